From an optimization exercise on the open Yosys and OpenROAD flow, aimed at small area, a short achievable clock period and few clock cycles per item; shortcuts taken in it are not production practice.
Where RTL was checked, it was by simulation tests only, not by an equivalence proof against the original.
Runs are listed by start time; runs that overlapped did not see each other's results, and the first one shown may already differ from the original design.
Not every run is shown, and edits may drop behaviour that the tests do not exercise.
Function not checked in runs 3 to 6, 18, 19 and 25: the RTL went through the layout flow alone.

--- flow/design.v ---
module bodega_tx (
    input  wire        clk,
    input  wire        rst,
    input  wire        req_valid,
    input  wire [31:0] req_word,
    output wire        req_ready,
    input  wire [11:0] rd_addr,
    output reg  [15:0] rd_data
);
    localparam [3:0] OP_BIND = 4'h7, OP_QUERY = 4'h8, OP_TARGET = 4'h9,
                     OP_SETP = 4'hA, OP_SET = 4'hB;
    localparam integer TXBUF_BYTES = 31;    
    reg [15:0] p [0:15];
    reg [7:0]  txbuf [0:TXBUF_BYTES-1];
    reg [8:0]  txlen;
    reg [15:0] tx_ck;
    reg        tx_err, bad_op;
    reg [1:0]  tx_cause;
    assign req_ready = 1'b1;
    wire       accept = req_valid && req_ready;
    wire [3:0] op     = req_word[31:28];
    function [7:0] clamp8;
        input [15:0] x;
        reg signed [17:0] v, r;
        begin
            v = {{2{x[15]}}, x};
            if (!x[15])
                r = (v + 18'sd8) >>> 4;
            else
                r = -((-v + 18'sd8) >>> 4);
            if (r > 18'sd127)
                clamp8 = 8'h7F;
            else if (r < -18'sd128)
                clamp8 = 8'h80;
            else
                clamp8 = r[7:0];
        end
    endfunction
    reg [7:0] dreg [0:25];
    reg [4:0] dlen;
    reg       build, fail;
    wire [6:0] f = p[0][6:0];
    integer i;
    always @(*) begin
        for (i = 0; i < 26; i = i + 1)
            dreg[i] = 8'h00;
        dlen  = 5'd0;
        build = 1'b0;
        fail  = 1'b0;
        case (op)
        OP_BIND: begin
            build = 1'b1; dlen = 5'd1; dreg[0] = 8'h00;
        end
        OP_QUERY: begin
            build = 1'b1; dlen = 5'd1; dreg[0] = 8'h01;
        end
        OP_TARGET: begin
            build = 1'b1; dlen = 5'd2;
            dreg[0] = req_word[16] ? 8'h06 : 8'h05;
            dreg[1] = clamp8(req_word[15:0]);
        end
        OP_SET: begin
            if (f[4:3] == 2'd3) begin
                fail = 1'b1;
            end else begin
                build = 1'b1;
                dlen  = f[6] ? 5'd26 : 5'd15;
                dreg[0]  = 8'h02;
                dreg[1]  = {7'd0, f[0]};
                dreg[2]  = {7'd0, f[1]};
                dreg[3]  = {7'd0, f[2]};
                dreg[4]  = {6'd0, f[4:3]};
                dreg[5]  = clamp8(p[1]);
                dreg[6]  = clamp8(p[2]);
                dreg[7]  = clamp8(p[3]);
                dreg[8]  = clamp8(p[4]);
                dreg[9]  = p[5][7:0];
                dreg[10] = {7'd0, f[5]};
                dreg[11] = clamp8(p[6]);
                dreg[12] = clamp8(p[7]);
                dreg[13] = clamp8(p[8]);
                dreg[14] = clamp8(p[9]);
                if (f[6]) begin
                    dreg[15] = clamp8(p[10]);
                    dreg[18] = clamp8(p[11]);
                    dreg[19] = clamp8(p[12]);
                    dreg[20] = clamp8(p[13]);
                    dreg[21] = clamp8(p[14]);
                    dreg[22] = clamp8(p[15]);
                end
            end
        end
        default: ;
        endcase
    end
    reg [7:0]  frame [0:TXBUF_BYTES-1];
    reg [15:0] ck;
    integer k;
    always @(*) begin
        ck = 16'h00FE + 16'h00FE + {11'd0, dlen} + 16'd2;   
        for (k = 0; k < 26; k = k + 1)
            ck = ck + {8'd0, dreg[k]};
        for (k = 0; k < TXBUF_BYTES; k = k + 1) begin
            if (k == 0 || k == 1)
                frame[k] = 8'hFE;
            else if (k == 2)
                frame[k] = {3'd0, dlen} + 8'd2;
            else if (k <= 28 && k < 3 + {27'd0, dlen})
                frame[k] = dreg[(k <= 28) ? k - 3 : 0];
            else if (k == 3 + {27'd0, dlen})
                frame[k] = ck[15:8];
            else if (k == 4 + {27'd0, dlen})
                frame[k] = ck[7:0];
            else
                frame[k] = 8'h00;
        end
    end
    integer j;
    always @(posedge clk) begin
        if (accept && build)
            for (j = 0; j < TXBUF_BYTES; j = j + 1)
                txbuf[j] <= frame[j];
    end
    always @(posedge clk) begin
        if (rst) begin
            for (j = 0; j < 16; j = j + 1)
                p[j] <= 16'd0;
            txlen    <= 9'd0;
            tx_ck    <= 16'd0;
            tx_err   <= 1'b0;
            tx_cause <= 2'd0;
            bad_op   <= 1'b0;
        end else if (accept) begin
            bad_op <= (op >= 4'hC);
            if (op == OP_SETP) begin
                if (req_word[19:16] == 4'd0)
                    p[0] <= {9'd0, req_word[6:0]};
                else
                    p[req_word[19:16]] <= req_word[15:0];
            end
            if (build) begin
                txlen    <= {4'd0, dlen} + 9'd5;
                tx_ck    <= ck;
                tx_err   <= 1'b0;
                tx_cause <= 2'd0;
            end else if (fail) begin
                txlen    <= 9'd0;
                tx_err   <= 1'b1;
                tx_cause <= 2'd2;
            end
        end
    end
    wire [8:0] bidx = rd_addr[8:0];
    always @(*) begin
        rd_data = 16'd0;
        if (rd_addr[11:9] == 3'b100) begin
            if (bidx < txlen)
                rd_data = {8'd0, txbuf[bidx[4:0]]};
        end else if (rd_addr[11:4] == 8'h02) begin
            rd_data = p[rd_addr[3:0]];
        end else begin
            case (rd_addr)
            12'h000: rd_data = {6'd0, bad_op, tx_cause, tx_err, 6'd0};
            12'h003: rd_data = {7'd0, txlen};
            12'h005: rd_data = tx_ck;
            default: rd_data = 16'd0;
            endcase
        end
    end
endmodule
--- flow/run.sh ---
#!/bin/bash
# synth_recipe.tcl (not shown) runs the flow's synth.tcl, then flattens the netlist and writes it again
# the make line also repeats each setting of config.mk as NAME=value (left out here)
make -C /OpenROAD-flow-scripts/flow DESIGN_CONFIG=/design/flow/config.mk WORK_HOME=/design/flow/orfs CLKGATE_MAP_FILE= SYNTH_SCRIPT=/design/flow/synth_recipe.tcl finish
--- flow/config.mk ---
export PLATFORM = sky130hd
export DESIGN_NAME = bodega_tx
export DESIGN_NICKNAME = bodega_tx
export VERILOG_FILES = /design/flow/design.v
export SDC_FILE = /design/flow/constraint.sdc
export NUM_CORES = 4
export LEC_CHECK = 0
export CAP_MARGIN = 20
export CORE_MARGIN = 2
export CORE_UTILIZATION = 40
export SLEW_MARGIN = 20
--- flow/constraint.sdc ---
create_clock -name core_clock -period 12.0 [get_ports {clk}]
set_input_delay 2.4000 -clock core_clock [delete_from_list [all_inputs] [get_ports {clk}]]
set_output_delay 2.4000 -clock core_clock [all_outputs]
set_load 0.01 [all_outputs]
==> results of run 1 <==
-- logic make-up after synthesis --
family	share of synthesized area
DFF	0.356
AOI/OAI and AO/OA	0.172
adders and majority gates	0.0878
and+or+nand+nor	0.223
other	0.000178
muxes	0.0531
buffers and inverters	0.0521
xor gates and xnor gates	0.0556
-- final cells by class --
cell class                      count  area (sq um)  share of cell area
Clock inverter                     42           566              0.0121
Multi-Input combinational cell   3485         25200               0.541
Antenna cell                        4          10.0            0.000215
Inverter                          255           965              0.0207
Clock buffer                       65          1520              0.0327
Tap cell                         1391          1740              0.0374
Sequential cell                   507         15000               0.323
Timing Repair Buffer              189          1560              0.0336
-- stage by stage --
| step | setup WS, ps | cell area (sq um) | instances | util |
|---|---|---|---|---|
| after floorplan | 12.7 | 42300 | 4557 | - |
| after global placement | 349 | 44400 | 5827 | 0.423 |
| after detailed placement | 336 | 44400 | 5827 | 0.423 |
| after CTS | 1050 | 46500 | 5934 | 0.443 |
| after global routing | 550 | 46500 | 5934 | 0.443 |
| final | 989 | 46500 | 5938 | 0.443 |
-- worst max-delay path, delay by kind of cell --
kind	cells	cell delay [ps]
fa+ha+maj	9	3970
compound gates	11	1820
buf+inv	8	1420
simple gates	5	1570
mux	1	80
xor+xnor	1	140
-- routing by layer --
| layer | routed length [um] | track usage | vias to the layer above |
|---|---|---|---|
| met3 | 20000 | 0.0736 | 425 |
| met2 | 75100 | 0.472 | 2238 |
| li1 | - | - | 16700 |
| met1 | 69700 | 0.435 | 18600 |
| met5 | 50 | 0 | - |
| met4 | 11100 | 0.165 | 8 |
-- cells in the final DEF (no fill, tap or decap), types with 40 or more instances in the layout --
cell	count
or3_1	52
a22oi_1	64
mux4_2	79
nor2_1	421
a22o_1	40
o21ai_0	153
xnor2_1	159
and2_1	255
o211ai_1	45
nand3_1	162
clkdlybuf4s50_1	50
o31ai_1	43
nor4_1	55
ha_1	97
inv_1	250
buf_4	135
a21oi_1	219
nand2_1	324
a31oi_1	40
nor3_1	162
nand4_1	73
nand2b_1	41
xor2_1	102
clkbuf_16	60
edfxtp_1	486
fa_1	124
o22ai_1	58
and3_1	41
-- state kept, by name, indices dropped and copies added, names as in the netlist --
signal	cells
txlen	6
tx_ck	13
tx_err	1
txbuf	230
bad_op	1
p	256
-- path summary, 6_finish.rpt --
check                                             from                   endpoint  slack (ps)
worst max-delay path                       req_word[3]  txbuf[7][2]$_SDFFCE_PN0P_         990
worst min-delay path             tx_ck[0]$_SDFFE_PP0P_      tx_ck[0]$_SDFFE_PP0P_         460
worst max register to register  p[11][4]$_SDFFCE_PN0P_  txbuf[7][2]$_SDFFCE_PN0P_        1090
worst min register to register   tx_ck[0]$_SDFFE_PP0P_      tx_ck[0]$_SDFFE_PP0P_         460
==> impl_results.md, run 1 <==
* TritonCTS clock tree: done
* Port bufs at 54
* Longest Clk Path Bufs at 3
* Largest net degree at the start of global routing at 95
* Setup-failing EPs final at 0
* Vias in the first global route at 34300
* Die W at 329 um
* GR Overflow Total at 0
* Run status: timing/DRC/antenna clean
* Worst path slowest cell: or4b_2
* Num CTS Buffers at 60
* Routed wire length at 176 mm
* EDFF count, synth at 486
* CP dominant cell by count: fa_1
* Share of Yosys cell area claimed by the top area cell type at 0.346
* #FFs+latches synth at 507
* Layout cell share with drive strength beyond 1 at 0.0964
* # DRC at 0
* Synth area leader: edfxtp_1
* Vias at 37900
* CP peak stage delay at 610 ps
* Fillers at 10100
* Reg clk slew, reported paths at 60 ps
* Clock Latency Late Sink at 710 ps
* Final nets at 4766
* Die Footprint at 108000 sq um
* Cell with the most instances after synthesis: edfxtp_1
* Overall Global Routing Usage at 0.319
* DP Wirelength at 136 mm
* Starting Density at 0.402
* Post-Syn Area at 42200 sq um
* Worst Hold Class: reg2reg
* Crit end category: flop
* Slew of the pin with the lowest slew margin at 1220 ps
* Critical path data arrival time at 11440 ps
* DR iter-0 viols at 5279
* Post-Synthesis Cells at 4529
* YS warnings at 4
* Final Hold Fails at 0
* R2r worst-path depth at 38
* Initial antenna violation count at 14
* Post-synth ARST share at 0
* Drt first pass iters at 8
* Drt wl/cell at 29.6 um
* I/O pin count at 64
* Period minus WS final at 11010 ps
* Post-CTS Resized at 0
* Via-per-instance ratio at 6.39
* Worst Setup Start Kind: primary input
* Final Hold Slack at 457 ps
* Total negative setup slack at 0 ps
* Max Slew Vio Count at 0
* Fmax at 0.0908 GHz
* Mean Syn Cell Area at 9.32 sq um
* Hold buffers post-CTS at 0
* Number of max-cap violations at 0
* Gpl congestion at 1.04
* Die H at 329 um
* Worst Skew at 55.7 ps
* Floorplan core area at 105000 sq um
* Worst hold stages at 2
* Area contributors post-synth: edfxtp_1, fa_1, mux4_2
* Clk sinks at 507
* Post-route ant nets at 0
* First-pass GRT wire length at 249 mm
* Root Buffer: clkbuf_16
* Critical path class: in2reg
* Most used flip-flop cell after synthesis: edfxtp_1
* Register area share after synthesis at 0.356
* CTS H-Tree Depth at 2
* Num rows at 119
* # Post-CTS Setup Buffers at 0
* Crit path max fanout at 10
* Max-slew headroom at 0.187
* Period utilisation layout at 0.918
* Distinct cells, synth at 118
* RSZ-0062 raised after global routing: no
* Commonest cells post-synth: edfxtp_1, nor2_1, nand2_1, clkbuf_1, and2_1
* Area Growth Syn to Fin at 10.3%
* Critical Path RT at 12430 ps
Testbench counts, summed over its fixed seeds: cycles 3,588, frames 918.
Power of run 1 is not shown: the default activity estimate is doubtful for this run.
==> run 2: changes to the inputs <==
==> flow/design.v (replaced) <==
module bodega_tx (
    input  wire        clk,
    input  wire        rst,
    input  wire        req_valid,
    input  wire [31:0] req_word,
    output wire        req_ready,
    input  wire [11:0] rd_addr,
    output reg  [15:0] rd_data
);
    localparam [3:0] OP_BIND = 4'h7, OP_QUERY = 4'h8, OP_TARGET = 4'h9,
                     OP_SETP = 4'hA, OP_SET = 4'hB;
    function [7:0] clamp8;
        input [15:0] x;
        reg       inc;
        reg [7:0] s;
        begin
            inc = x[3] & (~x[15] | (|x[2:0]));
            s   = x[11:4] + {7'd0, inc};
            if (x[15])
                clamp8 = (x[14:11] != 4'hF) ? 8'h80 : s;
            else
                clamp8 = ((x[14:11] != 4'h0) || s[7]) ? 8'h7F : s;
        end
    endfunction
    reg [6:0]  p0;
    reg [15:0] p [1:15];
    reg        tx_err, bad_op;
    reg        k_bq, k_tgt, k_set, k_dual, lenok;
    reg        s_lock;             
    reg        s_power, s_run, s_unitf;
    reg [1:0]  s_bsaver;
    reg [7:0]  s_c [1:15];         
    assign req_ready = 1'b1;
    wire       accept = req_valid;
    wire [3:0] op     = req_word[31:28];
    wire       is_set = accept && op == OP_SET;
    wire       set_ok = is_set && p0[4:3] != 2'd3;
    wire       is_tgt = accept && op == OP_TARGET;
    wire       is_bq  = accept && (op == OP_BIND || op == OP_QUERY);
    wire       build  = set_ok || is_tgt || is_bq;
    integer j;
    always @(posedge clk) begin
        if (rst) begin
            p0 <= 7'd0;
            for (j = 1; j < 16; j = j + 1)
                p[j] <= 16'd0;
            tx_err <= 1'b0;
            bad_op <= 1'b0;
            k_bq   <= 1'b0;
            k_tgt  <= 1'b0;
            k_set  <= 1'b0;
            lenok  <= 1'b0;
        end else if (accept) begin
            bad_op <= (op >= 4'hC);
            if (op == OP_SETP) begin
                if (req_word[19:16] == 4'd0)
                    p0 <= req_word[6:0];
                else
                    p[req_word[19:16]] <= req_word[15:0];
            end
            if (build) begin
                k_bq   <= is_bq;
                k_tgt  <= is_tgt;
                k_set  <= set_ok;
                lenok  <= 1'b1;
                tx_err <= 1'b0;
            end else if (is_set) begin
                lenok  <= 1'b0;
                tx_err <= 1'b1;
            end
        end
    end
    always @(posedge clk) begin
        if (is_tgt || is_bq)
            s_lock <= is_tgt ? req_word[16] : op[3];
        else if (set_ok)
            s_lock <= p0[0];
        if (is_tgt)
            s_c[1] <= clamp8(req_word[15:0]);
        else if (set_ok)
            s_c[1] <= clamp8(p[1]);
        if (set_ok) begin
            k_dual   <= p0[6];
            s_power  <= p0[1];
            s_run    <= p0[2];
            s_bsaver <= p0[4:3];
            s_unitf  <= p0[5];
            for (j = 2; j < 16; j = j + 1)
                s_c[j] <= (j == 5) ? p[5][7:0] : clamp8(p[j]);
        end
    end
    wire [10:0] sum1 = s_c[2] + s_c[3] + s_c[4] + s_c[5] + s_c[6] + s_c[7]
                     + s_c[8] + s_c[9] + s_power + s_run + s_bsaver + s_unitf;
    wire [10:0] sum2 = s_c[10] + s_c[11] + s_c[12] + s_c[13] + s_c[14] + s_c[15];
    reg  [15:0] ck;
    always @(*) begin
        if (k_set)
            ck = (k_dual ? 16'h021A : 16'h020F) + s_lock + s_c[1] + sum1
               + (k_dual ? sum2 : 11'd0);
        else if (k_tgt)
            ck = 16'h0205 + s_lock + s_c[1];
        else if (k_bq)
            ck = 16'h01FF + s_lock;
        else
            ck = 16'h0000;
    end
    reg [4:0] len5;
    always @(*) begin
        if (!lenok)      len5 = 5'd0;
        else if (k_bq)   len5 = 5'd6;
        else if (k_tgt)  len5 = 5'd7;
        else if (k_dual) len5 = 5'd31;
        else             len5 = 5'd20;
    end
    wire [4:0] b = rd_addr[4:0];
    reg  [7:0] byte_at;
    always @(*) begin
        case (b)
        5'd0, 5'd1: byte_at = 8'hFE;
        5'd2:  byte_at = k_bq ? 8'h03 : k_tgt ? 8'h04 : k_dual ? 8'h1C : 8'h11;
        5'd3:  byte_at = k_set ? 8'h02 : k_tgt ? {6'd1, s_lock, ~s_lock} : {7'd0, s_lock};
        5'd4:  byte_at = k_bq ? ck[15:8] : k_tgt ? s_c[1] : {7'd0, s_lock};
        5'd5:  byte_at = k_bq ? ck[7:0] : k_tgt ? ck[15:8] : {7'd0, s_power};
        5'd6:  byte_at = k_tgt ? ck[7:0] : {7'd0, s_run};
        5'd7:  byte_at = {6'd0, s_bsaver};
        5'd8:  byte_at = s_c[1];
        5'd9:  byte_at = s_c[2];
        5'd10: byte_at = s_c[3];
        5'd11: byte_at = s_c[4];
        5'd12: byte_at = s_c[5];
        5'd13: byte_at = {7'd0, s_unitf};
        5'd14: byte_at = s_c[6];
        5'd15: byte_at = s_c[7];
        5'd16: byte_at = s_c[8];
        5'd17: byte_at = s_c[9];
        5'd18: byte_at = k_dual ? s_c[10] : ck[15:8];
        5'd19: byte_at = k_dual ? 8'h00 : ck[7:0];
        5'd21: byte_at = s_c[11];
        5'd22: byte_at = s_c[12];
        5'd23: byte_at = s_c[13];
        5'd24: byte_at = s_c[14];
        5'd25: byte_at = s_c[15];
        5'd29: byte_at = ck[15:8];
        5'd30: byte_at = ck[7:0];
        default: byte_at = 8'h00;
        endcase
    end
    always @(*) begin
        rd_data = 16'd0;
        if (rd_addr[11:9] == 3'b100) begin
            if (rd_addr[8:5] == 4'd0 && b < len5)
                rd_data = {8'd0, byte_at};
        end else if (rd_addr[11:4] == 8'h02) begin
            rd_data = (rd_addr[3:0] == 4'd0) ? {9'd0, p0} : p[rd_addr[3:0]];
        end else begin
            case (rd_addr)
            12'h000: rd_data = {6'd0, bad_op, tx_err, 1'b0, tx_err, 6'd0};
            12'h003: rd_data = {11'd0, len5};
            12'h005: rd_data = ck;
            default: rd_data = 16'd0;
            endcase
        end
    end
endmodule
==> impl_results.md, run 2 <==
* Post-Synthesis Cells at 2064 (-54%)
* Mean Syn Cell Area at 11.9 sq um (+28%)
* Number of max-cap violations at 0 (unchanged)
* Layout cell share with drive strength beyond 1 at 0.101 (+0.00423)
* Overall Global Routing Usage at 0.276 (-0.0428)
* Register area share after synthesis at 0.477 (+0.121)
* Run status: timing/DRC/antenna clean
* Clock Latency Late Sink at 580 ps (-130 ps)
* Crit path max fanout at 3 (-7)
* Fmax at 0.0907 GHz (about the same)
* RSZ-0062 raised after global routing: no
* Regs by FF count: p (255), s_c (120), p0 (7)
* Routed wire length at 87.2 mm (-50%)
* Floorplan core area at 60600 sq um (-42%)
* YS warnings at 2 (-2)
* Root Buffer: clkbuf_16
* Setup-failing EPs final at 0 (unchanged)
* Worst path slowest cell: edfxtp_1
* Largest Register: p
* GR Overflow Total at 0 (unchanged)
* Via-per-instance ratio at 5.89 (-7.8%)
* Critical path data arrival time at 8620 ps (-2820 ps)
* Synth area leader: edfxtp_1
* Starting Density at 0.406 (+0.00386)
* Final nets at 2353 (-51%)
* DR iter-0 viols at 2010 (-62%)
* N_diodes at 0 (-4)
* TritonCTS clock tree: done
* Reg clk slew, reported paths at 60 ps (about the same)
* Max-slew headroom at 0.159 (-0.0276)
* EDFF count, synth at 382 (-21%)
* Commonest cells post-synth: edfxtp_1, and2_1, inv_1, fa_1, nand2_1
* Crit end category: output port
* Hold buffers post-CTS at 0 (unchanged)
* First-pass GRT wire length at 124 mm (-50%)
* Gpl congestion at 1.05 (+1.2%)
* Slew of the pin with the lowest slew margin at 1260 ps (+43.2 ps)
* Post-Syn Area at 24600 sq um (-42%)
* Die H at 252 um (-23%)
* Vias at 17400 (-54%)
* Post-CTS Resized at 0 (unchanged)
* Critical path class: reg2out
* DP Wirelength at 68.0 mm (-50%)
* CP peak stage delay at 580 ps (-30 ps)
* Period minus WS final at 11020 ps (+8.55 ps)
* I/O pin count at 64 (unchanged)
* # Post-CTS Setup Buffers at 0 (unchanged)
* Die W at 252 um (-23%)
* Post-synth ARST share at 0 (unchanged)
* #FFs+latches synth at 395 (-22%)
* Most used flip-flop cell after synthesis: edfxtp_1
* Initial antenna violation count at 5 (-9)
* Largest net degree at the start of global routing at 69 (-27%)
* Most frequent cells in the layout: edfxtp_1, and2_1, inv_1
* Die Footprint at 63500 sq um (-41%)
* Share of Yosys cell area claimed by the top area cell type at 0.467 (+0.121)
* Max Slew Vio Count at 0 (unchanged)
* Area contributors post-synth: edfxtp_1, fa_1, mux4_2
* Distinct cells, synth at 85 (-28%)
* Longest Clk Path Bufs at 3 (unchanged)
* Critical Path RT at 9600 ps (-2830 ps)
* Crit path launch: s_c[10][1]$_DFFE_PP_
* Largest register FFs at 255 (-0.39%)
* Drt first pass iters at 6 (-2)
* Commonest non-fill, non-tap cell in the layout: edfxtp_1
* Final Hold Fails at 0 (unchanged)
* Worst Skew at 17.2 ps (-38.6 ps)
* Worst Setup Start Kind: flop
* Num CTS Buffers at 44 (-27%)
* Worst Hold Class: reg2reg
* Port bufs at 54 (unchanged)
* Clk sinks at 395 (-22%)
* Vias in the first global route at 17100 (-50%)
* HP Start: p[5][6]$_SDFFCE_PN0P_
* Drt wl/cell at 29.6 um (-0.27%)
* CTS H-Tree Depth at 2 (unchanged)
* Total negative setup slack at 0 ps (unchanged)
* Num rows at 90 (-24%)
* Cell with the most instances after synthesis: edfxtp_1
* # DRC at 0 (unchanged)
* Area Growth Syn to Fin at 11.6%
* Post-route ant nets at 0 (unchanged)
* Period utilisation layout at 0.918 (about the same)
* R2R Path Start: p0[4]$_SDFFE_PP0P_
## run 2: changes by cell type after synthesis, sizes merged, moves of 104 or more
cell	change
a21oi	-148
clkbuf	-224
edfxtp	-104
nand2	-221
nor2	-346
nor3	-129
xnor2	-132
## run 2: layer usage
metal,global-route usage,wire (um),part of all wire,vias to the layer above
met2,0.423,38800,0.44,790
li1,-,-,-,7605
met5,0,27,0.00031,-
met1,0.375,36500,0.42,8783
met4,0.156,5670,0.065,4
met3,0.0443,6180,0.071,189
## run 2: cell type report
| cell class | count | area (sq um) |
|---|---|---|
| Clock inverter | 27 | 277 |
| Clock buffer | 53 | 1130 |
| Timing Repair Buffer | 91 | 803 |
| Multi-Input combinational cell | 1370 | 11600 |
| Sequential cell | 395 | 11700 |
| Inverter | 230 | 863 |
| Tap cell | 782 | 978 |
| Fill cell | 5562 | 33200 |
## run 2: cell families (layout without fill, tap and decap cells)
family / Yosys count / after routing / synth area share
adder cells (fa/ha/maj): 174 / 174 / 0.120
buffers and inverters: 313 / 401 / 0.0522
AO/OA/AOI/OAI: 343 / 343 / 0.0949
multiplexers: 91 / 91 / 0.0764
flip-flops: 395 / 395 / 0.477
other: 2 / 16 / 0.000305
AND/OR/NAND/NOR: 654 / 654 / 0.146
XOR/XNOR: 92 / 92 / 0.0328
## run 2: final timing paths
path / endpoint / slack [ps] / cells after the start
worst min register to register: s_c[5][6]$_DFFE_PP_ / 450 / 0
worst max-delay path: rd_data[0] / 980 / 30
worst max register to register: s_c[8][6]$_DFFE_PP_ / 9430 / 3
worst min-delay path: s_c[5][6]$_DFFE_PP_ / 450 / 0
## run 2: metrics by stage
stage	std cells	utilization	instance area (sq um)	setup WS (ps)	hold slack, ps
final	2948	0.453	27400	981	452
after global routing	2948	0.453	27400	548	462
after CTS	2947	0.453	27400	941	446
after detailed placement	2867	0.429	26000	1580	449
after global placement	2867	0.429	26000	1530	447
after floorplan	2078	-	24600	2200	421
## run 2: critical path: cells and delay by family (launching register included)
kind                     cells  cell delay (ps)
flip-flops                   1              580
AO/OA/AOI/OAI                6             1370
adder cells (fa/ha/maj)     10             4330
AND/OR/NAND/NOR              6              770
buffers and inverters        8              990
Testbench counts for the RTL of run 2, summed over its fixed seeds: cycles 3,588, frames 918.
Power of run 2 is not shown: the default activity estimate is doubtful for this run.
==> run 3: changes to the inputs <==
--- a/flow/design.v
+++ b/flow/design.v
@@ -30,5 +30,6 @@
     reg        s_power, s_run, s_unitf;
     reg [1:0]  s_bsaver;
-    reg [7:0]  s_c [1:15];         
+    reg [7:0]  s_c1, s_c2, s_c3, s_c4, s_c5, s_c6, s_c7, s_c8, s_c9,
+               s_c10, s_c11, s_c12, s_c13, s_c14, s_c15;    
     assign req_ready = 1'b1;
     wire       accept = req_valid;
@@ -39,10 +40,16 @@
     wire       is_bq  = accept && (op == OP_BIND || op == OP_QUERY);
     wire       build  = set_ok || is_tgt || is_bq;
+    wire        is_setp = accept && op == OP_SETP;
+    wire [15:0] wdata   = rst ? 16'd0 : req_word[15:0];
     integer j;
     always @(posedge clk) begin
+        if (rst || (is_setp && req_word[19:16] == 4'd0))
+            p0 <= wdata[6:0];
+        for (j = 1; j < 16; j = j + 1)
+            if (rst || (is_setp && req_word[19:16] == j))
+                p[j] <= wdata;
+    end
+    always @(posedge clk) begin
         if (rst) begin
-            p0 <= 7'd0;
-            for (j = 1; j < 16; j = j + 1)
-                p[j] <= 16'd0;
             tx_err <= 1'b0;
             bad_op <= 1'b0;
@@ -53,10 +60,4 @@
         end else if (accept) begin
             bad_op <= (op >= 4'hC);
-            if (op == OP_SETP) begin
-                if (req_word[19:16] == 4'd0)
-                    p0 <= req_word[6:0];
-                else
-                    p[req_word[19:16]] <= req_word[15:0];
-            end
             if (build) begin
                 k_bq   <= is_bq;
@@ -77,7 +78,7 @@
             s_lock <= p0[0];
         if (is_tgt)
-            s_c[1] <= clamp8(req_word[15:0]);
+            s_c1 <= clamp8(req_word[15:0]);
         else if (set_ok)
-            s_c[1] <= clamp8(p[1]);
+            s_c1 <= clamp8(p[1]);
         if (set_ok) begin
             k_dual   <= p0[6];
@@ -86,23 +87,293 @@
             s_bsaver <= p0[4:3];
             s_unitf  <= p0[5];
-            for (j = 2; j < 16; j = j + 1)
-                s_c[j] <= (j == 5) ? p[5][7:0] : clamp8(p[j]);
+            s_c2  <= clamp8(p[2]);
+            s_c3  <= clamp8(p[3]);
+            s_c4  <= clamp8(p[4]);
+            s_c5  <= p[5][7:0];
+            s_c6  <= clamp8(p[6]);
+            s_c7  <= clamp8(p[7]);
+            s_c8  <= clamp8(p[8]);
+            s_c9  <= clamp8(p[9]);
+            s_c10 <= clamp8(p[10]);
+            s_c11 <= clamp8(p[11]);
+            s_c12 <= clamp8(p[12]);
+            s_c13 <= clamp8(p[13]);
+            s_c14 <= clamp8(p[14]);
+            s_c15 <= clamp8(p[15]);
         end
     end
-    wire [10:0] sum1 = s_c[2] + s_c[3] + s_c[4] + s_c[5] + s_c[6] + s_c[7]
-                     + s_c[8] + s_c[9] + s_power + s_run + s_bsaver + s_unitf;
-    wire [10:0] sum2 = s_c[10] + s_c[11] + s_c[12] + s_c[13] + s_c[14] + s_c[15];
-    reg  [15:0] ck;
-    always @(*) begin
-        if (k_set)
-            ck = (k_dual ? 16'h021A : 16'h020F) + s_lock + s_c[1] + sum1
-               + (k_dual ? sum2 : 11'd0);
-        else if (k_tgt)
-            ck = 16'h0205 + s_lock + s_c[1];
-        else if (k_bq)
-            ck = 16'h01FF + s_lock;
-        else
-            ck = 16'h0000;
-    end
+    wire        built  = k_bq | k_tgt | k_set;
+    wire        m_dual = k_set & k_dual;
+    wire        lockm  = s_lock & built;
+    wire [7:0]  c1m    = s_c1 & {8{k_set | k_tgt}};
+    wire [12:0] ck_k   = k_bq ? 13'h1FF : k_tgt ? 13'h205 : !k_set ? 13'h000 :
+                         k_dual ? 13'h21A : 13'h20F;
+    wire ca_1 = s_c2[0] ^ s_c3[0] ^ s_c4[0];
+    wire ca_2 = (s_c2[0] & s_c3[0]) | (s_c2[0] & s_c4[0]) | (s_c3[0] & s_c4[0]);
+    wire ca_3 = s_c5[0] ^ s_c6[0] ^ s_c7[0];
+    wire ca_4 = (s_c5[0] & s_c6[0]) | (s_c5[0] & s_c7[0]) | (s_c6[0] & s_c7[0]);
+    wire ca_5 = s_c8[0] ^ s_c9[0] ^ s_power;
+    wire ca_6 = (s_c8[0] & s_c9[0]) | (s_c8[0] & s_power) | (s_c9[0] & s_power);
+    wire ca_7 = s_run ^ s_unitf ^ s_bsaver[0];
+    wire ca_8 = (s_run & s_unitf) | (s_run & s_bsaver[0]) | (s_unitf & s_bsaver[0]);
+    wire ca_9 = s_c2[1] ^ s_c3[1] ^ s_c4[1];
+    wire ca_10 = (s_c2[1] & s_c3[1]) | (s_c2[1] & s_c4[1]) | (s_c3[1] & s_c4[1]);
+    wire ca_11 = s_c5[1] ^ s_c6[1] ^ s_c7[1];
+    wire ca_12 = (s_c5[1] & s_c6[1]) | (s_c5[1] & s_c7[1]) | (s_c6[1] & s_c7[1]);
+    wire ca_13 = s_c8[1] ^ s_c9[1] ^ s_bsaver[1];
+    wire ca_14 = (s_c8[1] & s_c9[1]) | (s_c8[1] & s_bsaver[1]) | (s_c9[1] & s_bsaver[1]);
+    wire ca_15 = s_c2[2] ^ s_c3[2] ^ s_c4[2];
+    wire ca_16 = (s_c2[2] & s_c3[2]) | (s_c2[2] & s_c4[2]) | (s_c3[2] & s_c4[2]);
+    wire ca_17 = s_c5[2] ^ s_c6[2] ^ s_c7[2];
+    wire ca_18 = (s_c5[2] & s_c6[2]) | (s_c5[2] & s_c7[2]) | (s_c6[2] & s_c7[2]);
+    wire ca_19 = s_c2[3] ^ s_c3[3] ^ s_c4[3];
+    wire ca_20 = (s_c2[3] & s_c3[3]) | (s_c2[3] & s_c4[3]) | (s_c3[3] & s_c4[3]);
+    wire ca_21 = s_c5[3] ^ s_c6[3] ^ s_c7[3];
+    wire ca_22 = (s_c5[3] & s_c6[3]) | (s_c5[3] & s_c7[3]) | (s_c6[3] & s_c7[3]);
+    wire ca_23 = s_c2[4] ^ s_c3[4] ^ s_c4[4];
+    wire ca_24 = (s_c2[4] & s_c3[4]) | (s_c2[4] & s_c4[4]) | (s_c3[4] & s_c4[4]);
+    wire ca_25 = s_c5[4] ^ s_c6[4] ^ s_c7[4];
+    wire ca_26 = (s_c5[4] & s_c6[4]) | (s_c5[4] & s_c7[4]) | (s_c6[4] & s_c7[4]);
+    wire ca_27 = s_c2[5] ^ s_c3[5] ^ s_c4[5];
+    wire ca_28 = (s_c2[5] & s_c3[5]) | (s_c2[5] & s_c4[5]) | (s_c3[5] & s_c4[5]);
+    wire ca_29 = s_c5[5] ^ s_c6[5] ^ s_c7[5];
+    wire ca_30 = (s_c5[5] & s_c6[5]) | (s_c5[5] & s_c7[5]) | (s_c6[5] & s_c7[5]);
+    wire ca_31 = s_c2[6] ^ s_c3[6] ^ s_c4[6];
+    wire ca_32 = (s_c2[6] & s_c3[6]) | (s_c2[6] & s_c4[6]) | (s_c3[6] & s_c4[6]);
+    wire ca_33 = s_c5[6] ^ s_c6[6] ^ s_c7[6];
+    wire ca_34 = (s_c5[6] & s_c6[6]) | (s_c5[6] & s_c7[6]) | (s_c6[6] & s_c7[6]);
+    wire ca_35 = s_c2[7] ^ s_c3[7] ^ s_c4[7];
+    wire ca_36 = (s_c2[7] & s_c3[7]) | (s_c2[7] & s_c4[7]) | (s_c3[7] & s_c4[7]);
+    wire ca_37 = s_c5[7] ^ s_c6[7] ^ s_c7[7];
+    wire ca_38 = (s_c5[7] & s_c6[7]) | (s_c5[7] & s_c7[7]) | (s_c6[7] & s_c7[7]);
+    wire ca_39 = ca_1 ^ ca_3 ^ ca_5;
+    wire ca_40 = (ca_1 & ca_3) | (ca_1 & ca_5) | (ca_3 & ca_5);
+    wire ca_41 = ca_2 ^ ca_4 ^ ca_6;
+    wire ca_42 = (ca_2 & ca_4) | (ca_2 & ca_6) | (ca_4 & ca_6);
+    wire ca_43 = ca_8 ^ ca_9 ^ ca_11;
+    wire ca_44 = (ca_8 & ca_9) | (ca_8 & ca_11) | (ca_9 & ca_11);
+    wire ca_45 = ca_10 ^ ca_12 ^ ca_14;
+    wire ca_46 = (ca_10 & ca_12) | (ca_10 & ca_14) | (ca_12 & ca_14);
+    wire ca_47 = ca_15 ^ ca_17 ^ s_c8[2];
+    wire ca_48 = (ca_15 & ca_17) | (ca_15 & s_c8[2]) | (ca_17 & s_c8[2]);
+    wire ca_49 = ca_16 ^ ca_18 ^ ca_19;
+    wire ca_50 = (ca_16 & ca_18) | (ca_16 & ca_19) | (ca_18 & ca_19);
+    wire ca_51 = ca_21 ^ s_c8[3] ^ s_c9[3];
+    wire ca_52 = (ca_21 & s_c8[3]) | (ca_21 & s_c9[3]) | (s_c8[3] & s_c9[3]);
+    wire ca_53 = ca_20 ^ ca_22 ^ ca_23;
+    wire ca_54 = (ca_20 & ca_22) | (ca_20 & ca_23) | (ca_22 & ca_23);
+    wire ca_55 = ca_25 ^ s_c8[4] ^ s_c9[4];
+    wire ca_56 = (ca_25 & s_c8[4]) | (ca_25 & s_c9[4]) | (s_c8[4] & s_c9[4]);
+    wire ca_57 = ca_24 ^ ca_26 ^ ca_27;
+    wire ca_58 = (ca_24 & ca_26) | (ca_24 & ca_27) | (ca_26 & ca_27);
+    wire ca_59 = ca_29 ^ s_c8[5] ^ s_c9[5];
+    wire ca_60 = (ca_29 & s_c8[5]) | (ca_29 & s_c9[5]) | (s_c8[5] & s_c9[5]);
+    wire ca_61 = ca_28 ^ ca_30 ^ ca_31;
+    wire ca_62 = (ca_28 & ca_30) | (ca_28 & ca_31) | (ca_30 & ca_31);
+    wire ca_63 = ca_33 ^ s_c8[6] ^ s_c9[6];
+    wire ca_64 = (ca_33 & s_c8[6]) | (ca_33 & s_c9[6]) | (s_c8[6] & s_c9[6]);
+    wire ca_65 = ca_32 ^ ca_34 ^ ca_35;
+    wire ca_66 = (ca_32 & ca_34) | (ca_32 & ca_35) | (ca_34 & ca_35);
+    wire ca_67 = ca_37 ^ s_c8[7] ^ s_c9[7];
+    wire ca_68 = (ca_37 & s_c8[7]) | (ca_37 & s_c9[7]) | (s_c8[7] & s_c9[7]);
+    wire ca_69 = ca_40 ^ ca_41 ^ ca_43;
+    wire ca_70 = (ca_40 & ca_41) | (ca_40 & ca_43) | (ca_41 & ca_43);
+    wire ca_71 = ca_42 ^ ca_44 ^ ca_45;
+    wire ca_72 = (ca_42 & ca_44) | (ca_42 & ca_45) | (ca_44 & ca_45);
+    wire ca_73 = ca_46 ^ ca_48 ^ ca_49;
+    wire ca_74 = (ca_46 & ca_48) | (ca_46 & ca_49) | (ca_48 & ca_49);
+    wire ca_75 = ca_50 ^ ca_52 ^ ca_53;
+    wire ca_76 = (ca_50 & ca_52) | (ca_50 & ca_53) | (ca_52 & ca_53);
+    wire ca_77 = ca_54 ^ ca_56 ^ ca_57;
+    wire ca_78 = (ca_54 & ca_56) | (ca_54 & ca_57) | (ca_56 & ca_57);
+    wire ca_79 = ca_58 ^ ca_60 ^ ca_61;
+    wire ca_80 = (ca_58 & ca_60) | (ca_58 & ca_61) | (ca_60 & ca_61);
+    wire ca_81 = ca_62 ^ ca_64 ^ ca_65;
+    wire ca_82 = (ca_62 & ca_64) | (ca_62 & ca_65) | (ca_64 & ca_65);
+    wire ca_83 = ca_66 ^ ca_68 ^ ca_36;
+    wire ca_84 = (ca_66 & ca_68) | (ca_66 & ca_36) | (ca_68 & ca_36);
+    wire ca_85 = ca_70 ^ ca_71 ^ ca_47;
+    wire ca_86 = (ca_70 & ca_71) | (ca_70 & ca_47) | (ca_71 & ca_47);
+    wire ca_87 = ca_72 ^ ca_73 ^ ca_51;
+    wire ca_88 = (ca_72 & ca_73) | (ca_72 & ca_51) | (ca_73 & ca_51);
+    wire ca_89 = ca_74 ^ ca_75 ^ ca_55;
+    wire ca_90 = (ca_74 & ca_75) | (ca_74 & ca_55) | (ca_75 & ca_55);
+    wire ca_91 = ca_76 ^ ca_77 ^ ca_59;
+    wire ca_92 = (ca_76 & ca_77) | (ca_76 & ca_59) | (ca_77 & ca_59);
+    wire ca_93 = ca_78 ^ ca_79 ^ ca_63;
+    wire ca_94 = (ca_78 & ca_79) | (ca_78 & ca_63) | (ca_79 & ca_63);
+    wire ca_95 = ca_80 ^ ca_81 ^ ca_67;
+    wire ca_96 = (ca_80 & ca_81) | (ca_80 & ca_67) | (ca_81 & ca_67);
+    wire ca_97 = ca_82 ^ ca_83 ^ ca_38;
+    wire ca_98 = (ca_82 & ca_83) | (ca_82 & ca_38) | (ca_83 & ca_38);
+    wire cb_1 = s_c10[0] ^ s_c11[0] ^ s_c12[0];
+    wire cb_2 = (s_c10[0] & s_c11[0]) | (s_c10[0] & s_c12[0]) | (s_c11[0] & s_c12[0]);
+    wire cb_3 = s_c13[0] ^ s_c14[0] ^ s_c15[0];
+    wire cb_4 = (s_c13[0] & s_c14[0]) | (s_c13[0] & s_c15[0]) | (s_c14[0] & s_c15[0]);
+    wire cb_5 = s_c10[1] ^ s_c11[1] ^ s_c12[1];
+    wire cb_6 = (s_c10[1] & s_c11[1]) | (s_c10[1] & s_c12[1]) | (s_c11[1] & s_c12[1]);
+    wire cb_7 = s_c13[1] ^ s_c14[1] ^ s_c15[1];
+    wire cb_8 = (s_c13[1] & s_c14[1]) | (s_c13[1] & s_c15[1]) | (s_c14[1] & s_c15[1]);
+    wire cb_9 = s_c10[2] ^ s_c11[2] ^ s_c12[2];
+    wire cb_10 = (s_c10[2] & s_c11[2]) | (s_c10[2] & s_c12[2]) | (s_c11[2] & s_c12[2]);
+    wire cb_11 = s_c13[2] ^ s_c14[2] ^ s_c15[2];
+    wire cb_12 = (s_c13[2] & s_c14[2]) | (s_c13[2] & s_c15[2]) | (s_c14[2] & s_c15[2]);
+    wire cb_13 = s_c10[3] ^ s_c11[3] ^ s_c12[3];
+    wire cb_14 = (s_c10[3] & s_c11[3]) | (s_c10[3] & s_c12[3]) | (s_c11[3] & s_c12[3]);
+    wire cb_15 = s_c13[3] ^ s_c14[3] ^ s_c15[3];
+    wire cb_16 = (s_c13[3] & s_c14[3]) | (s_c13[3] & s_c15[3]) | (s_c14[3] & s_c15[3]);
+    wire cb_17 = s_c10[4] ^ s_c11[4] ^ s_c12[4];
+    wire cb_18 = (s_c10[4] & s_c11[4]) | (s_c10[4] & s_c12[4]) | (s_c11[4] & s_c12[4]);
+    wire cb_19 = s_c13[4] ^ s_c14[4] ^ s_c15[4];
+    wire cb_20 = (s_c13[4] & s_c14[4]) | (s_c13[4] & s_c15[4]) | (s_c14[4] & s_c15[4]);
+    wire cb_21 = s_c10[5] ^ s_c11[5] ^ s_c12[5];
+    wire cb_22 = (s_c10[5] & s_c11[5]) | (s_c10[5] & s_c12[5]) | (s_c11[5] & s_c12[5]);
+    wire cb_23 = s_c13[5] ^ s_c14[5] ^ s_c15[5];
+    wire cb_24 = (s_c13[5] & s_c14[5]) | (s_c13[5] & s_c15[5]) | (s_c14[5] & s_c15[5]);
+    wire cb_25 = s_c10[6] ^ s_c11[6] ^ s_c12[6];
+    wire cb_26 = (s_c10[6] & s_c11[6]) | (s_c10[6] & s_c12[6]) | (s_c11[6] & s_c12[6]);
+    wire cb_27 = s_c13[6] ^ s_c14[6] ^ s_c15[6];
+    wire cb_28 = (s_c13[6] & s_c14[6]) | (s_c13[6] & s_c15[6]) | (s_c14[6] & s_c15[6]);
+    wire cb_29 = s_c10[7] ^ s_c11[7] ^ s_c12[7];
+    wire cb_30 = (s_c10[7] & s_c11[7]) | (s_c10[7] & s_c12[7]) | (s_c11[7] & s_c12[7]);
+    wire cb_31 = s_c13[7] ^ s_c14[7] ^ s_c15[7];
+    wire cb_32 = (s_c13[7] & s_c14[7]) | (s_c13[7] & s_c15[7]) | (s_c14[7] & s_c15[7]);
+    wire cb_33 = cb_2 ^ cb_4 ^ cb_5;
+    wire cb_34 = (cb_2 & cb_4) | (cb_2 & cb_5) | (cb_4 & cb_5);
+    wire cb_35 = cb_6 ^ cb_8 ^ cb_9;
+    wire cb_36 = (cb_6 & cb_8) | (cb_6 & cb_9) | (cb_8 & cb_9);
+    wire cb_37 = cb_10 ^ cb_12 ^ cb_13;
+    wire cb_38 = (cb_10 & cb_12) | (cb_10 & cb_13) | (cb_12 & cb_13);
+    wire cb_39 = cb_14 ^ cb_16 ^ cb_17;
+    wire cb_40 = (cb_14 & cb_16) | (cb_14 & cb_17) | (cb_16 & cb_17);
+    wire cb_41 = cb_18 ^ cb_20 ^ cb_21;
+    wire cb_42 = (cb_18 & cb_20) | (cb_18 & cb_21) | (cb_20 & cb_21);
+    wire cb_43 = cb_22 ^ cb_24 ^ cb_25;
+    wire cb_44 = (cb_22 & cb_24) | (cb_22 & cb_25) | (cb_24 & cb_25);
+    wire cb_45 = cb_26 ^ cb_28 ^ cb_29;
+    wire cb_46 = (cb_26 & cb_28) | (cb_26 & cb_29) | (cb_28 & cb_29);
+    wire cb_47 = cb_34 ^ cb_35 ^ cb_11;
+    wire cb_48 = (cb_34 & cb_35) | (cb_34 & cb_11) | (cb_35 & cb_11);
+    wire cb_49 = cb_36 ^ cb_37 ^ cb_15;
+    wire cb_50 = (cb_36 & cb_37) | (cb_36 & cb_15) | (cb_37 & cb_15);
+    wire cb_51 = cb_38 ^ cb_39 ^ cb_19;
+    wire cb_52 = (cb_38 & cb_39) | (cb_38 & cb_19) | (cb_39 & cb_19);
+    wire cb_53 = cb_40 ^ cb_41 ^ cb_23;
+    wire cb_54 = (cb_40 & cb_41) | (cb_40 & cb_23) | (cb_41 & cb_23);
+    wire cb_55 = cb_42 ^ cb_43 ^ cb_27;
+    wire cb_56 = (cb_42 & cb_43) | (cb_42 & cb_27) | (cb_43 & cb_27);
+    wire cb_57 = cb_44 ^ cb_45 ^ cb_31;
+    wire cb_58 = (cb_44 & cb_45) | (cb_44 & cb_31) | (cb_45 & cb_31);
+    wire cb_59 = cb_46 ^ cb_30 ^ cb_32;
+    wire cb_60 = (cb_46 & cb_30) | (cb_46 & cb_32) | (cb_30 & cb_32);
+    wire [12:0] ra0 = {1'b0, 1'b0, 1'b0, ca_98, ca_96, ca_94, ca_92, ca_90, ca_88, ca_86, ca_85, ca_69, ca_39} & {13{k_set}};
+    wire [12:0] ra1 = {1'b0, 1'b0, 1'b0, ca_84, ca_97, ca_95, ca_93, ca_91, ca_89, ca_87, s_c9[2], ca_13, ca_7} & {13{k_set}};
+    wire [12:0] rb0 = {1'b0, 1'b0, 1'b0, cb_60, cb_58, cb_56, cb_54, cb_52, cb_50, cb_48, cb_47, cb_33, cb_1} & {13{m_dual}};
+    wire [12:0] rb1 = {1'b0, 1'b0, 1'b0, 1'b0, cb_59, cb_57, cb_55, cb_53, cb_51, cb_49, 1'b0, cb_7, cb_3} & {13{m_dual}};
+    wire cf_1 = ra0[0] ^ ra1[0] ^ rb0[0];
+    wire cf_2 = (ra0[0] & ra1[0]) | (ra0[0] & rb0[0]) | (ra1[0] & rb0[0]);
+    wire cf_3 = rb1[0] ^ ck_k[0] ^ c1m[0];
+    wire cf_4 = (rb1[0] & ck_k[0]) | (rb1[0] & c1m[0]) | (ck_k[0] & c1m[0]);
+    wire cf_5 = ra0[1] ^ ra1[1] ^ rb0[1];
+    wire cf_6 = (ra0[1] & ra1[1]) | (ra0[1] & rb0[1]) | (ra1[1] & rb0[1]);
+    wire cf_7 = rb1[1] ^ ck_k[1] ^ c1m[1];
+    wire cf_8 = (rb1[1] & ck_k[1]) | (rb1[1] & c1m[1]) | (ck_k[1] & c1m[1]);
+    wire cf_9 = ra0[2] ^ ra1[2] ^ rb0[2];
+    wire cf_10 = (ra0[2] & ra1[2]) | (ra0[2] & rb0[2]) | (ra1[2] & rb0[2]);
+    wire cf_11 = rb1[2] ^ ck_k[2] ^ c1m[2];
+    wire cf_12 = (rb1[2] & ck_k[2]) | (rb1[2] & c1m[2]) | (ck_k[2] & c1m[2]);
+    wire cf_13 = ra0[3] ^ ra1[3] ^ rb0[3];
+    wire cf_14 = (ra0[3] & ra1[3]) | (ra0[3] & rb0[3]) | (ra1[3] & rb0[3]);
+    wire cf_15 = rb1[3] ^ ck_k[3] ^ c1m[3];
+    wire cf_16 = (rb1[3] & ck_k[3]) | (rb1[3] & c1m[3]) | (ck_k[3] & c1m[3]);
+    wire cf_17 = ra0[4] ^ ra1[4] ^ rb0[4];
+    wire cf_18 = (ra0[4] & ra1[4]) | (ra0[4] & rb0[4]) | (ra1[4] & rb0[4]);
+    wire cf_19 = rb1[4] ^ ck_k[4] ^ c1m[4];
+    wire cf_20 = (rb1[4] & ck_k[4]) | (rb1[4] & c1m[4]) | (ck_k[4] & c1m[4]);
+    wire cf_21 = ra0[5] ^ ra1[5] ^ rb0[5];
+    wire cf_22 = (ra0[5] & ra1[5]) | (ra0[5] & rb0[5]) | (ra1[5] & rb0[5]);
+    wire cf_23 = rb1[5] ^ ck_k[5] ^ c1m[5];
+    wire cf_24 = (rb1[5] & ck_k[5]) | (rb1[5] & c1m[5]) | (ck_k[5] & c1m[5]);
+    wire cf_25 = ra0[6] ^ ra1[6] ^ rb0[6];
+    wire cf_26 = (ra0[6] & ra1[6]) | (ra0[6] & rb0[6]) | (ra1[6] & rb0[6]);
+    wire cf_27 = rb1[6] ^ ck_k[6] ^ c1m[6];
+    wire cf_28 = (rb1[6] & ck_k[6]) | (rb1[6] & c1m[6]) | (ck_k[6] & c1m[6]);
+    wire cf_29 = ra0[7] ^ ra1[7] ^ rb0[7];
+    wire cf_30 = (ra0[7] & ra1[7]) | (ra0[7] & rb0[7]) | (ra1[7] & rb0[7]);
+    wire cf_31 = rb1[7] ^ ck_k[7] ^ c1m[7];
+    wire cf_32 = (rb1[7] & ck_k[7]) | (rb1[7] & c1m[7]) | (ck_k[7] & c1m[7]);
+    wire cf_33 = ra0[8] ^ ra1[8] ^ rb0[8];
+    wire cf_34 = (ra0[8] & ra1[8]) | (ra0[8] & rb0[8]) | (ra1[8] & rb0[8]);
+    wire cf_35 = ra0[9] ^ ra1[9] ^ rb0[9];
+    wire cf_36 = (ra0[9] & ra1[9]) | (ra0[9] & rb0[9]) | (ra1[9] & rb0[9]);
+    wire cf_37 = ra0[10] ^ ra1[10] ^ rb0[10];
+    wire cf_38 = (ra0[10] & ra1[10]) | (ra0[10] & rb0[10]) | (ra1[10] & rb0[10]);
+    wire cf_39 = ra0[11] ^ ra1[11] ^ rb0[11];
+    wire cf_40 = (ra0[11] & ra1[11]) | (ra0[11] & rb0[11]) | (ra1[11] & rb0[11]);
+    wire cf_41 = ra0[12] ^ ra1[12] ^ rb0[12];
+    wire cf_42 = (ra0[12] & ra1[12]) | (ra0[12] & rb0[12]) | (ra1[12] & rb0[12]);
+    wire cf_43 = cf_1 ^ cf_3 ^ lockm;
+    wire cf_44 = (cf_1 & cf_3) | (cf_1 & lockm) | (cf_3 & lockm);
+    wire cf_45 = cf_2 ^ cf_4 ^ cf_5;
+    wire cf_46 = (cf_2 & cf_4) | (cf_2 & cf_5) | (cf_4 & cf_5);
+    wire cf_47 = cf_6 ^ cf_8 ^ cf_9;
+    wire cf_48 = (cf_6 & cf_8) | (cf_6 & cf_9) | (cf_8 & cf_9);
+    wire cf_49 = cf_10 ^ cf_12 ^ cf_13;
+    wire cf_50 = (cf_10 & cf_12) | (cf_10 & cf_13) | (cf_12 & cf_13);
+    wire cf_51 = cf_14 ^ cf_16 ^ cf_17;
+    wire cf_52 = (cf_14 & cf_16) | (cf_14 & cf_17) | (cf_16 & cf_17);
+    wire cf_53 = cf_18 ^ cf_20 ^ cf_21;
+    wire cf_54 = (cf_18 & cf_20) | (cf_18 & cf_21) | (cf_20 & cf_21);
+    wire cf_55 = cf_22 ^ cf_24 ^ cf_25;
+    wire cf_56 = (cf_22 & cf_24) | (cf_22 & cf_25) | (cf_24 & cf_25);
+    wire cf_57 = cf_26 ^ cf_28 ^ cf_29;
+    wire cf_58 = (cf_26 & cf_28) | (cf_26 & cf_29) | (cf_28 & cf_29);
+    wire cf_59 = cf_30 ^ cf_32 ^ cf_33;
+    wire cf_60 = (cf_30 & cf_32) | (cf_30 & cf_33) | (cf_32 & cf_33);
+    wire cf_61 = cf_34 ^ cf_35 ^ rb1[9];
+    wire cf_62 = (cf_34 & cf_35) | (cf_34 & rb1[9]) | (cf_35 & rb1[9]);
+    wire cf_63 = cf_36 ^ cf_37 ^ rb1[10];
+    wire cf_64 = (cf_36 & cf_37) | (cf_36 & rb1[10]) | (cf_37 & rb1[10]);
+    wire cf_65 = cf_38 ^ cf_39 ^ rb1[11];
+    wire cf_66 = (cf_38 & cf_39) | (cf_38 & rb1[11]) | (cf_39 & rb1[11]);
+    wire cf_67 = cf_40 ^ cf_41 ^ rb1[12];
+    wire cf_68 = (cf_40 & cf_41) | (cf_40 & rb1[12]) | (cf_41 & rb1[12]);
+    wire cf_69 = cf_44 ^ cf_45 ^ cf_7;
+    wire cf_70 = (cf_44 & cf_45) | (cf_44 & cf_7) | (cf_45 & cf_7);
+    wire cf_71 = cf_46 ^ cf_47 ^ cf_11;
+    wire cf_72 = (cf_46 & cf_47) | (cf_46 & cf_11) | (cf_47 & cf_11);
+    wire cf_73 = cf_48 ^ cf_49 ^ cf_15;
+    wire cf_74 = (cf_48 & cf_49) | (cf_48 & cf_15) | (cf_49 & cf_15);
+    wire cf_75 = cf_50 ^ cf_51 ^ cf_19;
+    wire cf_76 = (cf_50 & cf_51) | (cf_50 & cf_19) | (cf_51 & cf_19);
+    wire cf_77 = cf_52 ^ cf_53 ^ cf_23;
+    wire cf_78 = (cf_52 & cf_53) | (cf_52 & cf_23) | (cf_53 & cf_23);
+    wire cf_79 = cf_54 ^ cf_55 ^ cf_27;
+    wire cf_80 = (cf_54 & cf_55) | (cf_54 & cf_27) | (cf_55 & cf_27);
+    wire cf_81 = cf_56 ^ cf_57 ^ cf_31;
+    wire cf_82 = (cf_56 & cf_57) | (cf_56 & cf_31) | (cf_57 & cf_31);
+    wire cf_83 = cf_58 ^ cf_59 ^ rb1[8];
+    wire cf_84 = (cf_58 & cf_59) | (cf_58 & rb1[8]) | (cf_59 & rb1[8]);
+    wire cf_85 = cf_60 ^ cf_61 ^ ck_k[9];
+    wire cf_86 = (cf_60 & cf_61) | (cf_60 & ck_k[9]) | (cf_61 & ck_k[9]);
+    wire cf_87 = cf_62 ^ cf_63 ^ ck_k[10];
+    wire cf_88 = (cf_62 & cf_63) | (cf_62 & ck_k[10]) | (cf_63 & ck_k[10]);
+    wire cf_89 = cf_64 ^ cf_65 ^ ck_k[11];
+    wire cf_90 = (cf_64 & cf_65) | (cf_64 & ck_k[11]) | (cf_65 & ck_k[11]);
+    wire cf_91 = cf_66 ^ cf_67 ^ ck_k[12];
+    wire cf_92 = (cf_66 & cf_67) | (cf_66 & ck_k[12]) | (cf_67 & ck_k[12]);
+    wire cf_93 = cf_82 ^ cf_83 ^ ck_k[8];
+    wire cf_94 = (cf_82 & cf_83) | (cf_82 & ck_k[8]) | (cf_83 & ck_k[8]);
+    wire cf_95 = cf_94 ^ cf_84 ^ cf_85;
+    wire cf_96 = (cf_94 & cf_84) | (cf_94 & cf_85) | (cf_84 & cf_85);
+    wire cf_97 = cf_96 ^ cf_86 ^ cf_87;
+    wire cf_98 = (cf_96 & cf_86) | (cf_96 & cf_87) | (cf_86 & cf_87);
+    wire cf_99 = cf_98 ^ cf_88 ^ cf_89;
+    wire cf_100 = (cf_98 & cf_88) | (cf_98 & cf_89) | (cf_88 & cf_89);
+    wire cf_101 = cf_100 ^ cf_90 ^ cf_91;
+    wire cf_102 = (cf_100 & cf_90) | (cf_100 & cf_91) | (cf_90 & cf_91);
+    wire [12:0] ck_s0 = {cf_101, cf_99, cf_97, cf_95, cf_93, cf_80, cf_78, cf_76, cf_74, cf_72, cf_70, cf_69, cf_43};
+    wire [12:0] ck_s1 = {1'b0, 1'b0, 1'b0, 1'b0, 1'b0, cf_81, cf_79, cf_77, cf_75, cf_73, cf_71, 1'b0, 1'b0};
+    wire [15:0] ck = {3'd0, ck_s0 + ck_s1};
     reg [4:0] len5;
     always @(*) begin
@@ -120,25 +391,25 @@
         5'd2:  byte_at = k_bq ? 8'h03 : k_tgt ? 8'h04 : k_dual ? 8'h1C : 8'h11;
         5'd3:  byte_at = k_set ? 8'h02 : k_tgt ? {6'd1, s_lock, ~s_lock} : {7'd0, s_lock};
-        5'd4:  byte_at = k_bq ? ck[15:8] : k_tgt ? s_c[1] : {7'd0, s_lock};
+        5'd4:  byte_at = k_bq ? ck[15:8] : k_tgt ? s_c1 : {7'd0, s_lock};
         5'd5:  byte_at = k_bq ? ck[7:0] : k_tgt ? ck[15:8] : {7'd0, s_power};
         5'd6:  byte_at = k_tgt ? ck[7:0] : {7'd0, s_run};
         5'd7:  byte_at = {6'd0, s_bsaver};
-        5'd8:  byte_at = s_c[1];
-        5'd9:  byte_at = s_c[2];
-        5'd10: byte_at = s_c[3];
-        5'd11: byte_at = s_c[4];
-        5'd12: byte_at = s_c[5];
+        5'd8:  byte_at = s_c1;
+        5'd9:  byte_at = s_c2;
+        5'd10: byte_at = s_c3;
+        5'd11: byte_at = s_c4;
+        5'd12: byte_at = s_c5;
         5'd13: byte_at = {7'd0, s_unitf};
-        5'd14: byte_at = s_c[6];
-        5'd15: byte_at = s_c[7];
-        5'd16: byte_at = s_c[8];
-        5'd17: byte_at = s_c[9];
-        5'd18: byte_at = k_dual ? s_c[10] : ck[15:8];
+        5'd14: byte_at = s_c6;
+        5'd15: byte_at = s_c7;
+        5'd16: byte_at = s_c8;
+        5'd17: byte_at = s_c9;
+        5'd18: byte_at = k_dual ? s_c10 : ck[15:8];
         5'd19: byte_at = k_dual ? 8'h00 : ck[7:0];
-        5'd21: byte_at = s_c[11];
-        5'd22: byte_at = s_c[12];
-        5'd23: byte_at = s_c[13];
-        5'd24: byte_at = s_c[14];
-        5'd25: byte_at = s_c[15];
+        5'd21: byte_at = s_c11;
+        5'd22: byte_at = s_c12;
+        5'd23: byte_at = s_c13;
+        5'd24: byte_at = s_c14;
+        5'd25: byte_at = s_c15;
         5'd29: byte_at = ck[15:8];
         5'd30: byte_at = ck[7:0];
--- a/flow/config.mk
+++ b/flow/config.mk
@@ -9,3 +9,4 @@
 export CORE_MARGIN = 2
 export CORE_UTILIZATION = 40
+export SETUP_SLACK_MARGIN = 5
 export SLEW_MARGIN = 20
==> impl_results.md, run 3 <==
* Run status: timing/DRC/antenna clean
* # DRC at 0 (unchanged)
* Period minus WS final at 9970 ps (-1050 ps)
* Commonest non-fill, non-tap cell in the layout: edfxtp_1
* PnR worst setup slack at 2030 ps (+1050 ps)
* Drt wl/cell at 34.5 um (+17%)
* Clock Latency Late Sink at 590 ps (about the same)
* Post-placement setup slack at 1930 ps (+350 ps)
* Final Hold Fails at 0 (unchanged)
* GR Overflow Total at 0 (unchanged)
* EDFF count, synth at 374 (-2.1%)
* Setup-failing EPs final at 0 (unchanged)
* Post-Syn Area at 22700 sq um (-7.8%)
* Crit end category: output port
* Worst Hold Class: reg2reg
* Worst Skew at 21.9 ps (+4.76 ps)
* Via-per-instance ratio at 6.32 (+7.2%)
* Period utilisation layout at 0.831 (-0.0876)
* Area Growth Syn to Fin at 17.6%
* Post-Synthesis Cells at 1945 (-5.8%)
* #FFs+latches synth at 380 (-3.8%)
* Worst path slowest cell: fa_1
* Vias at 18000 (+3.5%)
* Post-route ant nets at 0 (unchanged)
* Max Slew Vio Count at 0 (unchanged)
* CTS H-Tree Depth at 2 (unchanged)
* I/O pin count at 64 (unchanged)
* Mean Syn Cell Area at 11.7 sq um (-2.2%)
* Share of Yosys cell area claimed by the top area cell type at 0.496 (+0.0290)
* Reg clk slew, reported paths at 60 ps (about the same)
* Synth area leader: edfxtp_1
* Max-slew headroom at 0.171 (+0.0114)
* Commonest cells post-synth: edfxtp_1, inv_1, fa_1, nand2_1, o21ai_0
* Fmax at 0.100 GHz (+11%)
* TritonCTS clock tree: done
* Largest net degree at the start of global routing at 81 (+17%)
* Root Buffer: clkbuf_16
* DP Wirelength at 74.9 mm (+10%)
* Final nets at 2268 (-3.6%)
* Die W at 242 um (-3.9%)
* Vias in the first global route at 17300 (+1.3%)
* Slew of the pin with the lowest slew margin at 1230 ps (-30.6 ps)
* Most frequent cells in the layout: edfxtp_1, inv_1, nand2_1
* Initial antenna violation count at 3 (-2)
* Most used flip-flop cell after synthesis: edfxtp_1
* YS warnings at 18 (+16)
* Worst Setup Start Kind: flop
* Distinct cells, synth at 85 (unchanged)
* Critical path class: reg2out
* Largest register FFs at 240 (-5.9%)
* Routed wire length at 98.3 mm (+13%)
* Total negative setup slack at 0 ps (unchanged)
* Layout cell share with drive strength beyond 1 at 0.156 (+0.0553)
* Num rows at 87 (-3.3%)
* CP peak stage delay at 590 ps (about the same)
* Drt first pass iters at 6 (unchanged)
* FF+latch area at 11400 sq um (-3.2%)
* Floorplan core area at 56200 sq um (-7.3%)
* Fillers at 5150 (-7.4%)
* Area occupied by multi-input gates at 10600 sq um (-8.7%)
* Number of max-cap violations at 0 (unchanged)
* Clk sinks at 380 (-3.8%)
* Hold buffers post-CTS at 0 (unchanged)
* Overall Global Routing Usage at 0.331 (+0.0545)
* DR iter-0 viols at 2957 (+47%)
* Cell with the most instances after synthesis: edfxtp_1
* Register area share after synthesis at 0.501 (+0.0237)
* Port bufs at 54 (unchanged)
* Largest Register: p
* First-pass GRT wire length at 135 mm (+9.1%)
* Area contributors post-synth: edfxtp_1, fa_1, inv_1
* Die Footprint at 58600 sq um (-7.7%)
* Die H at 242 um (-3.9%)
* Critical path data arrival time at 7570 ps (-1050 ps)
* Crit path max fanout at 3 (unchanged)
* Longest Clk Path Bufs at 3 (unchanged)
* Critical Path RT at 9600 ps (about the same)
* Gpl congestion at 1.01 (-4.1%)
* RSZ-0062 raised after global routing: yes
* Post-synth ARST share at 0 (unchanged)
* Starting Density at 0.403 (-0.00237)
* Num CTS Buffers at 42 (-4.5%)
## run 3: changes by cell type after synthesis, moves of 18 or more
cell      delta
and2_1     -220
xor2_1      -18
clkbuf_1    -18
a22o_1      +29
ha_1        -25
nor2b_1     +19
mux4_2      -76
## run 3: final timing paths
check	startpoint	slack, ps	end	cells after the start
max reg2reg	p[8][15]$_DFFE_PP_	8740	s_c8[0]$_DFFE_PP_	9
min	bad_op$_SDFFE_PP0P_	480	bad_op$_SDFFE_PP0P_	2
min reg2reg	bad_op$_SDFFE_PP0P_	480	bad_op$_SDFFE_PP0P_	2
max	s_c2[6]$_DFFE_PP_	2030	rd_data[4]	27
## run 3: what timing repair did
| action | in CTS | in global routing |
|---|---|---|
| resized for setup | 136 | 42 |
| setup endpoints to repair | 16 | 16 |
| gates cloned | 3 | 0 |
| pin swaps | 26 | 25 |
| setup buffers | 29 | 10 |
## run 3: final cells by class
class	count	area share
well taps	756	0.0355
diodes	1	0.0000939
multi-input cells	1248	0.399
inverters	243	0.0342
clock inverters	27	0.0113
clock buffers	49	0.0412
flip-flops and latches	380	0.426
repair buffers	143	0.0528
## run 3: metrics by stage
stage | instances | utilization | hold slack [ps] | area (sq um)
6_report | 2847 | 0.474 | 475 | 26700
5_1_grt | 2846 | 0.474 | 489 | 26600
4_1_cts | 2836 | 0.470 | 471 | 26400
3_5_place_dp | 2728 | 0.433 | 455 | 24300
3_3_place_gp | 2728 | 0.433 | 443 | 24300
2_1_floorplan | 1945 | - | 420 | 22900
## run 3: cell families (layout without fill, tap and decap cells)
| group | after synthesis | in the layout | share of synthesized area |
|---|---|---|---|
| adder cells (fa/ha/maj) | 163 | 163 | 0.129 |
| buffers and inverters | 317 | 462 | 0.0590 |
| AO/OA/AOI/OAI | 497 | 497 | 0.157 |
| multiplexers | 33 | 33 | 0.0157 |
| AND/OR/NAND/NOR | 472 | 472 | 0.106 |
| XOR/XNOR | 82 | 82 | 0.0317 |
| other | 1 | 2 | 0.000165 |
| flip-flops | 380 | 380 | 0.501 |
## run 3: layer usage
metal  routed length [um]  track usage  part of all wire  up-vias
met5                  108      0.00654            0.0011        -
met4                 6430        0.193             0.065        6
met3                10800       0.0770              0.11      266
met2                42500        0.491              0.43     1202
met1                38500        0.443              0.39     9087
li1                     -            -                 -     7425
## run 3: critical path, delay by kind of cell (launching register included)
| kind | cells | cell delay, ps |
|---|---|---|
| multiplexers | 1 | 120 |
| buffers and inverters | 8 | 560 |
| AND/OR/NAND/NOR | 2 | 280 |
| AO/OA/AOI/OAI | 5 | 980 |
| adder cells (fa/ha/maj) | 11 | 4640 |
| flip-flops | 1 | 420 |
Power of run 3 is not shown: the default activity estimate is doubtful for this run.
==> run 4: changes to the inputs <==
--- a/flow/design.v
+++ b/flow/design.v
@@ -26,4 +26,5 @@
     reg [15:0] p [1:15];
     reg        tx_err, bad_op;
+    reg [12:0] tx_ck;              
     reg        k_bq, k_tgt, k_set, k_dual, lenok;
     reg        s_lock;             
@@ -72,79 +73,55 @@
         end
     end
-    always @(posedge clk) begin
-        if (is_tgt || is_bq)
-            s_lock <= is_tgt ? req_word[16] : op[3];
-        else if (set_ok)
-            s_lock <= p0[0];
-        if (is_tgt)
-            s_c1 <= clamp8(req_word[15:0]);
-        else if (set_ok)
-            s_c1 <= clamp8(p[1]);
-        if (set_ok) begin
-            k_dual   <= p0[6];
-            s_power  <= p0[1];
-            s_run    <= p0[2];
-            s_bsaver <= p0[4:3];
-            s_unitf  <= p0[5];
-            s_c2  <= clamp8(p[2]);
-            s_c3  <= clamp8(p[3]);
-            s_c4  <= clamp8(p[4]);
-            s_c5  <= p[5][7:0];
-            s_c6  <= clamp8(p[6]);
-            s_c7  <= clamp8(p[7]);
-            s_c8  <= clamp8(p[8]);
-            s_c9  <= clamp8(p[9]);
-            s_c10 <= clamp8(p[10]);
-            s_c11 <= clamp8(p[11]);
-            s_c12 <= clamp8(p[12]);
-            s_c13 <= clamp8(p[13]);
-            s_c14 <= clamp8(p[14]);
-            s_c15 <= clamp8(p[15]);
-        end
-    end
-    wire        built  = k_bq | k_tgt | k_set;
-    wire        m_dual = k_set & k_dual;
-    wire        lockm  = s_lock & built;
-    wire [7:0]  c1m    = s_c1 & {8{k_set | k_tgt}};
-    wire [12:0] ck_k   = k_bq ? 13'h1FF : k_tgt ? 13'h205 : !k_set ? 13'h000 :
-                         k_dual ? 13'h21A : 13'h20F;
-    wire ca_1 = s_c2[0] ^ s_c3[0] ^ s_c4[0];
-    wire ca_2 = (s_c2[0] & s_c3[0]) | (s_c2[0] & s_c4[0]) | (s_c3[0] & s_c4[0]);
-    wire ca_3 = s_c5[0] ^ s_c6[0] ^ s_c7[0];
-    wire ca_4 = (s_c5[0] & s_c6[0]) | (s_c5[0] & s_c7[0]) | (s_c6[0] & s_c7[0]);
-    wire ca_5 = s_c8[0] ^ s_c9[0] ^ s_power;
-    wire ca_6 = (s_c8[0] & s_c9[0]) | (s_c8[0] & s_power) | (s_c9[0] & s_power);
-    wire ca_7 = s_run ^ s_unitf ^ s_bsaver[0];
-    wire ca_8 = (s_run & s_unitf) | (s_run & s_bsaver[0]) | (s_unitf & s_bsaver[0]);
-    wire ca_9 = s_c2[1] ^ s_c3[1] ^ s_c4[1];
-    wire ca_10 = (s_c2[1] & s_c3[1]) | (s_c2[1] & s_c4[1]) | (s_c3[1] & s_c4[1]);
-    wire ca_11 = s_c5[1] ^ s_c6[1] ^ s_c7[1];
-    wire ca_12 = (s_c5[1] & s_c6[1]) | (s_c5[1] & s_c7[1]) | (s_c6[1] & s_c7[1]);
-    wire ca_13 = s_c8[1] ^ s_c9[1] ^ s_bsaver[1];
-    wire ca_14 = (s_c8[1] & s_c9[1]) | (s_c8[1] & s_bsaver[1]) | (s_c9[1] & s_bsaver[1]);
-    wire ca_15 = s_c2[2] ^ s_c3[2] ^ s_c4[2];
-    wire ca_16 = (s_c2[2] & s_c3[2]) | (s_c2[2] & s_c4[2]) | (s_c3[2] & s_c4[2]);
-    wire ca_17 = s_c5[2] ^ s_c6[2] ^ s_c7[2];
-    wire ca_18 = (s_c5[2] & s_c6[2]) | (s_c5[2] & s_c7[2]) | (s_c6[2] & s_c7[2]);
-    wire ca_19 = s_c2[3] ^ s_c3[3] ^ s_c4[3];
-    wire ca_20 = (s_c2[3] & s_c3[3]) | (s_c2[3] & s_c4[3]) | (s_c3[3] & s_c4[3]);
-    wire ca_21 = s_c5[3] ^ s_c6[3] ^ s_c7[3];
-    wire ca_22 = (s_c5[3] & s_c6[3]) | (s_c5[3] & s_c7[3]) | (s_c6[3] & s_c7[3]);
-    wire ca_23 = s_c2[4] ^ s_c3[4] ^ s_c4[4];
-    wire ca_24 = (s_c2[4] & s_c3[4]) | (s_c2[4] & s_c4[4]) | (s_c3[4] & s_c4[4]);
-    wire ca_25 = s_c5[4] ^ s_c6[4] ^ s_c7[4];
-    wire ca_26 = (s_c5[4] & s_c6[4]) | (s_c5[4] & s_c7[4]) | (s_c6[4] & s_c7[4]);
-    wire ca_27 = s_c2[5] ^ s_c3[5] ^ s_c4[5];
-    wire ca_28 = (s_c2[5] & s_c3[5]) | (s_c2[5] & s_c4[5]) | (s_c3[5] & s_c4[5]);
-    wire ca_29 = s_c5[5] ^ s_c6[5] ^ s_c7[5];
-    wire ca_30 = (s_c5[5] & s_c6[5]) | (s_c5[5] & s_c7[5]) | (s_c6[5] & s_c7[5]);
-    wire ca_31 = s_c2[6] ^ s_c3[6] ^ s_c4[6];
-    wire ca_32 = (s_c2[6] & s_c3[6]) | (s_c2[6] & s_c4[6]) | (s_c3[6] & s_c4[6]);
-    wire ca_33 = s_c5[6] ^ s_c6[6] ^ s_c7[6];
-    wire ca_34 = (s_c5[6] & s_c6[6]) | (s_c5[6] & s_c7[6]) | (s_c6[6] & s_c7[6]);
-    wire ca_35 = s_c2[7] ^ s_c3[7] ^ s_c4[7];
-    wire ca_36 = (s_c2[7] & s_c3[7]) | (s_c2[7] & s_c4[7]) | (s_c3[7] & s_c4[7]);
-    wire ca_37 = s_c5[7] ^ s_c6[7] ^ s_c7[7];
-    wire ca_38 = (s_c5[7] & s_c6[7]) | (s_c5[7] & s_c7[7]) | (s_c6[7] & s_c7[7]);
+    wire [7:0] cl1 = clamp8(p[1]),   cl2 = clamp8(p[2]),   cl3 = clamp8(p[3]),
+               cl4 = clamp8(p[4]),   cl5 = p[5][7:0],      cl6 = clamp8(p[6]),
+               cl7 = clamp8(p[7]),   cl8 = clamp8(p[8]),   cl9 = clamp8(p[9]),
+               cl10 = clamp8(p[10]), cl11 = clamp8(p[11]), cl12 = clamp8(p[12]),
+               cl13 = clamp8(p[13]), cl14 = clamp8(p[14]), cl15 = clamp8(p[15]);
+    wire       op_set = op == OP_SET;
+    wire       op_tgt = op == OP_TARGET;
+    wire       op_bq  = op == OP_BIND || op == OP_QUERY;
+    wire       lock_d = op_tgt ? req_word[16] : op_bq ? op[3] : p0[0];
+    wire [7:0] c1_d   = op_tgt ? clamp8(req_word[15:0]) : cl1;
+    wire        m_dual = op_set & p0[6];
+    wire [7:0]  c1m    = c1_d & {8{~op_bq}};
+    wire [12:0] ck_k   = op_bq ? 13'h1FF : op_tgt ? 13'h205 : p0[6] ? 13'h21A : 13'h20F;
+    wire ca_1 = cl2[0] ^ cl3[0] ^ cl4[0];
+    wire ca_2 = (cl2[0] & cl3[0]) | (cl2[0] & cl4[0]) | (cl3[0] & cl4[0]);
+    wire ca_3 = cl5[0] ^ cl6[0] ^ cl7[0];
+    wire ca_4 = (cl5[0] & cl6[0]) | (cl5[0] & cl7[0]) | (cl6[0] & cl7[0]);
+    wire ca_5 = cl8[0] ^ cl9[0] ^ p0[1];
+    wire ca_6 = (cl8[0] & cl9[0]) | (cl8[0] & p0[1]) | (cl9[0] & p0[1]);
+    wire ca_7 = p0[2] ^ p0[5] ^ p0[3];
+    wire ca_8 = (p0[2] & p0[5]) | (p0[2] & p0[3]) | (p0[5] & p0[3]);
+    wire ca_9 = cl2[1] ^ cl3[1] ^ cl4[1];
+    wire ca_10 = (cl2[1] & cl3[1]) | (cl2[1] & cl4[1]) | (cl3[1] & cl4[1]);
+    wire ca_11 = cl5[1] ^ cl6[1] ^ cl7[1];
+    wire ca_12 = (cl5[1] & cl6[1]) | (cl5[1] & cl7[1]) | (cl6[1] & cl7[1]);
+    wire ca_13 = cl8[1] ^ cl9[1] ^ p0[4];
+    wire ca_14 = (cl8[1] & cl9[1]) | (cl8[1] & p0[4]) | (cl9[1] & p0[4]);
+    wire ca_15 = cl2[2] ^ cl3[2] ^ cl4[2];
+    wire ca_16 = (cl2[2] & cl3[2]) | (cl2[2] & cl4[2]) | (cl3[2] & cl4[2]);
+    wire ca_17 = cl5[2] ^ cl6[2] ^ cl7[2];
+    wire ca_18 = (cl5[2] & cl6[2]) | (cl5[2] & cl7[2]) | (cl6[2] & cl7[2]);
+    wire ca_19 = cl2[3] ^ cl3[3] ^ cl4[3];
+    wire ca_20 = (cl2[3] & cl3[3]) | (cl2[3] & cl4[3]) | (cl3[3] & cl4[3]);
+    wire ca_21 = cl5[3] ^ cl6[3] ^ cl7[3];
+    wire ca_22 = (cl5[3] & cl6[3]) | (cl5[3] & cl7[3]) | (cl6[3] & cl7[3]);
+    wire ca_23 = cl2[4] ^ cl3[4] ^ cl4[4];
+    wire ca_24 = (cl2[4] & cl3[4]) | (cl2[4] & cl4[4]) | (cl3[4] & cl4[4]);
+    wire ca_25 = cl5[4] ^ cl6[4] ^ cl7[4];
+    wire ca_26 = (cl5[4] & cl6[4]) | (cl5[4] & cl7[4]) | (cl6[4] & cl7[4]);
+    wire ca_27 = cl2[5] ^ cl3[5] ^ cl4[5];
+    wire ca_28 = (cl2[5] & cl3[5]) | (cl2[5] & cl4[5]) | (cl3[5] & cl4[5]);
+    wire ca_29 = cl5[5] ^ cl6[5] ^ cl7[5];
+    wire ca_30 = (cl5[5] & cl6[5]) | (cl5[5] & cl7[5]) | (cl6[5] & cl7[5]);
+    wire ca_31 = cl2[6] ^ cl3[6] ^ cl4[6];
+    wire ca_32 = (cl2[6] & cl3[6]) | (cl2[6] & cl4[6]) | (cl3[6] & cl4[6]);
+    wire ca_33 = cl5[6] ^ cl6[6] ^ cl7[6];
+    wire ca_34 = (cl5[6] & cl6[6]) | (cl5[6] & cl7[6]) | (cl6[6] & cl7[6]);
+    wire ca_35 = cl2[7] ^ cl3[7] ^ cl4[7];
+    wire ca_36 = (cl2[7] & cl3[7]) | (cl2[7] & cl4[7]) | (cl3[7] & cl4[7]);
+    wire ca_37 = cl5[7] ^ cl6[7] ^ cl7[7];
+    wire ca_38 = (cl5[7] & cl6[7]) | (cl5[7] & cl7[7]) | (cl6[7] & cl7[7]);
     wire ca_39 = ca_1 ^ ca_3 ^ ca_5;
     wire ca_40 = (ca_1 & ca_3) | (ca_1 & ca_5) | (ca_3 & ca_5);
@@ -155,26 +132,26 @@
     wire ca_45 = ca_10 ^ ca_12 ^ ca_14;
     wire ca_46 = (ca_10 & ca_12) | (ca_10 & ca_14) | (ca_12 & ca_14);
-    wire ca_47 = ca_15 ^ ca_17 ^ s_c8[2];
-    wire ca_48 = (ca_15 & ca_17) | (ca_15 & s_c8[2]) | (ca_17 & s_c8[2]);
+    wire ca_47 = ca_15 ^ ca_17 ^ cl8[2];
+    wire ca_48 = (ca_15 & ca_17) | (ca_15 & cl8[2]) | (ca_17 & cl8[2]);
     wire ca_49 = ca_16 ^ ca_18 ^ ca_19;
     wire ca_50 = (ca_16 & ca_18) | (ca_16 & ca_19) | (ca_18 & ca_19);
-    wire ca_51 = ca_21 ^ s_c8[3] ^ s_c9[3];
-    wire ca_52 = (ca_21 & s_c8[3]) | (ca_21 & s_c9[3]) | (s_c8[3] & s_c9[3]);
+    wire ca_51 = ca_21 ^ cl8[3] ^ cl9[3];
+    wire ca_52 = (ca_21 & cl8[3]) | (ca_21 & cl9[3]) | (cl8[3] & cl9[3]);
     wire ca_53 = ca_20 ^ ca_22 ^ ca_23;
     wire ca_54 = (ca_20 & ca_22) | (ca_20 & ca_23) | (ca_22 & ca_23);
-    wire ca_55 = ca_25 ^ s_c8[4] ^ s_c9[4];
-    wire ca_56 = (ca_25 & s_c8[4]) | (ca_25 & s_c9[4]) | (s_c8[4] & s_c9[4]);
+    wire ca_55 = ca_25 ^ cl8[4] ^ cl9[4];
+    wire ca_56 = (ca_25 & cl8[4]) | (ca_25 & cl9[4]) | (cl8[4] & cl9[4]);
     wire ca_57 = ca_24 ^ ca_26 ^ ca_27;
     wire ca_58 = (ca_24 & ca_26) | (ca_24 & ca_27) | (ca_26 & ca_27);
-    wire ca_59 = ca_29 ^ s_c8[5] ^ s_c9[5];
-    wire ca_60 = (ca_29 & s_c8[5]) | (ca_29 & s_c9[5]) | (s_c8[5] & s_c9[5]);
+    wire ca_59 = ca_29 ^ cl8[5] ^ cl9[5];
+    wire ca_60 = (ca_29 & cl8[5]) | (ca_29 & cl9[5]) | (cl8[5] & cl9[5]);
     wire ca_61 = ca_28 ^ ca_30 ^ ca_31;
     wire ca_62 = (ca_28 & ca_30) | (ca_28 & ca_31) | (ca_30 & ca_31);
-    wire ca_63 = ca_33 ^ s_c8[6] ^ s_c9[6];
-    wire ca_64 = (ca_33 & s_c8[6]) | (ca_33 & s_c9[6]) | (s_c8[6] & s_c9[6]);
+    wire ca_63 = ca_33 ^ cl8[6] ^ cl9[6];
+    wire ca_64 = (ca_33 & cl8[6]) | (ca_33 & cl9[6]) | (cl8[6] & cl9[6]);
     wire ca_65 = ca_32 ^ ca_34 ^ ca_35;
     wire ca_66 = (ca_32 & ca_34) | (ca_32 & ca_35) | (ca_34 & ca_35);
-    wire ca_67 = ca_37 ^ s_c8[7] ^ s_c9[7];
-    wire ca_68 = (ca_37 & s_c8[7]) | (ca_37 & s_c9[7]) | (s_c8[7] & s_c9[7]);
+    wire ca_67 = ca_37 ^ cl8[7] ^ cl9[7];
+    wire ca_68 = (ca_37 & cl8[7]) | (ca_37 & cl9[7]) | (cl8[7] & cl9[7]);
     wire ca_69 = ca_40 ^ ca_41 ^ ca_43;
     wire ca_70 = (ca_40 & ca_41) | (ca_40 & ca_43) | (ca_41 & ca_43);
@@ -207,36 +184,36 @@
     wire ca_97 = ca_82 ^ ca_83 ^ ca_38;
     wire ca_98 = (ca_82 & ca_83) | (ca_82 & ca_38) | (ca_83 & ca_38);
-    wire cb_1 = s_c10[0] ^ s_c11[0] ^ s_c12[0];
-    wire cb_2 = (s_c10[0] & s_c11[0]) | (s_c10[0] & s_c12[0]) | (s_c11[0] & s_c12[0]);
-    wire cb_3 = s_c13[0] ^ s_c14[0] ^ s_c15[0];
-    wire cb_4 = (s_c13[0] & s_c14[0]) | (s_c13[0] & s_c15[0]) | (s_c14[0] & s_c15[0]);
-    wire cb_5 = s_c10[1] ^ s_c11[1] ^ s_c12[1];
-    wire cb_6 = (s_c10[1] & s_c11[1]) | (s_c10[1] & s_c12[1]) | (s_c11[1] & s_c12[1]);
-    wire cb_7 = s_c13[1] ^ s_c14[1] ^ s_c15[1];
-    wire cb_8 = (s_c13[1] & s_c14[1]) | (s_c13[1] & s_c15[1]) | (s_c14[1] & s_c15[1]);
-    wire cb_9 = s_c10[2] ^ s_c11[2] ^ s_c12[2];
-    wire cb_10 = (s_c10[2] & s_c11[2]) | (s_c10[2] & s_c12[2]) | (s_c11[2] & s_c12[2]);
-    wire cb_11 = s_c13[2] ^ s_c14[2] ^ s_c15[2];
-    wire cb_12 = (s_c13[2] & s_c14[2]) | (s_c13[2] & s_c15[2]) | (s_c14[2] & s_c15[2]);
-    wire cb_13 = s_c10[3] ^ s_c11[3] ^ s_c12[3];
-    wire cb_14 = (s_c10[3] & s_c11[3]) | (s_c10[3] & s_c12[3]) | (s_c11[3] & s_c12[3]);
-    wire cb_15 = s_c13[3] ^ s_c14[3] ^ s_c15[3];
-    wire cb_16 = (s_c13[3] & s_c14[3]) | (s_c13[3] & s_c15[3]) | (s_c14[3] & s_c15[3]);
-    wire cb_17 = s_c10[4] ^ s_c11[4] ^ s_c12[4];
-    wire cb_18 = (s_c10[4] & s_c11[4]) | (s_c10[4] & s_c12[4]) | (s_c11[4] & s_c12[4]);
-    wire cb_19 = s_c13[4] ^ s_c14[4] ^ s_c15[4];
-    wire cb_20 = (s_c13[4] & s_c14[4]) | (s_c13[4] & s_c15[4]) | (s_c14[4] & s_c15[4]);
-    wire cb_21 = s_c10[5] ^ s_c11[5] ^ s_c12[5];
-    wire cb_22 = (s_c10[5] & s_c11[5]) | (s_c10[5] & s_c12[5]) | (s_c11[5] & s_c12[5]);
-    wire cb_23 = s_c13[5] ^ s_c14[5] ^ s_c15[5];
-    wire cb_24 = (s_c13[5] & s_c14[5]) | (s_c13[5] & s_c15[5]) | (s_c14[5] & s_c15[5]);
-    wire cb_25 = s_c10[6] ^ s_c11[6] ^ s_c12[6];
-    wire cb_26 = (s_c10[6] & s_c11[6]) | (s_c10[6] & s_c12[6]) | (s_c11[6] & s_c12[6]);
-    wire cb_27 = s_c13[6] ^ s_c14[6] ^ s_c15[6];
-    wire cb_28 = (s_c13[6] & s_c14[6]) | (s_c13[6] & s_c15[6]) | (s_c14[6] & s_c15[6]);
-    wire cb_29 = s_c10[7] ^ s_c11[7] ^ s_c12[7];
-    wire cb_30 = (s_c10[7] & s_c11[7]) | (s_c10[7] & s_c12[7]) | (s_c11[7] & s_c12[7]);
-    wire cb_31 = s_c13[7] ^ s_c14[7] ^ s_c15[7];
-    wire cb_32 = (s_c13[7] & s_c14[7]) | (s_c13[7] & s_c15[7]) | (s_c14[7] & s_c15[7]);
+    wire cb_1 = cl10[0] ^ cl11[0] ^ cl12[0];
+    wire cb_2 = (cl10[0] & cl11[0]) | (cl10[0] & cl12[0]) | (cl11[0] & cl12[0]);
+    wire cb_3 = cl13[0] ^ cl14[0] ^ cl15[0];
+    wire cb_4 = (cl13[0] & cl14[0]) | (cl13[0] & cl15[0]) | (cl14[0] & cl15[0]);
+    wire cb_5 = cl10[1] ^ cl11[1] ^ cl12[1];
+    wire cb_6 = (cl10[1] & cl11[1]) | (cl10[1] & cl12[1]) | (cl11[1] & cl12[1]);
+    wire cb_7 = cl13[1] ^ cl14[1] ^ cl15[1];
+    wire cb_8 = (cl13[1] & cl14[1]) | (cl13[1] & cl15[1]) | (cl14[1] & cl15[1]);
+    wire cb_9 = cl10[2] ^ cl11[2] ^ cl12[2];
+    wire cb_10 = (cl10[2] & cl11[2]) | (cl10[2] & cl12[2]) | (cl11[2] & cl12[2]);
+    wire cb_11 = cl13[2] ^ cl14[2] ^ cl15[2];
+    wire cb_12 = (cl13[2] & cl14[2]) | (cl13[2] & cl15[2]) | (cl14[2] & cl15[2]);
+    wire cb_13 = cl10[3] ^ cl11[3] ^ cl12[3];
+    wire cb_14 = (cl10[3] & cl11[3]) | (cl10[3] & cl12[3]) | (cl11[3] & cl12[3]);
+    wire cb_15 = cl13[3] ^ cl14[3] ^ cl15[3];
+    wire cb_16 = (cl13[3] & cl14[3]) | (cl13[3] & cl15[3]) | (cl14[3] & cl15[3]);
+    wire cb_17 = cl10[4] ^ cl11[4] ^ cl12[4];
+    wire cb_18 = (cl10[4] & cl11[4]) | (cl10[4] & cl12[4]) | (cl11[4] & cl12[4]);
+    wire cb_19 = cl13[4] ^ cl14[4] ^ cl15[4];
+    wire cb_20 = (cl13[4] & cl14[4]) | (cl13[4] & cl15[4]) | (cl14[4] & cl15[4]);
+    wire cb_21 = cl10[5] ^ cl11[5] ^ cl12[5];
+    wire cb_22 = (cl10[5] & cl11[5]) | (cl10[5] & cl12[5]) | (cl11[5] & cl12[5]);
+    wire cb_23 = cl13[5] ^ cl14[5] ^ cl15[5];
+    wire cb_24 = (cl13[5] & cl14[5]) | (cl13[5] & cl15[5]) | (cl14[5] & cl15[5]);
+    wire cb_25 = cl10[6] ^ cl11[6] ^ cl12[6];
+    wire cb_26 = (cl10[6] & cl11[6]) | (cl10[6] & cl12[6]) | (cl11[6] & cl12[6]);
+    wire cb_27 = cl13[6] ^ cl14[6] ^ cl15[6];
+    wire cb_28 = (cl13[6] & cl14[6]) | (cl13[6] & cl15[6]) | (cl14[6] & cl15[6]);
+    wire cb_29 = cl10[7] ^ cl11[7] ^ cl12[7];
+    wire cb_30 = (cl10[7] & cl11[7]) | (cl10[7] & cl12[7]) | (cl11[7] & cl12[7]);
+    wire cb_31 = cl13[7] ^ cl14[7] ^ cl15[7];
+    wire cb_32 = (cl13[7] & cl14[7]) | (cl13[7] & cl15[7]) | (cl14[7] & cl15[7]);
     wire cb_33 = cb_2 ^ cb_4 ^ cb_5;
     wire cb_34 = (cb_2 & cb_4) | (cb_2 & cb_5) | (cb_4 & cb_5);
@@ -267,6 +244,6 @@
     wire cb_59 = cb_46 ^ cb_30 ^ cb_32;
     wire cb_60 = (cb_46 & cb_30) | (cb_46 & cb_32) | (cb_30 & cb_32);
-    wire [12:0] ra0 = {1'b0, 1'b0, 1'b0, ca_98, ca_96, ca_94, ca_92, ca_90, ca_88, ca_86, ca_85, ca_69, ca_39} & {13{k_set}};
-    wire [12:0] ra1 = {1'b0, 1'b0, 1'b0, ca_84, ca_97, ca_95, ca_93, ca_91, ca_89, ca_87, s_c9[2], ca_13, ca_7} & {13{k_set}};
+    wire [12:0] ra0 = {1'b0, 1'b0, 1'b0, ca_98, ca_96, ca_94, ca_92, ca_90, ca_88, ca_86, ca_85, ca_69, ca_39} & {13{op_set}};
+    wire [12:0] ra1 = {1'b0, 1'b0, 1'b0, ca_84, ca_97, ca_95, ca_93, ca_91, ca_89, ca_87, cl9[2], ca_13, ca_7} & {13{op_set}};
     wire [12:0] rb0 = {1'b0, 1'b0, 1'b0, cb_60, cb_58, cb_56, cb_54, cb_52, cb_50, cb_48, cb_47, cb_33, cb_1} & {13{m_dual}};
     wire [12:0] rb1 = {1'b0, 1'b0, 1'b0, 1'b0, cb_59, cb_57, cb_55, cb_53, cb_51, cb_49, 1'b0, cb_7, cb_3} & {13{m_dual}};
@@ -313,6 +290,6 @@
     wire cf_41 = ra0[12] ^ ra1[12] ^ rb0[12];
     wire cf_42 = (ra0[12] & ra1[12]) | (ra0[12] & rb0[12]) | (ra1[12] & rb0[12]);
-    wire cf_43 = cf_1 ^ cf_3 ^ lockm;
-    wire cf_44 = (cf_1 & cf_3) | (cf_1 & lockm) | (cf_3 & lockm);
+    wire cf_43 = cf_1 ^ cf_3 ^ lock_d;
+    wire cf_44 = (cf_1 & cf_3) | (cf_1 & lock_d) | (cf_3 & lock_d);
     wire cf_45 = cf_2 ^ cf_4 ^ cf_5;
     wire cf_46 = (cf_2 & cf_4) | (cf_2 & cf_5) | (cf_4 & cf_5);
@@ -375,5 +352,37 @@
     wire [12:0] ck_s0 = {cf_101, cf_99, cf_97, cf_95, cf_93, cf_80, cf_78, cf_76, cf_74, cf_72, cf_70, cf_69, cf_43};
     wire [12:0] ck_s1 = {1'b0, 1'b0, 1'b0, 1'b0, 1'b0, cf_81, cf_79, cf_77, cf_75, cf_73, cf_71, 1'b0, 1'b0};
-    wire [15:0] ck = {3'd0, ck_s0 + ck_s1};
+    wire [12:0] ck_next = ck_s0 + ck_s1;
+    always @(posedge clk) begin
+        if (rst || build)
+            tx_ck <= rst ? 13'd0 : ck_next;
+    end
+    always @(posedge clk) begin
+        if (is_tgt || is_bq || set_ok)
+            s_lock <= lock_d;
+        if (is_tgt || set_ok)
+            s_c1 <= c1_d;
+        if (set_ok) begin
+            k_dual   <= p0[6];
+            s_power  <= p0[1];
+            s_run    <= p0[2];
+            s_bsaver <= p0[4:3];
+            s_unitf  <= p0[5];
+            s_c2  <= cl2;
+            s_c3  <= cl3;
+            s_c4  <= cl4;
+            s_c5  <= cl5;
+            s_c6  <= cl6;
+            s_c7  <= cl7;
+            s_c8  <= cl8;
+            s_c9  <= cl9;
+            s_c10 <= cl10;
+            s_c11 <= cl11;
+            s_c12 <= cl12;
+            s_c13 <= cl13;
+            s_c14 <= cl14;
+            s_c15 <= cl15;
+        end
+    end
+    wire [15:0] ck = {3'd0, tx_ck};
     reg [4:0] len5;
     always @(*) begin
==> impl_results.md, run 4 <==
* # DRC at 0 (unchanged)
* Most frequent cells in the layout: edfxtp_1, inv_1, buf_4
* Crit end category: flop
* Cell with the most instances after synthesis: edfxtp_1
* Post-route ant nets at 0 (unchanged)
* Longest Clk Path Bufs at 3 (unchanged)
* Final Hold Fails at 0 (unchanged)
* Starting Density at 0.405 (+0.00128)
* Via-per-instance ratio at 6.33 (+0.27%)
* Regs by FF count: p (240), tx_ck (13)
* Reg clk slew, reported paths at 60 ps (about the same)
* Fmax at 0.128 GHz (+28%)
* EDFF count, synth at 387 (+3.5%)
* Worst r2r dst: tx_ck[12]$_SDFFCE_PP0P_
* Die H at 246 um (+1.5%)
* Register area share after synthesis at 0.503 (+0.00193)
* TritonCTS clock tree: done
* Initial antenna violation count at 9 (+6)
* Final nets at 2446 (+7.8%)
* CP dominant cell by count: fa_1
* Synth area leader: edfxtp_1
* Hold buffers post-CTS at 0 (unchanged)
* Max-slew headroom at 0.0855 (-0.0851)
* Distinct cells, synth at 80 (-5.9%)
* Worst Hold Path EP: bad_op$_SDFFE_PP0P_
* Reg2Reg Setup Slack at 4190 ps (-4550 ps)
* DP Wirelength at 77.9 mm (+4.0%)
* Worst Setup Start Kind: flop
* Root Buffer: clkbuf_16
* Slew of the pin with the lowest slew margin at 1360 ps (+131 ps)
* N_diodes at 0 (-1)
* Drt wl/cell at 34.9 um (+1.2%)
* Area Growth Syn to Fin at 25.5%
* Setup-failing EPs final at 0 (unchanged)
* Period utilisation layout at 0.651 (-0.180)
* Num CTS Buffers at 47 (+12%)
* Crit path max fanout at 3 (unchanged)
* Fin util at 0.508 (+0.0336)
* Mean Syn Cell Area at 11.5 sq um (-1.1%)
* Worst Hold Class: reg2reg
* Largest Register: p
* Clk sinks at 393 (+3.4%)
* Vias in the first global route at 18300 (+6.0%)
* Share of Yosys cell area claimed by the top area cell type at 0.498 (+0.00209)
* Routed wire length at 106 mm (+7.9%)
* CTS H-Tree Depth at 2 (unchanged)
* #FFs+latches synth at 393 (+3.4%)
* GR Overflow Total at 0 (unchanged)
* Layout cell share with drive strength beyond 1 at 0.248 (+0.0917)
* YS warnings at 18 (unchanged)
* Post-Synthesis Cells at 2026 (+4.2%)
* DR iter-0 viols at 2894 (-2.1%)
* Most used flip-flop cell after synthesis: edfxtp_1
* Post-synth ARST share at 0 (unchanged)
* Overall Global Routing Usage at 0.350 (+0.0195)
* R2r worst-path depth at 28 (+19)
* Die W at 246 um (+1.5%)
* Floorplan core area at 57700 sq um (+2.7%)
* Max Slew Vio Count at 0 (unchanged)
* Period minus WS final at 7810 ps (-2160 ps)
* Buf+Inv Stages, Crit Path at 5 (-3)
* Drt first pass iters at 8 (+2)
* CP delay by family, top: adder cells
* First-pass GRT wire length at 143 mm (+5.8%)
* Critical path data arrival time at 8150 ps (+580 ps)
* Critical path class: reg2reg
* Run status: timing/DRC/antenna clean
* Commonest non-fill, non-tap cell in the layout: edfxtp_1
* Post-Syn Area at 23300 sq um (+3.0%)
* HP Start: bad_op$_SDFFE_PP0P_
* Clock Latency Late Sink at 610 ps (+20 ps)
* Worst hold stages at 2 (unchanged)
* Largest register FFs at 240 (unchanged)
* Commonest cells post-synth: edfxtp_1, inv_1, nand2_1, nor2_1, fa_1
* Worst path slowest cell: fa_2
* Area contributors post-synth: edfxtp_1, fa_1, inv_1
* RSZ-0062 raised after global routing: yes
* Worst Skew at 38.6 ps (+16.7 ps)
* Critical Path RT at 12340 ps (+2740 ps)
* Largest net degree at the start of global routing at 62 (-23%)
* I/O pin count at 64 (unchanged)
* Port bufs at 54 (unchanged)
* Num rows at 88 (+1.1%)
* Total negative setup slack at 0 ps (unchanged)
* CP peak stage delay at 540 ps (-50 ps)
* Vias at 19200 (+7.0%)
* Number of max-cap violations at 0 (unchanged)
* R2R Path Start: p[9][15]$_DFFE_PP_
* Die Footprint at 60300 sq um (+3.0%)
* Gpl congestion at 1.08 (+7.5%)
[run 4: changes by cell type after synthesis, sizes merged, moves of 9 or more]
cell,previous run,this run
inv,243,196
nor2,87,123
a22oi,27,57
a21oi,91,67
nand2,118,136
mux2i,16,33
a22o,39,24
edfxtp,374,387
o22ai,7,19
buf,46,56
nand4,16,25
[run 4: per-stage QoR]
stage / area (sq um) / hold slack, ps / setup slack, ps / instances
floorplan: 23500 / 446 / 4810 / 2026
global placement: 24900 / 533 / 3320 / 2801
detailed placement: 24900 / 533 / 3260 / 2801
CTS: 28700 / 543 / 4330 / 3007
global route: 29300 / 558 / 4040 / 3038
finish: 29300 / 535 / 4190 / 3038
[run 4: logic make-up after synthesis]
logic type | Yosys count | share of synthesized area
and+or+nand+nor | 575 | 0.124
AOI/OAI and AO/OA | 472 | 0.142
xor gates and xnor gates | 80 | 0.0300
other | 1 | 0.000161
buffers and inverters | 289 | 0.0512
DFF | 393 | 0.503
adders and majority gates | 163 | 0.125
muxes | 53 | 0.0248
[run 4: cell type report]
class	count	area, sq um
fillers	5129	28400
flip-flops and latches	393	11700
clock inverters	34	310
well taps	765	957
multi-input cells	1344	11700
repair buffers	252	2590
repair inverters	1	7.51
inverters	197	751
clock buffers	52	1220
[run 4: worst max-delay path by stage]
stage | depth (start not counted) | start | to | slack (ps)
finish | 28 | p[9][15]$_DFFE_PP_ | tx_ck[12]$_SDFFCE_PP0P_ | 4190
floorplan | 26 | p[2][2]$_DFFE_PP_ | tx_ck[10]$_SDFFCE_PP0P_ | 4810
global placement | 9 | rd_addr[1] | rd_data[8] | 3320
global route | 27 | p[8][15]$_DFFE_PP_ | tx_ck[12]$_SDFFCE_PP0P_ | 4040
detailed placement | 9 | rd_addr[1] | rd_data[8] | 3260
CTS | 25 | p[3][15]$_DFFE_PP_ | tx_ck[12]$_SDFFCE_PP0P_ | 4330
[run 4: what timing repair did]
item / 4_1_cts / 5_1_grt
setup endpoints to repair: 27 / 24
pin swaps: 93 / 63
setup buffers: 107 / 31
cloned: 13 / 0
resized for setup: 300 / 88
[run 4: tightest hold or removal path: stages (launching register included)]
cell and delay [ps]:
dfxtp_1 350, nand2b_1 80, a21oi_1 50
[run 4: per-layer routing]
metal,up-vias,GRT usage,routed length [um]
met5,-,0,14
met2,1394,0.514,44800
met1,9603,0.461,40100
met3,321,0.0774,12000
met4,2,0.243,9200
li1,7925,-,-
Power of run 4 is not shown: the default activity estimate is doubtful for this run.
==> run 5: changes to the inputs <==
==> flow/design.v (replaced) <==
module bodega_tx (
    input  wire        clk,
    input  wire        rst,
    input  wire        req_valid,
    input  wire [31:0] req_word,
    output wire        req_ready,
    input  wire [11:0] rd_addr,
    output reg  [15:0] rd_data
);
    localparam [3:0] OP_BIND = 4'h7, OP_QUERY = 4'h8, OP_TARGET = 4'h9,
                     OP_SETP = 4'hA, OP_SET = 4'hB;
    function [7:0] clamp8;
        input [15:0] x;
        reg       inc;
        reg [7:0] s;
        begin
            inc = x[3] & (~x[15] | (|x[2:0]));
            s   = x[11:4] + {7'd0, inc};
            if (x[15])
                clamp8 = (x[14:11] != 4'hF) ? 8'h80 : s;
            else
                clamp8 = ((x[14:11] != 4'h0) || s[7]) ? 8'h7F : s;
        end
    endfunction
    reg [6:0]  p0;
    reg [15:0] p [1:15];
    reg        tx_err, bad_op;
    reg [12:0] tx_ck;              
    reg        k_bq, k_tgt, k_set, k_dual, lenok;
    reg        s_lock;             
    reg        s_power, s_run, s_unitf;
    reg [1:0]  s_bsaver;
    reg [7:0]  s_c1, s_c2, s_c3, s_c4, s_c5, s_c6, s_c7, s_c8, s_c9,
               s_c10, s_c11, s_c12, s_c13, s_c14, s_c15;    
    assign req_ready = 1'b1;
    wire       accept = req_valid;
    wire [3:0] op     = req_word[31:28];
    wire       is_set = accept && op == OP_SET;
    wire       set_ok = is_set && p0[4:3] != 2'd3;
    wire       is_tgt = accept && op == OP_TARGET;
    wire       is_bq  = accept && (op == OP_BIND || op == OP_QUERY);
    wire       build  = set_ok || is_tgt || is_bq;
    wire        is_setp = accept && op == OP_SETP;
    wire [15:0] wdata   = rst ? 16'd0 : req_word[15:0];
    integer j;
    always @(posedge clk) begin
        if (rst || (is_setp && req_word[19:16] == 4'd0))
            p0 <= wdata[6:0];
        for (j = 1; j < 16; j = j + 1)
            if (rst || (is_setp && req_word[19:16] == j))
                p[j] <= wdata;
    end
    always @(posedge clk) begin
        if (rst) begin
            tx_err <= 1'b0;
            bad_op <= 1'b0;
            k_bq   <= 1'b0;
            k_tgt  <= 1'b0;
            k_set  <= 1'b0;
            lenok  <= 1'b0;
        end else if (accept) begin
            bad_op <= (op >= 4'hC);
            if (build) begin
                k_bq   <= is_bq;
                k_tgt  <= is_tgt;
                k_set  <= set_ok;
                lenok  <= 1'b1;
                tx_err <= 1'b0;
            end else if (is_set) begin
                lenok  <= 1'b0;
                tx_err <= 1'b1;
            end
        end
    end
    wire [7:0] dmask = {8{p0[6]}};
    wire [7:0] cl1 = clamp8(p[1]),   cl2 = clamp8(p[2]),   cl3 = clamp8(p[3]),
               cl4 = clamp8(p[4]),   cl5 = p[5][7:0],      cl6 = clamp8(p[6]),
               cl7 = clamp8(p[7]),   cl8 = clamp8(p[8]),   cl9 = clamp8(p[9]),
               cl10 = clamp8(p[10]) & dmask, cl11 = clamp8(p[11]) & dmask,
               cl12 = clamp8(p[12]) & dmask, cl13 = clamp8(p[13]) & dmask,
               cl14 = clamp8(p[14]) & dmask, cl15 = clamp8(p[15]) & dmask;
    wire       op_tgt = op == OP_TARGET;
    wire       op_bq  = op == OP_BIND || op == OP_QUERY;
    wire       lock_d = op_tgt ? req_word[16] : op_bq ? op[3] : p0[0];
    wire [7:0] tgt_c  = clamp8(req_word[15:0]);
    wire [12:0] set_k  = p0[6] ? 13'h21A : 13'h20F;
    wire cs_1 = p0[0] ^ p0[1] ^ p0[2];
    wire cs_2 = (p0[0] & p0[1]) | (p0[0] & p0[2]) | (p0[1] & p0[2]);
    wire cs_3 = p0[5] ^ p0[3] ^ set_k[0];
    wire cs_4 = (p0[5] & p0[3]) | (p0[5] & set_k[0]) | (p0[3] & set_k[0]);
    wire cs_5 = cs_1 ^ cs_3 ^ cl1[0];
    wire cs_6 = (cs_1 & cs_3) | (cs_1 & cl1[0]) | (cs_3 & cl1[0]);
    wire cs_7 = cl2[0] ^ cl3[0] ^ cl4[0];
    wire cs_8 = (cl2[0] & cl3[0]) | (cl2[0] & cl4[0]) | (cl3[0] & cl4[0]);
    wire cs_9 = cl5[0] ^ cl6[0] ^ cl7[0];
    wire cs_10 = (cl5[0] & cl6[0]) | (cl5[0] & cl7[0]) | (cl6[0] & cl7[0]);
    wire cs_11 = cl8[0] ^ cl9[0] ^ cl10[0];
    wire cs_12 = (cl8[0] & cl9[0]) | (cl8[0] & cl10[0]) | (cl9[0] & cl10[0]);
    wire cs_13 = cl11[0] ^ cl12[0] ^ cl13[0];
    wire cs_14 = (cl11[0] & cl12[0]) | (cl11[0] & cl13[0]) | (cl12[0] & cl13[0]);
    wire cs_15 = cl14[0] ^ cl15[0] ^ cs_5;
    wire cs_16 = (cl14[0] & cl15[0]) | (cl14[0] & cs_5) | (cl15[0] & cs_5);
    wire cs_17 = cs_7 ^ cs_9 ^ cs_11;
    wire cs_18 = (cs_7 & cs_9) | (cs_7 & cs_11) | (cs_9 & cs_11);
    wire cs_19 = cs_13 ^ cs_15 ^ cs_17;
    wire cs_20 = (cs_13 & cs_15) | (cs_13 & cs_17) | (cs_15 & cs_17);
    wire cs_21 = p0[4] ^ set_k[1] ^ cs_2;
    wire cs_22 = (p0[4] & set_k[1]) | (p0[4] & cs_2) | (set_k[1] & cs_2);
    wire cs_23 = cs_4 ^ cl1[1] ^ cl2[1];
    wire cs_24 = (cs_4 & cl1[1]) | (cs_4 & cl2[1]) | (cl1[1] & cl2[1]);
    wire cs_25 = cl3[1] ^ cl4[1] ^ cl5[1];
    wire cs_26 = (cl3[1] & cl4[1]) | (cl3[1] & cl5[1]) | (cl4[1] & cl5[1]);
    wire cs_27 = cl6[1] ^ cl7[1] ^ cl8[1];
    wire cs_28 = (cl6[1] & cl7[1]) | (cl6[1] & cl8[1]) | (cl7[1] & cl8[1]);
    wire cs_29 = cl9[1] ^ cl10[1] ^ cl11[1];
    wire cs_30 = (cl9[1] & cl10[1]) | (cl9[1] & cl11[1]) | (cl10[1] & cl11[1]);
    wire cs_31 = cl12[1] ^ cl13[1] ^ cl14[1];
    wire cs_32 = (cl12[1] & cl13[1]) | (cl12[1] & cl14[1]) | (cl13[1] & cl14[1]);
    wire cs_33 = cl15[1] ^ cs_21 ^ cs_6;
    wire cs_34 = (cl15[1] & cs_21) | (cl15[1] & cs_6) | (cs_21 & cs_6);
    wire cs_35 = cs_8 ^ cs_10 ^ cs_12;
    wire cs_36 = (cs_8 & cs_10) | (cs_8 & cs_12) | (cs_10 & cs_12);
    wire cs_37 = cs_14 ^ cs_23 ^ cs_25;
    wire cs_38 = (cs_14 & cs_23) | (cs_14 & cs_25) | (cs_23 & cs_25);
    wire cs_39 = cs_27 ^ cs_29 ^ cs_31;
    wire cs_40 = (cs_27 & cs_29) | (cs_27 & cs_31) | (cs_29 & cs_31);
    wire cs_41 = cs_16 ^ cs_18 ^ cs_33;
    wire cs_42 = (cs_16 & cs_18) | (cs_16 & cs_33) | (cs_18 & cs_33);
    wire cs_43 = cs_35 ^ cs_37 ^ cs_39;
    wire cs_44 = (cs_35 & cs_37) | (cs_35 & cs_39) | (cs_37 & cs_39);
    wire cs_45 = cs_20 ^ cs_41 ^ cs_43;
    wire cs_46 = (cs_20 & cs_41) | (cs_20 & cs_43) | (cs_41 & cs_43);
    wire cs_47 = set_k[2] ^ cl1[2] ^ cl2[2];
    wire cs_48 = (set_k[2] & cl1[2]) | (set_k[2] & cl2[2]) | (cl1[2] & cl2[2]);
    wire cs_49 = cl3[2] ^ cl4[2] ^ cl5[2];
    wire cs_50 = (cl3[2] & cl4[2]) | (cl3[2] & cl5[2]) | (cl4[2] & cl5[2]);
    wire cs_51 = cl6[2] ^ cl7[2] ^ cl8[2];
    wire cs_52 = (cl6[2] & cl7[2]) | (cl6[2] & cl8[2]) | (cl7[2] & cl8[2]);
    wire cs_53 = cl9[2] ^ cl10[2] ^ cl11[2];
    wire cs_54 = (cl9[2] & cl10[2]) | (cl9[2] & cl11[2]) | (cl10[2] & cl11[2]);
    wire cs_55 = cl12[2] ^ cl13[2] ^ cl14[2];
    wire cs_56 = (cl12[2] & cl13[2]) | (cl12[2] & cl14[2]) | (cl13[2] & cl14[2]);
    wire cs_57 = cl15[2] ^ cs_22 ^ cs_24;
    wire cs_58 = (cl15[2] & cs_22) | (cl15[2] & cs_24) | (cs_22 & cs_24);
    wire cs_59 = cs_26 ^ cs_28 ^ cs_30;
    wire cs_60 = (cs_26 & cs_28) | (cs_26 & cs_30) | (cs_28 & cs_30);
    wire cs_61 = cs_32 ^ cs_47 ^ cs_49;
    wire cs_62 = (cs_32 & cs_47) | (cs_32 & cs_49) | (cs_47 & cs_49);
    wire cs_63 = cs_51 ^ cs_53 ^ cs_55;
    wire cs_64 = (cs_51 & cs_53) | (cs_51 & cs_55) | (cs_53 & cs_55);
    wire cs_65 = cs_34 ^ cs_36 ^ cs_38;
    wire cs_66 = (cs_34 & cs_36) | (cs_34 & cs_38) | (cs_36 & cs_38);
    wire cs_67 = cs_40 ^ cs_57 ^ cs_59;
    wire cs_68 = (cs_40 & cs_57) | (cs_40 & cs_59) | (cs_57 & cs_59);
    wire cs_69 = cs_61 ^ cs_63 ^ cs_42;
    wire cs_70 = (cs_61 & cs_63) | (cs_61 & cs_42) | (cs_63 & cs_42);
    wire cs_71 = cs_44 ^ cs_65 ^ cs_67;
    wire cs_72 = (cs_44 & cs_65) | (cs_44 & cs_67) | (cs_65 & cs_67);
    wire cs_73 = cs_46 ^ cs_69 ^ cs_71;
    wire cs_74 = (cs_46 & cs_69) | (cs_46 & cs_71) | (cs_69 & cs_71);
    wire cs_75 = set_k[3] ^ cl1[3] ^ cl2[3];
    wire cs_76 = (set_k[3] & cl1[3]) | (set_k[3] & cl2[3]) | (cl1[3] & cl2[3]);
    wire cs_77 = cl3[3] ^ cl4[3] ^ cl5[3];
    wire cs_78 = (cl3[3] & cl4[3]) | (cl3[3] & cl5[3]) | (cl4[3] & cl5[3]);
    wire cs_79 = cl6[3] ^ cl7[3] ^ cl8[3];
    wire cs_80 = (cl6[3] & cl7[3]) | (cl6[3] & cl8[3]) | (cl7[3] & cl8[3]);
    wire cs_81 = cl9[3] ^ cl10[3] ^ cl11[3];
    wire cs_82 = (cl9[3] & cl10[3]) | (cl9[3] & cl11[3]) | (cl10[3] & cl11[3]);
    wire cs_83 = cl12[3] ^ cl13[3] ^ cl14[3];
    wire cs_84 = (cl12[3] & cl13[3]) | (cl12[3] & cl14[3]) | (cl13[3] & cl14[3]);
    wire cs_85 = cl15[3] ^ cs_48 ^ cs_50;
    wire cs_86 = (cl15[3] & cs_48) | (cl15[3] & cs_50) | (cs_48 & cs_50);
    wire cs_87 = cs_52 ^ cs_54 ^ cs_56;
    wire cs_88 = (cs_52 & cs_54) | (cs_52 & cs_56) | (cs_54 & cs_56);
    wire cs_89 = cs_75 ^ cs_77 ^ cs_79;
    wire cs_90 = (cs_75 & cs_77) | (cs_75 & cs_79) | (cs_77 & cs_79);
    wire cs_91 = cs_81 ^ cs_83 ^ cs_58;
    wire cs_92 = (cs_81 & cs_83) | (cs_81 & cs_58) | (cs_83 & cs_58);
    wire cs_93 = cs_60 ^ cs_62 ^ cs_64;
    wire cs_94 = (cs_60 & cs_62) | (cs_60 & cs_64) | (cs_62 & cs_64);
    wire cs_95 = cs_85 ^ cs_87 ^ cs_89;
    wire cs_96 = (cs_85 & cs_87) | (cs_85 & cs_89) | (cs_87 & cs_89);
    wire cs_97 = cs_66 ^ cs_68 ^ cs_91;
    wire cs_98 = (cs_66 & cs_68) | (cs_66 & cs_91) | (cs_68 & cs_91);
    wire cs_99 = cs_93 ^ cs_95 ^ cs_70;
    wire cs_100 = (cs_93 & cs_95) | (cs_93 & cs_70) | (cs_95 & cs_70);
    wire cs_101 = cs_72 ^ cs_97 ^ cs_74;
    wire cs_102 = (cs_72 & cs_97) | (cs_72 & cs_74) | (cs_97 & cs_74);
    wire cs_103 = set_k[4] ^ cl1[4] ^ cl2[4];
    wire cs_104 = (set_k[4] & cl1[4]) | (set_k[4] & cl2[4]) | (cl1[4] & cl2[4]);
    wire cs_105 = cl3[4] ^ cl4[4] ^ cl5[4];
    wire cs_106 = (cl3[4] & cl4[4]) | (cl3[4] & cl5[4]) | (cl4[4] & cl5[4]);
    wire cs_107 = cl6[4] ^ cl7[4] ^ cl8[4];
    wire cs_108 = (cl6[4] & cl7[4]) | (cl6[4] & cl8[4]) | (cl7[4] & cl8[4]);
    wire cs_109 = cl9[4] ^ cl10[4] ^ cl11[4];
    wire cs_110 = (cl9[4] & cl10[4]) | (cl9[4] & cl11[4]) | (cl10[4] & cl11[4]);
    wire cs_111 = cl12[4] ^ cl13[4] ^ cl14[4];
    wire cs_112 = (cl12[4] & cl13[4]) | (cl12[4] & cl14[4]) | (cl13[4] & cl14[4]);
    wire cs_113 = cl15[4] ^ cs_76 ^ cs_78;
    wire cs_114 = (cl15[4] & cs_76) | (cl15[4] & cs_78) | (cs_76 & cs_78);
    wire cs_115 = cs_80 ^ cs_82 ^ cs_84;
    wire cs_116 = (cs_80 & cs_82) | (cs_80 & cs_84) | (cs_82 & cs_84);
    wire cs_117 = cs_103 ^ cs_105 ^ cs_107;
    wire cs_118 = (cs_103 & cs_105) | (cs_103 & cs_107) | (cs_105 & cs_107);
    wire cs_119 = cs_109 ^ cs_111 ^ cs_86;
    wire cs_120 = (cs_109 & cs_111) | (cs_109 & cs_86) | (cs_111 & cs_86);
    wire cs_121 = cs_88 ^ cs_90 ^ cs_113;
    wire cs_122 = (cs_88 & cs_90) | (cs_88 & cs_113) | (cs_90 & cs_113);
    wire cs_123 = cs_115 ^ cs_117 ^ cs_92;
    wire cs_124 = (cs_115 & cs_117) | (cs_115 & cs_92) | (cs_117 & cs_92);
    wire cs_125 = cs_94 ^ cs_96 ^ cs_119;
    wire cs_126 = (cs_94 & cs_96) | (cs_94 & cs_119) | (cs_96 & cs_119);
    wire cs_127 = cs_121 ^ cs_98 ^ cs_123;
    wire cs_128 = (cs_121 & cs_98) | (cs_121 & cs_123) | (cs_98 & cs_123);
    wire cs_129 = cs_125 ^ cs_100 ^ cs_127;
    wire cs_130 = (cs_125 & cs_100) | (cs_125 & cs_127) | (cs_100 & cs_127);
    wire cs_131 = set_k[5] ^ cl1[5] ^ cl2[5];
    wire cs_132 = (set_k[5] & cl1[5]) | (set_k[5] & cl2[5]) | (cl1[5] & cl2[5]);
    wire cs_133 = cl3[5] ^ cl4[5] ^ cl5[5];
    wire cs_134 = (cl3[5] & cl4[5]) | (cl3[5] & cl5[5]) | (cl4[5] & cl5[5]);
    wire cs_135 = cl6[5] ^ cl7[5] ^ cl8[5];
    wire cs_136 = (cl6[5] & cl7[5]) | (cl6[5] & cl8[5]) | (cl7[5] & cl8[5]);
    wire cs_137 = cl9[5] ^ cl10[5] ^ cl11[5];
    wire cs_138 = (cl9[5] & cl10[5]) | (cl9[5] & cl11[5]) | (cl10[5] & cl11[5]);
    wire cs_139 = cl12[5] ^ cl13[5] ^ cl14[5];
    wire cs_140 = (cl12[5] & cl13[5]) | (cl12[5] & cl14[5]) | (cl13[5] & cl14[5]);
    wire cs_141 = cl15[5] ^ cs_104 ^ cs_106;
    wire cs_142 = (cl15[5] & cs_104) | (cl15[5] & cs_106) | (cs_104 & cs_106);
    wire cs_143 = cs_108 ^ cs_110 ^ cs_112;
    wire cs_144 = (cs_108 & cs_110) | (cs_108 & cs_112) | (cs_110 & cs_112);
    wire cs_145 = cs_131 ^ cs_133 ^ cs_135;
    wire cs_146 = (cs_131 & cs_133) | (cs_131 & cs_135) | (cs_133 & cs_135);
    wire cs_147 = cs_137 ^ cs_139 ^ cs_114;
    wire cs_148 = (cs_137 & cs_139) | (cs_137 & cs_114) | (cs_139 & cs_114);
    wire cs_149 = cs_116 ^ cs_118 ^ cs_141;
    wire cs_150 = (cs_116 & cs_118) | (cs_116 & cs_141) | (cs_118 & cs_141);
    wire cs_151 = cs_143 ^ cs_145 ^ cs_120;
    wire cs_152 = (cs_143 & cs_145) | (cs_143 & cs_120) | (cs_145 & cs_120);
    wire cs_153 = cs_122 ^ cs_147 ^ cs_149;
    wire cs_154 = (cs_122 & cs_147) | (cs_122 & cs_149) | (cs_147 & cs_149);
    wire cs_155 = cs_124 ^ cs_126 ^ cs_151;
    wire cs_156 = (cs_124 & cs_126) | (cs_124 & cs_151) | (cs_126 & cs_151);
    wire cs_157 = cs_153 ^ cs_128 ^ cs_155;
    wire cs_158 = (cs_153 & cs_128) | (cs_153 & cs_155) | (cs_128 & cs_155);
    wire cs_159 = set_k[6] ^ cl1[6] ^ cl2[6];
    wire cs_160 = (set_k[6] & cl1[6]) | (set_k[6] & cl2[6]) | (cl1[6] & cl2[6]);
    wire cs_161 = cl3[6] ^ cl4[6] ^ cl5[6];
    wire cs_162 = (cl3[6] & cl4[6]) | (cl3[6] & cl5[6]) | (cl4[6] & cl5[6]);
    wire cs_163 = cl6[6] ^ cl7[6] ^ cl8[6];
    wire cs_164 = (cl6[6] & cl7[6]) | (cl6[6] & cl8[6]) | (cl7[6] & cl8[6]);
    wire cs_165 = cl9[6] ^ cl10[6] ^ cl11[6];
    wire cs_166 = (cl9[6] & cl10[6]) | (cl9[6] & cl11[6]) | (cl10[6] & cl11[6]);
    wire cs_167 = cl12[6] ^ cl13[6] ^ cl14[6];
    wire cs_168 = (cl12[6] & cl13[6]) | (cl12[6] & cl14[6]) | (cl13[6] & cl14[6]);
    wire cs_169 = cl15[6] ^ cs_132 ^ cs_134;
    wire cs_170 = (cl15[6] & cs_132) | (cl15[6] & cs_134) | (cs_132 & cs_134);
    wire cs_171 = cs_136 ^ cs_138 ^ cs_140;
    wire cs_172 = (cs_136 & cs_138) | (cs_136 & cs_140) | (cs_138 & cs_140);
    wire cs_173 = cs_159 ^ cs_161 ^ cs_163;
    wire cs_174 = (cs_159 & cs_161) | (cs_159 & cs_163) | (cs_161 & cs_163);
    wire cs_175 = cs_165 ^ cs_167 ^ cs_142;
    wire cs_176 = (cs_165 & cs_167) | (cs_165 & cs_142) | (cs_167 & cs_142);
    wire cs_177 = cs_144 ^ cs_146 ^ cs_169;
    wire cs_178 = (cs_144 & cs_146) | (cs_144 & cs_169) | (cs_146 & cs_169);
    wire cs_179 = cs_171 ^ cs_173 ^ cs_148;
    wire cs_180 = (cs_171 & cs_173) | (cs_171 & cs_148) | (cs_173 & cs_148);
    wire cs_181 = cs_150 ^ cs_175 ^ cs_177;
    wire cs_182 = (cs_150 & cs_175) | (cs_150 & cs_177) | (cs_175 & cs_177);
    wire cs_183 = cs_152 ^ cs_154 ^ cs_179;
    wire cs_184 = (cs_152 & cs_154) | (cs_152 & cs_179) | (cs_154 & cs_179);
    wire cs_185 = cs_181 ^ cs_156 ^ cs_183;
    wire cs_186 = (cs_181 & cs_156) | (cs_181 & cs_183) | (cs_156 & cs_183);
    wire cs_187 = set_k[7] ^ cl1[7] ^ cl2[7];
    wire cs_188 = (set_k[7] & cl1[7]) | (set_k[7] & cl2[7]) | (cl1[7] & cl2[7]);
    wire cs_189 = cl3[7] ^ cl4[7] ^ cl5[7];
    wire cs_190 = (cl3[7] & cl4[7]) | (cl3[7] & cl5[7]) | (cl4[7] & cl5[7]);
    wire cs_191 = cl6[7] ^ cl7[7] ^ cl8[7];
    wire cs_192 = (cl6[7] & cl7[7]) | (cl6[7] & cl8[7]) | (cl7[7] & cl8[7]);
    wire cs_193 = cl9[7] ^ cl10[7] ^ cl11[7];
    wire cs_194 = (cl9[7] & cl10[7]) | (cl9[7] & cl11[7]) | (cl10[7] & cl11[7]);
    wire cs_195 = cl12[7] ^ cl13[7] ^ cl14[7];
    wire cs_196 = (cl12[7] & cl13[7]) | (cl12[7] & cl14[7]) | (cl13[7] & cl14[7]);
    wire cs_197 = cl15[7] ^ cs_160 ^ cs_162;
    wire cs_198 = (cl15[7] & cs_160) | (cl15[7] & cs_162) | (cs_160 & cs_162);
    wire cs_199 = cs_164 ^ cs_166 ^ cs_168;
    wire cs_200 = (cs_164 & cs_166) | (cs_164 & cs_168) | (cs_166 & cs_168);
    wire cs_201 = cs_187 ^ cs_189 ^ cs_191;
    wire cs_202 = (cs_187 & cs_189) | (cs_187 & cs_191) | (cs_189 & cs_191);
    wire cs_203 = cs_193 ^ cs_195 ^ cs_170;
    wire cs_204 = (cs_193 & cs_195) | (cs_193 & cs_170) | (cs_195 & cs_170);
    wire cs_205 = cs_172 ^ cs_174 ^ cs_197;
    wire cs_206 = (cs_172 & cs_174) | (cs_172 & cs_197) | (cs_174 & cs_197);
    wire cs_207 = cs_199 ^ cs_201 ^ cs_176;
    wire cs_208 = (cs_199 & cs_201) | (cs_199 & cs_176) | (cs_201 & cs_176);
    wire cs_209 = cs_178 ^ cs_203 ^ cs_205;
    wire cs_210 = (cs_178 & cs_203) | (cs_178 & cs_205) | (cs_203 & cs_205);
    wire cs_211 = cs_180 ^ cs_182 ^ cs_207;
    wire cs_212 = (cs_180 & cs_182) | (cs_180 & cs_207) | (cs_182 & cs_207);
    wire cs_213 = cs_209 ^ cs_184 ^ cs_211;
    wire cs_214 = (cs_209 & cs_184) | (cs_209 & cs_211) | (cs_184 & cs_211);
    wire cs_215 = set_k[8] ^ cs_188 ^ cs_190;
    wire cs_216 = (set_k[8] & cs_188) | (set_k[8] & cs_190) | (cs_188 & cs_190);
    wire cs_217 = cs_192 ^ cs_194 ^ cs_196;
    wire cs_218 = (cs_192 & cs_194) | (cs_192 & cs_196) | (cs_194 & cs_196);
    wire cs_219 = cs_198 ^ cs_200 ^ cs_202;
    wire cs_220 = (cs_198 & cs_200) | (cs_198 & cs_202) | (cs_200 & cs_202);
    wire cs_221 = cs_215 ^ cs_217 ^ cs_204;
    wire cs_222 = (cs_215 & cs_217) | (cs_215 & cs_204) | (cs_217 & cs_204);
    wire cs_223 = cs_206 ^ cs_219 ^ cs_208;
    wire cs_224 = (cs_206 & cs_219) | (cs_206 & cs_208) | (cs_219 & cs_208);
    wire cs_225 = cs_210 ^ cs_221 ^ cs_212;
    wire cs_226 = (cs_210 & cs_221) | (cs_210 & cs_212) | (cs_221 & cs_212);
    wire cs_227 = cs_223 ^ cs_214 ^ cs_225;
    wire cs_228 = (cs_223 & cs_214) | (cs_223 & cs_225) | (cs_214 & cs_225);
    wire cs_229 = set_k[9] ^ cs_216 ^ cs_218;
    wire cs_230 = (set_k[9] & cs_216) | (set_k[9] & cs_218) | (cs_216 & cs_218);
    wire cs_231 = cs_220 ^ cs_229 ^ cs_222;
    wire cs_232 = (cs_220 & cs_229) | (cs_220 & cs_222) | (cs_229 & cs_222);
    wire cs_233 = cs_224 ^ cs_231 ^ cs_226;
    wire cs_234 = (cs_224 & cs_231) | (cs_224 & cs_226) | (cs_231 & cs_226);
    wire cs_235 = set_k[10] ^ cs_230 ^ cs_232;
    wire cs_236 = (set_k[10] & cs_230) | (set_k[10] & cs_232) | (cs_230 & cs_232);
    wire [12:0] set_s0 = {set_k[12], set_k[11], cs_234, cs_228, cs_227, cs_186, cs_158, cs_130, cs_102, cs_99, cs_73, cs_45, cs_19};
    wire [12:0] set_s1 = {1'b0, cs_236, cs_235, cs_233, 1'b0, cs_213, cs_185, cs_157, cs_129, cs_101, 1'b0, 1'b0, 1'b0};
    wire [12:0] set_ck = set_s0 + set_s1;
    wire [12:0] tgt_ck = 13'h205 + {12'd0, req_word[16]} + {5'd0, tgt_c};
    wire [12:0] ck_next = op_tgt ? tgt_ck : op_bq ? {3'd0, op[3], {9{~op[3]}}} : set_ck;
    always @(posedge clk) begin
        if (rst || build)
            tx_ck <= rst ? 13'd0 : ck_next;
    end
    always @(posedge clk) begin
        if (is_tgt || is_bq || set_ok)
            s_lock <= lock_d;
        if (is_tgt || set_ok)
            s_c1 <= op_tgt ? tgt_c : cl1;
        if (set_ok) begin
            k_dual   <= p0[6];
            s_power  <= p0[1];
            s_run    <= p0[2];
            s_bsaver <= p0[4:3];
            s_unitf  <= p0[5];
            s_c2  <= cl2;
            s_c3  <= cl3;
            s_c4  <= cl4;
            s_c5  <= cl5;
            s_c6  <= cl6;
            s_c7  <= cl7;
            s_c8  <= cl8;
            s_c9  <= cl9;
            s_c10 <= cl10;
            s_c11 <= cl11;
            s_c12 <= cl12;
            s_c13 <= cl13;
            s_c14 <= cl14;
            s_c15 <= cl15;
        end
    end
    wire [15:0] ck = {3'd0, tx_ck};
    reg [4:0] len5;
    always @(*) begin
        if (!lenok)      len5 = 5'd0;
        else if (k_bq)   len5 = 5'd6;
        else if (k_tgt)  len5 = 5'd7;
        else if (k_dual) len5 = 5'd31;
        else             len5 = 5'd20;
    end
    wire [4:0] b = rd_addr[4:0];
    reg  [7:0] byte_at;
    always @(*) begin
        case (b)
        5'd0, 5'd1: byte_at = 8'hFE;
        5'd2:  byte_at = k_bq ? 8'h03 : k_tgt ? 8'h04 : k_dual ? 8'h1C : 8'h11;
        5'd3:  byte_at = k_set ? 8'h02 : k_tgt ? {6'd1, s_lock, ~s_lock} : {7'd0, s_lock};
        5'd4:  byte_at = k_bq ? ck[15:8] : k_tgt ? s_c1 : {7'd0, s_lock};
        5'd5:  byte_at = k_bq ? ck[7:0] : k_tgt ? ck[15:8] : {7'd0, s_power};
        5'd6:  byte_at = k_tgt ? ck[7:0] : {7'd0, s_run};
        5'd7:  byte_at = {6'd0, s_bsaver};
        5'd8:  byte_at = s_c1;
        5'd9:  byte_at = s_c2;
        5'd10: byte_at = s_c3;
        5'd11: byte_at = s_c4;
        5'd12: byte_at = s_c5;
        5'd13: byte_at = {7'd0, s_unitf};
        5'd14: byte_at = s_c6;
        5'd15: byte_at = s_c7;
        5'd16: byte_at = s_c8;
        5'd17: byte_at = s_c9;
        5'd18: byte_at = k_dual ? s_c10 : ck[15:8];
        5'd19: byte_at = k_dual ? 8'h00 : ck[7:0];
        5'd21: byte_at = s_c11;
        5'd22: byte_at = s_c12;
        5'd23: byte_at = s_c13;
        5'd24: byte_at = s_c14;
        5'd25: byte_at = s_c15;
        5'd29: byte_at = ck[15:8];
        5'd30: byte_at = ck[7:0];
        default: byte_at = 8'h00;
        endcase
    end
    always @(*) begin
        rd_data = 16'd0;
        if (rd_addr[11:9] == 3'b100) begin
            if (rd_addr[8:5] == 4'd0 && b < len5)
                rd_data = {8'd0, byte_at};
        end else if (rd_addr[11:4] == 8'h02) begin
            rd_data = (rd_addr[3:0] == 4'd0) ? {9'd0, p0} : p[rd_addr[3:0]];
        end else begin
            case (rd_addr)
            12'h000: rd_data = {6'd0, bad_op, tx_err, 1'b0, tx_err, 6'd0};
            12'h003: rd_data = {11'd0, len5};
            12'h005: rd_data = ck;
            default: rd_data = 16'd0;
            endcase
        end
    end
endmodule
==> impl_results.md, run 5 <==
* Post-Synthesis Cells at 2082 (+2.8%)
* Initial antenna violation count at 2 (-7)
* Share of Yosys cell area claimed by the top area cell type at 0.483 (-0.0144)
* Num rows at 89 (+1.1%)
* Hold buffers post-CTS at 0 (unchanged)
* DP Wirelength at 83.6 mm (+7.3%)
* Placed Cells at 2851 (+1.8%)
* Post-synth ARST share at 0 (unchanged)
* Mean Syn Cell Area at 11.5 sq um (+0.20%)
* RSZ-0062 raised after global routing: yes
* Final Cell Area at 29300 sq um (-0.19%)
* GR Overflow Total at 0 (unchanged)
* Gpl congestion at 1.07 (-0.60%)
* Commonest cells post-synth: edfxtp_1, inv_1, nand2_1, a21oi_1
* EDFF count, synth at 387 (unchanged)
* Setup-failing EPs final at 0 (unchanged)
* Area Growth Syn to Fin at 21.7%
* Critical path class: in2out
* Max-slew headroom at 0.156 (+0.0706)
* Fillers at 5320 (+3.7%)
* Port bufs at 54 (unchanged)
* Vias at 20000 (+3.8%)
* Die H at 249 um (+1.5%)
* # DRC at 0 (unchanged)
* Cell Area, Placed at 25200 sq um (+1.1%)
* Max Slew Vio Count at 0 (unchanged)
* Run status: timing/DRC/antenna clean
* Crit path max fanout at 5 (+2)
* Worst Skew at 37.9 ps (-0.662 ps)
* Clock Latency Late Sink at 630 ps (+20 ps)
* Compound-cell area share of the yosys netlist at 0.151 (+0.00906)
* Synth area leader: edfxtp_1
* Final Hold Fails at 0 (unchanged)
* Worst Hold Class: reg2reg
* Routed wire length at 115 mm (+8.8%)
* YS warnings at 18 (unchanged)
* First-pass GRT wire length at 154 mm (+8.1%)
* Cell with the most instances after synthesis: edfxtp_1
* N_diodes at 0 (unchanged)
* CTS H-Tree Depth at 2 (unchanged)
* Total negative setup slack at 0 ps (unchanged)
* Worst path slowest cell: nor4_4
* Number of standard cells in the layout, taps in and fillers out at 3037 (-0.033%)
* Area contributors post-synth: edfxtp_1, fa_1, inv_1
* I/O pin count at 64 (unchanged)
* Drt wl/cell at 38.0 um (+8.9%)
* Clk sinks at 393 (unchanged)
* CP peak stage delay at 530 ps (about the same)
* Largest net degree at the start of global routing at 76 (+23%)
* Reg clk slew, reported paths at 60 ps (about the same)
* Mux share of post-synthesis cell area at 0.0238 (-0.000923)
* Via-per-instance ratio at 6.58 (+3.9%)
* Critical Path RT at 9600 ps (-2740 ps)
* Number of max-cap violations at 0 (unchanged)
* Post-route ant nets at 0 (unchanged)
* Simple-Gate Fraction of Synth Area at 0.122 (-0.00160)
* Num CTS Buffers at 47 (unchanged)
* TritonCTS clock tree: done
* DR iter-0 viols at 3048 (+5.3%)
* Post-Syn Area at 24000 sq um (+3.0%)
* Longest Clk Path Bufs at 3 (unchanged)
* Critical path data arrival time at 4680 ps (-3470 ps)
* Adder-cell share of the synthesized area at 0.119 (-0.00548)
* Xor-xnor portion of the synthesized cell area at 0.0295 (-0.000502)
* Starting Density at 0.406 (+0.00116)
* Register area share after synthesis at 0.488 (-0.0145)
* Period utilisation layout at 0.590 (-0.0609)
* Floorplan core area at 59200 sq um (+2.7%)
* Worst Setup Start Kind: primary input
* Most frequent cells in the layout: edfxtp_1, inv_1, nand2_1
* Largest Register: p
* Drt first pass iters at 8 (unchanged)
* Distinct cells, synth at 110 (+38%)
* Overall Global Routing Usage at 0.363 (+0.0134)
* Fmax at 0.141 GHz (+10%)
* Crit end category: output port
* Worst-path cell chain: dlygate4sd2_1, or4_4, nor2_4, nand3_4, buf_6, buf_12, nor4_4, o22ai_2, buf_2
* Main combinational cell family by area after synthesis: compound AO/OA/AOI/OAI gates
* Vias in the first global route at 18800 (+2.4%)
* Most used flip-flop cell after synthesis: edfxtp_1
* Commonest non-fill, non-tap cell in the layout: edfxtp_1
* #FFs+latches synth at 393 (unchanged)
* Die W at 249 um (+1.5%)
* Regs by FF count: p (240), tx_ck (13)
* Root Buffer: clkbuf_16
* Final nets at 2442 (-0.16%)
* Layout cell share with drive strength beyond 1 at 0.201 (-0.0472)
* Period minus WS final at 7080 ps (-731 ps)
* Largest register FFs at 240 (unchanged)
* Die Footprint at 62100 sq um (+2.9%)
* Slew of the pin with the lowest slew margin at 1250 ps (-107 ps)
-- run 5: changes by cell type after synthesis, sizes merged, moves of 9 or more --
cell    delta
buf       +23
clkbuf    -19
o21ai     -21
o21a      +15
nor2b     -10
a22oi     -29
inv       +35
and2      -26
o22ai      -9
a21oi     +49
nand3     +23
-- run 5: cell families after synthesis --
group / count (synthesis)
other: 1
multiplexers: 52
AND/OR/NAND/NOR: 559
AO/OA/AOI/OAI: 505
flip-flops: 393
XOR/XNOR: 81
buffers and inverters: 328
adder cells (fa/ha/maj): 163
-- run 5: metal layers --
layer  global-route usage  vias up  share of wire
li1                     -     8020              -
met5                    0        -        0.00035
met4                0.238        2          0.084
met1                0.479    10000           0.38
met2                0.538     1558           0.42
met3               0.0843      401           0.12
-- run 5: worst max-delay path: cells and delay by family --
family          cells  cell delay (ps)
compound gates      1              210
buf+inv             4              700
simple gates        4             1350
-- run 5: area by class of cell --
type	count	area [sq um]	area share
clock buffer	53	1200	0.0410
clock inverter	28	389	0.0133
inverter	232	893	0.0305
multi-input combinational	1363	11800	0.402
tap	773	967	0.0331
sequential	393	11700	0.401
timing repair buffer	195	2300	0.0785
-- run 5: what timing repair did --
action                     in CTS  in global routing
pin swaps                      42                 34
setup endpoints to repair      23                 21
gates resized for setup       250                 80
setup buffers                  61                 28
gates cloned                   12                  4
-- run 5: final timing paths --
kind | start | slack (ps) | to | depth (start not counted)
max | rd_addr[8] | 4920 | rd_data[3] | 9
min | k_set$_SDFFE_PP0P_ | 520 | k_set$_SDFFE_PP0P_ | 2
max reg2reg | p[13][15]$_DFFE_PP_ | 4940 | tx_ck[9]$_SDFFCE_PP0P_ | 25
min reg2reg | k_set$_SDFFE_PP0P_ | 520 | k_set$_SDFFE_PP0P_ | 2
-- run 5: stage by stage --
stage                     utilization  hold WS, ps  setup slack, ps
after global routing            0.494          548             4910
final                           0.494          520             4920
after floorplan                     -          439             5740
after detailed placement        0.426          505             3480
after CTS                       0.484          511             4810
after global placement          0.426          496             3470
Power of run 5 is not shown: the default activity estimate is doubtful for this run.
==> run 6: changes to the inputs <==
--- a/flow/config.mk
+++ b/flow/config.mk
@@ -11,2 +11,3 @@
 export SETUP_SLACK_MARGIN = 5
 export SLEW_MARGIN = 20
+export TNS_END_PERCENT = 10
==> impl_results.md, run 6 <==
* I/O pin count at 64 (unchanged)
* Initial antenna violation count at 7 (+5)
* CP delay by family, top: compound AO/OA/AOI/OAI gates
* Worst Setup Start Kind: primary input
* Longest Clk Path Bufs at 3 (unchanged)
* Num CTS Buffers at 47 (unchanged)
* Metal2 WL at 48.5 mm (-0.13%)
* Crit end category: output port
* Routed wire length at 114 mm (-1.4%)
* Max Slew Vio Count at 0 (unchanged)
* Wl on met1 at 43.0 mm (-0.88%)
* Post-Synthesis Cells at 2082 (unchanged)
* Final nets at 2419 (-0.94%)
* Clock Latency Late Sink at 620 ps (about the same)
* Worst Hold Class: reg2reg
* Max-slew headroom at 0.128 (-0.0278)
* Final Hold Fails at 0 (unchanged)
* Worst-path cell chain: buf_16, buf_16, buf_4, mux2_2, o21ai_0, a21oi_1, o31ai_1, o21ai_4, dlygate4sd2_1
* DR iter-0 viols at 3241 (+6.3%)
* R2r worst-path depth at 26 (+4.0%)
* Num rows at 89 (unchanged)
* GR Overflow Total at 0 (unchanged)
* Area Growth Syn to Fin at 19.8%
* Buf+Inv Stages, Crit Path at 4 (unchanged)
* CP dominant cell by count: buf_16
* Cell Area, Placed at 25200 sq um (unchanged)
* Uppermost routed layer: met5
* Critical path data arrival time at 4940 ps (+260 ps)
* Total negative setup slack at 0 ps (unchanged)
* Die W at 249 um (unchanged)
* Root Buffer: clkbuf_16
* Gpl congestion at 1.07 (unchanged)
* Drt wl/cell at 37.8 um (-0.71%)
* Share of Yosys cell area claimed by the top area cell type at 0.483 (unchanged)
* Largest Register: p
* Crit path max fanout at 17 (+12)
* Die Footprint at 62100 sq um (unchanged)
* Synth area leader: edfxtp_1
* TritonCTS clock tree: done
* Post-synth ARST share at 0 (unchanged)
* Vias at 19700 (-1.4%)
* Via-per-instance ratio at 6.53 (-0.69%)
* Reg clk slew, reported paths at 50 ps (about the same)
* R2R Path Start: p[13][15]$_DFFE_PP_
* YS warnings at 18 (unchanged)
* Starting Density at 0.406 (unchanged)
* Mean Syn Cell Area at 11.5 sq um (unchanged)
* Commonest cells post-synth: edfxtp_1, inv_1, nand2_1, a21oi_1
* Period minus WS final at 7340 ps (+262 ps)
* Clk sinks at 393 (unchanged)
* Largest register FFs at 240 (unchanged)
* Slew of the pin with the lowest slew margin at 1290 ps (+41.3 ps)
* Port bufs at 54 (unchanged)
* #FFs+latches synth at 393 (unchanged)
* Cell with the most instances after synthesis: edfxtp_1
* CTS H-Tree Depth at 2 (unchanged)
* Reg2Reg Setup Slack at 5030 ps (+90 ps)
* Critical path class: in2out
* Floorplan core area at 59200 sq um (unchanged)
* Post-Syn Area at 24000 sq um (unchanged)
* Most used flip-flop cell after synthesis: edfxtp_1
* DP Wirelength at 83.6 mm (unchanged)
* Most frequent cells in the layout: edfxtp_1, inv_1, nand2_1
* Largest net degree at the start of global routing at 76 (unchanged)
* Commonest non-fill, non-tap cell in the layout: edfxtp_1
* Critical Path RT at 9600 ps (about the same)
* Register area share after synthesis at 0.488 (unchanged)
* Wire length on met3 at 13.0 mm (-5.4%)
* Layout cell share with drive strength beyond 1 at 0.180 (-0.0207)
* Setup-failing EPs final at 0 (unchanged)
* Worst r2r dst: tx_ck[9]$_SDFFCE_PP0P_
* Worst path slowest cell: o31ai_1
* Period utilisation layout at 0.612 (+0.0218)
* Drt first pass iters at 8 (unchanged)
* Final Cell Area at 28800 sq um (-1.5%)
* Distinct cells, synth at 110 (unchanged)
* EDFF count, synth at 387 (unchanged)
* Hold buffers post-CTS at 0 (unchanged)
* RSZ-0062 raised after global routing: yes
* Worst Skew at 33.2 ps (-4.73 ps)
* Fmax at 0.136 GHz (-3.6%)
* Regs by FF count: p (240), tx_ck (13)
* CP Depth at 9 (unchanged)
* Crit path launch: rd_addr[0]
* Die H at 249 um (unchanged)
* Overall Global Routing Usage at 0.363 (-0.000784)
* Number of max-cap violations at 0 (unchanged)
* # DRC at 0 (unchanged)
* CP peak stage delay at 530 ps (about the same)
* Post-route ant nets at 0 (unchanged)
* First-pass GRT wire length at 154 mm (-0.26%)
* Setup crit end: rd_data[5]
* Run status: timing/DRC/antenna clean
* Vias in the first global route at 18700 (-0.64%)
* Area contributors post-synth: edfxtp_1, fa_1, inv_1
-- run 6: routing by layer --
layer  up-vias  GRT usage
met3       342     0.0771
met2      1542      0.543
met1      9833      0.483
met5         -          0
met4         4      0.223
li1       7979          -
-- run 6: metrics by stage --
step	hold WS [ps]	util	std cells	worst slack [ps]
floorplan	439	-	2082	5740
global placement	496	0.426	2851	3470
detailed placement	505	0.426	2851	3480
CTS	511	0.479	2990	4800
global route	547	0.486	3015	4740
finish	518	0.486	3015	4660
-- run 6: final cells by class --
cell class | count | area, sq um
antenna | 1 | 2.50
clock buffer | 53 | 1200
clock inverter | 28 | 389
fill | 5343 | 30400
inverter | 232 | 891
multi-input combinational | 1363 | 11600
sequential | 393 | 11700
tap | 773 | 967
timing repair buffer | 172 | 1990
-- run 6: worst min-delay path by stage --
stage / from / to / cells past startpoint
2_1_floorplan: tx_err$_SDFFE_PP0P_ / tx_err$_SDFFE_PP0P_ / 2
3_3_place_gp: k_set$_SDFFE_PP0P_ / k_set$_SDFFE_PP0P_ / 2
3_5_place_dp: k_set$_SDFFE_PP0P_ / k_set$_SDFFE_PP0P_ / 2
4_1_cts: k_set$_SDFFE_PP0P_ / k_set$_SDFFE_PP0P_ / 2
5_1_grt: bad_op$_SDFFE_PP0P_ / bad_op$_SDFFE_PP0P_ / 2
6_report: k_set$_SDFFE_PP0P_ / k_set$_SDFFE_PP0P_ / 2
-- run 6: cell families (layout without fill, tap and decap cells) --
group	after synthesis	in the layout	synth area share
other	1	2	0.000156
buffers and inverters	328	485	0.0652
DFF	393	393	0.488
adders and majority gates	163	163	0.119
xor gates and xnor gates	81	81	0.0295
muxes	52	52	0.0238
and+or+nand+nor	559	561	0.122
AOI/OAI and AO/OA	505	505	0.151
-- run 6: worst reg2reg max path, stage by stage, from the launching register on --
cell,delay [ps]
edfxtp_1,460
inv_2,140
o41a_1,440
ha_2,290
nand3_2,120
nor2_4,150
nand3_4,130
a21oi_4,230
buf_6,150
nand2_4,80
o21a_1,190
fa_1,500
fa_2,400
inv_1,140
fa_1,190
inv_1,80
fa_1,470
inv_1,100
fa_1,440
fa_2,640
ha_4,250
a21o_4,250
a21o_1,200
a21oi_2,170
nor2_1,80
xnor2_2,300
o22ai_1,110
-- run 6: timing repair --
item / CTS / global route
cloned: 12 / 0
pin swaps: 27 / 32
endpoints found under the hold margin: 0 / 0
gates resized for setup: 196 / 74
endpoints found under the setup margin: 23 / 22
setup buffers: 46 / 24
Power of run 6 is not shown: the default activity estimate is doubtful for this run.
==> run 7: changes to the inputs <==
==> flow/design.v (replaced) <==
module bodega_tx (
    input  wire        clk,
    input  wire        rst,
    input  wire        req_valid,
    input  wire [31:0] req_word,
    output wire        req_ready,
    input  wire [11:0] rd_addr,
    output reg  [15:0] rd_data
);
    localparam [3:0] OP_BIND = 4'h7, OP_QUERY = 4'h8, OP_TARGET = 4'h9,
                     OP_SETP = 4'hA, OP_SET = 4'hB;
    function [7:0] clamp8;
        input [15:0] x;
        reg       inc;
        reg [7:0] s;
        begin
            inc = x[3] & (~x[15] | (|x[2:0]));
            s   = x[11:4] + {7'd0, inc};
            if (x[15])
                clamp8 = (x[14:11] != 4'hF) ? 8'h80 : s;
            else
                clamp8 = ((x[14:11] != 4'h0) || s[7]) ? 8'h7F : s;
        end
    endfunction
    reg [6:0]  p0;
    reg [15:0] p [1:15];
    reg        tx_err, bad_op;
    reg [12:0] tx_ck;              
    reg        k_bq, k_tgt, k_set, k_dual, lenok;
    reg        s_lock;             
    reg        s_power, s_run, s_unitf;
    reg [1:0]  s_bsaver;
    reg [7:0]  s_c1, s_c2, s_c3, s_c4, s_c5, s_c6, s_c7, s_c8, s_c9,
               s_c10, s_c11, s_c12, s_c13, s_c14, s_c15;    
    assign req_ready = 1'b1;
    wire       accept = req_valid;
    wire [3:0] op     = req_word[31:28];
    wire       is_set = accept && op == OP_SET;
    wire       set_ok = is_set && p0[4:3] != 2'd3;
    wire       is_tgt = accept && op == OP_TARGET;
    wire       is_bq  = accept && (op == OP_BIND || op == OP_QUERY);
    wire       build  = set_ok || is_tgt || is_bq;
    wire        is_setp = accept && op == OP_SETP;
    wire [15:0] wdata   = rst ? 16'd0 : req_word[15:0];
    integer j;
    always @(posedge clk) begin
        if (rst || (is_setp && req_word[19:16] == 4'd0))
            p0 <= wdata[6:0];
        for (j = 1; j < 16; j = j + 1)
            if (rst || (is_setp && req_word[19:16] == j))
                p[j] <= wdata;
    end
    always @(posedge clk) begin
        if (rst) begin
            tx_err <= 1'b0;
            bad_op <= 1'b0;
            k_bq   <= 1'b0;
            k_tgt  <= 1'b0;
            k_set  <= 1'b0;
            lenok  <= 1'b0;
        end else if (accept) begin
            bad_op <= (op >= 4'hC);
            if (build) begin
                k_bq   <= is_bq;
                k_tgt  <= is_tgt;
                k_set  <= set_ok;
                lenok  <= 1'b1;
                tx_err <= 1'b0;
            end else if (is_set) begin
                lenok  <= 1'b0;
                tx_err <= 1'b1;
            end
        end
    end
    wire [7:0] cl1 = clamp8(p[1]),   cl2 = clamp8(p[2]),   cl3 = clamp8(p[3]),
               cl4 = clamp8(p[4]),   cl5 = p[5][7:0],      cl6 = clamp8(p[6]),
               cl7 = clamp8(p[7]),   cl8 = clamp8(p[8]),   cl9 = clamp8(p[9]),
               cl10 = clamp8(p[10]), cl11 = clamp8(p[11]), cl12 = clamp8(p[12]),
               cl13 = clamp8(p[13]), cl14 = clamp8(p[14]), cl15 = clamp8(p[15]);
    wire       op_tgt = op == OP_TARGET;
    wire       op_bq  = op == OP_BIND || op == OP_QUERY;
    wire       lock_d = op_tgt ? req_word[16] : op_bq ? op[3] : p0[0];
    wire [7:0] req_c  = clamp8(req_word[15:0]);
    reg  [11:0] sum_s;
    reg  [10:0] sum_d;
    wire [3:0]  idx = req_word[19:16];
    reg  [7:0]  old_c;
    always @(*) begin
        case (idx)
        4'd1:  old_c = cl1;
        4'd2:  old_c = cl2;
        4'd3:  old_c = cl3;
        4'd4:  old_c = cl4;
        4'd5:  old_c = cl5;
        4'd6:  old_c = cl6;
        4'd7:  old_c = cl7;
        4'd8:  old_c = cl8;
        4'd9:  old_c = cl9;
        4'd10: old_c = cl10;
        4'd11: old_c = cl11;
        4'd12: old_c = cl12;
        4'd13: old_c = cl13;
        4'd14: old_c = cl14;
        4'd15: old_c = cl15;
        default: old_c = 8'd0;
        endcase
    end
    wire [7:0]  new_c  = (idx == 4'd5) ? req_word[7:0] : req_c;
    wire        grp_d  = idx >= 4'd10;
    wire [11:0] sum_x  = grp_d ? {1'b0, sum_d} : sum_s;
    wire [11:0] sum_n  = sum_x + {4'd0, new_c} - {4'd0, old_c};
    always @(posedge clk) begin
        if (rst || (is_setp && idx != 4'd0 && !grp_d))
            sum_s <= rst ? 12'd0 : sum_n;
        if (rst || (is_setp && grp_d))
            sum_d <= rst ? 11'd0 : sum_n[10:0];
    end
    wire [12:0] set_ck = (p0[6] ? 13'h21A : 13'h20F) + p0[0] + p0[1] + p0[2] + p0[4:3] + p0[5]
                       + sum_s + (p0[6] ? sum_d : 11'd0);
    wire [12:0] tgt_ck = 13'h205 + {12'd0, req_word[16]} + {5'd0, req_c};
    wire [12:0] ck_next = op_tgt ? tgt_ck : op_bq ? {3'd0, op[3], {9{~op[3]}}} : set_ck;
    always @(posedge clk) begin
        if (rst || build)
            tx_ck <= rst ? 13'd0 : ck_next;
    end
    always @(posedge clk) begin
        if (is_tgt || is_bq || set_ok)
            s_lock <= lock_d;
        if (is_tgt || set_ok)
            s_c1 <= op_tgt ? req_c : cl1;
        if (set_ok) begin
            k_dual   <= p0[6];
            s_power  <= p0[1];
            s_run    <= p0[2];
            s_bsaver <= p0[4:3];
            s_unitf  <= p0[5];
            s_c2  <= cl2;
            s_c3  <= cl3;
            s_c4  <= cl4;
            s_c5  <= cl5;
            s_c6  <= cl6;
            s_c7  <= cl7;
            s_c8  <= cl8;
            s_c9  <= cl9;
            s_c10 <= cl10;
            s_c11 <= cl11;
            s_c12 <= cl12;
            s_c13 <= cl13;
            s_c14 <= cl14;
            s_c15 <= cl15;
        end
    end
    wire [15:0] ck = {3'd0, tx_ck};
    reg [4:0] len5;
    always @(*) begin
        if (!lenok)      len5 = 5'd0;
        else if (k_bq)   len5 = 5'd6;
        else if (k_tgt)  len5 = 5'd7;
        else if (k_dual) len5 = 5'd31;
        else             len5 = 5'd20;
    end
    wire [4:0] b = rd_addr[4:0];
    reg  [7:0] byte_at;
    always @(*) begin
        case (b)
        5'd0, 5'd1: byte_at = 8'hFE;
        5'd2:  byte_at = k_bq ? 8'h03 : k_tgt ? 8'h04 : k_dual ? 8'h1C : 8'h11;
        5'd3:  byte_at = k_set ? 8'h02 : k_tgt ? {6'd1, s_lock, ~s_lock} : {7'd0, s_lock};
        5'd4:  byte_at = k_bq ? ck[15:8] : k_tgt ? s_c1 : {7'd0, s_lock};
        5'd5:  byte_at = k_bq ? ck[7:0] : k_tgt ? ck[15:8] : {7'd0, s_power};
        5'd6:  byte_at = k_tgt ? ck[7:0] : {7'd0, s_run};
        5'd7:  byte_at = {6'd0, s_bsaver};
        5'd8:  byte_at = s_c1;
        5'd9:  byte_at = s_c2;
        5'd10: byte_at = s_c3;
        5'd11: byte_at = s_c4;
        5'd12: byte_at = s_c5;
        5'd13: byte_at = {7'd0, s_unitf};
        5'd14: byte_at = s_c6;
        5'd15: byte_at = s_c7;
        5'd16: byte_at = s_c8;
        5'd17: byte_at = s_c9;
        5'd18: byte_at = k_dual ? s_c10 : ck[15:8];
        5'd19: byte_at = k_dual ? 8'h00 : ck[7:0];
        5'd21: byte_at = s_c11;
        5'd22: byte_at = s_c12;
        5'd23: byte_at = s_c13;
        5'd24: byte_at = s_c14;
        5'd25: byte_at = s_c15;
        5'd29: byte_at = ck[15:8];
        5'd30: byte_at = ck[7:0];
        default: byte_at = 8'h00;
        endcase
    end
    always @(*) begin
        rd_data = 16'd0;
        if (rd_addr[11:9] == 3'b100) begin
            if (rd_addr[8:5] == 4'd0 && b < len5)
                rd_data = {8'd0, byte_at};
        end else if (rd_addr[11:4] == 8'h02) begin
            rd_data = (rd_addr[3:0] == 4'd0) ? {9'd0, p0} : p[rd_addr[3:0]];
        end else begin
            case (rd_addr)
            12'h000: rd_data = {6'd0, bad_op, tx_err, 1'b0, tx_err, 6'd0};
            12'h003: rd_data = {11'd0, len5};
            12'h005: rd_data = ck;
            default: rd_data = 16'd0;
            endcase
        end
    end
endmodule
--- a/flow/config.mk
+++ b/flow/config.mk
@@ -6,4 +6,5 @@
 export NUM_CORES = 4
 export LEC_CHECK = 0
+export ABC_CLOCK_PERIOD_IN_PS = 7000
 export CAP_MARGIN = 20
 export CORE_MARGIN = 2
@@ -11,3 +12,2 @@
 export SETUP_SLACK_MARGIN = 5
 export SLEW_MARGIN = 20
-export TNS_END_PERCENT = 10
==> impl_results.md, run 7 <==
* Max-slew headroom at 0.171 (+0.0430)
* # DRC at 0 (unchanged)
* Commonest cells post-synth: edfxtp_1, nand2_1, nor2_1, a22oi_1, a21oi_1
* DR iter-0 viols at 3055 (-5.7%)
* Met3 Track Usage GR at 0.0942 (+0.0171)
* Total negative setup slack at 0 ps (unchanged)
* Drt first pass iters at 7 (-1)
* Worst Setup Start Kind: primary input
* Post-Syn Area at 22400 sq um (-6.9%)
* RSZ-0062 raised after global routing: yes
* GR Util met2 at 0.521 (-0.0221)
* Floorplan core area at 55200 sq um (-6.8%)
* Area Growth Syn to Fin at 21.0%
* Period minus WS final at 7220 ps (-119 ps)
* Register area share after synthesis at 0.555 (+0.0668)
* Final Hold Fails at 0 (unchanged)
* Critical Path RT at 9600 ps (about the same)
* Share of Yosys cell area claimed by the top area cell type at 0.550 (+0.0664)
* Placed Cells at 2686 (-5.8%)
* Number of standard cells in the layout, taps in and fillers out at 2846 (-5.6%)
* Routed wire length at 104 mm (-8.3%)
* Most frequent cells in the layout: edfxtp_1, nand2_1, nor2_1
* Reg2Reg Setup Slack at 5750 ps (+720 ps)
* DP Wirelength at 73.7 mm (-12%)
* Most used flip-flop cell after synthesis: edfxtp_1
* GR Overflow Total at 0 (unchanged)
* Number of max-cap violations at 0 (unchanged)
* Commonest non-fill, non-tap cell in the layout: edfxtp_1
* Period utilisation layout at 0.602 (-0.00993)
* GR peak layer: met2
* Final nets at 2215 (-8.4%)
* Worst Hold Class: reg2reg
* I/O pin count at 64 (unchanged)
* Root Buffer: clkbuf_16
* Distinct cells, synth at 78 (-29%)
* Drt wl/cell at 36.7 um (-2.9%)
* EDFF count, synth at 410 (+5.9%)
* Fin util at 0.491 (+0.00467)
* Starting Density at 0.406 (about the same)
* Die W at 241 um (-3.4%)
* CTS H-Tree Depth at 2 (unchanged)
* Initial antenna violation count at 0 (-7)
* Die H at 241 um (-3.4%)
* Cell Area, Placed at 23900 sq um (-5.1%)
* Fmax at 0.138 GHz (+1.6%)
* Slew of the pin with the lowest slew margin at 1230 ps (-63.9 ps)
* Vias in the first global route at 17300 (-7.1%)
* Area contributors post-synth: edfxtp_1, ha_1, a22oi_1
* YS warnings at 18 (unchanged)
* Longest Clk Path Bufs at 3 (unchanged)
* Final Cell Area at 27100 sq um (-5.9%)
* Die Footprint at 57900 sq um (-6.7%)
* Regs by FF count: p (240), tx_ck (13), sum_s (12)
* Overall Global Routing Usage at 0.353 (-0.0100)
* #FFs+latches synth at 416 (+5.9%)
* Largest Register: p
* Mean Syn Cell Area at 11.7 sq um (+0.90%)
* Cell with the most instances after synthesis: edfxtp_1
* Port bufs at 54 (unchanged)
* Max Slew Vio Count at 0 (unchanged)
* Reg clk slew, reported paths at 60 ps (about the same)
* Synth area leader: edfxtp_1
* Run status: timing/DRC/antenna clean
* Via-per-instance ratio at 6.64 (+1.6%)
* Vias at 18900 (-4.1%)
* Gpl congestion at 1.02 (-4.9%)
* Largest register FFs at 240 (unchanged)
* Worst Skew at 12.6 ps (-20.6 ps)
* First-pass GRT wire length at 139 mm (-9.6%)
* Post-route ant nets at 0 (unchanged)
* Critical path class: in2out
* Met1 Track Usage GR at 0.479 (-0.00427)
* Post-synth ARST share at 0 (unchanged)
* Crit path max fanout at 11 (-6)
* Clock Latency Late Sink at 600 ps (-20 ps)
* Num CTS Buffers at 46 (-2.1%)
* Largest net degree at the start of global routing at 70 (-7.9%)
* Clk sinks at 416 (+5.9%)
* Num rows at 86 (-3.4%)
* Layout cell share with drive strength beyond 1 at 0.155 (-0.0253)
* Setup-failing EPs final at 0 (unchanged)
* Crit end category: output port
* Post-Synthesis Cells at 1922 (-7.7%)
* TritonCTS clock tree: done
* Critical path data arrival time at 4820 ps (-120 ps)
-- run 7: cell count changes after synthesis, moves of 21 or more --
| cell | delta |
|---|---|
| fa_1 | -95 |
| nand4_1 | +21 |
| a22oi_1 | +102 |
| clkbuf_1 | +37 |
| ha_1 | +36 |
| mux2i_1 | -22 |
| buf_4 | -22 |
| nand3_1 | -23 |
| edfxtp_1 | +23 |
| inv_1 | -161 |
-- run 7: final timing paths --
| check | startpoint | endpoint | cells after the start |
|---|---|---|---|
| setup / recovery | rd_addr[6] | rd_data[7] | 9 |
| hold / removal | tx_err$_SDFFE_PP0P_ | tx_err$_SDFFE_PP0P_ | 2 |
| setup reg to reg | p[6][15]$_DFFE_PP_ | sum_d[10]$_SDFFCE_PP0P_ | 20 |
| hold reg to reg | tx_err$_SDFFE_PP0P_ | tx_err$_SDFFE_PP0P_ | 2 |
-- run 7: critical path, cell delays in order --
cell             delay (ps)
clkdlybuf4s50_1         400
or4_4                   560
nor2_1                  110
nand3_1                 130
buf_12                  190
nor2_4                  140
o221ai_4                180
nand3_1                 150
clkdlybuf4s50_1         540
-- run 7: layout make-up --
cell class              count  area (sq um)
well taps                 748           936
diodes                      2          5.00
fillers                  4930         28100
inverters                  66           254
clock inverters            20           213
repair buffers            176          2030
multi-input cells        1358          9990
clock buffers              60          1240
flip-flops and latches    416         12400
-- run 7: kinds of logic (layout without fill, tap and decap cells) --
family,after synthesis,after routing,synth area share
AO/OA/AOI/OAI,552,552,0.174
multiplexers,22,22,0.0106
other,1,3,0.000167
flip-flops,416,416,0.555
buffers and inverters,151,322,0.0275
XOR/XNOR,100,100,0.0391
AND/OR/NAND/NOR,576,579,0.130
adder cells (fa/ha/maj),104,104,0.0635
-- run 7: per-layer routing --
metal | share of wire | vias up
met3 | 0.12 | 278
li1 | - | 7841
met5 | 0 | -
met1 | 0.39 | 9479
met2 | 0.43 | 1286
met4 | 0.057 | 0
-- run 7: metrics by stage --
stage | hold WS (ps) | worst slack [ps]
global placement | 452 | 2900
finish | 474 | 4780
CTS | 472 | 4770
floorplan | 438 | 5600
global route | 487 | 4690
detailed placement | 461 | 2800
-- run 7: timing repair --
item	4_1_cts	5_1_grt
pin swaps	32	27
endpoints found under the setup margin	23	20
hold buffers	0	0
setup buffers	37	23
gates cloned	14	4
gates resized for setup	179	63
Testbench counts for the RTL of run 7, summed over its fixed seeds: cycles 3,588, frames 918.
Power of run 7 is not shown: the default activity estimate is doubtful for this run.
==> run 8: changes to the inputs <==
--- a/flow/config.mk
+++ b/flow/config.mk
@@ -6,5 +6,4 @@
 export NUM_CORES = 4
 export LEC_CHECK = 0
-export ABC_CLOCK_PERIOD_IN_PS = 7000
 export CAP_MARGIN = 20
 export CORE_MARGIN = 2
==> impl_results.md, run 8 <==
* Run status: timing/DRC/antenna clean
* I/O pin count at 64 (unchanged)
* Worst Skew at 12.6 ps (unchanged)
* Largest net degree at the start of global routing at 70 (unchanged)
* EDFF count, synth at 410 (unchanged)
* Worst-path cell chain: clkdlybuf4s50_1, or4_4, nor2_1, nand3_1, buf_12, nor2_4, o221ai_4, nand3_1, clkdlybuf4s50_1
* Cell with the most instances after synthesis: edfxtp_1
* Final Cell Area at 27100 sq um (unchanged)
* Root Buffer: clkbuf_16
* Final Hold Fails at 0 (unchanged)
* Slew of the pin with the lowest slew margin at 1230 ps (unchanged)
* #FFs+latches synth at 416 (unchanged)
* Final nets at 2215 (unchanged)
* Number of max-cap violations at 0 (unchanged)
* Port bufs at 54 (unchanged)
* Die W at 241 um (unchanged)
* Critical path data arrival time at 4820 ps (about the same)
* Period minus WS final at 7220 ps (unchanged)
* Fillers at 4930 (unchanged)
* Setup-failing EPs final at 0 (unchanged)
* Die Footprint at 57900 sq um (unchanged)
* RSZ-0062 raised after global routing: yes
* Worst Hold Class: reg2reg
* Via-per-instance ratio at 6.64 (unchanged)
* Num CTS Buffers at 46 (unchanged)
* DP Wirelength at 73.7 mm (unchanged)
* Crit end category: output port
* Num rows at 86 (unchanged)
* YS warnings at 18 (unchanged)
* Drt wl/cell at 36.7 um (unchanged)
* Clk sinks at 416 (unchanged)
* Overall Global Routing Usage at 0.353 (unchanged)
* Starting Density at 0.406 (unchanged)
* Vias at 18900 (unchanged)
* Post-synth ARST share at 0 (unchanged)
* Max Slew Vio Count at 0 (unchanged)
* Post-Syn Area at 22400 sq um (unchanged)
* Distinct cells, synth at 78 (unchanged)
* Critical path class: in2out
* Cell Area, Placed at 23900 sq um (unchanged)
* First-pass GRT wire length at 139 mm (unchanged)
* Crit path max fanout at 11 (unchanged)
* Die H at 241 um (unchanged)
* Worst Setup Start Kind: primary input
* CTS H-Tree Depth at 2 (unchanged)
* Drt first pass iters at 7 (unchanged)
* Post-Synthesis Cells at 1922 (unchanged)
* GR Overflow Total at 0 (unchanged)
* Largest Register: p
* Most used flip-flop cell after synthesis: edfxtp_1
* Area Growth Syn to Fin at 21.0% (unchanged)
* DR iter-0 viols at 3055 (unchanged)
* CP peak stage delay at 560 ps (about the same)
* Area contributors post-synth: edfxtp_1, ha_1, a22oi_1
* Commonest non-fill, non-tap cell in the layout: edfxtp_1
* Register area share after synthesis at 0.555 (unchanged)
* Floorplan core area at 55200 sq um (unchanged)
* Worst path slowest cell: or4_4
* Largest register FFs at 240 (unchanged)
* Regs by FF count: p (240), tx_ck (13), sum_s (12)
* Most frequent cells in the layout: edfxtp_1, nand2_1, nor2_1
* Vias in the first global route at 17300 (unchanged)
* Clock Latency Late Sink at 600 ps (about the same)
* Critical Path RT at 9600 ps (about the same)
* Commonest cells post-synth: edfxtp_1, nand2_1, nor2_1, a22oi_1, a21oi_1
* Max-slew headroom at 0.171 (unchanged)
* Gpl congestion at 1.02 (unchanged)
* Period utilisation layout at 0.602 (unchanged)
* Fin util at 0.491 (unchanged)
* Longest Clk Path Bufs at 3 (unchanged)
* Mean Syn Cell Area at 11.7 sq um (unchanged)
* TritonCTS clock tree: done
* # DRC at 0 (unchanged)
* Initial antenna violation count at 0 (unchanged)
* Hold buffers post-CTS at 0 (unchanged)
* Layout cell share with drive strength beyond 1 at 0.155 (unchanged)
* Share of Yosys cell area claimed by the top area cell type at 0.550 (unchanged)
* Fmax at 0.138 GHz (unchanged)
* Synth area leader: edfxtp_1
* Post-route ant nets at 0 (unchanged)
* Routed wire length at 104 mm (unchanged)
* Reg clk slew, reported paths at 60 ps (about the same)
* Total negative setup slack at 0 ps (unchanged)
run 8: stage by stage:
| stage | std cells | worst slack, ps | hold slack [ps] |
|---|---|---|---|
| finish | 2846 | 4780 | 474 |
| global route | 2844 | 4690 | 487 |
| CTS | 2817 | 4770 | 472 |
| detailed placement | 2686 | 2800 | 461 |
| global placement | 2686 | 2900 | 452 |
| floorplan | 1922 | 5600 | 438 |
run 8: area by class of cell:
| type | count | area [sq um] | area share |
|---|---|---|---|
| Clock inverter | 20 | 213 | 0.00785 |
| Antenna cell | 2 | 5.00 | 0.000185 |
| Multi-Input combinational cell | 1358 | 9990 | 0.369 |
| Tap cell | 748 | 936 | 0.0345 |
| Timing Repair Buffer | 176 | 2030 | 0.0750 |
| Sequential cell | 416 | 12400 | 0.459 |
| Inverter | 66 | 254 | 0.00937 |
| Clock buffer | 60 | 1240 | 0.0459 |
run 8: final timing paths:
path	start	end	slack, ps	depth (start not counted)
worst min register to register	tx_err$_SDFFE_PP0P_	tx_err$_SDFFE_PP0P_	470	2
worst max-delay path	rd_addr[6]	rd_data[7]	4780	9
worst min-delay path	tx_err$_SDFFE_PP0P_	tx_err$_SDFFE_PP0P_	470	2
worst max register to register	p[6][15]$_DFFE_PP_	sum_d[10]$_SDFFCE_PP0P_	5750	20
run 8: what timing repair did:
action,CTS,global route
gates resized for setup,179,63
gates cloned,14,4
endpoints found under the setup margin,23,20
pin swaps,32,27
setup buffers,37,23
run 8: cell families after synthesis:
| logic type | synth area share |
|---|---|
| AO/OA/AOI/OAI | 0.174 |
| XOR/XNOR | 0.0391 |
| adder cells (fa/ha/maj) | 0.0635 |
| buffers and inverters | 0.0275 |
| flip-flops | 0.555 |
| multiplexers | 0.0106 |
| other | 0.000167 |
| AND/OR/NAND/NOR | 0.130 |
run 8: critical path, delay by kind of cell:
kind	cells	cell delay [ps]
AOI/OAI and AO/OA	1	180
buffers and inverters	3	1130
and+or+nand+nor	5	1090
run 8: layer usage:
metal  routed length (um)  GRT usage  share of wire
met1                41100      0.479           0.39
met2                44500      0.521           0.43
met3                12800     0.0942           0.12
met4                 5940      0.177          0.057
met5                    0          0              0
Power of run 8 is not shown: the default activity estimate is doubtful for this run.
==> run 9: changes to the inputs <==
==> flow/flow/run.sh (new file) <==
#!/bin/bash
# Own layout flow: the standard flow (standard.sh) with two changes,
#  - the port buffers are plain buf_2 cells (the default choice here is a
#    delay cell, clkdlybuf4s50_1, that timing repair cannot resize away),
#  - clock tree synthesis inserts no dummy loads.
# Synthesis is the standard one, run unchanged. Each step's full output
# goes to a log file in the work folder.
set -euo pipefail
bash standard.sh synth > flow_synth.log 2>&1
bash standard.sh \
  "BUFFER_PORTS_ARGS=-buffer_cell sky130_fd_sc_hd__buf_2" \
  "CTS_ARGS=-sink_clustering_enable -repair_clock_nets -dont_use_dummy_load" \
  finish > flow_layout.log 2>&1
==> flow/standard.sh (new file) <==
#!/bin/bash
# synth_recipe.tcl (not shown) runs the flow's synth.tcl, then flattens the netlist and writes it again
# the make line also repeats each setting of config.mk as NAME=value (left out here)
make -C /OpenROAD-flow-scripts/flow DESIGN_CONFIG=/design/flow/config.mk WORK_HOME=/design/flow/orfs CLKGATE_MAP_FILE= SYNTH_SCRIPT=/design/flow/synth_recipe.tcl "${@:-finish}"
removed: flow/run.sh
==> impl_results.md, run 9 <==
* Run status: timing/DRC/antenna clean
* Fmax at 0.143 GHz (+2.9%)
* Vias at 18300 (-2.9%)
* Setup-failing EPs final at 0 (unchanged)
* R2R Path Start: p[15][15]$_DFFE_PP_
* Clk sinks at 416 (unchanged)
* Total negative setup slack at 0 ps (unchanged)
* Fillers at 5029 (+2.0%)
* Worst Hold Class: reg2reg
* RSZ-0062 raised after global routing: yes
* Port bufs at 54 (unchanged)
* Initial antenna violation count at 4 (+4)
* Wire length on met3 at 10.8 mm (-16%)
* Mux share of post-synthesis cell area at 0.0106 (unchanged)
* Final nets at 2150 (-2.9%)
* Share of Yosys cell area claimed by the top area cell type at 0.550 (unchanged)
* Die Footprint at 57900 sq um (unchanged)
* Period utilisation layout at 0.585 (-0.0172)
* Uppermost routed layer: met5
* Commonest non-fill, non-tap cell in the layout: edfxtp_1
* Cell with the most instances after synthesis: edfxtp_1
* Slew of the pin with the lowest slew margin at 1240 ps (+13.0 ps)
* Overall Global Routing Usage at 0.325 (-0.0275)
* Reg clk slew, reported paths at 60 ps (about the same)
* Period minus WS final at 7010 ps (-207 ps)
* Area contributors post-synth: edfxtp_1, ha_1, a22oi_1
* Vias in the first global route at 16800 (-2.9%)
* #FFs+latches synth at 416 (unchanged)
* Critical Path RT at 9600 ps (about the same)
* Synth area leader: edfxtp_1
* EDFF count, synth at 410 (unchanged)
* Crit end category: output port
* Register area share after synthesis at 0.555 (unchanged)
* Max Slew Vio Count at 0 (unchanged)
* Reg2Reg Setup Slack at 5730 ps (-20 ps)
* Largest Register: p
* DP Wirelength at 72.3 mm (-1.9%)
* # DRC at 0 (unchanged)
* Largest register FFs at 240 (unchanged)
* Xor-xnor portion of the synthesized cell area at 0.0391 (unchanged)
* CTS H-Tree Depth at 2 (unchanged)
* DR iter-0 viols at 3037 (-0.59%)
* Final Hold Fails at 0 (unchanged)
* Clock Latency Late Sink at 610 ps (about the same)
* First-pass GRT wire length at 130 mm (-6.6%)
* Critical path data arrival time at 4610 ps (-210 ps)
* Num CTS Buffers at 46 (unchanged)
* Metal2 WL at 41.6 mm (-6.5%)
* Root Buffer: clkbuf_16
* YS warnings at 18 (unchanged)
* Adder-cell share of the synthesized area at 0.0635 (unchanged)
* Num rows at 86 (unchanged)
* Post-synth ARST share at 0 (unchanged)
* Mean Syn Cell Area at 11.7 sq um (unchanged)
* Starting Density at 0.406 (unchanged)
* Max-slew headroom at 0.163 (-0.00874)
* Post-Syn Area at 22400 sq um (unchanged)
* Distinct cells, synth at 78 (unchanged)
* Compound-cell area share of the yosys netlist at 0.174 (unchanged)
* Wl on met1 at 38.7 mm (-6.0%)
* Setup crit end: rd_data[7]
* Worst Setup Start Kind: primary input
* I/O pin count at 64 (unchanged)
* Crit path launch: rd_addr[2]
* Crit path max fanout at 25 (+14)
* Regs by FF count: p (240), tx_ck (13), sum_s (12)
* Post-Synthesis Cells at 1922 (unchanged)
* Largest net degree at the start of global routing at 74 (+5.7%)
* Layout cell share with drive strength beyond 1 at 0.120 (-0.0344)
* R2r worst-path depth at 20 (unchanged)
* Post-route ant nets at 0 (unchanged)
* Commonest cells post-synth: edfxtp_1, nand2_1, nor2_1, a22oi_1, a21oi_1
* Die H at 241 um (unchanged)
* Most used flip-flop cell after synthesis: edfxtp_1
* Simple-Gate Fraction of Synth Area at 0.130 (unchanged)
* Drt wl/cell at 34.9 um (-4.9%)
* Number of max-cap violations at 0 (unchanged)
* Via-per-instance ratio at 6.67 (+0.54%)
* Most frequent cells in the layout: edfxtp_1, nand2_1, a22oi_1
* Worst Skew at 93.8 ps (+81.1 ps)
* Main combinational cell family by area after synthesis: compound AO/OA/AOI/OAI gates
* Drt first pass iters at 8 (+1)
* Worst r2r dst: sum_s[11]$_SDFFCE_PP0P_
* Die W at 241 um (unchanged)
* Floorplan core area at 55200 sq um (unchanged)
* GR Overflow Total at 0 (unchanged)
* Longest Clk Path Bufs at 3 (unchanged)
* Area Growth Syn to Fin at 13.3%
* Routed wire length at 95.9 mm (-8.1%)
* Critical path class: in2out
* Gpl congestion at 1.03 (+1.1%)
* TritonCTS clock tree: done
==> run 9: critical path, cell delays in order <==
cell      delay, ps
buf_16          170
and4b_1         220
buf_4           250
a22oi_1         440
nand4_1         140
o221ai_1        430
nand3_1         280
buf_2           220
==> run 9: what timing repair did <==
item,4_1_cts,5_1_grt
setup buffers,14,3
endpoints found under the setup margin,16,16
cloned,0,3
pin swaps,8,6
hold buffers,0,0
gates resized for setup,49,29
==> run 9: final cells by class <==
type                            instances  area [sq um]  area share
Sequential cell                       416         12400       0.490
Antenna cell                            4          10.0    0.000395
Multi-Input combinational cell       1355          9670       0.381
Tap cell                              748           936      0.0369
Inverter                               66           254      0.0100
Clock buffer                           46          1150      0.0454
Timing Repair Buffer                  114           912      0.0360
==> run 9: how the worst min path moves through the flow <==
stage                         from                   to  slack [ps]  cells after the start
2_1_floorplan  tx_err$_SDFFE_PP0P_  tx_err$_SDFFE_PP0P_         440                      2
3_3_place_gp   tx_err$_SDFFE_PP0P_  tx_err$_SDFFE_PP0P_         450                      2
3_5_place_dp   tx_err$_SDFFE_PP0P_  tx_err$_SDFFE_PP0P_         460                      2
4_1_cts        tx_err$_SDFFE_PP0P_  tx_err$_SDFFE_PP0P_         460                      2
5_1_grt        tx_err$_SDFFE_PP0P_  tx_err$_SDFFE_PP0P_         480                      2
6_report       tx_err$_SDFFE_PP0P_  tx_err$_SDFFE_PP0P_         470                      2
==> run 9: metrics by stage <==
step           setup slack [ps]  hold slack [ps]   util  std cells  cell area [sq um]
2_1_floorplan              5600              438      -       1922              22400
3_3_place_gp               3870              452  0.428       2679              23600
3_5_place_dp               3920              455  0.428       2679              23600
4_1_cts                    5010              465  0.455       2739              25100
5_1_grt                    5000              481  0.459       2746              25400
6_report                   4990              474  0.460       2749              25400
==> run 9: cells by family (layout without fill, tap and decap cells) <==
family	Yosys count	count (layout)
AO/OA/AOI/OAI	552	552
XOR/XNOR	100	100
adder cells (fa/ha/maj)	104	104
buffers and inverters	151	226
flip-flops	416	416
multiplexers	22	22
other	1	5
AND/OR/NAND/NOR	576	576
==> run 9: routing by layer <==
layer	track usage	vias up
li1	-	7661
met5	0	-
met1	0.448	9195
met2	0.492	1251
met3	0.0779	230
met4	0.136	2
Power of run 9 is not shown: the default activity estimate is doubtful for this run.
==> run 10: changes to the inputs <==
--- a/flow/flow/run.sh
+++ b/flow/flow/run.sh
@@ -11,3 +11,3 @@
   "BUFFER_PORTS_ARGS=-buffer_cell sky130_fd_sc_hd__buf_2" \
   "CTS_ARGS=-sink_clustering_enable -repair_clock_nets -dont_use_dummy_load" \
-  finish > flow_layout.log 2>&1
+  "SETUP_SLACK_MARGIN=6" finish > flow_layout.log 2>&1
==> impl_results.md, run 10 <==
* Layout cell share with drive strength beyond 1 at 0.219 (+0.0986)
* Fmax at 0.140 GHz (-2.0%)
* Commonest non-fill, non-tap cell in the layout: edfxtp_1
* Met1 Track Usage GR at 0.484 (+0.0360)
* TritonCTS clock tree: done
* DP Wirelength at 74.4 mm (+2.9%)
* Largest Register: p
* Starting Density at 0.406 (unchanged)
* Die W at 241 um (unchanged)
* Floorplan core area at 55200 sq um (unchanged)
* Hold buffers post-CTS at 0 (unchanged)
* Longest Clk Path Bufs at 3 (unchanged)
* Root Buffer: clkbuf_16
* Cell with the most instances after synthesis: edfxtp_1
* Gpl congestion at 1.02 (-1.0%)
* Fin util at 0.497 (+0.0375)
* GR Overflow Total at 0 (unchanged)
* Via-per-instance ratio at 6.58 (-1.3%)
* Initial antenna violation count at 6 (+2)
* Number of max-cap violations at 0 (unchanged)
* Total negative setup slack at 0 ps (unchanged)
* Most frequent cells in the layout: edfxtp_1, nand2_1, buf_4
* Period minus WS final at 7160 ps (+141 ps)
* Critical Path RT at 9600 ps (about the same)
* Commonest cells post-synth: edfxtp_1, nand2_1, nor2_1, a22oi_1, a21oi_1
* Met3 Track Usage GR at 0.0770 (-0.000915)
* Largest register FFs at 240 (unchanged)
* Final Hold Fails at 0 (unchanged)
* Vias in the first global route at 17100 (+1.7%)
* Final nets at 2256 (+4.9%)
* Clock Latency Late Sink at 610 ps (about the same)
* Mean Syn Cell Area at 11.7 sq um (unchanged)
* Num CTS Buffers at 47 (+2.2%)
* Worst Skew at 72.3 ps (-21.5 ps)
* Die H at 241 um (unchanged)
* Post-Syn Area at 22400 sq um (unchanged)
* Post-Synthesis Cells at 1922 (unchanged)
* Max Slew Vio Count at 0 (unchanged)
* I/O pin count at 64 (unchanged)
* Drt first pass iters at 8 (unchanged)
* RSZ-0062 raised after global routing: yes
* Slew of the pin with the lowest slew margin at 1190 ps (-52.1 ps)
* Crit end category: output port
* Critical path data arrival time at 4760 ps (+150 ps)
* Register area share after synthesis at 0.555 (unchanged)
* Distinct cells, synth at 78 (unchanged)
* Regs by FF count: p (240), tx_ck (13), sum_s (12)
* Port bufs at 54 (unchanged)
* Clk sinks at 416 (unchanged)
* DR iter-0 viols at 2789 (-8.2%)
* Most used flip-flop cell after synthesis: edfxtp_1
* Worst Hold Class: reg2reg
* Crit path max fanout at 8 (-68%)
* Largest net degree at the start of global routing at 81 (+9.5%)
* Vias at 18800 (+2.5%)
* GR Util met2 at 0.533 (+0.0406)
* Placed Cells at 2687 (+0.30%)
* YS warnings at 18 (unchanged)
* Share of Yosys cell area claimed by the top area cell type at 0.550 (unchanged)
* Reg clk slew, reported paths at 50 ps (about the same)
* Setup-failing EPs final at 0 (unchanged)
* #FFs+latches synth at 416 (unchanged)
* First-pass GRT wire length at 138 mm (+5.7%)
* Routed wire length at 103 mm (+7.9%)
* EDFF count, synth at 410 (unchanged)
* Overall Global Routing Usage at 0.351 (+0.0259)
* Post-synth ARST share at 0 (unchanged)
* Period utilisation layout at 0.596 (+0.0117)
* Max-slew headroom at 0.198 (+0.0351)
* Die Footprint at 57900 sq um (unchanged)
* Run status: timing/DRC/antenna clean
* Num rows at 86 (unchanged)
* CTS H-Tree Depth at 2 (unchanged)
* Synth area leader: edfxtp_1
* Worst Setup Start Kind: primary input
* # DRC at 0 (unchanged)
* Drt wl/cell at 36.3 um (+4.0%)
* Final Hold Slack at 479 ps (+4.61 ps)
* GR peak layer: met2
* Post-route ant nets at 0 (unchanged)
* Area contributors post-synth: edfxtp_1, ha_1, a22oi_1
* Area Growth Syn to Fin at 22.5%
* Critical path class: in2out
* Number of standard cells in the layout, taps in and fillers out at 2854 (+3.8%)
run 10: timing repair:
| item | in CTS | in global routing |
|---|---|---|
| endpoints found under the setup margin | 35 | 25 |
| cloned | 9 | 2 |
| pin swaps | 83 | 67 |
| setup buffers | 80 | 25 |
| gates resized for setup | 220 | 78 |
run 10: worst paths after layout:
kind                            start                endpoint  slack [ps]  cells past startpoint
setup / recovery           rd_addr[0]              rd_data[2]        4840                     10
hold / removal    tx_err$_SDFFE_PP0P_     tx_err$_SDFFE_PP0P_         480                      2
setup reg to reg    p[2][1]$_DFFE_PP_  sum_d[8]$_SDFFCE_PP0P_        6160                     19
hold reg to reg   tx_err$_SDFFE_PP0P_     tx_err$_SDFFE_PP0P_         480                      2
run 10: logic make-up after synthesis:
| kind of cell | count (synthesis) | synth area share |
|---|---|---|
| AND/OR/NAND/NOR | 576 | 0.130 |
| AO/OA/AOI/OAI | 552 | 0.174 |
| flip-flops | 416 | 0.555 |
| buffers and inverters | 151 | 0.0275 |
| adder cells (fa/ha/maj) | 104 | 0.0635 |
| XOR/XNOR | 100 | 0.0391 |
| multiplexers | 22 | 0.0106 |
| other | 1 | 0.000167 |
run 10: per-stage QoR:
stage,setup slack (ps),area (sq um)
global placement,4110,23800
detailed placement,4080,23800
finish,4840,27400
floorplan,5650,22600
CTS,4890,26800
global route,4880,27400
run 10: layout make-up:
cell class / count / area [sq um]
fillers: 4968 / 27800
flip-flops and latches: 416 / 12400
multi-input cells: 1355 / 10400
repair buffers: 219 / 2240
clock buffers: 47 / 1180
well taps: 748 / 936
inverters: 66 / 254
diodes: 3 / 7.51
run 10: critical path, cell delays in order:
cell and delay, ps:
buf_12 80, buf_12 130, and4bb_4 250, buf_12 140, a222oi_1 750, a31oi_4 290, a21oi_2 250, o22ai_2 120
a21o_1 210, buf_6 130
run 10: metal layers:
layer / up-vias / wire (um)
li1: 7880 / -
met1: 9424 / 42100
met2: 1203 / 44300
met3: 278 / 11100
met4: 6 / 5960
met5: - / 40
Power of run 10 is not shown: the default activity estimate is doubtful for this run.
==> run 11: changes to the inputs <==
--- a/flow/flow/run.sh
+++ b/flow/flow/run.sh
@@ -10,4 +10,4 @@
 bash standard.sh \
   "BUFFER_PORTS_ARGS=-buffer_cell sky130_fd_sc_hd__buf_2" \
-  "CTS_ARGS=-sink_clustering_enable -repair_clock_nets -dont_use_dummy_load" \
-  "SETUP_SLACK_MARGIN=6" finish > flow_layout.log 2>&1
+  "CTS_ARGS=-sink_clustering_enable -repair_clock_nets -dont_use_dummy_load -sink_clustering_size 40 -sink_clustering_max_diameter 80" \
+   finish > flow_layout.log 2>&1
==> impl_results.md, run 11 <==
* Commonest cells post-synth: edfxtp_1, nand2_1, nor2_1, a22oi_1, a21oi_1
* Period utilisation layout at 0.587 (-0.00927)
* Clk sinks at 416 (unchanged)
* Setup-failing EPs final at 0 (unchanged)
* Distinct cells, synth at 78 (unchanged)
* # DRC at 0 (unchanged)
* Num rows at 86 (unchanged)
* Post-Synthesis Cells at 1922 (unchanged)
* Longest Clk Path Bufs at 3 (unchanged)
* Vias at 18100 (-3.9%)
* Final Hold Fails at 0 (unchanged)
* FF+latch area at 12400 sq um (unchanged)
* Die W at 241 um (unchanged)
* Initial antenna violation count at 6 (unchanged)
* Overall Global Routing Usage at 0.322 (-0.0287)
* DP Wirelength at 72.3 mm (-2.8%)
* EDFF count, synth at 410 (unchanged)
* Share of Yosys cell area claimed by the top area cell type at 0.550 (unchanged)
* Regs by FF count: p (240), tx_ck (13), sum_s (12)
* Post-Syn Area at 22400 sq um (unchanged)
* Mux share of post-synthesis cell area at 0.0106 (unchanged)
* Clock Latency Late Sink at 610 ps (about the same)
* Period minus WS final at 7040 ps (-111 ps)
* Drt first pass iters at 6 (-2)
* Simple-Gate Fraction of Synth Area at 0.130 (unchanged)
* Compound-cell area share of the yosys netlist at 0.174 (unchanged)
* Run status: timing/DRC/antenna clean
* Vias in the first global route at 16600 (-2.9%)
* First-pass GRT wire length at 129 mm (-5.9%)
* Worst Skew at 83.4 ps (+11.1 ps)
* Commonest non-fill, non-tap cell in the layout: edfxtp_1
* Drt wl/cell at 34.8 um (-4.0%)
* Fillers at 5080 (+2.3%)
* Num CTS Buffers at 26 (-45%)
* Starting Density at 0.406 (unchanged)
* Total negative setup slack at 0 ps (unchanged)
* Die Footprint at 57900 sq um (unchanged)
* Gpl congestion at 1.03 (+1.0%)
* Synth area leader: edfxtp_1
* Slew of the pin with the lowest slew margin at 1290 ps (+94.8 ps)
* CTS H-Tree Depth at 1 (-1)
* Most frequent cells in the layout: edfxtp_1, nand2_1, a22oi_1
* Routed wire length at 94.7 mm (-8.5%)
* Largest net degree at the start of global routing at 74 (-8.6%)
* Final nets at 2125 (-5.8%)
* Crit end category: output port
* Critical path data arrival time at 4640 ps (-120 ps)
* YS warnings at 18 (unchanged)
* Area contributors post-synth: edfxtp_1, ha_1, a22oi_1
* Max Slew Vio Count at 0 (unchanged)
* Port bufs at 54 (unchanged)
* Area Growth Syn to Fin at 10.5%
* Post-synth ARST share at 0 (unchanged)
* Crit path max fanout at 13 (+5)
* Register area share after synthesis at 0.555 (unchanged)
* Largest register FFs at 240 (unchanged)
* Area occupied by multi-input gates at 9630 sq um (-7.3%)
* Largest Register: p
* Mean Syn Cell Area at 11.7 sq um (unchanged)
* Critical path class: in2out
* Root Buffer: clkbuf_16
* Fmax at 0.142 GHz (+1.6%)
* Most used flip-flop cell after synthesis: edfxtp_1
* Main combinational cell family by area after synthesis: compound AO/OA/AOI/OAI gates
* Post-route ant nets at 0 (unchanged)
* Worst Setup Start Kind: primary input
* Number of max-cap violations at 0 (unchanged)
* Adder-cell share of the synthesized area at 0.0635 (unchanged)
* DR iter-0 viols at 3124 (+12%)
* RSZ-0062 raised after global routing: yes
* Worst Hold Class: reg2reg
* Die H at 241 um (unchanged)
* Floorplan core area at 55200 sq um (unchanged)
* GR Overflow Total at 0 (unchanged)
* Critical Path RT at 9600 ps (about the same)
* Cell with the most instances after synthesis: edfxtp_1
* Via-per-instance ratio at 6.63 (+0.76%)
* #FFs+latches synth at 416 (unchanged)
* Layout cell share with drive strength beyond 1 at 0.107 (-0.112)
* Xor-xnor portion of the synthesized cell area at 0.0391 (unchanged)
* I/O pin count at 64 (unchanged)
* TritonCTS clock tree: done
* Max-slew headroom at 0.134 (-0.0638)
* Reg clk slew, reported paths at 100 ps (+50 ps)
-- run 11: cell counts after synthesis --
No cell type changed its count.
-- run 11: kinds of logic (layout without fill, tap and decap cells) --
group / after synthesis / after routing
AND/OR/NAND/NOR: 576 / 576
AO/OA/AOI/OAI: 552 / 552
flip-flops: 416 / 416
buffers and inverters: 151 / 201
adder cells (fa/ha/maj): 104 / 104
XOR/XNOR: 100 / 100
multiplexers: 22 / 22
other: 1 / 2
-- run 11: layout make-up --
cell class,count,share of cell area
Multi-Input combinational cell,1355,0.389
Timing Repair Buffer,109,0.0340
Inverter,66,0.0103
Antenna cell,1,0.000101
Sequential cell,416,0.502
Tap cell,748,0.0378
Clock buffer,26,0.0263
-- run 11: path summary, 6_finish.rpt --
check | end | cells past startpoint | from | slack, ps
setup / recovery | rd_data[7] | 9 | rd_addr[6] | 4960
hold / removal | tx_err$_SDFFE_PP0P_ | 2 | tx_err$_SDFFE_PP0P_ | 480
setup reg to reg | sum_s[11]$_SDFFCE_PP0P_ | 20 | p[15][15]$_DFFE_PP_ | 5820
hold reg to reg | tx_err$_SDFFE_PP0P_ | 2 | tx_err$_SDFFE_PP0P_ | 480
-- run 11: per-stage QoR --
step	utilization	cell area, sq um	hold slack (ps)	worst slack [ps]	instances
2_1_floorplan	-	22400	438	5600	1922
3_3_place_gp	0.428	23600	452	3870	2679
3_5_place_dp	0.428	23600	455	3920	2679
4_1_cts	0.445	24600	472	5000	2717
5_1_grt	0.448	24700	489	4930	2721
6_report	0.448	24700	484	4960	2721
-- run 11: worst max-delay path, cell delays in order --
cell      delay, ps
buf_2            90
or4_1           560
nor2_1          110
nand3_1          80
buf_4           220
nor2_2          340
o221ai_1        360
nand3_1         280
buf_2           170
-- run 11: repair_timing --
item                                    in CTS  in global routing
cloned                                       0                  2
setup buffers                               12                  1
hold endpoints to repair                     0                  0
endpoints found under the setup margin      16                 16
hold buffers                                 0                  0
gates resized for setup                     47                 26
pin swaps                                    9                  6
-- run 11: metal layers --
layer | global-route usage | share of wire | vias to the layer above
li1 | - | - | 7607
met1 | 0.450 | 0.40 | 8992
met2 | 0.492 | 0.44 | 1241
met3 | 0.0676 | 0.11 | 209
met4 | 0.126 | 0.049 | 2
met5 | 0 | 0.00013 | -
Power of run 11 is not shown: the default activity estimate is doubtful for this run.
==> run 12: changes to the inputs <==
--- a/flow/flow/run.sh
+++ b/flow/flow/run.sh
@@ -10,4 +10,4 @@
 bash standard.sh \
   "BUFFER_PORTS_ARGS=-buffer_cell sky130_fd_sc_hd__buf_2" \
-  "CTS_ARGS=-sink_clustering_enable -repair_clock_nets -dont_use_dummy_load -sink_clustering_size 40 -sink_clustering_max_diameter 80" \
-   finish > flow_layout.log 2>&1
+  "CTS_ARGS=-sink_clustering_enable -repair_clock_nets -dont_use_dummy_load -sink_clustering_size 30 -sink_clustering_max_diameter 80" \
+  finish > flow_layout.log 2>&1
--- a/flow/config.mk
+++ b/flow/config.mk
@@ -9,4 +9,4 @@
 export CORE_MARGIN = 2
 export CORE_UTILIZATION = 40
-export SETUP_SLACK_MARGIN = 5
+export SETUP_SLACK_MARGIN = 4.7
 export SLEW_MARGIN = 20
==> impl_results.md, run 12 <==
* Run status: timing/DRC/antenna clean
* CP delay by family, top: compound AO/OA/AOI/OAI gates
* Num rows at 86 (unchanged)
* Post-route ant nets at 0 (unchanged)
* Critical path class: in2out
* Initial antenna violation count at 4 (-2)
* Die Footprint at 57900 sq um (unchanged)
* Area occupied by multi-input gates at 9530 sq um (-1.1%)
* Commonest cells post-synth: edfxtp_1, nand2_1, nor2_1, a22oi_1, a21oi_1
* N_diodes at 0 (-1)
* DR iter-0 viols at 2983 (-4.5%)
* Routed wire length at 93.5 mm (-1.3%)
* TritonCTS clock tree: done
* EDFF count, synth at 410 (unchanged)
* Area Growth Syn to Fin at 9.18%
* Synth area leader: edfxtp_1
* Starting Density at 0.406 (unchanged)
* DP Wirelength at 72.3 mm (unchanged)
* Drt wl/cell at 34.5 um (-0.97%)
* Mean Syn Cell Area at 11.7 sq um (unchanged)
* Max Slew Vio Count at 0 (unchanged)
* Crit end category: output port
* Largest register FFs at 240 (unchanged)
* Buf+Inv Stages, Crit Path at 3 (unchanged)
* Critical path data arrival time at 4920 ps (+280 ps)
* Crit path max fanout at 29 (+16)
* Drt first pass iters at 9 (+3)
* Final Hold Fails at 0 (unchanged)
* Fmax at 0.137 GHz (-3.8%)
* RSZ-0062 raised after global routing: no
* YS warnings at 18 (unchanged)
* Vias at 17900 (-0.82%)
* Critical Path RT at 9600 ps (about the same)
* Regs by FF count: p (240), tx_ck (13), sum_s (12)
* Share of Yosys cell area claimed by the top area cell type at 0.550 (unchanged)
* CTS H-Tree Depth at 1 (unchanged)
* Largest net degree at the start of global routing at 74 (unchanged)
* FF+latch area at 12400 sq um (unchanged)
* First-pass GRT wire length at 129 mm (-0.59%)
* Post-Syn Area at 22400 sq um (unchanged)
* Port bufs at 54 (unchanged)
* Period utilisation layout at 0.610 (+0.0233)
* Fillers at 5108 (+0.55%)
* Die W at 241 um (unchanged)
* Worst-path cell chain: buf_6, nor4b_2, buf_6, a22o_1, a221oi_1, and3_1, a31oi_1, a21oi_1, o221ai_1, buf_2
* Final nets at 2117 (-0.38%)
* Floorplan core area at 55200 sq um (unchanged)
* #FFs+latches synth at 416 (unchanged)
* Fin util at 0.443 (-0.00535)
* Post-synth ARST share at 0 (unchanged)
* Period minus WS final at 7320 ps (+280 ps)
* Setup-failing EPs final at 0 (unchanged)
* Post-Synthesis Cells at 1922 (unchanged)
* Worst Hold Class: reg2reg
* Worst path slowest cell: buf_6
* Via-per-instance ratio at 6.60 (-0.49%)
* Distinct cells, synth at 78 (unchanged)
* Most frequent cells in the layout: edfxtp_1, nand2_1, nor2_1
* Clock Latency Late Sink at 610 ps (about the same)
* Overall Global Routing Usage at 0.321 (-0.00187)
* Vias in the first global route at 16500 (-0.64%)
* CP peak stage delay at 370 ps (-190 ps)
* Clk sinks at 416 (unchanged)
* Root Buffer: clkbuf_16
* Register area share after synthesis at 0.555 (unchanged)
* GR Overflow Total at 0 (unchanged)
* Longest Clk Path Bufs at 3 (unchanged)
* Worst Setup Start Kind: primary input
* Gpl congestion at 1.03 (unchanged)
* Cell with the most instances after synthesis: edfxtp_1
* Area contributors post-synth: edfxtp_1, ha_1, a22oi_1
* Num CTS Buffers at 26 (unchanged)
* Number of max-cap violations at 0 (unchanged)
* # DRC at 0 (unchanged)
* Worst Skew at 68.1 ps (-15.3 ps)
* Commonest non-fill, non-tap cell in the layout: edfxtp_1
* Most used flip-flop cell after synthesis: edfxtp_1
* Die H at 241 um (unchanged)
* Largest Register: p
* Total negative setup slack at 0 ps (unchanged)
* Layout cell share with drive strength beyond 1 at 0.0947 (-0.0123)
* Max-slew headroom at 0.234 (+0.100)
* Slew of the pin with the lowest slew margin at 1140 ps (-149 ps)
* I/O pin count at 64 (unchanged)
* Reg clk slew, reported paths at 100 ps (about the same)
* CP dominant cell by count: buf_6
==> run 12: cell counts after synthesis <==
No cell type changed its count.
==> run 12: layout make-up <==
type,count,share of cell area
Sequential cell,416,0.508
Timing Repair Buffer,101,0.0269
Inverter,66,0.0102
Tap cell,748,0.0383
Multi-Input combinational cell,1355,0.390
Clock buffer,26,0.0266
==> run 12: worst paths after layout <==
kind / startpoint / endpoint / slack, ps / cells past startpoint
max: rd_addr[3] / rd_data[6] / 4680 / 10
min: tx_err$_SDFFE_PP0P_ / tx_err$_SDFFE_PP0P_ / 480 / 2
max reg2reg: p[1][15]$_DFFE_PP_ / sum_d[10]$_SDFFCE_PP0P_ / 5510 / 21
min reg2reg: tx_err$_SDFFE_PP0P_ / tx_err$_SDFFE_PP0P_ / 480 / 2
==> run 12: layer usage <==
layer  wire length (um)  GRT usage  vias up
li1                   -          -     7576
met1              38400      0.445     8981
met2              40700      0.484     1162
met3               9600     0.0666      184
met4               4730      0.143        0
met5                  0          0        -
==> run 12: cell families after synthesis <==
kind of cell               after synthesis  synth area share
AOI/OAI and AO/OA                      552             0.174
adders and majority gates              104            0.0635
DFF                                    416             0.555
xor gates and xnor gates               100            0.0391
muxes                                   22            0.0106
and+or+nand+nor                        576             0.130
buffers and inverters                  151            0.0275
other                                    1          0.000167
==> run 12: worst reg2reg max path, cell delays in order, from the launching register on <==
cell and delay (ps):
edfxtp_1 620, inv_1 80, o41a_1 490, ha_1 250, nand2_1 100, or3_1 140, a21oi_1 210, o21ai_0 390
o31ai_1 140, a2111oi_0 730, nand3_1 430, ha_1 420, inv_1 40, ha_1 220, fa_1 470, a21oi_1 220
o21ai_0 210, a2111oi_0 440, or3_1 240, o21ai_0 130, xnor2_1 160, nor2_1 80
==> run 12: what timing repair did <==
action | in CTS | in global routing
setup endpoints to repair | 15 | 8
hold buffers | 0 | 0
gates resized for setup | 20 | 10
pin swaps | 2 | 1
setup buffers | 3 | 4
==> run 12: stage by stage <==
step / setup WS, ps / hold WS, ps / instance area (sq um) / instances
floorplan: 5600 / 438 / 22400 / 1922
global placement: 3870 / 452 / 23600 / 2679
detailed placement: 3920 / 455 / 23600 / 2679
CTS: 4740 / 472 / 24400 / 2708
global route: 4700 / 489 / 24500 / 2712
finish: 4680 / 477 / 24500 / 2712
Power of run 12 is not shown: the default activity estimate is doubtful for this run.
==> run 13: changes to the inputs <==
--- a/flow/config.mk
+++ b/flow/config.mk
@@ -9,4 +9,4 @@
 export CORE_MARGIN = 2
 export CORE_UTILIZATION = 40
-export SETUP_SLACK_MARGIN = 4.7
+export SETUP_SLACK_MARGIN = 5
 export SLEW_MARGIN = 20
==> impl_results.md, run 13 <==
* Fmax at 0.141 GHz (+3.4%)
* Final nets at 2126 (+0.43%)
* Setup-failing EPs final at 0 (unchanged)
* Adder-cell share of the synthesized area at 0.0635 (unchanged)
* Post-Syn Area at 22400 sq um (unchanged)
* Worst Setup Start Kind: primary input
* Placed Cells at 2679 (unchanged)
* Reg clk slew, reported paths at 100 ps (about the same)
* Simple-Gate Fraction of Synth Area at 0.130 (unchanged)
* Largest Register: p
* Fillers at 5088 (-0.39%)
* Gpl congestion at 1.03 (unchanged)
* Crit path max fanout at 29 (unchanged)
* Worst Skew at 66.7 ps (-1.36 ps)
* Period utilisation layout at 0.590 (-0.0203)
* Initial antenna violation count at 4 (unchanged)
* Max Slew Vio Count at 0 (unchanged)
* Die W at 241 um (unchanged)
* Clk sinks at 416 (unchanged)
* R2r worst-path depth at 21 (unchanged)
* Root Buffer: clkbuf_16
* Fin util at 0.448 (+0.00487)
* Vias at 18100 (+1.1%)
* Slew of the pin with the lowest slew margin at 1240 ps (+107 ps)
* First-pass GRT wire length at 129 mm (+0.60%)
* Worst path slowest cell: buf_6
* CP peak stage delay at 360 ps (about the same)
* CP delay by family, top: compound AO/OA/AOI/OAI gates
* Routed wire length at 94.6 mm (+1.3%)
* Most used flip-flop cell after synthesis: edfxtp_1
* Number of standard cells in the layout, taps in and fillers out at 2725 (+0.48%)
* EDFF count, synth at 410 (unchanged)
* #FFs+latches synth at 416 (unchanged)
* Cell with the most instances after synthesis: edfxtp_1
* Drt first pass iters at 9 (unchanged)
* Critical path class: in2out
* Register area share after synthesis at 0.555 (unchanged)
* Critical Path RT at 9600 ps (about the same)
* Num CTS Buffers at 26 (unchanged)
* Crit end category: output port
* Clock Latency Late Sink at 600 ps (about the same)
* Drt wl/cell at 34.7 um (+0.78%)
* Total negative setup slack at 0 ps (unchanged)
* Floorplan core area at 55200 sq um (unchanged)
* Commonest cells post-synth: edfxtp_1, nand2_1, nor2_1, a22oi_1, a21oi_1
* Largest net degree at the start of global routing at 74 (unchanged)
* Port bufs at 54 (unchanged)
* Most frequent cells in the layout: edfxtp_1, nand2_1, a22oi_1
* Distinct cells, synth at 78 (unchanged)
* YS warnings at 18 (unchanged)
* CTS H-Tree Depth at 1 (unchanged)
* Overall Global Routing Usage at 0.322 (+0.00147)
* Vias in the first global route at 16600 (+0.69%)
* CP Depth at 10 (unchanged)
* DR iter-0 viols at 3066 (+2.8%)
* Reg2Reg Setup Slack at 5780 ps (+270 ps)
* Run status: timing/DRC/antenna clean
* Period minus WS final at 7080 ps (-243 ps)
* I/O pin count at 64 (unchanged)
* Mux share of post-synthesis cell area at 0.0106 (unchanged)
* Post-Synthesis Cells at 1922 (unchanged)
* Final Hold Fails at 0 (unchanged)
* Setup crit end: rd_data[2]
* TritonCTS clock tree: done
* Cell Area, Placed at 23600 sq um (unchanged)
* Xor-xnor portion of the synthesized cell area at 0.0391 (unchanged)
* # DRC at 0 (unchanged)
* Layout cell share with drive strength beyond 1 at 0.107 (+0.0122)
* Area contributors post-synth: edfxtp_1, ha_1, a22oi_1
* RSZ-0062 raised after global routing: yes
* Die H at 241 um (unchanged)
* Post-route ant nets at 0 (unchanged)
* Area Growth Syn to Fin at 10.4%
* Final Cell Area at 24700 sq um (+1.1%)
* Worst-path cell chain: buf_8, nor4b_2, buf_6, a22oi_1, and4_1, a31oi_2, a21oi_1, o22ai_1, a21o_1, buf_2
* Post-synth ARST share at 0 (unchanged)
* GR Overflow Total at 0 (unchanged)
* Number of max-cap violations at 0 (unchanged)
* Buf+Inv Stages, Crit Path at 3 (unchanged)
* Num rows at 86 (unchanged)
* Die Footprint at 57900 sq um (unchanged)
* Largest register FFs at 240 (unchanged)
* Critical path data arrival time at 4680 ps (-240 ps)
* Via-per-instance ratio at 6.64 (+0.60%)
* Compound-cell area share of the yosys netlist at 0.174 (unchanged)
* R2R Path Start: p[1][15]$_DFFE_PP_
* Worst Hold Class: reg2reg
* Starting Density at 0.406 (unchanged)
* Share of Yosys cell area claimed by the top area cell type at 0.550 (unchanged)
* Crit path launch: rd_addr[1]
* DP Wirelength at 72.3 mm (unchanged)
* Synth area leader: edfxtp_1
* Longest Clk Path Bufs at 3 (unchanged)
* Worst r2r dst: sum_d[10]$_SDFFCE_PP0P_
* Max-slew headroom at 0.162 (-0.0720)
* Main combinational cell family by area after synthesis: compound AO/OA/AOI/OAI gates
* Regs by FF count: p (240), tx_ck (13), sum_s (12)
* Mean Syn Cell Area at 11.7 sq um (unchanged)
* Commonest non-fill, non-tap cell in the layout: edfxtp_1
## run 13: cell counts after synthesis
Identical to the previous run, type by type.
## run 13: cell type report
cell class	count	area (sq um)	share of cell area
Antenna cell	4	10.0	0.000405
Clock buffer	26	651	0.0263
Inverter	66	254	0.0103
Multi-Input combinational cell	1355	9620	0.389
Sequential cell	416	12400	0.503
Tap cell	748	936	0.0379
Timing Repair Buffer	110	823	0.0333
## run 13: tightest hold or removal path, delay by kind of cell, from the launching register on
family | cells | cell delay [ps]
buffers and inverters | 1 | 50
AO/OA/AOI/OAI | 1 | 50
flip-flops | 1 | 340
## run 13: repair_timing
action | CTS | global route
setup endpoints to repair | 16 | 15
setup buffers | 12 | 2
hold buffers | 0 | 0
resized for setup | 47 | 21
cloned | 0 | 2
pin swaps | 9 | 7
## run 13: cell families after synthesis
logic type	after synthesis
adders and majority gates	104
other	1
buffers and inverters	151
DFF	416
AOI/OAI and AO/OA	552
and+or+nand+nor	576
muxes	22
xor gates and xnor gates	100
## run 13: metal layers
layer,GRT usage,vias up,part of all wire
met5,0,-,0.00013
met4,0.131,2,0.048
met3,0.0638,206,0.10
met2,0.491,1201,0.43
met1,0.450,9080,0.41
li1,-,7607,-
## run 13: worst min-delay path by stage
stage	from	end	slack, ps	depth (start not counted)
2_1_floorplan	tx_err$_SDFFE_PP0P_	tx_err$_SDFFE_PP0P_	440	2
3_3_place_gp	tx_err$_SDFFE_PP0P_	tx_err$_SDFFE_PP0P_	450	2
3_5_place_dp	tx_err$_SDFFE_PP0P_	tx_err$_SDFFE_PP0P_	460	2
4_1_cts	tx_err$_SDFFE_PP0P_	tx_err$_SDFFE_PP0P_	470	2
5_1_grt	tx_err$_SDFFE_PP0P_	tx_err$_SDFFE_PP0P_	490	2
6_report	tx_err$_SDFFE_PP0P_	tx_err$_SDFFE_PP0P_	480	2
## run 13: per-stage QoR
step | hold WS [ps] | worst slack [ps]
3_3_place_gp | 452 | 3870
3_5_place_dp | 455 | 3920
6_report | 477 | 4920
4_1_cts | 472 | 5000
5_1_grt | 489 | 4900
2_1_floorplan | 438 | 5600
Power of run 13 is not shown: the default activity estimate is doubtful for this run.
==> run 14: changes to the inputs <==
--- a/flow/config.mk
+++ b/flow/config.mk
@@ -8,5 +8,5 @@
 export CAP_MARGIN = 20
 export CORE_MARGIN = 2
-export CORE_UTILIZATION = 40
+export CORE_UTILIZATION = 60
 export SETUP_SLACK_MARGIN = 5
 export SLEW_MARGIN = 20
==> impl_results.md, run 14 <==
* Hold buffers post-CTS at 0 (unchanged)
* Overall Global Routing Usage at 0.458 (+0.136)
* Mean Syn Cell Area at 11.7 sq um (unchanged)
* Largest net degree at the start of global routing at 80 (+8.1%)
* Routed wire length at 92.9 mm (-1.8%)
* Die W at 197 um (-18%)
* Setup crit end: rd_data[10]
* Die H at 197 um (-18%)
* Max-slew headroom at 0.154 (-0.00786)
* Gpl congestion at 1.09 (+5.5%)
* Period minus WS final at 7070 ps (-11.1 ps)
* TritonCTS clock tree: done
* R2R Path Start: p[15][15]$_DFFE_PP_
* CTS H-Tree Depth at 1 (unchanged)
* # DRC at 0 (unchanged)
* Wire length on met3 at 14.9 mm (+51%)
* Worst Setup Start Kind: primary input
* Largest Register: p
* Final Hold Fails at 0 (unchanged)
* Crit end category: output port
* RSZ-0062 raised after global routing: yes
* Clock Latency Late Sink at 590 ps (about the same)
* Longest Clk Path Bufs at 3 (unchanged)
* Wl on met1 at 31.9 mm (-19%)
* Area Growth Syn to Fin at 10.2%
* Max Slew Vio Count at 0 (unchanged)
* Post-synth ARST share at 0 (unchanged)
* Critical path class: in2out
* Most used flip-flop cell after synthesis: edfxtp_1
* Vias in the first global route at 16700 (+0.67%)
* Commonest non-fill, non-tap cell in the layout: edfxtp_1
* Post-route ant nets at 0 (unchanged)
* Post-Syn Area at 22400 sq um (unchanged)
* Most frequent cells in the layout: edfxtp_1, nand2_1, nor2_1, a22oi_1, a21oi_1
* Post-Synthesis Cells at 1922 (unchanged)
* Commonest cells post-synth: edfxtp_1, nand2_1, nor2_1, a22oi_1, a21oi_1
* GR Overflow Total at 0 (unchanged)
* N_diodes at 0 (-4)
* Area contributors post-synth: edfxtp_1, ha_1, a22oi_1
* Crit path max fanout at 28 (-3.4%)
* Critical path data arrival time at 4670 ps (about the same)
* Initial antenna violation count at 3 (-1)
* Metal2 WL at 38.3 mm (-6.6%)
* Slew of the pin with the lowest slew margin at 1260 ps (+11.7 ps)
* Cell Area, Placed at 23200 sq um (-1.6%)
* Placed Cells at 2398 (-10%)
* Floorplan core area at 36700 sq um (-34%)
* Worst path slowest cell: and4b_4
* Synth area leader: edfxtp_1
* Setup-failing EPs final at 0 (unchanged)
* Period utilisation layout at 0.589 (-0.000923)
* Register area share after synthesis at 0.555 (unchanged)
* Vias at 19000 (+4.7%)
* Total negative setup slack at 0 ps (unchanged)
* Reg2Reg Setup Slack at 5600 ps (-180 ps)
* Fillers at 2679 (-47%)
* Cell with the most instances after synthesis: edfxtp_1
* Die Footprint at 38900 sq um (-33%)
* Crit path launch: rd_addr[2]
* Fmax at 0.141 GHz (+0.16%)
* Layout cell share with drive strength beyond 1 at 0.124 (+0.0170)
* Reg clk slew, reported paths at 90 ps (about the same)
* Regs by FF count: p (240), tx_ck (13), sum_s (12)
* YS warnings at 18 (unchanged)
* Starting Density at 0.610 (+0.205)
* Via-per-instance ratio at 7.70 (+16%)
* Distinct cells, synth at 78 (unchanged)
* Root Buffer: clkbuf_16
* Uppermost routed layer: met5
* Number of max-cap violations at 0 (unchanged)
* Number of standard cells in the layout, taps in and fillers out at 2461 (-9.7%)
* Worst r2r dst: sum_s[11]$_SDFFCE_PP0P_
* Final nets at 2146 (+0.94%)
* First-pass GRT wire length at 123 mm (-4.8%)
* Critical Path RT at 9600 ps (about the same)
* Num CTS Buffers at 22 (-15%)
* #FFs+latches synth at 416 (unchanged)
* Final Hold Slack at 494 ps (+17.9 ps)
* Largest register FFs at 240 (unchanged)
* DP Wirelength at 67.1 mm (-7.2%)
* Drt wl/cell at 37.8 um (+8.7%)
* CP peak stage delay at 620 ps (+260 ps)
* EDFF count, synth at 410 (unchanged)
* R2r worst-path depth at 20 (-4.8%)
* Share of Yosys cell area claimed by the top area cell type at 0.550 (unchanged)
* Drt first pass iters at 10 (+1)
* Run status: timing/DRC/antenna clean
* Final Cell Area at 24700 sq um (-0.17%)
* Worst Skew at 61.7 ps (-4.98 ps)
* DR iter-0 viols at 4038 (+32%)
* Clk sinks at 416 (unchanged)
* Worst-path cell chain: buf_6, and4b_4, a22o_1, a221oi_1, nand3_1, nor2_1, o31ai_1, buf_2
* I/O pin count at 64 (unchanged)
* Num rows at 70 (-19%)
* Port bufs at 54 (unchanged)
* Worst Hold Class: reg2reg
-- run 14: cell counts after synthesis --
Identical to the previous run, type by type.
-- run 14: repair_timing --
| action | CTS | global route |
|---|---|---|
| setup buffers | 9 | 21 |
| resized for setup | 38 | 72 |
| cloned | 1 | 8 |
| endpoints found under the setup margin | 16 | 14 |
| pin swaps | 5 | 22 |
-- run 14: kinds of logic after synthesis --
family,count (synthesis),synth area share
AND/OR/NAND/NOR,576,0.130
buffers and inverters,151,0.0275
adder cells (fa/ha/maj),104,0.0635
multiplexers,22,0.0106
AO/OA/AOI/OAI,552,0.174
other,1,0.000167
flip-flops,416,0.555
XOR/XNOR,100,0.0391
-- run 14: worst min path at each step --
stage | from | end | slack, ps | cells after the start
floorplan | tx_err$_SDFFE_PP0P_ | tx_err$_SDFFE_PP0P_ | 440 | 2
global placement | tx_err$_SDFFE_PP0P_ | tx_err$_SDFFE_PP0P_ | 460 | 2
detailed placement | bad_op$_SDFFE_PP0P_ | bad_op$_SDFFE_PP0P_ | 480 | 2
CTS | bad_op$_SDFFE_PP0P_ | bad_op$_SDFFE_PP0P_ | 490 | 2
global route | tx_err$_SDFFE_PP0P_ | tx_err$_SDFFE_PP0P_ | 510 | 2
finish | bad_op$_SDFFE_PP0P_ | bad_op$_SDFFE_PP0P_ | 490 | 2
-- run 14: metal layers --
layer	vias up	GRT usage
li1	7644	-
met1	9030	0.606
met2	1848	0.672
met3	426	0.145
met4	4	0.256
met5	-	0
-- run 14: critical path, delay by kind of cell --
kind,cells,cell delay (ps)
AO/OA/AOI/OAI,3,870
buffers and inverters,2,550
AND/OR/NAND/NOR,3,820
-- run 14: final cells by class --
class | instances | area [sq um] | area share
tap | 468 | 586 | 0.0237
inverter | 66 | 254 | 0.0103
multi-input combinational | 1358 | 9730 | 0.394
timing repair buffer | 131 | 1120 | 0.0456
sequential | 416 | 12400 | 0.504
clock buffer | 22 | 551 | 0.0223
-- run 14: stage by stage --
step            util  worst slack [ps]
6_report       0.673              4930
5_1_grt        0.673              4950
4_1_cts        0.655              4880
3_5_place_dp   0.634              4280
3_3_place_gp   0.633              4290
2_1_floorplan      -              5600
Power of run 14 is not shown: the default activity estimate is doubtful for this run.
==> run 15: changes to the inputs <==
--- a/flow/flow/run.sh
+++ b/flow/flow/run.sh
@@ -11,3 +11,3 @@
   "BUFFER_PORTS_ARGS=-buffer_cell sky130_fd_sc_hd__buf_2" \
   "CTS_ARGS=-sink_clustering_enable -repair_clock_nets -dont_use_dummy_load -sink_clustering_size 30 -sink_clustering_max_diameter 80" \
-  finish > flow_layout.log 2>&1
+  "RECOVER_POWER=100" finish > flow_layout.log 2>&1
--- a/flow/config.mk
+++ b/flow/config.mk
@@ -8,5 +8,5 @@
 export CAP_MARGIN = 20
 export CORE_MARGIN = 2
-export CORE_UTILIZATION = 60
+export CORE_UTILIZATION = 40
 export SETUP_SLACK_MARGIN = 5
 export SLEW_MARGIN = 20
==> impl_results.md, run 15 <==
* Area contributors post-synth: edfxtp_1, ha_1, a22oi_1
* Mux share of post-synthesis cell area at 0.0106 (unchanged)
* Clock Latency Late Sink at 600 ps (about the same)
* Post-Syn Area at 22400 sq um (unchanged)
* Final Hold Fails at 0 (unchanged)
* Largest register FFs at 240 (unchanged)
* Longest Clk Path Bufs at 3 (unchanged)
* Vias in the first global route at 16600 (-0.67%)
* GR Overflow Total at 0 (unchanged)
* DR iter-0 viols at 3042 (-25%)
* Met1 Track Usage GR at 0.450 (-0.156)
* RSZ-0062 raised after global routing: yes
* Mean Syn Cell Area at 11.7 sq um (unchanged)
* YS warnings at 18 (unchanged)
* # DRC at 0 (unchanged)
* Met3 Track Usage GR at 0.0638 (-0.0816)
* Final nets at 2126 (-0.93%)
* Port bufs at 54 (unchanged)
* Distinct cells, synth at 78 (unchanged)
* Xor-xnor portion of the synthesized cell area at 0.0391 (unchanged)
* Initial antenna violation count at 4 (+1)
* Num rows at 86 (+23%)
* Layout cell share with drive strength beyond 1 at 0.0862 (-0.0378)
* Commonest cells post-synth: edfxtp_1, nand2_1, nor2_1, a22oi_1, a21oi_1
* Crit end category: output port
* GR peak layer: met2
* Critical Path RT at 9600 ps (about the same)
* GR Util met2 at 0.491 (-0.181)
* Root Buffer: clkbuf_16
* TritonCTS clock tree: done
* Gpl congestion at 1.03 (-5.2%)
* Worst Setup Start Kind: primary input
* Critical path data arrival time at 6860 ps (+2190 ps)
* Period utilisation layout at 0.771 (+0.182)
* R2r worst-path depth at 21 (+5.0%)
* Post-route ant nets at 0 (unchanged)
* Starting Density at 0.406 (-0.205)
* Period minus WS final at 9260 ps (+2190 ps)
* Number of max-cap violations at 9 (+9)
* Commonest non-fill, non-tap cell in the layout: edfxtp_1
* Compound-cell area share of the yosys netlist at 0.174 (unchanged)
* DP Wirelength at 72.3 mm (+7.8%)
* Most used flip-flop cell after synthesis: edfxtp_1
* Reg2Reg Setup Slack at 5210 ps (-390 ps)
* Floorplan core area at 55200 sq um (+50%)
* Slew of the pin with the lowest slew margin at 3960 ps (+2700 ps)
* Register area share after synthesis at 0.555 (unchanged)
* Cell with the most instances after synthesis: edfxtp_1
* Total negative setup slack at 0 ps (unchanged)
* #FFs+latches synth at 416 (unchanged)
* Worst Hold Class: reg2reg
* Run status: failed layout checks
* Layout Check Failures: max-capacitance violations, max-slew violations
* Vias at 18000 (-4.8%)
* Via-per-instance ratio at 6.62 (-14%)
* Post-synth ARST share at 0 (unchanged)
* Drt first pass iters at 7 (-3)
* Max Slew Vio Count at 277 (+277)
* Fmax at 0.108 GHz (-24%)
* Worst Skew at 66.7 ps (+4.94 ps)
* Largest Register: p
* Drt wl/cell at 34.8 um (-7.9%)
* Max-slew headroom at -1.64 (-1.79)
* Worst hold stages at 2 (unchanged)
* EDFF count, synth at 410 (unchanged)
* Post-Synthesis Cells at 1922 (unchanged)
* I/O pin count at 64 (unchanged)
* Largest net degree at the start of global routing at 74 (-7.5%)
* Area Growth Syn to Fin at 9.68%
* Adder-cell share of the synthesized area at 0.0635 (unchanged)
* Die Footprint at 57900 sq um (+49%)
* Synth area leader: edfxtp_1
* Clk sinks at 416 (unchanged)
* Critical path class: in2out
* First-pass GRT wire length at 129 mm (+5.0%)
* Reg clk slew, reported paths at 100 ps (about the same)
* Die W at 241 um (+22%)
* CTS H-Tree Depth at 1 (unchanged)
* Main combinational cell family by area after synthesis: compound AO/OA/AOI/OAI gates
* Hold buffers post-CTS at 0 (unchanged)
* Overall Global Routing Usage at 0.322 (-0.136)
* Share of Yosys cell area claimed by the top area cell type at 0.550 (unchanged)
* Setup-failing EPs final at 0 (unchanged)
* Regs by FF count: p (240), tx_ck (13), sum_s (12)
* Num CTS Buffers at 26 (+18%)
* Simple-Gate Fraction of Synth Area at 0.130 (unchanged)
* Routed wire length at 94.7 mm (+2.0%)
* Crit path max fanout at 26 (-7.1%)
* Most frequent cells in the layout: edfxtp_1, nand2_1, nor2_1, a22oi_1, a21oi_1
* Die H at 241 um (+22%)
## run 15: through the flow
| step | cells | hold slack (ps) | util | worst slack (ps) | instance area [sq um] |
|---|---|---|---|---|---|
| finish | 2723 | 478 | 0.445 | 2740 | 24600 |
| global route | 2722 | 489 | 0.445 | 2720 | 24600 |
| CTS | 2717 | 472 | 0.445 | 5000 | 24600 |
| detailed placement | 2679 | 455 | 0.428 | 3920 | 23600 |
| global placement | 2679 | 452 | 0.428 | 3870 | 23600 |
| floorplan | 1922 | 438 | - | 5600 | 22400 |
## run 15: repair_timing
| item | CTS | global route |
|---|---|---|
| gates resized for setup | 47 | 21 |
| gates cloned | 0 | 2 |
| hold endpoints to repair | 0 | 0 |
| endpoints found under the setup margin | 16 | 15 |
| pin swaps | 9 | 7 |
| setup buffers | 12 | 2 |
## run 15: critical path, stage by stage
cell      delay, ps
clkbuf_1       1290
and4_1          690
clkbuf_1        970
nand2_1         270
o21ai_0         400
a221oi_1         90
nand2_1          90
a21oi_1          50
o21ai_0         340
buf_2           220
## run 15: layer usage
| metal | wire length, um | up-vias | part of all wire |
|---|---|---|---|
| li1 | - | 7596 | - |
| met1 | 38600 | 9023 | 0.41 |
| met2 | 41100 | 1193 | 0.43 |
| met3 | 10300 | 219 | 0.11 |
| met4 | 4720 | 2 | 0.050 |
| met5 | 12 | - | 0.00013 |
## run 15: cell families after synthesis
group,after synthesis
simple gates,576
compound gates,552
flops,416
buf+inv,151
fa+ha+maj,104
xor+xnor,100
mux,22
other cells,1
## run 15: cell type report
class / count / area (sq um)
timing repair buffer: 110 / 737
antenna: 2 / 5.00
inverter: 66 / 253
multi-input combinational: 1355 / 9550
fill: 5112 / 30600
tap: 748 / 936
clock buffer: 26 / 651
sequential: 416 / 12400
## run 15: worst paths after layout
| check | from | to |
|---|---|---|
| worst max-delay path | rd_addr[3] | rd_data[5] |
| worst min-delay path | tx_err$_SDFFE_PP0P_ | tx_err$_SDFFE_PP0P_ |
| worst max register to register | p[1][15]$_DFFE_PP_ | sum_d[10]$_SDFFCE_PP0P_ |
| worst min register to register | tx_err$_SDFFE_PP0P_ | tx_err$_SDFFE_PP0P_ |
Power of run 15 is not shown: the default activity estimate is doubtful for this run.
==> run 16: changes to the inputs <==
--- a/flow/flow/run.sh
+++ b/flow/flow/run.sh
@@ -11,3 +11,3 @@
   "BUFFER_PORTS_ARGS=-buffer_cell sky130_fd_sc_hd__buf_2" \
   "CTS_ARGS=-sink_clustering_enable -repair_clock_nets -dont_use_dummy_load -sink_clustering_size 30 -sink_clustering_max_diameter 80" \
-  "RECOVER_POWER=100" finish > flow_layout.log 2>&1
+  finish > flow_layout.log 2>&1
--- a/flow/config.mk
+++ b/flow/config.mk
@@ -6,4 +6,5 @@
 export NUM_CORES = 4
 export LEC_CHECK = 0
+export ABC_AREA = 1
 export CAP_MARGIN = 20
 export CORE_MARGIN = 2
==> impl_results.md, run 16 <==
* Run status: timing/DRC/antenna clean
* Initial antenna violation count at 2 (-2)
* Num rows at 89 (+3.5%)
* Period utilisation layout at 0.583 (-0.188)
* Post-synth ARST share at 0 (unchanged)
* Fmax at 0.143 GHz (+32%)
* Final Hold Fails at 0 (unchanged)
* Post-route ant nets at 0 (unchanged)
* Max-slew headroom at 0.258 (+1.89)
* # DRC at 0 (unchanged)
* Period minus WS final at 7000 ps (-2260 ps)
* Mean Syn Cell Area at 8.33 sq um (-28%)
* Critical Path RT at 9600 ps (about the same)
* Number of standard cells in the layout, taps in and fillers out at 3756 (+38%)
* Reg clk slew, reported paths at 90 ps (about the same)
* Worst path slowest cell: nor2_1
* Clk sinks at 416 (unchanged)
* Post-Synthesis Cells at 2893 (+51%)
* YS warnings at 18 (unchanged)
* GR Overflow Total at 0 (unchanged)
* Reg2Reg Setup Slack at 6620 ps (+1410 ps)
* CTS H-Tree Depth at 1 (unchanged)
* Most frequent cells in the layout: nand2_1, edfxtp_1, inv_1
* Synth area leader: edfxtp_1
* Layout cell share with drive strength beyond 1 at 0.0788 (-0.00738)
* Most used flip-flop cell after synthesis: edfxtp_1
* Via-per-instance ratio at 5.72 (-14%)
* Vias in the first global route at 19900 (+20%)
* Die Footprint at 62300 sq um (+7.5%)
* Routed wire length at 100 mm (+6.0%)
* Max Slew Vio Count at 0 (-100%)
* Crit path max fanout at 9 (-65%)
* Gpl congestion at 1.05 (+1.5%)
* Hold buffers post-CTS at 0 (unchanged)
* Placed Cells at 3726 (+39%)
* Register area share after synthesis at 0.516 (-0.0394)
* TritonCTS clock tree: done
* Fillers at 5837 (+14%)
* Critical path data arrival time at 4600 ps (-2260 ps)
* Worst Setup Start Kind: primary input
* First-pass GRT wire length at 140 mm (+8.2%)
* Area contributors post-synth: edfxtp_1, nand2_1, inv_1
* Worst Hold Class: reg2reg
* DR iter-0 viols at 2629 (-14%)
* RSZ-0062 raised after global routing: yes
* Vias at 21500 (+19%)
* Commonest cells post-synth: nand2_1, edfxtp_1, inv_1, nor2_1, nand3_1
* Largest net degree at the start of global routing at 62 (-16%)
* CP peak stage delay at 380 ps (-910 ps)
* Crit end category: output port
* Cell with the most instances after synthesis: nand2_1
* Critical path class: in2out
* Area Growth Syn to Fin at 10.6%
* Worst-path cell chain: buf_2, nand2_1, inv_2, nand2_2, o22ai_2, nor2_1, nand4_1, nand2_1, a21boi_0, buf_2
* Drt first pass iters at 6 (-1)
* Distinct cells, synth at 42 (-46%)
* Drt wl/cell at 26.7 um (-23%)
* Share of Yosys cell area claimed by the top area cell type at 0.511 (-0.0390)
* Total negative setup slack at 0 ps (unchanged)
* Largest register FFs at 240 (unchanged)
* Post-Syn Area at 24100 sq um (+7.6%)
* N_diodes at 0 (-2)
* Slew of the pin with the lowest slew margin at 1110 ps (-2840 ps)
* Overall Global Routing Usage at 0.316 (-0.00639)
* Floorplan core area at 59400 sq um (+7.5%)
* EDFF count, synth at 410 (unchanged)
* Commonest non-fill, non-tap cell in the layout: nand2_1
* Starting Density at 0.406 (+0.000451)
* Area occupied by multi-input gates at 10600 sq um (+11%)
* Setup-failing EPs final at 0 (unchanged)
* Worst Skew at 114 ps (+47.6 ps)
* I/O pin count at 64 (unchanged)
* Buf+Inv Stages, Crit Path at 3 (unchanged)
* Regs by FF count: p (240), tx_ck (13), sum_s (12)
* Largest Register: p
* Die H at 250 um (+3.7%)
* Num CTS Buffers at 27 (+3.8%)
* DP Wirelength at 79.5 mm (+10%)
* #FFs+latches synth at 416 (unchanged)
* Number of max-cap violations at 0 (-9)
* Longest Clk Path Bufs at 3 (unchanged)
* FF+latch area at 12400 sq um (unchanged)
* Port bufs at 54 (unchanged)
* CP delay by family, top: simple AND/OR/NAND/NOR gates
* Clock Latency Late Sink at 640 ps (+40 ps)
* Root Buffer: clkbuf_16
* Final nets at 3136 (+48%)
* Die W at 250 um (+3.7%)
==> run 16: worst paths after layout <==
path,from,to,depth (start not counted)
worst min register to register,p0[4]$_DFFE_PP_,s_bsaver[1]$_DFFE_PP_,0
worst min-delay path,p0[4]$_DFFE_PP_,s_bsaver[1]$_DFFE_PP_,0
worst max register to register,p[14][1]$_DFFE_PP_,sum_d[8]$_SDFFCE_PP0P_,25
worst max-delay path,rd_addr[3],rd_data[10],10
==> run 16: layout make-up <==
| cell class | instances | share of cell area |
|---|---|---|
| Timing Repair Buffer | 102 | 0.0241 |
| Tap cell | 773 | 0.0363 |
| Multi-Input combinational cell | 2093 | 0.399 |
| Clock buffer | 27 | 0.0253 |
| Inverter | 345 | 0.0491 |
| Sequential cell | 416 | 0.466 |
==> run 16: metal layers <==
metal / up-vias / routed length (um) / GRT usage
li1: 9921 / - / -
met1: 10300 / 42600 / 0.442
met2: 1066 / 44200 / 0.493
met3: 199 / 8760 / 0.0479
met4: 2 / 4730 / 0.125
met5: - / 18 / 0
==> run 16: worst reg2reg max path: stages, from the launching register on <==
cell and delay (ps):
edfxtp_1 400, nor3_1 730, a21oi_1 160, ha_1 250
nand3_1 110, nor2_1 90, nand4_1 110, nand2_1 70
nand2_1 230, o21ai_0 240, nand2_1 110, nand3_1 130
nor2_1 340, nand2_1 160, fa_1 500, inv_1 40
ha_1 370, inv_1 80, o21ai_0 250, nand3_1 120
nand2_1 100, a21oi_1 60, nor2_1 140, nor2_1 50
o21ai_0 140, nor2_1 90
==> run 16: cell families (layout without fill, tap and decap cells) <==
logic type	after synthesis	in the layout	synth area share
buffers and inverters	384	474	0.0602
adders and majority gates	104	104	0.0590
DFF	416	416	0.516
xor gates and xnor gates	15	15	0.00545
and+or+nand+nor	1590	1590	0.272
other	1	1	0.000156
AOI/OAI and AO/OA	383	383	0.0877
==> run 16: what timing repair did <==
action                                  in CTS  in global routing
gates cloned                                 0                  0
resized for setup                           63                 28
pin swaps                                    3                  2
endpoints found under the setup margin      16                 13
setup buffers                                2                  1
==> run 16: through the flow <==
step / area (sq um) / hold slack [ps] / util / worst slack, ps
after global placement: 25600 / 442 / 0.432 / 4300
after CTS: 26500 / 488 / 0.447 / 5010
final: 26700 / 495 / 0.449 / 5000
after floorplan: 24100 / 426 / - / 5910
after detailed placement: 25600 / 464 / 0.432 / 4320
after global routing: 26700 / 492 / 0.449 / 4920
Power of run 16 is not shown: the default activity estimate is doubtful for this run.
==> run 17: changes to the inputs <==
--- a/flow/config.mk
+++ b/flow/config.mk
@@ -6,8 +6,7 @@
 export NUM_CORES = 4
 export LEC_CHECK = 0
-export ABC_AREA = 1
-export CAP_MARGIN = 20
+export CAP_MARGIN = 0
 export CORE_MARGIN = 2
 export CORE_UTILIZATION = 40
 export SETUP_SLACK_MARGIN = 5
-export SLEW_MARGIN = 20
+export SLEW_MARGIN = 0
==> impl_results.md, run 17 <==
* Period utilisation layout at 0.589 (+0.00549)
* DP Wirelength at 72.3 mm (-9.1%)
* Setup-failing EPs final at 0 (unchanged)
* Adder-cell share of the synthesized area at 0.0635 (+0.00451)
* Die W at 241 um (-3.6%)
* DR iter-0 viols at 3263 (+24%)
* Regs by FF count: p (240), tx_ck (13), sum_s (12)
* Num CTS Buffers at 26 (-3.7%)
* Gpl congestion at 1.03 (-1.5%)
* First-pass GRT wire length at 129 mm (-8.0%)
* Overall Global Routing Usage at 0.321 (+0.00516)
* Worst Skew at 68.2 ps (-46.1 ps)
* Commonest cells post-synth: edfxtp_1, nand2_1, nor2_1, a22oi_1, a21oi_1
* Reg clk slew, reported paths at 100 ps (about the same)
* Critical Path RT at 9600 ps (about the same)
* Crit end category: output port
* Most used flip-flop cell after synthesis: edfxtp_1
* Initial antenna violation count at 3 (+1)
* GR Overflow Total at 0 (unchanged)
* Critical path data arrival time at 4670 ps (+70 ps)
* Period minus WS final at 7070 ps (+65.9 ps)
* Most frequent cells in the layout: edfxtp_1, nand2_1, a22oi_1
* Area Growth Syn to Fin at 9.98%
* Drt first pass iters at 7 (+1)
* Floorplan core area at 55200 sq um (-7.0%)
* Largest net degree at the start of global routing at 74 (+19%)
* Final nets at 2120 (-32%)
* Total negative setup slack at 0 ps (unchanged)
* Layout cell share with drive strength beyond 1 at 0.102 (+0.0234)
* Distinct cells, synth at 78 (+86%)
* CTS H-Tree Depth at 1 (unchanged)
* Simple-Gate Fraction of Synth Area at 0.130 (-0.142)
* # DRC at 0 (unchanged)
* Main combinational cell family by area after synthesis: compound AO/OA/AOI/OAI gates
* Port bufs at 54 (unchanged)
* Slew of the pin with the lowest slew margin at 1330 ps (+221 ps)
* Clock Latency Late Sink at 600 ps (-40 ps)
* Worst Hold Class: reg2reg
* Post-Syn Area at 22400 sq um (-7.1%)
* I/O pin count at 64 (unchanged)
* Longest Clk Path Bufs at 3 (unchanged)
* Num rows at 86 (-3.4%)
* Run status: timing/DRC/antenna clean
* Fmax at 0.142 GHz (-0.93%)
* Max-slew headroom at 0.108 (-0.150)
* Crit path max fanout at 29 (+20)
* Compound-cell area share of the yosys netlist at 0.174 (+0.0865)
* Commonest non-fill, non-tap cell in the layout: edfxtp_1
* Synth area leader: edfxtp_1
* Share of Yosys cell area claimed by the top area cell type at 0.550 (+0.0390)
* Number of max-cap violations at 0 (unchanged)
* Die Footprint at 57900 sq um (-7.0%)
* Worst Setup Start Kind: primary input
* #FFs+latches synth at 416 (unchanged)
* Final Hold Fails at 0 (unchanged)
* Die H at 241 um (-3.6%)
* Max Slew Vio Count at 0 (unchanged)
* Clk sinks at 416 (unchanged)
* EDFF count, synth at 410 (unchanged)
* Critical path class: in2out
* YS warnings at 18 (unchanged)
* Largest Register: p
* Mux share of post-synthesis cell area at 0.0106 (+0.0106)
* Register area share after synthesis at 0.555 (+0.0394)
* Mean Syn Cell Area at 11.7 sq um (+40%)
* Vias in the first global route at 16500 (-17%)
* Area contributors post-synth: edfxtp_1, ha_1, a22oi_1
* Post-Synthesis Cells at 1922 (-34%)
* Cell with the most instances after synthesis: edfxtp_1
* Via-per-instance ratio at 6.60 (+15%)
* TritonCTS clock tree: done
* RSZ-0062 raised after global routing: yes
* Xor-xnor portion of the synthesized cell area at 0.0391 (+0.0337)
* Root Buffer: clkbuf_16
* Hold buffers post-CTS at 0 (unchanged)
* Post-route ant nets at 0 (unchanged)
* Drt wl/cell at 34.5 um (+29%)
* Routed wire length at 93.6 mm (-6.7%)
* Post-synth ARST share at 0 (unchanged)
* N_diodes at 0 (unchanged)
* Fillers at 5107 (-13%)
* Vias at 17900 (-17%)
* Starting Density at 0.406 (-0.000451)
* Largest register FFs at 240 (unchanged)
[run 17: changes by cell type in the layout (fill, tap and decap cells not counted), sizes merged, moves of 44 or more]
| cell | before | now |
|---|---|---|
| nand2 | 949 | 151 |
| o21ai | 190 | 104 |
| nand3 | 187 | 80 |
| a22oi | 2 | 127 |
| inv | 343 | 66 |
| nor2 | 306 | 128 |
| xor2 | 7 | 51 |
[run 17: logic make-up (layout without fill, tap and decap cells)]
| group | after synthesis | in the layout |
|---|---|---|
| other cells | 1 | 1 |
| mux | 22 | 22 |
| xor+xnor | 100 | 100 |
| simple gates | 576 | 576 |
| fa+ha+maj | 104 | 104 |
| compound gates | 552 | 552 |
| flops | 416 | 416 |
| buf+inv | 151 | 196 |
[run 17: final timing paths]
kind / startpoint / to / slack, ps / cells past startpoint
worst min register to register: tx_err$_SDFFE_PP0P_ / tx_err$_SDFFE_PP0P_ / 480 / 2
worst max-delay path: rd_addr[3] / rd_data[2] / 4930 / 10
worst min-delay path: tx_err$_SDFFE_PP0P_ / tx_err$_SDFFE_PP0P_ / 480 / 2
worst max register to register: p[15][15]$_DFFE_PP_ / sum_d[10]$_SDFFCE_PP0P_ / 5730 / 20
[run 17: through the flow]
stage          setup slack [ps]  cells   util  hold slack [ps]  area, sq um
5_1_grt                    4900   2715  0.446              487        24600
2_1_floorplan              5600   1922      -              438        22400
3_3_place_gp               3870   2679  0.428              452        23600
3_5_place_dp               3900   2679  0.428              452        23600
4_1_cts                    5000   2714  0.444              469        24500
6_report                   4930   2715  0.446              477        24600
[run 17: what timing repair did]
| item | CTS | global route |
|---|---|---|
| setup endpoints to repair | 16 | 14 |
| setup buffers | 9 | 0 |
| pin swaps | 11 | 7 |
| cloned | 0 | 1 |
| resized for setup | 47 | 16 |
[run 17: worst max-delay path, stage by stage]
cell and delay [ps]:
buf_8 220, nor4b_2 260, bufbuf_16 400, a22oi_1 140
and4_1 230, a31oi_4 300, a21oi_2 80, o22ai_1 270
a21o_1 140, buf_2 140
[run 17: final cells by class]
class,instances,area [sq um],share of cell area
multi-input combinational,1355,9590,0.389
sequential,416,12400,0.505
clock buffer,26,651,0.0264
timing repair buffer,104,769,0.0312
tap,748,936,0.0380
inverter,66,250,0.0102
[run 17: per-layer routing]
layer,part of all wire,vias to the layer above,track usage
met5,0,-,0
met4,0.046,0,0.120
met3,0.10,175,0.0512
met2,0.44,1169,0.491
met1,0.41,8981,0.459
li1,-,7589,-
Power of run 17 is not shown: the default activity estimate is doubtful for this run.
==> run 18: changes to the inputs <==
--- a/flow/design.v
+++ b/flow/design.v
@@ -12,13 +12,12 @@
     function [7:0] clamp8;
         input [15:0] x;
-        reg       inc;
-        reg [7:0] s;
+        reg       inc, c7, sat_p, sat_n;
+        reg [6:0] y;
         begin
-            inc = x[3] & (~x[15] | (|x[2:0]));
-            s   = x[11:4] + {7'd0, inc};
-            if (x[15])
-                clamp8 = (x[14:11] != 4'hF) ? 8'h80 : s;
-            else
-                clamp8 = ((x[14:11] != 4'h0) || s[7]) ? 8'h7F : s;
+            inc   = x[3] & (~x[15] | (|x[2:0]));
+            {c7, y} = {1'b0, x[10:4]} + {7'd0, inc};
+            sat_p = ~x[15] & ((x[14:11] != 4'h0) | c7);
+            sat_n = x[15] & (x[14:11] != 4'hF);
+            clamp8 = {x[15] & (sat_n | ~c7), sat_p ? 7'h7F : sat_n ? 7'h00 : y};
         end
     endfunction
@@ -161,41 +160,50 @@
     end
     wire [4:0] b = rd_addr[4:0];
+    wire       v_hdr  = lenok;                   
+    wire       v_6    = lenok & ~k_bq;           
+    wire       v_set  = lenok & k_set;           
+    wire       v_dual = lenok & k_set & k_dual;  
     reg  [7:0] byte_at;
-    always @(*) begin
-        case (b)
-        5'd0, 5'd1: byte_at = 8'hFE;
-        5'd2:  byte_at = k_bq ? 8'h03 : k_tgt ? 8'h04 : k_dual ? 8'h1C : 8'h11;
-        5'd3:  byte_at = k_set ? 8'h02 : k_tgt ? {6'd1, s_lock, ~s_lock} : {7'd0, s_lock};
-        5'd4:  byte_at = k_bq ? ck[15:8] : k_tgt ? s_c1 : {7'd0, s_lock};
-        5'd5:  byte_at = k_bq ? ck[7:0] : k_tgt ? ck[15:8] : {7'd0, s_power};
-        5'd6:  byte_at = k_tgt ? ck[7:0] : {7'd0, s_run};
-        5'd7:  byte_at = {6'd0, s_bsaver};
-        5'd8:  byte_at = s_c1;
-        5'd9:  byte_at = s_c2;
-        5'd10: byte_at = s_c3;
-        5'd11: byte_at = s_c4;
-        5'd12: byte_at = s_c5;
-        5'd13: byte_at = {7'd0, s_unitf};
-        5'd14: byte_at = s_c6;
-        5'd15: byte_at = s_c7;
-        5'd16: byte_at = s_c8;
-        5'd17: byte_at = s_c9;
-        5'd18: byte_at = k_dual ? s_c10 : ck[15:8];
-        5'd19: byte_at = k_dual ? 8'h00 : ck[7:0];
-        5'd21: byte_at = s_c11;
-        5'd22: byte_at = s_c12;
-        5'd23: byte_at = s_c13;
-        5'd24: byte_at = s_c14;
-        5'd25: byte_at = s_c15;
-        5'd29: byte_at = ck[15:8];
-        5'd30: byte_at = ck[7:0];
-        default: byte_at = 8'h00;
-        endcase
+    integer q;
+    always @(*) begin
+        byte_at = 8'h00;
+        for (q = 0; q < 31; q = q + 1) begin
+            if (b == q && (q < 6 ? v_hdr : q == 6 ? v_6 : q < 20 ? v_set : v_dual)) begin
+                case (q)
+                0, 1: byte_at = 8'hFE;
+                2:  byte_at = k_bq ? 8'h03 : k_tgt ? 8'h04 : k_dual ? 8'h1C : 8'h11;
+                3:  byte_at = k_set ? 8'h02 : k_tgt ? {6'd1, s_lock, ~s_lock} : {7'd0, s_lock};
+                4:  byte_at = k_bq ? ck[15:8] : k_tgt ? s_c1 : {7'd0, s_lock};
+                5:  byte_at = k_bq ? ck[7:0] : k_tgt ? ck[15:8] : {7'd0, s_power};
+                6:  byte_at = k_tgt ? ck[7:0] : {7'd0, s_run};
+                7:  byte_at = {6'd0, s_bsaver};
+                8:  byte_at = s_c1;
+                9:  byte_at = s_c2;
+                10: byte_at = s_c3;
+                11: byte_at = s_c4;
+                12: byte_at = s_c5;
+                13: byte_at = {7'd0, s_unitf};
+                14: byte_at = s_c6;
+                15: byte_at = s_c7;
+                16: byte_at = s_c8;
+                17: byte_at = s_c9;
+                18: byte_at = k_dual ? s_c10 : ck[15:8];
+                19: byte_at = k_dual ? 8'h00 : ck[7:0];
+                21: byte_at = s_c11;
+                22: byte_at = s_c12;
+                23: byte_at = s_c13;
+                24: byte_at = s_c14;
+                25: byte_at = s_c15;
+                29: byte_at = ck[15:8];
+                30: byte_at = ck[7:0];
+                default: byte_at = 8'h00;
+                endcase
+            end
+        end
     end
     always @(*) begin
         rd_data = 16'd0;
-        if (rd_addr[11:9] == 3'b100) begin
-            if (rd_addr[8:5] == 4'd0 && b < len5)
-                rd_data = {8'd0, byte_at};
+        if (rd_addr[11:5] == 7'b1000000) begin
+            rd_data = {8'd0, byte_at};
         end else if (rd_addr[11:4] == 8'h02) begin
             rd_data = (rd_addr[3:0] == 4'd0) ? {9'd0, p0} : p[rd_addr[3:0]];
--- a/flow/config.mk
+++ b/flow/config.mk
@@ -6,7 +6,7 @@
 export NUM_CORES = 4
 export LEC_CHECK = 0
-export CAP_MARGIN = 0
+export CAP_MARGIN = 20
 export CORE_MARGIN = 2
 export CORE_UTILIZATION = 40
 export SETUP_SLACK_MARGIN = 5
-export SLEW_MARGIN = 0
+export SLEW_MARGIN = 20
==> impl_results.md, run 18 <==
* Buf+Inv Stages, Crit Path at 5 (+2)
* Cell with the most instances after synthesis: edfxtp_1
* DP Wirelength at 82.3 mm (+14%)
* R2R Path Start: p[15][15]$_DFFE_PP_
* Final nets at 2378 (+12%)
* FF+latch area at 12400 sq um (unchanged)
* I/O pin count at 64 (unchanged)
* Port bufs at 54 (unchanged)
* Vias at 20000 (+11%)
* Vias in the first global route at 18500 (+12%)
* Critical Path RT at 9600 ps (about the same)
* Worst path slowest cell: nor4b_4
* Post-Synthesis Cells at 2138 (+11%)
* DR iter-0 viols at 2964 (-9.2%)
* Largest Register: p
* Floorplan core area at 57800 sq um (+4.7%)
* Worst Skew at 58.8 ps (-9.40 ps)
* HP Start: p0[5]$_DFFE_PP_
* Area Growth Syn to Fin at 15.3%
* Die Footprint at 60500 sq um (+4.6%)
* Most used flip-flop cell after synthesis: edfxtp_1
* Largest net degree at the start of global routing at 62 (-16%)
* Slew of the pin with the lowest slew margin at 1220 ps (-118 ps)
* CP delay by family, top: buffers and inverters
* Max-slew headroom at 0.183 (+0.0755)
* Max Slew Vio Count at 0 (unchanged)
* Number of max-cap violations at 0 (unchanged)
* Num CTS Buffers at 26 (unchanged)
* Num rows at 88 (+2.3%)
* Final Hold Fails at 0 (unchanged)
* Commonest cells post-synth: edfxtp_1, nand2_1, nor2_1, a21oi_1, a22oi_1
* Reg clk slew, reported paths at 90 ps (about the same)
* Area contributors post-synth: edfxtp_1, ha_1, a22oi_1
* Mean Syn Cell Area at 11.0 sq um (-5.9%)
* Via-per-instance ratio at 6.66 (+0.99%)
* Clk sinks at 416 (unchanged)
* Drt wl/cell at 37.1 um (+7.5%)
* Share of Yosys cell area claimed by the top area cell type at 0.525 (-0.0243)
* Crit end category: output port
* Root Buffer: clkbuf_16
* Largest register FFs at 240 (unchanged)
* Simple-Gate Fraction of Synth Area at 0.149 (+0.0190)
* Synth area leader: edfxtp_1
* Compound-cell area share of the yosys netlist at 0.183 (+0.00863)
* Routed wire length at 111 mm (+19%)
* Fillers at 5355 (+4.9%)
* Post-Syn Area at 23400 sq um (+4.6%)
* Period minus WS final at 7250 ps (+184 ps)
* Gpl congestion at 1.03 (about the same)
* Period utilisation layout at 0.604 (+0.0154)
* EDFF count, synth at 410 (unchanged)
* Area occupied by multi-input gates at 10900 sq um (+13%)
* Die W at 246 um (+2.3%)
* YS warnings at 18 (unchanged)
* Mux share of post-synthesis cell area at 0.0128 (+0.00226)
* # DRC at 0 (unchanged)
* Clock Latency Late Sink at 610 ps (about the same)
* Critical path class: in2out
* Regs by FF count: p (240), tx_ck (13), sum_s (12)
* First-pass GRT wire length at 150 mm (+17%)
* Setup-failing EPs final at 0 (unchanged)
* Critical path data arrival time at 4850 ps (+180 ps)
* Layout cell share with drive strength beyond 1 at 0.141 (+0.0387)
* Longest Clk Path Bufs at 3 (unchanged)
* Crit path max fanout at 11 (-62%)
* Die H at 246 um (+2.3%)
* Worst Hold Class: reg2reg
* Total negative setup slack at 0 ps (unchanged)
* CTS H-Tree Depth at 1 (unchanged)
* Adder-cell share of the synthesized area at 0.0585 (-0.00494)
* #FFs+latches synth at 416 (unchanged)
* Main combinational cell family by area after synthesis: compound AO/OA/AOI/OAI gates
* Distinct cells, synth at 89 (+14%)
* Worst Setup Start Kind: primary input
* CP peak stage delay at 310 ps (-90 ps)
* Run status: timing/DRC/antenna clean
* TritonCTS clock tree: done
* Most frequent cells in the layout: edfxtp_1, nand2_1, nor2_1
* RSZ-0062 raised after global routing: yes
* Crit path launch: rd_addr[2]
* Worst-path cell chain: buf_12, buf_12, buf_4, nor4b_4, clkbuf_8, a22o_1, a221oi_4, nand4_1, o211ai_1, nand4_1, o31a_1, buf_2
* Overall Global Routing Usage at 0.361 (+0.0404)
* Fmax at 0.138 GHz (-2.5%)
* Register area share after synthesis at 0.531 (-0.0246)
* Initial antenna violation count at 9 (+6)
* Post-synth ARST share at 0 (unchanged)
* GR Overflow Total at 0 (unchanged)
* Xor-xnor portion of the synthesized cell area at 0.0366 (-0.00248)
* Post-route ant nets at 0 (unchanged)
* Commonest non-fill, non-tap cell in the layout: edfxtp_1
* Drt first pass iters at 8 (+1)
* Starting Density at 0.405 (about the same)
## run 18: changes by cell type after synthesis, sizes merged, moves of 13 or more
cell | previous run | this run
o22ai | 6 | 31
nor2 | 128 | 163
o21ai | 104 | 134
clkbuf | 54 | 70
a21oi | 112 | 126
nor2b | 26 | 40
nand2 | 151 | 171
a22oi | 127 | 114
## run 18: area by class of cell
type | instances | share of cell area
Sequential cell | 416 | 0.460
Multi-Input combinational cell | 1548 | 0.402
Timing Repair Buffer | 167 | 0.0675
Tap cell | 765 | 0.0354
Clock buffer | 26 | 0.0241
Inverter | 72 | 0.0102
Antenna cell | 2 | 0.000185
## run 18: logic make-up after synthesis
| family | count (synthesis) |
|---|---|
| compound gates | 630 |
| xor+xnor | 98 |
| fa+ha+maj | 100 |
| buf+inv | 175 |
| flops | 416 |
| mux | 28 |
| other cells | 1 |
| simple gates | 690 |
## run 18: worst paths after layout
path	end	slack, ps	cells past startpoint
setup / recovery	rd_data[6]	4750	12
hold / removal	s_unitf$_DFFE_PP_	490	0
setup reg to reg	sum_s[11]$_SDFFCE_PP0P_	6050	19
hold reg to reg	s_unitf$_DFFE_PP_	490	0
## run 18: per-stage QoR
stage                     instance area, sq um  setup WS, ps  hold slack [ps]  cells  utilization
after detailed placement                 24700          3730              458   2898        0.427
after floorplan                          23400          5380              426   2138            -
after CTS                                26500          4830              483   2968        0.458
after global routing                     27000          4840              493   2994        0.467
final                                    27000          4750              494   2996        0.467
after global placement                   24700          3740              442   2897        0.427
## run 18: layer usage
metal,vias up,part of all wire,global-route usage
met5,-,0.00046,0
met4,8,0.063,0.175
met3,274,0.095,0.0612
met2,1338,0.44,0.568
met1,9882,0.40,0.484
li1,8462,-,-
## run 18: timing repair
item,4_1_cts,5_1_grt
resized for setup,132,55
hold buffers,0,0
pin swaps,31,34
endpoints found under the setup margin,16,13
setup buffers,34,21
gates cloned,10,5
Power of run 18 is not shown: the default activity estimate is doubtful for this run.
==> run 19: changes to the inputs <==
--- a/flow/design.v
+++ b/flow/design.v
@@ -160,50 +160,41 @@
     end
     wire [4:0] b = rd_addr[4:0];
-    wire       v_hdr  = lenok;                   
-    wire       v_6    = lenok & ~k_bq;           
-    wire       v_set  = lenok & k_set;           
-    wire       v_dual = lenok & k_set & k_dual;  
     reg  [7:0] byte_at;
-    integer q;
-    always @(*) begin
-        byte_at = 8'h00;
-        for (q = 0; q < 31; q = q + 1) begin
-            if (b == q && (q < 6 ? v_hdr : q == 6 ? v_6 : q < 20 ? v_set : v_dual)) begin
-                case (q)
-                0, 1: byte_at = 8'hFE;
-                2:  byte_at = k_bq ? 8'h03 : k_tgt ? 8'h04 : k_dual ? 8'h1C : 8'h11;
-                3:  byte_at = k_set ? 8'h02 : k_tgt ? {6'd1, s_lock, ~s_lock} : {7'd0, s_lock};
-                4:  byte_at = k_bq ? ck[15:8] : k_tgt ? s_c1 : {7'd0, s_lock};
-                5:  byte_at = k_bq ? ck[7:0] : k_tgt ? ck[15:8] : {7'd0, s_power};
-                6:  byte_at = k_tgt ? ck[7:0] : {7'd0, s_run};
-                7:  byte_at = {6'd0, s_bsaver};
-                8:  byte_at = s_c1;
-                9:  byte_at = s_c2;
-                10: byte_at = s_c3;
-                11: byte_at = s_c4;
-                12: byte_at = s_c5;
-                13: byte_at = {7'd0, s_unitf};
-                14: byte_at = s_c6;
-                15: byte_at = s_c7;
-                16: byte_at = s_c8;
-                17: byte_at = s_c9;
-                18: byte_at = k_dual ? s_c10 : ck[15:8];
-                19: byte_at = k_dual ? 8'h00 : ck[7:0];
-                21: byte_at = s_c11;
-                22: byte_at = s_c12;
-                23: byte_at = s_c13;
-                24: byte_at = s_c14;
-                25: byte_at = s_c15;
-                29: byte_at = ck[15:8];
-                30: byte_at = ck[7:0];
-                default: byte_at = 8'h00;
-                endcase
-            end
-        end
+    always @(*) begin
+        case (b)
+        5'd0, 5'd1: byte_at = 8'hFE;
+        5'd2:  byte_at = k_bq ? 8'h03 : k_tgt ? 8'h04 : k_dual ? 8'h1C : 8'h11;
+        5'd3:  byte_at = k_set ? 8'h02 : k_tgt ? {6'd1, s_lock, ~s_lock} : {7'd0, s_lock};
+        5'd4:  byte_at = k_bq ? ck[15:8] : k_tgt ? s_c1 : {7'd0, s_lock};
+        5'd5:  byte_at = k_bq ? ck[7:0] : k_tgt ? ck[15:8] : {7'd0, s_power};
+        5'd6:  byte_at = k_tgt ? ck[7:0] : {7'd0, s_run};
+        5'd7:  byte_at = {6'd0, s_bsaver};
+        5'd8:  byte_at = s_c1;
+        5'd9:  byte_at = s_c2;
+        5'd10: byte_at = s_c3;
+        5'd11: byte_at = s_c4;
+        5'd12: byte_at = s_c5;
+        5'd13: byte_at = {7'd0, s_unitf};
+        5'd14: byte_at = s_c6;
+        5'd15: byte_at = s_c7;
+        5'd16: byte_at = s_c8;
+        5'd17: byte_at = s_c9;
+        5'd18: byte_at = k_dual ? s_c10 : ck[15:8];
+        5'd19: byte_at = k_dual ? 8'h00 : ck[7:0];
+        5'd21: byte_at = s_c11;
+        5'd22: byte_at = s_c12;
+        5'd23: byte_at = s_c13;
+        5'd24: byte_at = s_c14;
+        5'd25: byte_at = s_c15;
+        5'd29: byte_at = ck[15:8];
+        5'd30: byte_at = ck[7:0];
+        default: byte_at = 8'h00;
+        endcase
     end
     always @(*) begin
         rd_data = 16'd0;
-        if (rd_addr[11:5] == 7'b1000000) begin
-            rd_data = {8'd0, byte_at};
+        if (rd_addr[11:9] == 3'b100) begin
+            if (rd_addr[8:5] == 4'd0 && b < len5)
+                rd_data = {8'd0, byte_at};
         end else if (rd_addr[11:4] == 8'h02) begin
             rd_data = (rd_addr[3:0] == 4'd0) ? {9'd0, p0} : p[rd_addr[3:0]];
--- a/flow/config.mk
+++ b/flow/config.mk
@@ -6,7 +6,7 @@
 export NUM_CORES = 4
 export LEC_CHECK = 0
-export CAP_MARGIN = 20
+export CAP_MARGIN = 0
 export CORE_MARGIN = 2
 export CORE_UTILIZATION = 40
 export SETUP_SLACK_MARGIN = 5
-export SLEW_MARGIN = 20
+export SLEW_MARGIN = 0
==> impl_results.md, run 19 <==
* Longest Clk Path Bufs at 3 (unchanged)
* Distinct cells, synth at 80 (-10%)
* Die W at 240 um (-2.4%)
* Synth area leader: edfxtp_1
* Via-per-instance ratio at 6.58 (-1.2%)
* Placed Cells at 2686 (-7.3%)
* Most frequent cells in the layout: edfxtp_1, nand2_1, nor2_1
* Fillers at 5113 (-4.5%)
* Routed wire length at 93.6 mm (-16%)
* GR Util met2 at 0.485 (-0.0826)
* Final nets at 2138 (-10%)
* Final Hold Fails at 0 (unchanged)
* Critical path data arrival time at 4680 ps (-170 ps)
* # DRC at 0 (unchanged)
* Post-synth ARST share at 0 (unchanged)
* Total negative setup slack at 0 ps (unchanged)
* I/O pin count at 64 (unchanged)
* Critical Path RT at 9600 ps (about the same)
* Max-slew headroom at 0.0714 (-0.112)
* Clk sinks at 416 (unchanged)
* Initial antenna violation count at 5 (-4)
* Worst Hold Class: reg2reg
* Worst-path cell chain: buf_6, nor4bb_4, bufbuf_16, a222oi_1, nand2_1, a22oi_2, o21ai_1, a221o_1, buf_2
* Number of standard cells in the layout, taps in and fillers out at 2740 (-8.5%)
* Regs by FF count: p (240), tx_ck (13), sum_s (12)
* CTS H-Tree Depth at 1 (unchanged)
* TritonCTS clock tree: done
* Clock Latency Late Sink at 600 ps (about the same)
* Slew of the pin with the lowest slew margin at 1380 ps (+163 ps)
* Worst Setup Start Kind: primary input
* Die H at 240 um (-2.4%)
* Die Footprint at 57600 sq um (-4.8%)
* Port bufs at 54 (unchanged)
* Overall Global Routing Usage at 0.319 (-0.0420)
* Most used flip-flop cell after synthesis: edfxtp_1
* Crit end category: output port
* GR peak layer: met2
* YS warnings at 18 (unchanged)
* Post-route ant nets at 0 (unchanged)
* Crit path max fanout at 27 (+16)
* Floorplan core area at 55100 sq um (-4.7%)
* Number of max-cap violations at 0 (unchanged)
* Starting Density at 0.405 (-0.000684)
* Num CTS Buffers at 26 (unchanged)
* Area Growth Syn to Fin at 12.1%
* Met3 Track Usage GR at 0.0591 (-0.00209)
* Mean Syn Cell Area at 11.6 sq um (+5.7%)
* Gpl congestion at 1.01 (-2.6%)
* CP peak stage delay at 690 ps (+380 ps)
* Vias at 18000 (-9.7%)
* Post-Syn Area at 22300 sq um (-4.9%)
* Reg clk slew, reported paths at 80 ps (about the same)
* Setup-failing EPs final at 0 (unchanged)
* Period utilisation layout at 0.590 (-0.0144)
* Cell with the most instances after synthesis: edfxtp_1
* Root Buffer: clkbuf_16
* First-pass GRT wire length at 127 mm (-15%)
* Fin util at 0.454 (-0.0137)
* Area contributors post-synth: edfxtp_1, ha_1, a22oi_1
* Largest Register: p
* Drt first pass iters at 9 (+1)
* Met1 Track Usage GR at 0.439 (-0.0454)
* Max Slew Vio Count at 0 (unchanged)
* Hold buffers post-CTS at 0 (unchanged)
* Fmax at 0.141 GHz (+2.4%)
* RSZ-0062 raised after global routing: yes
* Share of Yosys cell area claimed by the top area cell type at 0.552 (+0.0268)
* Largest register FFs at 240 (unchanged)
* Layout cell share with drive strength beyond 1 at 0.111 (-0.0300)
* Period minus WS final at 7080 ps (-173 ps)
* Run status: timing/DRC/antenna clean
* GR Overflow Total at 0 (unchanged)
* Worst Skew at 63.4 ps (+4.53 ps)
* CP delay by family, top: compound AO/OA/AOI/OAI gates
* Vias in the first global route at 16600 (-10%)
* Post-Synthesis Cells at 1924 (-10%)
* Largest net degree at the start of global routing at 62 (unchanged)
* Commonest cells post-synth: edfxtp_1, nand2_1, nor2_1, a22oi_1, o21ai_0
* DR iter-0 viols at 3033 (+2.3%)
* DP Wirelength at 69.4 mm (-16%)
* Buf+Inv Stages, Crit Path at 3 (-2)
* Commonest non-fill, non-tap cell in the layout: edfxtp_1
* Num rows at 86 (-2.3%)
* #FFs+latches synth at 416 (unchanged)
* Worst path slowest cell: a222oi_1
* Drt wl/cell at 34.2 um (-7.8%)
* EDFF count, synth at 410 (unchanged)
* Critical path class: in2out
* Register area share after synthesis at 0.558 (+0.0271)
[run 19: area by class of cell]
| cell class | instances | area [sq um] | share of cell area |
|---|---|---|---|
| Sequential cell | 416 | 12400 | 0.497 |
| Multi-Input combinational cell | 1353 | 9610 | 0.384 |
| Timing Repair Buffer | 117 | 1070 | 0.0428 |
| Tap cell | 748 | 936 | 0.0374 |
| Clock buffer | 26 | 651 | 0.0260 |
| Inverter | 73 | 280 | 0.0112 |
| Antenna cell | 7 | 17.5 | 0.000701 |
[run 19: logic make-up after synthesis]
family	share of synthesized area
flops	0.558
xor+xnor	0.0397
mux	0.0137
simple gates	0.131
other cells	0.000168
compound gates	0.166
buf+inv	0.0278
fa+ha+maj	0.0637
[run 19: final timing paths]
path | startpoint | endpoint | slack, ps | cells past startpoint
worst max-delay path | rd_addr[1] | rd_data[1] | 4920 | 9
worst max register to register | p[4][15]$_DFFE_PP_ | sum_s[10]$_SDFFCE_PP0P_ | 5940 | 20
worst min register to register | bad_op$_SDFFE_PP0P_ | bad_op$_SDFFE_PP0P_ | 480 | 2
worst min-delay path | bad_op$_SDFFE_PP0P_ | bad_op$_SDFFE_PP0P_ | 480 | 2
[run 19: per-stage QoR]
stage	hold slack [ps]	area, sq um	setup slack [ps]
5_1_grt	503	25000	4930
4_1_cts	481	24800	4980
3_3_place_gp	454	23600	3880
2_1_floorplan	425	22300	5590
6_report	477	25000	4920
3_5_place_dp	468	23600	3800
[run 19: worst reg2reg max path, delay by kind of cell (launching register included)]
family / cells / cell delay [ps]
DFF: 1 / 530
adders and majority gates: 4 / 1360
and+or+nand+nor: 5 / 990
AOI/OAI and AO/OA: 8 / 2470
xor gates and xnor gates: 1 / 140
buffers and inverters: 2 / 270
[run 19: per-layer routing]
| metal | vias to the layer above | routed length (um) |
|---|---|---|
| li1 | 7596 | - |
| met5 | - | 15 |
| met4 | 2 | 5740 |
| met3 | 249 | 9560 |
| met2 | 1198 | 40500 |
| met1 | 8989 | 37800 |
[run 19: what timing repair did]
item	CTS	global route
setup endpoints to repair	16	10
setup buffers	10	4
pin swaps	17	19
gates cloned	5	2
gates resized for setup	84	24
Power of run 19 is not shown: the default activity estimate is doubtful for this run.
==> run 20: changes to the inputs <==
--- a/flow/design.v
+++ b/flow/design.v
@@ -12,12 +12,13 @@
     function [7:0] clamp8;
         input [15:0] x;
-        reg       inc, c7, sat_p, sat_n;
-        reg [6:0] y;
+        reg       inc;
+        reg [7:0] s;
         begin
-            inc   = x[3] & (~x[15] | (|x[2:0]));
-            {c7, y} = {1'b0, x[10:4]} + {7'd0, inc};
-            sat_p = ~x[15] & ((x[14:11] != 4'h0) | c7);
-            sat_n = x[15] & (x[14:11] != 4'hF);
-            clamp8 = {x[15] & (sat_n | ~c7), sat_p ? 7'h7F : sat_n ? 7'h00 : y};
+            inc = x[3] & (~x[15] | (|x[2:0]));
+            s   = x[11:4] + {7'd0, inc};
+            if (x[15])
+                clamp8 = (x[14:11] != 4'hF) ? 8'h80 : s;
+            else
+                clamp8 = ((x[14:11] != 4'h0) || s[7]) ? 8'h7F : s;
         end
     endfunction
--- a/flow/flow/run.sh
+++ b/flow/flow/run.sh
@@ -10,4 +10,4 @@
 bash standard.sh \
   "BUFFER_PORTS_ARGS=-buffer_cell sky130_fd_sc_hd__buf_2" \
-  "CTS_ARGS=-sink_clustering_enable -repair_clock_nets -dont_use_dummy_load -sink_clustering_size 30 -sink_clustering_max_diameter 80" \
+  "CTS_ARGS=-sink_clustering_enable -repair_clock_nets -dont_use_dummy_load -sink_clustering_size 20 -sink_clustering_max_diameter 60 -buf_list sky130_fd_sc_hd__clkbuf_8" \
   finish > flow_layout.log 2>&1
==> impl_results.md, run 20 <==
* I/O pin count at 64 (unchanged)
* Fin util at 0.446 (-0.00807)
* Root Buffer: clkbuf_8
* Final nets at 2140 (+0.094%)
* Regs by FF count: p (240), tx_ck (13), sum_s (12)
* Starting Density at 0.406 (+0.00102)
* Num CTS Buffers at 39 (+50%)
* Post-route ant nets at 0 (unchanged)
* Overall Global Routing Usage at 0.323 (+0.00383)
* Vias in the first global route at 16700 (+0.61%)
* #FFs+latches synth at 416 (unchanged)
* Initial antenna violation count at 5 (unchanged)
* Floorplan core area at 55200 sq um (+0.20%)
* Max-slew headroom at 0.100 (+0.0289)
* Clk sinks at 416 (unchanged)
* GR Util met2 at 0.489 (+0.00393)
* Synth area leader: edfxtp_1
* Drt first pass iters at 7 (-2)
* DP Wirelength at 72.3 mm (+4.1%)
* Max Slew Vio Count at 0 (unchanged)
* Longest Clk Path Bufs at 3 (unchanged)
* TritonCTS clock tree: done
* Die H at 241 um (+0.22%)
* Setup-failing EPs final at 0 (unchanged)
* PnR worst setup slack at 4940 ps (+14.3 ps)
* Total negative setup slack at 0 ps (unchanged)
* First-pass GRT wire length at 129 mm (+1.2%)
* RSZ-0062 raised after global routing: yes
* Commonest cells post-synth: edfxtp_1, nand2_1, nor2_1, a22oi_1, a21oi_1
* GR peak layer: met2
* Post-synth ARST share at 0 (unchanged)
* Worst Setup Start Kind: primary input
* Gpl congestion at 1.03 (+2.7%)
* Fillers at 5124 (+0.22%)
* Worst Skew at 89.0 ps (+25.7 ps)
* Met3 Track Usage GR at 0.0613 (+0.00218)
* Port bufs at 54 (unchanged)
* Crit path max fanout at 26 (-3.7%)
* Critical Path RT at 9600 ps (about the same)
* Via-per-instance ratio at 6.65 (+1.1%)
* Number of standard cells in the layout, taps in and fillers out at 2736 (-0.15%)
* Largest register FFs at 240 (unchanged)
* YS warnings at 18 (unchanged)
* Critical path class: in2out
* Met1 Track Usage GR at 0.455 (+0.0157)
* Number of max-cap violations at 0 (unchanged)
* Period minus WS final at 7060 ps (-14.3 ps)
* Placed Cells at 2679 (-0.26%)
* Vias at 18200 (+0.95%)
* Final Hold Fails at 0 (unchanged)
* Area Growth Syn to Fin at 9.82%
* Worst Hold Class: reg2reg
* Area contributors post-synth: edfxtp_1, ha_1, a22oi_1
* EDFF count, synth at 410 (unchanged)
* # DRC at 0 (unchanged)
* Largest Register: p
* Most used flip-flop cell after synthesis: edfxtp_1
* Die W at 241 um (+0.22%)
* Most frequent cells in the layout: edfxtp_1, nand2_1, nor2_1, a22oi_1, a21oi_1
* Layout cell share with drive strength beyond 1 at 0.109 (-0.00162)
* Slew of the pin with the lowest slew margin at 1340 ps (-33.7 ps)
* Mean Syn Cell Area at 11.7 sq um (+0.55%)
* Share of Yosys cell area claimed by the top area cell type at 0.550 (-0.00247)
* Cell with the most instances after synthesis: edfxtp_1
* Critical path data arrival time at 4660 ps (-20 ps)
* Period utilisation layout at 0.589 (-0.00119)
* Reg clk slew, reported paths at 110 ps (+30 ps)
* Die Footprint at 57900 sq um (+0.44%)
* Post-Synthesis Cells at 1922 (-0.10%)
* Post-Syn Area at 22400 sq um (+0.45%)
* CTS H-Tree Depth at 2 (+1)
* Register area share after synthesis at 0.555 (-0.00249)
* DR iter-0 viols at 3220 (+6.2%)
* Routed wire length at 94.6 mm (+1.1%)
* Largest net degree at the start of global routing at 74 (+19%)
* Commonest non-fill, non-tap cell in the layout: edfxtp_1
* Post-placement setup slack at 3900 ps (+97.8 ps)
* Drt wl/cell at 34.6 um (+1.2%)
* Crit end category: output port
* Fmax at 0.142 GHz (+0.20%)
* GR Overflow Total at 0 (unchanged)
* Clock Latency Late Sink at 660 ps (+60 ps)
* Distinct cells, synth at 78 (-2.5%)
* Hold buffers post-CTS at 0 (unchanged)
* Num rows at 86 (unchanged)
* Run status: timing/DRC/antenna clean
run 20: cell count changes after synthesis, moves of 8 or more:
| cell | delta |
|---|---|
| a21o_1 | +14 |
| a21oi_1 | +15 |
| a221o_1 | -8 |
| a22o_1 | -15 |
| a22oi_1 | +16 |
| mux2i_1 | -14 |
| nand2_1 | -27 |
| o21ai_1 | -8 |
run 20: critical path: stages:
cell     delay, ps
buf_8          170
and4_2         370
buf_6          220
a22oi_2        380
nand4_1        150
o21ai_1        370
a21oi_1        120
a21oi_1        150
o21ai_1        140
buf_2          170
run 20: metrics by stage:
stage          hold slack [ps]  area [sq um]
2_1_floorplan              438         22400
3_3_place_gp               452         23600
3_5_place_dp               452         23600
4_1_cts                    475         24400
5_1_grt                    495         24600
6_report                   483         24600
run 20: final timing paths:
kind                                           from  slack [ps]  cells after the start                       to
worst max-delay path                     rd_addr[3]        4940                     10               rd_data[5]
worst min register to register  tx_err$_SDFFE_PP0P_         480                      2      tx_err$_SDFFE_PP0P_
worst max register to register   p[1][15]$_DFFE_PP_        5580                     21  sum_d[10]$_SDFFCE_PP0P_
worst min-delay path            tx_err$_SDFFE_PP0P_         480                      2      tx_err$_SDFFE_PP0P_
run 20: logic make-up (layout without fill, tap and decap cells):
family / Yosys count / in the layout / synth area share
simple gates: 576 / 576 / 0.130
xor+xnor: 100 / 100 / 0.0391
mux: 22 / 22 / 0.0106
flops: 416 / 416 / 0.555
fa+ha+maj: 104 / 104 / 0.0635
buf+inv: 151 / 216 / 0.0275
other cells: 1 / 2 / 0.000167
compound gates: 552 / 552 / 0.174
run 20: metal layers:
layer / share of wire / routed length [um]
met5: 0 / 0
met1: 0.40 / 38100
met3: 0.11 / 10500
met4: 0.051 / 4790
met2: 0.44 / 41200
run 20: area by class of cell:
class,count,area [sq um],area share
Tap cell,748,936,0.0381
Multi-Input combinational cell,1355,9590,0.390
Sequential cell,416,12400,0.505
Inverter,66,254,0.0103
Clock buffer,39,537,0.0218
Timing Repair Buffer,111,848,0.0345
Antenna cell,1,2.50,0.000102
run 20: timing repair:
item,4_1_cts,5_1_grt
gates resized for setup,45,21
cloned,0,2
pin swaps,10,8
hold endpoints to repair,0,0
setup buffers,9,6
endpoints found under the setup margin,16,12
Testbench counts for the RTL of run 20, summed over its fixed seeds: cycles 3,588, frames 918.
Power of run 20 is not shown: the default activity estimate is doubtful for this run.
==> run 21: changes to the inputs <==
--- a/flow/design.v
+++ b/flow/design.v
@@ -12,13 +12,12 @@
     function [7:0] clamp8;
         input [15:0] x;
-        reg       inc;
-        reg [7:0] s;
+        reg       inc, c7, sat_p, sat_n;
+        reg [6:0] y;
         begin
-            inc = x[3] & (~x[15] | (|x[2:0]));
-            s   = x[11:4] + {7'd0, inc};
-            if (x[15])
-                clamp8 = (x[14:11] != 4'hF) ? 8'h80 : s;
-            else
-                clamp8 = ((x[14:11] != 4'h0) || s[7]) ? 8'h7F : s;
+            inc   = x[3] & (~x[15] | (|x[2:0]));
+            {c7, y} = {1'b0, x[10:4]} + {7'd0, inc};
+            sat_p = ~x[15] & ((x[14:11] != 4'h0) | c7);
+            sat_n = x[15] & (x[14:11] != 4'hF);
+            clamp8 = {x[15] & (sat_n | ~c7), sat_p ? 7'h7F : sat_n ? 7'h00 : y};
         end
     endfunction
@@ -193,19 +192,14 @@
         endcase
     end
-    always @(*) begin
-        rd_data = 16'd0;
-        if (rd_addr[11:9] == 3'b100) begin
-            if (rd_addr[8:5] == 4'd0 && b < len5)
-                rd_data = {8'd0, byte_at};
-        end else if (rd_addr[11:4] == 8'h02) begin
-            rd_data = (rd_addr[3:0] == 4'd0) ? {9'd0, p0} : p[rd_addr[3:0]];
-        end else begin
-            case (rd_addr)
-            12'h000: rd_data = {6'd0, bad_op, tx_err, 1'b0, tx_err, 6'd0};
-            12'h003: rd_data = {11'd0, len5};
-            12'h005: rd_data = ck;
-            default: rd_data = 16'd0;
-            endcase
-        end
+    wire        rg_t = rd_addr[11:5] == 7'b1000000;
+    wire        rg_p = rd_addr[11:4] == 8'h02;
+    wire [15:0] pm   = (rd_addr[3:0] == 4'd0) ? {9'd0, p0} : p[rd_addr[3:0]];
+    wire [7:0]  tm   = (b < len5) ? byte_at : 8'h00;
+    always @(*) begin
+        rd_data = ({16{rg_t}} & {8'd0, tm})
+                | ({16{rg_p}} & pm)
+                | ({16{rd_addr == 12'h000}} & {6'd0, bad_op, tx_err, 1'b0, tx_err, 6'd0})
+                | ({16{rd_addr == 12'h003}} & {11'd0, len5})
+                | ({16{rd_addr == 12'h005}} & ck);
     end
 endmodule
--- a/flow/flow/run.sh
+++ b/flow/flow/run.sh
@@ -10,4 +10,4 @@
 bash standard.sh \
   "BUFFER_PORTS_ARGS=-buffer_cell sky130_fd_sc_hd__buf_2" \
-  "CTS_ARGS=-sink_clustering_enable -repair_clock_nets -dont_use_dummy_load -sink_clustering_size 20 -sink_clustering_max_diameter 60 -buf_list sky130_fd_sc_hd__clkbuf_8" \
+  "CTS_ARGS=-sink_clustering_enable -repair_clock_nets -dont_use_dummy_load -sink_clustering_size 30 -sink_clustering_max_diameter 80" \
   finish > flow_layout.log 2>&1
==> impl_results.md, run 21 <==
* Run status: timing/DRC/antenna clean
* Fmax at 0.140 GHz (-1.4%)
* Largest net degree at the start of global routing at 76 (+2.7%)
* YS warnings at 18 (unchanged)
* Distinct cells, synth at 86 (+10%)
* # DRC at 0 (unchanged)
* Regs by FF count: p (240), tx_ck (13), sum_s (12)
* Clk sinks at 416 (unchanged)
* HP Start: tx_err$_SDFFE_PP0P_
* Area Growth Syn to Fin at 9.50%
* CTS H-Tree Depth at 1 (-1)
* DR iter-0 viols at 2745 (-15%)
* Clock Latency Late Sink at 620 ps (-40 ps)
* Max-slew headroom at 0.193 (+0.0932)
* N_diodes at 0 (-1)
* Mean Syn Cell Area at 11.6 sq um (-0.11%)
* Drt wl/cell at 33.5 um (-3.3%)
* First-pass GRT wire length at 125 mm (-3.5%)
* Setup-failing EPs final at 0 (unchanged)
* Num CTS Buffers at 24 (-38%)
* #FFs+latches synth at 416 (unchanged)
* EDFF count, synth at 410 (unchanged)
* Die H at 240 um (-0.26%)
* Die W at 240 um (-0.26%)
* Worst Hold Path EP: tx_err$_SDFFE_PP0P_
* R2R Path Start: p[10][15]$_DFFE_PP_
* Num rows at 86 (unchanged)
* Critical path data arrival time at 4770 ps (+110 ps)
* R2r worst-path depth at 19 (-9.5%)
* Crit path max fanout at 26 (unchanged)
* Starting Density at 0.404 (-0.00134)
* Drt first pass iters at 6 (-1)
* Initial antenna violation count at 5 (unchanged)
* Via-per-instance ratio at 6.49 (-2.5%)
* GR Overflow Total at 0 (unchanged)
* Cell with the most instances after synthesis: edfxtp_1
* Die Footprint at 57600 sq um (-0.52%)
* Post-Syn Area at 22300 sq um (-0.53%)
* Worst r2r dst: sum_s[10]$_SDFFCE_PP0P_
* Largest register FFs at 240 (unchanged)
* Period utilisation layout at 0.597 (+0.00844)
* Gpl congestion at 1.05 (+1.3%)
* Vias in the first global route at 16200 (-3.2%)
* Root Buffer: clkbuf_16
* Port bufs at 54 (unchanged)
* Final Hold Fails at 0 (unchanged)
* Most used flip-flop cell after synthesis: edfxtp_1
* Reg2Reg Setup Slack at 5680 ps (+100 ps)
* Commonest non-fill, non-tap cell in the layout: edfxtp_1
* Most frequent cells in the layout: edfxtp_1, nand2_1, a22oi_1
* Critical path class: in2out
* Hold buffers post-CTS at 0 (unchanged)
* RSZ-0062 raised after global routing: yes
* Period minus WS final at 7170 ps (+101 ps)
* TritonCTS clock tree: done
* Post-route ant nets at 0 (unchanged)
* Layout cell share with drive strength beyond 1 at 0.0936 (-0.0157)
* Fillers at 5202 (+1.5%)
* Crit end category: output port
* Overall Global Routing Usage at 0.311 (-0.0124)
* Floorplan core area at 55100 sq um (-0.19%)
* Worst hold stages at 2 (unchanged)
* Register area share after synthesis at 0.558 (+0.00293)
* Worst Skew at 100 ps (+11.2 ps)
* Area contributors post-synth: edfxtp_1, ha_1, a22oi_1
* Max Slew Vio Count at 0 (unchanged)
* Post-synth ARST share at 0 (unchanged)
* Routed wire length at 90.5 mm (-4.4%)
* Share of Yosys cell area claimed by the top area cell type at 0.553 (+0.00290)
* Worst Hold Class: reg2reg
* Vias at 17600 (-3.6%)
* Final nets at 2109 (-1.4%)
* Largest Register: p
* Reg clk slew, reported paths at 90 ps (-20 ps)
* Post-Synthesis Cells at 1914 (-0.42%)
* Slew of the pin with the lowest slew margin at 1200 ps (-147 ps)
* Critical Path RT at 9600 ps (about the same)
* DP Wirelength at 68.9 mm (-4.6%)
* Worst Setup Start Kind: primary input
* Longest Clk Path Bufs at 3 (unchanged)
* Number of max-cap violations at 0 (unchanged)
* Total negative setup slack at 0 ps (unchanged)
* I/O pin count at 64 (unchanged)
* Commonest cells post-synth: edfxtp_1, nand2_1, a22oi_1, nor2_1, a21oi_1
* Synth area leader: edfxtp_1
[run 21: through the flow]
step	instances	hold WS (ps)	utilization	setup WS, ps	cell area (sq um)
floorplan	1914	438	-	5590	22300
global placement	2675	462	0.428	4090	23600
detailed placement	2675	465	0.428	4080	23600
CTS	2702	477	0.442	4910	24300
global route	2704	510	0.443	4840	24400
finish	2704	472	0.443	4830	24400
[run 21: routing by layer]
metal | share of wire | global-route usage | up-vias
met1 | 0.40 | 0.426 | 8780
li1 | - | - | 7517
met5 | 0.00045 | 0 | -
met2 | 0.44 | 0.480 | 1046
met4 | 0.057 | 0.145 | 6
met3 | 0.093 | 0.0550 | 201
[run 21: logic make-up after synthesis]
family,share of synthesized area
flip-flops,0.558
AND/OR/NAND/NOR,0.131
multiplexers,0.0116
other,0.000168
AO/OA/AOI/OAI,0.168
adder cells (fa/ha/maj),0.0638
buffers and inverters,0.0280
XOR/XNOR,0.0393
[run 21: final cells by class]
class / instances / area, sq um / share of cell area
clock buffers: 24 / 601 / 0.0246
inverters: 78 / 298 / 0.0122
well taps: 748 / 936 / 0.0384
repair buffers: 98 / 669 / 0.0274
flip-flops and latches: 416 / 12400 / 0.510
multi-input cells: 1340 / 9460 / 0.388
[run 21: how the worst max path moves through the flow]
| stage | start | to | cells past startpoint | slack [ps] |
|---|---|---|---|---|
| finish | rd_addr[3] | rd_data[2] | 9 | 4830 |
| global route | rd_addr[3] | rd_data[2] | 9 | 4840 |
| CTS | rd_addr[4] | rd_data[5] | 10 | 4910 |
| detailed placement | rd_addr[0] | rd_data[5] | 9 | 4080 |
| global placement | rd_addr[0] | rd_data[5] | 9 | 4090 |
| floorplan | rd_addr[2] | rd_data[0] | 8 | 5590 |
[run 21: critical path, stage by stage]
cell and delay, ps:
buf_12 170, and4b_1 230, buf_6 200, a222oi_1 330, and3_1 210, nand4_1 410
a222oi_1 450, o21ai_1 150, buf_2 170
[run 21: timing repair]
| action | 4_1_cts | 5_1_grt |
|---|---|---|
| cloned | 0 | 0 |
| hold endpoints to repair | 0 | 0 |
| resized for setup | 35 | 12 |
| pin swaps | 2 | 4 |
| setup buffers | 3 | 2 |
| setup endpoints to repair | 16 | 11 |
Testbench counts for the RTL of run 21, summed over its fixed seeds: cycles 3,588, frames 918.
Power of run 21 is not shown: the default activity estimate is doubtful for this run.
==> run 22: changes to the inputs <==
--- a/flow/design.v
+++ b/flow/design.v
@@ -12,12 +12,13 @@
     function [7:0] clamp8;
         input [15:0] x;
-        reg       inc, c7, sat_p, sat_n;
-        reg [6:0] y;
+        reg       inc;
+        reg [7:0] s;
         begin
-            inc   = x[3] & (~x[15] | (|x[2:0]));
-            {c7, y} = {1'b0, x[10:4]} + {7'd0, inc};
-            sat_p = ~x[15] & ((x[14:11] != 4'h0) | c7);
-            sat_n = x[15] & (x[14:11] != 4'hF);
-            clamp8 = {x[15] & (sat_n | ~c7), sat_p ? 7'h7F : sat_n ? 7'h00 : y};
+            inc = x[3] & (~x[15] | (|x[2:0]));
+            s   = x[11:4] + {7'd0, inc};
+            if (x[15])
+                clamp8 = (x[14:11] != 4'hF) ? 8'h80 : s;
+            else
+                clamp8 = ((x[14:11] != 4'h0) || s[7]) ? 8'h7F : s;
         end
     endfunction
@@ -192,14 +193,19 @@
         endcase
     end
-    wire        rg_t = rd_addr[11:5] == 7'b1000000;
-    wire        rg_p = rd_addr[11:4] == 8'h02;
-    wire [15:0] pm   = (rd_addr[3:0] == 4'd0) ? {9'd0, p0} : p[rd_addr[3:0]];
-    wire [7:0]  tm   = (b < len5) ? byte_at : 8'h00;
-    always @(*) begin
-        rd_data = ({16{rg_t}} & {8'd0, tm})
-                | ({16{rg_p}} & pm)
-                | ({16{rd_addr == 12'h000}} & {6'd0, bad_op, tx_err, 1'b0, tx_err, 6'd0})
-                | ({16{rd_addr == 12'h003}} & {11'd0, len5})
-                | ({16{rd_addr == 12'h005}} & ck);
+    always @(*) begin
+        rd_data = 16'd0;
+        if (rd_addr[11:9] == 3'b100) begin
+            if (rd_addr[8:5] == 4'd0 && b < len5)
+                rd_data = {8'd0, byte_at};
+        end else if (rd_addr[11:4] == 8'h02) begin
+            rd_data = (rd_addr[3:0] == 4'd0) ? {9'd0, p0} : p[rd_addr[3:0]];
+        end else begin
+            case (rd_addr)
+            12'h000: rd_data = {6'd0, bad_op, tx_err, 1'b0, tx_err, 6'd0};
+            12'h003: rd_data = {11'd0, len5};
+            12'h005: rd_data = ck;
+            default: rd_data = 16'd0;
+            endcase
+        end
     end
 endmodule
--- a/flow/config.mk
+++ b/flow/config.mk
@@ -9,4 +9,5 @@
 export CORE_MARGIN = 2
 export CORE_UTILIZATION = 40
+export PLACE_DENSITY = 0.75
 export SETUP_SLACK_MARGIN = 5
 export SLEW_MARGIN = 0
==> impl_results.md, run 22 <==
* Crit end category: output port
* Die W at 241 um (+0.26%)
* Hold buffers post-CTS at 0 (unchanged)
* Largest register FFs at 240 (unchanged)
* Run status: failed layout checks
* Post-route ant nets at 0 (unchanged)
* Period utilisation layout at 0.586 (-0.0108)
* RSZ-0062 raised after global routing: yes
* Distinct cells, synth at 78 (-9.3%)
* Starting Density at 0.406 (+0.00134)
* Commonest non-fill, non-tap cell in the layout: edfxtp_1
* Slew of the pin with the lowest slew margin at 1530 ps (+335 ps)
* Commonest cells post-synth: edfxtp_1, nand2_1, nor2_1, a22oi_1, a21oi_1
* Floorplan core area at 55200 sq um (+0.20%)
* Number of max-cap violations at 1 (+1)
* Post-Synthesis Cells at 1922 (+0.42%)
* Final Hold Fails at 0 (unchanged)
* Total negative setup slack at 0 ps (unchanged)
* Layout cell share with drive strength beyond 1 at 0.107 (+0.0135)
* Worst r2r dst: sum_d[10]$_SDFFCE_PP0P_
* EDFF count, synth at 410 (unchanged)
* Routed wire length at 90.3 mm (-0.13%)
* Area contributors post-synth: edfxtp_1, ha_1, a22oi_1
* HP Start: tx_err$_SDFFE_PP0P_
* Reg clk slew, reported paths at 70 ps (-20 ps)
* R2r worst-path depth at 20 (+1)
* I/O pin count at 64 (unchanged)
* Num CTS Buffers at 25 (+4.2%)
* Die Footprint at 57900 sq um (+0.52%)
* Worst Skew at 108 ps (+7.31 ps)
* Gpl congestion at 1.10 (+4.8%)
* Clock Latency Late Sink at 630 ps (about the same)
* Synth area leader: edfxtp_1
* TritonCTS clock tree: done
* DR iter-0 viols at 3452 (+26%)
* Worst Hold Class: reg2reg
* Vias in the first global route at 17000 (+5.0%)
* Overall Global Routing Usage at 0.307 (-0.00346)
* Register area share after synthesis at 0.555 (-0.00293)
* Root Buffer: clkbuf_16
* Most frequent cells in the layout: edfxtp_1, nand2_1, a22oi_1
* Layout Check Failures: max-capacitance violations, max-slew violations
* Vias at 18400 (+5.1%)
* Largest net degree at the start of global routing at 74 (-2.6%)
* Max-slew headroom at -0.0306 (-0.224)
* YS warnings at 18 (unchanged)
* Critical Path RT at 9600 ps (about the same)
* Cell with the most instances after synthesis: edfxtp_1
* DP Wirelength at 67.5 mm (-2.0%)
* R2R Path Start: p[6][15]$_DFFE_PP_
* Port bufs at 54 (unchanged)
* Die H at 241 um (+0.26%)
* Drt wl/cell at 33.2 um (-0.72%)
* Fillers at 5003 (-3.8%)
* Clk sinks at 416 (unchanged)
* Num rows at 86 (unchanged)
* Share of Yosys cell area claimed by the top area cell type at 0.550 (-0.00290)
* First-pass GRT wire length at 125 mm (+0.29%)
* Max Slew Vio Count at 4 (+4)
* Critical path data arrival time at 4640 ps (-130 ps)
* # DRC at 0 (unchanged)
* Via-per-instance ratio at 6.78 (+4.5%)
* GR Overflow Total at 0 (unchanged)
* Worst hold stages at 2 (unchanged)
* Critical path class: in2out
* Drt first pass iters at 9 (+3)
* Crit path launch: rd_addr[1]
* Post-synth ARST share at 0 (unchanged)
* #FFs+latches synth at 416 (unchanged)
* Most used flip-flop cell after synthesis: edfxtp_1
* Fmax at 0.142 GHz (+1.8%)
* Initial antenna violation count at 1 (-4)
* CTS H-Tree Depth at 1 (unchanged)
* Mean Syn Cell Area at 11.7 sq um (+0.11%)
* Worst Hold Path EP: tx_err$_SDFFE_PP0P_
* Reg2Reg Setup Slack at 5600 ps (-80 ps)
* Period minus WS final at 7040 ps (-130 ps)
* Largest Register: p
* Area Growth Syn to Fin at 10.3%
* Regs by FF count: p (240), tx_ck (13), sum_s (12)
* Post-Syn Area at 22400 sq um (+0.53%)
* Setup-failing EPs final at 0 (unchanged)
* Final nets at 2124 (+0.71%)
* Longest Clk Path Bufs at 3 (unchanged)
* Worst Setup Start Kind: primary input
* Crit path max fanout at 25 (-3.8%)
## run 22: final cells by class
class,count,area [sq um],share of cell area
flip-flops and latches,416,12400,0.503
multi-input cells,1355,9640,0.390
well taps,748,936,0.0379
repair buffers,109,821,0.0332
clock buffers,25,626,0.0253
inverters,66,254,0.0103
diodes,1,2.50,0.000101
## run 22: per-layer routing
layer / track usage / wire [um] / vias to the layer above
li1: - / - / 7612
met1: 0.416 / 33500 / 8905
met2: 0.444 / 37100 / 1610
met3: 0.0881 / 13400 / 318
met4: 0.169 / 6390 / 2
met5: 0 / 12 / -
## run 22: per-stage QoR
step	area, sq um	utilization	cells	hold WS, ps	setup WS (ps)
after global placement	23600	0.428	2678	458	4030
final	24700	0.448	2720	474	4960
after global routing	24700	0.448	2719	498	4960
after floorplan	22400	-	1922	438	5600
after detailed placement	23600	0.428	2678	459	3950
after CTS	24500	0.444	2715	472	4970
## run 22: cell families after synthesis
kind of cell	synth area share
DFF	0.555
adders and majority gates	0.0635
and+or+nand+nor	0.130
AOI/OAI and AO/OA	0.174
buffers and inverters	0.0275
other	0.000167
muxes	0.0106
xor gates and xnor gates	0.0391
## run 22: worst max path at each step
stage | slack [ps] | to | cells past startpoint
after floorplan | 5600 | rd_data[1] | 9
after global placement | 4030 | rd_data[1] | 10
after detailed placement | 3950 | rd_data[1] | 10
after CTS | 4970 | rd_data[1] | 10
after global routing | 4960 | rd_data[1] | 10
final | 4960 | rd_data[1] | 10
## run 22: timing repair
action	CTS	global route
gates cloned	1	1
setup buffers	11	3
pin swaps	5	7
setup endpoints to repair	16	15
resized for setup	39	34
## run 22: worst max-delay path, stage by stage
cell and delay [ps]:
buf_6 160, and4b_2 270, buf_6 210, a22oi_2 250, o21ai_2 100, nor3_4 300
a2bb2oi_4 270, nor2_1 80, a2111o_1 390, buf_2 150
Testbench counts for the RTL of run 22, summed over its fixed seeds: cycles 3,588, frames 918.
Power of run 22 is not shown: the default activity estimate is doubtful for this run.
==> run 23: changes to the inputs <==
--- a/flow/design.v
+++ b/flow/design.v
@@ -12,13 +12,12 @@
     function [7:0] clamp8;
         input [15:0] x;
-        reg       inc;
-        reg [7:0] s;
+        reg       inc, c7, sat_p, sat_n;
+        reg [6:0] y;
         begin
-            inc = x[3] & (~x[15] | (|x[2:0]));
-            s   = x[11:4] + {7'd0, inc};
-            if (x[15])
-                clamp8 = (x[14:11] != 4'hF) ? 8'h80 : s;
-            else
-                clamp8 = ((x[14:11] != 4'h0) || s[7]) ? 8'h7F : s;
+            inc   = x[3] & (~x[15] | (|x[2:0]));
+            {c7, y} = {1'b0, x[10:4]} + {7'd0, inc};
+            sat_p = ~x[15] & ((x[14:11] != 4'h0) | c7);
+            sat_n = x[15] & (x[14:11] != 4'hF);
+            clamp8 = {x[15] & (sat_n | ~c7), sat_p ? 7'h7F : sat_n ? 7'h00 : y};
         end
     endfunction
@@ -193,19 +192,14 @@
         endcase
     end
-    always @(*) begin
-        rd_data = 16'd0;
-        if (rd_addr[11:9] == 3'b100) begin
-            if (rd_addr[8:5] == 4'd0 && b < len5)
-                rd_data = {8'd0, byte_at};
-        end else if (rd_addr[11:4] == 8'h02) begin
-            rd_data = (rd_addr[3:0] == 4'd0) ? {9'd0, p0} : p[rd_addr[3:0]];
-        end else begin
-            case (rd_addr)
-            12'h000: rd_data = {6'd0, bad_op, tx_err, 1'b0, tx_err, 6'd0};
-            12'h003: rd_data = {11'd0, len5};
-            12'h005: rd_data = ck;
-            default: rd_data = 16'd0;
-            endcase
-        end
+    wire        rg_t = rd_addr[11:5] == 7'b1000000;
+    wire        rg_p = rd_addr[11:4] == 8'h02;
+    wire [15:0] pm   = (rd_addr[3:0] == 4'd0) ? {9'd0, p0} : p[rd_addr[3:0]];
+    wire [7:0]  tm   = (b < len5) ? byte_at : 8'h00;
+    always @(*) begin
+        rd_data = ({16{rg_t}} & {8'd0, tm})
+                | ({16{rg_p}} & pm)
+                | ({16{rd_addr == 12'h000}} & {6'd0, bad_op, tx_err, 1'b0, tx_err, 6'd0})
+                | ({16{rd_addr == 12'h003}} & {11'd0, len5})
+                | ({16{rd_addr == 12'h005}} & ck);
     end
 endmodule
--- a/flow/config.mk
+++ b/flow/config.mk
@@ -6,8 +6,7 @@
 export NUM_CORES = 4
 export LEC_CHECK = 0
-export CAP_MARGIN = 0
+export CAP_MARGIN = 20
 export CORE_MARGIN = 2
 export CORE_UTILIZATION = 40
-export PLACE_DENSITY = 0.75
 export SETUP_SLACK_MARGIN = 5
-export SLEW_MARGIN = 0
+export SLEW_MARGIN = 20
==> impl_results.md, run 23 <==
* Largest register FFs at 240 (unchanged)
* Worst Skew at 99.1 ps (-8.42 ps)
* Num CTS Buffers at 24 (-4.0%)
* #FFs+latches synth at 416 (unchanged)
* Vias at 17500 (-4.9%)
* Adder-cell share of the synthesized area at 0.0638 (+0.000335)
* Period minus WS final at 7140 ps (+99.8 ps)
* Setup-failing EPs final at 0 (unchanged)
* Area contributors post-synth: edfxtp_1, ha_1, a22oi_1
* # DRC at 0 (unchanged)
* Compound-cell area share of the yosys netlist at 0.168 (-0.00627)
* I/O pin count at 64 (unchanged)
* Max-slew headroom at 0.192 (+0.222)
* Critical Path RT at 9600 ps (about the same)
* Die W at 240 um (-0.26%)
* CTS H-Tree Depth at 1 (unchanged)
* First-pass GRT wire length at 125 mm (-0.29%)
* Post-route ant nets at 0 (unchanged)
* Post-Synthesis Cells at 1914 (-0.42%)
* Worst Hold Class: reg2reg
* Cell with the most instances after synthesis: edfxtp_1
* Final Hold Fails at 0 (unchanged)
* Critical path data arrival time at 4740 ps (+100 ps)
* Most used flip-flop cell after synthesis: edfxtp_1
* Worst Setup Start Kind: primary input
* Cell Area, Placed at 23600 sq um (-0.14%)
* Crit path max fanout at 26 (+4.0%)
* Root Buffer: clkbuf_16
* Drt wl/cell at 33.4 um (+0.54%)
* Final Cell Area at 24400 sq um (-1.2%)
* Post-synth ARST share at 0 (unchanged)
* Vias in the first global route at 16200 (-4.7%)
* Crit path launch: rd_addr[3]
* Routed wire length at 90.3 mm (about the same)
* Overall Global Routing Usage at 0.311 (+0.00346)
* Total negative setup slack at 0 ps (unchanged)
* Via-per-instance ratio at 6.49 (-4.3%)
* Largest net degree at the start of global routing at 76 (+2.7%)
* Worst-path cell chain: buf_12, and4b_1, buf_6, a222oi_1, and3_1, nand4_1, a222oi_1, o21ai_1, buf_2
* Clk sinks at 416 (unchanged)
* Fmax at 0.140 GHz (-1.4%)
* CP peak stage delay at 440 ps (+50 ps)
* R2R Path Start: p[10][15]$_DFFE_PP_
* Worst path slowest cell: a222oi_1
* Port bufs at 54 (unchanged)
* Final nets at 2109 (-0.71%)
* RSZ-0062 raised after global routing: yes
* YS warnings at 18 (unchanged)
* Post-Syn Area at 22300 sq um (-0.53%)
* Floorplan core area at 55100 sq um (-0.19%)
* Run status: timing/DRC/antenna clean
* Main combinational cell family by area after synthesis: compound AO/OA/AOI/OAI gates
* Mean Syn Cell Area at 11.6 sq um (-0.11%)
* Distinct cells, synth at 86 (+10%)
* TritonCTS clock tree: done
* Longest Clk Path Bufs at 3 (unchanged)
* Largest Register: p
* Reg clk slew, reported paths at 90 ps (+20 ps)
* EDFF count, synth at 410 (unchanged)
* Die H at 240 um (-0.26%)
* Critical path class: in2out
* Xor-xnor portion of the synthesized cell area at 0.0393 (+0.000206)
* HP Start: tx_err$_SDFFE_PP0P_
* Commonest non-fill, non-tap cell in the layout: edfxtp_1
* Number of max-cap violations at 0 (-1)
* Initial antenna violation count at 5 (+4)
* Drt first pass iters at 8 (-1)
* DR iter-0 viols at 2811 (-19%)
* Die Footprint at 57600 sq um (-0.52%)
* Most frequent cells in the layout: edfxtp_1, nand2_1, a22oi_1
* DP Wirelength at 68.9 mm (+2.1%)
* Slew of the pin with the lowest slew margin at 1200 ps (-332 ps)
* Synth area leader: edfxtp_1
* Commonest cells post-synth: edfxtp_1, nand2_1, a22oi_1, nor2_1, a21oi_1
* Gpl congestion at 1.05 (-4.6%)
* Final Hold Slack at 472 ps (-2.62 ps)
* Num rows at 86 (unchanged)
* Share of Yosys cell area claimed by the top area cell type at 0.553 (+0.00290)
* Layout cell share with drive strength beyond 1 at 0.0941 (-0.0130)
* CP dominant cell by count: a222oi_1
* Mux share of post-synthesis cell area at 0.0116 (+0.00107)
* Max Slew Vio Count at 0 (-4)
* Area Growth Syn to Fin at 9.52%
* Crit end category: output port
* Clock Latency Late Sink at 620 ps (about the same)
* N_diodes at 0 (-1)
* Starting Density at 0.404 (-0.00134)
* GR Overflow Total at 0 (unchanged)
* Register area share after synthesis at 0.558 (+0.00293)
* Simple-Gate Fraction of Synth Area at 0.131 (+0.00130)
* Regs by FF count: p (240), tx_ck (13), sum_s (12)
* Period utilisation layout at 0.595 (+0.00832)
## run 23: final timing paths
kind,to,slack (ps),cells past startpoint
worst max register to register,sum_s[10]$_SDFFCE_PP0P_,5740,19
worst min-delay path,tx_err$_SDFFE_PP0P_,470,2
worst max-delay path,rd_data[2],4860,9
worst min register to register,tx_err$_SDFFE_PP0P_,470,2
## run 23: cell type report
cell class | instances | area [sq um]
inverters | 78 | 298
repair buffers | 98 | 669
well taps | 748 | 936
fillers | 5203 | 30700
clock buffers | 24 | 601
flip-flops and latches | 416 | 12400
multi-input cells | 1340 | 9460
## run 23: per-layer routing
layer  GRT usage  part of all wire  vias to the layer above  wire length [um]
met5           0           0.00060                        -                54
met4       0.145             0.058                        8              5210
met3      0.0550             0.099                      220              8960
met1       0.426              0.40                     8698             36100
met2       0.480              0.44                     1103             40000
li1            -                 -                     7517                 -
## run 23: cells by family after synthesis
logic type / Yosys count
AOI/OAI and AO/OA: 528
xor gates and xnor gates: 100
adders and majority gates: 104
buffers and inverters: 158
DFF: 416
muxes: 25
other: 1
and+or+nand+nor: 582
## run 23: worst max-delay path, delay by kind of cell
kind	cells	cell delay, ps
AO/OA/AOI/OAI	3	900
buffers and inverters	3	550
AND/OR/NAND/NOR	3	830
## run 23: through the flow
step | std cells | setup slack (ps) | util
after floorplan | 1914 | 5590 | -
after global placement | 2675 | 4090 | 0.428
after detailed placement | 2675 | 4080 | 0.428
after CTS | 2702 | 4910 | 0.442
after global routing | 2704 | 4840 | 0.443
final | 2704 | 4860 | 0.443
## run 23: what timing repair did
action / CTS / global route
hold buffers: 0 / 0
gates resized for setup: 35 / 12
setup buffers: 3 / 2
setup endpoints to repair: 16 / 11
gates cloned: 0 / 0
pin swaps: 2 / 4
Testbench counts for the RTL of run 23, summed over its fixed seeds: cycles 3,588, frames 918.
Power of run 23 is not shown: the default activity estimate is doubtful for this run.
==> run 24: changes to the inputs <==
--- a/flow/flow/run.sh
+++ b/flow/flow/run.sh
@@ -10,4 +10,4 @@
 bash standard.sh \
   "BUFFER_PORTS_ARGS=-buffer_cell sky130_fd_sc_hd__buf_2" \
-  "CTS_ARGS=-sink_clustering_enable -repair_clock_nets -dont_use_dummy_load -sink_clustering_size 30 -sink_clustering_max_diameter 80" \
+  "CTS_ARGS=-sink_clustering_enable -repair_clock_nets -dont_use_dummy_load -sink_clustering_size 20 -sink_clustering_max_diameter 60 -buf_list sky130_fd_sc_hd__clkbuf_8" \
   finish > flow_layout.log 2>&1
==> impl_results.md, run 24 <==
* Post-placement setup slack at 4080 ps (unchanged)
* Initial antenna violation count at 4 (-1)
* Fmax at 0.143 GHz (+1.8%)
* Main combinational cell family by area after synthesis: compound AO/OA/AOI/OAI gates
* Crit path launch: rd_addr[0]
* Post-Synthesis Cells at 1914 (unchanged)
* Root Buffer: clkbuf_8
* Adder-cell share of the synthesized area at 0.0638 (unchanged)
* Critical path class: in2out
* Final Hold Fails at 0 (unchanged)
* Layout cell share with drive strength beyond 1 at 0.114 (+0.0197)
* CP dominant cell by count: a222oi_1
* RSZ-0062 raised after global routing: yes
* Starting Density at 0.404 (unchanged)
* Share of Yosys cell area claimed by the top area cell type at 0.553 (unchanged)
* Post-synth ARST share at 0 (unchanged)
* HP Start: tx_err$_SDFFE_PP0P_
* Max-slew headroom at 0.185 (-0.00734)
* Final nets at 2149 (+1.9%)
* Crit path max fanout at 8 (-69%)
* TritonCTS clock tree: done
* Worst path slowest cell: a222oi_1
* Num CTS Buffers at 37 (+54%)
* Num rows at 86 (unchanged)
* Number of standard cells in the layout, taps in and fillers out at 2746 (+1.6%)
* Die H at 240 um (unchanged)
* Most frequent cells in the layout: edfxtp_1, nand2_1, a22oi_1
* Crit end category: output port
* Distinct cells, synth at 86 (unchanged)
* Drt first pass iters at 6 (-2)
* Worst Setup Start Kind: primary input
* Register area share after synthesis at 0.558 (unchanged)
* Largest net degree at the start of global routing at 76 (unchanged)
* Xor-xnor portion of the synthesized cell area at 0.0393 (unchanged)
* # DRC at 0 (unchanged)
* YS warnings at 18 (unchanged)
* Simple-Gate Fraction of Synth Area at 0.131 (unchanged)
* PnR worst setup slack at 4990 ps (+128 ps)
* Commonest non-fill, non-tap cell in the layout: edfxtp_1
* Reg clk slew, reported paths at 110 ps (+20 ps)
* First-pass GRT wire length at 125 mm (+0.39%)
* Area Growth Syn to Fin at 11.0%
* Post-route ant nets at 0 (unchanged)
* Vias at 18000 (+2.3%)
* Clk sinks at 416 (unchanged)
* Largest register FFs at 240 (unchanged)
* CP peak stage delay at 440 ps (about the same)
* Vias in the first global route at 16300 (+1.0%)
* Hold buffers post-CTS at 0 (unchanged)
* I/O pin count at 64 (unchanged)
* Run status: timing/DRC/antenna clean
* EDFF count, synth at 410 (unchanged)
* Gpl congestion at 1.05 (unchanged)
* GR Overflow Total at 0 (unchanged)
* Mux share of post-synthesis cell area at 0.0116 (unchanged)
* Number of max-cap violations at 0 (unchanged)
* DR iter-0 viols at 3027 (+7.7%)
* Buf+Inv Stages, Crit Path at 3 (unchanged)
* Placed Cells at 2675 (unchanged)
* Commonest cells post-synth: edfxtp_1, nand2_1, a22oi_1, nor2_1, a21oi_1
* Mean Syn Cell Area at 11.6 sq um (unchanged)
* Port bufs at 54 (unchanged)
* Period minus WS final at 7010 ps (-128 ps)
* Worst Hold Class: reg2reg
* Period utilisation layout at 0.584 (-0.0107)
* Most used flip-flop cell after synthesis: edfxtp_1
* Via-per-instance ratio at 6.54 (+0.78%)
* Die Footprint at 57600 sq um (unchanged)
* Worst-path cell chain: clkbuf_16, and4b_4, buf_12, a222oi_1, and3_1, nand4_1, a222oi_1, o21ai_1, buf_2
* Longest Clk Path Bufs at 3 (unchanged)
* Routed wire length at 94.1 mm (+4.2%)
* R2R Path Start: p[10][15]$_DFFE_PP_
* Die W at 240 um (unchanged)
* CTS H-Tree Depth at 2 (+1)
* Compound-cell area share of the yosys netlist at 0.168 (unchanged)
* Slew of the pin with the lowest slew margin at 1210 ps (+10.9 ps)
* Area contributors post-synth: edfxtp_1, ha_1, a22oi_1
* Overall Global Routing Usage at 0.313 (+0.00248)
* Total negative setup slack at 0 ps (unchanged)
* Max Slew Vio Count at 0 (unchanged)
* Worst Skew at 84.3 ps (-14.8 ps)
* Clock Latency Late Sink at 650 ps (+30 ps)
* Critical path data arrival time at 4610 ps (-130 ps)
* Largest Register: p
* Drt wl/cell at 34.3 um (+2.6%)
* Cell with the most instances after synthesis: edfxtp_1
* Regs by FF count: p (240), tx_ck (13), sum_s (12)
* #FFs+latches synth at 416 (unchanged)
* Synth area leader: edfxtp_1
* Setup-failing EPs final at 0 (unchanged)
* Post-Syn Area at 22300 sq um (unchanged)
* Critical Path RT at 9600 ps (about the same)
* DP Wirelength at 68.9 mm (unchanged)
* Floorplan core area at 55100 sq um (unchanged)
* CP delay by family, top: compound AO/OA/AOI/OAI gates
run 24: changes by cell type in the layout (fill, tap and decap cells not counted), moves of 4 or more:
cell and delta:
clkbuf_16 -17, buf_4 +17, buf_16 +4, clkbuf_8 +37
run 24: worst paths after layout:
check                                               end  slack (ps)  depth (start not counted)
worst max-delay path                         rd_data[2]        4990                          9
worst max register to register  sum_d[10]$_SDFFCE_PP0P_        5610                         19
worst min-delay path                tx_err$_SDFFE_PP0P_         480                          2
worst min register to register      tx_err$_SDFFE_PP0P_         480                          2
run 24: cell families after synthesis:
| family | Yosys count |
|---|---|
| buffers and inverters | 158 |
| AOI/OAI and AO/OA | 528 |
| muxes | 25 |
| other | 1 |
| adders and majority gates | 104 |
| DFF | 416 |
| and+or+nand+nor | 582 |
| xor gates and xnor gates | 100 |
run 24: tightest hold or removal path: stages, from the launching register on:
cell and delay (ps):
dfxtp_1 350, inv_1 60, a21oi_1 50
run 24: routing by layer:
metal / global-route usage / wire length (um) / share of wire
met4: 0.156 / 5400 / 0.057
met5: 0 / 0 / 0
met3: 0.0617 / 9710 / 0.10
met2: 0.476 / 41000 / 0.44
met1: 0.428 / 38000 / 0.40
run 24: final cells by class:
class | instances | area, sq um
Clock buffer | 37 | 509
Inverter | 78 | 298
Tap cell | 748 | 936
Antenna cell | 2 | 5.00
Fill cell | 5151 | 30400
Sequential cell | 416 | 12400
Multi-Input combinational cell | 1342 | 9510
Timing Repair Buffer | 123 | 1040
run 24: timing repair:
action,in CTS,in global routing
resized for setup,35,31
pin swaps,2,8
endpoints found under the setup margin,16,10
cloned,0,10
setup buffers,3,19
run 24: per-stage QoR:
stage / util / hold slack (ps) / instance area, sq um
2_1_floorplan: - / 438 / 22300
3_3_place_gp: 0.428 / 462 / 23600
3_5_place_dp: 0.428 / 465 / 23600
4_1_cts: 0.440 / 479 / 24200
5_1_grt: 0.449 / 501 / 24700
6_report: 0.449 / 483 / 24700
Power of run 24 is not shown: the default activity estimate is doubtful for this run.
==> run 25: changes to the inputs <==
--- a/flow/design.v
+++ b/flow/design.v
@@ -194,5 +194,16 @@
     wire        rg_t = rd_addr[11:5] == 7'b1000000;
     wire        rg_p = rd_addr[11:4] == 8'h02;
-    wire [15:0] pm   = (rd_addr[3:0] == 4'd0) ? {9'd0, p0} : p[rd_addr[3:0]];
+    reg  [15:0] pq [0:3];
+    integer g;
+    always @(*) begin
+        for (g = 0; g < 4; g = g + 1)
+            case (rd_addr[1:0])
+            2'd0: pq[g] = (g == 0) ? {9'd0, p0} : p[4*g];
+            2'd1: pq[g] = p[4*g+1];
+            2'd2: pq[g] = p[4*g+2];
+            default: pq[g] = p[4*g+3];
+            endcase
+    end
+    wire [15:0] pm = pq[rd_addr[3:2]];
     wire [7:0]  tm   = (b < len5) ? byte_at : 8'h00;
     always @(*) begin
--- a/flow/flow/run.sh
+++ b/flow/flow/run.sh
@@ -10,4 +10,4 @@
 bash standard.sh \
   "BUFFER_PORTS_ARGS=-buffer_cell sky130_fd_sc_hd__buf_2" \
-  "CTS_ARGS=-sink_clustering_enable -repair_clock_nets -dont_use_dummy_load -sink_clustering_size 20 -sink_clustering_max_diameter 60 -buf_list sky130_fd_sc_hd__clkbuf_8" \
+  "CTS_ARGS=-sink_clustering_enable -repair_clock_nets -dont_use_dummy_load -sink_clustering_size 30 -sink_clustering_max_diameter 80" \
   finish > flow_layout.log 2>&1
==> impl_results.md, run 25 <==
* Num CTS Buffers at 23 (-38%)
* Mean Syn Cell Area at 12.3 sq um (+5.6%)
* Commonest cells post-synth: edfxtp_1, nand2_1, o21ai_0, nor2_1, ha_1
* N_diodes at 0 (-2)
* TritonCTS clock tree: done
* Fillers at 5170 (+0.37%)
* Vias in the first global route at 16100 (-1.3%)
* Xor-xnor portion of the synthesized cell area at 0.0365 (-0.00279)
* Worst Setup Start Kind: primary input
* I/O pin count at 64 (unchanged)
* EDFF count, synth at 410 (unchanged)
* Longest Clk Path Bufs at 3 (unchanged)
* Die W at 243 um (+1.1%)
* Starting Density at 0.404 (about the same)
* Area contributors post-synth: edfxtp_1, mux4_2, ha_1
* Largest Register: p
* Final Hold Fails at 0 (unchanged)
* CTS H-Tree Depth at 1 (-1)
* Fmax at 0.142 GHz (-0.62%)
* Routed wire length at 86.0 mm (-8.6%)
* Floorplan core area at 56400 sq um (+2.3%)
* Crit path max fanout at 5 (-3)
* Most frequent cells in the layout: edfxtp_1, nand2_1, o21ai_0
* Max Slew Vio Count at 0 (unchanged)
* #FFs+latches synth at 416 (unchanged)
* Share of Yosys cell area claimed by the top area cell type at 0.540 (-0.0123)
* Commonest non-fill, non-tap cell in the layout: edfxtp_1
* Vias at 17200 (-4.2%)
* Main combinational cell family by area after synthesis: compound AO/OA/AOI/OAI gates
* Gpl congestion at 1.02 (-2.3%)
* Largest net degree at the start of global routing at 72 (-5.3%)
* PnR worst setup slack at 4950 ps (-43.9 ps)
* Reg clk slew, reported paths at 110 ps (about the same)
* Fin util at 0.454 (+0.00461)
* Run status: timing/DRC/antenna clean
* Drt wl/cell at 31.8 um (-7.2%)
* Max-slew headroom at 0.177 (-0.00767)
* Drt first pass iters at 6 (unchanged)
* Die Footprint at 58900 sq um (+2.2%)
* Total negative setup slack at 0 ps (unchanged)
* Post-Syn Area at 22800 sq um (+2.3%)
* YS warnings at 3 (-15)
* Period minus WS final at 7050 ps (+43.9 ps)
* Post-synth ARST share at 0 (unchanged)
* Critical path class: in2out
* Die H at 243 um (+1.1%)
* Slew of the pin with the lowest slew margin at 1220 ps (+11.4 ps)
* Final nets at 2102 (-2.2%)
* Overall Global Routing Usage at 0.285 (-0.0280)
* Regs by FF count: p (240), tx_ck (13), sum_s (12)
* Port bufs at 54 (unchanged)
* Critical path data arrival time at 4650 ps (+40 ps)
* Clock Latency Late Sink at 580 ps (-70 ps)
* Worst Skew at 57.2 ps (-27.1 ps)
* Register area share after synthesis at 0.546 (-0.0124)
* DP Wirelength at 64.7 mm (-6.1%)
* RSZ-0062 raised after global routing: yes
* Largest register FFs at 240 (unchanged)
* Simple-Gate Fraction of Synth Area at 0.126 (-0.00538)
* GR Overflow Total at 0 (unchanged)
* Cell with the most instances after synthesis: edfxtp_1
* Clk sinks at 416 (unchanged)
* Most used flip-flop cell after synthesis: edfxtp_1
* Post-placement setup slack at 3800 ps (-279 ps)
* Adder-cell share of the synthesized area at 0.0624 (-0.00142)
* Compound-cell area share of the yosys netlist at 0.128 (-0.0396)
* Critical Path RT at 9600 ps (about the same)
* Post-route ant nets at 0 (unchanged)
* # DRC at 0 (unchanged)
* Root Buffer: clkbuf_16
* Mux share of post-synthesis cell area at 0.0767 (+0.0650)
* Synth area leader: edfxtp_1
* Area Growth Syn to Fin at 12.2%
* First-pass GRT wire length at 120 mm (-4.1%)
* Via-per-instance ratio at 6.36 (-2.7%)
* Num rows at 87 (+1.2%)
* Final Hold Slack at 484 ps (+0.650 ps)
* Worst Hold Class: reg2reg
* Layout cell share with drive strength beyond 1 at 0.149 (+0.0351)
* Setup-failing EPs final at 0 (unchanged)
* DR iter-0 viols at 2751 (-9.1%)
* Period utilisation layout at 0.588 (+0.00366)
* Number of max-cap violations at 0 (unchanged)
* Initial antenna violation count at 6 (+2)
* Post-Synthesis Cells at 1853 (-3.2%)
* Distinct cells, synth at 79 (-8.1%)
* Crit end category: output port
[run 25: changes by cell type after synthesis, moves of 11 or more]
cell	previous run	this run
a21oi_1	93	70
a22oi_1	126	58
clkbuf_1	58	29
mux4_2	0	58
nand2_1	176	194
nand2b_1	7	18
nand3_1	88	68
nand4_1	56	41
nor2_1	109	97
nor3_1	19	41
o21ai_0	71	99
o21ai_1	27	3
[run 25: path summary, 6_finish.rpt]
kind	start	endpoint	slack, ps	cells after the start
hold / removal	tx_err$_SDFFE_PP0P_	tx_err$_SDFFE_PP0P_	480	2
setup reg to reg	p[10][15]$_DFFE_PP_	sum_s[11]$_SDFFCE_PP0P_	5630	20
hold reg to reg	tx_err$_SDFFE_PP0P_	tx_err$_SDFFE_PP0P_	480	2
setup / recovery	rd_addr[7]	rd_data[7]	4950	7
[run 25: through the flow]
stage | instances | instance area [sq um]
2_1_floorplan | 1853 | 22800
3_3_place_gp | 2641 | 24100
3_5_place_dp | 2641 | 24100
4_1_cts | 2692 | 25300
5_1_grt | 2705 | 25600
6_report | 2705 | 25600
[run 25: routing by layer]
layer | wire (um) | GRT usage
met2 | 37600 | 0.437
met1 | 35800 | 0.404
met3 | 8470 | 0.0522
met4 | 4120 | 0.108
met5 | 14 | 0
[run 25: worst max-delay path, cell delays in order]
cell	delay, ps
buf_2	90
or4_4	530
or3_4	370
or3b_4	510
a2111oi_4	360
a211o_1	220
buf_2	160
[run 25: final cells by class]
type	instances	area [sq um]	area share
clock buffer	23	576	0.0225
inverter	72	278	0.0109
tap	756	946	0.0370
sequential	416	12400	0.486
multi-input combinational	1302	10000	0.392
timing repair buffer	136	1310	0.0512
[run 25: kinds of logic after synthesis]
family / after synthesis
other cells: 1
buf+inv: 135
simple gates: 585
mux: 100
xor+xnor: 95
compound gates: 417
fa+ha+maj: 104
flops: 416
[run 25: repair_timing]
| item | CTS | global route |
|---|---|---|
| resized for setup | 73 | 18 |
| gates cloned | 7 | 4 |
| pin swaps | 12 | 7 |
| setup buffers | 21 | 9 |
| hold buffers | 0 | 0 |
| setup endpoints to repair | 16 | 13 |
Power of run 25 is not shown: the default activity estimate is doubtful for this run.
==> run 26: changes to the inputs <==
--- a/flow/design.v
+++ b/flow/design.v
@@ -194,16 +194,5 @@
     wire        rg_t = rd_addr[11:5] == 7'b1000000;
     wire        rg_p = rd_addr[11:4] == 8'h02;
-    reg  [15:0] pq [0:3];
-    integer g;
-    always @(*) begin
-        for (g = 0; g < 4; g = g + 1)
-            case (rd_addr[1:0])
-            2'd0: pq[g] = (g == 0) ? {9'd0, p0} : p[4*g];
-            2'd1: pq[g] = p[4*g+1];
-            2'd2: pq[g] = p[4*g+2];
-            default: pq[g] = p[4*g+3];
-            endcase
-    end
-    wire [15:0] pm = pq[rd_addr[3:2]];
+    wire [15:0] pm   = (rd_addr[3:0] == 4'd0) ? {9'd0, p0} : p[rd_addr[3:0]];
     wire [7:0]  tm   = (b < len5) ? byte_at : 8'h00;
     always @(*) begin
--- a/flow/config.mk
+++ b/flow/config.mk
@@ -9,4 +9,5 @@
 export CORE_MARGIN = 2
 export CORE_UTILIZATION = 40
+export GPL_ROUTABILITY_DRIVEN = 0
 export SETUP_SLACK_MARGIN = 5
 export SLEW_MARGIN = 20
==> impl_results.md, run 26 <==
* Clock Latency Late Sink at 590 ps (about the same)
* Commonest non-fill, non-tap cell in the layout: edfxtp_1
* Port bufs at 54 (unchanged)
* Post-Syn Area at 22300 sq um (-2.2%)
* Area Growth Syn to Fin at 10.4%
* Fillers at 5113 (-1.1%)
* Worst-path cell chain: buf_8, nor4bb_4, buf_8, a22o_1, a221oi_1, nand4_1, a222oi_1, o21ai_1, buf_2
* Initial antenna violation count at 1 (-5)
* Cell with the most instances after synthesis: edfxtp_1
* RSZ-0062 raised after global routing: yes
* Die Footprint at 57600 sq um (-2.2%)
* Drt wl/cell at 30.5 um (-4.1%)
* Overall Global Routing Usage at 0.283 (-0.00235)
* EDFF count, synth at 410 (unchanged)
* Worst Hold Class: reg2reg
* Crit end category: output port
* Layout cell share with drive strength beyond 1 at 0.0964 (-0.0524)
* Largest net degree at the start of global routing at 74 (+2.8%)
* Fmax at 0.141 GHz (-0.22%)
* Fin util at 0.446 (-0.00725)
* Post-route ant nets at 0 (unchanged)
* Synth area leader: edfxtp_1
* Setup-failing EPs final at 0 (unchanged)
* Max-slew headroom at 0.197 (+0.0205)
* Num CTS Buffers at 24 (+4.3%)
* Vias at 17800 (+3.2%)
* GR Overflow Total at 0 (unchanged)
* Root Buffer: clkbuf_16
* Die H at 240 um (-1.1%)
* Area contributors post-synth: edfxtp_1, ha_1, a22oi_1
* I/O pin count at 64 (unchanged)
* Reg clk slew, reported paths at 80 ps (-30 ps)
* #FFs+latches synth at 416 (unchanged)
* Critical path data arrival time at 4670 ps (+20 ps)
* Worst Setup Start Kind: primary input
* Register area share after synthesis at 0.558 (+0.0124)
* Floorplan core area at 55100 sq um (-2.3%)
* Mean Syn Cell Area at 11.6 sq um (-5.3%)
* Number of max-cap violations at 0 (unchanged)
* Num rows at 86 (-1.1%)
* Commonest cells post-synth: edfxtp_1, nand2_1, a22oi_1, nor2_1, a21oi_1
* Final nets at 2114 (+0.57%)
* Clk sinks at 416 (unchanged)
* Starting Density at 0.404 (about the same)
* Most frequent cells in the layout: edfxtp_1, nand2_1, a22oi_1
* CP peak stage delay at 450 ps (-80 ps)
* # DRC at 0 (unchanged)
* Distinct cells, synth at 86 (+8.9%)
* Post-synth ARST share at 0 (unchanged)
* Share of Yosys cell area claimed by the top area cell type at 0.553 (+0.0123)
* DR iter-0 viols at 3241 (+18%)
* Worst Skew at 68.1 ps (+10.9 ps)
* Period utilisation layout at 0.589 (+0.00130)
* CP dominant cell by count: buf_8
* Vias in the first global route at 16200 (+0.19%)
* Regs by FF count: p (240), tx_ck (13), sum_s (12)
* Routed wire length at 82.7 mm (-3.9%)
* Via-per-instance ratio at 6.55 (+3.0%)
* Run status: timing/DRC/antenna clean
* Hold buffers post-CTS at 0 (unchanged)
* CTS H-Tree Depth at 1 (unchanged)
* Largest Register: p
* Drt first pass iters at 9 (+3)
* Longest Clk Path Bufs at 3 (unchanged)
* YS warnings at 18 (+15)
* First-pass GRT wire length at 116 mm (-3.6%)
* Largest register FFs at 240 (unchanged)
* Final Hold Fails at 0 (unchanged)
* Post-Synthesis Cells at 1914 (+3.3%)
* Worst path slowest cell: nand4_1
* Most used flip-flop cell after synthesis: edfxtp_1
* DP Wirelength at 61.6 mm (-4.8%)
* Max Slew Vio Count at 0 (unchanged)
* Total negative setup slack at 0 ps (unchanged)
* Period minus WS final at 7070 ps (+15.6 ps)
* Slew of the pin with the lowest slew margin at 1200 ps (-22.3 ps)
* Critical Path RT at 9600 ps (about the same)
* Die W at 240 um (-1.1%)
* Crit path max fanout at 24 (+19)
* Critical path class: in2out
* TritonCTS clock tree: done
[run 26: per-layer routing]
metal,track usage,vias up,share of wire
met1,0.383,8630,0.39
li1,-,7540,-
met4,0.116,2,0.056
met3,0.0822,271,0.13
met2,0.423,1323,0.43
met5,0.0182,-,0.0017
[run 26: metrics by stage]
stage,hold slack [ps],std cells,instance area (sq um),setup slack [ps]
global route,508,2709,24600,4890
CTS,477,2709,24500,5010
global placement,461,2670,23500,4250
floorplan,438,1914,22300,5590
finish,479,2711,24600,4930
detailed placement,465,2671,23500,4250
[run 26: cell families (layout without fill, tap and decap cells)]
logic type               count (synthesis)  after routing  share of synthesized area
AO/OA/AOI/OAI                          528            528                      0.168
XOR/XNOR                               100            100                     0.0393
adder cells (fa/ha/maj)                104            104                     0.0638
buffers and inverters                  158            205                     0.0280
flip-flops                             416            416                      0.558
multiplexers                            25             25                     0.0116
other                                    1              3                   0.000168
AND/OR/NAND/NOR                        582            582                      0.131
[run 26: layout make-up]
| cell class | instances | area (sq um) | area share |
|---|---|---|---|
| sequential | 416 | 12400 | 0.506 |
| clock buffer | 24 | 601 | 0.0244 |
| timing repair buffer | 103 | 826 | 0.0336 |
| tap | 748 | 936 | 0.0381 |
| multi-input combinational | 1340 | 9490 | 0.386 |
| antenna | 2 | 5.00 | 0.000204 |
| inverter | 78 | 300 | 0.0122 |
[run 26: path summary, 6_finish.rpt]
path | endpoint | cells after the start | slack, ps | from
max | rd_data[2] | 9 | 4930 | rd_addr[2]
min | tx_err$_SDFFE_PP0P_ | 2 | 480 | tx_err$_SDFFE_PP0P_
max reg2reg | sum_s[10]$_SDFFCE_PP0P_ | 19 | 6020 | p[10][15]$_DFFE_PP_
min reg2reg | tx_err$_SDFFE_PP0P_ | 2 | 480 | tx_err$_SDFFE_PP0P_
[run 26: critical path: cells and delay by family]
family | cells | cell delay, ps
AND/OR/NAND/NOR | 2 | 630
AO/OA/AOI/OAI | 4 | 1080
buffers and inverters | 3 | 520
[run 26: timing repair]
action / 4_1_cts / 5_1_grt
endpoints found under the hold margin: 0 / 0
setup buffers: 10 / 0
resized for setup: 39 / 28
endpoints found under the setup margin: 16 / 12
cloned: 4 / 0
pin swaps: 7 / 10
Testbench counts for the RTL of run 26, summed over its fixed seeds: cycles 3,588, frames 918.
Power of run 26 is not shown: the default activity estimate is doubtful for this run.

what the ideal ports hide:
No port has a modelled driver above. Below, the same layouts with a new extraction and two added sets of constraints.
Step 1: set_driving_cell puts a clkbuf_16 on clk and a buf_2 on each other input, an assumption about the parent block.
Step 2, shift: input delay + t, output delay - t, t = (earliest + latest rising clock arrival at the registers) / 2. This alone moves slack from input paths to output paths.
Three values: no drivers, after step 1, after step 2; two values: the first two.
run	t, ns	setup slack, ns	worst setup path after step 2	worst register clock-pin slew, ns
run 1	0.757	0.989 / 1.043 / 0.286	input to register	0.07 / 0.07
run 2	0.641	0.981 / 0.917 / 1.557	register to output	0.06 / 0.06
run 3	0.638	2.032 / 1.973 / 2.611	register to output	0.07 / 0.07
run 4	0.653	4.191 / 4.191 / 3.693	input to register	0.07 / 0.07
run 5	0.665	4.922 / 4.662 / 4.662	input to output	0.07 / 0.07
run 6	0.657	4.660 / 4.466 / 4.466	input to output	0.07 / 0.07
run 7	0.659	4.779 / 4.738 / 4.657	input to register	0.07 / 0.07
run 8	0.659	4.779 / 4.738 / 4.657	input to register	0.07 / 0.07
run 9	0.625	4.986 / 4.773 / 4.644	input to register	0.07 / 0.07
run 10	0.637	4.845 / 4.764 / 4.764	input to output	0.06 / 0.06
run 11	0.627	4.956 / 4.759 / 4.703	input to register	0.12 / 0.12
run 12	0.635	4.676 / 4.637 / 4.419	input to register	0.11 / 0.11
run 13	0.633	4.919 / 4.748 / 4.674	input to register	0.11 / 0.11
run 14	0.612	4.930 / 4.886 / 4.649	input to register	0.11 / 0.11
run 15	0.637	2.743 / 2.706 / 2.706	input to output	0.11 / 0.11
run 16	0.641	4.999 / 4.977 / 4.977	input to output	0.11 / 0.11
run 17	0.629	4.933 / 4.772 / 4.650	input to register	0.11 / 0.11
run 18	0.645	4.749 / 4.623 / 4.543	input to register	0.11 / 0.11
run 19	0.632	4.921 / 4.889 / 4.806	input to register	0.11 / 0.11
run 20	0.664	4.936 / 4.714 / 4.455	input to register	0.12 / 0.12
run 21	0.625	4.834 / 4.770 / 4.770	input to output	0.11 / 0.11
run 22	0.623	4.964 / 4.797 / 4.528	input to register	0.11 / 0.11
run 23	0.625	4.864 / 4.799 / 4.799	input to output	0.12 / 0.12
run 24	0.666	4.992 / 4.821 / 4.821	input to output	0.12 / 0.12
run 25	0.621	4.948 / 4.753 / 4.707	input to register	0.12 / 0.12
run 26	0.611	4.933 / 4.844 / 4.844	input to output	0.12 / 0.12
The setup slack of run 1, which loses most, moves by +0.054 ns with the drivers and by -0.703 ns with both steps.
